What follows belongs to an exercise in optimizing a design on an open flow for small area, a short achievable clock period and few clock cycles; a production flow would make more cautious choices. Where RTL was checked, it was by simulation tests only, not by an equivalence proof against the original. Runs are listed by start time; runs that overlapped did not see each other's results, and the first one shown may already differ from the original design. The series may have gaps, and a smaller design here may also do less where the tests do not look. Only the layout flow was run in runs 3 to 6, 9, 10, 13, 16, 20, 22 and 23; the RTL was not checked for function there. Power is estimated from default activity; no workload was simulated.

==> design.v <==
module bat_ms (
    input  wire        clk,
    input  wire        rst,
    input  wire        start,
    input  wire [1:0]  cfg_nsrc_m1,
    input  wire [15:0] cfg_bits_in_m1,           
    input  wire [15:0] cfg_in_align_repeat,      
    input  wire [15:0] cfg_in_align_bits_m1,     
    input  wire [3:0]  cfg_out_align_repeat,
    input  wire [3:0]  cfg_out_align_bits_m1,
    input  wire [15:0] cfg_repeat,
    input  wire [3:0]  in_valid,
    input  wire [3:0]  in_eod,
    input  wire [31:0] in_data,
    output wire [3:0]  in_ready,
    output wire        out_valid,
    output wire [7:0]  out_data,
    input  wire        out_ready,
    output wire        busy,
    output reg         ended_eod
);
    localparam [3:0] S_IDLE     = 4'd0,
                     S_SETUP    = 4'd1,
                     S_EXTRACT  = 4'd2,
                     S_DRAIN    = 4'd3,
                     S_INALIGN  = 4'd4,
                     S_SKIP     = 4'd5,
                     S_NEXT     = 4'd6,
                     S_OUTALIGN = 4'd7,
                     S_WEND     = 4'd8,
                     S_FLUSH    = 4'd9;
    reg [3:0]  state;
    reg [1:0]  nsrc_m1;
    reg [4:0]  bits_in [0:3];     
    reg [3:0]  in_n    [0:3];     
    reg [4:0]  in_u    [0:3];     
    reg [3:0]  out_m;             
    reg [4:0]  out_u;             
    reg [15:0] repeat_cnt;        
    reg [4:0]  in_rem  [0:3];
    reg [4:0]  out_rem;
    reg [3:0]  setup_cnt;
    reg [1:0]  src;               
    reg [3:0]  in_cd [0:3];
    reg [3:0]  out_cd;
    reg [15:0] rep_left;
    reg [4:0]  skip_left;
    reg [22:0] acc   [0:3];
    reg [4:0]  acc_n [0:3];
    reg [22:0] em;
    reg [4:0]  em_n;
    reg        drain_wend;        
    integer i;
    wire [4:0]  cur_bits  = bits_in[src];
    wire [22:0] cur_acc   = acc[src];
    wire [4:0]  cur_acc_n = acc_n[src];
    wire [4:0]  cur_left  = cur_acc_n - cur_bits;
    wire [22:0] cur_shift = cur_acc >> cur_left;
    wire [15:0] cur_mask  = (17'd1 << cur_bits) - 17'd1;
    wire [15:0] cur_sample = cur_shift[15:0] & cur_mask;
    wire        cur_valid = in_valid[src];
    wire        cur_eod   = in_eod[src];
    wire [7:0]  cur_data  = in_data[8*src +: 8];
    wire [4:0]  cur_pad   = (in_rem[src] == 5'd0) ? 5'd0 : in_u[src] - in_rem[src];
    reg  [6:0]  out_window_bits;
    always @(*) begin
        out_window_bits = 7'd0;
        for (i = 0; i < 4; i = i + 1)
            if (i <= nsrc_m1)
                out_window_bits = out_window_bits + {2'd0, bits_in[i]};
    end
    wire [10:0] out_cycle_bits = out_window_bits * out_m;
    wire [5:0]  out_rem_sh     = {out_rem, out_cycle_bits[setup_cnt]};
    wire [4:0]  out_pad = (out_rem == 5'd0) ? 5'd0 : out_u - out_rem;
    wire need_byte_ext  = (state == S_EXTRACT) && (cur_acc_n < cur_bits);
    wire need_byte_skip = (state == S_SKIP) && (skip_left != 5'd0) && (cur_acc_n == 5'd0);
    wire need_byte      = need_byte_ext || need_byte_skip;
    assign in_ready  = need_byte ? (4'b0001 << src) : 4'b0000;
    assign busy      = (state != S_IDLE);
    assign out_valid = ((state == S_DRAIN) && (em_n >= 5'd8)) ||
                       ((state == S_FLUSH) && (em_n != 5'd0));
    wire [30:0] em_win = {em, 8'd0} >> em_n;
    assign out_data  = em_win[7:0];
    wire take = need_byte && cur_valid;
    reg [8:0] in_cycle_bits;
    reg [5:0] in_rem_sh;
    always @(posedge clk) begin
        if (rst) begin
            state     <= S_IDLE;
            ended_eod <= 1'b0;
            em_n      <= 5'd0;
            for (i = 0; i < 4; i = i + 1)
                acc_n[i] <= 5'd0;
        end else begin
            case (state)
            S_IDLE: begin
                if (start) begin
                    nsrc_m1 <= cfg_nsrc_m1;
                    for (i = 0; i < 4; i = i + 1) begin
                        bits_in[i] <= {1'b0, cfg_bits_in_m1[4*i +: 4]} + 5'd1;
                        in_n[i]    <= cfg_in_align_repeat[4*i +: 4];
                        in_u[i]    <= {1'b0, cfg_in_align_bits_m1[4*i +: 4]} + 5'd1;
                        in_cd[i]   <= cfg_in_align_repeat[4*i +: 4];
                        in_rem[i]  <= 5'd0;
                        acc_n[i]   <= 5'd0;
                    end
                    out_m      <= cfg_out_align_repeat;
                    out_u      <= {1'b0, cfg_out_align_bits_m1} + 5'd1;
                    out_cd     <= cfg_out_align_repeat;
                    repeat_cnt <= cfg_repeat;
                    rep_left   <= cfg_repeat;
                    em_n       <= 5'd0;
                    out_rem    <= 5'd0;
                    setup_cnt  <= 4'd10;
                    state      <= S_SETUP;
                end
            end
            S_SETUP: begin
                for (i = 0; i < 4; i = i + 1) begin
                    in_cycle_bits = bits_in[i] * in_n[i];
                    in_rem_sh = {in_rem[i], (setup_cnt < 4'd9) ? in_cycle_bits[setup_cnt] : 1'b0};
                    in_rem[i] <= (in_rem_sh >= {1'b0, in_u[i]}) ? in_rem_sh[4:0] - in_u[i] : in_rem_sh[4:0];
                end
                out_rem <= (out_rem_sh >= {1'b0, out_u}) ? out_rem_sh[4:0] - out_u : out_rem_sh[4:0];
                setup_cnt <= setup_cnt - 4'd1;
                if (setup_cnt == 4'd0) begin
                    src   <= 2'd0;
                    state <= S_EXTRACT;
                end
            end
            S_EXTRACT: begin
                if (cur_acc_n >= cur_bits) begin
                    acc_n[src] <= cur_left;
                    em         <= (em << cur_bits) | {7'd0, cur_sample};
                    em_n       <= em_n + cur_bits;
                    drain_wend <= 1'b0;
                    state      <= S_DRAIN;
                end else if (take) begin
                    if (cur_eod) begin
                        ended_eod <= 1'b1;
                        state     <= S_FLUSH;
                    end else begin
                        acc[src]   <= {cur_acc[14:0], cur_data};
                        acc_n[src] <= cur_acc_n + 5'd8;
                    end
                end
            end
            S_DRAIN: begin
                if (em_n >= 5'd8) begin
                    if (out_ready)
                        em_n <= em_n - 5'd8;
                end else if (drain_wend) begin
                    state <= S_WEND;
                end else begin
                    state <= S_INALIGN;
                end
            end
            S_INALIGN: begin
                if (in_n[src] == 4'd0) begin
                    state <= S_NEXT;
                end else if (in_cd[src] == 4'd1) begin
                    in_cd[src] <= in_n[src];
                    skip_left  <= cur_pad;
                    state      <= S_SKIP;
                end else begin
                    in_cd[src] <= in_cd[src] - 4'd1;
                    state      <= S_NEXT;
                end
            end
            S_SKIP: begin
                if (skip_left == 5'd0) begin
                    state <= S_NEXT;
                end else if (cur_acc_n != 5'd0) begin
                    if (cur_acc_n >= skip_left) begin
                        acc_n[src] <= cur_acc_n - skip_left;
                        skip_left  <= 5'd0;
                    end else begin
                        acc_n[src] <= 5'd0;
                        skip_left  <= skip_left - cur_acc_n;
                    end
                end else if (take) begin
                    if (cur_eod) begin
                        ended_eod <= 1'b1;
                        state     <= S_FLUSH;
                    end else begin
                        acc[src]   <= {15'd0, cur_data};
                        acc_n[src] <= 5'd8;
                    end
                end
            end
            S_NEXT: begin
                if (src == nsrc_m1) begin
                    state <= S_OUTALIGN;
                end else begin
                    src   <= src + 2'd1;
                    state <= S_EXTRACT;
                end
            end
            S_OUTALIGN: begin
                if (out_m == 4'd0) begin
                    state <= S_WEND;
                end else if (out_cd == 4'd1) begin
                    out_cd     <= out_m;
                    em         <= em << out_pad;
                    em_n       <= em_n + out_pad;
                    drain_wend <= 1'b1;
                    state      <= S_DRAIN;
                end else begin
                    out_cd <= out_cd - 4'd1;
                    state  <= S_WEND;
                end
            end
            S_WEND: begin
                if (repeat_cnt != 16'd0 && rep_left == 16'd1) begin
                    ended_eod <= 1'b0;
                    state     <= S_FLUSH;
                end else begin
                    if (repeat_cnt != 16'd0)
                        rep_left <= rep_left - 16'd1;
                    src   <= 2'd0;
                    state <= S_EXTRACT;
                end
            end
            S_FLUSH: begin
                if (em_n == 5'd0)
                    state <= S_IDLE;
                else if (out_ready)
                    em_n <= 5'd0;
            end
            default: state <= S_IDLE;
            endcase
        end
    end
endmodule
==> run.sh <==
#!/bin/bash
# synth_recipe.tcl (not shown) runs the flow's synth.tcl, then flattens the netlist and writes it again
# the make line also repeats each setting of config.mk as NAME=value (left out here)
make -C /OpenROAD-flow-scripts/flow DESIGN_CONFIG=/design/flow/config.mk WORK_HOME=/design/flow/orfs CLKGATE_MAP_FILE= SYNTH_SCRIPT=/design/flow/synth_recipe.tcl finish
==> config.mk <==
export PLATFORM = sky130hd
export DESIGN_NAME = bat_ms
export DESIGN_NICKNAME = bat_ms
export VERILOG_FILES = /design/flow/design.v
export SDC_FILE = /design/flow/constraint.sdc
export NUM_CORES = 4
export LEC_CHECK = 0
export CAP_MARGIN = 20
export CORE_MARGIN = 2
export CORE_UTILIZATION = 40
export PLACE_DENSITY = 0.6
export SLEW_MARGIN = 20
==> constraint.sdc <==
create_clock -name core_clock -period 10.0 [get_ports {clk}]
set_input_delay 2.0000 -clock core_clock [delete_from_list [all_inputs] [get_ports {clk}]]
set_output_delay 2.0000 -clock core_clock [all_outputs]
set_load 0.01 [all_outputs]
==> metrics list, run 1 <==
- The run finished with no timing, DRC or antenna violations.
- The startpoint identified for the worst hold timing path is ended_eod.
* Root Buffer Master: sky130_fd_sc_hd__clkbuf_16
* Leakage power: roughly 11 nW
- STA puts the critical path data arrival time at 9.09 ns.
- Final critical-path required period: between 8 and 9 ns
- DR iter-0 viols: roughly 2,100
- Final-stage net count: 2,972
- Buffers inserted during clock tree synthesis total 39.
- Slew Limit Headroom: 0.2740
* Antenna Violating Nets Remaining: 0
* Total half-perimeter wirelength after legalization and detailed placement: 55.18 mm
- After detailed routing, the total wire length is 73.96 mm.
- CTS-repair resized insts: 0
* Origin of the worst setup path: bits_in[0][0]
- Number of buffers inserted to repair setup after CTS: 0
- Pint: 0.004470 W
* Most frequent CP cell: sky130_fd_sc_hd__ha_1
- Residual DRC count: 0
- Worst R2R Start: bits_in[0][0]
- CTS tree: done
* Max-cap violations: 0
* Area of the core: 61,710 µm²
* Placed cell count: 3,443
- The first global-routing pass estimated 115.5 mm of wire.
- For the pin with the worst max-slew slack, the measured transition is 1.086 ns.
- STA puts the critical path data required time at slightly above 10 ns.
- Of the total power, combinational logic draws 0.574.
- Via total after detailed routing: roughly 21,000
* Setup violation total in the final timing report: 0
- Measured along the x axis, the die boundary spans 253.9 µm.
- The setup path with the least slack is of type flip-flop to flip-flop.
- Congestion Overflow GR: 0
* Number of global-route vias before repair: 20,417
- Most common cell after layout, fill and taps aside: sky130_fd_sc_hd__edfxtp_1
- Commonest register cell after synthesis: sky130_fd_sc_hd__edfxtp_1
- Synthesis instantiated 80 different standard cells from the library.
- Fraction of the mapped netlist area in adder cells: 0.1181
- Initial Util: 0.4049
* Die area: 64,480 µm²
- Of the synthesized area, sequential elements account for 0.3594.
- Counting along the longest clock path gives a buffer depth of 3.
- Reg power frac: 0.231
* F_max: 113.6 MHz
- Relative to the synthesized area, the layout overhead comes to 14.30%.
- After synthesis, the largest family of logic cells by area is compound AO/OA/AOI/OAI gates.
* Avg Inst Size Synth: ~10 µm²
- Hold WS: 0.5993 ns
- At the end of routability-driven placement, the weighted congestion stood at 0.9460.
- In this run, synthesis produced a sequential element count of about 300.
- Sum Neg Setup Slack: 0 ns
- Entering global routing, the biggest net connects 58 pins.
- Across the routed clock network, the largest skew measured is around 0.022 ns.
- Setup repair after global routing left no endpoint under its margin.
* # diodes: 0
* Clock Sinks: 303
- Using the TritonRoute via totals, the vias-per-cell ratio works out to 5.877.
- Critical-path maximum fanout: 8
* Max Transition Viols Final: 0
- DRT Pass-1 Iters: 8
- Highest-count cells in the layout ignoring fill and taps: 291 x sky130_fd_sc_hd__edfxtp_1, 228 x sky130_fd_sc_hd__nand2_1, 214 x sky130_fd_sc_hd__nor2_1, 159 x sky130_fd_sc_hd__ha_1
- Worst IR Drop VDD: roughly 0.19 mV
- Io pins: 133
- Syn_nets: between 2,000 and 3,000
- Clock Pin Slew Worst Setup and Hold Paths: 0.06 ns
* Total of buffers placed on input and output ports: about 130
* Async set-or-reset flop fraction in the synthesized netlist: 0
- GRT Util Overall: 0.2285
* Syn Std Cell Area: 24,990 µm²
* Routed length per placed instance: roughly 21 µm
* Path category of the worst min-delay check: flip-flop to flip-flop
* Worst setup SP type: flip-flop
* Final Core Density: 0.4628
- Slowest CP cell: sky130_fd_sc_hd__o41ai_1
- Number of buffers inserted for hold repair after clock tree synthesis: 0
- Of the cells placed in the final design, the portion with a size suffix greater than 1 is 0.08965.
- Counting every instance in the synthesized netlist gives 2,570.
- Insertion delay of the later-clocked pin in the worst-skew pair: 0.57 ns
- Largest stage delay, worst path: around 0.68 ns
- In this run the power spent charging and discharging nets is 0.003620 W.
- Of the total power, the share spent switching nets is 0.4475.
- H-tree depth: 2
* Ratio of final minimum period to clock period: 0.8806
- Number of hold-slack violations in the final timing report: 0
* Crit. End Element: flip-flop
- Power per Cell Area: 283.3 nW/µm²
- Post-synthesis mux area share: 0.1275
* Initial antenna violation count: 1
* Die extent in y: 253.9 µm
* Part of the power in the clock network: 0.195
* Post-synth EDFFs: about 290
- Of the total synthesized cell area, the portion taken by XOR and XNOR cells is 0.03435.
- The finished layout holds about 3,500 standard cells, fillers aside.
- Number of warnings reported in the yosys synthesis log: 5
* Standard-cell rows: 91
- The share of the synthesized area in compound gates (AO/OA/AOI/OAI) is 0.1586.
* Share of synthesized cell area in and, or, nand and nor gates: 0.1548
==> state kept, by name, summed over array words and instances (netlist names), 5 cells and up, named ones only <==
signal,flops
acc,92
acc_n,20
bits_in,20
em,23
em_n,5
in_cd,16
in_n,16
in_rem,20
in_u,20
out_rem,5
out_u,5
rep_left,16
repeat_cnt,16
skip_left,5
==> area by class of cell <==
cell class,instances,area (µm²)
Multi-Input combinational cell,1966,14860
Inverter,164,616.8
Tap cell,837,1047
Clock inverter,24,409.1
Fill cell,5850,33150
Timing Repair Buffer,173,1629
Sequential cell,303,8981
Clock buffer,47,1016
==> Yosys cell counts (6+ instances only) <==
library cell	n	area [µm²]
sky130_fd_sc_hd__a221oi_1	16	140.1
sky130_fd_sc_hd__o21ai_0	159	795.8
sky130_fd_sc_hd__a22oi_1	16	120.1
sky130_fd_sc_hd__buf_2	18	90.09
sky130_fd_sc_hd__mux2i_1	135	1351
sky130_fd_sc_hd__xnor2_1	55	481.7
sky130_fd_sc_hd__nand3b_1	6	45.04
sky130_fd_sc_hd__o21bai_1	7	52.55
sky130_fd_sc_hd__nand2_1	228	855.8
sky130_fd_sc_hd__a32oi_1	6	52.55
sky130_fd_sc_hd__o22ai_1	36	225.2
sky130_fd_sc_hd__and3_1	19	118.9
sky130_fd_sc_hd__a2111oi_0	7	61.31
sky130_fd_sc_hd__nor2_1	214	803.3
sky130_fd_sc_hd__edfxtp_1	291	8738
sky130_fd_sc_hd__a31oi_1	18	112.6
sky130_fd_sc_hd__fa_1	48	960.9
sky130_fd_sc_hd__buf_1	18	67.56
sky130_fd_sc_hd__xor2_1	43	376.6
sky130_fd_sc_hd__nand4_1	9	56.30
sky130_fd_sc_hd__clkbuf_1	96	360.4
sky130_fd_sc_hd__o21a_1	12	90.09
sky130_fd_sc_hd__a211oi_1	40	300.3
sky130_fd_sc_hd__dfxtp_1	12	240.2
sky130_fd_sc_hd__mux4_2	59	1329
sky130_fd_sc_hd__nand3_1	51	255.2
sky130_fd_sc_hd__ha_1	159	1989
sky130_fd_sc_hd__inv_1	159	596.8
sky130_fd_sc_hd__o211ai_1	29	217.7
sky130_fd_sc_hd__nor2b_1	41	256.5
sky130_fd_sc_hd__a21o_1	32	240.2
sky130_fd_sc_hd__and2_1	105	656.9
sky130_fd_sc_hd__nand2b_1	22	137.6
sky130_fd_sc_hd__a21oi_1	155	775.7
sky130_fd_sc_hd__a222oi_1	17	170.2
sky130_fd_sc_hd__nor4_1	15	93.84
sky130_fd_sc_hd__or3_1	16	100.1
sky130_fd_sc_hd__nor3_1	51	255.2
sky130_fd_sc_hd__mux2_2	45	506.7
sky130_fd_sc_hd__o221ai_1	15	131.4
==> critical path: cells and delay by family (launching register included) <==
kind | cells | cell delay [ns]
mux | 3 | 0.87
compound gates | 11 | 2.43
fa+ha+maj | 9 | 2.93
flops | 1 | 0.51
buf+inv | 3 | 0.19
simple gates | 7 | 1.36
xor+xnor | 2 | 0.22
==> through the flow <==
step	worst slack, ns	power (W)	area, µm²
after floorplan	2.322	0.005186	24990
after global placement	1.676	0.006338	27120
after detailed placement	1.305	0.006420	27120
after CTS	1.259	0.008034	28550
after global routing	0.6818	0.008660	28560
final	1.194	0.008089	28560
==> worst paths after layout <==
path                                   end  slack, ns  cells past startpoint
worst min register to register   ended_eod       0.60                      2
worst min-delay path             ended_eod       0.60                      2
worst max register to register  out_rem[1]       1.19                     35
worst max-delay path            out_rem[1]       1.19                     35
==> cells by family (layout without fill, tap and decap cells) <==
kind of cell	Yosys count	in the layout
flip-flops	303	303
multiplexers	239	239
buffers and inverters	301	408
AND/OR/NAND/NOR	803	803
AO/OA/AOI/OAI	619	619
XOR/XNOR	98	98
adder cells (fa/ha/maj)	207	207
==> power groups by stage <==
stage	clock network (W)	logic, W	registers, W
after floorplan	0	0.00342	0.00177
after global placement	0	0.00445	0.00188
after detailed placement	0	0.00453	0.00189
after CTS	0.00160	0.00457	0.00186
after global routing	0.00165	0.00512	0.00189
final	0.00158	0.00464	0.00187
==> routing by layer <==
layer	global-route usage	vias to the layer above	wire length [µm]
li1	-	9650	-
met1	0.3265	10050	33430
met2	0.3603	835	33080
met3	0.03390	117	5883
met4	0.06269	0	1567
met5	0	-	0
Testbench counts, summed over its fixed seeds: cycles 294,229.
==> run 2, diff against run 1 <==
==> design.v (replaced) <==
module bat_ms (
    input  wire        clk,
    input  wire        rst,
    input  wire        start,
    input  wire [1:0]  cfg_nsrc_m1,
    input  wire [15:0] cfg_bits_in_m1,           
    input  wire [15:0] cfg_in_align_repeat,      
    input  wire [15:0] cfg_in_align_bits_m1,     
    input  wire [3:0]  cfg_out_align_repeat,
    input  wire [3:0]  cfg_out_align_bits_m1,
    input  wire [15:0] cfg_repeat,
    input  wire [3:0]  in_valid,
    input  wire [3:0]  in_eod,
    input  wire [31:0] in_data,
    output wire [3:0]  in_ready,
    output wire        out_valid,
    output wire [7:0]  out_data,
    input  wire        out_ready,
    output wire        busy,
    output reg         ended_eod
);
    localparam [1:0] S_IDLE = 2'd0,
                     S_RUN  = 2'd1,
                     S_SKIP = 2'd2,
                     S_END  = 2'd3;
    reg [1:0]  state;
    reg [1:0]  nsrc_m1;
    reg [3:0]  bm1   [0:3];       
    reg [3:0]  in_n  [0:3];       
    reg [3:0]  in_pu [0:3];       
    reg [3:0]  out_m;             
    reg [3:0]  out_pu;            
    reg [15:0] rep_left;
    reg        rep_en;
    reg [1:0]  src;
    reg [3:0]  in_cd [0:3];
    reg [3:0]  out_cd;
    reg [3:0]  skip_left;
    reg [14:0] acc   [0:3];
    reg [3:0]  acc_n [0:3];
    reg        s_v;
    reg [15:0] s_bits;
    reg [4:0]  s_w;
    reg        s_pad;
    reg [23:0] em;
    reg [5:0]  em_n;
    reg [2:0]  pp;                
    reg [1:0]  pph;               
    reg [2:0]  pk;                
    reg [3:0]  pc;                
    reg [4:0]  pr;                
    reg [4:0]  pb;                
    integer i;
    wire       flushing  = (state == S_END) && !s_v;
    assign out_valid = (em_n[5:3] != 3'd0) || (flushing && em_n[2:0] != 3'd0);
    assign out_data  = em[23:16];
    wire       fire      = out_valid && out_ready;
    wire       s_take    = s_v && ({1'b0, em_n} + {2'b0, s_w} <= 7'd24);
    wire [23:0] s_ins    = {s_bits, 8'd0} >> em_n[4:0];
    wire [3:0]  c_bm1   = bm1[src];
    wire [4:0]  c_b     = {1'b0, c_bm1} + 5'd1;
    wire [3:0]  c_n     = in_n[src];
    wire [3:0]  c_cd    = in_cd[src];
    wire [3:0]  c_pad   = in_pu[src];
    wire [14:0] c_acc   = acc[src];
    wire [3:0]  c_an    = acc_n[src];
    wire        c_valid = in_valid[src];
    wire        c_eod   = in_eod[src];
    wire [7:0]  c_data  = in_data[8*src +: 8];
    wire        last     = (src == nsrc_m1);
    wire        skipdue  = (c_n != 4'd0) && (c_cd == 4'd1);
    wire        opaddue  = last && (out_m != 4'd0) && (out_cd == 4'd1);
    wire        pad_ok   = (!skipdue || (pp > {1'b0, src})) && (!opaddue || (pp == 3'd5));
    wire        s_free   = !s_v || s_take;
    wire        need     = (c_an <= c_bm1);
    wire        run_go   = (state == S_RUN) && s_free && pad_ok;
    wire        run_rdy  = run_go && need;
    wire        skip_rdy = (state == S_SKIP) && s_free;
    assign in_ready = (run_rdy || skip_rdy) ? (4'b0001 << src) : 4'b0000;
    wire        take     = (run_rdy || skip_rdy) && c_valid;
    wire        take_eod = take && c_eod;
    wire        take_dat = take && !c_eod;
    wire [22:0] x_bits   = {c_acc, c_data};
    wire [4:0]  x_n      = {1'b0, c_an} + (need ? 5'd8 : 5'd0);
    wire [37:0] x_sh     = {x_bits, 15'd0} >> c_an;
    wire [15:0] s_mask   = ~(16'hffff >> c_b);
    wire [15:0] smp      = x_sh[22:7] & s_mask;
    wire        have     = x_n >= c_b;              
    wire [4:0]  left     = x_n - c_b;               
    wire        issue    = run_go && have && (!need || take_dat);
    wire        skip_in  = skipdue && ({1'b0, c_pad} > left);
    wire        skip_done = skip_rdy && take_dat && (skip_left <= 4'd8);
    wire        step_done = (issue && !skip_in) || skip_done;
    wire        win_end   = step_done && last;
    wire        rep_end   = win_end && rep_en && (rep_left == 16'd1);
    reg  [6:0]  win_bits;
    always @(*) begin
        win_bits = {5'd0, nsrc_m1} + 7'd1;
        for (i = 0; i < 4; i = i + 1)
            if (i <= nsrc_m1)
                win_bits = win_bits + {3'd0, bm1[i]};
    end
    wire        pp_src   = (pp[2] == 1'b0);
    wire [1:0]  ppi      = pp[1:0];
    wire [6:0]  pu_x     = pp_src ? {2'd0, {1'b0, bm1[ppi]} + 5'd1} : win_bits;
    wire [3:0]  pu_y     = pp_src ? in_n[ppi] : out_m;
    wire [4:0]  pu_u     = pp_src ? {1'b0, in_pu[ppi]} + 5'd1 : {1'b0, out_pu} + 5'd1;
    wire        pu_need  = pp_src ? ((ppi <= nsrc_m1) && (pu_y != 4'd0)) : (pu_y != 4'd0);
    wire [5:0]  pr_dbl   = {pr, pu_x[pk]};
    wire [5:0]  pr_dbs   = pr_dbl - {1'b0, pu_u};
    wire [4:0]  pr_red   = pr_dbs[5] ? pr_dbl[4:0] : pr_dbs[4:0];
    wire [5:0]  pr_sub   = {1'b0, pr} - {1'b0, pb};
    wire [5:0]  pr_sua   = pr_sub + {1'b0, pu_u};
    wire [4:0]  pr_acc   = pr_sub[5] ? pr_sua[4:0] : pr_sub[4:0];
    assign busy = (state != S_IDLE);
    always @(posedge clk) begin
        if (rst) begin
            state     <= S_IDLE;
            ended_eod <= 1'b0;
            s_v       <= 1'b0;
            em_n      <= 6'd0;
            em        <= 24'd0;
        end else begin
            if (s_take) begin
                em   <= fire ? ((em | s_ins) << 8) : (em | s_ins);
                em_n <= em_n + s_w + (s_pad ? {2'b0, out_pu} : 6'd0) - (fire ? 6'd8 : 6'd0);
            end else if (fire) begin
                em   <= em << 8;
                em_n <= (em_n[5:3] != 3'd0) ? em_n - 6'd8 : 6'd0;
            end
            if (s_take)
                s_v <= 1'b0;
            if (state != S_IDLE && pp != 3'd5) begin
                if (!pu_need) begin
                    pp  <= pp + 3'd1;
                    pk  <= (pp == 3'd3) ? 3'd6 : 3'd4;
                end else if (pph == 2'd0) begin
                    pr <= pr_red;
                    pk <= pk - 3'd1;
                    if (pk == 3'd0) begin
                        pph <= 2'd1;
                        pb  <= pr_red;
                        pr  <= 5'd0;
                        pc  <= pu_y;
                    end
                end else if (pph == 2'd1) begin
                    pr <= pr_acc;
                    pc <= pc - 4'd1;
                    if (pc == 4'd1)
                        pph <= 2'd2;
                end else begin
                    if (pp_src)
                        in_pu[ppi] <= pr[3:0];
                    else
                        out_pu <= pr[3:0];
                    pp  <= pp + 3'd1;
                    pph <= 2'd0;
                    pr  <= 5'd0;
                    pk  <= (pp == 3'd3) ? 3'd6 : 3'd4;
                end
            end
            case (state)
            S_IDLE: begin
                if (start) begin
                    nsrc_m1 <= cfg_nsrc_m1;
                    for (i = 0; i < 4; i = i + 1) begin
                        bm1[i]   <= cfg_bits_in_m1[4*i +: 4];
                        in_n[i]  <= cfg_in_align_repeat[4*i +: 4];
                        in_cd[i] <= cfg_in_align_repeat[4*i +: 4];
                        in_pu[i] <= cfg_in_align_bits_m1[4*i +: 4];
                        acc_n[i] <= 4'd0;
                    end
                    out_m    <= cfg_out_align_repeat;
                    out_cd   <= cfg_out_align_repeat;
                    out_pu   <= cfg_out_align_bits_m1;
                    rep_left <= cfg_repeat;
                    rep_en   <= (cfg_repeat != 16'd0);
                    src      <= 2'd0;
                    pp       <= 3'd0;
                    pph      <= 2'd0;
                    pk       <= 3'd4;
                    pr       <= 5'd0;
                    em       <= 24'd0;
                    state    <= S_RUN;
                end
            end
            S_RUN: begin
                if (take_eod) begin
                    ended_eod <= 1'b1;
                    state     <= S_END;
                end else if (issue) begin
                    s_v    <= 1'b1;
                    s_bits <= smp;
                    s_w    <= c_b;
                    s_pad  <= opaddue && !skip_in;
                    if (take)
                        acc[src] <= x_bits[14:0];
                    if (skip_in) begin
                        acc_n[src] <= 4'd0;
                        skip_left  <= c_pad - left[3:0];
                        state      <= S_SKIP;
                    end else begin
                        acc_n[src] <= left[3:0] - (skipdue ? c_pad : 4'd0);
                    end
                end else if (take_dat) begin
                    acc[src]   <= x_bits[14:0];
                    acc_n[src] <= x_n[3:0];
                end
                if (issue && c_n != 4'd0)
                    in_cd[src] <= skipdue ? c_n : c_cd - 4'd1;
            end
            S_SKIP: begin
                if (take_eod) begin
                    ended_eod <= 1'b1;
                    state     <= S_END;
                end else if (take_dat) begin
                    acc[src] <= x_bits[14:0];
                    if (skip_done) begin
                        acc_n[src] <= 4'd8 - skip_left;
                        state      <= S_RUN;
                        if (opaddue) begin
                            s_v    <= 1'b1;
                            s_bits <= 16'd0;
                            s_w    <= 5'd0;
                            s_pad  <= 1'b1;
                        end
                    end else begin
                        skip_left <= skip_left - 4'd8;
                    end
                end
            end
            S_END: begin
                if (!s_v && em_n == 6'd0)
                    state <= S_IDLE;
            end
            endcase
            if (step_done) begin
                if (last) begin
                    src <= 2'd0;
                    if (out_m != 4'd0)
                        out_cd <= (out_cd == 4'd1) ? out_m : out_cd - 4'd1;
                    if (rep_en)
                        rep_left <= rep_left - 16'd1;
                end else begin
                    src <= src + 2'd1;
                end
            end
            if (rep_end) begin
                ended_eod <= 1'b0;
                state     <= S_END;
            end
        end
    end
endmodule
==> run 2 against run 1 <==
  * Still clean on timing, DRC and antenna
  * Count of clock-buffer cells in the layout down 11
  * Sequential share of layout area rose by 5.0 points
  * Hold slack got worse by 0.13 ns
  * Die area fell by 30%
  * Setup slack gained 0.32 ns
  * Synthesized area fell by 30%
  * Clock power shrank 27%
  * Core utilization is 0.85 points higher
  * Largest cell class unchanged
==> metrics list, run 2 <==
- Result of the run: finished clean
* Clock Sinks: 259 (-15%)
* Area of the multi-input gates: 9300 µm² (-37%)
- The power per unit of standard cell area came to 275.0 nW/µm² (-2.9%).
- The register area came to 7401 µm² (-18%).
* Leakage power: 7.719 nW (-31%)
- The tree is rooted in a sky130_fd_sc_hd__clkbuf_16.
* Pint: 0.003337 W (-25%)
* NetSw: 0.002245 W (-38%)
- CTS-repair resized insts: 0 (unchanged)
- The critical path in this run is classified as flip-flop to flip-flop.
- The register with the most flip-flops in the final layout is acc.
* CTS tree: done
- Endpoint of the most critical register-to-register path: pr[4]
- Least-Margin Pin Slew: 0.9424 ns (-0.1441 ns)
- The hold slack is 0.4704 ns (-0.1289 ns).
- DR iter-0 viols: 1,066 (-49%)
- The total negative slack for setup checks is 0 ns (unchanged).
- Buffers plus inverters on the worst setup path: 4 (+1)
- In this run the critical register-to-register path is launched from nsrc_m1[1].
* Worst-case register-to-register setup slack: 1.51 ns (+0.32 ns)
* Data arrival at the endpoint of the critical path: 8.78 ns (-0.31 ns)
- Io pins: 133 (unchanged)
- By instance count, the leading cell after synthesis is sky130_fd_sc_hd__edfxtp_1.
* Unrepaired setup endpoints after global routing: false
- Number of buffers inserted to repair setup after CTS: 0 (unchanged)
* Final Instance Area: 20,300 µm² (-29%)
- HP Start: em[1]
* Congestion Overflow GR: 0 (unchanged)
- Number of global-route vias before repair: 13,704 (-33%)
* Number of distinct library cells after synthesis: 97 (+21%)
- Fillers: 3,970 (-32%)
- DRT Pass-1 Iters: 7 (-1)
- F_max: 117.8 MHz (+3.7%)
- The proportion of power drawn by the clock network came to 0.206 (+0.011).
- The worst reg-to-reg path cell count is 35 (unchanged).
* Max-cap violations: 0 (unchanged)
* # diodes: 0 (unchanged)
- By count the netlist is led by 221 x sky130_fd_sc_hd__edfxtp_1, 171 x sky130_fd_sc_hd__nand2_1, 129 x sky130_fd_sc_hd__nor2_1.
* Highest-count cells in the layout ignoring fill and taps: 221 x sky130_fd_sc_hd__edfxtp_1, 171 x sky130_fd_sc_hd__nand2_1, 132 x sky130_fd_sc_hd__clkdlybuf4s50_1, 128 x sky130_fd_sc_hd__nor2_1, 106 x sky130_fd_sc_hd__ha_1
* Die extent in y: 213.1 µm (-16%)
- The pin count of the biggest net entering global routing is 46 (-21%).
* Flip-flop count of the largest register after layout: 60 (-35%)
- Fraction of layout instances using a drive strength above 1: 0.09612 (+0.006469)
- The number of synthesized flops with an enable pin came to 221 (-24%).
- Switching part of the total: 0.4022 (-0.04526)
* Top cell type by total area after synthesis: sky130_fd_sc_hd__edfxtp_1
* Commonest register cell after synthesis: sky130_fd_sc_hd__edfxtp_1
- The number of H-tree levels came to 1 (-1).
- Gp weighted congestion: 0.8926 (-5.6%)
- The clock period minus worst slack is 8.491 ns (-0.3154 ns).
- Instance count along the most critical hold path: 2 (unchanged)
* Initial antenna violation count: 0 (-1)
- The HPWL reported at the end of detailed placement was 35.37 mm (-36%).
* Cell family with the largest share of critical-path delay: compound AO/OA/AOI/OAI gates
* Number of vias per cell after detailed routing: 5.689 (-3.2%)
- The sequential-to-total area share from yosys stat is 0.4230 (+0.06362).
- The path with the worst hold slack has its endpoint at em[1].
* Worst setup SP type: flip-flop
- Longest Clk Path Bufs: 3 (unchanged)
* Max Transition Viols Final: 0 (unchanged)
- Number of buffers inserted for hold repair after clock tree synthesis: 0 (unchanged)
- Among the stages of the critical path, the cell type that occurs most often is sky130_fd_sc_hd__ha_1.
- Syn Std Cell Area: 17,490 µm² (-30%)
* Insertion delay of the later-clocked pin in the worst-skew pair: 0.58 ns (about the same)
* Number of hold-slack violations in the final timing report: 0 (unchanged)
- The number of standard cells after synthesis came to 1,668 (-35%).
- The global routing usage summed across all routing layers came to 0.2118 (-0.01670).
- Area growth from synthesis to layout: 16.08%
* Worst IR Drop VDD: 0.1625 mV (-16%)
- Number of buffers added by the clock tree synthesis step: 31 (-21%)
* Horizontal extent of the die: 213.1 µm (-16%)
- Async set-or-reset flop fraction in the synthesized netlist: 0 (unchanged)
- The number of remaining DRC errors is 0 (unchanged).
- Slew Limit Headroom: 0.3711 (+0.09710)
- Synth area leaders: sky130_fd_sc_hd__edfxtp_1 38%, sky130_fd_sc_hd__ha_1 7.6%, sky130_fd_sc_hd__mux4_2 5.8%
- The number of synthesized register bits is 259 (-15%).
* Avg Inst Size Synth: 10.48 µm² (+7.8%)
* Yosys top cell area share: 0.3795 (+0.02974)
- Number of warnings reported in the yosys synthesis log: 3 (-2)
* Reg power frac: 0.283 (+0.052)
* Initial Util: 0.4060 (+0.001108)
- The portion of total power attributed to combinational logic came to 0.510 (-0.064).
* Setup violation total in the final timing report: 0 (unchanged)
* Layout Skew: 0.01720 ns (-0.005055 ns)
* Most common cell after layout, fill and taps aside: sky130_fd_sc_hd__edfxtp_1
- The total via count after detailed routing came to 13,449 (-35%).
- The total wirelength of the detailed-routed design came to 47.30 mm (-36%).
- The average routed wire per standard cell was 20.01 µm (-4.9%).
- The worst setup path is captured at a flip-flop.
- The area inside the core boundary came to 43,080 µm² (-30%).
- Ratio of final minimum period to clock period: 0.8491 (-0.03154)
- Required time worst endpoint: 10.29 ns (about the same)
* Path category of the worst min-delay check: flip-flop to flip-flop
* Total of buffers placed on input and output ports: 132 (unchanged)
- Final-stage net count: 1,995 (-33%)
- The total power after layout came to 0.005583 W (-31%).
* Slowest CP cell: sky130_fd_sc_hd__xnor2_1
* Standard-cell rows: 76 (-16%)
- The clock-pin slew reported for the worst setup and hold paths after clock tree synthesis is 0.06 ns (about the same).
* Critical-path maximum fanout: 8 (unchanged)
* Antenna Violating Nets Remaining: 0 (unchanged)
- Die area: 45,410 µm² (-30%)
- First-pass GRT wire length: 75.07 mm (-35%)
- Largest registers: acc (60), em (24)
* Placement-stage cell area: 19,240 µm² (-29%)
- Largest stage delay, worst path: 0.63 ns (-0.05 ns)
- Syn_nets: 1,908 (-34%)
## run 2: worst max-delay path by stage
stage,start,to,slack [ns],depth (start not counted)
finish,nsrc_m1[1],pr[4],1.51,35
global route,nsrc_m1[1],pr[4],0.88,35
CTS,nsrc_m1[1],pr[4],1.68,35
detailed placement,nsrc_m1[1],pr[4],1.69,35
global placement,nsrc_m1[1],pr[4],1.87,35
floorplan,src[0],s_bits[0],1.56,21
## run 2: per-layer routing
metal,global-route usage,part of all wire,vias to the layer above
li1,-,-,6395
met1,0.2782,0.43,6583
met2,0.3623,0.49,391
met3,0.02574,0.052,80
met4,0.07065,0.028,0
met5,0,0,-
## run 2: stage by stage
stage / worst slack (ns) / instances / util
2_1_floorplan: 1.557 / 1668 / -
3_3_place_gp: 1.867 / 2306 / 0.4468
3_5_place_dp: 1.695 / 2306 / 0.4468
4_1_cts: 1.681 / 2363 / 0.4708
5_1_grt: 0.8846 / 2364 / 0.4713
6_report: 1.509 / 2364 / 0.4713
## run 2: cells by family after synthesis
kind of cell,share of synthesized area
DFF,0.4230
adders and majority gates,0.09415
xor gates and xnor gates,0.02583
buffers and inverters,0.04636
and+or+nand+nor,0.1398
AOI/OAI and AO/OA,0.1478
muxes,0.1231
## run 2: area by class of cell
| cell class | instances | share of cell area |
|---|---|---|
| clock buffers | 36 | 0.03914 |
| clock inverters | 21 | 0.01183 |
| inverters | 103 | 0.01904 |
| multi-input cells | 1213 | 0.4581 |
| flip-flops and latches | 259 | 0.3646 |
| well taps | 585 | 0.03606 |
| repair buffers | 147 | 0.07125 |
## run 2: power groups by stage
stage,logic [W],clock network [W],registers [W]
after floorplan,0.00218,0,0.00152
after global placement,0.00276,0,0.00160
after detailed placement,0.00282,0,0.00160
after CTS,0.00283,0.00117,0.00158
after global routing,0.00318,0.00121,0.00160
final,0.00285,0.00115,0.00158
## run 2: worst reg2reg max path: cells and delay by family (launching register included)
kind,cells,cell delay [ns]
XOR/XNOR,2,0.87
AO/OA/AOI/OAI,13,2.66
multiplexers,1,0.43
flip-flops,1,0.51
AND/OR/NAND/NOR,9,1.41
adder cells (fa/ha/maj),6,1.96
buffers and inverters,4,0.36
Testbench counts for the RTL of run 2, summed over its fixed seeds: cycles 51,187.
==> run 3, diff against run 2 <==
--- a/design.v
+++ b/design.v
@@ -36,8 +36,10 @@
     reg [3:0]  in_cd [0:3];
     reg [3:0]  out_cd;
     reg [3:0]  skip_left;
-    reg [14:0] acc   [0:3];
-    reg [3:0]  acc_n [0:3];
+    reg [6:0]  acc   [0:3];
+    reg [2:0]  acc_n [0:3];
+    reg        part;
+    reg [7:0]  hold;
     reg        s_v;
     reg [15:0] s_bits;
     reg [4:0]  s_w;
@@ -46,10 +48,9 @@
     reg [5:0]  em_n;
     reg [2:0]  pp;                
     reg [1:0]  pph;               
-    reg [2:0]  pk;                
-    reg [3:0]  pc;                
-    reg [4:0]  pr;                
-    reg [4:0]  pb;                
+    reg [3:0]  pk;                
+    reg [3:0]  pr;                
+    reg [3:0]  pb;                
     integer i;
     wire       flushing  = (state == S_END) && !s_v;
     assign out_valid = (em_n[5:3] != 3'd0) || (flushing && em_n[2:0] != 3'd0);
@@ -62,8 +63,9 @@
     wire [3:0]  c_n     = in_n[src];
     wire [3:0]  c_cd    = in_cd[src];
     wire [3:0]  c_pad   = in_pu[src];
-    wire [14:0] c_acc   = acc[src];
-    wire [3:0]  c_an    = acc_n[src];
+    wire [6:0]  c_a7    = acc[src];
+    wire [14:0] c_acc   = {c_a7, part ? hold : {1'b0, c_a7}};
+    wire [3:0]  c_an    = {part, acc_n[src]};
     wire        c_valid = in_valid[src];
     wire        c_eod   = in_eod[src];
     wire [7:0]  c_data  = in_data[8*src +: 8];
@@ -106,12 +108,12 @@
     wire [3:0]  pu_y     = pp_src ? in_n[ppi] : out_m;
     wire [4:0]  pu_u     = pp_src ? {1'b0, in_pu[ppi]} + 5'd1 : {1'b0, out_pu} + 5'd1;
     wire        pu_need  = pp_src ? ((ppi <= nsrc_m1) && (pu_y != 4'd0)) : (pu_y != 4'd0);
-    wire [5:0]  pr_dbl   = {pr, pu_x[pk]};
+    wire [5:0]  pr_dbl   = {1'b0, pr, pu_x[pk[2:0]]};
     wire [5:0]  pr_dbs   = pr_dbl - {1'b0, pu_u};
-    wire [4:0]  pr_red   = pr_dbs[5] ? pr_dbl[4:0] : pr_dbs[4:0];
-    wire [5:0]  pr_sub   = {1'b0, pr} - {1'b0, pb};
-    wire [5:0]  pr_sua   = pr_sub + {1'b0, pu_u};
-    wire [4:0]  pr_acc   = pr_sub[5] ? pr_sua[4:0] : pr_sub[4:0];
+    wire [3:0]  pr_red   = pr_dbs[5] ? pr_dbl[3:0] : pr_dbs[3:0];
+    wire [4:0]  pr_sub   = {1'b0, pr} - {1'b0, pb};
+    wire [4:0]  pr_sua   = pr_sub + pu_u;
+    wire [3:0]  pr_acc   = pr_sub[4] ? pr_sua[3:0] : pr_sub[3:0];
     assign busy = (state != S_IDLE);
     always @(posedge clk) begin
         if (rst) begin
@@ -133,30 +135,30 @@
             if (state != S_IDLE && pp != 3'd5) begin
                 if (!pu_need) begin
                     pp  <= pp + 3'd1;
-                    pk  <= (pp == 3'd3) ? 3'd6 : 3'd4;
+                    pk  <= (pp == 3'd3) ? 4'd6 : 4'd4;
                 end else if (pph == 2'd0) begin
                     pr <= pr_red;
-                    pk <= pk - 3'd1;
-                    if (pk == 3'd0) begin
+                    pk <= pk - 4'd1;
+                    if (pk == 4'd0) begin
                         pph <= 2'd1;
                         pb  <= pr_red;
-                        pr  <= 5'd0;
-                        pc  <= pu_y;
+                        pr  <= 4'd0;
+                        pk  <= pu_y;
                     end
                 end else if (pph == 2'd1) begin
                     pr <= pr_acc;
-                    pc <= pc - 4'd1;
-                    if (pc == 4'd1)
+                    pk <= pk - 4'd1;
+                    if (pk == 4'd1)
                         pph <= 2'd2;
                 end else begin
                     if (pp_src)
-                        in_pu[ppi] <= pr[3:0];
+                        in_pu[ppi] <= pr;
                     else
-                        out_pu <= pr[3:0];
+                        out_pu <= pr;
                     pp  <= pp + 3'd1;
                     pph <= 2'd0;
-                    pr  <= 5'd0;
-                    pk  <= (pp == 3'd3) ? 3'd6 : 3'd4;
+                    pr  <= 4'd0;
+                    pk  <= (pp == 3'd3) ? 4'd6 : 4'd4;
                 end
             end
             case (state)
@@ -168,7 +170,7 @@
                         in_n[i]  <= cfg_in_align_repeat[4*i +: 4];
                         in_cd[i] <= cfg_in_align_repeat[4*i +: 4];
                         in_pu[i] <= cfg_in_align_bits_m1[4*i +: 4];
-                        acc_n[i] <= 4'd0;
+                        acc_n[i] <= 3'd0;
                     end
                     out_m    <= cfg_out_align_repeat;
                     out_cd   <= cfg_out_align_repeat;
@@ -178,8 +180,9 @@
                     src      <= 2'd0;
                     pp       <= 3'd0;
                     pph      <= 2'd0;
-                    pk       <= 3'd4;
-                    pr       <= 5'd0;
+                    pk       <= 4'd4;
+                    pr       <= 4'd0;
+                    part     <= 1'b0;
                     em       <= 24'd0;
                     state    <= S_RUN;
                 end
@@ -193,18 +196,19 @@
                     s_bits <= smp;
                     s_w    <= c_b;
                     s_pad  <= opaddue && !skip_in;
+                    part   <= 1'b0;
                     if (take)
-                        acc[src] <= x_bits[14:0];
+                        acc[src] <= c_data[6:0];
                     if (skip_in) begin
-                        acc_n[src] <= 4'd0;
+                        acc_n[src] <= 3'd0;
                         skip_left  <= c_pad - left[3:0];
                         state      <= S_SKIP;
                     end else begin
-                        acc_n[src] <= left[3:0] - (skipdue ? c_pad : 4'd0);
+                        acc_n[src] <= left[2:0] - (skipdue ? c_pad[2:0] : 3'd0);
                     end
                 end else if (take_dat) begin
-                    acc[src]   <= x_bits[14:0];
-                    acc_n[src] <= x_n[3:0];
+                    part <= 1'b1;
+                    hold <= c_data;
                 end
                 if (issue && c_n != 4'd0)
                     in_cd[src] <= skipdue ? c_n : c_cd - 4'd1;
@@ -214,9 +218,9 @@
                     ended_eod <= 1'b1;
                     state     <= S_END;
                 end else if (take_dat) begin
-                    acc[src] <= x_bits[14:0];
+                    acc[src] <= c_data[6:0];
                     if (skip_done) begin
-                        acc_n[src] <= 4'd8 - skip_left;
+                        acc_n[src] <= 3'd0 - skip_left[2:0];
                         state      <= S_RUN;
                         if (opaddue) begin
                             s_v    <= 1'b1;
--- a/config.mk
+++ b/config.mk
@@ -5,8 +5,10 @@
 export SDC_FILE = /design/flow/constraint.sdc
 export NUM_CORES = 4
 export LEC_CHECK = 0
+export ABC_CLOCK_PERIOD_IN_PS = 5000
 export CAP_MARGIN = 20
 export CORE_MARGIN = 2
 export CORE_UTILIZATION = 40
 export PLACE_DENSITY = 0.6
+export SETUP_SLACK_MARGIN = 5
 export SLEW_MARGIN = 20
==> run 3 against run 2 <==
  * Synthesized area down 7.9%
  * Global-route usage grew 1.5 points
  * Sequential cell count is 32 lower
  * Final area is 2.3% higher
  * Clock skew increased by 0.018 ns
  * First-iteration DRC count is essentially flat
  * Die area down 7.8%
  * Via count is 0.20% higher
  * Highest routed layer unchanged
==> metrics list, run 3 <==
* Result of the run: finished clean
- Total of buffers placed on input and output ports: 132 (unchanged)
- Final Routed Wirelength: 47.87 mm (+1.2%)
- The synthesized-area fraction occupied by and/or/nand/nor cells came to 0.1436 (+0.003811).
* DRT Pass-1 Iters: 6 (-1)
* Number of distinct library cells after synthesis: 85 (-12%)
- The worst setup path is launched from a flip-flop.
- STA classifies the critical path endpoint as a flip-flop.
- Counting instances in the post-synthesis netlist gives the leading cell types as 189 x sky130_fd_sc_hd__edfxtp_1, 169 x sky130_fd_sc_hd__nand2_1, 132 x sky130_fd_sc_hd__nor2_1.
- The slew at the pin closest to its max-slew limit was 1.121 ns (+0.1782 ns).
- The die width was 204.6 µm (-4.0%).
- Area of the multi-input gates: 9982 µm² (+7.3%)
- The number of antenna-violating nets in the routed design came to 0 (unchanged).
* Io pins: 133 (unchanged)
* Number of hold-slack violations in the final timing report: 0 (unchanged)
- By instance count, the cell type seen most on the critical path is sky130_fd_sc_hd__inv_2.
- Gp weighted congestion: 0.9063 (+1.5%)
- Gate Count Post-Synth: 1,614 (-3.2%)
- Async set-or-reset flop fraction in the synthesized netlist: 0 (unchanged)
- Syn Std Cell Area: 16,100 µm² (-7.9%)
- Area of the core: 39,730 µm² (-7.8%)
- Hold WS: 0.4793 ns (+0.008937 ns)
- Synth area leaders: sky130_fd_sc_hd__edfxtp_1 35%, sky130_fd_sc_hd__ha_1 7.8%, sky130_fd_sc_hd__mux4_2 5.2%
* Classification of the worst setup path: flip-flop to flip-flop
- The slowest stage of the critical path belongs to the cell sky130_fd_sc_hd__fa_2.
- Pin count of the biggest net entering global routing: 46 (unchanged)
- Data arrival at the endpoint of the critical path: 7.00 ns (-1.78 ns)
- Largest registers: acc (28), em (24)
- # diodes: 0 (unchanged)
- The number of cells on the worst hold path is 2 (unchanged).
- The utilization after layout is 0.5226 (+0.05129).
- Ratio of final minimum period to clock period: 0.6726 (-0.1765)
- Leakage power: 7.889 nW (+2.2%)
- The row count is 73 (-3.9%).
- The number of clock sinks seen by CTS was 227 (-12%).
* Required time worst endpoint: 10.27 ns (-0.02 ns)
* Leading cell type by number of instances after synthesis: sky130_fd_sc_hd__edfxtp_1
- Max-cap violations: 0 (unchanged)
- Buffers plus inverters on the worst setup path: 5 (+1)
* Main combinational cell family by area after synthesis: compound AO/OA/AOI/OAI gates
- The detailed-route vias per instance was 5.734 (+0.80%).
* Largest register by flop count: acc
- Synthesized-area fraction occupied by ao, oa, aoi and oai cells: 0.1664 (+0.01857)
- Fraction of the mapped netlist area in adder cells: 0.09838 (+0.004229)
- Routed length per placed instance: 20.37 µm (+1.8%)
- Share of synthesized area occupied by flip-flops and latches: 0.3998 (-0.02323)
- Total half-perimeter wirelength after legalization and detailed placement: 33.82 mm (-4.4%)
* Final-stage net count: 2,040 (+2.3%)
- The worst hold path belongs to the class flip-flop to flip-flop.
- The final-report setup violation count came to 0 (unchanged).
* Clock Pin Slew Worst Setup and Hold Paths: 0.06 ns (about the same)
* Syn_nets: 1,849 (-3.1%)
* Commonest register cell after synthesis: sky130_fd_sc_hd__edfxtp_1
- Critical-path maximum fanout: 5 (-3)
* Layout Skew: 0.03568 ns (+0.01848 ns)
- The total via count after detailed routing is 13,476 (+0.20%).
- Largest stage delay, worst path: 0.54 ns (-0.09 ns)
- The number of remaining DRC errors is 0 (unchanged).
* XOR/XNOR share of the synthesized area: 0.02394 (-0.001893)
- Number of global-route vias before repair: 13,582 (-0.89%)
* Highest-count cells in the layout ignoring fill and taps: 189 x sky130_fd_sc_hd__edfxtp_1, 164 x sky130_fd_sc_hd__nand2_1, 128 x sky130_fd_sc_hd__clkdlybuf4s50_1, 125 x sky130_fd_sc_hd__nor2_1, 92 x sky130_fd_sc_hd__a21oi_1
- Unrepaired setup endpoints after global routing: true
- The maximum resistive drop on vdd came to 0.1678 mV (+3.3%).
- Final Instance Area: 20,760 µm² (+2.3%)
- Die area: 41,870 µm² (-7.8%)
* Cell family with the largest share of critical-path delay: compound AO/OA/AOI/OAI gates
- Root Buffer Master: sky130_fd_sc_hd__clkbuf_16
- The startpoint identified for the worst hold timing path is em[18].
* First-pass GRT wire length: 74.69 mm (-0.51%)
* Avg Inst Size Synth: 9.975 µm² (-4.9%)
- Area of all sequential standard cells: 6441 µm² (-13%)
- Number of warnings reported in the yosys synthesis log: 3 (unchanged)
- Initial antenna violation count: 0 (unchanged)
* Power per Cell Area: 269.1 nW/µm² (-2.2%)
- Post-synthesis mux area share: 0.1191 (-0.004004)
* Slew Limit Headroom: 0.2509 (-0.1202)
- The final number of max-transition violations came to 0 (unchanged).
- Insertion delay of the later-clocked pin in the worst-skew pair: 0.56 ns (-0.02 ns)
- Compared with the post-synthesis result, the final layout area differs by 28.96%.
- Sum Neg Setup Slack: 0 ns (unchanged)
* DR iter-0 viols: 1,067 (+0.094%)
- The TritonCTS buffer count came to 26 (-16%).
* Congestion Overflow GR: 0 (unchanged)
- Longest Clk Path Bufs: 3 (unchanged)
- The clock period minus worst slack is 6.726 ns (-1.765 ns).
- Initial Util: 0.4052 (-0.0007501)
- The timing-limited maximum frequency is 148.7 MHz (+26%).
* FF-to-FF path depth: 32 (-8.6%)
- The post-place instance area came to 18,030 µm² (-6.3%).
- The slack of the worst reg-to-reg path is 3.27 ns (+1.76 ns).
- The share of post-route cells with drive strength above 1 is 0.2186 (+0.1225).
- CTS tree: done
- Worst R2R Start: nsrc_m1[1]
- The global routing usage summed across all routing layers was 0.2267 (+0.01493).
* Yosys top cell area share: 0.3525 (-0.02698)
- The number of synthesized flops with an enable pin was 189 (-14%).
- Most common cell after layout, fill and taps aside: sky130_fd_sc_hd__edfxtp_1
- The number of flip-flops in the largest register came to 28 (-53%).
* H-tree depth: 1 (unchanged)
* Die extent in y: 204.6 µm (-4.0%)
* Top cell type by total area after synthesis: sky130_fd_sc_hd__edfxtp_1
- Fillers: 3,492 (-12%)
- The number of synthesized register bits came to 227 (-12%).
- Endpoint of the most critical register-to-register path: pr[3]
* Worst Hold End: em[18]
[run 3: changes by cell type after synthesis, moves of 6 or more]
| cell | delta |
|---|---|
| sky130_fd_sc_hd__edfxtp_1 | -32 |
| sky130_fd_sc_hd__mux2i_1 | -16 |
| sky130_fd_sc_hd__a21oi_1 | +15 |
| sky130_fd_sc_hd__mux2_2 | +14 |
| sky130_fd_sc_hd__o21ai_0 | +13 |
| sky130_fd_sc_hd__mux4_2 | -8 |
| sky130_fd_sc_hd__nand3_1 | -8 |
| sky130_fd_sc_hd__or3_1 | -8 |
| sky130_fd_sc_hd__xnor2_1 | -8 |
| sky130_fd_sc_hd__a21o_1 | -7 |
| sky130_fd_sc_hd__o31ai_1 | +6 |
[run 3: cell families (layout without fill, tap and decap cells)]
family                     after synthesis  after routing
AOI/OAI and AO/OA                      406            407
buffers and inverters                  193            400
and+or+nand+nor                        487            489
adders and majority gates              117            117
xor gates and xnor gates                44             44
DFF                                    227            227
muxes                                  140            141
[run 3: area by class of cell]
class                           instances  area share
Multi-Input combinational cell       1198      0.4808
Sequential cell                       227      0.3102
Timing Repair Buffer                  245      0.1161
Clock buffer                           35     0.03447
Tap cell                              525     0.03164
Inverter                              106     0.02085
Clock inverter                         13    0.005725
Timing Repair inverter                  1   0.0002411
[run 3: worst register-to-register path: cells and delay by family (launching register included)]
family                   cells  cell delay [ns]
AO/OA/AOI/OAI               13             2.34
adder cells (fa/ha/maj)      6             1.97
multiplexers                 3             0.82
flip-flops                   1             0.42
AND/OR/NAND/NOR              3             0.36
XOR/XNOR                     2             0.31
buffers and inverters        5             0.23
[run 3: power breakdown]
group          internal (W)  switching (W)  leakage, nW  total, W
sequential          0.00124       0.000134         2.08   0.00137
combinational       0.00153        0.00173         5.41   0.00326
clock              0.000552       0.000396        0.401  0.000948
total               0.00333        0.00226         7.89   0.00559
[run 3: layer usage]
layer  routed length, µm  vias to the layer above  track usage
met3                2167                       93      0.02848
li1                    -                     6381            -
met2               23600                      387       0.3890
met4                1809                        0      0.08023
met1               20290                     6615       0.2938
met5                   0                        -            0
[run 3: worst max-delay path by stage]
| stage | start | slack (ns) | end | cells after the start |
|---|---|---|---|---|
| after global placement | nsrc_m1[1] | 3.01 | pr[3] | 29 |
| final | nsrc_m1[1] | 3.27 | pr[3] | 32 |
| after floorplan | nsrc_m1[1] | 3.54 | pr[3] | 32 |
| after detailed placement | nsrc_m1[1] | 2.91 | pr[3] | 29 |
| after global routing | nsrc_m1[1] | 2.98 | pr[3] | 32 |
| after CTS | nsrc_m1[1] | 3.30 | pr[3] | 32 |
[run 3: metrics by stage]
step	setup WS (ns)	cells	total power, W
6_report	3.274	2350	0.005586
4_1_cts	3.303	2327	0.005283
3_3_place_gp	3.013	2199	0.003873
2_1_floorplan	3.538	1614	0.003313
5_1_grt	2.975	2350	0.005961
3_5_place_dp	2.905	2199	0.003926
[run 3: what timing repair did]
item,in CTS,in global routing
hold buffers,0,0
gates cloned,6,1
pin swaps,47,64
gates resized for setup,140,101
setup buffers,74,22
endpoints found under the setup margin,153,151
==> run 4, diff against run 3 <==
--- a/config.mk
+++ b/config.mk
@@ -5,10 +5,8 @@
 export SDC_FILE = /design/flow/constraint.sdc
 export NUM_CORES = 4
 export LEC_CHECK = 0
-export ABC_CLOCK_PERIOD_IN_PS = 5000
 export CAP_MARGIN = 20
 export CORE_MARGIN = 2
 export CORE_UTILIZATION = 40
 export PLACE_DENSITY = 0.6
-export SETUP_SLACK_MARGIN = 5
 export SLEW_MARGIN = 20
==> run 4 against run 3 <==
  * Sequential cell count unchanged
  * Synthesized cell count unchanged
  * Final cell count down 4.3%
  * Via count down 4.4%
  * Combinational power down 25%
  * Clock power down 1%
  * Synthesized area unchanged
==> metrics list, run 4 <==
* Result of the run: finished clean
- Number of distinct library cells after synthesis: 85 (unchanged)
* Commonest register cell after synthesis: sky130_fd_sc_hd__edfxtp_1
- The final global-route overflow total came to 0 (unchanged).
* Critical-path maximum fanout: 9 (+4)
- Final critical-path required period: 7.754 ns (+1.028 ns)
- The biggest area contributor in the post-synthesis netlist is sky130_fd_sc_hd__edfxtp_1.
- Area growth from synthesis to layout: 15.95%
- Worst IR Drop VDD: 0.1535 mV (-8.5%)
* Share of synthesized area occupied by flip-flops and latches: 0.3998 (unchanged)
- Post-synth EDFFs: 189 (unchanged)
- The total wirelength of the detailed-routed design came to 43.14 mm (-9.9%).
- Path category of the worst min-delay check: flip-flop to flip-flop
- The number of clock sinks seen by CTS was 227 (unchanged).
- The relative max-transition margin came to 0.3364 (+0.08551).
* Leakage power: 7.137 nW (-9.5%)
- In this run the critical register-to-register path is captured at pr[3].
- The die footprint was 41,870 µm² (unchanged).
- Total power: 0.004748 W (-15%)
- Worst Hold End: em[4]
- The detailed-route vias per instance came to 5.726 (-0.15%).
- Root Buffer Master: sky130_fd_sc_hd__clkbuf_16
* Avg Inst Size Synth: 9.975 µm² (unchanged)
- Total half-perimeter wirelength after legalization and detailed placement: 32.91 mm (-2.7%)
* Worst setup SP type: flip-flop
- Number of buffers added by the clock tree synthesis step: 27 (+3.8%)
* Gp weighted congestion: 0.8953 (-1.2%)
- The largest registers in the layout are acc (28), em (24).
* Initial Util: 0.4052 (unchanged)
- Number of buffers inserted to repair setup after CTS: 0 (-100%)
- The buffer depth of the longest clock path is 3 (unchanged).
- The fraction of synthesis flops using an asynchronous set or reset pin came to 0 (unchanged).
- The average routed wire per standard cell was 19.18 µm (-5.8%).
* Final-stage net count: 1,939 (-5.0%)
- XOR/XNOR share of the synthesized area: 0.02394 (unchanged)
- The slack of the worst reg-to-reg path is 2.25 ns (-1.03 ns).
- By area the synthesized netlist is led by sky130_fd_sc_hd__edfxtp_1 35%, sky130_fd_sc_hd__ha_1 7.8%, sky130_fd_sc_hd__mux4_2 5.2%.
* Highest-count cells in the layout ignoring fill and taps: 189 x sky130_fd_sc_hd__edfxtp_1, 169 x sky130_fd_sc_hd__nand2_1, 132 x sky130_fd_sc_hd__clkdlybuf4s50_1, 131 x sky130_fd_sc_hd__nor2_1
* DR iter-0 viols: 1,221 (+14%)
- Crit. End Element: flip-flop
- DRT Pass-1 Iters: 8 (+2)
- Leading cell type by number of instances after synthesis: sky130_fd_sc_hd__edfxtp_1
- CTS-repair resized insts: 0 (-100%)
- The cts-stage hold buffer count is 0 (unchanged).
- Clock Pin Slew Worst Setup and Hold Paths: 0.06 ns (about the same)
* Yosys top cell area share: 0.3525 (unchanged)
- HP Start: em[4]
- GRT Util Overall: 0.2086 (-0.01808)
* Data arrival at the endpoint of the critical path: 8.02 ns (+1.02 ns)
- The via count of the first global-routing pass was 12,805 (-5.7%).
- Sum Neg Setup Slack: 0 ns (unchanged)
- The largest individual stage delay along the critical path comes from the cell sky130_fd_sc_hd__edfxtp_1.
- Insertion delay of the later-clocked pin in the worst-skew pair: 0.56 ns (about the same)
- The worst reg-to-reg path cell count is 31 (-3.1%).
* Initial antenna violation count: 0 (unchanged)
* Required time worst endpoint: 10.26 ns (about the same)
* Die extent in y: 204.6 µm (unchanged)
- TritonCTS built the clock tree.
* Residual DRC count: 0 (unchanged)
* Via total after detailed routing: 12,877 (-4.4%)
- # diodes: 0 (unchanged)
- Flip-flop count of the largest register after layout: 28 (unchanged)
* Fraction of layout instances using a drive strength above 1: 0.09339 (-0.1252)
- Max-cap violations: 0 (unchanged)
- The net count after synthesis came to 1,849 (unchanged).
* Fraction of the mapped netlist area in adder cells: 0.09838 (unchanged)
- Area of the core: 39,730 µm² (unchanged)
- After synthesis, the largest family of logic cells by area is compound AO/OA/AOI/OAI gates.
* Layout Skew: 0.02571 ns (-0.009968 ns)
- The number of synthesized register bits came to 227 (unchanged).
- Share of synthesized cell area in and, or, nand and nor gates: 0.1436 (unchanged)
* Synthesized-area fraction occupied by ao, oa, aoi and oai cells: 0.1664 (unchanged)
- Horizontal extent of the die: 204.6 µm (unchanged)
- Setup repair after global routing left no endpoint under its margin.
- The number of cells on the worst hold path came to 2 (unchanged).
* Gate Count Post-Synth: 1,614 (unchanged)
- Syn Std Cell Area: 16,100 µm² (unchanged)
* Largest stage delay, worst path: 0.57 ns (+0.03 ns)
- Post-synthesis mux area share: 0.1191 (unchanged)
- The post-route fraction of the period consumed by the critical path was 0.7754 (+0.1028).
- The final number of max-transition violations came to 0 (unchanged).
- The timing-limited maximum frequency was 129.0 MHz (-13%).
- Most common cell after layout, fill and taps aside: sky130_fd_sc_hd__edfxtp_1
- The hold violation count in the final report is 0 (unchanged).
- Total of buffers placed on input and output ports: 132 (unchanged)
- Io pins: 133 (unchanged)
* Antenna Violating Nets Remaining: 0 (unchanged)
- Setup violation total in the final timing report: 0 (unchanged)
- Worst R2R Start: nsrc_m1[1]
* H-tree depth: 1 (unchanged)
- The number of synthesis warnings came to 3 (unchanged).
- Counting instances in the post-synthesis netlist gives the leading cell types as 189 x sky130_fd_sc_hd__edfxtp_1, 169 x sky130_fd_sc_hd__nand2_1, 132 x sky130_fd_sc_hd__nor2_1.
- Pin count of the biggest net entering global routing: 48 (+4.3%)
- The row count came to 73 (unchanged).
- The worst setup path is of the flip-flop to flip-flop kind.
- First-pass GRT wire length: 69.51 mm (-6.9%)
* Least-Margin Pin Slew: 0.9918 ns (-0.1288 ns)
- The power per unit of standard cell area came to 254.3 nW/µm² (-5.5%).
- More flip-flops sit in one register than any other, and that register is acc.
[run 4: layer usage]
metal / routed length, µm / global-route usage / vias to the layer above
li1: - / - / 6175
met1: 18650 / 0.2716 / 6250
met2: 21040 / 0.3593 / 361
met3: 1968 / 0.02482 / 91
met4: 1482 / 0.06962 / 0
met5: 0 / 0 / -
[run 4: cells by family (layout without fill, tap and decap cells)]
logic type / count (synthesis) / count (layout)
AOI/OAI and AO/OA: 406 / 406
xor gates and xnor gates: 44 / 44
adders and majority gates: 117 / 117
buffers and inverters: 193 / 303
DFF: 227 / 227
muxes: 140 / 140
and+or+nand+nor: 487 / 487
[run 4: per-stage QoR]
stage	setup WS [ns]	cell area (µm²)	hold slack, ns	utilization	cells
after floorplan	3.106	16100	0.4350	-	1614
after global placement	2.621	17820	0.4532	0.4485	2200
after detailed placement	2.343	17820	0.4553	0.4485	2200
after CTS	2.344	18660	0.4715	0.4695	2249
after global routing	1.560	18670	0.4907	0.4698	2249
final	2.246	18670	0.4687	0.4698	2249
[run 4: worst max-delay path by stage]
stage | from | end | slack, ns
after floorplan | nsrc_m1[1] | pr[3] | 3.11
after global placement | nsrc_m1[1] | pr[3] | 2.62
after detailed placement | nsrc_m1[1] | pr[3] | 2.34
after CTS | nsrc_m1[1] | pr[3] | 2.34
after global routing | nsrc_m1[1] | pr[3] | 1.56
final | nsrc_m1[1] | pr[3] | 2.25
[run 4: critical path, delay by kind of cell (launching register included)]
| kind | cells | cell delay (ns) |
|---|---|---|
| DFF | 1 | 0.57 |
| adders and majority gates | 6 | 2.00 |
| AOI/OAI and AO/OA | 14 | 3.08 |
| buffers and inverters | 3 | 0.24 |
| xor gates and xnor gates | 3 | 0.61 |
| and+or+nand+nor | 3 | 0.34 |
| muxes | 2 | 0.60 |
[run 4: final cells by class]
type | count | area, µm²
sequential | 227 | 6436
inverter | 106 | 397.9
clock buffer | 33 | 708.2
tap | 525 | 656.9
fill | 3775 | 21060
clock inverter | 16 | 126.4
multi-input combinational | 1194 | 8901
timing repair buffer | 148 | 1441
[run 4: power breakdown]
part / total (W) / internal (W) / switching, W
logic: 0.00243 / 0.00104 / 0.00139
clock network: 0.000935 / 0.000531 / 0.000404
registers: 0.00138 / 0.00124 / 0.000139
total: 0.00475 / 0.00281 / 0.00193
==> run 5, diff against run 4 <==
==> design.v (replaced) <==
module bat_ms (
    input  wire        clk,
    input  wire        rst,
    input  wire        start,
    input  wire [1:0]  cfg_nsrc_m1,
    input  wire [15:0] cfg_bits_in_m1,           
    input  wire [15:0] cfg_in_align_repeat,      
    input  wire [15:0] cfg_in_align_bits_m1,     
    input  wire [3:0]  cfg_out_align_repeat,
    input  wire [3:0]  cfg_out_align_bits_m1,
    input  wire [15:0] cfg_repeat,
    input  wire [3:0]  in_valid,
    input  wire [3:0]  in_eod,
    input  wire [31:0] in_data,
    output wire [3:0]  in_ready,
    output wire        out_valid,
    output wire [7:0]  out_data,
    input  wire        out_ready,
    output wire        busy,
    output reg         ended_eod
);
    localparam [1:0] S_IDLE = 2'd0,
                     S_RUN  = 2'd1,
                     S_SKIP = 2'd2,
                     S_END  = 2'd3;
    reg [1:0]  state;
    reg [1:0]  nsrc_m1;
    reg [3:0]  bm1   [0:3];       
    reg [3:0]  in_n  [0:3];       
    reg [3:0]  in_pu [0:3];       
    reg [3:0]  out_m;             
    reg [3:0]  out_pu;            
    reg [15:0] rep_left;
    reg        rep_en;
    reg        rep_last;          
    reg [6:0]  win;               
    reg [1:0]  src;
    reg        lst;               
    reg [3:0]  in_cd [0:3];
    reg        sd    [0:3];       
    reg [3:0]  out_cd;
    reg        od;                
    reg [3:0]  skip_left;
    reg [6:0]  acc   [0:3];
    reg [2:0]  acc_n [0:3];
    reg        nd    [0:3];
    reg        part;
    reg [7:0]  hold;
    reg        s_v;
    reg [15:0] s_bits;
    reg [4:0]  s_lim;
    reg        s_pad;
    reg [23:0] em;
    reg [5:0]  em_n;
    reg [2:0]  pp;                
    reg        pph;               
    reg [3:0]  pk;                
    reg [3:0]  pr;                
    reg [3:0]  pb;                
    integer i;
    wire        flushing = (state == S_END) && !s_v;
    assign out_valid = (em_n[5:3] != 3'd0) || (flushing && em_n[2:0] != 3'd0);
    assign out_data  = em[23:16];
    wire        fire     = out_valid && out_ready;
    wire        s_take   = s_v && (em_n <= {1'b0, s_lim});
    wire [23:0] s_ins    = {s_bits, 8'd0} >> em_n[4:0];
    wire [5:0]  s_add    = 6'd24 - {1'b0, s_lim} + (s_pad ? {2'b0, out_pu} : 6'd0);
    wire        done_now = flushing && (em_n == 6'd0 || (em_n <= 6'd8 && out_ready));
    wire [3:0]  c_bm1   = bm1[src];
    wire [3:0]  c_n     = in_n[src];
    wire [3:0]  c_cd    = in_cd[src];
    wire [3:0]  c_pad   = in_pu[src];
    wire [6:0]  c_a7    = acc[src];
    wire [2:0]  c_a3    = acc_n[src];
    wire        c_sd    = sd[src];
    wire        c_valid = in_valid[src];
    wire        c_eod   = in_eod[src];
    wire [7:0]  c_data  = in_data[8*src +: 8];
    wire        opaddue  = lst && od;
    wire        pad_ok   = (!c_sd || (pp > {1'b0, src})) && (!opaddue || (pp == 3'd5));
    wire        s_free   = !s_v || s_take;
    wire        need     = part || nd[src];
    wire        run_go   = (state == S_RUN) && s_free && pad_ok;
    wire        run_rdy  = run_go && need;
    wire        skip_rdy = (state == S_SKIP) && s_free;
    assign in_ready = (run_rdy || skip_rdy) ? (4'b0001 << src) : 4'b0000;
    wire        take     = (run_rdy || skip_rdy) && c_valid;
    wire        take_eod = take && c_eod;
    wire        take_dat = take && !c_eod;
    wire [14:0] c_acc    = {c_a7, part ? hold : {1'b0, c_a7}};
    wire [3:0]  c_an     = {part, c_a3};
    wire [22:0] x_bits   = {c_acc, c_data};
    wire [37:0] x_sh     = {x_bits, 15'd0} >> c_an;
    wire [15:0] s_mask   = ~(16'h7fff >> c_bm1);
    wire [15:0] smp      = x_sh[22:7] & s_mask;
    wire [3:0]  d        = {1'b0, c_a3} + ~c_bm1;
    wire [2:0]  left     = d[2:0];
    wire        issue    = run_go && (!need || (take_dat && (part || d[3])));
    wire        partial  = run_go && need && !part && !d[3] && take_dat;
    wire        skip_in  = c_sd && (c_pad > {1'b0, left});
    wire [2:0]  a_new    = left - (c_sd ? c_pad[2:0] : 3'd0);
    wire [2:0]  a_skip   = 3'd0 - skip_left[2:0];
    wire        skip_done = skip_rdy && take_dat && (skip_left <= 4'd8);
    wire        step_done = (issue && !skip_in) || skip_done;
    wire        win_end   = step_done && lst;
    wire        rep_end   = win_end && rep_last;
    wire        pp_src   = (pp[2] == 1'b0);
    wire [1:0]  ppi      = pp[1:0];
    wire [6:0]  pu_x     = pp_src ? {2'd0, {1'b0, bm1[ppi]} + 5'd1} : win;
    wire [3:0]  pu_y     = pp_src ? in_n[ppi] : out_m;
    wire [4:0]  pu_u     = pp_src ? {1'b0, in_pu[ppi]} + 5'd1 : {1'b0, out_pu} + 5'd1;
    wire        pu_need  = pp_src ? ((ppi <= nsrc_m1) && (pu_y != 4'd0)) : (pu_y != 4'd0);
    wire        pu_small = pu_x < {2'd0, pu_u};
    wire [5:0]  pr_dbl   = {1'b0, pr, pu_x[pk[2:0]]};
    wire [5:0]  pr_dbs   = pr_dbl - {1'b0, pu_u};
    wire [3:0]  pr_red   = pr_dbs[5] ? pr_dbl[3:0] : pr_dbs[3:0];
    wire [4:0]  pr_sub   = {1'b0, pr} - {1'b0, pb};
    wire [4:0]  pr_sua   = pr_sub + pu_u;
    wire [3:0]  pr_acc   = pr_sub[4] ? pr_sua[3:0] : pr_sub[3:0];
    assign busy = (state != S_IDLE);
    always @(posedge clk) begin
        win <= {5'd0, nsrc_m1} + 7'd1 + {3'd0, bm1[0]}
             + ((nsrc_m1 >= 2'd1) ? {3'd0, bm1[1]} : 7'd0)
             + ((nsrc_m1 >= 2'd2) ? {3'd0, bm1[2]} : 7'd0)
             + ((nsrc_m1 == 2'd3) ? {3'd0, bm1[3]} : 7'd0);
        if (rst) begin
            state     <= S_IDLE;
            ended_eod <= 1'b0;
            s_v       <= 1'b0;
            em_n      <= 6'd0;
            em        <= 24'd0;
        end else begin
            if (s_take) begin
                em   <= fire ? ((em | s_ins) << 8) : (em | s_ins);
                em_n <= em_n + s_add - (fire ? 6'd8 : 6'd0);
            end else if (fire) begin
                em   <= em << 8;
                em_n <= (em_n[5:3] != 3'd0) ? em_n - 6'd8 : 6'd0;
            end
            if (s_free) begin
                s_v    <= issue || (skip_done && opaddue);
                s_bits <= (state == S_RUN) ? smp : 16'd0;
                s_lim  <= (state == S_RUN) ? 5'd23 - {1'b0, c_bm1} : 5'd24;
                s_pad  <= opaddue && ((state != S_RUN) || !skip_in);
            end
            if (state != S_IDLE && pp != 3'd5) begin
                if (!pu_need) begin
                    pp  <= pp + 3'd1;
                    pk  <= (pp == 3'd3) ? 4'd6 : 4'd4;
                end else if (pph == 1'b0) begin
                    pr <= pr_red;
                    pk <= pk - 4'd1;
                    if (pu_small || pk == 4'd0) begin
                        pph <= 1'b1;
                        pb  <= pu_small ? pu_x[3:0] : pr_red;
                        pr  <= 4'd0;
                        pk  <= pu_y;
                    end
                end else begin
                    pr <= pr_acc;
                    pk <= pk - 4'd1;
                    if (pk == 4'd1) begin
                        if (pp_src)
                            in_pu[ppi] <= pr_acc;
                        else
                            out_pu <= pr_acc;
                        pp  <= pp + 3'd1;
                        pph <= 1'b0;
                        pr  <= 4'd0;
                        pk  <= (pp == 3'd3) ? 4'd6 : 4'd4;
                    end
                end
            end
            if (take)
                hold <= c_data;
            case (state)
            S_IDLE: begin
                if (start) begin
                    nsrc_m1 <= cfg_nsrc_m1;
                    for (i = 0; i < 4; i = i + 1) begin
                        bm1[i]   <= cfg_bits_in_m1[4*i +: 4];
                        in_n[i]  <= cfg_in_align_repeat[4*i +: 4];
                        in_cd[i] <= cfg_in_align_repeat[4*i +: 4];
                        sd[i]    <= (cfg_in_align_repeat[4*i +: 4] == 4'd1);
                        in_pu[i] <= cfg_in_align_bits_m1[4*i +: 4];
                        acc_n[i] <= 3'd0;
                        nd[i]    <= 1'b1;
                    end
                    out_m    <= cfg_out_align_repeat;
                    out_cd   <= cfg_out_align_repeat;
                    od       <= (cfg_out_align_repeat == 4'd1);
                    out_pu   <= cfg_out_align_bits_m1;
                    rep_left <= cfg_repeat;
                    rep_en   <= (cfg_repeat != 16'd0);
                    rep_last <= (cfg_repeat == 16'd1);
                    src      <= 2'd0;
                    lst      <= (cfg_nsrc_m1 == 2'd0);
                    pp       <= 3'd0;
                    pph      <= 1'b0;
                    pk       <= 4'd4;
                    pr       <= 4'd0;
                    part     <= 1'b0;
                    em       <= 24'd0;
                    state    <= S_RUN;
                end
            end
            S_RUN: begin
                if (take_eod) begin
                    ended_eod <= 1'b1;
                    state     <= S_END;
                end else if (issue) begin
                    part <= 1'b0;
                    if (take)
                        acc[src] <= c_data[6:0];
                    if (skip_in) begin
                        acc_n[src] <= 3'd0;
                        nd[src]    <= 1'b1;
                        skip_left  <= c_pad - {1'b0, left};
                        state      <= S_SKIP;
                    end else begin
                        acc_n[src] <= a_new;
                        nd[src]    <= ({1'b0, a_new} <= c_bm1);
                    end
                    if (c_n != 4'd0) begin
                        in_cd[src] <= c_sd ? c_n : c_cd - 4'd1;
                        sd[src]    <= c_sd ? (c_n == 4'd1) : (c_cd == 4'd2);
                    end
                end else if (partial) begin
                    part <= 1'b1;
                end
            end
            S_SKIP: begin
                if (take_eod) begin
                    ended_eod <= 1'b1;
                    state     <= S_END;
                end else if (take_dat) begin
                    acc[src] <= c_data[6:0];
                    if (skip_done) begin
                        acc_n[src] <= a_skip;
                        nd[src]    <= ({1'b0, a_skip} <= c_bm1);
                        state      <= S_RUN;
                    end else begin
                        skip_left <= skip_left - 4'd8;
                    end
                end
            end
            S_END: begin
                if (done_now)
                    state <= S_IDLE;
            end
            endcase
            if (step_done) begin
                if (lst) begin
                    src <= 2'd0;
                    lst <= (nsrc_m1 == 2'd0);
                    if (out_m != 4'd0) begin
                        out_cd <= od ? out_m : out_cd - 4'd1;
                        od     <= od ? (out_m == 4'd1) : (out_cd == 4'd2);
                    end
                    if (rep_en) begin
                        rep_left <= rep_left - 16'd1;
                        rep_last <= (rep_left == 16'd2);
                    end
                end else begin
                    src <= src + 2'd1;
                    lst <= (src + 2'd1 == nsrc_m1);
                end
            end
            if (rep_end) begin
                ended_eod <= 1'b0;
                state     <= S_END;
            end
        end
    end
endmodule
--- a/config.mk
+++ b/config.mk
@@ -5,8 +5,10 @@
 export SDC_FILE = /design/flow/constraint.sdc
 export NUM_CORES = 4
 export LEC_CHECK = 0
+export ABC_CLOCK_PERIOD_IN_PS = 5000
 export CAP_MARGIN = 20
 export CORE_MARGIN = 2
 export CORE_UTILIZATION = 40
 export PLACE_DENSITY = 0.6
+export SETUP_SLACK_MARGIN = 5
 export SLEW_MARGIN = 20
==> run 5 against run 4 <==
  * Clock power increased by 8%
  * Largest cell class unchanged
  * Via count increased by 0.16%
  * Critical endpoint is now in_ready[0]
  * Count of clock-buffer cells in the layout increased by 7
==> metrics list, run 5 <==
- Number of distinct library cells after synthesis: 91 (+7.1%)
- Least-Margin Pin Slew: 0.9756 ns (-0.01621 ns)
- Syn Std Cell Area: 16,260 µm² (+0.99%)
- The synthesized area divided by synthesized cell count is 10.34 µm² (+3.6%).
* Commonest register cell after synthesis: sky130_fd_sc_hd__edfxtp_1
- Initial Util: 0.4074 (+0.002126)
* Worst setup SP type: flip-flop
- The final global-route overflow total is 0 (unchanged).
- Largest registers: acc (28), em (24)
* Final standard cell count with taps included and fillers excluded: 2,237 (-0.53%)
* Power per Cell Area: 256.5 nW/µm² (+0.86%)
- sky130_fd_sc_hd__edfxtp_1 is the most common cell in the netlist.
- DRT Pass-1 Iters: 7 (-1)
- Final-stage net count: 1,915 (-1.2%)
- The die width was 205.6 µm (+0.48%).
* Via total after detailed routing: 12,897 (+0.16%)
- The average routed wire per standard cell was 20.14 µm (+5.0%).
- The HPWL reported at the end of detailed placement was 33.57 mm (+2.0%).
- Yosys attributes the largest share of cell area to sky130_fd_sc_hd__edfxtp_1 36%, sky130_fd_sc_hd__ha_1 6.6%, sky130_fd_sc_hd__dfxtp_1 5.9%.
- Post-synth EDFFs: 196 (+3.7%)
- Clock Sinks: 244 (+7.5%)
- The clock period minus worst slack came to 4.987 ns (-2.767 ns).
- Data arrival at the endpoint of the critical path: 2.99 ns (-5.03 ns)
* Antenna Violating Nets Remaining: 0 (unchanged)
- Crit. End Element: primary output
* Max Transition Viols Final: 0 (unchanged)
- The number of synthesis warnings is 3 (unchanged).
- The number of flip-flops in the largest register was 28 (unchanged).
- GRT Util Overall: 0.2153 (+0.006712)
- The max-cap check violation count came to 0 (unchanged).
- The TritonCTS buffer count was 28 (+3.7%).
- The net count after synthesis is 1,798 (-2.8%).
* DR iter-0 viols: 1,155 (-5.4%)
- The pin count of the biggest net entering global routing is 53 (+10%).
- The library cell used most frequently in the layout, excluding fill and tap cells, is sky130_fd_sc_hd__edfxtp_1.
- Total of buffers placed on input and output ports: 132 (unchanged)
- Layout Skew: 0.03319 ns (+0.007477 ns)
- Standard-cell rows: 73 (unchanged)
- The via count of the first global-routing pass is 13,025 (+1.7%).
- Placed cell count: 2,157 (-2.0%)
- The proportion of netlist area held by the largest area contributor is 0.3620 (+0.009483).
- The total wirelength of the detailed-routed design came to 45.05 mm (+4.4%).
- The wire length of the first global-routing pass is 71.60 mm (+3.0%).
* H-tree depth: 1 (unchanged)
- The global placement routability congestion is 0.9116 (+1.8%).
- Die area: 42,280 µm² (+0.97%)
* Worst IR Drop VDD: 0.1519 mV (-1.0%)
* Required time worst endpoint: 8.00 ns (-2.26 ns)
- Critical-path maximum fanout: 5 (-4)
- Unrepaired setup endpoints after global routing: true
* Die extent in y: 205.6 µm (+0.48%)
- The register with the most flip-flops in the final layout is acc.
- The number of placed I/O pins is 133 (unchanged).
- The initial antenna violation count came to 1 (+1).
- Gate Count Post-Synth: 1,573 (-2.5%)
* Sum Neg Setup Slack: 0 ns (unchanged)
* Top cell type by total area after synthesis: sky130_fd_sc_hd__edfxtp_1
* Area growth from synthesis to layout: 19.02%
* Fraction of layout instances using a drive strength above 1: 0.1309 (+0.03753)
- The post-route fraction of the period consumed by the critical path was 0.4987 (-0.2767).
* Slew Limit Headroom: 0.3427 (+0.006374)
- Leakage power: 7.554 nW (+5.9%)
- The number of remaining DRC errors is 0 (unchanged).
- The sequential-to-total area share from yosys stat came to 0.4211 (+0.02133).
- Seq cells post-synth: 244 (+7.5%)
- Setup violation total in the final timing report: 0 (unchanged)
- The flow ran to the end and the layout has no timing, DRC or antenna violations.
* Number of hold-slack violations in the final timing report: 0 (unchanged)
- The detailed-route vias per instance is 5.765 (+0.69%).
- The worst setup path is of the flip-flop to primary output kind.
- The clock insertion delay at the later pin of the skew report came to 0.58 ns (+0.02 ns).
- Clock Pin Slew Worst Setup and Hold Paths: 0.06 ns (about the same)
- F_max: 200.5 MHz (+55%)
- The tightest min-delay check is of the flip-flop to flip-flop type.
- TritonCTS built the clock tree.
- Longest Clk Path Bufs: 3 (unchanged)
- Root Buffer Master: sky130_fd_sc_hd__clkbuf_16
* Async set-or-reset flop fraction in the synthesized netlist: 0 (unchanged)
- The slack of the worst reg-to-reg path was 5.21 ns (+2.96 ns).
- The area inside the core boundary came to 39,910 µm² (+0.46%).
- Highest-count cells in the layout ignoring fill and taps: 196 x sky130_fd_sc_hd__edfxtp_1, 158 x sky130_fd_sc_hd__nor2_1, 136 x sky130_fd_sc_hd__nand2_1, 128 x sky130_fd_sc_hd__clkdlybuf4s50_1, 102 x sky130_fd_sc_hd__inv_1
- Sorting the synthesized cells by how often they occur yields 196 x sky130_fd_sc_hd__edfxtp_1, 160 x sky130_fd_sc_hd__nor2_1, 138 x sky130_fd_sc_hd__nand2_1.
## run 5: cell count changes in the layout (fill, tap and decap cells not counted), sizes merged, moves of 9 or more
cell    delta
a211oi    -13
a21oi     -13
buf       +26
dfxtp     +10
ha        -15
nand2     -30
nor2      +24
o21ai     -12
or3       +10
xnor2      -9
## run 5: critical path, cell delays in order, from the launching register on
cell and delay [ns]:
sky130_fd_sc_hd__edfxtp_1 0.46, sky130_fd_sc_hd__ha_1 0.34, sky130_fd_sc_hd__nor2b_1 0.18, sky130_fd_sc_hd__a2bb2oi_2 0.22, sky130_fd_sc_hd__o2111ai_2 0.16, sky130_fd_sc_hd__a31oi_4 0.26
sky130_fd_sc_hd__and2_1 0.21, sky130_fd_sc_hd__clkdlybuf4s50_1 0.56
## run 5: report_power, final
group	total, W	leakage [nW]	internal [W]	switching (W)
Sequential	0.00150	2.24	0.00137	0.000132
Combinational	0.00245	4.88	0.00102	0.00143
Clock	0.00101	0.431	0.000584	0.000424
Total	0.00496	7.55	0.00298	0.00199
## run 5: final cells by class
class                   count  area [µm²]
well taps                 525       656.9
clock inverters            11       127.6
inverters                 112       440.4
fillers                  3656       20560
repair buffers            176        1737
clock buffers              40       765.7
multi-input cells        1128        8765
diodes                      1       2.502
flip-flops and latches    244        6857
## run 5: repair_timing
action | CTS | global route
cloned | 1 | 2
setup endpoints to repair | 126 | 79
gates resized for setup | 36 | 25
endpoints found under the hold margin | 0 | 0
setup buffers | 11 | 14
pin swaps | 5 | 3
hold buffers | 0 | 0
## run 5: cell families after synthesis
kind of cell | count (synthesis) | share of synthesized area
AND/OR/NAND/NOR | 473 | 0.1371
AO/OA/AOI/OAI | 368 | 0.1524
flip-flops | 244 | 0.4211
buffers and inverters | 202 | 0.05133
multiplexers | 150 | 0.1295
adder cells (fa/ha/maj) | 108 | 0.09265
XOR/XNOR | 28 | 0.01593
## run 5: per-stage QoR
step | area (µm²) | total power, W | utilization | setup slack (ns) | hold WS (ns)
after floorplan | 16260 | 0.003210 | - | 5.006 | 0.4390
after global placement | 17960 | 0.003802 | 0.4499 | 4.247 | 0.4519
after detailed placement | 17960 | 0.003849 | 0.4499 | 4.038 | 0.4660
after CTS | 19100 | 0.004922 | 0.4784 | 4.985 | 0.4787
after global routing | 19350 | 0.005324 | 0.4848 | 4.910 | 0.5001
final | 19350 | 0.004964 | 0.4848 | 5.013 | 0.4710
## run 5: worst paths after layout
check             startpoint           end  cells after the start
hold reg to reg        em[1]         em[1]                      2
hold / removal         em[1]         em[1]                      2
setup reg to reg      src[0]  rep_left[14]                     19
setup / recovery       pp[1]   in_ready[0]                      7
## run 5: layer usage
metal | up-vias | routed length [µm] | track usage
li1 | 6075 | - | -
met1 | 6325 | 20030 | 0.2940
met2 | 412 | 21390 | 0.3575
met3 | 85 | 2339 | 0.02629
met4 | 0 | 1290 | 0.06578
met5 | - | 0 | 0
==> run 6, diff against run 5 <==
--- a/config.mk
+++ b/config.mk
@@ -5,7 +5,7 @@
 export SDC_FILE = /design/flow/constraint.sdc
 export NUM_CORES = 4
 export LEC_CHECK = 0
-export ABC_CLOCK_PERIOD_IN_PS = 5000
+export ABC_CLOCK_PERIOD_IN_PS = 3000
 export CAP_MARGIN = 20
 export CORE_MARGIN = 2
 export CORE_UTILIZATION = 40
==> run 6 against run 5 <==
  * Sequential share of layout area is the same
  * Power is the same
  * Global-route usage did not move
  * Non-clock buffer count unchanged
  * Sequential power about the same
  * Maximum frequency stayed put
==> metrics list, run 6 <==
- Pin count of the biggest net entering global routing: 53 (unchanged)
- The run finished with no timing, DRC or antenna violations.
* Async set-or-reset flop fraction in the synthesized netlist: 0 (unchanged)
* Final Core Density: 0.4848 (unchanged)
* Critical-path maximum fanout: 5 (unchanged)
- Seq cells post-synth: 244 (unchanged)
- The total via count after detailed routing is 12,897 (unchanged).
- Post-synth EDFFs: 196 (unchanged)
* Gate Count Post-Synth: 1,573 (unchanged)
* Final Instance Area: 19,350 µm² (unchanged)
- Largest register by flop count: acc
* Layout Skew: 0.03319 ns (unchanged)
- The critical path data arrival time was 2.99 ns (about the same).
* GRT Util Overall: 0.2153 (unchanged)
- Area of the core: 39,910 µm² (unchanged)
- Total half-perimeter wirelength after legalization and detailed placement: 33.57 mm (unchanged)
- Standard-cell rows: 73 (unchanged)
* Gp weighted congestion: 0.9116 (unchanged)
- Ratio of final minimum period to clock period: 0.4987 (unchanged)
* Syn_nets: 1,798 (unchanged)
- Initial Util: 0.4074 (unchanged)
* Clock Sinks: 244 (unchanged)
- Worst-case register-to-register setup slack: 5.21 ns (about the same)
* DR iter-0 viols: 1,155 (unchanged)
* Commonest register cell after synthesis: sky130_fd_sc_hd__edfxtp_1
* Worst Hold End: em[1]
* Placement-stage cell area: 17,960 µm² (unchanged)
* Met3 WL post-DR: 2.339 mm (unchanged)
* F_max: 200.5 MHz (unchanged)
* CTS tree: done
- Sum Neg Setup Slack: 0 ns (unchanged)
- The detailed-route vias per instance was 5.765 (unchanged).
- Leading cell type by number of instances after synthesis: sky130_fd_sc_hd__edfxtp_1
* Number of global-route vias before repair: 13,025 (unchanged)
- Area growth from synthesis to layout: 19.02% (unchanged)
- The number of placed I/O pins was 133 (unchanged).
- Top cell type by total area after synthesis: sky130_fd_sc_hd__edfxtp_1
- The buffer depth of the longest clock path came to 3 (unchanged).
- The max-cap check violation count is 0 (unchanged).
* Leakage power: 7.554 nW (unchanged)
- Most common cell after layout, fill and taps aside: sky130_fd_sc_hd__edfxtp_1
- Max Transition Viols Final: 0 (unchanged)
- Initial antenna violation count: 1 (unchanged)
- Root Buffer Master: sky130_fd_sc_hd__clkbuf_16
- The clock period minus worst slack came to 4.987 ns (unchanged).
* Placed cell count: 2,157 (unchanged)
* Unrepaired setup endpoints after global routing: true
* Highest-count cells in the layout ignoring fill and taps: 196 x sky130_fd_sc_hd__edfxtp_1, 158 x sky130_fd_sc_hd__nor2_1, 136 x sky130_fd_sc_hd__nand2_1, 128 x sky130_fd_sc_hd__clkdlybuf4s50_1, 102 x sky130_fd_sc_hd__inv_1
- Number of hold-slack violations in the final timing report: 0 (unchanged)
* Die area: 42,280 µm² (unchanged)
* Endpoint of the most critical register-to-register path: rep_left[14]
- The synthesized area divided by synthesized cell count came to 10.34 µm² (unchanged).
- The number of H-tree levels was 1 (unchanged).
- Required time worst endpoint: 8.00 ns (about the same)
* Instance count along the most critical hold path: 2 (unchanged)
- Residual DRC count: 0 (unchanged)
- The final net count was 1,915 (unchanged).
- The slew at the pin closest to its max-slew limit was 0.9756 ns (unchanged).
- HP Start: em[1]
- The worst reg-to-reg path cell count came to 19 (unchanged).
- Highest routing layer actually used: met4
- Routed length on met2: 21.39 mm (unchanged)
- The post-route met1 wirelength was 20.03 mm (unchanged).
* Worst IR Drop VDD: 0.1519 mV (unchanged)
- The number of synthesis warnings was 3 (unchanged).
* Routed length per placed instance: 20.14 µm (unchanged)
* Setup violation total in the final timing report: 0 (unchanged)
- Classification of the worst setup path: flip-flop to primary output
- The count of unique library cells instantiated by Yosys is 91 (unchanged).
- Crit. End Element: primary output
* Fraction of layout instances using a drive strength above 1: 0.1309 (unchanged)
- The sequential-to-total area share from yosys stat came to 0.4211 (unchanged).
* Horizontal extent of the die: 205.6 µm (unchanged)
- In this run the critical register-to-register path is launched from src[0].
- Yosys top cell area share: 0.3620 (unchanged)
- Worst setup SP type: flip-flop
- DRT Pass-1 Iters: 7 (unchanged)
* Largest registers: acc (28), em (24)
* Final standard cell count with taps included and fillers excluded: 2,237 (unchanged)
- The number of buffers added on ports came to 132 (unchanged).
* Insertion delay of the later-clocked pin in the worst-skew pair: 0.58 ns (about the same)
- Final Routed Wirelength: 45.05 mm (unchanged)
- Number of buffers added by the clock tree synthesis step: 28 (unchanged)
* Number of buffers inserted for hold repair after clock tree synthesis: 0 (unchanged)
* Power per Cell Area: 256.5 nW/µm² (unchanged)
* Antenna Violating Nets Remaining: 0 (unchanged)
- Flip-flop count of the largest register after layout: 28 (unchanged)
* Clock Pin Slew Worst Setup and Hold Paths: 0.06 ns (about the same)
- The wire length of the first global-routing pass is 71.60 mm (unchanged).
- Synth area leaders: sky130_fd_sc_hd__edfxtp_1 36%, sky130_fd_sc_hd__ha_1 6.6%, sky130_fd_sc_hd__dfxtp_1 5.9%
- The relative max-transition margin is 0.3427 (unchanged).
- Total power: 0.004964 W (unchanged)
- The height of the die was 205.6 µm (unchanged).
- Path category of the worst min-delay check: flip-flop to flip-flop
* Congestion Overflow GR: 0 (unchanged)
- The post-synthesis instance area is 16,260 µm² (unchanged).
- The commonest cells after synthesis are 196 x sky130_fd_sc_hd__edfxtp_1, 160 x sky130_fd_sc_hd__nor2_1, 138 x sky130_fd_sc_hd__nand2_1.
run 6: cell counts after synthesis:
No cell type changed its count.
run 6: repair_timing:
item	4_1_cts	5_1_grt
gates resized for setup	36	25
pin swaps	5	3
gates cloned	1	2
setup endpoints to repair	126	79
setup buffers	11	14
run 6: logic make-up after synthesis:
logic type               after synthesis  share of synthesized area
adder cells (fa/ha/maj)              108                    0.09265
buffers and inverters                202                    0.05133
multiplexers                         150                     0.1295
XOR/XNOR                              28                    0.01593
flip-flops                           244                     0.4211
AO/OA/AOI/OAI                        368                     0.1524
AND/OR/NAND/NOR                      473                     0.1371
run 6: final cells by class:
class / instances / area [µm²]
diodes: 1 / 2.502
clock buffers: 40 / 765.7
clock inverters: 11 / 127.6
fillers: 3656 / 20560
inverters: 112 / 440.4
multi-input cells: 1128 / 8765
flip-flops and latches: 244 / 6857
well taps: 525 / 656.9
repair buffers: 176 / 1737
run 6: per-layer routing:
layer  up-vias  track usage
met5         -            0
met4         0      0.06578
met3        85      0.02629
met2       412       0.3575
met1      6325       0.2940
li1       6075            -
run 6: stage by stage:
stage / setup slack (ns) / hold WS [ns]
after floorplan: 5.006 / 0.4390
after global placement: 4.247 / 0.4519
after detailed placement: 4.038 / 0.4660
after CTS: 4.985 / 0.4787
after global routing: 4.910 / 0.5001
final: 5.013 / 0.4710
run 6: worst max-delay path: stages, from the launching register on:
cell                              delay (ns)
sky130_fd_sc_hd__edfxtp_1               0.46
sky130_fd_sc_hd__ha_1                   0.34
sky130_fd_sc_hd__nor2b_1                0.18
sky130_fd_sc_hd__a2bb2oi_2              0.22
sky130_fd_sc_hd__o2111ai_2              0.16
sky130_fd_sc_hd__a31oi_4                0.26
sky130_fd_sc_hd__and2_1                 0.21
sky130_fd_sc_hd__clkdlybuf4s50_1        0.56
run 6: worst max-delay path by stage:
stage               startpoint            to  slack [ns]
finish                   pp[1]   in_ready[0]        5.01
CTS                      pp[1]   in_ready[0]        4.98
floorplan                  rst   in_cd[3][0]        5.01
detailed placement      src[1]  rep_left[11]        4.04
global placement     out_ready       em_n[5]        4.25
global route            src[1]   in_ready[0]        4.91
run 6: where the power goes:
part	switching, W	internal, W	total (W)
registers	0.000132	0.00137	0.00150
clock network	0.000424	0.000584	0.00101
logic	0.00143	0.00102	0.00245
total	0.00199	0.00298	0.00496
==> run 7, diff against run 6 <==
--- a/design.v
+++ b/design.v
@@ -33,7 +33,6 @@
     reg [15:0] rep_left;
     reg        rep_en;
     reg        rep_last;          
-    reg [6:0]  win;               
     reg [1:0]  src;
     reg        lst;               
     reg [3:0]  in_cd [0:3];
@@ -53,10 +52,9 @@
     reg [23:0] em;
     reg [5:0]  em_n;
     reg [2:0]  pp;                
-    reg        pph;               
     reg [3:0]  pk;                
-    reg [3:0]  pr;                
-    reg [3:0]  pb;                
+    reg [1:0]  poi;               
+    reg [5:0]  pr;                
     integer i;
     wire        flushing = (state == S_END) && !s_v;
     assign out_valid = (em_n[5:3] != 3'd0) || (flushing && em_n[2:0] != 3'd0);
@@ -106,23 +104,13 @@
     wire        rep_end   = win_end && rep_last;
     wire        pp_src   = (pp[2] == 1'b0);
     wire [1:0]  ppi      = pp[1:0];
-    wire [6:0]  pu_x     = pp_src ? {2'd0, {1'b0, bm1[ppi]} + 5'd1} : win;
+    wire [3:0]  pu_xm1   = bm1[pp_src ? ppi : poi];
     wire [3:0]  pu_y     = pp_src ? in_n[ppi] : out_m;
-    wire [4:0]  pu_u     = pp_src ? {1'b0, in_pu[ppi]} + 5'd1 : {1'b0, out_pu} + 5'd1;
+    wire [3:0]  pu_um1   = pp_src ? in_pu[ppi] : out_pu;
     wire        pu_need  = pp_src ? ((ppi <= nsrc_m1) && (pu_y != 4'd0)) : (pu_y != 4'd0);
-    wire        pu_small = pu_x < {2'd0, pu_u};
-    wire [5:0]  pr_dbl   = {1'b0, pr, pu_x[pk[2:0]]};
-    wire [5:0]  pr_dbs   = pr_dbl - {1'b0, pu_u};
-    wire [3:0]  pr_red   = pr_dbs[5] ? pr_dbl[3:0] : pr_dbs[3:0];
-    wire [4:0]  pr_sub   = {1'b0, pr} - {1'b0, pb};
-    wire [4:0]  pr_sua   = pr_sub + pu_u;
-    wire [3:0]  pr_acc   = pr_sub[4] ? pr_sua[3:0] : pr_sub[3:0];
+    wire [5:0]  pr_next  = pr + (pr[5] ? {2'b00, pu_um1} : {2'b11, ~pu_xm1}) + {5'd0, pr[5]};
     assign busy = (state != S_IDLE);
     always @(posedge clk) begin
-        win <= {5'd0, nsrc_m1} + 7'd1 + {3'd0, bm1[0]}
-             + ((nsrc_m1 >= 2'd1) ? {3'd0, bm1[1]} : 7'd0)
-             + ((nsrc_m1 >= 2'd2) ? {3'd0, bm1[2]} : 7'd0)
-             + ((nsrc_m1 == 2'd3) ? {3'd0, bm1[3]} : 7'd0);
         if (rst) begin
             state     <= S_IDLE;
             ended_eod <= 1'b0;
@@ -146,29 +134,24 @@
             if (state != S_IDLE && pp != 3'd5) begin
                 if (!pu_need) begin
                     pp  <= pp + 3'd1;
-                    pk  <= (pp == 3'd3) ? 4'd6 : 4'd4;
-                end else if (pph == 1'b0) begin
-                    pr <= pr_red;
-                    pk <= pk - 4'd1;
-                    if (pu_small || pk == 4'd0) begin
-                        pph <= 1'b1;
-                        pb  <= pu_small ? pu_x[3:0] : pr_red;
-                        pr  <= 4'd0;
-                        pk  <= pu_y;
+                end else if (pr[5] || pk != pu_y) begin
+                    pr <= pr_next;
+                    if (!pr[5]) begin
+                        if (pp_src || poi == nsrc_m1) begin
+                            pk  <= pk + 4'd1;
+                            poi <= 2'd0;
+                        end else begin
+                            poi <= poi + 2'd1;
+                        end
                     end
                 end else begin
-                    pr <= pr_acc;
-                    pk <= pk - 4'd1;
-                    if (pk == 4'd1) begin
-                        if (pp_src)
-                            in_pu[ppi] <= pr_acc;
-                        else
-                            out_pu <= pr_acc;
-                        pp  <= pp + 3'd1;
-                        pph <= 1'b0;
-                        pr  <= 4'd0;
-                        pk  <= (pp == 3'd3) ? 4'd6 : 4'd4;
-                    end
+                    if (pp_src)
+                        in_pu[ppi] <= pr[3:0];
+                    else
+                        out_pu <= pr[3:0];
+                    pp <= pp + 3'd1;
+                    pk <= 4'd0;
+                    pr <= 6'd0;
                 end
             end
             if (take)
@@ -196,9 +179,9 @@
                     src      <= 2'd0;
                     lst      <= (cfg_nsrc_m1 == 2'd0);
                     pp       <= 3'd0;
-                    pph      <= 1'b0;
-                    pk       <= 4'd4;
-                    pr       <= 4'd0;
+                    pk       <= 4'd0;
+                    poi      <= 2'd0;
+                    pr       <= 6'd0;
                     part     <= 1'b0;
                     em       <= 24'd0;
                     state    <= S_RUN;
==> flow/run.sh (new file) <==
#!/bin/bash
set -euo pipefail
MARGIN=6
sed "s|^make -C |make SETUP_SLACK_MARGIN=${MARGIN} -C |" standard.sh > standard_margin.sh
bash standard_margin.sh > standard_margin.log 2>&1
==> standard.sh (new file) <==
#!/bin/bash
# synth_recipe.tcl (not shown) runs the flow's synth.tcl, then flattens the netlist and writes it again
# the make line also repeats each setting of config.mk as NAME=value (left out here)
make -C /OpenROAD-flow-scripts/flow DESIGN_CONFIG=/design/flow/config.mk WORK_HOME=/design/flow/orfs CLKGATE_MAP_FILE= SYNTH_SCRIPT=/design/flow/synth_recipe.tcl "${@:-finish}"
--- a/config.mk
+++ b/config.mk
@@ -5,10 +5,8 @@
 export SDC_FILE = /design/flow/constraint.sdc
 export NUM_CORES = 4
 export LEC_CHECK = 0
-export ABC_CLOCK_PERIOD_IN_PS = 3000
 export CAP_MARGIN = 20
 export CORE_MARGIN = 2
 export CORE_UTILIZATION = 40
 export PLACE_DENSITY = 0.6
-export SETUP_SLACK_MARGIN = 5
 export SLEW_MARGIN = 20
removed: run.sh
==> run 7 against run 6 <==
  * Global-route usage up 0.96 points
  * Clock skew rose by 0.010 ns
  * Final area increased by 0.89%
  * Critical endpoint is now in_ready[3]
==> metrics list, run 7 <==
* Initial antenna violation count: 0 (-1)
* FF-to-FF path depth: 17 (-2)
- TritonCTS built the clock tree.
- Avg Inst Size Synth: 10.59 µm² (+2.5%)
- Cell family with the largest share of critical-path delay: buffers and inverters
- Critical-path maximum fanout: 3 (-2)
- Part of the power in the clock network: 0.255 (+0.052)
* Required time worst endpoint: 8.00 ns (about the same)
- Async set-or-reset flop fraction in the synthesized netlist: 0 (unchanged)
- The detailed-route vias per instance was 5.822 (+0.99%).
* Slowest CP cell: sky130_fd_sc_hd__edfxtp_1
- Result of the run: finished clean
- The final-report setup violation count is 0 (unchanged).
- The number of optimization iterations in the first detailed-route pass was 8 (+1).
- The smallest setup slack after layout is 5.341 ns (+0.3278 ns).
* Number of warnings reported in the yosys synthesis log: 3 (unchanged)
- By count the netlist is led by 195 x sky130_fd_sc_hd__edfxtp_1, 178 x sky130_fd_sc_hd__nand2_1, 114 x sky130_fd_sc_hd__nor2_1.
* Largest registers: acc (28), em (24)
* GRT Util Overall: 0.2249 (+0.009586)
- The cts-stage hold buffer count is 0 (unchanged).
* Commonest register cell after synthesis: sky130_fd_sc_hd__edfxtp_1
- The number of synthesized register bits is 236 (-3.3%).
* Top cell type by total area after synthesis: sky130_fd_sc_hd__edfxtp_1
- The hold violation count in the final report came to 0 (unchanged).
- Pint: 0.002781 W (-6.5%)
- Final-stage net count: 1,804 (-5.8%)
- The maximum resistive drop on vdd is 0.1892 mV (+25%).
- Standard-cell rows: 70 (-4.1%)
* Area growth from synthesis to layout: 30.08%
- The number of buffers added on ports is 132 (unchanged).
- The count of unique library cells instantiated by Yosys is 84 (-7.7%).
- The cell total after placement came to 1,951 (-9.6%).
- The total leakage power came to 7.458 nW (-1.3%).
* Synth area leaders: sky130_fd_sc_hd__edfxtp_1 39%, sky130_fd_sc_hd__mux4_2 6.6%, sky130_fd_sc_hd__dfxtp_1 5.5%
- Initial Util: 0.4080 (+0.0006392)
* Least-Margin Pin Slew: 0.9671 ns (-0.008529 ns)
* Power per Cell Area: 223.7 nW/µm² (-13%)
- In this run the critical register-to-register path is captured at rep_left[15].
- Post-synth EDFFs: 195 (-0.51%)
- The die width is 197.7 µm (-3.8%).
- Yosys instantiated no cell more often than sky130_fd_sc_hd__edfxtp_1.
* Area of the core: 36,790 µm² (-7.8%)
* Critical Path End: in_ready[3]
- The sequential-to-total area share from yosys stat is 0.4449 (+0.02377).
- Number of buffers added by the clock tree synthesis step: 28 (unchanged)
- Largest register by flop count: acc
- The sequential share of power is 0.313 (+0.010).
- Final standard cell count with taps included and fillers excluded: 2,105 (-5.9%)
* Io pins: 133 (unchanged)
- The proportion of netlist area held by the largest area contributor is 0.3902 (+0.02818).
* Syn Std Cell Area: 15,010 µm² (-7.7%)
- In this run the worst setup path begins at s_lim[3].
- The timing-limited maximum frequency came to 214.6 MHz (+7.0%).
- The total via count after detailed routing is 12,256 (-5.0%).
- Fraction of layout instances using a drive strength above 1: 0.2541 (+0.1232)
- The clock insertion delay at the later pin of the skew report was 0.58 ns (about the same).
* DR iter-0 viols: 1,057 (-8.5%)
- The portion of total power attributed to combinational logic was 0.431 (-0.063).
- Routed length per placed instance: 20.99 µm (+4.2%)
* Number of global-route vias before repair: 12,336 (-5.3%)
- Gp weighted congestion: 0.8649 (-5.1%)
- Ratio of final minimum period to clock period: 0.4659 (-0.03278)
- Crit. End Element: primary output
- Critical Path, Cell by Cell: inv_2, ha_4, and4b_1, and3_4, a311oi_4, buf_4, o21ai_4, buf_6, and2_4, buf_6
- Leaving out fill and tap cells, the most frequent cells in the layout are 195 x sky130_fd_sc_hd__edfxtp_1, 170 x sky130_fd_sc_hd__nand2_1, 117 x sky130_fd_sc_hd__clkdlybuf4s50_1, 108 x sky130_fd_sc_hd__nor2_1, 89 x sky130_fd_sc_hd__buf_4.
- The number of clock sinks seen by CTS was 236 (-3.3%).
- Max Transition Viols Final: 0 (unchanged)
- The buffer depth of the longest clock path is 3 (unchanged).
* Final critical-path required period: 4.659 ns (-0.3278 ns)
* Layout Skew: 0.04329 ns (+0.01010 ns)
* Congestion Overflow GR: 0 (unchanged)
* Root Buffer Master: sky130_fd_sc_hd__clkbuf_16
* H-tree depth: 1 (unchanged)
- The total negative slack for setup checks was 0 ns (unchanged).
- The count of antenna diodes in the layout was 0 (-1).
- The critical path data arrival time is 2.66 ns (-0.33 ns).
- The slack of the worst reg-to-reg path was 5.62 ns (+0.41 ns).
- The total power after layout came to 0.004368 W (-12%).
- Most frequent CP cell: sky130_fd_sc_hd__buf_6
- Post-place setup slack: 4.439 ns (+0.4008 ns)
* Flip-flop count of the largest register after layout: 28 (unchanged)
- Max-cap violations: 0 (unchanged)
* Unrepaired setup endpoints after global routing: true
* Pin count of the biggest net entering global routing: 61 (+15%)
- The relative max-transition margin was 0.3523 (+0.009550).
- Fillers: 3,179 (-13%)
- The maximum single-stage delay on the critical path was 0.43 ns (-0.13 ns).
- The number of antenna-violating nets in the routed design is 0 (unchanged).
* Area of all sequential standard cells: 6705 µm² (-2.2%)
- Die extent in y: 197.7 µm (-3.8%)
* Worst setup SP type: flip-flop
- The die footprint was 39,090 µm² (-7.6%).
* Syn_nets: 1,606 (-11%)
- The switching portion of total power is 0.3633 (-0.03733).
* Gate Count Post-Synth: 1,417 (-9.9%)
* NetSw: 0.001587 W (-20%)
- Buffers plus inverters on the worst setup path: 4 (+3)
- Classification of the worst setup path: flip-flop to primary output
- The total wirelength of the detailed-routed design is 44.18 mm (-1.9%).
- The wire length of the first global-routing pass is 68.72 mm (-4.0%).
- Number of cells on the critical path: 10 (+3)
- Clock Pin Slew Worst Setup and Hold Paths: 0.06 ns (about the same)
- In this run the critical register-to-register path is launched from src[1].
- Path category of the worst min-delay check: flip-flop to flip-flop
- Most common cell after layout, fill and taps aside: sky130_fd_sc_hd__edfxtp_1
* Residual DRC count: 0 (unchanged)
- Area of the multi-input gates: 8502 µm² (-3.0%)
- Total half-perimeter wirelength after legalization and detailed placement: 30.39 mm (-9.5%)
## run 7: worst reg2reg max path: cells and delay by family, from the launching register on
family / cells / cell delay (ns)
AND/OR/NAND/NOR: 2 / 0.41
adder cells (fa/ha/maj): 4 / 1.14
flip-flops: 1 / 0.50
multiplexers: 2 / 0.63
AO/OA/AOI/OAI: 6 / 1.12
buffers and inverters: 3 / 0.30
## run 7: worst min path at each step
stage	startpoint	end	slack [ns]	cells past startpoint
after global routing	em[2]	em[2]	0.51	2
final	em[3]	em[3]	0.47	2
after floorplan	em[0]	em[0]	0.44	2
after global placement	em[7]	em[7]	0.45	2
after detailed placement	em[0]	em[0]	0.46	2
after CTS	em[7]	em[7]	0.47	2
## run 7: final cells by class
| class | instances | share of cell area |
|---|---|---|
| multi-input cells | 1028 | 0.4355 |
| flip-flops and latches | 236 | 0.3435 |
| repair buffers | 246 | 0.1214 |
| clock buffers | 36 | 0.03954 |
| well taps | 468 | 0.02999 |
| inverters | 74 | 0.01711 |
| clock inverters | 16 | 0.01218 |
| repair inverters | 1 | 0.0008332 |
## run 7: cell families (layout without fill, tap and decap cells)
| kind of cell | count (synthesis) | after routing | synth area share |
|---|---|---|---|
| AO/OA/AOI/OAI | 306 | 306 | 0.1396 |
| adder cells (fa/ha/maj) | 72 | 72 | 0.06536 |
| flip-flops | 236 | 236 | 0.4449 |
| multiplexers | 160 | 162 | 0.1489 |
| XOR/XNOR | 27 | 27 | 0.01576 |
| buffers and inverters | 155 | 373 | 0.04277 |
| AND/OR/NAND/NOR | 461 | 461 | 0.1428 |
## run 7: metal layers
layer	vias up	wire [µm]	global-route usage
li1	5734	-	-
met1	6023	19210	0.3040
met2	419	21360	0.3788
met3	80	2233	0.02470
met4	0	1378	0.07324
met5	-	0	0
## run 7: what timing repair did
| action | CTS | global route |
|---|---|---|
| gates cloned | 6 | 0 |
| setup endpoints to repair | 222 | 145 |
| setup buffers | 81 | 15 |
| resized for setup | 164 | 36 |
| endpoints found under the hold margin | 0 | 0 |
| pin swaps | 40 | 26 |
## run 7: stage by stage
step / cell area (µm²) / util / hold WS [ns]
6_report: 19520 / 0.5307 / 0.4673
5_1_grt: 19520 / 0.5307 / 0.5053
4_1_cts: 19250 / 0.5233 / 0.4736
3_5_place_dp: 16930 / 0.4603 / 0.4583
3_3_place_gp: 16930 / 0.4603 / 0.4498
2_1_floorplan: 15430 / - / 0.4393
## run 7: power by group through the flow
stage | logic, W | clock network (W) | registers (W)
floorplan | 0.00116 | 0 | 0.00134
global placement | 0.00150 | 0 | 0.00140
detailed placement | 0.00153 | 0 | 0.00140
CTS | 0.00178 | 0.00113 | 0.00136
global route | 0.00205 | 0.00116 | 0.00138
finish | 0.00188 | 0.00112 | 0.00137
Testbench counts for the RTL of run 7, summed over its fixed seeds: cycles 51,516.
==> run 8, diff against run 7 <==
==> run.sh (new file) <==
#!/bin/bash
# synth_recipe.tcl (not shown) runs the flow's synth.tcl, then flattens the netlist and writes it again
# the make line also repeats each setting of config.mk as NAME=value (left out here)
make -C /OpenROAD-flow-scripts/flow DESIGN_CONFIG=/design/flow/config.mk WORK_HOME=/design/flow/orfs CLKGATE_MAP_FILE= SYNTH_SCRIPT=/design/flow/synth_recipe.tcl finish
--- a/config.mk
+++ b/config.mk
@@ -9,4 +9,5 @@
 export CORE_MARGIN = 2
 export CORE_UTILIZATION = 40
 export PLACE_DENSITY = 0.6
+export SETUP_SLACK_MARGIN = 5
 export SLEW_MARGIN = 20
removed: flow/run.sh
removed: standard.sh
==> run 8 against run 7 <==
  * Final area down 7.8%
  * Maximum frequency down 4.0%
  * Non-clock buffer count fell by 82
  * Setup slack got worse by 0.20 ns
  * Power shrank 8.1%
  * Synthesized cell count did not move
  * Core utilization shrank 4.1 points
  * Count of clock-buffer cells in the layout down 5
  * Largest power group unchanged
==> metrics list, run 8 <==
- Largest register by flop count: acc
- The total negative slack for setup checks was 0 ns (unchanged).
- In the post-synthesis netlist, the biggest area contributors are sky130_fd_sc_hd__edfxtp_1 39%, sky130_fd_sc_hd__mux4_2 6.6%, sky130_fd_sc_hd__dfxtp_1 5.5%.
- The data required time of the worst path is 8.00 ns (about the same).
* Residual DRC count: 0 (unchanged)
- # diodes: 0 (unchanged)
- The buffer depth of the longest clock path was 3 (unchanged).
* Cell types with the highest counts after synthesis: 195 x sky130_fd_sc_hd__edfxtp_1, 178 x sky130_fd_sc_hd__nand2_1, 114 x sky130_fd_sc_hd__nor2_1
* Share of synthesized area occupied by flip-flops and latches: 0.4449 (unchanged)
* Path category of the worst min-delay check: flip-flop to flip-flop
* Layout Skew: 0.01388 ns (-0.02941 ns)
- Number of global-route vias before repair: 11,645 (-5.6%)
- The worst reg-to-reg path cell count is 16 (-1).
- Slew Limit Headroom: 0.3612 (+0.008947)
* H-tree depth: 1 (unchanged)
- The average routed wire per standard cell came to 20.25 µm (-3.5%).
- Leakage power: 6.831 nW (-8.4%)
- Number of hold-slack violations in the final timing report: 0 (unchanged)
* Clock Sinks: 236 (unchanged)
- By instance count, the leading cell after synthesis is sky130_fd_sc_hd__edfxtp_1.
- The run finished with no timing, DRC or antenna violations.
- The global routing usage summed across all routing layers is 0.2102 (-0.01478).
* Gp weighted congestion: 0.8538 (-1.3%)
- Max-cap violations: 0 (unchanged)
- Die extent in y: 197.7 µm (unchanged)
- Pint: 0.002590 W (-6.9%)
- The die width is 197.7 µm (unchanged).
* Root Buffer Master: sky130_fd_sc_hd__clkbuf_16
- The number of placed I/O pins was 133 (unchanged).
- Largest registers: acc (28), em (24)
- In this run the most critical hold path is launched from em[1].
- The worst setup path is captured at a primary output.
- Initial antenna violation count: 1 (+1)
- The violation count after the first detailed-routing iteration was 887 (-16%).
- Post-synth EDFFs: 195 (unchanged)
* First-pass GRT wire length: 64.38 mm (-6.3%)
* Instance count along the most critical hold path: 2 (unchanged)
* Clock Pin Slew Worst Setup and Hold Paths: 0.06 ns (about the same)
- The worst setup path is of the flip-flop to primary output kind.
- The slack of the worst reg-to-reg path is 5.19 ns (-0.43 ns).
* Commonest register cell after synthesis: sky130_fd_sc_hd__edfxtp_1
- Fraction of layout instances using a drive strength above 1: 0.1502 (-0.1039)
* Worst R2R Start: src[0]
* Number of vias per cell after detailed routing: 5.792 (-0.51%)
* Total half-perimeter wirelength after legalization and detailed placement: 30.05 mm (-1.1%)
- Final Routed Wirelength: 40.89 mm (-7.5%)
- The sequential share of power is 0.341 (+0.028).
- The portion of total power attributed to combinational logic is 0.383 (-0.048).
- Setup violation total in the final timing report: 0 (unchanged)
- Max Transition Viols Final: 0 (unchanged)
- TritonCTS built the clock tree.
- The maximum resistive drop on vdd was 0.1287 mV (-32%).
- The final global-route overflow total came to 0 (unchanged).
- The post-synthesis instance area was 15,010 µm² (unchanged).
* Area of the core: 36,790 µm² (unchanged)
- The fraction of synthesis flops using an asynchronous set or reset pin came to 0 (unchanged).
- Avg Inst Size Synth: 10.59 µm² (unchanged)
* Critical-path maximum fanout: 4 (+1)
- Number of buffers inserted for hold repair after clock tree synthesis: 0 (unchanged)
* Fillers: 3,408 (+7.2%)
- Initial Util: 0.4080 (unchanged)
* Endpoint of the most critical register-to-register path: in_cd[0][3]
- Data arrival at the endpoint of the critical path: 2.86 ns (+0.20 ns)
* Number of warnings reported in the yosys synthesis log: 3 (unchanged)
* Origin of the worst setup path: s_lim[4]
- The library cell used most frequently in the layout, excluding fill and tap cells, is sky130_fd_sc_hd__edfxtp_1.
- Area growth from synthesis to layout: 19.97%
* Switching part of the total: 0.3551 (-0.008184)
- Leaving out fill and tap cells, the most frequent cells in the layout are 195 x sky130_fd_sc_hd__edfxtp_1, 176 x sky130_fd_sc_hd__nand2_1, 128 x sky130_fd_sc_hd__clkdlybuf4s50_1, 111 x sky130_fd_sc_hd__nor2_1, 71 x sky130_fd_sc_hd__mux2i_1.
* Seq cells post-synth: 236 (unchanged)
* Antenna Violating Nets Remaining: 0 (unchanged)
- NetSw: 0.001426 W (-10%)
- The TritonCTS buffer count was 27 (-3.6%).
- Worst Hold End: em[1]
- The number of buffers added on ports came to 132 (unchanged).
* Gate Count Post-Synth: 1,417 (unchanged)
- The final net count was 1,719 (-4.7%).
* Via total after detailed routing: 11,695 (-4.6%)
* Insertion delay of the later-clocked pin in the worst-skew pair: 0.55 ns (-0.03 ns)
- The row count was 70 (unchanged).
- Final Core Density: 0.4895 (-0.04126)
* Top cell type by total area after synthesis: sky130_fd_sc_hd__edfxtp_1
- STA classifies the critical path startpoint as a flip-flop.
- Number of distinct library cells after synthesis: 84 (unchanged)
- Pin count of the biggest net entering global routing: 62 (+1.6%)
- Yosys top cell area share: 0.3902 (unchanged)
- Ratio of final minimum period to clock period: 0.4856 (+0.01965)
- The clock period minus worst slack came to 4.856 ns (+0.1965 ns).
- The slew at the pin closest to its max-slew limit came to 0.9558 ns (-0.01122 ns).
* DRT Pass-1 Iters: 5 (-3)
- The proportion of power drawn by the clock network was 0.276 (+0.021).
* Die area: 39,090 µm² (unchanged)
- Setup repair after global routing could not meet its margin everywhere.
- The power per unit of standard cell area came to 223.0 nW/µm² (-0.31%).
* F_max: 205.9 MHz (-4.0%)
* Syn_nets: 1,606 (unchanged)
* Flip-flop count of the largest register after layout: 28 (unchanged)
run 8: power by group through the flow:
stage	registers (W)	logic, W	clock network (W)
floorplan	0.00134	0.00111	0
global route	0.00139	0.00171	0.00117
CTS	0.00137	0.00151	0.00113
detailed placement	0.00139	0.00147	0
finish	0.00137	0.00154	0.00111
global placement	0.00139	0.00144	0
run 8: worst max-delay path: stages, from the launching register on:
cell and delay, ns:
sky130_fd_sc_hd__edfxtp_1 0.37, sky130_fd_sc_hd__inv_1 0.14, sky130_fd_sc_hd__ha_1 0.26, sky130_fd_sc_hd__and4b_1 0.24
sky130_fd_sc_hd__and3_4 0.20, sky130_fd_sc_hd__a311oi_4 0.24, sky130_fd_sc_hd__buf_4 0.19, sky130_fd_sc_hd__nor3_4 0.05
sky130_fd_sc_hd__nand2_1 0.07, sky130_fd_sc_hd__o21ai_2 0.10, sky130_fd_sc_hd__and2_1 0.18, sky130_fd_sc_hd__dlygate4sd2_1 0.28
run 8: layout make-up:
cell class / count / area [µm²] / share of cell area
Tap cell: 468 / 585.6 / 0.03252
Sequential cell: 236 / 6690 / 0.3716
Clock buffer: 31 / 700.7 / 0.03892
Inverter: 74 / 289.0 / 0.01605
Multi-Input combinational cell: 1027 / 7854 / 0.4362
Timing Repair Buffer: 164 / 1584 / 0.08798
Clock inverter: 19 / 301.5 / 0.01675
run 8: how the worst max path moves through the flow:
stage	endpoint
2_1_floorplan	rep_left[11]
3_3_place_gp	em_n[5]
3_5_place_dp	em_n[5]
4_1_cts	rep_left[12]
5_1_grt	in_cd[3][3]
6_report	in_ready[3]
run 8: logic make-up (layout without fill, tap and decap cells):
logic type               count (synthesis)  after routing  synth area share
AO/OA/AOI/OAI                          306            306            0.1396
AND/OR/NAND/NOR                        461            461            0.1428
flip-flops                             236            236            0.4449
buffers and inverters                  155            288           0.04277
adder cells (fa/ha/maj)                 72             72           0.06536
multiplexers                           160            161            0.1489
XOR/XNOR                                27             27           0.01576
run 8: layer usage:
layer  vias up  global-route usage  routed length (µm)
li1       5541                   -                   -
met1      5713              0.2852               18220
met2       371              0.3485               19320
met3        68             0.02879                2180
met4         2             0.06739                1152
met5         -                   0                  13
run 8: per-stage QoR:
stage                     total power [W]  hold WS, ns  setup slack (ns)  cells  instance area (µm²)
final                            0.004016       0.4716             5.144   2019                18000
after floorplan                  0.002441       0.4393             5.017   1417                15020
after global placement           0.002827       0.4512             3.900   1953                16680
after detailed placement         0.002862       0.4624             3.790   1953                16680
after CTS                        0.004010       0.4768             5.035   2017                17870
after global routing             0.004267       0.4928             4.924   2019                18000
run 8: repair_timing:
action                     in CTS  in global routing
setup buffers                  14                  1
gates resized for setup        36                 22
gates cloned                    0                  1
pin swaps                       3                  2
setup endpoints to repair      68                 78
==> run 9, diff against run 8 <==
--- a/design.v
+++ b/design.v
@@ -41,11 +41,11 @@
     reg        od;                
     reg [3:0]  skip_left;
     reg [6:0]  acc   [0:3];
-    reg [2:0]  acc_n [0:3];
-    reg        nd    [0:3];
+    reg [4:0]  ad    [0:3];
     reg        part;
     reg [7:0]  hold;
     reg        s_v;
+    reg        s_free;
     reg [15:0] s_bits;
     reg [4:0]  s_lim;
     reg        s_pad;
@@ -63,21 +63,24 @@
     wire        s_take   = s_v && (em_n <= {1'b0, s_lim});
     wire [23:0] s_ins    = {s_bits, 8'd0} >> em_n[4:0];
     wire [5:0]  s_add    = 6'd24 - {1'b0, s_lim} + (s_pad ? {2'b0, out_pu} : 6'd0);
+    wire [5:0]  em_a     = em_n + (s_take ? s_add : 6'd0);
+    wire [5:0]  em_f     = em_a - 6'd8;
+    wire [5:0]  em_n_nx  = !fire ? em_a : (em_n[5:3] != 3'd0) ? em_f : 6'd0;
     wire        done_now = flushing && (em_n == 6'd0 || (em_n <= 6'd8 && out_ready));
     wire [3:0]  c_bm1   = bm1[src];
     wire [3:0]  c_n     = in_n[src];
     wire [3:0]  c_cd    = in_cd[src];
     wire [3:0]  c_pad   = in_pu[src];
     wire [6:0]  c_a7    = acc[src];
-    wire [2:0]  c_a3    = acc_n[src];
+    wire [4:0]  c_ad    = ad[src];
+    wire [2:0]  c_a3    = c_ad[2:0] + c_bm1[2:0] + 3'd1;
     wire        c_sd    = sd[src];
     wire        c_valid = in_valid[src];
     wire        c_eod   = in_eod[src];
     wire [7:0]  c_data  = in_data[8*src +: 8];
     wire        opaddue  = lst && od;
     wire        pad_ok   = (!c_sd || (pp > {1'b0, src})) && (!opaddue || (pp == 3'd5));
-    wire        s_free   = !s_v || s_take;
-    wire        need     = part || nd[src];
+    wire        need     = part || c_ad[4];
     wire        run_go   = (state == S_RUN) && s_free && pad_ok;
     wire        run_rdy  = run_go && need;
     wire        skip_rdy = (state == S_SKIP) && s_free;
@@ -91,13 +94,14 @@
     wire [37:0] x_sh     = {x_bits, 15'd0} >> c_an;
     wire [15:0] s_mask   = ~(16'h7fff >> c_bm1);
     wire [15:0] smp      = x_sh[22:7] & s_mask;
-    wire [3:0]  d        = {1'b0, c_a3} + ~c_bm1;
-    wire [2:0]  left     = d[2:0];
-    wire        issue    = run_go && (!need || (take_dat && (part || d[3])));
-    wire        partial  = run_go && need && !part && !d[3] && take_dat;
+    wire [2:0]  left     = c_ad[2:0];
+    wire        one_ok   = c_ad[3];
+    wire        issue    = run_go && (!need || (take_dat && (part || one_ok)));
+    wire        partial  = run_go && need && !part && !one_ok && take_dat;
     wire        skip_in  = c_sd && (c_pad > {1'b0, left});
     wire [2:0]  a_new    = left - (c_sd ? c_pad[2:0] : 3'd0);
     wire [2:0]  a_skip   = 3'd0 - skip_left[2:0];
+    wire [4:0]  nbm1     = ~{1'b0, c_bm1};
     wire        skip_done = skip_rdy && take_dat && (skip_left <= 4'd8);
     wire        step_done = (issue && !skip_in) || skip_done;
     wire        win_end   = step_done && lst;
@@ -115,21 +119,24 @@
             state     <= S_IDLE;
             ended_eod <= 1'b0;
             s_v       <= 1'b0;
+            s_free    <= 1'b1;
             em_n      <= 6'd0;
             em        <= 24'd0;
         end else begin
-            if (s_take) begin
-                em   <= fire ? ((em | s_ins) << 8) : (em | s_ins);
-                em_n <= em_n + s_add - (fire ? 6'd8 : 6'd0);
-            end else if (fire) begin
-                em   <= em << 8;
-                em_n <= (em_n[5:3] != 3'd0) ? em_n - 6'd8 : 6'd0;
-            end
+            if (s_take)
+                em <= fire ? ((em | s_ins) << 8) : (em | s_ins);
+            else if (fire)
+                em <= em << 8;
+            em_n <= em_n_nx;
             if (s_free) begin
                 s_v    <= issue || (skip_done && opaddue);
                 s_bits <= (state == S_RUN) ? smp : 16'd0;
                 s_lim  <= (state == S_RUN) ? 5'd23 - {1'b0, c_bm1} : 5'd24;
                 s_pad  <= opaddue && ((state != S_RUN) || !skip_in);
+                s_free <= !(issue || (skip_done && opaddue)) ||
+                          (em_n_nx <= ((state == S_RUN) ? 6'd23 - {2'b0, c_bm1} : 6'd24));
+            end else begin
+                s_free <= (em_n_nx <= {1'b0, s_lim});
             end
             if (state != S_IDLE && pp != 3'd5) begin
                 if (!pu_need) begin
@@ -166,8 +173,7 @@
                         in_cd[i] <= cfg_in_align_repeat[4*i +: 4];
                         sd[i]    <= (cfg_in_align_repeat[4*i +: 4] == 4'd1);
                         in_pu[i] <= cfg_in_align_bits_m1[4*i +: 4];
-                        acc_n[i] <= 3'd0;
-                        nd[i]    <= 1'b1;
+                        ad[i]    <= ~{1'b0, cfg_bits_in_m1[4*i +: 4]};
                     end
                     out_m    <= cfg_out_align_repeat;
                     out_cd   <= cfg_out_align_repeat;
@@ -196,13 +202,11 @@
                     if (take)
                         acc[src] <= c_data[6:0];
                     if (skip_in) begin
-                        acc_n[src] <= 3'd0;
-                        nd[src]    <= 1'b1;
+                        ad[src]    <= nbm1;
                         skip_left  <= c_pad - {1'b0, left};
                         state      <= S_SKIP;
                     end else begin
-                        acc_n[src] <= a_new;
-                        nd[src]    <= ({1'b0, a_new} <= c_bm1);
+                        ad[src]    <= {2'b0, a_new} + nbm1;
                     end
                     if (c_n != 4'd0) begin
                         in_cd[src] <= c_sd ? c_n : c_cd - 4'd1;
@@ -219,8 +223,7 @@
                 end else if (take_dat) begin
                     acc[src] <= c_data[6:0];
                     if (skip_done) begin
-                        acc_n[src] <= a_skip;
-                        nd[src]    <= ({1'b0, a_skip} <= c_bm1);
+                        ad[src]    <= {2'b0, a_skip} + nbm1;
                         state      <= S_RUN;
                     end else begin
                         skip_left <= skip_left - 4'd8;
==> run 9 against run 8 <==
  * Still clean on timing, DRC and antenna
  * Non-clock buffer count unchanged
  * First-iteration DRC count up 3.2%
  * Largest cell class unchanged
  * Count of clock-buffer cells in the layout up 4
  * Highest routed layer is now met4
  * Sequential power up 3%
  * Final area up 2.8%
  * Synthesized area up 5.2%
==> metrics list, run 9 <==
- The clock-pin slew reported for the worst setup and hold paths after clock tree synthesis is 0.07 ns (about the same).
- Setup repair after global routing left no endpoint under its margin.
- Largest registers: acc (28), em (24), ad (20)
- The number of synthesized register bits is 241 (+2.1%).
- The proportion of netlist area held by the largest area contributor is 0.3786 (-0.01160).
* Commonest register cell after synthesis: sky130_fd_sc_hd__edfxtp_1
- The worst hold path belongs to the class flip-flop to flip-flop.
* Instance count along the most critical hold path: 2 (unchanged)
- Number of buffers inserted for hold repair after clock tree synthesis: 0 (unchanged)
- Residual DRC count: 0 (unchanged)
- The number of buffers added on ports came to 132 (unchanged).
- Setup violation total in the final timing report: 0 (unchanged)
* Area growth from synthesis to layout: 17.29%
- The worst-case setup slack after placement is 4.462 ns (+0.6715 ns).
- Data arrival at the endpoint of the critical path: 2.91 ns (+0.05 ns)
- The initial core utilization came to 0.4065 (-0.001445).
* Total half-perimeter wirelength after legalization and detailed placement: 32.36 mm (+7.7%)
- The clock insertion delay at the later pin of the skew report came to 0.58 ns (+0.03 ns).
- The relative max-transition margin was 0.3080 (-0.05322).
- Longest Clk Path Bufs: 3 (unchanged)
* Sum Neg Setup Slack: 0 ns (unchanged)
- The maximum net fanout on the critical path came to 19 (+15).
* Congestion Overflow GR: 0 (unchanged)
* Worst setup SP type: flip-flop
* Pin count of the biggest net entering global routing: 51 (-18%)
- Async set-or-reset flop fraction in the synthesized netlist: 0 (unchanged)
- The area inside the core boundary is 38,830 µm² (+5.6%).
- Worst IR Drop VDD: 0.1277 mV (-0.77%)
* Final worst-path setup slack: 5.087 ns (-0.05710 ns)
- The number of antenna-violating nets in the routed design was 0 (unchanged).
- The worst clock skew is 0.02801 ns (+0.01413 ns).
- Fraction of layout instances using a drive strength above 1: 0.1304 (-0.01982)
- Number of distinct library cells after synthesis: 88 (+4.8%)
- # diodes: 0 (unchanged)
* Power per Cell Area: 236.1 nW/µm² (+5.8%)
- DR iter-0 viols: 915 (+3.2%)
- The utilization after layout came to 0.4768 (-0.01263).
- Post-synth EDFFs: 199 (+2.1%)
* Flip-flop count of the largest register after layout: 28 (unchanged)
* Number of global-route vias before repair: 12,025 (+3.3%)
* First-pass GRT wire length: 66.96 mm (+4.0%)
- Least-Margin Pin Slew: 1.038 ns (+0.08215 ns)
- Clock Sinks: 241 (+2.1%)
* Crit. End Element: primary output
- Number of warnings reported in the yosys synthesis log: 3 (unchanged)
- FF-to-FF path depth: 15 (-1)
- Tracing the worst setup path back leads to its startpoint at src[1].
- The total via count after detailed routing came to 12,338 (+5.5%).
* Root Buffer Master: sky130_fd_sc_hd__clkbuf_16
- The final net count is 1,816 (+5.6%).
- The number of H-tree levels was 1 (unchanged).
- Standard-cell rows: 72 (+2.9%)
- The total leakage power was 6.769 nW (-0.91%).
- The post-synthesis instance area came to 15,790 µm² (+5.2%).
- Required time worst endpoint: 8.00 ns (about the same)
* F_max: 203.6 MHz (-1.2%)
- Top cell type by total area after synthesis: sky130_fd_sc_hd__edfxtp_1
* Routed length per placed instance: 20.01 µm (-1.2%)
- The detailed-route vias per instance is 5.715 (-1.3%).
- The TritonCTS buffer count was 27 (unchanged).
- Highest-count cells in the layout ignoring fill and taps: 199 x sky130_fd_sc_hd__edfxtp_1, 134 x sky130_fd_sc_hd__nand2_1, 132 x sky130_fd_sc_hd__clkdlybuf4s50_1, 126 x sky130_fd_sc_hd__nor2_1, 104 x sky130_fd_sc_hd__a21oi_1
- The flow ran to the end and the layout has no timing, DRC or antenna violations.
- The clock period minus worst slack was 4.913 ns (+0.05710 ns).
- Most common cell after layout, fill and taps aside: sky130_fd_sc_hd__edfxtp_1
- Die extent in y: 202.7 µm (+2.5%)
* Final Routed Wirelength: 43.21 mm (+5.7%)
- HP Start: em[14]
- Share of synthesized area occupied by flip-flops and latches: 0.4318 (-0.01302)
* Largest register by flop count: acc
- Max-cap violations: 0 (unchanged)
* Cell types with the highest counts after synthesis: 199 x sky130_fd_sc_hd__edfxtp_1, 135 x sky130_fd_sc_hd__nand2_1, 126 x sky130_fd_sc_hd__nor2_1
* Worst R2R Start: src[1]
- The final number of max-transition violations came to 0 (unchanged).
- Syn_nets: 1,713 (+6.7%)
- Horizontal extent of the die: 202.7 µm (+2.5%)
* Io pins: 133 (unchanged)
- The initial antenna violation count was 1 (unchanged).
- DRT Pass-1 Iters: 5 (unchanged)
- The number of standard cells after synthesis was 1,517 (+7.1%).
* Die area: 41,070 µm² (+5.1%)
- Classification of the worst setup path: flip-flop to primary output
- Ratio of final minimum period to clock period: 0.4913 (+0.005710)
- TritonCTS built the clock tree.
* Avg Inst Size Synth: 10.41 µm² (-1.8%)
- Number of hold-slack violations in the final timing report: 0 (unchanged)
- The global placement routability congestion is 0.8852 (+3.7%).
- GRT Util Overall: 0.2069 (-0.003278)
- Synth area leaders: sky130_fd_sc_hd__edfxtp_1 38%, sky130_fd_sc_hd__mux4_2 6.7%, sky130_fd_sc_hd__ha_1 5.5%
* Leading cell type by number of instances after synthesis: sky130_fd_sc_hd__edfxtp_1
-- run 9: report_power, final --
part / total, W / internal (W) / switching, W
Sequential: 0.00141 / 0.00129 / 0.000124
Clock: 0.000945 / 0.000517 / 0.000429
Combinational: 0.00201 / 0.000830 / 0.00118
Total: 0.00437 / 0.00263 / 0.00174
-- run 9: repair_timing --
item,CTS,global route
pin swaps,1,1
gates resized for setup,15,13
setup buffers,5,9
gates cloned,0,0
endpoints found under the setup margin,21,10
endpoints found under the hold margin,0,0
-- run 9: final cells by class --
class	instances	area (µm²)
Fill cell	3591	20310
Multi-Input combinational cell	1118	8374
Sequential cell	241	6823
Timing Repair Buffer	164	1582
Clock buffer	35	725.7
Tap cell	518	648.1
Inverter	68	260.3
Clock inverter	15	101.3
-- run 9: worst max-delay path, stage by stage, from the launching register on --
cell,delay (ns)
sky130_fd_sc_hd__edfxtp_1,0.36
sky130_fd_sc_hd__buf_8,0.21
sky130_fd_sc_hd__clkinvlp_4,0.12
sky130_fd_sc_hd__ha_1,0.29
sky130_fd_sc_hd__nor2b_1,0.17
sky130_fd_sc_hd__o21ai_2,0.08
sky130_fd_sc_hd__a31oi_4,0.23
sky130_fd_sc_hd__a21boi_4,0.12
sky130_fd_sc_hd__nor2b_1,0.18
sky130_fd_sc_hd__clkdlybuf4s50_1,0.56
-- run 9: per-layer routing --
| metal | wire, µm | global-route usage | vias up |
|---|---|---|---|
| met4 | 1648 | 0.08003 | 0 |
| met5 | 0 | 0 | - |
| li1 | - | - | 5903 |
| met3 | 2224 | 0.02889 | 85 |
| met1 | 18600 | 0.2708 | 5969 |
| met2 | 20740 | 0.3480 | 381 |
-- run 9: cells by family after synthesis --
logic type                 after synthesis  synth area share
and+or+nand+nor                        465            0.1442
AOI/OAI and AO/OA                      396            0.1605
DFF                                    241            0.4318
buffers and inverters                  158           0.04288
muxes                                  142            0.1325
adders and majority gates               78           0.06611
xor gates and xnor gates                37           0.02196
-- run 9: stage by stage --
stage                     total power (W)  cell area, µm²  hold slack (ns)  instances
after floorplan                  0.002855           15790           0.4365       1517
after global placement           0.003368           17470           0.4515       2095
after detailed placement         0.003384           17470           0.4589       2095
after CTS                        0.004366           18390           0.4758       2150
after global routing             0.004665           18510           0.5010       2159
final                            0.004370           18510           0.4702       2159
-- run 9: path summary, 6_finish.rpt --
check,slack (ns),end
max reg2reg,5.41,s_bits[3]
min,0.47,em[14]
max,5.09,in_ready[2]
min reg2reg,0.47,em[14]
==> run 10, diff against run 9 <==
==> flow/run.sh (new file) <==
#!/bin/bash
set -euo pipefail
MARGIN=6
sed "s|^make -C |make SETUP_SLACK_MARGIN=${MARGIN} -C |" standard.sh > standard_margin.sh
bash standard_margin.sh > standard_margin.log 2>&1
==> standard.sh (new file) <==
#!/bin/bash
# synth_recipe.tcl (not shown) runs the flow's synth.tcl, then flattens the netlist and writes it again
# the make line also repeats each setting of config.mk as NAME=value (left out here)
make -C /OpenROAD-flow-scripts/flow DESIGN_CONFIG=/design/flow/config.mk WORK_HOME=/design/flow/orfs CLKGATE_MAP_FILE= SYNTH_SCRIPT=/design/flow/synth_recipe.tcl "${@:-finish}"
--- a/config.mk
+++ b/config.mk
@@ -9,5 +9,4 @@
 export CORE_MARGIN = 2
 export CORE_UTILIZATION = 40
 export PLACE_DENSITY = 0.6
-export SETUP_SLACK_MARGIN = 5
 export SLEW_MARGIN = 20
removed: run.sh
==> run 10 against run 9 <==
  * Still clean on timing, DRC and antenna
  * Core utilization rose by 3.0 points
  * Synthesized cell count unchanged
  * Synthesized area stayed put
  * Wire length is 5.5% higher
  * Via count up 3.9%
  * Non-clock buffer count grew 52
  * Combinational power grew 9%
  * Clock power rose by 12%
==> metrics list, run 10 <==
* Gp weighted congestion: 0.8911 (+0.67%)
- Leakage power: 7.255 nW (+7.2%)
- The post-route fraction of the period consumed by the critical path came to 0.4406 (-0.05063).
- The biggest area contributor in the post-synthesis netlist is sky130_fd_sc_hd__edfxtp_1.
- The smallest setup slack after layout is 5.594 ns (+0.5063 ns).
- Synth area leaders: sky130_fd_sc_hd__edfxtp_1 38%, sky130_fd_sc_hd__mux4_2 6.7%, sky130_fd_sc_hd__ha_1 5.5%
* Final standard cell count with taps included and fillers excluded: 2,216 (+2.6%)
- The total met3 wirelength after detailed routing is 2.336 mm (+5.0%).
- The worst setup path is of the flip-flop to primary output kind.
* Number of distinct library cells after synthesis: 88 (unchanged)
* GRT Util Overall: 0.2157 (+0.008851)
- DR iter-0 viols: 1,099 (+20%)
* Initial antenna violation count: 0 (-1)
- Leaving out fill and tap cells, the most frequent cell in the layout is sky130_fd_sc_hd__edfxtp_1.
- Standard-cell rows: 72 (unchanged)
- The share of post-route cells with drive strength above 1 is 0.2038 (+0.07336).
- The number of H-tree levels was 1 (unchanged).
- The buffer depth of the longest clock path came to 3 (unchanged).
- The number of synthesis warnings came to 3 (unchanged).
- Routed length per placed instance: 20.58 µm (+2.8%)
- Congestion Overflow GR: 0 (unchanged)
* Antenna Violating Nets Remaining: 0 (unchanged)
- Slew Limit Headroom: 0.4673 (+0.1593)
* Largest registers: acc (28), em (24), ad (20)
* Path category of the worst min-delay check: flip-flop to flip-flop
- The total power after layout is 0.004661 W (+6.6%).
- Slowest CP cell: sky130_fd_sc_hd__mux4_2
- Post-place setup slack: 4.455 ns (-0.006730 ns)
- Sum Neg Setup Slack: 0 ns (unchanged)
- Clock Pin Slew Worst Setup and Hold Paths: 0.06 ns (about the same)
- The HPWL reported at the end of detailed placement was 32.21 mm (-0.48%).
- F_max: 226.9 MHz (+11%)
- Gate Count Post-Synth: 1,517 (unchanged)
* Number of vias per cell after detailed routing: 5.787 (+1.3%)
* Highest-count cells in the layout ignoring fill and taps: 199 x sky130_fd_sc_hd__edfxtp_1, 131 x sky130_fd_sc_hd__nand2_1, 122 x sky130_fd_sc_hd__nor2_1, 118 x sky130_fd_sc_hd__clkdlybuf4s50_1, 97 x sky130_fd_sc_hd__a21oi_1
- Yosys top cell area share: 0.3786 (unchanged)
- The number of flip-flops in the largest register came to 28 (unchanged).
- The total wirelength of the detailed-routed design came to 45.61 mm (+5.5%).
* Final-stage net count: 1,872 (+3.1%)
- Async set-or-reset flop fraction in the synthesized netlist: 0 (unchanged)
* Critical-path maximum fanout: 5 (-14)
- Die area: 41,070 µm² (unchanged)
- The power per unit of standard cell area was 236.9 nW/µm² (+0.37%).
* Leading cell type by number of instances after synthesis: sky130_fd_sc_hd__edfxtp_1
- Final critical-path required period: 4.406 ns (-0.5063 ns)
* Critical Path, Cell by Cell: buf_12, mux4_2, or2_4, a21boi_4, nor2b_1, buf_2
- Least-Margin Pin Slew: 0.7907 ns (-0.2473 ns)
- Number of global-route vias before repair: 12,523 (+4.1%)
- The sequential-to-total area share from yosys stat was 0.4318 (unchanged).
- The hold violation count in the final report came to 0 (unchanged).
* Placed cell count: 2,093 (-0.095%)
- Max-cap violations: 0 (unchanged)
- The final-report setup violation count was 0 (unchanged).
* Initial Util: 0.4065 (unchanged)
- Area growth from synthesis to layout: 24.62%
- Die extent in y: 202.7 µm (unchanged)
* Crit. End Element: primary output
* Layout Skew: 0.05929 ns (+0.03128 ns)
- The number of synthesized flops with an enable pin is 199 (unchanged).
- The number of optimization iterations in the first detailed-route pass is 6 (+1).
* Required time worst endpoint: 8.00 ns (about the same)
* Max Transition Viols Final: 0 (unchanged)
- The TritonCTS buffer count was 28 (+3.7%).
- Routed length on met2: 22.87 mm (+10%)
* Commonest register cell after synthesis: sky130_fd_sc_hd__edfxtp_1
* Syn_nets: 1,713 (unchanged)
- The run finished with no timing, DRC or antenna violations.
- The area inside the core boundary came to 38,830 µm² (unchanged).
- TritonCTS built the clock tree.
* Routed length on met1: 19.09 mm (+2.7%)
- Via total after detailed routing: 12,823 (+3.9%)
- The wire length of the first global-routing pass is 69.81 mm (+4.3%).
- Largest register by flop count: acc
- The maximum single-stage delay on the critical path is 0.50 ns (-0.06 ns).
- The pin count of the biggest net entering global routing is 52 (+2.0%).
- Routed signal wires occupy layers up through met4.
- Syn Std Cell Area: 15,790 µm² (unchanged)
- The number of remaining DRC errors was 0 (unchanged).
- The number of synthesized register bits came to 241 (unchanged).
- # diodes: 0 (unchanged)
* Total of buffers placed on input and output ports: 132 (unchanged)
- The die width was 202.7 µm (unchanged).
- CTS placed an instance of sky130_fd_sc_hd__clkbuf_16 at the clock tree root.
- The number of clock sinks seen by CTS was 241 (unchanged).
* Fillers: 3,446 (-4.0%)
* Io pins: 133 (unchanged)
- Cell types with the highest counts after synthesis: 199 x sky130_fd_sc_hd__edfxtp_1, 135 x sky130_fd_sc_hd__nand2_1, 126 x sky130_fd_sc_hd__nor2_1
- The synthesized area divided by synthesized cell count is 10.41 µm² (unchanged).
* Worst IR Drop VDD: 0.1399 mV (+9.6%)
- Setup repair after global routing could not meet its margin everywhere.
* Insertion delay of the later-clocked pin in the worst-skew pair: 0.60 ns (+0.02 ns)
- STA classifies the critical path startpoint as a flip-flop.
* Data arrival at the endpoint of the critical path: 2.41 ns (-0.50 ns)
run 10: final timing paths:
kind / from / endpoint / slack, ns / cells past startpoint
setup / recovery: flip-flop / in_ready[3] / 5.59 / 6
hold / removal: em[14] / em[14] / 0.47 / 2
setup reg to reg: out_pu[1] / s_free / 5.91 / 17
hold reg to reg: em[14] / em[14] / 0.47 / 2
run 10: through the flow:
step | hold WS (ns) | utilization | area, µm²
global route | 0.4993 | 0.5066 | 19670
detailed placement | 0.4588 | 0.4526 | 17570
CTS | 0.4725 | 0.4955 | 19240
finish | 0.4712 | 0.5066 | 19670
global placement | 0.4514 | 0.4526 | 17570
floorplan | 0.4365 | - | 15970
run 10: critical path, delay by kind of cell (launching register included):
kind,cells,cell delay [ns]
and+or+nand+nor,2,0.38
DFF,1,0.36
muxes,1,0.50
buffers and inverters,2,0.27
AOI/OAI and AO/OA,1,0.28
run 10: cell type report:
| cell class | instances | area (µm²) | share of cell area |
|---|---|---|---|
| Clock buffer | 37 | 795.8 | 0.04045 |
| Clock inverter | 15 | 158.9 | 0.008078 |
| Inverter | 68 | 270.3 | 0.01374 |
| Multi-Input combinational cell | 1121 | 8881 | 0.4515 |
| Sequential cell | 241 | 6837 | 0.3475 |
| Tap cell | 518 | 648.1 | 0.03295 |
| Timing Repair Buffer | 216 | 2081 | 0.1058 |
run 10: what timing repair did:
item,4_1_cts,5_1_grt
gates resized for setup,112,58
pin swaps,17,24
hold buffers,0,0
gates cloned,4,1
setup buffers,42,24
endpoints found under the setup margin,216,100
run 10: routing by layer:
layer  track usage  vias up
met5             0        -
met4       0.06595        0
met3       0.02970       82
met2        0.3788      419
met1        0.2760     6292
li1              -     6030
run 10: cells by family (layout without fill, tap and decap cells):
family	count (synthesis)	after routing	share of synthesized area
muxes	142	142	0.1325
AOI/OAI and AO/OA	396	396	0.1605
xor gates and xnor gates	37	37	0.02196
adders and majority gates	78	78	0.06611
buffers and inverters	158	336	0.04288
and+or+nand+nor	465	468	0.1442
DFF	241	241	0.4318
run 10: power by group:
part	leakage, nW	switching [W]	total [W]	internal (W)
Combinational	4.56	0.00126	0.00219	0.000932
Clock	0.470	0.000443	0.00106	0.000614
Sequential	2.22	0.000128	0.00142	0.00129
Total	7.26	0.00183	0.00466	0.00283
==> run 11, diff against run 10 <==
--- a/design.v
+++ b/design.v
@@ -47,9 +47,9 @@
     reg        s_v;
     reg        s_free;
     reg [15:0] s_bits;
-    reg [4:0]  s_lim;
+    reg [5:0]  s_lim;
     reg        s_pad;
-    reg [23:0] em;
+    reg [31:0] em;
     reg [5:0]  em_n;
     reg [2:0]  pp;                
     reg [3:0]  pk;                
@@ -58,11 +58,11 @@
     integer i;
     wire        flushing = (state == S_END) && !s_v;
     assign out_valid = (em_n[5:3] != 3'd0) || (flushing && em_n[2:0] != 3'd0);
-    assign out_data  = em[23:16];
+    assign out_data  = em[31:24];
     wire        fire     = out_valid && out_ready;
-    wire        s_take   = s_v && (em_n <= {1'b0, s_lim});
-    wire [23:0] s_ins    = {s_bits, 8'd0} >> em_n[4:0];
-    wire [5:0]  s_add    = 6'd24 - {1'b0, s_lim} + (s_pad ? {2'b0, out_pu} : 6'd0);
+    wire        s_take   = s_v && (em_n <= s_lim);
+    wire [31:0] s_ins    = {s_bits, 16'd0} >> em_n[4:0];
+    wire [5:0]  s_add    = 6'd32 - s_lim + (s_pad ? {2'b0, out_pu} : 6'd0);
     wire [5:0]  em_a     = em_n + (s_take ? s_add : 6'd0);
     wire [5:0]  em_f     = em_a - 6'd8;
     wire [5:0]  em_n_nx  = !fire ? em_a : (em_n[5:3] != 3'd0) ? em_f : 6'd0;
@@ -112,7 +112,8 @@
     wire [3:0]  pu_y     = pp_src ? in_n[ppi] : out_m;
     wire [3:0]  pu_um1   = pp_src ? in_pu[ppi] : out_pu;
     wire        pu_need  = pp_src ? ((ppi <= nsrc_m1) && (pu_y != 4'd0)) : (pu_y != 4'd0);
-    wire [5:0]  pr_next  = pr + (pr[5] ? {2'b00, pu_um1} : {2'b11, ~pu_xm1}) + {5'd0, pr[5]};
+    wire [5:0]  pr_one   = pr + (pr[5] ? {2'b00, pu_um1} : {2'b11, ~pu_xm1}) + {5'd0, pr[5]};
+    wire [5:0]  pr_next  = pr_one + (pr_one[5] ? {2'b00, pu_um1} + 6'd1 : 6'd0);
     assign busy = (state != S_IDLE);
     always @(posedge clk) begin
         if (rst) begin
@@ -121,7 +122,7 @@
             s_v       <= 1'b0;
             s_free    <= 1'b1;
             em_n      <= 6'd0;
-            em        <= 24'd0;
+            em        <= 32'd0;
         end else begin
             if (s_take)
                 em <= fire ? ((em | s_ins) << 8) : (em | s_ins);
@@ -131,10 +132,10 @@
             if (s_free) begin
                 s_v    <= issue || (skip_done && opaddue);
                 s_bits <= (state == S_RUN) ? smp : 16'd0;
-                s_lim  <= (state == S_RUN) ? 5'd23 - {1'b0, c_bm1} : 5'd24;
+                s_lim  <= (state == S_RUN) ? 6'd31 - {2'b0, c_bm1} : 6'd32;
                 s_pad  <= opaddue && ((state != S_RUN) || !skip_in);
                 s_free <= !(issue || (skip_done && opaddue)) ||
-                          (em_n_nx <= ((state == S_RUN) ? 6'd23 - {2'b0, c_bm1} : 6'd24));
+                          (em_n_nx <= ((state == S_RUN) ? 6'd31 - {2'b0, c_bm1} : 6'd32));
             end else begin
                 s_free <= (em_n_nx <= {1'b0, s_lim});
             end
@@ -189,7 +190,7 @@
                     poi      <= 2'd0;
                     pr       <= 6'd0;
                     part     <= 1'b0;
-                    em       <= 24'd0;
+                    em       <= 32'd0;
                     state    <= S_RUN;
                 end
             end
==> run.sh (new file) <==
#!/bin/bash
# synth_recipe.tcl (not shown) runs the flow's synth.tcl, then flattens the netlist and writes it again
# the make line also repeats each setting of config.mk as NAME=value (left out here)
make -C /OpenROAD-flow-scripts/flow DESIGN_CONFIG=/design/flow/config.mk WORK_HOME=/design/flow/orfs CLKGATE_MAP_FILE= SYNTH_SCRIPT=/design/flow/synth_recipe.tcl finish
--- a/config.mk
+++ b/config.mk
@@ -9,4 +9,5 @@
 export CORE_MARGIN = 2
 export CORE_UTILIZATION = 40
 export PLACE_DENSITY = 0.6
+export SETUP_SLACK_MARGIN = 5
 export SLEW_MARGIN = 20
removed: flow/run.sh
removed: standard.sh
==> run 11 against run 10 <==
  * Critical path depth fell by 3
  * Global-route usage fell by 0.21 points
  * Synthesized cell count rose by 1.4%
  * Setup slack got worse by 0.43 ns
==> metrics list, run 11 <==
- The relative max-transition margin came to 0.2020 (-0.2653).
* Classification of the worst setup path: flip-flop to primary output
- The data required time of the worst path is 8.00 ns (about the same).
- Largest registers: em (32), acc (28), ad (20)
* Die extent in y: 205.1 µm (+1.2%)
- GRT Util Overall: 0.2136 (-0.002125)
- The slack of the worst reg-to-reg path was 5.26 ns (-0.65 ns).
- Congestion Overflow GR: 0 (unchanged)
* Result of the run: finished clean
- Area of the core: 39,820 µm² (+2.6%)
- The timing-limited maximum frequency is 206.6 MHz (-8.9%).
* Avg Inst Size Synth: 10.52 µm² (+1.1%)
- Syn_nets: 1,741 (+1.6%)
- The sequential-to-total area share from yosys stat was 0.4332 (+0.001336).
* Horizontal extent of the die: 205.1 µm (+1.2%)
- From synthesis to final layout, the design area changed by 18.16%.
* Total half-perimeter wirelength after legalization and detailed placement: 33.56 mm (+4.2%)
* Critical-path maximum fanout: 23 (+18)
- The average routed wire per standard cell is 20.51 µm (-0.33%).
- Initial antenna violation count: 0 (unchanged)
- Async set-or-reset flop fraction in the synthesized netlist: 0 (unchanged)
- The power per unit of standard cell area came to 254.1 nW/µm² (+7.2%).
- The most used flip-flop cell after synthesis is sky130_fd_sc_hd__edfxtp_1.
* Flip-flop count of the largest register after layout: 32 (+14%)
* Max-cap violations: 0 (unchanged)
- The die footprint came to 42,060 µm² (+2.4%).
* Top cell type by total area after synthesis: sky130_fd_sc_hd__edfxtp_1
- Largest stage delay, worst path: 0.75 ns (+0.25 ns)
* Ratio of final minimum period to clock period: 0.4839 (+0.04329)
- Total of buffers placed on input and output ports: 132 (unchanged)
- Fraction of layout instances using a drive strength above 1: 0.1264 (-0.07734)
* Antenna Violating Nets Remaining: 0 (unchanged)
- Cell types with the highest counts after synthesis: 200 x sky130_fd_sc_hd__edfxtp_1, 145 x sky130_fd_sc_hd__nand2_1, 121 x sky130_fd_sc_hd__nor2_1
- The hold violation count in the final report is 0 (unchanged).
* Critical Path, Cell by Cell: nor3_1, o21ai_1, clkdlybuf4s50_1
- The multi-input gate area in the final layout was 8567 µm² (-3.5%).
* Crit. End Element: primary output
- The detailed-route vias per instance was 5.775 (-0.20%).
- TritonCTS built the clock tree.
- Least-Margin Pin Slew: 1.184 ns (+0.3938 ns)
- The total power after layout was 0.004856 W (+4.2%).
- The total negative slack for setup checks was 0 ns (unchanged).
* DRT Pass-1 Iters: 6 (unchanged)
* Max Transition Viols Final: 0 (unchanged)
* Number of buffers added by the clock tree synthesis step: 29 (+3.6%)
- Gate Count Post-Synth: 1,538 (+1.4%)
- The number of filler cells placed in the layout came to 3,713 (+7.7%).
- Root Buffer Master: sky130_fd_sc_hd__clkbuf_16
- The internal cell power came to 0.002971 W (+4.8%).
- Syn Std Cell Area: 16,180 µm² (+2.5%)
- Area of all sequential standard cells: 7018 µm² (+2.7%)
- The row count was 73 (+1.4%).
- The number of H-tree levels is 1 (unchanged).
- The proportion of netlist area held by the largest area contributor was 0.3713 (-0.007280).
- Instance count along the most critical hold path: 2 (unchanged)
- Number of warnings reported in the yosys synthesis log: 3 (unchanged)
* Clock Pin Slew Worst Setup and Hold Paths: 0.06 ns (about the same)
* First-pass GRT wire length: 70.43 mm (+0.88%)
- Final critical-path required period: 4.839 ns (+0.4329 ns)
* Insertion delay of the later-clocked pin in the worst-skew pair: 0.58 ns (-0.02 ns)
- Reg power frac: 0.305 (about the same)
* Layout Skew: 0.02162 ns (-0.03767 ns)
* Io pins: 133 (unchanged)
- Number of distinct library cells after synthesis: 80 (-9.1%)
- Unrepaired setup endpoints after global routing: true
* # diodes: 0 (unchanged)
- Leading cell type by number of instances after synthesis: sky130_fd_sc_hd__edfxtp_1
* Combinational cell fraction of total power: 0.463 (-0.006)
- The global placement routability congestion was 0.8668 (-2.7%).
* DR iter-0 viols: 1,049 (-4.5%)
- In the layout the commonest cells are 200 x sky130_fd_sc_hd__edfxtp_1, 144 x sky130_fd_sc_hd__nand2_1, 128 x sky130_fd_sc_hd__clkdlybuf4s50_1, 119 x sky130_fd_sc_hd__nor2_1, 101 x sky130_fd_sc_hd__a21oi_1.
- The final-report setup violation count was 0 (unchanged).
- Post-synth EDFFs: 200 (+0.50%)
- The library cell used most frequently in the layout, excluding fill and tap cells, is sky130_fd_sc_hd__edfxtp_1.
- Final-stage net count: 1,844 (-1.5%)
- The cts-stage hold buffer count is 0 (unchanged).
- The proportion of power drawn by the clock network came to 0.232 (+0.005).
- The path class of the tightest hold or removal check is flip-flop to flip-flop.
- The worst reg-to-reg path cell count was 21 (+4).
* Longest Clk Path Bufs: 3 (unchanged)
* Synth area leaders: sky130_fd_sc_hd__edfxtp_1 37%, sky130_fd_sc_hd__mux4_2 6.7%, sky130_fd_sc_hd__dfxtp_1 6.2%
- Worst IR Drop VDD: 0.1385 mV (-1.0%)
* Largest register by flop count: em
* Seq cells post-synth: 250 (+3.7%)
- Worst setup SP type: flip-flop
- Slowest CP cell: sky130_fd_sc_hd__nor3_1
* NetSw: 0.001885 W (+3.2%)
* Initial Util: 0.4062 (about the same)
- Data arrival at the endpoint of the critical path: 2.84 ns (+0.43 ns)
* Final Routed Wirelength: 44.84 mm (-1.7%)
- The switching portion of total power came to 0.3882 (-0.003676).
* Clock Sinks: 250 (+3.7%)
- The number of remaining DRC errors came to 0 (unchanged).
* Leakage power: 7.273 nW (+0.25%)
* Pin count of the biggest net entering global routing: 48 (-7.7%)
- Via total after detailed routing: 12,624 (-1.6%)
* Hold WS: 0.4594 ns (-0.01180 ns)
* Number of global-route vias before repair: 12,611 (+0.70%)
## run 11: cell count changes in the layout (fill, tap and decap cells not counted), moves of 10 or more
cell	previous run	this run
sky130_fd_sc_hd__buf_4	68	21
sky130_fd_sc_hd__a211oi_1	19	33
sky130_fd_sc_hd__clkdlybuf4s50_1	118	128
sky130_fd_sc_hd__inv_1	57	68
sky130_fd_sc_hd__mux2i_1	53	73
sky130_fd_sc_hd__o21ai_4	10	0
sky130_fd_sc_hd__ha_1	58	73
sky130_fd_sc_hd__a22oi_1	16	6
sky130_fd_sc_hd__nand2_1	131	144
## run 11: final timing paths
path / start / endpoint
setup / recovery: em_n[3] / out_valid
setup reg to reg: s_lim[4] / s_free
hold / removal: em[3] / em[3]
hold reg to reg: em[3] / em[3]
## run 11: power by group through the flow
stage | logic (W) | clock network (W) | registers, W
after floorplan | 0.00167 | 0 | 0.00144
after global placement | 0.00214 | 0 | 0.00150
after detailed placement | 0.00218 | 0 | 0.00151
after CTS | 0.00223 | 0.00114 | 0.00148
after global routing | 0.00249 | 0.00118 | 0.00150
final | 0.00225 | 0.00113 | 0.00148
## run 11: cell families (layout without fill, tap and decap cells)
kind of cell             after synthesis  count (layout)  synth area share
adder cells (fa/ha/maj)               85              85           0.07039
XOR/XNOR                              42              42           0.02274
buffers and inverters                163             286           0.04177
AO/OA/AOI/OAI                        385             385            0.1572
AND/OR/NAND/NOR                      448             448            0.1314
flip-flops                           250             250            0.4332
multiplexers                         165             165            0.1433
## run 11: metrics by stage
step	instances	setup slack (ns)	area, µm²	util
6_report	2186	5.161	19110	0.4800
5_1_grt	2186	4.876	19110	0.4800
4_1_cts	2185	5.014	19060	0.4785
3_5_place_dp	2123	4.667	17890	0.4492
3_3_place_gp	2122	4.596	17870	0.4488
2_1_floorplan	1538	5.245	16180	-
## run 11: final cells by class
cell class / count / area share
multi-input combinational: 1125 / 0.4482
timing repair buffer: 158 / 0.08261
clock inverter: 15 / 0.01159
inverter: 77 / 0.01512
tap: 525 / 0.03437
clock buffer: 36 / 0.04091
sequential: 250 / 0.3672
## run 11: worst max-delay path, delay by kind of cell (launching register included)
family | cells | cell delay [ns]
buffers and inverters | 1 | 0.60
AO/OA/AOI/OAI | 1 | 0.46
AND/OR/NAND/NOR | 1 | 0.75
flip-flops | 1 | 0.46
## run 11: timing repair
item	CTS	global route
endpoints found under the setup margin	23	8
hold endpoints to repair	0	0
resized for setup	19	13
cloned	1	0
pin swaps	0	0
setup buffers	10	1
## run 11: layer usage
| metal | global-route usage | vias to the layer above | wire length [µm] |
|---|---|---|---|
| met1 | 0.2826 | 6207 | 19690 |
| met5 | 0 | - | 0 |
| met3 | 0.02354 | 85 | 1836 |
| met2 | 0.3643 | 360 | 21740 |
| li1 | - | 5972 | - |
| met4 | 0.07246 | 0 | 1577 |
Testbench counts for the RTL of run 11, summed over its fixed seeds: cycles 48,584.
==> run 12, diff against run 11 <==
==> flow/run.sh (new file) <==
#!/bin/bash
set -euo pipefail
MARGIN=6
sed "s|^make -C |make SETUP_SLACK_MARGIN=${MARGIN} -C |" standard.sh > standard_margin.sh
bash standard_margin.sh > standard_margin.log 2>&1
==> standard.sh (new file) <==
#!/bin/bash
# synth_recipe.tcl (not shown) runs the flow's synth.tcl, then flattens the netlist and writes it again
# the make line also repeats each setting of config.mk as NAME=value (left out here)
make -C /OpenROAD-flow-scripts/flow DESIGN_CONFIG=/design/flow/config.mk WORK_HOME=/design/flow/orfs CLKGATE_MAP_FILE= SYNTH_SCRIPT=/design/flow/synth_recipe.tcl "${@:-finish}"
--- a/config.mk
+++ b/config.mk
@@ -7,7 +7,6 @@
 export LEC_CHECK = 0
 export CAP_MARGIN = 20
 export CORE_MARGIN = 2
-export CORE_UTILIZATION = 40
-export PLACE_DENSITY = 0.6
-export SETUP_SLACK_MARGIN = 5
+export CORE_UTILIZATION = 65
+export PLACE_DENSITY = 0.8
 export SLEW_MARGIN = 20
removed: run.sh
==> run 12 against run 11 <==
  * Final cell count fell by 4.8%
  * Setup slack improved by 0.41 ns
  * Hold slack worse by 0.0036 ns
  * Non-clock buffer count increased by 96
  * Power is 12% higher
  * Register-to-register slack gained 0.40 ns
  * Sequential power about the same
  * Clock power shrank 4%
  * Critical endpoint is now in_ready[0]
  * Still clean on timing, DRC and antenna
  * Synthesized area unchanged
  * Synthesized cell count unchanged
  * Sequential cell count did not move
  * Maximum frequency is 9.3% higher
==> metrics list, run 12 <==
- The number of synthesized flops with an enable pin came to 200 (unchanged).
- Synthesized-area fraction occupied by ao, oa, aoi and oai cells: 0.1572 (unchanged)
- Congestion Overflow GR: 0 (unchanged)
- Io pins: 133 (unchanged)
- Synth area leaders: sky130_fd_sc_hd__edfxtp_1 37%, sky130_fd_sc_hd__mux4_2 6.7%, sky130_fd_sc_hd__dfxtp_1 6.2%
- The top cell types in the final layout, fill and taps aside, are 200 x sky130_fd_sc_hd__edfxtp_1, 134 x sky130_fd_sc_hd__nand2_1, 117 x sky130_fd_sc_hd__clkdlybuf4s50_1, 111 x sky130_fd_sc_hd__nor2_1, 107 x sky130_fd_sc_hd__buf_4.
* Die extent in y: 161.8 µm (-21%)
* Horizontal extent of the die: 161.8 µm (-21%)
- The proportion of netlist area held by the largest area contributor was 0.3713 (unchanged).
* Standard-cell rows: 57 (-22%)
- The worst hold path belongs to the class flip-flop to flip-flop.
- Final critical-path required period: 4.429 ns (-0.4103 ns)
- The total negative slack for setup checks was 0 ns (unchanged).
- Number of buffers inserted for hold repair after clock tree synthesis: 0 (unchanged)
- Power per Cell Area: 267.7 nW/µm² (+5.4%)
- The number of antenna-violating nets in the routed design came to 0 (unchanged).
- Slew Limit Headroom: 0.2895 (+0.08748)
- The average routed wire per standard cell was 24.04 µm (+17%).
- Final-stage net count: 1,939 (+5.2%)
* Total power: 0.005415 W (+12%)
- The number of optimization iterations in the first detailed-route pass was 8 (+2).
* Required time worst endpoint: 8.00 ns (about the same)
- GRT Util Overall: 0.3625 (+0.1489)
* XOR/XNOR share of the synthesized area: 0.02274 (unchanged)
* Least-Margin Pin Slew: 1.062 ns (-0.1226 ns)
- Share of synthesized area occupied by flip-flops and latches: 0.4332 (unchanged)
- First-pass GRT wire length: 74.42 mm (+5.7%)
* CTS tree: done
* Syn Std Cell Area: 16,180 µm² (unchanged)
* Layout Skew: 0.03569 ns (+0.01407 ns)
* Clock Sinks: 250 (unchanged)
- The worst setup path is of the flip-flop to primary output kind.
* Residual DRC count: 0 (unchanged)
* Via total after detailed routing: 14,218 (+13%)
- Main combinational cell family by area after synthesis: compound AO/OA/AOI/OAI gates
- In the synthesized netlist the dominant register cell turns out to be sky130_fd_sc_hd__edfxtp_1.
- Initial antenna violation count: 0 (unchanged)
- Area of the core: 24,390 µm² (-39%)
* H-tree depth: 1 (unchanged)
* Flip-flop count of the largest register after layout: 32 (unchanged)
- The final number of max-transition violations came to 0 (unchanged).
* Syn_nets: 1,741 (unchanged)
* Worst IR Drop VDD: 0.1908 mV (+38%)
- Origin of the worst setup path: state[0]
- Number of distinct library cells after synthesis: 80 (unchanged)
- Avg Inst Size Synth: 10.52 µm² (unchanged)
- Top cell type by total area after synthesis: sky130_fd_sc_hd__edfxtp_1
- The signal on the critical path passes through inv_1, ha_1, nand2_1, and2_4, nor2_2, buf_2.
- Ratio of final minimum period to clock period: 0.4429 (-0.04103)
- The library cell used most frequently in the layout, excluding fill and tap cells, is sky130_fd_sc_hd__edfxtp_1.
- The max-cap check violation count came to 0 (unchanged).
- The number of synthesized register bits came to 250 (unchanged).
- Number of global-route vias before repair: 13,723 (+8.8%)
* Leading cell type by number of instances after synthesis: sky130_fd_sc_hd__edfxtp_1
- Cell types with the highest counts after synthesis: 200 x sky130_fd_sc_hd__edfxtp_1, 145 x sky130_fd_sc_hd__nand2_1, 121 x sky130_fd_sc_hd__nor2_1
- More flip-flops sit in one register than any other, and that register is em.
- Number of hold-slack violations in the final timing report: 0 (unchanged)
- Leakage power: 7.831 nW (+7.7%)
* Critical-path maximum fanout: 9 (-61%)
* Area growth from synthesis to layout: 25.05%
- CTS placed an instance of sky130_fd_sc_hd__clkbuf_16 at the clock tree root.
- Total of buffers placed on input and output ports: 132 (unchanged)
- Total half-perimeter wirelength after legalization and detailed placement: 32.46 mm (-3.3%)
- The mux share of post-synthesis cell area is 0.1433 (unchanged).
* Setup violation total in the final timing report: 0 (unchanged)
- The largest registers in the layout are em (32), acc (28), ad (20).
- F_max: 225.8 MHz (+9.3%)
- Gp weighted congestion: 0.9869 (+14%)
- Die area: 26,160 µm² (-38%)
* Final Routed Wirelength: 50.05 mm (+12%)
- The clock insertion delay at the later pin of the skew report was 0.58 ns (about the same).
- The count of antenna diodes in the layout is 0 (unchanged).
* Pin count of the biggest net entering global routing: 58 (+21%)
- Async set-or-reset flop fraction in the synthesized netlist: 0 (unchanged)
- Gate Count Post-Synth: 1,538 (unchanged)
* Number of warnings reported in the yosys synthesis log: 3 (unchanged)
* Clock Pin Slew Worst Setup and Hold Paths: 0.06 ns (about the same)
* Number of vias per cell after detailed routing: 6.829 (+18%)
- Initial Util: 0.6632 (+0.2570)
- The number of filler cells placed in the layout came to 1,367 (-63%).
* Longest Clk Path Bufs: 3 (unchanged)
- Worst setup SP type: flip-flop
- Result of the run: finished clean
- HP Start: em[5]
- Fraction of the mapped netlist area in adder cells: 0.07039 (unchanged)
- The violation count after the first detailed-routing iteration is 1,853 (+77%).
* Largest stage delay, worst path: 0.45 ns (-0.30 ns)
* Slowest CP cell: sky130_fd_sc_hd__ha_1
- Setup repair after global routing could not meet its margin everywhere.
- Fraction of layout instances using a drive strength above 1: 0.2361 (+0.1096)
* Data arrival at the endpoint of the critical path: 2.43 ns (-0.41 ns)
- Number of buffers added by the clock tree synthesis step: 28 (-3.4%)
- The cell family contributing the most delay on the critical path is simple AND/OR/NAND/NOR gates.
* Crit. End Element: primary output
- The number of buffers and inverters on the critical path came to 2 (+1).
* Worst R2R Start: pp[2]
- The synthesized-area fraction occupied by and/or/nand/nor cells is 0.1314 (unchanged).
==> run 12: logic make-up after synthesis <==
family	Yosys count
compound gates	385
xor+xnor	42
fa+ha+maj	85
buf+inv	163
flops	250
mux	165
simple gates	448
==> run 12: cell type report <==
cell class	count	area (µm²)	share of cell area
multi-input cells	1125	9171	0.4534
flip-flops and latches	250	7030	0.3476
clock buffers	35	750.7	0.03711
inverters	77	320.3	0.01584
repair buffers	254	2332	0.1153
well taps	324	405.4	0.02004
clock inverters	17	216.5	0.01070
==> run 12: per-stage QoR <==
stage / hold WS [ns] / setup WS [ns] / util / std cells / area [µm²]
2_1_floorplan: 0.4240 / 5.610 / - / 1538 / 16330
3_3_place_gp: 0.4365 / 4.679 / 0.7256 / 1920 / 17700
3_5_place_dp: 0.4447 / 4.599 / 0.7256 / 1920 / 17700
4_1_cts: 0.4567 / 5.682 / 0.8045 / 2047 / 19620
5_1_grt: 0.4805 / 5.521 / 0.8293 / 2082 / 20230
6_report: 0.4557 / 5.571 / 0.8293 / 2082 / 20230
==> run 12: worst reg2reg max path: stages, from the launching register on <==
cell and delay (ns):
sky130_fd_sc_hd__edfxtp_1 0.38, sky130_fd_sc_hd__buf_6 0.15, sky130_fd_sc_hd__mux2i_4 0.24, sky130_fd_sc_hd__buf_12 0.14, sky130_fd_sc_hd__buf_12 0.10, sky130_fd_sc_hd__mux4_2 0.57, sky130_fd_sc_hd__mux2i_2 0.21, sky130_fd_sc_hd__ha_1 0.27
sky130_fd_sc_hd__a21o_1 0.16, sky130_fd_sc_hd__a21o_1 0.19, sky130_fd_sc_hd__a21o_1 0.19, sky130_fd_sc_hd__a21o_4 0.25, sky130_fd_sc_hd__nor2_4 0.10, sky130_fd_sc_hd__ha_1 0.23, sky130_fd_sc_hd__a21o_1 0.17, sky130_fd_sc_hd__a21oi_2 0.15
sky130_fd_sc_hd__o21bai_1 0.09, sky130_fd_sc_hd__a21oi_2 0.16, sky130_fd_sc_hd__xor2_1 0.20, sky130_fd_sc_hd__nand3_1 0.10, sky130_fd_sc_hd__a21oi_1 0.14
==> run 12: power breakdown <==
part	total, W	leakage [nW]	switching, W	internal, W
combinational	0.00285	5.05	0.00160	0.00125
sequential	0.00149	2.30	0.000141	0.00134
clock	0.00108	0.482	0.000443	0.000639
==> run 12: layer usage <==
| layer | vias up | share of wire | GRT usage | routed length [µm] |
|---|---|---|---|---|
| li1 | 6186 | - | - | - |
| met1 | 6790 | 0.36 | 0.4653 | 17880 |
| met2 | 1007 | 0.48 | 0.6202 | 24220 |
| met3 | 235 | 0.10 | 0.04750 | 5031 |
| met4 | 0 | 0.058 | 0.1617 | 2917 |
| met5 | - | 0 | 0 | 0 |
==> run 12: worst paths after layout <==
path         cells after the start  slack [ns]           to
max                              6        5.57  in_ready[0]
min                              2        0.46        em[5]
max reg2reg                     20        5.66        pr[5]
min reg2reg                      2        0.46        em[5]
==> run 12: repair_timing <==
item / CTS / global route
gates cloned: 0 / 1
pin swaps: 41 / 36
setup endpoints to repair: 253 / 155
resized for setup: 158 / 67
setup buffers: 75 / 34
==> run 13, diff against run 12 <==
--- a/design.v
+++ b/design.v
@@ -41,11 +41,11 @@
     reg        od;                
     reg [3:0]  skip_left;
     reg [6:0]  acc   [0:3];
-    reg [4:0]  ad    [0:3];
+    reg [2:0]  acc_n [0:3];
+    reg        nd    [0:3];
     reg        part;
     reg [7:0]  hold;
     reg        s_v;
-    reg        s_free;
     reg [15:0] s_bits;
     reg [5:0]  s_lim;
     reg        s_pad;
@@ -63,24 +63,21 @@
     wire        s_take   = s_v && (em_n <= s_lim);
     wire [31:0] s_ins    = {s_bits, 16'd0} >> em_n[4:0];
     wire [5:0]  s_add    = 6'd32 - s_lim + (s_pad ? {2'b0, out_pu} : 6'd0);
-    wire [5:0]  em_a     = em_n + (s_take ? s_add : 6'd0);
-    wire [5:0]  em_f     = em_a - 6'd8;
-    wire [5:0]  em_n_nx  = !fire ? em_a : (em_n[5:3] != 3'd0) ? em_f : 6'd0;
     wire        done_now = flushing && (em_n == 6'd0 || (em_n <= 6'd8 && out_ready));
     wire [3:0]  c_bm1   = bm1[src];
     wire [3:0]  c_n     = in_n[src];
     wire [3:0]  c_cd    = in_cd[src];
     wire [3:0]  c_pad   = in_pu[src];
     wire [6:0]  c_a7    = acc[src];
-    wire [4:0]  c_ad    = ad[src];
-    wire [2:0]  c_a3    = c_ad[2:0] + c_bm1[2:0] + 3'd1;
+    wire [2:0]  c_a3    = acc_n[src];
     wire        c_sd    = sd[src];
     wire        c_valid = in_valid[src];
     wire        c_eod   = in_eod[src];
     wire [7:0]  c_data  = in_data[8*src +: 8];
     wire        opaddue  = lst && od;
     wire        pad_ok   = (!c_sd || (pp > {1'b0, src})) && (!opaddue || (pp == 3'd5));
-    wire        need     = part || c_ad[4];
+    wire        s_free   = !s_v || s_take;
+    wire        need     = part || nd[src];
     wire        run_go   = (state == S_RUN) && s_free && pad_ok;
     wire        run_rdy  = run_go && need;
     wire        skip_rdy = (state == S_SKIP) && s_free;
@@ -94,14 +91,13 @@
     wire [37:0] x_sh     = {x_bits, 15'd0} >> c_an;
     wire [15:0] s_mask   = ~(16'h7fff >> c_bm1);
     wire [15:0] smp      = x_sh[22:7] & s_mask;
-    wire [2:0]  left     = c_ad[2:0];
-    wire        one_ok   = c_ad[3];
-    wire        issue    = run_go && (!need || (take_dat && (part || one_ok)));
-    wire        partial  = run_go && need && !part && !one_ok && take_dat;
+    wire [3:0]  d        = {1'b0, c_a3} + ~c_bm1;
+    wire [2:0]  left     = d[2:0];
+    wire        issue    = run_go && (!need || (take_dat && (part || d[3])));
+    wire        partial  = run_go && need && !part && !d[3] && take_dat;
     wire        skip_in  = c_sd && (c_pad > {1'b0, left});
     wire [2:0]  a_new    = left - (c_sd ? c_pad[2:0] : 3'd0);
     wire [2:0]  a_skip   = 3'd0 - skip_left[2:0];
-    wire [4:0]  nbm1     = ~{1'b0, c_bm1};
     wire        skip_done = skip_rdy && take_dat && (skip_left <= 4'd8);
     wire        step_done = (issue && !skip_in) || skip_done;
     wire        win_end   = step_done && lst;
@@ -120,24 +116,21 @@
             state     <= S_IDLE;
             ended_eod <= 1'b0;
             s_v       <= 1'b0;
-            s_free    <= 1'b1;
             em_n      <= 6'd0;
             em        <= 32'd0;
         end else begin
-            if (s_take)
-                em <= fire ? ((em | s_ins) << 8) : (em | s_ins);
-            else if (fire)
-                em <= em << 8;
-            em_n <= em_n_nx;
+            if (s_take) begin
+                em   <= fire ? ((em | s_ins) << 8) : (em | s_ins);
+                em_n <= em_n + s_add - (fire ? 6'd8 : 6'd0);
+            end else if (fire) begin
+                em   <= em << 8;
+                em_n <= (em_n[5:3] != 3'd0) ? em_n - 6'd8 : 6'd0;
+            end
             if (s_free) begin
                 s_v    <= issue || (skip_done && opaddue);
                 s_bits <= (state == S_RUN) ? smp : 16'd0;
                 s_lim  <= (state == S_RUN) ? 6'd31 - {2'b0, c_bm1} : 6'd32;
                 s_pad  <= opaddue && ((state != S_RUN) || !skip_in);
-                s_free <= !(issue || (skip_done && opaddue)) ||
-                          (em_n_nx <= ((state == S_RUN) ? 6'd31 - {2'b0, c_bm1} : 6'd32));
-            end else begin
-                s_free <= (em_n_nx <= {1'b0, s_lim});
             end
             if (state != S_IDLE && pp != 3'd5) begin
                 if (!pu_need) begin
@@ -174,7 +167,8 @@
                         in_cd[i] <= cfg_in_align_repeat[4*i +: 4];
                         sd[i]    <= (cfg_in_align_repeat[4*i +: 4] == 4'd1);
                         in_pu[i] <= cfg_in_align_bits_m1[4*i +: 4];
-                        ad[i]    <= ~{1'b0, cfg_bits_in_m1[4*i +: 4]};
+                        acc_n[i] <= 3'd0;
+                        nd[i]    <= 1'b1;
                     end
                     out_m    <= cfg_out_align_repeat;
                     out_cd   <= cfg_out_align_repeat;
@@ -203,11 +197,13 @@
                     if (take)
                         acc[src] <= c_data[6:0];
                     if (skip_in) begin
-                        ad[src]    <= nbm1;
+                        acc_n[src] <= 3'd0;
+                        nd[src]    <= 1'b1;
                         skip_left  <= c_pad - {1'b0, left};
                         state      <= S_SKIP;
                     end else begin
-                        ad[src]    <= {2'b0, a_new} + nbm1;
+                        acc_n[src] <= a_new;
+                        nd[src]    <= ({1'b0, a_new} <= c_bm1);
                     end
                     if (c_n != 4'd0) begin
                         in_cd[src] <= c_sd ? c_n : c_cd - 4'd1;
@@ -224,7 +220,8 @@
                 end else if (take_dat) begin
                     acc[src] <= c_data[6:0];
                     if (skip_done) begin
-                        ad[src]    <= {2'b0, a_skip} + nbm1;
+                        acc_n[src] <= a_skip;
+                        nd[src]    <= ({1'b0, a_skip} <= c_bm1);
                         state      <= S_RUN;
                     end else begin
                         skip_left <= skip_left - 4'd8;
==> run.sh (new file) <==
#!/bin/bash
# synth_recipe.tcl (not shown) runs the flow's synth.tcl, then flattens the netlist and writes it again
# the make line also repeats each setting of config.mk as NAME=value (left out here)
make -C /OpenROAD-flow-scripts/flow DESIGN_CONFIG=/design/flow/config.mk WORK_HOME=/design/flow/orfs CLKGATE_MAP_FILE= SYNTH_SCRIPT=/design/flow/synth_recipe.tcl finish
--- a/config.mk
+++ b/config.mk
@@ -7,6 +7,7 @@
 export LEC_CHECK = 0
 export CAP_MARGIN = 20
 export CORE_MARGIN = 2
-export CORE_UTILIZATION = 65
-export PLACE_DENSITY = 0.8
+export CORE_UTILIZATION = 40
+export PLACE_DENSITY = 0.6
+export SETUP_SLACK_MARGIN = 5
 export SLEW_MARGIN = 20
removed: flow/run.sh
removed: standard.sh
==> run 13 against run 12 <==
  * Clock power about the same
  * Register-to-register slack got worse by 0.52 ns
  * Sequential power decreased by 3%
  * Core utilization decreased by 34 points
  * Sequential share of layout area increased by 1.5 points
  * Via count decreased by 13%
  * Clock skew increased by 0.0021 ns
  * Critical endpoint is now in_ready[1]
  * First-iteration DRC count decreased by 47%
  * Hold slack improved by 0.0091 ns
  * Final cell count increased by 3.0%
==> metrics list, run 13 <==
- The number of clock sinks seen by CTS came to 245 (-2.0%).
* Final critical-path required period: 4.913 ns (+0.4836 ns)
* Number of buffers inserted for hold repair after clock tree synthesis: 0 (unchanged)
* First-pass GRT wire length: 69.48 mm (-6.6%)
- The maximum resistive drop on vdd was 0.3183 mV (+67%).
* Fraction of layout instances using a drive strength above 1: 0.1537 (-0.08241)
- Relative to the synthesized area, the layout overhead comes to 21.03%.
- The worst hold path belongs to the class flip-flop to flip-flop.
- Most common cell after layout, fill and taps aside: sky130_fd_sc_hd__edfxtp_1
* Total power: 0.004643 W (-14%)
* Hold WS: 0.4648 ns (+0.009099 ns)
* # diodes: 0 (unchanged)
- The number of cells on the worst hold path was 2 (unchanged).
- The die footprint came to 40,820 µm² (+56%).
- Number of buffers added by the clock tree synthesis step: 28 (unchanged)
* FF-to-FF path depth: 19 (-5.0%)
- The height of the die came to 202.0 µm (+25%).
- Async set-or-reset flop fraction in the synthesized netlist: 0 (unchanged)
- Longest Clk Path Bufs: 3 (unchanged)
- Root Buffer Master: sky130_fd_sc_hd__clkbuf_16
* Leakage power: 7.097 nW (-9.4%)
- CTS tree: done
- Clock Pin Slew Worst Setup and Hold Paths: 0.06 ns (about the same)
- Post-synth EDFFs: 196 (-2.0%)
- The HPWL reported at the end of detailed placement was 31.58 mm (-2.7%).
- The proportion of netlist area held by the largest area contributor is 0.3752 (+0.003892).
- The slew at the pin closest to its max-slew limit is 1.009 ns (-0.05309 ns).
- The number of antenna-violating nets in the routed design is 0 (unchanged).
- Horizontal extent of the die: 202.0 µm (+25%)
* Number of vias per cell after detailed routing: 5.783 (-15%)
- Io pins: 133 (unchanged)
- The synthesized area divided by synthesized cell count is 10.62 µm² (+0.99%).
- Pin count of the biggest net entering global routing: 51 (-12%)
- Reg power frac: 0.312 (+0.038)
* Initial Util: 0.4059 (-0.2573)
- Final worst-path setup slack: 5.087 ns (-0.4836 ns)
- The number of buffers added on ports was 132 (unchanged).
- F_max: 203.6 MHz (-9.8%)
- The count of unique library cells instantiated by Yosys came to 79 (-1.3%).
- The number of optimization iterations in the first detailed-route pass is 7 (-1).
* Slew Limit Headroom: 0.3259 (+0.03638)
* Setup violation total in the final timing report: 0 (unchanged)
- Top cell type by total area after synthesis: sky130_fd_sc_hd__edfxtp_1
* Final-stage net count: 1,802 (-7.1%)
- Flip-flop count of the largest register after layout: 32 (unchanged)
- Gate Count Post-Synth: 1,477 (-4.0%)
* Post-place setup slack: 3.723 ns (-0.8760 ns)
- Max-cap violations: 0 (unchanged)
- The number of remaining DRC errors is 0 (unchanged).
- Setup repair after global routing could not meet its margin everywhere.
- The portion of total power attributed to combinational logic was 0.454 (-0.072).
- By instance count, the leading cell after synthesis is sky130_fd_sc_hd__edfxtp_1.
* DR iter-0 viols: 985 (-47%)
- The total via count after detailed routing was 12,405 (-13%).
* Largest registers: em (32), acc (28)
- The data required time of the worst path came to 8.00 ns (about the same).
* Power per Cell Area: 244.5 nW/µm² (-8.7%)
* Syn_nets: 1,672 (-4.0%)
- Initial antenna violation count: 1 (+1)
* NetSw: 0.001740 W (-20%)
- The row count is 72 (+26%).
* Max Transition Viols Final: 0 (unchanged)
* Highest-count cells in the layout ignoring fill and taps: 196 x sky130_fd_sc_hd__edfxtp_1, 148 x sky130_fd_sc_hd__nand2_1, 128 x sky130_fd_sc_hd__clkdlybuf4s50_1, 110 x sky130_fd_sc_hd__nor2_1, 77 x sky130_fd_sc_hd__a21oi_1
- Ratio of final minimum period to clock period: 0.4913 (+0.04836)
- Crit. End Element: primary output
- Congestion Overflow GR: 0 (unchanged)
- Among all flip-flop cells after synthesis, the most frequent one is sky130_fd_sc_hd__edfxtp_1.
- The worst setup path is launched from a flip-flop.
- Gp weighted congestion: 0.8879 (-10%)
- Synth area leaders: sky130_fd_sc_hd__edfxtp_1 38%, sky130_fd_sc_hd__mux4_2 7.5%, sky130_fd_sc_hd__dfxtp_1 6.3%
* Part of the power in the clock network: 0.234 (+0.034)
- The via count of the first global-routing pass came to 12,321 (-10%).
* Result of the run: finished clean
- Cell types with the highest counts after synthesis: 196 x sky130_fd_sc_hd__edfxtp_1, 149 x sky130_fd_sc_hd__nand2_1, 113 x sky130_fd_sc_hd__nor2_1
- Number of hold-slack violations in the final timing report: 0 (unchanged)
* Data arrival at the endpoint of the critical path: 2.91 ns (+0.48 ns)
- Classification of the worst setup path: flip-flop to primary output
- Share of synthesized area occupied by flip-flops and latches: 0.4377 (+0.004541)
* Pint: 0.002903 W (-10%)
- The total negative slack for setup checks came to 0 ns (unchanged).
- H-tree depth: 1 (unchanged)
* Final Routed Wirelength: 44.86 mm (-10%)
- The average routed wire per standard cell came to 20.91 µm (-13%).
- Insertion delay of the later-clocked pin in the worst-skew pair: 0.58 ns (about the same)
* Seq cells post-synth: 245 (-2.0%)
* GRT Util Overall: 0.2141 (-0.1483)
* Number of warnings reported in the yosys synthesis log: 3 (unchanged)
- Layout Skew: 0.03779 ns (+0.002094 ns)
- The area inside the core boundary was 38,650 µm² (+58%).
* Critical-path maximum fanout: 7 (-2)
* Switching part of the total: 0.3747 (-0.02824)
- Syn Std Cell Area: 15,690 µm² (-3.0%)
* Largest register by flop count: em
[run 13: power by group through the flow]
stage          Clock [W]  Combinational [W]  Sequential, W
5_1_grt          0.00115            0.00234        0.00146
2_1_floorplan          0            0.00151        0.00141
4_1_cts          0.00111            0.00205        0.00144
3_3_place_gp           0            0.00191        0.00148
3_5_place_dp           0            0.00194        0.00149
6_report         0.00109            0.00211        0.00145
[run 13: path summary, 6_finish.rpt]
check | to | slack [ns] | from
max | in_ready[1] | 5.09 | src[1]
min | em[7] | 0.46 | em[7]
max reg2reg | rep_left[8] | 5.14 | src[0]
min reg2reg | em[7] | 0.46 | em[7]
[run 13: metrics by stage]
| stage | util | cell area (µm²) | instances |
|---|---|---|---|
| 2_1_floorplan | - | 15700 | 1477 |
| 3_3_place_gp | 0.4493 | 17360 | 2052 |
| 3_5_place_dp | 0.4493 | 17360 | 2052 |
| 4_1_cts | 0.4838 | 18700 | 2128 |
| 5_1_grt | 0.4913 | 18990 | 2145 |
| 6_report | 0.4913 | 18990 | 2145 |
[run 13: worst max-delay path: stages, from the launching register on]
cell	delay [ns]
sky130_fd_sc_hd__edfxtp_1	0.44
sky130_fd_sc_hd__inv_2	0.11
sky130_fd_sc_hd__ha_1	0.31
sky130_fd_sc_hd__nor2b_1	0.15
sky130_fd_sc_hd__o21ai_1	0.12
sky130_fd_sc_hd__a311o_1	0.39
sky130_fd_sc_hd__a21oi_4	0.21
sky130_fd_sc_hd__buf_4	0.17
sky130_fd_sc_hd__and2_1	0.15
sky130_fd_sc_hd__dlygate4sd2_1	0.28
[run 13: area by class of cell]
type	count	area (µm²)
Sequential cell	245	6880
Fill cell	3488	19660
Clock inverter	15	237.7
Multi-Input combinational cell	1068	8374
Inverter	79	319.1
Clock buffer	35	737.0
Timing Repair Buffer	185	1790
Tap cell	518	648.1
[run 13: metal layers]
layer  wire length [µm]  vias up  track usage
li1                   -     5820            -
met1              19670     6094       0.2914
met2              21300      411       0.3542
met3               2367       80      0.02370
met4               1523        0      0.07721
met5                  0        -            0
[run 13: repair_timing]
action / 4_1_cts / 5_1_grt
setup buffers: 24 / 15
resized for setup: 40 / 28
pin swaps: 6 / 4
endpoints found under the setup margin: 135 / 51
gates cloned: 2 / 2
[run 13: logic make-up (layout without fill, tap and decap cells)]
| family | Yosys count | after routing | synth area share |
|---|---|---|---|
| buffers and inverters | 167 | 314 | 0.04419 |
| flip-flops | 245 | 245 | 0.4377 |
| AND/OR/NAND/NOR | 456 | 458 | 0.1381 |
| adder cells (fa/ha/maj) | 77 | 77 | 0.06668 |
| multiplexers | 162 | 163 | 0.1483 |
| XOR/XNOR | 35 | 35 | 0.01954 |
| AO/OA/AOI/OAI | 335 | 335 | 0.1455 |
==> run 14, diff against run 13 <==
==> design.v: back to that of run 11 <==
==> flow/run.sh (new file) <==
#!/bin/bash
set -euo pipefail
MARGIN=6
sed "s|^make -C |make SETUP_SLACK_MARGIN=${MARGIN} -C |" standard.sh > standard_margin.sh
bash standard_margin.sh > standard_margin.log 2>&1
==> standard.sh (new file) <==
#!/bin/bash
# synth_recipe.tcl (not shown) runs the flow's synth.tcl, then flattens the netlist and writes it again
# the make line also repeats each setting of config.mk as NAME=value (left out here)
make -C /OpenROAD-flow-scripts/flow DESIGN_CONFIG=/design/flow/config.mk WORK_HOME=/design/flow/orfs CLKGATE_MAP_FILE= SYNTH_SCRIPT=/design/flow/synth_recipe.tcl "${@:-finish}"
--- a/config.mk
+++ b/config.mk
@@ -9,5 +9,4 @@
 export CORE_MARGIN = 2
 export CORE_UTILIZATION = 40
 export PLACE_DENSITY = 0.6
-export SETUP_SLACK_MARGIN = 5
 export SLEW_MARGIN = 20
removed: run.sh
==> run 14 against run 13 <==
  * Synthesized area is 3.1% higher
  * Power is 16% higher
  * Highest routed layer unchanged
  * Final area is 8.8% higher
  * Count of clock-buffer cells in the layout is 4 higher
  * Register-to-register slack better by 0.57 ns
  * First-iteration DRC count is 14% higher
  * Clock skew is 0.013 ns lower
  * Critical path type unchanged
  * Sequential power hardly changed
  * Non-clock buffer count is 76 higher
  * Combinational power is 35% higher
==> metrics list, run 14 <==
- Yosys instantiated no cell more often than sky130_fd_sc_hd__edfxtp_1.
* Number of buffers inserted for hold repair after clock tree synthesis: 0 (unchanged)
- The number of optimization iterations in the first detailed-route pass was 6 (-1).
* CTS tree: done
* GRT Util Overall: 0.2213 (+0.007134)
- The final number of max-transition violations is 0 (unchanged).
* # diodes: 0 (unchanged)
- Number of buffers added by the clock tree synthesis step: 29 (+3.6%)
- The power per unit of standard cell area is 260.8 nW/µm² (+6.6%).
- The wire length of the first global-routing pass came to 72.98 mm (+5.0%).
* Number of distinct library cells after synthesis: 80 (+1.3%)
* Final Core Density: 0.5185 (+0.02722)
* Clock Pin Slew Worst Setup and Hold Paths: 0.06 ns (about the same)
- The number of synthesis warnings is 3 (unchanged).
- The die width is 205.1 µm (+1.5%).
- Worst IR Drop VDD: 0.2028 mV (-36%)
- The hold violation count in the final report was 0 (unchanged).
- Commonest register cell after synthesis: sky130_fd_sc_hd__edfxtp_1
- Initial Util: 0.4062 (about the same)
- DR iter-0 viols: 1,122 (+14%)
* Via total after detailed routing: 13,204 (+6.4%)
* F_max: 228.3 MHz (+12%)
- Sorting the synthesized cells by area gives the leading types as sky130_fd_sc_hd__edfxtp_1 37%, sky130_fd_sc_hd__mux4_2 6.7%, sky130_fd_sc_hd__dfxtp_1 6.2%.
- Gate Count Post-Synth: 1,538 (+4.1%)
- Area of the core: 39,820 µm² (+3.0%)
* Crit. End Element: primary output
- The clock insertion delay at the later pin of the skew report was 0.57 ns (about the same).
- The number of synthesized flops with an enable pin came to 200 (+2.0%).
- The average routed wire per standard cell came to 20.72 µm (-0.92%).
- The synthesized area divided by synthesized cell count was 10.52 µm² (-0.98%).
* Syn Std Cell Area: 16,180 µm² (+3.1%)
- The detailed-route vias per instance is 5.768 (-0.26%).
* Die extent in y: 205.1 µm (+1.5%)
- HP Start: em[2]
* Antenna Violating Nets Remaining: 0 (unchanged)
* Max-cap violations: 0 (unchanged)
- The number of placed I/O pins was 133 (unchanged).
* Flip-flop count of the largest register after layout: 32 (unchanged)
* Fraction of layout instances using a drive strength above 1: 0.2375 (+0.08387)
* Required time worst endpoint: 8.00 ns (about the same)
* Least-Margin Pin Slew: 0.7972 ns (-0.2115 ns)
- Total of buffers placed on input and output ports: 132 (unchanged)
- Die area: 42,060 µm² (+3.1%)
* Final Routed Wirelength: 47.43 mm (+5.7%)
- Result of the run: finished clean
* Post-place setup slack: 4.302 ns (+0.5793 ns)
- Path category of the worst min-delay check: flip-flop to flip-flop
- Final critical-path required period: 4.380 ns (-0.5331 ns)
- Async set-or-reset flop fraction in the synthesized netlist: 0 (unchanged)
* Initial antenna violation count: 0 (-1)
- The total negative slack for setup checks came to 0 ns (unchanged).
- In the synthesized netlist, the cells that appear most often are 200 x sky130_fd_sc_hd__edfxtp_1, 145 x sky130_fd_sc_hd__nand2_1, 121 x sky130_fd_sc_hd__nor2_1.
* Slew Limit Headroom: 0.4672 (+0.1414)
- The tree is rooted in a sky130_fd_sc_hd__clkbuf_16.
- Worst R2R Start: pp[0]
* Top cell type by total area after synthesis: sky130_fd_sc_hd__edfxtp_1
- The total power after layout is 0.005384 W (+16%).
- Longest Clk Path Bufs: 3 (unchanged)
- Clock Sinks: 250 (+2.0%)
- Critical-path maximum fanout: 5 (-2)
- Layout Skew: 0.02498 ns (-0.01281 ns)
- Ratio of final minimum period to clock period: 0.4380 (-0.05331)
- Standard-cell rows: 73 (+1.4%)
* Highest-count cells in the layout ignoring fill and taps: 200 x sky130_fd_sc_hd__edfxtp_1, 135 x sky130_fd_sc_hd__nand2_1, 117 x sky130_fd_sc_hd__clkdlybuf4s50_1, 111 x sky130_fd_sc_hd__nor2_1, 101 x sky130_fd_sc_hd__buf_4
- Area growth from synthesis to layout: 27.65%
- The smallest setup slack after layout was 5.620 ns (+0.5331 ns).
* Most common cell after layout, fill and taps aside: sky130_fd_sc_hd__edfxtp_1
- In the final layout, the registers with the most flip-flops are em (32), acc (28), ad (20).
- The sequential-to-total area share from yosys stat came to 0.4332 (-0.004541).
- Number of global-route vias before repair: 13,075 (+6.1%)
- Unrepaired setup endpoints after global routing: true
* Gp weighted congestion: 0.8745 (-1.5%)
* Total half-perimeter wirelength after legalization and detailed placement: 33.39 mm (+5.7%)
- The final net count is 1,947 (+8.0%).
- Ranked by flip-flop count, first place goes to em.
* Leakage power: 7.896 nW (+11%)
- By startpoint and endpoint, the worst setup path is classified as flip-flop to primary output.
- The final global-route overflow total was 0 (unchanged).
- Setup violation total in the final timing report: 0 (unchanged)
* Hold WS: 0.4536 ns (-0.01124 ns)
* Seq cells post-synth: 250 (+2.0%)
- The critical path data arrival time was 2.38 ns (-0.53 ns).
- The pin count of the biggest net entering global routing came to 49 (-3.9%).
- The proportion of netlist area held by the largest area contributor is 0.3713 (-0.003892).
- The number of H-tree levels came to 1 (unchanged).
- Syn_nets: 1,741 (+4.1%)
- Residual DRC count: 0 (unchanged)
* Worst setup SP type: flip-flop
[run 14: where the power goes]
| group | internal, W | leakage (nW) | switching, W |
|---|---|---|---|
| clock network | 0.000640 | 0.470 | 0.000434 |
| logic | 0.00131 | 5.12 | 0.00153 |
| registers | 0.00134 | 2.30 | 0.000131 |
| total | 0.00329 | 7.90 | 0.00209 |
[run 14: per-layer routing]
layer,vias to the layer above,GRT usage,part of all wire
met3,93,0.02259,0.046
met5,-,0,0
met4,0,0.06141,0.030
li1,6208,-,-
met2,404,0.3902,0.50
met1,6499,0.2884,0.42
[run 14: cell families (layout without fill, tap and decap cells)]
group | count (synthesis) | in the layout | synth area share
AND/OR/NAND/NOR | 448 | 448 | 0.1314
AO/OA/AOI/OAI | 385 | 385 | 0.1572
flip-flops | 250 | 250 | 0.4332
multiplexers | 165 | 165 | 0.1433
buffers and inverters | 163 | 389 | 0.04177
adder cells (fa/ha/maj) | 85 | 85 | 0.07039
XOR/XNOR | 42 | 42 | 0.02274
[run 14: repair_timing]
action	4_1_cts	5_1_grt
setup endpoints to repair	245	135
pin swaps	50	42
setup buffers	70	43
gates cloned	2	0
gates resized for setup	164	68
[run 14: critical path: stages, from the launching register on]
cell	delay, ns
sky130_fd_sc_hd__dfxtp_4	0.36
sky130_fd_sc_hd__buf_12	0.11
sky130_fd_sc_hd__mux4_2	0.58
sky130_fd_sc_hd__a31o_4	0.29
sky130_fd_sc_hd__and2_4	0.21
sky130_fd_sc_hd__nor2b_4	0.12
sky130_fd_sc_hd__buf_2	0.13
[run 14: worst paths after layout]
path	end	slack [ns]	cells past startpoint
worst max-delay path	in_ready[1]	5.62	6
worst min register to register	em[2]	0.45	2
worst min-delay path	em[2]	0.45	2
worst max register to register	pr[5]	5.71	19
[run 14: metrics by stage]
step                      std cells  cell area (µm²)
after floorplan                1538            16330
after global placement         2123            17960
after detailed placement       2123            17960
after CTS                      2246            20010
after global routing           2289            20650
final                          2289            20650
[run 14: cell type report]
type / instances / area (µm²)
clock inverters: 12 / 152.6
flip-flops and latches: 250 / 7036
well taps: 525 / 656.9
clock buffers: 39 / 804.5
multi-input cells: 1125 / 9206
fillers: 3603 / 19170
inverters: 77 / 315.3
repair buffers: 261 / 2477
Testbench counts for the RTL of run 14, summed over its fixed seeds: cycles 48,584.
==> run 15, diff against run 14 <==
==> flow/run.sh (replaced) <==
#!/bin/bash
set -euo pipefail
MARGIN=6.5
sed "s|^make -C |make SETUP_SLACK_MARGIN=${MARGIN} -C |" standard.sh > standard_margin.sh
bash standard_margin.sh > standard_margin.log 2>&1
==> run 15 against run 14 <==
  * Via count increased by 3.5%
  * Global-route usage up 1.2 points
  * Clock skew down 0.0011 ns
  * First-iteration DRC count increased by 1.3%
  * Power rose by 6.4%
  * Still clean on timing, DRC and antenna
  * Count of clock-buffer cells in the layout up 5
  * Critical path type unchanged
  * Maximum frequency about the same
  * Die area unchanged
  * Largest power group unchanged
  * Combinational power up 12%
  * Wire length is 5.9% higher
==> metrics list, run 15 <==
* Number of warnings reported in the yosys synthesis log: 3 (unchanged)
* Worst setup SP type: flip-flop
* Fraction of the mapped netlist area in adder cells: 0.07039 (unchanged)
* Post-synthesis mux area share: 0.1433 (unchanged)
- The worst clock skew was 0.02392 ns (-0.001060 ns).
- The count of unique library cells instantiated by Yosys is 80 (unchanged).
* Final critical-path required period: 4.382 ns (+0.002790 ns)
- Slew Limit Headroom: 0.3350 (-0.1322)
- Seq cells post-synth: 250 (unchanged)
- The number of H-tree levels came to 1 (unchanged).
- After synthesis, the largest family of logic cells by area is compound AO/OA/AOI/OAI gates.
- Gp weighted congestion: 0.8867 (+1.4%)
* Number of buffers inserted for hold repair after clock tree synthesis: 0 (unchanged)
- Longest Clk Path Bufs: 3 (unchanged)
- The most used flip-flop cell after synthesis is sky130_fd_sc_hd__edfxtp_1.
- The register area came to 7037 µm² (about the same).
* Sum Neg Setup Slack: 0 ns (unchanged)
- The average routed wire per standard cell was 21.45 µm (+3.5%).
- The multi-input gate area in the final layout came to 9874 µm² (+7.3%).
- Leakage power: 8.463 nW (+7.2%)
* DR iter-0 viols: 1,137 (+1.3%)
- The min-delay analysis places its worst path in the category flip-flop to flip-flop.
- TritonCTS built the clock tree.
* Final Routed Wirelength: 50.23 mm (+5.9%)
- Leading cell type by number of instances after synthesis: sky130_fd_sc_hd__edfxtp_1
- Max-cap violations: 0 (unchanged)
- Synthesized-area fraction occupied by ao, oa, aoi and oai cells: 0.1572 (unchanged)
* Worst IR Drop VDD: 0.1507 mV (-26%)
- The area inside the core boundary was 39,820 µm² (unchanged).
- Sorting the synthesized cells by area gives the leading types as sky130_fd_sc_hd__edfxtp_1 37%, sky130_fd_sc_hd__mux4_2 6.7%, sky130_fd_sc_hd__dfxtp_1 6.2%.
- Highest-count cells in the layout ignoring fill and taps: 200 x sky130_fd_sc_hd__edfxtp_1, 129 x sky130_fd_sc_hd__nand2_1, 112 x sky130_fd_sc_hd__nor2_1, 112 x sky130_fd_sc_hd__clkdlybuf4s50_1, 101 x sky130_fd_sc_hd__buf_4
* Largest register by flop count: em
- Unrepaired setup endpoints after global routing: true
- The total via count after detailed routing was 13,667 (+3.5%).
* Syn Std Cell Area: 16,180 µm² (unchanged)
- The die footprint is 42,060 µm² (unchanged).
- The critical path data arrival time was 2.38 ns (about the same).
* Share of synthesized cell area in and, or, nand and nor gates: 0.1314 (unchanged)
- In the final layout, the registers with the most flip-flops are em (32), acc (28), ad (20).
* First-pass GRT wire length: 76.20 mm (+4.4%)
- Number of buffers added by the clock tree synthesis step: 29 (unchanged)
- The utilization after layout came to 0.5539 (+0.03535).
- The maximum net fanout on the critical path came to 6 (+1).
- The number of flip-flops in the largest register came to 32 (unchanged).
- Crit. End Element: primary output
* Yosys top cell area share: 0.3713 (unchanged)
* Total half-perimeter wirelength after legalization and detailed placement: 33.49 mm (+0.29%)
- Initial antenna violation count: 0 (unchanged)
- Clock tree synthesis selected as its root buffer the cell sky130_fd_sc_hd__clkbuf_16.
- Result of the run: finished clean
- The number of synthesized flops with an enable pin came to 200 (unchanged).
- The share of the synthesized netlist area taken by xor and xnor gates came to 0.02274 (unchanged).
- Leaving out fill and tap cells, the most frequent cell in the layout is sky130_fd_sc_hd__edfxtp_1.
* Ratio of final minimum period to clock period: 0.4382 (about the same)
* # diodes: 0 (unchanged)
- The number of optimization iterations in the first detailed-route pass is 5 (-1).
- The data required time of the worst path is 8.00 ns (about the same).
- Die extent in y: 205.1 µm (unchanged)
- F_max: 228.2 MHz (about the same)
- Relative to the synthesized area, the layout overhead comes to 36.36%.
- The slew at the pin closest to its max-slew limit was 0.9939 ns (+0.1966 ns).
- The net count after synthesis was 1,741 (unchanged).
- The row count is 73 (unchanged).
- The number of filler cells placed in the layout was 3,340 (-7.3%).
- GRT Util Overall: 0.2332 (+0.01191)
- The synthesized area divided by synthesized cell count came to 10.52 µm² (unchanged).
- Fraction of layout instances using a drive strength above 1: 0.3056 (+0.06809)
- The largest total area in the synthesized netlist belongs to sky130_fd_sc_hd__edfxtp_1.
- The number of placed I/O pins came to 133 (unchanged).
* Congestion Overflow GR: 0 (unchanged)
- Horizontal extent of the die: 205.1 µm (unchanged)
- The final net count is 1,996 (+2.5%).
- The number of antenna-violating nets in the routed design is 0 (unchanged).
* Insertion delay of the later-clocked pin in the worst-skew pair: 0.58 ns (about the same)
- Number of global-route vias before repair: 13,524 (+3.4%)
- The detailed-route vias per instance came to 5.838 (+1.2%).
- The fraction of synthesis flops using an asynchronous set or reset pin is 0 (unchanged).
- Pin count of the biggest net entering global routing: 37 (-24%)
- The number of clock sinks seen by CTS was 250 (unchanged).
- The clock-pin slew reported for the worst setup and hold paths after clock tree synthesis came to 0.07 ns (about the same).
- The final number of max-transition violations is 0 (unchanged).
* Initial Util: 0.4062 (unchanged)
- Sorting the synthesized cells by how often they occur yields 200 x sky130_fd_sc_hd__edfxtp_1, 145 x sky130_fd_sc_hd__nand2_1, 121 x sky130_fd_sc_hd__nor2_1.
- The final-report setup violation count came to 0 (unchanged).
- The critical path in this run is classified as flip-flop to primary output.
- Share of synthesized area occupied by flip-flops and latches: 0.4332 (unchanged)
- The number of standard cells after synthesis came to 1,538 (unchanged).
- Power per Cell Area: 259.7 nW/µm² (-0.39%)
- Total power: 0.005729 W (+6.4%)
- The number of buffers added on ports came to 132 (unchanged).
- Number of hold-slack violations in the final timing report: 0 (unchanged)
* Residual DRC count: 0 (unchanged)
[run 15: layout make-up]
| cell class | instances | area share |
|---|---|---|
| inverters | 77 | 0.01594 |
| multi-input cells | 1127 | 0.4477 |
| repair buffers | 306 | 0.1435 |
| repair inverters | 2 | 0.0009644 |
| flip-flops and latches | 250 | 0.3190 |
| well taps | 525 | 0.02978 |
| clock buffers | 44 | 0.04011 |
| clock inverters | 10 | 0.002950 |
[run 15: final timing paths]
path	startpoint	to	slack, ns	cells after the start
setup reg to reg	pp[0]	pr[5]	5.71	20
hold / removal	em[1]	em[1]	0.45	2
setup / recovery	pp[0]	in_ready[1]	5.62	9
hold reg to reg	em[1]	em[1]	0.45	2
[run 15: per-layer routing]
metal | track usage | vias up | routed length [µm]
met4 | 0.08864 | 0 | 1899
li1 | - | 6327 | -
met2 | 0.3943 | 502 | 24410
met3 | 0.03961 | 112 | 3138
met1 | 0.2986 | 6726 | 20770
met5 | 0 | - | 0
[run 15: critical path, stage by stage, from the launching register on]
cell and delay (ns):
sky130_fd_sc_hd__edfxtp_1 0.43, sky130_fd_sc_hd__buf_6 0.15, sky130_fd_sc_hd__buf_4 0.13, sky130_fd_sc_hd__ha_4 0.17, sky130_fd_sc_hd__and2_4 0.19, sky130_fd_sc_hd__o221ai_2 0.17, sky130_fd_sc_hd__a31o_4 0.13, sky130_fd_sc_hd__and2_4 0.24
sky130_fd_sc_hd__nor2b_4 0.06, sky130_fd_sc_hd__buf_6 0.12
[run 15: kinds of logic (layout without fill, tap and decap cells)]
kind of cell,after synthesis,after routing
and+or+nand+nor,448,449
AOI/OAI and AO/OA,385,385
DFF,250,250
muxes,165,165
buffers and inverters,163,439
adders and majority gates,85,85
xor gates and xnor gates,42,43
[run 15: per-stage QoR]
step	instances	cell area [µm²]	setup WS, ns	hold slack (ns)
after global routing	2341	22060	5.569	0.4935
after CTS	2300	21180	5.609	0.4534
after global placement	2123	18200	4.797	0.4366
after floorplan	1538	16690	5.611	0.4240
final	2341	22060	5.618	0.4544
after detailed placement	2123	18200	4.721	0.4397
[run 15: report_power, final]
part / internal, W / switching [W] / leakage, nW / total [W]
clock: 0.000611 / 0.000443 / 0.467 / 0.00105
sequential: 0.00134 / 0.000138 / 2.30 / 0.00148
combinational: 0.00152 / 0.00168 / 5.69 / 0.00319
total: 0.00347 / 0.00226 / 8.46 / 0.00573
[run 15: timing repair]
action	CTS	global route
endpoints found under the setup margin	278	223
gates resized for setup	283	117
gates cloned	11	2
hold endpoints to repair	0	0
setup buffers	112	39
pin swaps	71	60
==> run 16, diff against run 15 <==
--- a/design.v
+++ b/design.v
@@ -46,6 +46,7 @@
     reg [7:0]  hold;
     reg        s_v;
     reg        s_free;
+    reg [4:0]  pok;
     reg [15:0] s_bits;
     reg [5:0]  s_lim;
     reg        s_pad;
@@ -79,12 +80,17 @@
     wire        c_eod   = in_eod[src];
     wire [7:0]  c_data  = in_data[8*src +: 8];
     wire        opaddue  = lst && od;
-    wire        pad_ok   = (!c_sd || (pp > {1'b0, src})) && (!opaddue || (pp == 3'd5));
+    wire        pad_ok   = (!c_sd || pok[src]) && (!opaddue || pok[4]);
     wire        need     = part || c_ad[4];
     wire        run_go   = (state == S_RUN) && s_free && pad_ok;
     wire        run_rdy  = run_go && need;
     wire        skip_rdy = (state == S_SKIP) && s_free;
-    assign in_ready = (run_rdy || skip_rdy) ? (4'b0001 << src) : 4'b0000;
+    wire        rdy_com  = s_free && ((state == S_SKIP) || ((state == S_RUN) && !(opaddue && !pok[4])));
+    genvar g;
+    generate for (g = 0; g < 4; g = g + 1) begin : g_rdy
+        assign in_ready[g] = (src == g) && rdy_com &&
+                             ((state == S_SKIP) || ((part || ad[g][4]) && (!sd[g] || pok[g])));
+    end endgenerate
     wire        take     = (run_rdy || skip_rdy) && c_valid;
     wire        take_eod = take && c_eod;
     wire        take_dat = take && !c_eod;
@@ -142,6 +148,7 @@
             if (state != S_IDLE && pp != 3'd5) begin
                 if (!pu_need) begin
                     pp  <= pp + 3'd1;
+                    pok <= {pok[3:0], 1'b1};
                 end else if (pr[5] || pk != pu_y) begin
                     pr <= pr_next;
                     if (!pr[5]) begin
@@ -158,6 +165,7 @@
                     else
                         out_pu <= pr[3:0];
                     pp <= pp + 3'd1;
+                    pok <= {pok[3:0], 1'b1};
                     pk <= 4'd0;
                     pr <= 6'd0;
                 end
@@ -186,6 +194,7 @@
                     src      <= 2'd0;
                     lst      <= (cfg_nsrc_m1 == 2'd0);
                     pp       <= 3'd0;
+                    pok      <= 5'd0;
                     pk       <= 4'd0;
                     poi      <= 2'd0;
                     pr       <= 6'd0;
==> flow/run.sh (replaced) <==
#!/bin/bash
set -euo pipefail
MARGIN=6
sed "s|^make -C |make SETUP_SLACK_MARGIN=${MARGIN} -C |" standard.sh > standard_margin.sh
bash standard_margin.sh > standard_margin.log 2>&1
==> run 16 against run 15 <==
  * Setup slack better by 0.14 ns
  * First-iteration DRC count down 0.26%
  * Synthesized area up 3.7%
  * Global-route usage is 1.3 points lower
  * Still clean
  * Clock power increased by 12%
  * Combinational power rose by 2%
  * Critical path depth up 3
  * Hold slack gained 0.019 ns
  * Power rose by 4.7%
  * Critical path type is now input port to flip-flop
  * Final cell count grew 0.56%
  * Wire length down 2.5%
==> metrics list, run 16 <==
- Initial Util: 0.4026 (-0.003601)
- Routed length per placed instance: 20.81 µm (-3.0%)
* Slew Limit Headroom: 0.3292 (-0.005766)
- The area inside the core boundary was 41,670 µm² (+4.6%).
* CTS tree: done
- Path category of the worst min-delay check: flip-flop to flip-flop
* Highest-count cells in the layout ignoring fill and taps: 205 x sky130_fd_sc_hd__edfxtp_1, 141 x sky130_fd_sc_hd__nand2_1, 124 x sky130_fd_sc_hd__nor2_1, 117 x sky130_fd_sc_hd__clkdlybuf4s50_1, 111 x sky130_fd_sc_hd__a21oi_1
* Number of hold-slack violations in the final timing report: 0 (unchanged)
- Async set-or-reset flop fraction in the synthesized netlist: 0 (unchanged)
- The die footprint came to 43,590 µm² (+3.6%).
- The met1 track utilization from global routing is 0.2922 (-0.006385).
- Number of warnings reported in the yosys synthesis log: 3 (unchanged)
- The cts-stage hold buffer count was 0 (unchanged).
* Number of buffers added by the clock tree synthesis step: 30 (+3.4%)
- Critical-path maximum fanout: 24 (+18)
- Reg power frac: 0.259 (about the same)
- Number of vias per cell after detailed routing: 5.807 (-0.53%)
- The worst setup path is launched from an input port.
- Classification of the worst setup path: input port to flip-flop
- The total leakage power was 8.073 nW (-4.6%).
* Most common cell after layout, fill and taps aside: sky130_fd_sc_hd__edfxtp_1
- The height of the die was 208.8 µm (+1.8%).
* Syn_nets: 1,817 (+4.4%)
- Ratio of final minimum period to clock period: 0.4243 (-0.01398)
- Syn Std Cell Area: 16,770 µm² (+3.7%)
- Horizontal extent of the die: 208.8 µm (+1.8%)
* Final worst-path setup slack: 5.757 ns (+0.1398 ns)
* Required time worst endpoint: 10.54 ns (+2.54 ns)
- The number of optimization iterations in the first detailed-route pass came to 6 (+1).
- First-pass GRT wire length: 76.18 mm (about the same)
- Summed over all instances, the cell type with the most area after synthesis is sky130_fd_sc_hd__edfxtp_1.
- Met2 track demand over resource: 0.3648 (-0.02948)
- Fraction of the mapped netlist area in adder cells: 0.06639 (-0.004002)
- The synthesized area divided by synthesized cell count came to 10.38 µm² (-1.3%).
- The maximum resistive drop on vdd was 0.3310 mV (+120%).
- Slowest CP cell: sky130_fd_sc_hd__clkdlybuf4s50_1
- The final net count is 1,991 (-0.25%).
- Share of synthesized area occupied by flip-flops and latches: 0.4267 (-0.006494)
- The final global-route overflow total was 0 (unchanged).
- The root buffer cell chosen for the clock tree is sky130_fd_sc_hd__clkbuf_16.
* Final Instance Area: 21,110 µm² (-4.3%)
* Gate Count Post-Synth: 1,616 (+5.1%)
- Hold WS: 0.4734 ns (+0.01904 ns)
- The power per unit of standard cell area came to 284.1 nW/µm² (+9.4%).
- Post-place setup slack: 4.461 ns (-0.2601 ns)
- The global routing usage summed across all routing layers came to 0.2204 (-0.01283).
- Final Routed Wirelength: 48.98 mm (-2.5%)
- F_max: 235.7 MHz (+3.3%)
- Pint: 0.003578 W (+3.1%)
* Initial antenna violation count: 1 (+1)
- Grt met3 use: 0.03411 (-0.005497)
* Number of distinct library cells after synthesis: 87 (+8.8%)
* Main combinational cell family by area after synthesis: compound AO/OA/AOI/OAI gates
- Max Transition Viols Final: 0 (unchanged)
- STA classifies the critical path endpoint as a flip-flop.
- By area the synthesized netlist is led by sky130_fd_sc_hd__edfxtp_1 37%, sky130_fd_sc_hd__mux4_2 6.4%, sky130_fd_sc_hd__dfxtp_1 6.0%.
- The buffer depth of the longest clock path was 3 (unchanged).
* Insertion delay of the later-clocked pin in the worst-skew pair: 0.60 ns (+0.02 ns)
- NetSw: 0.002419 W (+7.2%)
- Sum Neg Setup Slack: 0 ns (unchanged)
- Combinational cell fraction of total power: 0.544 (-0.013)
- The HPWL reported at the end of detailed placement came to 34.54 mm (+3.1%).
- The number of remaining DRC errors came to 0 (unchanged).
- Largest stage delay, worst path: 0.70 ns (+0.27 ns)
* Final critical-path required period: 4.243 ns (-0.1398 ns)
- Grt peak-use layer: met2
* Clock Pin Slew Worst Setup and Hold Paths: 0.06 ns (about the same)
* Post-synthesis mux area share: 0.1485 (+0.005183)
- Fillers: 3,738 (+12%)
- The number of antenna-violating nets in the routed design is 0 (unchanged).
- In the final layout, the registers with the most flip-flops are em (32), acc (28), ad (20).
* Leading cell type by number of instances after synthesis: sky130_fd_sc_hd__edfxtp_1
- Yosys top cell area share: 0.3670 (-0.004287)
- The flow ran to the end and the layout has no timing, DRC or antenna violations.
* Unrepaired setup endpoints after global routing: true
- Pin count of the biggest net entering global routing: 60 (+62%)
* Layout Skew: 0.03733 ns (+0.01342 ns)
* Number of global-route vias before repair: 13,627 (+0.76%)
- Clock Sinks: 255 (+2.0%)
* DR iter-0 viols: 1,134 (-0.26%)
* Cell types with the highest counts after synthesis: 205 x sky130_fd_sc_hd__edfxtp_1, 150 x sky130_fd_sc_hd__nand2_1, 136 x sky130_fd_sc_hd__nor2_1
- The number of H-tree levels is 1 (unchanged).
* Placement-stage cell area: 18,630 µm² (+2.4%)
* Io pins: 133 (unchanged)
* Fraction of layout instances using a drive strength above 1: 0.2155 (-0.09007)
* Via total after detailed routing: 13,670 (+0.022%)
- The critical path goes through clkdlybuf4s50_1, nand2_2, o21ai_0, ha_1, nor2b_1, o21a_1, o21a_1, o21ai_0, nand2b_1, a21oi_1, o32ai_2, nand2_1.
- The final-report setup violation count came to 0 (unchanged).
- The row count came to 75 (+2.7%).
- Largest register by flop count: em
- The share of the synthesized netlist area taken by xor and xnor gates came to 0.02283 (+0.00008426).
* Gp weighted congestion: 0.8798 (-0.78%)
* Synthesized-area fraction occupied by ao, oa, aoi and oai cells: 0.1540 (-0.003217)
- Flip-flop count of the largest register after layout: 32 (unchanged)
* Area growth from synthesis to layout: 25.86%
* Share of synthesized cell area in and, or, nand and nor gates: 0.1368 (+0.005384)
- Least-Margin Pin Slew: 1.004 ns (+0.009890 ns)
- The proportion of power drawn by the clock network is 0.197 (+0.013).
* Switching part of the total: 0.4034 (+0.009311)
* Total of buffers placed on input and output ports: 132 (unchanged)
- The number of synthesized flops with an enable pin was 205 (+2.5%).
- Commonest register cell after synthesis: sky130_fd_sc_hd__edfxtp_1
- The number of synthesized register bits was 255 (+2.0%).
- The critical path data arrival time is 4.78 ns (+2.40 ns).
* Max-cap violations: 0 (unchanged)
==> run 16: cell types whose count changed in the layout (fill, tap and decap cells not counted), moves of 11 or more <==
cell / previous run / this run
sky130_fd_sc_hd__nor2_1: 112 / 124
sky130_fd_sc_hd__nand2_1: 129 / 141
sky130_fd_sc_hd__nor3_1: 28 / 39
sky130_fd_sc_hd__a21oi_1: 79 / 111
sky130_fd_sc_hd__mux2i_1: 66 / 81
sky130_fd_sc_hd__o21ai_0: 50 / 61
sky130_fd_sc_hd__buf_4: 101 / 76
sky130_fd_sc_hd__inv_1: 54 / 71
sky130_fd_sc_hd__buf_6: 55 / 13
sky130_fd_sc_hd__a21oi_2: 21 / 6
==> run 16: repair_timing <==
| action | 4_1_cts | 5_1_grt |
|---|---|---|
| setup buffers | 62 | 22 |
| resized for setup | 137 | 51 |
| cloned | 4 | 1 |
| setup endpoints to repair | 236 | 118 |
| pin swaps | 38 | 32 |
==> run 16: layout make-up <==
cell class,instances,area [µm²],share of cell area
multi-input combinational,1181,9507,0.4503
timing repair buffer,234,2301,0.1090
clock buffer,32,758.2,0.03592
sequential,255,7188,0.3405
antenna,1,2.502,0.0001185
inverter,88,359.1,0.01701
clock inverter,24,321.6,0.01523
tap,539,674.4,0.03194
==> run 16: worst paths after layout <==
kind | end | start | slack, ns | cells past startpoint
setup / recovery | s_free | out_ready | 5.76 | 12
hold / removal | em[4] | em[4] | 0.47 | 2
setup reg to reg | s_free | em_n[4] | 5.79 | 22
hold reg to reg | em[4] | em[4] | 0.47 | 2
==> run 16: metal layers <==
| metal | wire, µm | part of all wire | vias up |
|---|---|---|---|
| li1 | - | - | 6425 |
| met1 | 21080 | 0.43 | 6631 |
| met2 | 23180 | 0.47 | 493 |
| met3 | 2793 | 0.057 | 121 |
| met4 | 1921 | 0.039 | 0 |
| met5 | 0 | 0 | - |
==> run 16: through the flow <==
stage	power, W	util	std cells
3_5_place_dp	0.004214	0.4471	2208
2_1_floorplan	0.003561	-	1616
4_1_cts	0.005704	0.4971	2330
6_report	0.005997	0.5067	2354
5_1_grt	0.006375	0.5067	2354
3_3_place_gp	0.004174	0.4469	2208
==> run 16: worst max-delay path: cells and delay by family <==
| kind | cells | cell delay (ns) |
|---|---|---|
| AOI/OAI and AO/OA | 6 | 1.25 |
| adders and majority gates | 1 | 0.23 |
| buffers and inverters | 1 | 0.70 |
| and+or+nand+nor | 4 | 0.61 |
==> run 16: kinds of logic after synthesis <==
family | after synthesis
compound gates | 397
buf+inv | 182
xor+xnor | 42
simple gates | 480
flops | 255
fa+ha+maj | 83
mux | 177
==> run 16: power groups by stage <==
stage / combinational (W) / clock, W / sequential [W]
3_5_place_dp: 0.00265 / 0 / 0.00156
6_report: 0.00326 / 0.00118 / 0.00155
3_3_place_gp: 0.00261 / 0 / 0.00156
4_1_cts: 0.00296 / 0.00120 / 0.00155
5_1_grt: 0.00357 / 0.00124 / 0.00157
2_1_floorplan: 0.00207 / 0 / 0.00149
==> run 17, diff against run 16 <==
--- a/design.v
+++ b/design.v
@@ -46,7 +46,6 @@
     reg [7:0]  hold;
     reg        s_v;
     reg        s_free;
-    reg [4:0]  pok;
     reg [15:0] s_bits;
     reg [5:0]  s_lim;
     reg        s_pad;
@@ -80,17 +79,12 @@
     wire        c_eod   = in_eod[src];
     wire [7:0]  c_data  = in_data[8*src +: 8];
     wire        opaddue  = lst && od;
-    wire        pad_ok   = (!c_sd || pok[src]) && (!opaddue || pok[4]);
+    wire        pad_ok   = (!c_sd || (pp > {1'b0, src})) && (!opaddue || (pp == 3'd5));
     wire        need     = part || c_ad[4];
     wire        run_go   = (state == S_RUN) && s_free && pad_ok;
     wire        run_rdy  = run_go && need;
     wire        skip_rdy = (state == S_SKIP) && s_free;
-    wire        rdy_com  = s_free && ((state == S_SKIP) || ((state == S_RUN) && !(opaddue && !pok[4])));
-    genvar g;
-    generate for (g = 0; g < 4; g = g + 1) begin : g_rdy
-        assign in_ready[g] = (src == g) && rdy_com &&
-                             ((state == S_SKIP) || ((part || ad[g][4]) && (!sd[g] || pok[g])));
-    end endgenerate
+    assign in_ready = (run_rdy || skip_rdy) ? (4'b0001 << src) : 4'b0000;
     wire        take     = (run_rdy || skip_rdy) && c_valid;
     wire        take_eod = take && c_eod;
     wire        take_dat = take && !c_eod;
@@ -148,7 +142,6 @@
             if (state != S_IDLE && pp != 3'd5) begin
                 if (!pu_need) begin
                     pp  <= pp + 3'd1;
-                    pok <= {pok[3:0], 1'b1};
                 end else if (pr[5] || pk != pu_y) begin
                     pr <= pr_next;
                     if (!pr[5]) begin
@@ -165,7 +158,6 @@
                     else
                         out_pu <= pr[3:0];
                     pp <= pp + 3'd1;
-                    pok <= {pok[3:0], 1'b1};
                     pk <= 4'd0;
                     pr <= 6'd0;
                 end
@@ -194,7 +186,6 @@
                     src      <= 2'd0;
                     lst      <= (cfg_nsrc_m1 == 2'd0);
                     pp       <= 3'd0;
-                    pok      <= 5'd0;
                     pk       <= 4'd0;
                     poi      <= 2'd0;
                     pr       <= 6'd0;
==> flow/run.sh (replaced) <==
#!/bin/bash
set -euo pipefail
MARGIN=5.5
sed "s|^make -C |make SETUP_SLACK_MARGIN=${MARGIN} -C |" standard.sh > standard_margin.sh
bash standard_margin.sh > standard_margin.log 2>&1
==> run 17 against run 16 <==
  * First-iteration DRC count is 5.3% lower
  * Non-clock buffer count is 27 lower
  * Synthesized cell count is 4.8% lower
  * Core utilization is 1.2 points lower
  * Register-to-register slack worse by 0.26 ns
  * Maximum frequency is 6.5% lower
  * Global-route usage is 0.23 points lower
  * Critical path depth is 2 lower
  * Highest routed layer unchanged
  * Wire length is 4.3% lower
  * Still clean
  * Sequential share of layout area is 1.6 points higher
  * Count of clock-buffer cells in the layout stayed put
==> metrics list, run 17 <==
- First-pass GRT wire length: 71.24 mm (-6.5%)
- The number of filler cells placed in the layout was 3,615 (-3.3%).
- Compared with the post-synthesis result, the final layout area differs by 21.72%.
- Syn Std Cell Area: 16,180 µm² (-3.6%)
- The number of clock sinks seen by CTS is 250 (-2.0%).
- Final Routed Wirelength: 46.88 mm (-4.3%)
- The number of placed I/O pins came to 133 (unchanged).
- Number of buffers added by the clock tree synthesis step: 29 (-3.3%)
- DRT Pass-1 Iters: 8 (+2)
- The power per unit of standard cell area came to 257.4 nW/µm² (-9.4%).
- Worst IR Drop VDD: 0.1530 mV (-54%)
* H-tree depth: 1 (unchanged)
- Pin count of the biggest net entering global routing: 49 (-18%)
* Crit. End Element: primary output
- Fraction of layout instances using a drive strength above 1: 0.1819 (-0.03367)
- Final-stage net count: 1,893 (-4.9%)
- Total of buffers placed on input and output ports: 132 (unchanged)
- Avg Inst Size Synth: 10.52 µm² (+1.3%)
- The library cell used most frequently in the layout, excluding fill and tap cells, is sky130_fd_sc_hd__edfxtp_1.
- Leakage power: 7.434 nW (-7.9%)
- The number of antenna-violating nets in the routed design was 0 (unchanged).
- Layout Skew: 0.01422 ns (-0.02312 ns)
- Commonest register cell after synthesis: sky130_fd_sc_hd__edfxtp_1
* Die extent in y: 205.1 µm (-1.8%)
- Initial Util: 0.4062 (+0.003601)
- Horizontal extent of the die: 205.1 µm (-1.8%)
* Critical-path maximum fanout: 7 (-71%)
- The total negative slack for setup checks was 0 ns (unchanged).
- In this run the critical register-to-register path is captured at pr[5].
* Number of buffers inserted for hold repair after clock tree synthesis: 0 (unchanged)
* Highest-count cells in the layout ignoring fill and taps: 200 x sky130_fd_sc_hd__edfxtp_1, 139 x sky130_fd_sc_hd__nand2_1, 128 x sky130_fd_sc_hd__clkdlybuf4s50_1, 115 x sky130_fd_sc_hd__nor2_1, 97 x sky130_fd_sc_hd__a21oi_1
- The final cell area excluding filler cells came to 19,690 µm² (-6.7%).
- Worst-case register-to-register setup slack: 5.53 ns (-0.26 ns)
* Synth area leaders: sky130_fd_sc_hd__edfxtp_1 37%, sky130_fd_sc_hd__mux4_2 6.7%, sky130_fd_sc_hd__dfxtp_1 6.2%
* CTS tree: done
- Number of warnings reported in the yosys synthesis log: 3 (unchanged)
- The fraction of synthesis flops using an asynchronous set or reset pin came to 0 (unchanged).
* Via total after detailed routing: 12,961 (-5.2%)
- Placement-stage cell area: 17,890 µm² (-3.9%)
* Total power: 0.005068 W (-15%)
- Congestion Overflow GR: 0 (unchanged)
* Max-cap violations: 0 (unchanged)
* Number of vias per cell after detailed routing: 5.799 (-0.14%)
- Hold WS: 0.4518 ns (-0.02164 ns)
- The run finished with no timing, DRC or antenna violations.
* Area of all sequential standard cells: 7027 µm² (-2.2%)
- The min-delay analysis places its worst path in the category flip-flop to flip-flop.
- Worst Hold End: em[2]
- The post-route fraction of the period consumed by the critical path came to 0.4537 (+0.02941).
- Total half-perimeter wirelength after legalization and detailed placement: 34.11 mm (-1.2%)
* # diodes: 0 (-1)
- The clock period minus worst slack came to 4.537 ns (+0.2941 ns).
- Area of the multi-input gates: 8803 µm² (-7.4%)
- The final number of max-transition violations came to 0 (unchanged).
* Data arrival at the endpoint of the critical path: 2.54 ns (-2.24 ns)
- The number of standard cells after synthesis was 1,538 (-4.8%).
* Worst setup SP type: flip-flop
- In this run the clock root is driven by a sky130_fd_sc_hd__clkbuf_16.
- The largest registers in the layout are em (32), acc (28), ad (20).
- The row count came to 73 (-2.7%).
- The number of flip-flops in the largest register was 32 (unchanged).
- The initial antenna violation count is 0 (-1).
* Least-Margin Pin Slew: 1.105 ns (+0.1008 ns)
- The global routing usage summed across all routing layers is 0.2181 (-0.002288).
- Summed over all instances, the cell type with the most area after synthesis is sky130_fd_sc_hd__edfxtp_1.
* Classification of the worst setup path: flip-flop to primary output
- The timing-limited maximum frequency came to 220.4 MHz (-6.5%).
- The via count of the first global-routing pass came to 12,691 (-6.9%).
* Worst R2R Start: pp[0]
- The net count after synthesis came to 1,741 (-4.2%).
- Clock Pin Slew Worst Setup and Hold Paths: 0.06 ns (about the same)
- The die footprint was 42,060 µm² (-3.5%).
- Setup violation total in the final timing report: 0 (unchanged)
* Insertion delay of the later-clocked pin in the worst-skew pair: 0.58 ns (-0.02 ns)
- The worst reg-to-reg path cell count was 20 (-9.1%).
- The number of synthesized flops with an enable pin came to 200 (-2.4%).
* Seq cells post-synth: 250 (-2.0%)
- The data required time of the worst path came to 8.00 ns (-2.54 ns).
- More flip-flops sit in one register than any other, and that register is em.
* Unrepaired setup endpoints after global routing: true
- Yosys top cell area share: 0.3713 (+0.004287)
- Area of the core: 39,820 µm² (-4.4%)
- Slew Limit Headroom: 0.2609 (-0.06832)
* HP Start: em[2]
- The violation count after the first detailed-routing iteration is 1,074 (-5.3%).
- The number of remaining DRC errors is 0 (unchanged).
* Share of synthesized area occupied by flip-flops and latches: 0.4332 (+0.006494)
- Cell types with the highest counts after synthesis: 200 x sky130_fd_sc_hd__edfxtp_1, 145 x sky130_fd_sc_hd__nand2_1, 121 x sky130_fd_sc_hd__nor2_1
* Longest Clk Path Bufs: 3 (unchanged)
- Number of hold-slack violations in the final timing report: 0 (unchanged)
* Instance count along the most critical hold path: 2 (unchanged)
- Gp weighted congestion: 0.8926 (+1.5%)
- By instance count, the leading cell after synthesis is sky130_fd_sc_hd__edfxtp_1.
- The average routed wire per standard cell is 20.97 µm (+0.81%).
- Number of distinct library cells after synthesis: 80 (-8.0%)
[run 17: cell count changes after synthesis, moves of 11 or more]
cell                       previous run  this run
sky130_fd_sc_hd__nor2_1             136       121
sky130_fd_sc_hd__a21oi_1            117       101
sky130_fd_sc_hd__inv_1               82        71
sky130_fd_sc_hd__mux2_4              17         0
sky130_fd_sc_hd__o21ai_0             71        84
sky130_fd_sc_hd__mux2_2              27        40
sky130_fd_sc_hd__a211oi_1            19        33
[run 17: report_power, final]
group / internal [W] / switching, W
Clock: 0.000585 / 0.000448
Sequential: 0.00134 / 0.000137
Combinational: 0.00113 / 0.00143
[run 17: cells by family after synthesis]
family | Yosys count | synth area share
xor gates and xnor gates | 42 | 0.02274
DFF | 250 | 0.4332
muxes | 165 | 0.1433
and+or+nand+nor | 448 | 0.1314
AOI/OAI and AO/OA | 385 | 0.1572
buffers and inverters | 163 | 0.04177
adders and majority gates | 85 | 0.07039
[run 17: layout make-up]
class,instances,area share
clock buffer,32,0.03743
tap,525,0.03336
clock inverter,19,0.009024
multi-input combinational,1125,0.4471
timing repair buffer,207,0.1008
sequential,250,0.3569
inverter,77,0.01538
[run 17: worst max-delay path by stage]
stage / from / end / slack, ns / cells past startpoint
final: pp[0] / in_ready[3] / 5.46 / 10
after global routing: pp[0] / pr[5] / 5.36 / 20
after CTS: pp[1] / in_ready[2] / 5.34 / 8
after detailed placement: rst / sd[1] / 4.42 / 7
after global placement: rst / in_cd[1][1] / 4.53 / 7
after floorplan: em_n[0] / s_free / 5.38 / 25
[run 17: metrics by stage]
stage	setup WS, ns	utilization	std cells
after floorplan	5.377	-	1538
after global placement	4.525	0.4492	2123
after detailed placement	4.418	0.4493	2123
after CTS	5.336	0.4809	2197
after global routing	5.359	0.4944	2235
final	5.463	0.4944	2235
[run 17: worst max-delay path, stage by stage (launching register included)]
cell	delay (ns)
sky130_fd_sc_hd__edfxtp_1	0.44
sky130_fd_sc_hd__buf_4	0.18
sky130_fd_sc_hd__inv_4	0.10
sky130_fd_sc_hd__ha_1	0.24
sky130_fd_sc_hd__nand2_1	0.08
sky130_fd_sc_hd__o21ai_2	0.08
sky130_fd_sc_hd__a31o_4	0.24
sky130_fd_sc_hd__and2_4	0.20
sky130_fd_sc_hd__buf_4	0.14
sky130_fd_sc_hd__nor2b_2	0.11
sky130_fd_sc_hd__buf_2	0.14
[run 17: timing repair]
| item | 4_1_cts | 5_1_grt |
|---|---|---|
| endpoints found under the setup margin | 137 | 130 |
| pin swaps | 2 | 25 |
| gates resized for setup | 54 | 74 |
| gates cloned | 1 | 1 |
| setup buffers | 22 | 37 |
[run 17: metal layers]
layer	vias to the layer above	wire [µm]	global-route usage
li1	6083	-	-
met1	6314	19250	0.2776
met2	463	23270	0.3763
met3	101	2819	0.03850
met4	0	1537	0.06886
met5	-	0	0
Testbench counts for the RTL of run 17, summed over its fixed seeds: cycles 48,584.
==> run 18, diff against run 17 <==
==> flow/run.sh (replaced) <==
#!/bin/bash
set -euo pipefail
MARGIN=6
sed "s|^make -C |make SETUP_SLACK_MARGIN=${MARGIN} 'BUFFER_PORTS_ARGS=-buffer_cell sky130_fd_sc_hd__buf_1' -C |" standard.sh > standard_margin.sh
bash standard_margin.sh > standard_margin.log 2>&1
==> run 18 against run 17 <==
  * Final area down 1.0%
  * Synthesized area stayed put
  * Sequential cell count stayed put
  * Setup slack gained 0.13 ns
  * Synthesized cell count is the same
  * Count of clock-buffer cells in the layout rose by 10
  * Final cell count increased by 1.5%
  * Combinational power is 5% higher
  * First-iteration DRC count rose by 13%
  * Wire length increased by 0.96%
  * Critical endpoint is now in_ready[0]
  * Largest cell class unchanged
==> metrics list, run 18 <==
- For this run, the leading register cell type out of synthesis is sky130_fd_sc_hd__edfxtp_1.
- Worst setup SP type: flip-flop
- The power dissipated by switching net loads was 0.002081 W (+3.5%).
- Data arrival at the endpoint of the critical path: 2.41 ns (-0.13 ns)
- The global routing usage summed across all routing layers was 0.2224 (+0.004323).
- Switching part of the total: 0.3957 (-0.0008764)
- Max-cap violations: 0 (unchanged)
* Number of buffers inserted for hold repair after clock tree synthesis: 0 (unchanged)
- The global placement routability congestion came to 0.8923 (about the same).
- The number of filler cells placed in the layout was 3,693 (+2.2%).
- The timing-limited maximum frequency is 226.7 MHz (+2.9%).
* Required time worst endpoint: 8.00 ns (about the same)
* Congestion Overflow GR: 0 (unchanged)
- The die footprint came to 42,060 µm² (unchanged).
- The sequential-to-total area share from yosys stat was 0.4332 (unchanged).
* Standard-cell rows: 73 (unchanged)
- The internal cell power was 0.003177 W (+3.9%).
- Following the worst setup path forward leads to its endpoint at in_ready[0].
- The number of antenna-violating nets in the routed design came to 0 (unchanged).
- Unrepaired setup endpoints after global routing: true
* Result of the run: finished clean
* Final critical-path required period: 4.410 ns (-0.1266 ns)
* Number of global-route vias before repair: 13,014 (+2.5%)
- DR iter-0 viols: 1,210 (+13%)
- Post-synth EDFFs: 200 (unchanged)
- Leading cell type by number of instances after synthesis: sky130_fd_sc_hd__edfxtp_1
- Worst IR Drop VDD: 0.2077 mV (+36%)
- The number of synthesized register bits was 250 (unchanged).
- Initial Util: 0.4062 (unchanged)
- Top cell type by total area after synthesis: sky130_fd_sc_hd__edfxtp_1
- In this run the critical register-to-register path is captured at pr[5].
* Die extent in y: 205.1 µm (unchanged)
- Longest Clk Path Bufs: 3 (unchanged)
- The clock insertion delay at the later pin of the skew report is 0.59 ns (about the same).
- Routed length per placed instance: 20.87 µm (-0.51%)
- Pin count of the biggest net entering global routing: 49 (unchanged)
- The count of antenna diodes in the layout came to 0 (unchanged).
- Total of buffers placed on input and output ports: 132 (unchanged)
- Number of hold-slack violations in the final timing report: 0 (unchanged)
* Worst-case register-to-register setup slack: 5.69 ns (+0.16 ns)
* Setup violation total in the final timing report: 0 (unchanged)
- Highest-count cells in the layout ignoring fill and taps: 200 x sky130_fd_sc_hd__edfxtp_1, 136 x sky130_fd_sc_hd__nand2_1, 128 x sky130_fd_sc_hd__buf_1, 113 x sky130_fd_sc_hd__nor2_1, 95 x sky130_fd_sc_hd__a21oi_1
* Power per Cell Area: 269.8 nW/µm² (+4.8%)
- Final Routed Wirelength: 47.33 mm (+0.96%)
* Worst R2R Start: pp[0]
* Syn Std Cell Area: 16,180 µm² (unchanged)
* Origin of the worst setup path: pp[0]
- First-pass GRT wire length: 73.13 mm (+2.7%)
- The HPWL reported at the end of detailed placement came to 33.98 mm (-0.40%).
- The number of synthesis warnings is 3 (unchanged).
- More flip-flops sit in one register than any other, and that register is em.
- Reg power frac: 0.282 (-0.010)
- Critical-path maximum fanout: 5 (-2)
- The number of placed I/O pins came to 133 (unchanged).
- Flip-flop count of the largest register after layout: 32 (unchanged)
- Crit. End Element: primary output
- Async set-or-reset flop fraction in the synthesized netlist: 0 (unchanged)
* FF-to-FF path depth: 16 (-20%)
- The worst clock skew is 0.02769 ns (+0.01348 ns).
- Leakage power: 7.347 nW (-1.2%)
- Gate Count Post-Synth: 1,538 (unchanged)
- The detailed-route vias per instance came to 5.799 (about the same).
- The slew at the pin closest to its max-slew limit was 0.6986 ns (-0.4060 ns).
- The die width came to 205.1 µm (unchanged).
- Sum Neg Setup Slack: 0 ns (unchanged)
* Combinational cell fraction of total power: 0.509 (+0.005)
* Clock Pin Slew Worst Setup and Hold Paths: 0.06 ns (about the same)
* Most common cell after layout, fill and taps aside: sky130_fd_sc_hd__edfxtp_1
* Slew Limit Headroom: 0.5210 (+0.2601)
- Number of distinct library cells after synthesis: 80 (unchanged)
* Syn_nets: 1,741 (unchanged)
- By area the synthesized netlist is led by sky130_fd_sc_hd__edfxtp_1 37%, sky130_fd_sc_hd__mux4_2 6.7%, sky130_fd_sc_hd__dfxtp_1 6.2%.
- The TritonCTS buffer count was 29 (unchanged).
- The total power after layout was 0.005258 W (+3.8%).
- Ratio of final minimum period to clock period: 0.4410 (-0.01266)
- Largest registers: em (32), acc (28), ad (20)
* Final-stage net count: 1,923 (+1.6%)
- CTS tree: done
- Via total after detailed routing: 13,152 (+1.5%)
- The worst setup path is of the flip-flop to primary output kind.
* Area growth from synthesis to layout: 20.48%
- The tightest min-delay check is of the flip-flop to flip-flop type.
- Residual DRC count: 0 (unchanged)
- Fraction of layout instances using a drive strength above 1: 0.2186 (+0.03672)
- H-tree depth: 1 (unchanged)
- Root Buffer Master: sky130_fd_sc_hd__clkbuf_16
- Avg Inst Size Synth: 10.52 µm² (unchanged)
- The final number of max-transition violations was 0 (unchanged).
* Part of the power in the clock network: 0.209 (+0.005)
* Initial antenna violation count: 0 (unchanged)
- The number of clock sinks seen by CTS was 250 (unchanged).
- Cell types with the highest counts after synthesis: 200 x sky130_fd_sc_hd__edfxtp_1, 145 x sky130_fd_sc_hd__nand2_1, 121 x sky130_fd_sc_hd__nor2_1
* DRT Pass-1 Iters: 5 (-3)
- Yosys top cell area share: 0.3713 (unchanged)
* Area of the core: 39,820 µm² (unchanged)
-- run 18: cell types whose count changed in the layout (fill, tap and decap cells not counted), sizes merged --
cell and change:
buf +161, clkbuf +7, clkdlybuf4s50 -128, clkinv -3, clkinvlp -2, inv -2
-- run 18: what timing repair did --
item / in CTS / in global routing
setup buffers: 60 / 30
gates resized for setup: 98 / 57
cloned: 1 / 0
setup endpoints to repair: 193 / 133
pin swaps: 27 / 34
-- run 18: kinds of logic (layout without fill, tap and decap cells) --
kind of cell	after synthesis	count (layout)	share of synthesized area
AO/OA/AOI/OAI	385	385	0.1572
XOR/XNOR	42	42	0.02274
adder cells (fa/ha/maj)	85	85	0.07039
buffers and inverters	163	368	0.04177
flip-flops	250	250	0.4332
multiplexers	165	165	0.1433
AND/OR/NAND/NOR	448	448	0.1314
-- run 18: power groups by stage --
stage	sequential [W]	clock [W]	combinational, W
6_report	0.00148	0.00110	0.00268
5_1_grt	0.00150	0.00115	0.00292
4_1_cts	0.00148	0.00111	0.00237
3_5_place_dp	0.00151	0	0.00217
3_3_place_gp	0.00151	0	0.00212
2_1_floorplan	0.00144	0	0.00172
-- run 18: layout make-up --
| class | count | area, µm² | share of cell area |
|---|---|---|---|
| well taps | 525 | 656.9 | 0.03371 |
| repair buffers | 237 | 1428 | 0.07325 |
| flip-flops and latches | 250 | 7027 | 0.3606 |
| clock inverters | 12 | 132.6 | 0.006805 |
| multi-input cells | 1125 | 9075 | 0.4657 |
| clock buffers | 42 | 855.8 | 0.04391 |
| inverters | 77 | 314.1 | 0.01611 |
-- run 18: worst min path at each step --
stage | end | startpoint | depth (start not counted) | slack (ns)
after CTS | em[3] | em[3] | 2 | 0.45
after detailed placement | em[3] | em[3] | 2 | 0.44
after floorplan | em[0] | em[0] | 2 | 0.42
after global routing | em[6] | em[6] | 2 | 0.47
final | em[3] | em[3] | 2 | 0.45
after global placement | em[2] | em[2] | 2 | 0.44
-- run 18: critical path, cell delays in order (launching register included) --
cell and delay (ns):
sky130_fd_sc_hd__edfxtp_1 0.48, sky130_fd_sc_hd__buf_4 0.19, sky130_fd_sc_hd__buf_4 0.14, sky130_fd_sc_hd__ha_4 0.15, sky130_fd_sc_hd__and2_4 0.14, sky130_fd_sc_hd__o221ai_2 0.14
sky130_fd_sc_hd__a31o_2 0.15, sky130_fd_sc_hd__and2_4 0.24, sky130_fd_sc_hd__nor2_4 0.05, sky130_fd_sc_hd__buf_2 0.14
-- run 18: stage by stage --
| step | cells | hold slack, ns | cell area [µm²] | utilization | setup slack [ns] |
|---|---|---|---|---|---|
| after floorplan | 1538 | 0.4240 | 16330 | - | 5.610 |
| after global placement | 2122 | 0.4372 | 17130 | 0.4302 | 4.764 |
| after detailed placement | 2122 | 0.4405 | 17130 | 0.4302 | 4.615 |
| after CTS | 2237 | 0.4537 | 18950 | 0.4757 | 5.610 |
| after global routing | 2268 | 0.4725 | 19490 | 0.4894 | 5.513 |
| final | 2268 | 0.4494 | 19490 | 0.4894 | 5.590 |
-- run 18: layer usage --
| metal | wire, µm | up-vias | track usage |
|---|---|---|---|
| li1 | - | 6159 | - |
| met1 | 20080 | 6473 | 0.2893 |
| met2 | 23190 | 426 | 0.3801 |
| met3 | 2183 | 94 | 0.02418 |
| met4 | 1870 | 0 | 0.08659 |
| met5 | 0 | - | 0 |
==> run 19, diff against run 18 <==
==> flow/run.sh (replaced) <==
#!/bin/bash
set -euo pipefail
MARGIN=6
sed "s|^make -C |make SETUP_SLACK_MARGIN=${MARGIN} 'BUFFER_PORTS_ARGS=-buffer_cell sky130_fd_sc_hd__buf_2' -C |" standard.sh > standard_margin.sh
bash standard_margin.sh > standard_margin.log 2>&1
==> run 19 against run 18 <==
  * First-iteration DRC count shrank 20%
  * Final area grew 0.21%
  * Non-clock buffer count shrank 6
  * Critical path depth shrank 2
  * Critical path type unchanged
  * Highest routed layer unchanged
==> metrics list, run 19 <==
- The timing-limited maximum frequency is 228.9 MHz (+0.94%).
* Critical-path maximum fanout: 5 (unchanged)
- The detailed-route vias per instance was 5.764 (-0.60%).
- Leakage power: 7.661 nW (+4.3%)
* Root Buffer Master: sky130_fd_sc_hd__clkbuf_16
- Via total after detailed routing: 13,027 (-0.95%)
- Largest register by flop count: em
* Number of buffers added by the clock tree synthesis step: 28 (-3.4%)
- The clock insertion delay at the later pin of the skew report came to 0.57 ns (-0.02 ns).
- Leading cell type by number of instances after synthesis: sky130_fd_sc_hd__edfxtp_1
- Longest Clk Path Bufs: 3 (unchanged)
* Power per Cell Area: 259.6 nW/µm² (-3.8%)
* Layout Skew: 0.01242 ns (-0.01527 ns)
- The data required time of the worst path came to 8.00 ns (about the same).
- Worst setup SP type: flip-flop
* Highest-count cells in the layout ignoring fill and taps: 200 x sky130_fd_sc_hd__edfxtp_1, 136 x sky130_fd_sc_hd__nand2_1, 127 x sky130_fd_sc_hd__buf_2, 113 x sky130_fd_sc_hd__nor2_1, 95 x sky130_fd_sc_hd__a21oi_1
* Share of synthesized area occupied by flip-flops and latches: 0.4332 (unchanged)
- Total of buffers placed on input and output ports: 132 (unchanged)
- The clock-pin slew reported for the worst setup and hold paths after clock tree synthesis was 0.06 ns (about the same).
* H-tree depth: 1 (unchanged)
- Pint: 0.003051 W (-4.0%)
- The worst-case setup slack after placement was 4.713 ns (+0.09825 ns).
- The worst hold path belongs to the class flip-flop to flip-flop.
- The post-route fraction of the period consumed by the critical path was 0.4369 (-0.004113).
- Classification of the worst setup path: flip-flop to primary output
* Initial Util: 0.4062 (unchanged)
- Max-cap violations: 0 (unchanged)
- The proportion of netlist area held by the largest area contributor is 0.3713 (unchanged).
- Async set-or-reset flop fraction in the synthesized netlist: 0 (unchanged)
- Placement-stage cell area: 17,280 µm² (+0.88%)
* Routed length per placed instance: 20.32 µm (-2.6%)
- Sorting the synthesized cells by area gives the leading types as sky130_fd_sc_hd__edfxtp_1 37%, sky130_fd_sc_hd__mux4_2 6.7%, sky130_fd_sc_hd__dfxtp_1 6.2%.
- DRT Pass-1 Iters: 5 (unchanged)
- Setup violation total in the final timing report: 0 (unchanged)
- The count of antenna diodes in the layout is 0 (unchanged).
- Total half-perimeter wirelength after legalization and detailed placement: 33.13 mm (-2.5%)
- Part of the power in the clock network: 0.192 (-0.017)
- The critical path data arrival time was 2.37 ns (-0.04 ns).
* Io pins: 133 (unchanged)
- Standard-cell rows: 73 (unchanged)
* Initial antenna violation count: 0 (unchanged)
- The power dissipated by switching net loads is 0.002020 W (-2.9%).
* Switching part of the total: 0.3983 (+0.002608)
- CTS tree: done
* Number of hold-slack violations in the final timing report: 0 (unchanged)
- Reg power frac: 0.292 (+0.010)
* Sum Neg Setup Slack: 0 ns (unchanged)
- Post-synth EDFFs: 200 (unchanged)
* Crit. End Element: primary output
- The relative max-transition margin came to 0.3308 (-0.1901).
- The number of clock sinks seen by CTS came to 250 (unchanged).
- The number of filler cells placed in the layout is 3,640 (-1.4%).
- The total wirelength of the detailed-routed design is 45.91 mm (-3.0%).
- The die width came to 205.1 µm (unchanged).
* Final critical-path required period: 4.369 ns (-0.04113 ns)
- The count of unique library cells instantiated by Yosys came to 80 (unchanged).
- The final global-route overflow total was 0 (unchanged).
- The wire length of the first global-routing pass came to 71.18 mm (-2.7%).
* Residual DRC count: 0 (unchanged)
- Top cell type by total area after synthesis: sky130_fd_sc_hd__edfxtp_1
- The number of synthesized register bits was 250 (unchanged).
- Combinational cell fraction of total power: 0.516 (+0.007)
- Most common cell after layout, fill and taps aside: sky130_fd_sc_hd__edfxtp_1
- The number of standard cells after synthesis is 1,538 (unchanged).
* Syn Std Cell Area: 16,180 µm² (unchanged)
- Number of warnings reported in the yosys synthesis log: 3 (unchanged)
- Counting instances in the post-synthesis netlist gives the leading cell types as 200 x sky130_fd_sc_hd__edfxtp_1, 145 x sky130_fd_sc_hd__nand2_1, 121 x sky130_fd_sc_hd__nor2_1.
- Pin count of the biggest net entering global routing: 63 (+29%)
- Area growth from synthesis to layout: 20.74%
- Least-Margin Pin Slew: 1.000 ns (+0.3015 ns)
- Unrepaired setup endpoints after global routing: true
* Commonest register cell after synthesis: sky130_fd_sc_hd__edfxtp_1
* Number of global-route vias before repair: 12,723 (-2.2%)
* Antenna Violating Nets Remaining: 0 (unchanged)
* Total power: 0.005071 W (-3.6%)
* DR iter-0 viols: 972 (-20%)
- Area of the core: 39,820 µm² (unchanged)
- The global routing usage summed across all routing layers was 0.2163 (-0.006137).
* Flip-flop count of the largest register after layout: 32 (unchanged)
- Syn_nets: 1,741 (unchanged)
- Worst IR Drop VDD: 0.1723 mV (-17%)
- Final Instance Area: 19,530 µm² (+0.21%)
- The share of post-route cells with drive strength above 1 is 0.2865 (+0.06787).
- The global placement routability congestion is 0.9156 (+2.6%).
* Avg Inst Size Synth: 10.52 µm² (unchanged)
- In the final layout, the registers with the most flip-flops are em (32), acc (28), ad (20).
- The final number of max-transition violations came to 0 (unchanged).
* Final-stage net count: 1,916 (-0.36%)
- Die area: 42,060 µm² (unchanged)
- The run finished with no timing, DRC or antenna violations.
- The smallest setup slack after layout came to 5.631 ns (+0.04113 ns).
- The height of the die came to 205.1 µm (unchanged).
## run 19: cell count changes in the layout (fill, tap and decap cells not counted), sizes merged
| cell | delta |
|---|---|
| bufinv | -1 |
| clkinv | +2 |
| clkbuf | +2 |
| buf | -9 |
| inv | -2 |
## run 19: per-stage QoR
stage | instances | util | hold slack [ns]
after global placement | 2120 | 0.4339 | 0.4364
after detailed placement | 2120 | 0.4339 | 0.4424
after global routing | 2260 | 0.4904 | 0.4780
final | 2260 | 0.4904 | 0.4539
after floorplan | 1538 | - | 0.4240
after CTS | 2232 | 0.4762 | 0.4565
## run 19: power groups by stage
stage                     sequential, W  clock, W  combinational [W]
final                           0.00148  0.000973            0.00262
after floorplan                 0.00144         0            0.00172
after global placement          0.00151         0            0.00214
after global routing            0.00150   0.00104            0.00288
after CTS                       0.00147  0.000990            0.00243
after detailed placement        0.00151         0            0.00217
## run 19: critical path, stage by stage (launching register included)
cell	delay, ns
sky130_fd_sc_hd__dfxtp_4	0.39
sky130_fd_sc_hd__buf_12	0.11
sky130_fd_sc_hd__mux4_2	0.55
sky130_fd_sc_hd__o221ai_2	0.19
sky130_fd_sc_hd__a31o_2	0.14
sky130_fd_sc_hd__and2_4	0.21
sky130_fd_sc_hd__nor2b_2	0.06
sky130_fd_sc_hd__buf_2	0.13
## run 19: timing repair
action	4_1_cts	5_1_grt
hold buffers	0	0
pin swaps	43	30
setup endpoints to repair	210	128
setup buffers	59	27
cloned	1	1
gates resized for setup	102	69
## run 19: final timing paths
check / from / endpoint / slack (ns) / cells past startpoint
setup reg to reg: pp[0] / pr[5] / 5.74 / 18
hold reg to reg: em[5] / em[5] / 0.45 / 2
hold / removal: em[5] / em[5] / 0.45 / 2
setup / recovery: flip-flop / in_ready[3] / 5.63 / 7
## run 19: metal layers
layer  global-route usage  wire (µm)
met1               0.2906      19690
met2               0.3644      22250
met3              0.02736       2392
met4              0.06603       1582
met5                    0          0
## run 19: kinds of logic after synthesis
family	after synthesis	share of synthesized area
AND/OR/NAND/NOR	448	0.1314
AO/OA/AOI/OAI	385	0.1572
flip-flops	250	0.4332
multiplexers	165	0.1433
buffers and inverters	163	0.04177
adder cells (fa/ha/maj)	85	0.07039
XOR/XNOR	42	0.02274
## run 19: layout make-up
type | count | area [µm²] | share of cell area
Multi-Input combinational cell | 1125 | 9114 | 0.4667
Sequential cell | 250 | 7033 | 0.3601
Timing Repair Buffer | 231 | 1560 | 0.07989
Clock buffer | 41 | 749.5 | 0.03838
Tap cell | 525 | 656.9 | 0.03363
Inverter | 77 | 315.3 | 0.01614
Clock inverter | 11 | 101.3 | 0.005189
==> run 20, diff against run 19 <==
--- a/design.v
+++ b/design.v
@@ -46,6 +46,7 @@
     reg [7:0]  hold;
     reg        s_v;
     reg        s_free;
+    reg [4:0]  pok;
     reg [15:0] s_bits;
     reg [5:0]  s_lim;
     reg        s_pad;
@@ -79,12 +80,17 @@
     wire        c_eod   = in_eod[src];
     wire [7:0]  c_data  = in_data[8*src +: 8];
     wire        opaddue  = lst && od;
-    wire        pad_ok   = (!c_sd || (pp > {1'b0, src})) && (!opaddue || (pp == 3'd5));
+    wire        pad_ok   = (!c_sd || pok[src]) && (!opaddue || pok[4]);
     wire        need     = part || c_ad[4];
     wire        run_go   = (state == S_RUN) && s_free && pad_ok;
     wire        run_rdy  = run_go && need;
     wire        skip_rdy = (state == S_SKIP) && s_free;
-    assign in_ready = (run_rdy || skip_rdy) ? (4'b0001 << src) : 4'b0000;
+    wire        rdy_com  = s_free && ((state == S_SKIP) || ((state == S_RUN) && !(opaddue && !pok[4])));
+    genvar g;
+    generate for (g = 0; g < 4; g = g + 1) begin : g_rdy
+        assign in_ready[g] = (src == g) && rdy_com &&
+                             ((state == S_SKIP) || ((part || ad[g][4]) && (!sd[g] || pok[g])));
+    end endgenerate
     wire        take     = (run_rdy || skip_rdy) && c_valid;
     wire        take_eod = take && c_eod;
     wire        take_dat = take && !c_eod;
@@ -142,6 +148,7 @@
             if (state != S_IDLE && pp != 3'd5) begin
                 if (!pu_need) begin
                     pp  <= pp + 3'd1;
+                    pok <= {pok[3:0], 1'b1};
                 end else if (pr[5] || pk != pu_y) begin
                     pr <= pr_next;
                     if (!pr[5]) begin
@@ -158,6 +165,7 @@
                     else
                         out_pu <= pr[3:0];
                     pp <= pp + 3'd1;
+                    pok <= {pok[3:0], 1'b1};
                     pk <= 4'd0;
                     pr <= 6'd0;
                 end
@@ -186,6 +194,7 @@
                     src      <= 2'd0;
                     lst      <= (cfg_nsrc_m1 == 2'd0);
                     pp       <= 3'd0;
+                    pok      <= 5'd0;
                     pk       <= 4'd0;
                     poi      <= 2'd0;
                     pr       <= 6'd0;
==> flow/run.sh (replaced) <==
#!/bin/bash
set -euo pipefail
MARGIN=6
sed "s|^make -C |make SETUP_SLACK_MARGIN=${MARGIN} 'BUFFER_PORTS_ARGS=-buffer_cell sky130_fd_sc_hd__buf_1' -C |" standard.sh > standard_margin.sh
bash standard_margin.sh > standard_margin.log 2>&1
==> run 20 against run 19 <==
  * Register-to-register slack gained 0.03 ns
  * Clock power rose by about 20%
  * Hold slack improved by 0.020 ns
  * Synthesized area up 3.7%
  * Power rose by 13%
  * Highest routed layer unchanged
==> metrics list, run 20 <==
- Met2 track demand over resource: 0.3724 (+0.008032)
* Total of buffers placed on input and output ports: 132 (unchanged)
- The met3 usage in global routing was 0.02810 (+0.0007410).
* Io pins: 133 (unchanged)
- The worst setup path is of the flip-flop to flip-flop kind.
- Sum Neg Setup Slack: 0 ns (unchanged)
* Synth area leaders: sky130_fd_sc_hd__edfxtp_1 37%, sky130_fd_sc_hd__mux4_2 6.4%, sky130_fd_sc_hd__dfxtp_1 6.0%
- Relative to the synthesized area, the layout overhead comes to 18.91%.
- The clock-pin slew reported for the worst setup and hold paths after clock tree synthesis came to 0.06 ns (about the same).
* Fraction of layout instances using a drive strength above 1: 0.2004 (-0.08601)
- Pin count of the biggest net entering global routing: 60 (-4.8%)
* Number of distinct library cells after synthesis: 87 (+8.8%)
* Worst-case register-to-register setup slack: 5.77 ns (+0.03 ns)
- Worst IR Drop VDD: 0.3646 mV (+110%)
- The worst clock skew is 0.02369 ns (+0.01127 ns).
- Switching part of the total: 0.4045 (+0.006177)
* Max-cap violations: 0 (unchanged)
- The hold slack is 0.4741 ns (+0.02023 ns).
- The clock insertion delay at the later pin of the skew report is 0.58 ns (about the same).
* Result of the run: finished clean
* Seq cells post-synth: 255 (+2.0%)
- The net count after synthesis is 1,817 (+4.4%).
- Die extent in y: 208.8 µm (+1.8%)
* DR iter-0 viols: 965 (-0.72%)
- Longest Clk Path Bufs: 3 (unchanged)
* Required time worst endpoint: 10.32 ns (+2.32 ns)
* Initial Util: 0.4026 (-0.003601)
- Largest stage delay, worst path: 0.61 ns (+0.06 ns)
- Crit. End Element: flip-flop
* Initial antenna violation count: 0 (unchanged)
* Routed length per placed instance: 20.29 µm (-0.14%)
* Pint: 0.003401 W (+11%)
- The critical path data arrival time was 4.55 ns (+2.18 ns).
- Number of global-route vias before repair: 13,382 (+5.2%)
- The global placement routability congestion is 0.8758 (-4.3%).
* Most common cell after layout, fill and taps aside: sky130_fd_sc_hd__edfxtp_1
- Standard-cell rows: 75 (+2.7%)
- Gate Count Post-Synth: 1,616 (+5.1%)
* Critical-path maximum fanout: 4 (-1)
* Cell family with the largest share of critical-path delay: compound AO/OA/AOI/OAI gates
- The number of H-tree levels came to 1 (unchanged).
* Final critical-path required period: 4.225 ns (-0.1440 ns)
* Placement-stage cell area: 17,820 µm² (+3.1%)
* Clock Sinks: 255 (+2.0%)
- Antenna Violating Nets Remaining: 0 (unchanged)
- The die footprint is 43,590 µm² (+3.6%).
- The number of buffers and inverters on the critical path was 3 (+1).
- The HPWL reported at the end of detailed placement was 34.18 mm (+3.2%).
* Top cell type by total area after synthesis: sky130_fd_sc_hd__edfxtp_1
* Final-stage net count: 1,974 (+3.0%)
- Number of buffers added by the clock tree synthesis step: 29 (+3.6%)
- Number of vias per cell after detailed routing: 5.765 (about the same)
* Grt peak-use layer: met2
- GRT Util Overall: 0.2143 (-0.001970)
- Least-Margin Pin Slew: 0.8514 ns (-0.1486 ns)
* Unrepaired setup endpoints after global routing: true
* Final Core Density: 0.4787 (-0.01171)
- The proportion of power drawn by the clock network came to 0.204 (+0.012).
- Congestion Overflow GR: 0 (unchanged)
* Path category of the worst min-delay check: flip-flop to flip-flop
- Reg power frac: 0.271 (-0.021)
* Leakage power: 7.589 nW (-0.93%)
- TritonCTS built the clock tree.
- Max Transition Viols Final: 0 (unchanged)
* Final worst-path setup slack: 5.775 ns (+0.1440 ns)
- The sequential-to-total area share from yosys stat is 0.4267 (-0.006494).
- Critical Path, Cell by Cell: buf_12, buf_12, a21boi_4, mux4_2, nand2_2, o21ai_2, fa_2, inv_2, a21o_1, a21o_1, a21o_1, a21o_1, nor2_1, ha_2, fa_2, a21oi_2, nor2_1, nor2_1, xor2_1, nor3_1, a21oi_1, nor2_1
- The final-report setup violation count came to 0 (unchanged).
- Flip-flop count of the largest register after layout: 32 (unchanged)
- The power per unit of standard cell area is 286.3 nW/µm² (+10%).
- Via total after detailed routing: 13,461 (+3.3%)
- The die width is 208.8 µm (+1.8%).
* Met1 layer usage reported by global route: 0.2830 (-0.007538)
* Largest registers: em (32), acc (28), ad (20)
- Fillers: 3,899 (+7.1%)
* Number of hold-slack violations in the final timing report: 0 (unchanged)
- The area inside the core boundary came to 41,670 µm² (+4.6%).
- The fraction of synthesis flops using an asynchronous set or reset pin is 0 (unchanged).
* Number of warnings reported in the yosys synthesis log: 3 (unchanged)
- The total wirelength of the detailed-routed design came to 47.37 mm (+3.2%).
* # diodes: 0 (unchanged)
- The final cell area excluding filler cells is 19,950 µm² (+2.1%).
- STA classifies the critical path startpoint as a flip-flop.
* First-pass GRT wire length: 74.23 mm (+4.3%)
- Root Buffer Master: sky130_fd_sc_hd__clkbuf_16
* Ratio of final minimum period to clock period: 0.4225 (-0.01440)
* Slew Limit Headroom: 0.4310 (+0.1002)
* NetSw: 0.002310 W (+14%)
* Post-place setup slack: 4.800 ns (+0.08701 ns)
* F_max: 236.7 MHz (+3.4%)
- Combinational cell fraction of total power: 0.525 (+0.009)
- The number of synthesized flops with an enable pin came to 205 (+2.5%).
- More flip-flops sit in one register than any other, and that register is em.
- The number of optimization iterations in the first detailed-route pass is 6 (+1).
- Counting instances in the post-synthesis netlist gives the leading cell types as 205 x sky130_fd_sc_hd__edfxtp_1, 150 x sky130_fd_sc_hd__nand2_1, 136 x sky130_fd_sc_hd__nor2_1.
- Avg Inst Size Synth: 10.38 µm² (-1.3%)
- Yosys instantiated no cell more often than sky130_fd_sc_hd__edfxtp_1.
* Slowest CP cell: sky130_fd_sc_hd__mux4_2
- Leaving out fill and tap cells, the most frequent cells in the layout are 205 x sky130_fd_sc_hd__edfxtp_1, 143 x sky130_fd_sc_hd__nand2_1, 128 x sky130_fd_sc_hd__nor2_1, 128 x sky130_fd_sc_hd__buf_1, 110 x sky130_fd_sc_hd__a21oi_1.
- The post-synthesis instance area was 16,770 µm² (+3.7%).
* Yosys top cell area share: 0.3670 (-0.004287)
* Residual DRC count: 0 (unchanged)
- Among all flip-flop cells after synthesis, the most frequent one is sky130_fd_sc_hd__edfxtp_1.
-- run 20: cell count changes after synthesis, sizes merged, moves of 11 or more --
cell,delta
nand3,-11
a21oi,+16
nor3,+11
nor2,+17
a211oi,-14
-- run 20: kinds of logic after synthesis --
kind of cell,count (synthesis),synth area share
buf+inv,182,0.04483
compound gates,397,0.1540
xor+xnor,42,0.02283
flops,255,0.4267
fa+ha+maj,83,0.06639
mux,177,0.1485
simple gates,480,0.1368
-- run 20: area by class of cell --
| cell class | instances | area, µm² | share of cell area |
|---|---|---|---|
| flip-flops and latches | 255 | 7176 | 0.3598 |
| clock buffers | 31 | 733.2 | 0.03676 |
| repair buffers | 219 | 1295 | 0.06493 |
| clock inverters | 23 | 306.5 | 0.01537 |
| multi-input cells | 1180 | 9410 | 0.4718 |
| well taps | 539 | 674.4 | 0.03381 |
| inverters | 88 | 350.3 | 0.01756 |
-- run 20: power groups by stage --
stage                     clock, W  combinational (W)  sequential [W]
after floorplan                  0            0.00207         0.00149
after global placement           0            0.00255         0.00156
after detailed placement         0            0.00259         0.00157
after CTS                  0.00119            0.00281         0.00154
after global routing       0.00122            0.00331         0.00157
final                      0.00117            0.00300         0.00155
-- run 20: path summary, 6_finish.rpt --
kind	start	endpoint	cells after the start
setup reg to reg	pp[2]	pr[4]	22
hold reg to reg	em[24]	em[24]	2
hold / removal	em[24]	em[24]	2
setup / recovery	pp[2]	pr[4]	22
-- run 20: worst register-to-register path, cell delays in order (launching register included) --
cell and delay [ns]:
sky130_fd_sc_hd__edfxtp_1 0.43, sky130_fd_sc_hd__buf_12 0.16, sky130_fd_sc_hd__buf_12 0.12, sky130_fd_sc_hd__a21boi_4 0.24, sky130_fd_sc_hd__mux4_2 0.61, sky130_fd_sc_hd__nand2_2 0.10
sky130_fd_sc_hd__o21ai_2 0.06, sky130_fd_sc_hd__fa_2 0.35, sky130_fd_sc_hd__inv_2 0.06, sky130_fd_sc_hd__a21o_1 0.11, sky130_fd_sc_hd__a21o_1 0.13, sky130_fd_sc_hd__a21o_1 0.12
sky130_fd_sc_hd__a21o_1 0.18, sky130_fd_sc_hd__nor2_1 0.06, sky130_fd_sc_hd__ha_2 0.18, sky130_fd_sc_hd__fa_2 0.37, sky130_fd_sc_hd__a21oi_2 0.12, sky130_fd_sc_hd__nor2_1 0.05
sky130_fd_sc_hd__nor2_1 0.12, sky130_fd_sc_hd__xor2_1 0.16, sky130_fd_sc_hd__nor3_1 0.06, sky130_fd_sc_hd__a21oi_1 0.13, sky130_fd_sc_hd__nor2_1 0.05
-- run 20: repair_timing --
item	CTS	global route
pin swaps	27	23
gates resized for setup	81	33
setup buffers	34	33
setup endpoints to repair	117	121
cloned	2	1
hold buffers	0	0
-- run 20: per-stage QoR --
| step | power, W | std cells |
|---|---|---|
| 6_report | 0.005711 | 2335 |
| 5_1_grt | 0.006102 | 2335 |
| 4_1_cts | 0.005543 | 2301 |
| 3_5_place_dp | 0.004161 | 2211 |
| 3_3_place_gp | 0.004113 | 2210 |
| 2_1_floorplan | 0.003561 | 1616 |
-- run 20: routing by layer --
metal,wire [µm],part of all wire
met1,20310,0.43
met2,23310,0.49
met3,2485,0.052
met4,1268,0.027
met5,0,0
==> run 21, diff against run 20 <==
--- a/design.v
+++ b/design.v
@@ -46,7 +46,6 @@
     reg [7:0]  hold;
     reg        s_v;
     reg        s_free;
-    reg [4:0]  pok;
     reg [15:0] s_bits;
     reg [5:0]  s_lim;
     reg        s_pad;
@@ -80,17 +79,12 @@
     wire        c_eod   = in_eod[src];
     wire [7:0]  c_data  = in_data[8*src +: 8];
     wire        opaddue  = lst && od;
-    wire        pad_ok   = (!c_sd || pok[src]) && (!opaddue || pok[4]);
+    wire        pad_ok   = (!c_sd || (pp > {1'b0, src})) && (!opaddue || (pp == 3'd5));
     wire        need     = part || c_ad[4];
     wire        run_go   = (state == S_RUN) && s_free && pad_ok;
     wire        run_rdy  = run_go && need;
     wire        skip_rdy = (state == S_SKIP) && s_free;
-    wire        rdy_com  = s_free && ((state == S_SKIP) || ((state == S_RUN) && !(opaddue && !pok[4])));
-    genvar g;
-    generate for (g = 0; g < 4; g = g + 1) begin : g_rdy
-        assign in_ready[g] = (src == g) && rdy_com &&
-                             ((state == S_SKIP) || ((part || ad[g][4]) && (!sd[g] || pok[g])));
-    end endgenerate
+    assign in_ready = (run_rdy || skip_rdy) ? (4'b0001 << src) : 4'b0000;
     wire        take     = (run_rdy || skip_rdy) && c_valid;
     wire        take_eod = take && c_eod;
     wire        take_dat = take && !c_eod;
@@ -148,7 +142,6 @@
             if (state != S_IDLE && pp != 3'd5) begin
                 if (!pu_need) begin
                     pp  <= pp + 3'd1;
-                    pok <= {pok[3:0], 1'b1};
                 end else if (pr[5] || pk != pu_y) begin
                     pr <= pr_next;
                     if (!pr[5]) begin
@@ -165,7 +158,6 @@
                     else
                         out_pu <= pr[3:0];
                     pp <= pp + 3'd1;
-                    pok <= {pok[3:0], 1'b1};
                     pk <= 4'd0;
                     pr <= 6'd0;
                 end
@@ -194,7 +186,6 @@
                     src      <= 2'd0;
                     lst      <= (cfg_nsrc_m1 == 2'd0);
                     pp       <= 3'd0;
-                    pok      <= 5'd0;
                     pk       <= 4'd0;
                     poi      <= 2'd0;
                     pr       <= 6'd0;
==> flow/run.sh (replaced) <==
#!/bin/bash
set -euo pipefail
MARGIN=5.5
sed "s|^make -C |make SETUP_SLACK_MARGIN=${MARGIN} 'BUFFER_PORTS_ARGS=-buffer_cell sky130_fd_sc_hd__buf_1' -C |" standard.sh > standard_margin.sh
bash standard_margin.sh > standard_margin.log 2>&1
==> run 21 against run 20 <==
  * Die area down 3.5%
  * Clock power shrank 9%
  * Critical path depth fell by 14
  * Hold slack worse by 0.018 ns
  * Count of clock-buffer cells in the layout up 4
  * Clock skew rose by 0.015 ns
  * Maximum frequency down 4.6%
  * Power down 14%
  * Sequential cell count down 5
  * Non-clock buffer count fell by 19
  * Sequential power decreased by 5%
  * Global-route usage decreased by 0.22 points
  * Largest cell class unchanged
==> metrics list, run 21 <==
- The wire length of the first global-routing pass is 69.88 mm (-5.9%).
* Share of synthesized area occupied by flip-flops and latches: 0.4332 (+0.006494)
- The tightest min-delay check is of the flip-flop to flip-flop type.
- Met2 track demand over resource: 0.3618 (-0.01057)
- The max-cap check violation count came to 0 (unchanged).
* Root Buffer Master: sky130_fd_sc_hd__clkbuf_16
- Post-synth EDFFs: 200 (-2.4%)
- Synthesized-area fraction occupied by ao, oa, aoi and oai cells: 0.1572 (+0.003217)
- Via total after detailed routing: 12,840 (-4.6%)
- Unrepaired setup endpoints after global routing: false
- Slew Limit Headroom: 0.3090 (-0.1220)
- Number of buffers added by the clock tree synthesis step: 29 (unchanged)
- The post-route fraction of the period consumed by the critical path came to 0.4427 (+0.02016).
- Result of the run: finished clean
* Total of buffers placed on input and output ports: 132 (unchanged)
* Number of global-route vias before repair: 12,535 (-6.3%)
- Fraction of layout instances using a drive strength above 1: 0.1630 (-0.03749)
- Worst setup SP type: flip-flop
- Most common cell after layout, fill and taps aside: sky130_fd_sc_hd__edfxtp_1
* Pin count of the biggest net entering global routing: 65 (+8.3%)
* DR iter-0 viols: 919 (-4.8%)
- Main combinational cell family by area after synthesis: compound AO/OA/AOI/OAI gates
* Grt peak-use layer: met2
* Share of synthesized cell area in and, or, nand and nor gates: 0.1314 (-0.005384)
- Io pins: 133 (unchanged)
- The clock period minus worst slack was 4.427 ns (+0.2016 ns).
* Top cell type by total area after synthesis: sky130_fd_sc_hd__edfxtp_1
* Seq cells post-synth: 250 (-2.0%)
* Grt met3 use: 0.02307 (-0.005036)
- The count of antenna diodes in the layout was 0 (unchanged).
- The final cell area excluding filler cells was 18,630 µm² (-6.6%).
- STA classifies the critical path endpoint as a primary output.
* Antenna Violating Nets Remaining: 0 (unchanged)
- The critical path data arrival time was 2.43 ns (-2.12 ns).
- Final-stage net count: 1,886 (-4.5%)
* Post-synthesis mux area share: 0.1433 (-0.005183)
* Number of vias per cell after detailed routing: 5.755 (-0.17%)
- The fraction of synthesis flops using an asynchronous set or reset pin is 0 (unchanged).
- TritonCTS built the clock tree.
* Clock Sinks: 250 (-2.0%)
- The proportion of netlist area held by the largest area contributor was 0.3713 (+0.004287).
* Critical-path maximum fanout: 6 (+2)
- Compared with the post-synthesis result, the final layout area differs by 15.20%.
* Cell types with the highest counts after synthesis: 200 x sky130_fd_sc_hd__edfxtp_1, 145 x sky130_fd_sc_hd__nand2_1, 121 x sky130_fd_sc_hd__nor2_1
* Congestion Overflow GR: 0 (unchanged)
- The data required time of the worst path is 8.00 ns (-2.32 ns).
- Residual DRC count: 0 (unchanged)
- The fraction of the mapped netlist area in adder cells is 0.07039 (+0.004002).
* F_max: 225.9 MHz (-4.6%)
* Layout Skew: 0.03914 ns (+0.01545 ns)
- Worst IR Drop VDD: 0.1462 mV (-60%)
- Least-Margin Pin Slew: 1.033 ns (+0.1812 ns)
- Insertion delay of the later-clocked pin in the worst-skew pair: 0.59 ns (about the same)
- Number of warnings reported in the yosys synthesis log: 3 (unchanged)
- The power per unit of standard cell area was 262.4 nW/µm² (-8.4%).
* Leading cell type by number of instances after synthesis: sky130_fd_sc_hd__edfxtp_1
- The hold violation count in the final report came to 0 (unchanged).
* Area of the core: 39,820 µm² (-4.4%)
* Die area: 42,060 µm² (-3.5%)
- DRT Pass-1 Iters: 6 (unchanged)
- The final number of max-transition violations was 0 (unchanged).
* Placement-stage cell area: 17,060 µm² (-4.3%)
* Number of buffers inserted for hold repair after clock tree synthesis: 0 (unchanged)
* Horizontal extent of the die: 205.1 µm (-1.8%)
* Largest registers: em (32), acc (28), ad (20)
* XOR/XNOR share of the synthesized area: 0.02274 (-0.00008426)
* H-tree depth: 1 (unchanged)
- Die extent in y: 205.1 µm (-1.8%)
* Largest register by flop count: em
* Final Routed Wirelength: 45.12 mm (-4.7%)
- The smallest setup slack after layout was 5.573 ns (-0.2016 ns).
- Gp weighted congestion: 0.9010 (+2.9%)
- The met1 track utilization from global routing is 0.2818 (-0.001192).
- After synthesis, the cell types taking the most area are sky130_fd_sc_hd__edfxtp_1 37%, sky130_fd_sc_hd__mux4_2 6.7%, sky130_fd_sc_hd__dfxtp_1 6.2%.
* Number of distinct library cells after synthesis: 80 (-8.0%)
* Setup violation total in the final timing report: 0 (unchanged)
- Flip-flop count of the largest register after layout: 32 (unchanged)
- The row count was 73 (-2.7%).
- The initial antenna violation count came to 0 (unchanged).
- The synthesized area divided by synthesized cell count came to 10.52 µm² (+1.3%).
* Routed length per placed instance: 20.23 µm (-0.30%)
- The critical path in this run is classified as flip-flop to primary output.
- Gate Count Post-Synth: 1,538 (-4.8%)
- Post-place setup slack: 4.639 ns (-0.1611 ns)
* Longest Clk Path Bufs: 3 (unchanged)
* Syn Std Cell Area: 16,180 µm² (-3.6%)
- Syn_nets: 1,741 (-4.2%)
- Commonest register cell after synthesis: sky130_fd_sc_hd__edfxtp_1
* Initial Util: 0.4062 (+0.003601)
- GRT Util Overall: 0.2121 (-0.002216)
- The top cell types in the final layout, fill and taps aside, are 200 x sky130_fd_sc_hd__edfxtp_1, 144 x sky130_fd_sc_hd__nand2_1, 131 x sky130_fd_sc_hd__buf_1, 118 x sky130_fd_sc_hd__nor2_1, 99 x sky130_fd_sc_hd__a21oi_1.
* Sum Neg Setup Slack: 0 ns (unchanged)
* Total half-perimeter wirelength after legalization and detailed placement: 33.20 mm (-2.9%)
- The total leakage power came to 7.030 nW (-7.4%).
- Clock Pin Slew Worst Setup and Hold Paths: 0.06 ns (about the same)
[run 21: changes by cell type after synthesis, moves of 13 or more]
cell,change
sky130_fd_sc_hd__a211oi_1,+14
sky130_fd_sc_hd__a21oi_1,-16
sky130_fd_sc_hd__mux2_2,+13
sky130_fd_sc_hd__mux2_4,-17
sky130_fd_sc_hd__nor2_1,-15
sky130_fd_sc_hd__o21ai_0,+13
[run 21: cells by family (layout without fill, tap and decap cells)]
group | count (synthesis) | in the layout
AO/OA/AOI/OAI | 385 | 385
XOR/XNOR | 42 | 42
adder cells (fa/ha/maj) | 85 | 85
buffers and inverters | 163 | 331
flip-flops | 250 | 250
multiplexers | 165 | 165
AND/OR/NAND/NOR | 448 | 448
[run 21: final timing paths]
check / to / startpoint / slack (ns) / cells after the start
worst min-delay path: em[5] / em[5] / 0.46 / 2
worst max register to register: pr[4] / pp[0] / 5.66 / 22
worst max-delay path: in_ready[2] / pp[1] / 5.57 / 8
worst min register to register: em[5] / em[5] / 0.46 / 2
[run 21: area by class of cell]
type                    count  area, µm²
repair buffers            200       1040
well taps                 525      656.9
flip-flops and latches    250       7024
fillers                  3808      21190
clock buffers              35      788.3
clock inverters            19      171.4
multi-input cells        1125       8652
inverters                  77      301.5
[run 21: timing repair]
action	in CTS	in global routing
setup endpoints to repair	30	76
setup buffers	17	37
gates resized for setup	29	42
pin swaps	0	9
[run 21: worst max-delay path, stage by stage, from the launching register on]
cell and delay, ns:
sky130_fd_sc_hd__edfxtp_1 0.43, sky130_fd_sc_hd__buf_6 0.16, sky130_fd_sc_hd__ha_1 0.28, sky130_fd_sc_hd__nor2b_2 0.14
sky130_fd_sc_hd__o21ai_2 0.07, sky130_fd_sc_hd__a31o_2 0.26, sky130_fd_sc_hd__and2_4 0.19, sky130_fd_sc_hd__nor2b_1 0.13
sky130_fd_sc_hd__buf_1 0.16
[run 21: routing by layer]
layer / vias up / part of all wire / wire length (µm)
met3: 82 / 0.045 / 2039
met2: 383 / 0.49 / 21990
li1: 6070 / - / -
met5: - / 0 / 0
met4: 0 / 0.031 / 1420
met1: 6305 / 0.44 / 19680
[run 21: metrics by stage]
step,total power [W],utilization,hold WS [ns],cells
floorplan,0.003106,-,0.4240,1538
global placement,0.003612,0.4285,0.4372,2123
detailed placement,0.003642,0.4285,0.4417,2123
CTS,0.004767,0.4573,0.4559,2194
global route,0.005215,0.4679,0.4670,2231
finish,0.004889,0.4679,0.4557,2231
[run 21: report_power, final]
group          switching, W  internal (W)  leakage (nW)  total, W
logic               0.00136      0.000989          4.25   0.00235
registers          0.000133       0.00134          2.30   0.00148
clock network      0.000451      0.000616         0.475   0.00107
total               0.00194       0.00295          7.03   0.00489
Testbench counts for the RTL of run 21, summed over its fixed seeds: cycles 48,584.
==> run 22, diff against run 21 <==
--- a/design.v
+++ b/design.v
@@ -46,6 +46,7 @@
     reg [7:0]  hold;
     reg        s_v;
     reg        s_free;
+    reg [4:0]  pok;
     reg [15:0] s_bits;
     reg [5:0]  s_lim;
     reg        s_pad;
@@ -79,12 +80,17 @@
     wire        c_eod   = in_eod[src];
     wire [7:0]  c_data  = in_data[8*src +: 8];
     wire        opaddue  = lst && od;
-    wire        pad_ok   = (!c_sd || (pp > {1'b0, src})) && (!opaddue || (pp == 3'd5));
+    wire        pad_ok   = (!c_sd || pok[src]) && (!opaddue || pok[4]);
     wire        need     = part || c_ad[4];
     wire        run_go   = (state == S_RUN) && s_free && pad_ok;
     wire        run_rdy  = run_go && need;
     wire        skip_rdy = (state == S_SKIP) && s_free;
-    assign in_ready = (run_rdy || skip_rdy) ? (4'b0001 << src) : 4'b0000;
+    wire        rdy_com  = s_free && ((state == S_SKIP) || ((state == S_RUN) && !(opaddue && !pok[4])));
+    genvar g;
+    generate for (g = 0; g < 4; g = g + 1) begin : g_rdy
+        assign in_ready[g] = (src == g) && rdy_com &&
+                             ((state == S_SKIP) || ((part || ad[g][4]) && (!sd[g] || pok[g])));
+    end endgenerate
     wire        take     = (run_rdy || skip_rdy) && c_valid;
     wire        take_eod = take && c_eod;
     wire        take_dat = take && !c_eod;
@@ -142,6 +148,7 @@
             if (state != S_IDLE && pp != 3'd5) begin
                 if (!pu_need) begin
                     pp  <= pp + 3'd1;
+                    pok <= {pok[3:0], 1'b1};
                 end else if (pr[5] || pk != pu_y) begin
                     pr <= pr_next;
                     if (!pr[5]) begin
@@ -158,6 +165,7 @@
                     else
                         out_pu <= pr[3:0];
                     pp <= pp + 3'd1;
+                    pok <= {pok[3:0], 1'b1};
                     pk <= 4'd0;
                     pr <= 6'd0;
                 end
@@ -186,6 +194,7 @@
                     src      <= 2'd0;
                     lst      <= (cfg_nsrc_m1 == 2'd0);
                     pp       <= 3'd0;
+                    pok      <= 5'd0;
                     pk       <= 4'd0;
                     poi      <= 2'd0;
                     pr       <= 6'd0;
==> run 22 against run 21 <==
  * Clock power hardly changed
  * Still clean on timing, DRC and antenna
  * Wire length rose by 1.9%
  * Final area rose by 2.3%
  * Final cell count up 2.8%
==> metrics list, run 22 <==
- The maximum single-stage delay on the critical path was 0.72 ns (+0.29 ns).
- Yosys top cell area share: 0.3670 (-0.004287)
- The clock-pin slew reported for the worst setup and hold paths after clock tree synthesis came to 0.06 ns (about the same).
* Cell family with the largest share of critical-path delay: compound AO/OA/AOI/OAI gates
* Top cell type by total area after synthesis: sky130_fd_sc_hd__edfxtp_1
- Total of buffers placed on input and output ports: 132 (unchanged)
- STA classifies the critical path endpoint as a flip-flop.
* Final-stage net count: 1,932 (+2.4%)
- Die area: 43,590 µm² (+3.6%)
* Sum Neg Setup Slack: 0 ns (unchanged)
- The count of antenna diodes in the layout was 0 (unchanged).
- Post-place setup slack: 4.529 ns (-0.1100 ns)
- Area growth from synthesis to layout: 13.70%
- Final worst-path setup slack: 5.578 ns (+0.004370 ns)
- Avg Inst Size Synth: 10.38 µm² (-1.3%)
- The logic depth of the worst path, buffers included was 12 (+4).
* Data arrival at the endpoint of the critical path: 4.97 ns (+2.54 ns)
* F_max: 226.1 MHz (about the same)
* FF-to-FF path depth: 24 (+9.1%)
- H-tree depth: 1 (unchanged)
- The setup path with the least slack is of type input port to flip-flop.
* Residual DRC count: 0 (unchanged)
* Flip-flop count of the largest register after layout: 32 (unchanged)
- The register area was 7164 µm² (+2.0%).
* Synth area leaders: sky130_fd_sc_hd__edfxtp_1 37%, sky130_fd_sc_hd__mux4_2 6.4%, sky130_fd_sc_hd__dfxtp_1 6.0%
- Pin count of the biggest net entering global routing: 65 (unchanged)
- DRT Pass-1 Iters: 5 (-1)
- Number of warnings reported in the yosys synthesis log: 3 (unchanged)
- The number of synthesized register bits is 255 (+2.0%).
- The detailed-route vias per instance was 5.739 (-0.28%).
* Fillers: 3,951 (+3.8%)
- The final number of max-transition violations came to 0 (unchanged).
- In this run the critical register-to-register path is captured at s_free.
* Fraction of layout instances using a drive strength above 1: 0.1437 (-0.01928)
- Least-Margin Pin Slew: 0.9147 ns (-0.1180 ns)
- The total via count after detailed routing came to 13,160 (+2.5%).
- Final Routed Wirelength: 45.99 mm (+1.9%)
- Largest registers: em (32), acc (28), ad (20)
- Share of synthesized area occupied by flip-flops and latches: 0.4267 (-0.006494)
- Setup repair after global routing could not meet its margin everywhere.
- The clock period minus worst slack came to 4.422 ns (-0.004370 ns).
- Gp weighted congestion: 0.8880 (-1.4%)
- The global routing usage summed across all routing layers came to 0.2091 (-0.002969).
* XOR/XNOR share of the synthesized area: 0.02283 (+0.00008426)
- The area inside the core boundary is 41,670 µm² (+4.6%).
* Slew Limit Headroom: 0.3887 (+0.07970)
- The mux share of post-synthesis cell area came to 0.1485 (+0.005183).
- The initial core utilization came to 0.4026 (-0.003601).
* Result of the run: finished clean
* Number of global-route vias before repair: 13,159 (+5.0%)
- The buffer depth of the longest clock path came to 3 (unchanged).
- Async set-or-reset flop fraction in the synthesized netlist: 0 (unchanged)
- Share of synthesized cell area in and, or, nand and nor gates: 0.1368 (+0.005384)
- The max-cap check violation count is 0 (unchanged).
- Insertion delay of the later-clocked pin in the worst-skew pair: 0.60 ns (about the same)
- Counting instances in the post-synthesis netlist gives the leading cell types as 205 x sky130_fd_sc_hd__edfxtp_1, 150 x sky130_fd_sc_hd__nand2_1, 136 x sky130_fd_sc_hd__nor2_1.
* Ratio of final minimum period to clock period: 0.4422 (about the same)
- The final-report setup violation count came to 0 (unchanged).
- Leakage power: 7.182 nW (+2.2%)
* Synthesized-area fraction occupied by ao, oa, aoi and oai cells: 0.1540 (-0.003217)
* Number of distinct library cells after synthesis: 87 (+8.8%)
* Path category of the worst min-delay check: flip-flop to flip-flop
- em holds more flip-flops than any other register.
- The worst register-to-register path begins at s_lim[1].
* Slowest CP cell: sky130_fd_sc_hd__o21ai_0
* Worst IR Drop VDD: 0.3272 mV (+120%)
* Power per Cell Area: 283.3 nW/µm² (+8.0%)
- Buffers plus inverters on the worst setup path: 1 (-1)
- Worst setup SP type: input port
- Highest-count cells in the layout ignoring fill and taps: 205 x sky130_fd_sc_hd__edfxtp_1, 148 x sky130_fd_sc_hd__nand2_1, 133 x sky130_fd_sc_hd__nor2_1, 132 x sky130_fd_sc_hd__buf_1, 114 x sky130_fd_sc_hd__a21oi_1
* Initial antenna violation count: 0 (unchanged)
- Standard-cell rows: 75 (+2.7%)
- The violation count after the first detailed-routing iteration was 977 (+6.3%).
* Worst-case register-to-register setup slack: 5.67 ns (about the same)
- The maximum net fanout on the critical path came to 24 (+18).
- The number of clock sinks seen by CTS is 255 (+2.0%).
- The data required time of the worst path is 10.54 ns (+2.54 ns).
- The TritonCTS buffer count came to 29 (unchanged).
- Congestion Overflow GR: 0 (unchanged)
* Critical Path End: s_free
- Leading cell type by number of instances after synthesis: sky130_fd_sc_hd__edfxtp_1
- The worst clock skew came to 0.03770 ns (-0.001441 ns).
- Critical Path, Cell by Cell: buf_1, nand2_1, o21ai_0, ha_1, nor2b_1, o21a_1, o21a_1, o21ai_0, nand2b_1, a21oi_1, o32ai_2, nand2_1
- Number of buffers inserted for hold repair after clock tree synthesis: 0 (unchanged)
- Most common cell after layout, fill and taps aside: sky130_fd_sc_hd__edfxtp_1
- The average routed wire per standard cell was 20.06 µm (-0.84%).
* Main combinational cell family by area after synthesis: compound AO/OA/AOI/OAI gates
- The utilization after layout was 0.4577 (-0.01017).
- Total half-perimeter wirelength after legalization and detailed placement: 33.81 mm (+1.8%)
- The number of antenna-violating nets in the routed design is 0 (unchanged).
- Area of the multi-input gates: 9064 µm² (+4.8%)
- Syn Std Cell Area: 16,770 µm² (+3.7%)
- The number of standard cells after synthesis is 1,616 (+5.1%).
- Syn_nets: 1,817 (+4.4%)
* Commonest register cell after synthesis: sky130_fd_sc_hd__edfxtp_1
- The hold slack is 0.4703 ns (+0.01462 ns).
* Post-synth EDFFs: 205 (+2.5%)
* Fraction of the mapped netlist area in adder cells: 0.06639 (-0.004002)
- Horizontal extent of the die: 208.8 µm (+1.8%)
- Origin of the worst setup path: out_ready
- The number of placed I/O pins came to 133 (unchanged).
- Root Buffer Master: sky130_fd_sc_hd__clkbuf_16
- CTS tree: done
- First-pass GRT wire length: 73.01 mm (+4.5%)
* Number of hold-slack violations in the final timing report: 0 (unchanged)
- Die extent in y: 208.8 µm (+1.8%)
-- run 22: cell count changes after synthesis, moves of 10 or more --
cell / change
sky130_fd_sc_hd__inv_1: +11
sky130_fd_sc_hd__mux2_2: -13
sky130_fd_sc_hd__a21oi_1: +16
sky130_fd_sc_hd__nor2_1: +15
sky130_fd_sc_hd__o21ai_0: -13
sky130_fd_sc_hd__o21ai_1: +10
sky130_fd_sc_hd__mux2_4: +17
sky130_fd_sc_hd__a211oi_1: -14
-- run 22: cells by family (layout without fill, tap and decap cells) --
group / Yosys count / after routing
and+or+nand+nor: 480 / 480
DFF: 255 / 255
adders and majority gates: 83 / 83
xor gates and xnor gates: 42 / 42
buffers and inverters: 182 / 319
muxes: 177 / 177
AOI/OAI and AO/OA: 397 / 398
-- run 22: worst min-delay path by stage --
| stage | startpoint | endpoint | slack (ns) | cells past startpoint |
|---|---|---|---|---|
| 5_1_grt | em[6] | em[6] | 0.50 | 2 |
| 3_3_place_gp | em[7] | em[7] | 0.45 | 2 |
| 2_1_floorplan | em[4] | em[4] | 0.44 | 2 |
| 3_5_place_dp | em[4] | em[4] | 0.46 | 2 |
| 4_1_cts | em[4] | em[4] | 0.47 | 2 |
| 6_report | em[4] | em[4] | 0.47 | 2 |
-- run 22: metal layers --
layer	part of all wire	track usage	up-vias
met5	0	0	-
met4	0.024	0.05197	0
met3	0.050	0.02450	77
met2	0.49	0.3646	376
met1	0.43	0.2774	6439
li1	-	-	6268
-- run 22: what timing repair did --
| item | CTS | global route |
|---|---|---|
| resized for setup | 20 | 37 |
| setup buffers | 10 | 14 |
| gates cloned | 1 | 0 |
| pin swaps | 5 | 21 |
| setup endpoints to repair | 88 | 95 |
-- run 22: worst reg2reg max path: cells and delay by family, from the launching register on --
kind | cells | cell delay, ns
flip-flops | 1 | 0.41
adder cells (fa/ha/maj) | 5 | 1.30
XOR/XNOR | 1 | 0.22
buffers and inverters | 3 | 0.23
AND/OR/NAND/NOR | 8 | 1.04
AO/OA/AOI/OAI | 7 | 1.01
-- run 22: final cells by class --
type / count / area share
clock buffer: 35 / 0.03923
clock inverter: 19 / 0.01096
inverter: 88 / 0.01804
multi-input combinational: 1180 / 0.4752
sequential: 255 / 0.3756
tap: 539 / 0.03536
timing repair buffer: 177 / 0.04553
-- run 22: report_power, final --
group / total (W) / switching [W] / internal, W
clock: 0.00108 / 0.000467 / 0.000617
combinational: 0.00277 / 0.00160 / 0.00117
sequential: 0.00154 / 0.000160 / 0.00139
total: 0.00540 / 0.00223 / 0.00318
-- run 22: metrics by stage --
stage / instances / cell area, µm² / total power [W]
floorplan: 1616 / 16790 / 0.003494
global placement: 2213 / 17690 / 0.004056
detailed placement: 2214 / 17700 / 0.004090
CTS: 2279 / 18830 / 0.005255
global route: 2293 / 19070 / 0.005799
finish: 2293 / 19070 / 0.005403
==> run 23, diff against run 22 <==
==> design.v: back to that of run 13 <==
==> run 23 against run 22 <==
  * Still clean on timing, DRC and antenna
  * Wire length fell by 3.3%
  * Setup slack worse by 0.23 ns
  * Power shrank 12%
  * Sequential power fell by 6%
  * First-iteration DRC count rose by 1.8%
  * Critical path type is now flip-flop to primary output
==> metrics list, run 23 <==
- Result of the run: finished clean
* Insertion delay of the later-clocked pin in the worst-skew pair: 0.59 ns (about the same)
* Routed length on met1: 19.35 mm (-2.6%)
- Final-stage net count: 1,830 (-5.3%)
- Largest registers: em (32), acc (28)
- Final Routed Wirelength: 44.46 mm (-3.3%)
* Root Buffer Master: sky130_fd_sc_hd__clkbuf_16
* Part of the power in the clock network: 0.232 (+0.031)
* Max-cap violations: 0 (unchanged)
* DRT Pass-1 Iters: 8 (+3)
- Avg Inst Size Synth: 10.62 µm² (+2.3%)
- Horizontal extent of the die: 202.0 µm (-3.2%)
* Pin count of the biggest net entering global routing: 62 (-4.6%)
- Leakage power: 6.961 nW (-3.1%)
- The critical path data arrival time is 2.65 ns (-2.32 ns).
- Antenna Violating Nets Remaining: 0 (unchanged)
* Reg power frac: 0.304 (+0.018)
* First-pass GRT wire length: 68.94 mm (-5.6%)
- NetSw: 0.001811 W (-19%)
* Number of vias per cell after detailed routing: 5.749 (+0.18%)
* Combinational cell fraction of total power: 0.464 (-0.050)
- Standard-cell rows: 72 (-4.0%)
- The final global-route overflow total came to 0 (unchanged).
* Worst-case register-to-register setup slack: 5.49 ns (-0.18 ns)
* Power per Cell Area: 253.8 nW/µm² (-10%)
- The via count of the first global-routing pass came to 12,240 (-7.0%).
- Most common cell after layout, fill and taps aside: sky130_fd_sc_hd__edfxtp_1
* Initial Util: 0.4059 (+0.003336)
* CTS tree: done
- Number of distinct library cells after synthesis: 79 (-9.2%)
- Async set-or-reset flop fraction in the synthesized netlist: 0 (unchanged)
* Commonest register cell after synthesis: sky130_fd_sc_hd__edfxtp_1
* Pint: 0.002964 W (-6.7%)
- Setup repair after global routing could not meet its margin everywhere.
* Switching part of the total: 0.3793 (-0.03308)
- Worst R2R Start: src[0]
- The number of H-tree levels was 1 (unchanged).
* Highest routing layer actually used: met5
- Top cell type by total area after synthesis: sky130_fd_sc_hd__edfxtp_1
- Routed length on met2: 21.04 mm (-7.2%)
* Share of synthesized area occupied by flip-flops and latches: 0.4377 (+0.01103)
- Largest register by flop count: em
- Syn Std Cell Area: 15,690 µm² (-6.5%)
- Cell types with the highest counts after synthesis: 196 x sky130_fd_sc_hd__edfxtp_1, 149 x sky130_fd_sc_hd__nand2_1, 113 x sky130_fd_sc_hd__nor2_1
- Fillers: 3,506 (-11%)
- Layout Skew: 0.01739 ns (-0.02031 ns)
- Area of all sequential standard cells: 6887 µm² (-3.9%)
- HP Start: em[0]
- The total via count after detailed routing is 12,505 (-5.0%).
- Ratio of final minimum period to clock period: 0.4653 (+0.02307)
* Synth area leaders: sky130_fd_sc_hd__edfxtp_1 38%, sky130_fd_sc_hd__mux4_2 7.5%, sky130_fd_sc_hd__dfxtp_1 6.3%
- The maximum net fanout on the critical path is 5 (-79%).
* Worst setup SP type: flip-flop
- Max Transition Viols Final: 0 (unchanged)
* Highest-count cells in the layout ignoring fill and taps: 196 x sky130_fd_sc_hd__edfxtp_1, 147 x sky130_fd_sc_hd__nand2_1, 127 x sky130_fd_sc_hd__buf_1, 105 x sky130_fd_sc_hd__nor2_1, 68 x sky130_fd_sc_hd__a21oi_1
- Seq cells post-synth: 245 (-3.9%)
- The number of synthesis warnings came to 3 (unchanged).
* Initial antenna violation count: 3 (+3)
- Path category of the worst min-delay check: flip-flop to flip-flop
* F_max: 214.9 MHz (-5.0%)
- Io pins: 133 (unchanged)
- The hold violation count in the final report was 0 (unchanged).
- The number of remaining DRC errors is 0 (unchanged).
- The clock period minus worst slack was 4.653 ns (+0.2307 ns).
- The data required time of the worst path came to 8.00 ns (-2.54 ns).
- The number of clock sinks seen by CTS is 245 (-3.9%).
- Longest Clk Path Bufs: 3 (unchanged)
- The utilization after layout came to 0.4868 (+0.02908).
- Classification of the worst setup path: flip-flop to primary output
* Post-synth EDFFs: 196 (-4.4%)
* # diodes: 0 (unchanged)
* Fraction of layout instances using a drive strength above 1: 0.2052 (+0.06152)
* Setup violation total in the final timing report: 0 (unchanged)
* Sum Neg Setup Slack: 0 ns (unchanged)
* Die extent in y: 202.0 µm (-3.2%)
- The number of standard cells after synthesis was 1,477 (-8.6%).
- Total half-perimeter wirelength after legalization and detailed placement: 31.00 mm (-8.3%)
- The net count after synthesis is 1,672 (-8.0%).
- The number of flip-flops in the largest register was 32 (unchanged).
- The number of buffers added on ports is 132 (unchanged).
- Gp weighted congestion: 0.8835 (-0.51%)
- Die area: 40,820 µm² (-6.4%)
- The multi-input gate area in the final layout is 8725 µm² (-3.7%).
* Least-Margin Pin Slew: 1.026 ns (+0.1112 ns)
- The total met3 wirelength after detailed routing came to 2.664 mm (+15%).
- The TritonCTS buffer count is 29 (unchanged).
* GRT Util Overall: 0.2124 (+0.003323)
- Worst IR Drop VDD: 0.2516 mV (-23%)
- The relative max-transition margin came to 0.3144 (-0.07435).
* Yosys top cell area share: 0.3752 (+0.008180)
- The violation count after the first detailed-routing iteration came to 995 (+1.8%).
- Routed length per placed instance: 20.44 µm (+1.9%)
- Among all cell types in the netlist, the one instantiated most often is sky130_fd_sc_hd__edfxtp_1.
- The clock-pin slew reported for the worst setup and hold paths after clock tree synthesis is 0.06 ns (about the same).
- Area growth from synthesis to layout: 19.93%
* Area of the core: 38,650 µm² (-7.2%)
* Crit. End Element: primary output
[run 23: kinds of logic after synthesis]
family | synth area share
AO/OA/AOI/OAI | 0.1455
XOR/XNOR | 0.01954
adder cells (fa/ha/maj) | 0.06668
buffers and inverters | 0.04419
flip-flops | 0.4377
multiplexers | 0.1483
AND/OR/NAND/NOR | 0.1381
[run 23: cell type report]
cell class / count / area share
Clock buffer: 31 / 0.03897
Clock inverter: 22 / 0.01403
Inverter: 79 / 0.01762
Multi-Input combinational cell: 1071 / 0.4637
Sequential cell: 245 / 0.3660
Tap cell: 518 / 0.03445
Timing Repair Buffer: 208 / 0.06491
Timing Repair inverter: 1 / 0.0002660
[run 23: critical path, cell delays in order, from the launching register on]
cell	delay [ns]
sky130_fd_sc_hd__dfxtp_4	0.38
sky130_fd_sc_hd__buf_12	0.11
sky130_fd_sc_hd__mux4_2	0.57
sky130_fd_sc_hd__a311o_1	0.44
sky130_fd_sc_hd__a21oi_4	0.26
sky130_fd_sc_hd__and2_4	0.20
sky130_fd_sc_hd__buf_6	0.10
[run 23: per-stage QoR]
step / cell area [µm²] / std cells / setup WS [ns] / power [W] / hold slack, ns
floorplan: 15820 / 1477 / 5.517 / 0.002939 / 0.4350
global placement: 16590 / 2050 / 4.168 / 0.003373 / 0.4486
detailed placement: 16590 / 2050 / 3.936 / 0.003404 / 0.4541
CTS: 18160 / 2143 / 5.370 / 0.004642 / 0.4685
global route: 18810 / 2175 / 5.309 / 0.005078 / 0.5041
finish: 18810 / 2175 / 5.347 / 0.004775 / 0.4634
[run 23: what timing repair did]
item                       in CTS  in global routing
pin swaps                      12                 47
hold endpoints to repair        0                  0
setup endpoints to repair     148                108
hold buffers                    0                  0
gates cloned                    2                  5
setup buffers                  38                 27
gates resized for setup        64                 84
[run 23: worst paths after layout]
| path | end | depth (start not counted) |
|---|---|---|
| max | in_ready[3] | 6 |
| min | em[0] | 2 |
| max reg2reg | od | 20 |
| min reg2reg | em[0] | 2 |
[run 23: routing by layer]
layer,global-route usage,vias up
li1,-,5893
met1,0.2877,6082
met2,0.3531,426
met3,0.03031,100
met4,0.06565,4
met5,0,-
[run 23: power groups by stage]
stage               registers (W)  clock network [W]  logic, W
floorplan                 0.00141                  0   0.00153
global placement          0.00149                  0   0.00189
detailed placement        0.00149                  0   0.00191
CTS                       0.00144            0.00113   0.00207
global route              0.00147            0.00116   0.00244
finish                    0.00145            0.00111   0.00221
==> run 24, diff against run 23 <==
==> design.v: back to that of run 11 <==
==> flow/run.sh (replaced) <==
#!/bin/bash
set -euo pipefail
MARGIN=5
sed "s|^make -C |make SETUP_SLACK_MARGIN=${MARGIN} 'BUFFER_PORTS_ARGS=-buffer_cell sky130_fd_sc_hd__buf_1' -C |" standard.sh > standard_margin.sh
bash standard_margin.sh > standard_margin.log 2>&1
==> run 24 against run 23 <==
  * Still clean
  * Hold slack worse by 0.0083 ns
  * Maximum frequency down 3.4%
  * Synthesized cell count up 4.1%
  * Critical path depth up 2
  * Critical path type unchanged
==> metrics list, run 24 <==
- Initial Util: 0.4062 (about the same)
- DRT Pass-1 Iters: 5 (-3)
- The total wirelength of the detailed-routed design came to 44.52 mm (+0.12%).
- The number of cells on the worst hold path is 2 (unchanged).
* Clock Sinks: 250 (+2.0%)
- DR iter-0 viols: 1,011 (+1.6%)
* Total of buffers placed on input and output ports: 132 (unchanged)
- The layer flagged by global routing as most heavily used is met2.
- Most common cell after layout, fill and taps aside: sky130_fd_sc_hd__edfxtp_1
* Yosys top cell area share: 0.3713 (-0.003892)
- F_max: 207.7 MHz (-3.4%)
- Die area: 42,060 µm² (+3.1%)
- Final Core Density: 0.4573 (-0.02952)
- The height of the die is 205.1 µm (+1.5%).
- The post-route fraction of the period consumed by the critical path came to 0.4815 (+0.01621).
* Switching part of the total: 0.3862 (+0.006963)
* Max Transition Viols Final: 0 (unchanged)
- The sequential-to-total area share from yosys stat came to 0.4332 (-0.004541).
- The total negative slack for setup checks was 0 ns (unchanged).
- The count of antenna diodes in the layout was 0 (unchanged).
* Insertion delay of the later-clocked pin in the worst-skew pair: 0.58 ns (about the same)
- Combinational cell fraction of total power: 0.452 (-0.012)
- Largest registers: em (32), acc (28), ad (20)
* Total power: 0.004806 W (+0.65%)
* Congestion Overflow GR: 0 (unchanged)
- NetSw: 0.001856 W (+2.5%)
* Crit. End Element: primary output
* Least-Margin Pin Slew: 1.032 ns (+0.005552 ns)
- The number of synthesized register bits came to 250 (+2.0%).
- Longest Clk Path Bufs: 3 (unchanged)
* Horizontal extent of the die: 205.1 µm (+1.5%)
- Hold WS: 0.4551 ns (-0.008291 ns)
* HP Start: em[4]
- H-tree depth: 1 (unchanged)
- Worst IR Drop VDD: 0.1379 mV (-45%)
- The worst setup path is of the flip-flop to primary output kind.
* Path category of the worst min-delay check: flip-flop to flip-flop
- The critical path data arrival time is 2.82 ns (+0.17 ns).
* Number of buffers added by the clock tree synthesis step: 29 (unchanged)
- The average routed wire per standard cell is 20.36 µm (-0.39%).
* Number of hold-slack violations in the final timing report: 0 (unchanged)
* Number of buffers inserted for hold repair after clock tree synthesis: 0 (unchanged)
- Top cell type by total area after synthesis: sky130_fd_sc_hd__edfxtp_1
- The final-report setup violation count was 0 (unchanged).
* CTS tree: done
- Worst Hold End: em[4]
- The flow ran to the end and the layout has no timing, DRC or antenna violations.
* Endpoint of the most critical register-to-register path: pr[5]
- The clock period minus worst slack was 4.815 ns (+0.1621 ns).
* Area of the core: 39,820 µm² (+3.0%)
* Gp weighted congestion: 0.9096 (+3.0%)
- By area the synthesized netlist is led by sky130_fd_sc_hd__edfxtp_1 37%, sky130_fd_sc_hd__mux4_2 6.7%, sky130_fd_sc_hd__dfxtp_1 6.2%.
- The met1 track utilization from global routing came to 0.2823 (-0.005399).
- The register with the most flip-flops in the final layout is em.
* Power per Cell Area: 263.9 nW/µm² (+4.0%)
- Io pins: 133 (unchanged)
- Highest-count cells in the layout ignoring fill and taps: 200 x sky130_fd_sc_hd__edfxtp_1, 144 x sky130_fd_sc_hd__nand2_1, 132 x sky130_fd_sc_hd__buf_1, 120 x sky130_fd_sc_hd__nor2_1, 101 x sky130_fd_sc_hd__a21oi_1
- Async set-or-reset flop fraction in the synthesized netlist: 0 (unchanged)
- Fraction of layout instances using a drive strength above 1: 0.1210 (-0.08418)
* Syn_nets: 1,741 (+4.1%)
* Part of the power in the clock network: 0.239 (+0.007)
- Reg power frac: 0.310 (+0.006)
- Max-cap violations: 0 (unchanged)
- In the synthesized netlist the dominant register cell turns out to be sky130_fd_sc_hd__edfxtp_1.
- The number of synthesis warnings is 3 (unchanged).
* Area growth from synthesis to layout: 12.58%
* Leading cell type by number of instances after synthesis: sky130_fd_sc_hd__edfxtp_1
- The post-synthesis instance area came to 16,180 µm² (+3.1%).
- The pin count of the biggest net entering global routing came to 63 (+1.6%).
* Unrepaired setup endpoints after global routing: true
- Clock tree synthesis selected as its root buffer the cell sky130_fd_sc_hd__clkbuf_16.
- Layout Skew: 0.03845 ns (+0.02106 ns)
- Number of vias per cell after detailed routing: 5.757 (+0.13%)
* Clock Pin Slew Worst Setup and Hold Paths: 0.05 ns (about the same)
* Grt met3 use: 0.02227 (-0.008041)
- Final-stage net count: 1,842 (+0.66%)
* Leakage power: 6.832 nW (-1.9%)
- Pint: 0.002950 W (-0.48%)
- The number of standard cells after synthesis was 1,538 (+4.1%).
- Standard-cell rows: 73 (+1.4%)
- First-pass GRT wire length: 70.35 mm (+2.0%)
* Cell types with the highest counts after synthesis: 200 x sky130_fd_sc_hd__edfxtp_1, 145 x sky130_fd_sc_hd__nand2_1, 121 x sky130_fd_sc_hd__nor2_1
- The worst reg-to-reg path cell count came to 18 (-10%).
* Post-synth EDFFs: 200 (+2.0%)
- The initial antenna violation count was 0 (-3).
- The relative max-transition margin came to 0.3051 (-0.009312).
* Number of distinct library cells after synthesis: 80 (+1.3%)
- The number of antenna-violating nets in the routed design is 0 (unchanged).
- The global routing usage summed across all routing layers came to 0.2140 (+0.001613).
- Total half-perimeter wirelength after legalization and detailed placement: 33.51 mm (+8.1%)
- Required time worst endpoint: 8.00 ns (about the same)
- The worst setup path is launched from a flip-flop.
- The slack of the worst reg-to-reg path came to 5.31 ns (-0.18 ns).
* Via total after detailed routing: 12,585 (+0.64%)
- The number of remaining DRC errors was 0 (unchanged).
* Flip-flop count of the largest register after layout: 32 (unchanged)
- Number of global-route vias before repair: 12,590 (+2.9%)
- The global-route track usage on met2 came to 0.3779 (+0.02480).
- The maximum net fanout on the critical path is 7 (+2).
- Avg Inst Size Synth: 10.52 µm² (-0.98%)
* Worst R2R Start: pp[1]
==> run 24: changes by cell type after synthesis, sizes merged, moves of 7 or more <==
cell / before / now
a21oi: 79 / 102
and2: 36 / 28
and3: 8 / 17
ha: 66 / 75
mux2i: 66 / 76
nand3: 44 / 30
nand4: 10 / 3
nor2: 113 / 121
o21ai: 66 / 91
o22ai: 6 / 19
o31ai: 14 / 4
==> run 24: layout make-up <==
type                       instances  area (µm²)
fill                            3778       21610
multi-input combinational       1125        8538
sequential                       250        7022
clock buffer                      38       759.5
timing repair buffer             156       683.2
tap                              525       656.9
inverter                          77       289.0
clock inverter                    15       262.8
==> run 24: critical path, stage by stage (launching register included) <==
cell and delay, ns:
sky130_fd_sc_hd__edfxtp_1 0.50, sky130_fd_sc_hd__inv_1 0.28, sky130_fd_sc_hd__ha_1 0.29, sky130_fd_sc_hd__nand2_1 0.06
sky130_fd_sc_hd__o21ai_0 0.16, sky130_fd_sc_hd__a31o_2 0.30, sky130_fd_sc_hd__and2_2 0.25, sky130_fd_sc_hd__nor2b_1 0.22
sky130_fd_sc_hd__buf_1 0.19
==> run 24: what timing repair did <==
| action | in CTS | in global routing |
|---|---|---|
| setup buffers | 8 | 3 |
| resized for setup | 10 | 11 |
| setup endpoints to repair | 24 | 16 |
| hold endpoints to repair | 0 | 0 |
| pin swaps | 0 | 0 |
==> run 24: cells by family after synthesis <==
kind of cell	count (synthesis)	share of synthesized area
AND/OR/NAND/NOR	448	0.1314
AO/OA/AOI/OAI	385	0.1572
flip-flops	250	0.4332
multiplexers	165	0.1433
buffers and inverters	163	0.04177
adder cells (fa/ha/maj)	85	0.07039
XOR/XNOR	42	0.02274
==> run 24: worst max-delay path by stage <==
stage,start,endpoint,depth (start not counted)
3_3_place_gp,em_n[1],s_free,21
4_1_cts,pp[1],in_ready[3],8
2_1_floorplan,em_n[0],s_free,25
6_report,pp[0],in_ready[1],8
3_5_place_dp,src[0],s_bits[11],13
5_1_grt,s_lim[1],s_free,24
==> run 24: per-layer routing <==
metal	vias to the layer above	share of wire
met5	-	0
met4	0	0.019
met3	48	0.046
met2	380	0.50
met1	6173	0.43
li1	5984	-
==> run 24: power groups by stage <==
| stage | clock, W | combinational, W | sequential [W] |
|---|---|---|---|
| after floorplan | 0 | 0.00167 | 0.00144 |
| after global placement | 0 | 0.00207 | 0.00151 |
| after detailed placement | 0 | 0.00212 | 0.00152 |
| after CTS | 0.00116 | 0.00215 | 0.00149 |
| after global routing | 0.00121 | 0.00243 | 0.00151 |
| final | 0.00115 | 0.00217 | 0.00149 |
==> run 24: stage by stage <==
stage	std cells	cell area, µm²	setup WS [ns]
after detailed placement	2122	17040	4.557
after CTS	2183	18150	5.062
after global routing	2186	18210	4.973
after global placement	2122	17040	4.801
after floorplan	1538	16180	5.245
final	2186	18210	5.185
Testbench counts for the RTL of run 24, summed over its fixed seeds: cycles 48,584.
==> run 25, diff against run 24 <==
==> flow/run.sh (replaced) <==
#!/bin/bash
set -euo pipefail
MARGIN=5.5
sed "s|^make -C |make SETUP_SLACK_MARGIN=${MARGIN} 'BUFFER_PORTS_ARGS=-buffer_cell sky130_fd_sc_hd__buf_1' -C |" standard.sh > standard_margin.sh
bash standard_margin.sh > standard_margin.log 2>&1
--- a/config.mk
+++ b/config.mk
@@ -8,5 +8,7 @@
 export CAP_MARGIN = 20
 export CORE_MARGIN = 2
 export CORE_UTILIZATION = 40
+export CTS_CLUSTER_DIAMETER = 100
+export CTS_CLUSTER_SIZE = 40
 export PLACE_DENSITY = 0.6
 export SLEW_MARGIN = 20
==> run 25 against run 24 <==
  * Final cell count increased by 0.41%
  * Sequential share of layout area increased by 0.27 points
  * Final area decreased by 0.63%
  * Sequential cell count unchanged
  * Critical path type unchanged
  * Critical endpoint unchanged
==> metrics list, run 25 <==
- The flow ran to the end and the layout has no timing, DRC or antenna violations.
- The utilization after layout is 0.4544 (-0.002891).
- Longest Clk Path Bufs: 3 (unchanged)
- The fraction of the mapped netlist area in adder cells is 0.07039 (unchanged).
* Slew Limit Headroom: 0.3256 (+0.02049)
- F_max: 227.0 MHz (+9.3%)
* Worst-case register-to-register setup slack: 5.66 ns (+0.35 ns)
* Layout Skew: 0.05072 ns (+0.01227 ns)
* Crit. End Element: primary output
- Final-stage net count: 1,865 (+1.2%)
- The hold violation count in the final report is 0 (unchanged).
- The cts-stage hold buffer count was 0 (unchanged).
- Final Instance Area: 18,100 µm² (-0.63%)
- Critical Path, Cell by Cell: buf_4, ha_1, nor2b_1, o21ai_2, a31o_2, and2_4, nor2b_1, buf_1
- The number of synthesized register bits came to 250 (unchanged).
- The number of flip-flops in the largest register came to 32 (unchanged).
* Most common cell after layout, fill and taps aside: sky130_fd_sc_hd__edfxtp_1
* # diodes: 0 (unchanged)
* Area of the core: 39,820 µm² (unchanged)
- Yosys top cell area share: 0.3713 (unchanged)
- Met3 WL post-DR: 1.808 mm (-12%)
- More flip-flops sit in one register than any other, and that register is em.
* Antenna Violating Nets Remaining: 0 (unchanged)
- The height of the die is 205.1 µm (unchanged).
- Number of distinct library cells after synthesis: 80 (unchanged)
* Highest-count cells in the layout ignoring fill and taps: 200 x sky130_fd_sc_hd__edfxtp_1, 144 x sky130_fd_sc_hd__nand2_1, 130 x sky130_fd_sc_hd__buf_1, 117 x sky130_fd_sc_hd__nor2_1, 100 x sky130_fd_sc_hd__a21oi_1
* Die area: 42,060 µm² (unchanged)
- The synthesized-area fraction occupied by and/or/nand/nor cells came to 0.1314 (unchanged).
- The number of buffers added on ports came to 132 (unchanged).
- The HPWL reported at the end of detailed placement is 33.20 mm (-0.93%).
- The clock insertion delay at the later pin of the skew report is 0.53 ns (-0.05 ns).
- The total negative slack for setup checks is 0 ns (unchanged).
- The number of synthesized flops with an enable pin was 200 (unchanged).
- Clock Pin Slew Worst Setup and Hold Paths: 0.11 ns (+0.06 ns)
- GRT Util Overall: 0.2093 (-0.004691)
- The total via count after detailed routing came to 12,664 (+0.63%).
* Critical-path maximum fanout: 8 (+1)
- Compared with the post-synthesis result, the final layout area differs by 11.87%.
- Fraction of layout instances using a drive strength above 1: 0.1473 (+0.02629)
- The maximum single-stage delay on the critical path came to 0.43 ns (-0.07 ns).
- The final number of max-transition violations is 0 (unchanged).
- Standard-cell rows: 73 (unchanged)
- Worst IR Drop VDD: 0.1484 mV (+7.6%)
- Gp weighted congestion: 0.9010 (-0.95%)
- Io pins: 133 (unchanged)
- Number of global-route vias before repair: 12,348 (-1.9%)
- The total leakage power is 6.756 nW (-1.1%).
- Synthesized-area fraction occupied by ao, oa, aoi and oai cells: 0.1572 (unchanged)
- The post-place instance area was 17,060 µm² (+0.12%).
* Cell family with the largest share of critical-path delay: simple AND/OR/NAND/NOR gates
- Number of vias per cell after detailed routing: 5.769 (+0.22%)
- Counting stages on the worst path, the most repeated cell is sky130_fd_sc_hd__nor2b_1.
- The post-route met1 wirelength is 19.53 mm (+1.6%).
- Initial Util: 0.4062 (unchanged)
- The critical path is of the flip-flop to primary output type.
- The largest registers in the layout are em (32), acc (28), ad (20).
- Post-synthesis mux area share: 0.1433 (unchanged)
* Residual DRC count: 0 (unchanged)
* Path category of the worst min-delay check: flip-flop to flip-flop
* Share of synthesized area occupied by flip-flops and latches: 0.4332 (unchanged)
- The detailed route wirelength on metal2 was 22.23 mm (-0.76%).
- Gate Count Post-Synth: 1,538 (unchanged)
* Async set-or-reset flop fraction in the synthesized netlist: 0 (unchanged)
* Buffers plus inverters on the worst setup path: 2 (unchanged)
- DRT Pass-1 Iters: 6 (+1)
* Congestion Overflow GR: 0 (unchanged)
- The net count after synthesis was 1,741 (unchanged).
- Leading cell type by number of instances after synthesis: sky130_fd_sc_hd__edfxtp_1
- The average routed wire per standard cell came to 20.30 µm (-0.30%).
- The number of clock sinks seen by CTS came to 250 (unchanged).
- The clock period minus worst slack is 4.404 ns (-0.4107 ns).
* Syn Std Cell Area: 16,180 µm² (unchanged)
- Number of warnings reported in the yosys synthesis log: 3 (unchanged)
- Placed cell count: 2,123 (+0.047%)
- H-tree depth: 1 (unchanged)
- The data required time of the worst path is 8.00 ns (about the same).
- Fillers: 3,854 (+2.0%)
- The slowest stage of the critical path belongs to the cell sky130_fd_sc_hd__edfxtp_1.
- In this run the top signal layer used is met4.
* Initial antenna violation count: 0 (unchanged)
- The power per unit of standard cell area is 246.7 nW/µm² (-6.5%).
- Number of buffers added by the clock tree synthesis step: 14 (-52%)
- Least-Margin Pin Slew: 1.008 ns (-0.02356 ns)
- Setup repair after global routing could not meet its margin everywhere.
* Pin count of the biggest net entering global routing: 65 (+3.2%)
* Final Routed Wirelength: 44.57 mm (+0.11%)
* CTS tree: done
- Data arrival at the endpoint of the critical path: 2.40 ns (-0.42 ns)
* Main combinational cell family by area after synthesis: compound AO/OA/AOI/OAI gates
- The non-filler instance count after layout was 2,195 (+0.41%).
* Worst setup SP type: flip-flop
- The wire length of the first global-routing pass is 69.22 mm (-1.6%).
- The die width was 205.1 µm (unchanged).
* Setup violation total in the final timing report: 0 (unchanged)
- Avg Inst Size Synth: 10.52 µm² (unchanged)
* Commonest register cell after synthesis: sky130_fd_sc_hd__edfxtp_1
- The max-cap check violation count came to 0 (unchanged).
* XOR/XNOR share of the synthesized area: 0.02274 (unchanged)
* Synth area leaders: sky130_fd_sc_hd__edfxtp_1 37%, sky130_fd_sc_hd__mux4_2 6.7%, sky130_fd_sc_hd__dfxtp_1 6.2%
- Cell types with the highest counts after synthesis: 200 x sky130_fd_sc_hd__edfxtp_1, 145 x sky130_fd_sc_hd__nand2_1, 121 x sky130_fd_sc_hd__nor2_1
* Top cell type by total area after synthesis: sky130_fd_sc_hd__edfxtp_1
- The cell sitting at the root of the clock tree is a sky130_fd_sc_hd__clkbuf_16.
- DR iter-0 viols: 980 (-3.1%)
- Ratio of final minimum period to clock period: 0.4404 (-0.04107)
==> run 25: cell counts after synthesis <==
Identical to the previous run, type by type.
==> run 25: power breakdown <==
group          total [W]  switching [W]  leakage (nW)  internal (W)
Sequential       0.00147       0.000134          2.30       0.00134
Combinational    0.00231        0.00134          4.22      0.000969
Clock           0.000680       0.000380         0.235      0.000300
==> run 25: metrics by stage <==
stage,power (W),hold WS [ns],setup WS [ns]
floorplan,0.003106,0.4240,5.377
global route,0.004772,0.4761,5.430
finish,0.004464,0.4608,5.596
global placement,0.003612,0.4372,4.654
CTS,0.004382,0.4606,5.482
detailed placement,0.003642,0.4417,4.639
==> run 25: area by class of cell <==
| type | count | area [µm²] | share of cell area |
|---|---|---|---|
| Inverter | 77 | 301.5 | 0.01666 |
| Timing Repair Buffer | 194 | 984.7 | 0.05441 |
| Sequential cell | 250 | 7027 | 0.3883 |
| Tap cell | 525 | 656.9 | 0.03630 |
| Multi-Input combinational cell | 1125 | 8646 | 0.4778 |
| Clock inverter | 8 | 91.34 | 0.005047 |
| Clock buffer | 16 | 389.1 | 0.02150 |
==> run 25: per-layer routing <==
metal / GRT usage / vias up
met5: 0 / -
met2: 0.3678 / 352
met1: 0.2806 / 6245
met4: 0.04496 / 0
met3: 0.01957 / 56
li1: - / 6011
==> run 25: final timing paths <==
check              from     endpoint  cells after the start
setup / recovery  pp[1]  in_ready[1]                      8
hold / removal    em[2]        em[2]                      2
setup reg to reg  pp[2]        pr[5]                     18
hold reg to reg   em[2]        em[2]                      2
==> run 25: tightest hold or removal path: stages (launching register included) <==
cell,delay [ns]
sky130_fd_sc_hd__dfxtp_1,0.31
sky130_fd_sc_hd__a21oi_1,0.05
sky130_fd_sc_hd__nor2_1,0.07
==> run 25: cells by family (layout without fill, tap and decap cells) <==
logic type	Yosys count	after routing
AOI/OAI and AO/OA	385	385
xor gates and xnor gates	42	42
adders and majority gates	85	85
buffers and inverters	163	295
DFF	250	250
muxes	165	165
and+or+nand+nor	448	448
==> run 25: repair_timing <==
| action | in CTS | in global routing |
|---|---|---|
| pin swaps | 1 | 7 |
| hold endpoints to repair | 0 | 0 |
| setup buffers | 20 | 28 |
| setup endpoints to repair | 52 | 46 |
| resized for setup | 36 | 28 |
==> run 26, diff against run 25 <==
--- a/config.mk
+++ b/config.mk
@@ -7,8 +7,6 @@
 export LEC_CHECK = 0
 export CAP_MARGIN = 20
 export CORE_MARGIN = 2
-export CORE_UTILIZATION = 40
-export CTS_CLUSTER_DIAMETER = 100
-export CTS_CLUSTER_SIZE = 40
-export PLACE_DENSITY = 0.6
+export CORE_UTILIZATION = 50
+export PLACE_DENSITY = 0.7
 export SLEW_MARGIN = 20
==> run 26 against run 25 <==
  * Still clean on timing, DRC and antenna
  * Core utilization up 12 points
  * Global-route usage up 4.1 points
  * Die area fell by 20%
  * Power increased by 8.1%
  * Wire length is 3.3% lower
  * Clock skew decreased by 0.035 ns
  * Setup slack got worse by 0.029 ns
  * Synthesized area did not move
  * Hold slack lost 0.0047 ns
  * Final cell count is 4.9% lower
  * Maximum frequency decreased by 0.65%
  * Critical endpoint is now in_ready[3]
  * Largest cell class unchanged
  * Highest routed layer unchanged
==> metrics list, run 26 <==
* Max-cap violations: 0 (unchanged)
- The wire length of the first global-routing pass is 66.73 mm (-3.6%).
- Worst-case register-to-register setup slack: 5.72 ns (+0.06 ns)
- The average routed wire per standard cell came to 20.64 µm (+1.7%).
* Least-Margin Pin Slew: 1.004 ns (-0.003788 ns)
* Number of global-route vias before repair: 12,340 (-0.065%)
- The timing-limited maximum frequency was 225.6 MHz (-0.65%).
- The total leakage power was 6.912 nW (+2.3%).
- The clock-pin slew reported for the worst setup and hold paths after clock tree synthesis came to 0.07 ns (-0.04 ns).
- The sequential-to-total area share from yosys stat came to 0.4332 (unchanged).
* Path category of the worst min-delay check: flip-flop to flip-flop
* Endpoint of the most critical register-to-register path: pr[5]
- Most common cell after layout, fill and taps aside: sky130_fd_sc_hd__edfxtp_1
- The power dissipated by switching net loads came to 0.001916 W (+3.3%).
* Async set-or-reset flop fraction in the synthesized netlist: 0 (unchanged)
- The share of post-route cells with drive strength above 1 came to 0.1579 (+0.01056).
- The area growth from synthesis to layout is 13.26%.
* Area of the multi-input gates: 8670 µm² (+0.27%)
- Area of the core: 31,720 µm² (-20%)
- The flow ran to the end and the layout has no timing, DRC or antenna violations.
- The smallest setup slack after layout came to 5.567 ns (-0.02869 ns).
- Critical Path End: in_ready[3]
* Sum Neg Setup Slack: 0 ns (unchanged)
- The internal cell power is 0.002913 W (+12%).
- Origin of the worst setup path: pp[1]
- The number of optimization iterations in the first detailed-route pass came to 6 (unchanged).
- Number of vias per cell after detailed routing: 6.167 (+6.9%)
* Leading cell type by number of instances after synthesis: sky130_fd_sc_hd__edfxtp_1
- The number of synthesis warnings is 3 (unchanged).
- Yosys top cell area share: 0.3713 (unchanged)
* Gate Count Post-Synth: 1,538 (unchanged)
* Worst setup SP type: flip-flop
* Largest register by flop count: em
- The worst setup path is of the flip-flop to primary output kind.
- The height of the die came to 183.9 µm (-10%).
* Syn Std Cell Area: 16,180 µm² (unchanged)
* Worst R2R Start: pp[2]
* Required time worst endpoint: 8.00 ns (about the same)
* Post-place setup slack: 4.645 ns (+0.006090 ns)
* Via total after detailed routing: 12,876 (+1.7%)
* DR iter-0 viols: 1,268 (+29%)
- The count of unique library cells instantiated by Yosys was 80 (unchanged).
- In the layout the commonest cells are 200 x sky130_fd_sc_hd__edfxtp_1, 144 x sky130_fd_sc_hd__nand2_1, 130 x sky130_fd_sc_hd__buf_1, 118 x sky130_fd_sc_hd__nor2_1, 99 x sky130_fd_sc_hd__a21oi_1.
- FF-to-FF path depth: 17 (-1)
- The net count after synthesis came to 1,741 (unchanged).
* Number of hold-slack violations in the final timing report: 0 (unchanged)
- The relative max-transition margin came to 0.3281 (+0.002534).
* Clock Sinks: 250 (unchanged)
- The row count came to 65 (-11%).
* Power per Cell Area: 263.5 nW/µm² (+6.8%)
- Flip-flop count of the largest register after layout: 32 (unchanged)
* Seq cells post-synth: 250 (unchanged)
- Root Buffer Master: sky130_fd_sc_hd__clkbuf_16
- Congestion Overflow GR: 0 (unchanged)
- The final net count was 1,867 (+0.11%).
* Final critical-path required period: 4.433 ns (+0.02869 ns)
- The number of H-tree levels is 1 (unchanged).
- In the synthesized netlist the dominant register cell turns out to be sky130_fd_sc_hd__edfxtp_1.
- The maximum net fanout on the critical path is 6 (-2).
* Initial Util: 0.5100 (+0.1038)
- Number of buffers added by the clock tree synthesis step: 27 (+13)
* Combinational cell fraction of total power: 0.480 (-0.038)
* Total half-perimeter wirelength after legalization and detailed placement: 31.27 mm (-5.8%)
* Avg Inst Size Synth: 10.52 µm² (unchanged)
- Ratio of final minimum period to clock period: 0.4433 (+0.002869)
- Hold WS: 0.4561 ns (-0.004695 ns)
- Initial antenna violation count: 1 (+1)
- GRT Util Overall: 0.2501 (+0.04078)
- The clock insertion delay at the later pin of the skew report was 0.56 ns (+0.03 ns).
- The pin count of the biggest net entering global routing came to 64 (-1.5%).
* Synth area leaders: sky130_fd_sc_hd__edfxtp_1 37%, sky130_fd_sc_hd__mux4_2 6.7%, sky130_fd_sc_hd__dfxtp_1 6.2%
- Post-synth EDFFs: 200 (unchanged)
* Final Core Density: 0.5776 (+0.1232)
- The die footprint is 33,810 µm² (-20%).
* CTS tree: done
* Io pins: 133 (unchanged)
- sky130_fd_sc_hd__edfxtp_1 takes more of the synthesized area than any other cell.
- Gp weighted congestion: 0.9564 (+6.1%)
* Cell types with the highest counts after synthesis: 200 x sky130_fd_sc_hd__edfxtp_1, 145 x sky130_fd_sc_hd__nand2_1, 121 x sky130_fd_sc_hd__nor2_1
* Setup violation total in the final timing report: 0 (unchanged)
- The cts-stage hold buffer count came to 0 (unchanged).
- The die width is 183.9 µm (-10%).
- The critical path data arrival time came to 2.43 ns (+0.03 ns).
* Crit. End Element: primary output
- The worst clock skew is 0.01550 ns (-0.03522 ns).
* Reg power frac: 0.307 (-0.023)
- Area of all sequential standard cells: 7030 µm² (about the same)
* Max Transition Viols Final: 0 (unchanged)
* Part of the power in the clock network: 0.214 (+0.062)
* Fillers: 2,679 (-30%)
- Total of buffers placed on input and output ports: 132 (unchanged)
- The switching portion of total power was 0.3968 (-0.01881).
* Unrepaired setup endpoints after global routing: true
- Worst IR Drop VDD: 0.1622 mV (+9.3%)
- The buffer depth of the longest clock path is 3 (unchanged).
- The number of antenna-violating nets in the routed design is 0 (unchanged).
* Largest registers: em (32), acc (28), ad (20)
* Residual DRC count: 0 (unchanged)
- Final Routed Wirelength: 43.09 mm (-3.3%)
==> run 26: cell families after synthesis <==
group | after synthesis | synth area share
and+or+nand+nor | 448 | 0.1314
AOI/OAI and AO/OA | 385 | 0.1572
DFF | 250 | 0.4332
muxes | 165 | 0.1433
buffers and inverters | 163 | 0.04177
adders and majority gates | 85 | 0.07039
xor gates and xnor gates | 42 | 0.02274
==> run 26: power groups by stage <==
stage / clock network (W) / registers [W] / logic, W
floorplan: 0 / 0.00144 / 0.00167
global placement: 0 / 0.00150 / 0.00208
detailed placement: 0 / 0.00151 / 0.00211
CTS: 0.00104 / 0.00148 / 0.00217
global route: 0.00108 / 0.00150 / 0.00256
finish: 0.00103 / 0.00148 / 0.00232
==> run 26: through the flow <==
step	std cells	power [W]	area, µm²
2_1_floorplan	1538	0.003106	16190
3_3_place_gp	1997	0.003579	16890
3_5_place_dp	1997	0.003622	16890
4_1_cts	2058	0.004697	17950
5_1_grt	2088	0.005139	18320
6_report	2088	0.004828	18320
==> run 26: area by class of cell <==
type,count,area share
timing repair buffer,183,0.04924
antenna,1,0.0001366
clock inverter,14,0.009493
inverter,77,0.01632
sequential,250,0.3838
multi-input combinational,1125,0.4732
tap,402,0.02746
clock buffer,36,0.04036
==> run 26: critical path, stage by stage (launching register included) <==
cell and delay (ns):
sky130_fd_sc_hd__edfxtp_1 0.39, sky130_fd_sc_hd__buf_4 0.15, sky130_fd_sc_hd__inv_2 0.11, sky130_fd_sc_hd__ha_4 0.20, sky130_fd_sc_hd__and2_4 0.18, sky130_fd_sc_hd__o221ai_1 0.12
sky130_fd_sc_hd__a31o_2 0.25, sky130_fd_sc_hd__and2_4 0.19, sky130_fd_sc_hd__nor2b_2 0.12, sky130_fd_sc_hd__buf_1 0.15
==> run 26: routing by layer <==
metal,vias to the layer above,share of wire,global-route usage
met5,-,0,0
met4,0,0.034,0.07968
met1,6209,0.41,0.3222
met2,525,0.50,0.4365
met3,95,0.061,0.03407
li1,6047,-,-
==> run 26: worst min-delay path by stage <==
stage,start,end,slack [ns],cells past startpoint
floorplan,em[0],em[0],0.42,2
global placement,em[3],em[3],0.43,2
detailed placement,em[3],em[3],0.44,2
CTS,em[3],em[3],0.46,2
global route,em[2],em[2],0.49,2
finish,em[3],em[3],0.46,2
==> run 26: what timing repair did <==
action	CTS	global route
setup buffers	11	29
endpoints found under the setup margin	32	73
pin swaps	1	6
gates resized for setup	32	43
==> run 27, diff against run 26 <==
--- a/config.mk
+++ b/config.mk
@@ -7,6 +7,8 @@
 export LEC_CHECK = 0
 export CAP_MARGIN = 20
 export CORE_MARGIN = 2
-export CORE_UTILIZATION = 50
-export PLACE_DENSITY = 0.7
+export CORE_UTILIZATION = 40
+export CTS_CLUSTER_DIAMETER = 60
+export CTS_CLUSTER_SIZE = 25
+export PLACE_DENSITY = 0.6
 export SLEW_MARGIN = 20
==> run 27 against run 26 <==
  * Sequential share of layout area down 0.62 points
  * Critical path depth down 1
  * Die area up 24%
  * Largest cell class unchanged
  * Count of clock-buffer cells in the layout down 10
  * First-iteration DRC count down 13%
  * Critical path type unchanged
  * Final cell count up 6.3%
  * Non-clock buffer count up 11
  * Global-route usage down 3.9 points
  * Via count down 1.2%
  * Still clean
  * Hold slack better by 0.0013 ns
  * Sequential power about the same
  * Combinational power about the same
==> metrics list, run 27 <==
- First-pass GRT wire length: 69.58 mm (+4.3%)
- The power dissipated by switching net loads was 0.002004 W (+4.6%).
- The buffer depth of the longest clock path came to 3 (unchanged).
- The sequential-to-total area share from yosys stat came to 0.4332 (unchanged).
- The share of post-route cells with drive strength above 1 was 0.1647 (+0.006835).
- Summed over all instances, the cell type with the most area after synthesis is sky130_fd_sc_hd__edfxtp_1.
- The detailed-route vias per instance was 5.734 (-7.0%).
- The number of synthesized register bits was 250 (unchanged).
* Initial antenna violation count: 0 (-1)
- Die extent in y: 205.1 µm (+12%)
- In the synthesized netlist the dominant register cell turns out to be sky130_fd_sc_hd__edfxtp_1.
* Number of distinct library cells after synthesis: 80 (unchanged)
* Total half-perimeter wirelength after legalization and detailed placement: 33.20 mm (+6.2%)
- Clock Sinks: 250 (unchanged)
* Grt met3 use: 0.02704 (-0.007029)
* Syn_nets: 1,741 (unchanged)
- Setup repair after global routing left no endpoint under its margin.
- Slew Limit Headroom: 0.3257 (-0.002360)
- Classification of the worst setup path: flip-flop to primary output
- Fillers: 3,791 (+42%)
* Result of the run: finished clean
* Grt peak-use layer: met2
* Yosys top cell area share: 0.3713 (unchanged)
* Met2 track demand over resource: 0.3627 (-0.07384)
- The number of synthesis warnings came to 3 (unchanged).
- The number of H-tree levels was 1 (unchanged).
- The number of flip-flops in the largest register is 32 (unchanged).
- Reg power frac: 0.302 (-0.005)
* Avg Inst Size Synth: 10.52 µm² (unchanged)
- Async set-or-reset flop fraction in the synthesized netlist: 0 (unchanged)
- The tightest min-delay check is of the flip-flop to flip-flop type.
- The total leakage power is 6.990 nW (+1.1%).
- Io pins: 133 (unchanged)
- Number of global-route vias before repair: 12,457 (+0.95%)
* Die area: 42,060 µm² (+24%)
- The number of antenna-violating nets in the routed design was 0 (unchanged).
* Residual DRC count: 0 (unchanged)
- The root buffer cell chosen for the clock tree is sky130_fd_sc_hd__clkbuf_16.
- STA classifies the critical path startpoint as a flip-flop.
* Largest register by flop count: em
- The internal cell power is 0.002888 W (-0.83%).
- The hold violation count in the final report came to 0 (unchanged).
* Gp weighted congestion: 0.9010 (-5.8%)
- Data arrival at the endpoint of the critical path: 2.41 ns (-0.02 ns)
* Highest-count cells in the layout ignoring fill and taps: 200 x sky130_fd_sc_hd__edfxtp_1, 143 x sky130_fd_sc_hd__nand2_1, 129 x sky130_fd_sc_hd__buf_1, 117 x sky130_fd_sc_hd__nor2_1, 99 x sky130_fd_sc_hd__a21oi_1
- Least-Margin Pin Slew: 1.008 ns (+0.003527 ns)
- Congestion Overflow GR: 0 (unchanged)
* CTS tree: done
- Initial Util: 0.4062 (-0.1038)
- The max-cap check violation count is 0 (unchanged).
- Area of the core: 39,820 µm² (+26%)
- The post-synthesis instance area is 16,180 µm² (unchanged).
- The number of buffers added on ports came to 132 (unchanged).
- Post-synth EDFFs: 200 (unchanged)
- The data required time of the worst path was 8.00 ns (about the same).
- Routed length per placed instance: 20.16 µm (-2.3%)
- Max Transition Viols Final: 0 (unchanged)
- Final Routed Wirelength: 44.73 mm (+3.8%)
- Placed cell count: 2,123 (+6.3%)
- DR iter-0 viols: 1,104 (-13%)
- Final Core Density: 0.4674 (-0.1102)
* Via total after detailed routing: 12,723 (-1.2%)
- The global routing usage summed across all routing layers came to 0.2107 (-0.03938).
* Pin count of the biggest net entering global routing: 65 (+1.6%)
* Number of buffers added by the clock tree synthesis step: 26 (-3.7%)
* DRT Pass-1 Iters: 9 (+3)
- Part of the power in the clock network: 0.218 (+0.004)
- Clock Pin Slew Worst Setup and Hold Paths: 0.07 ns (about the same)
* Gate Count Post-Synth: 1,538 (unchanged)
- Switching part of the total: 0.4096 (+0.01287)
- After synthesis, the most frequently instantiated cells are 200 x sky130_fd_sc_hd__edfxtp_1, 145 x sky130_fd_sc_hd__nand2_1, 121 x sky130_fd_sc_hd__nor2_1.
- Relative to the synthesized area, the layout overhead comes to 15.07%.
- Worst IR Drop VDD: 0.1818 mV (+12%)
- The worst clock skew came to 0.03326 ns (+0.01776 ns).
- Final-stage net count: 1,877 (+0.54%)
- Ratio of final minimum period to clock period: 0.4414 (-0.001941)
* Worst-case register-to-register setup slack: 5.70 ns (-0.02 ns)
- The portion of total power attributed to combinational logic came to 0.480 (about the same).
- Insertion delay of the later-clocked pin in the worst-skew pair: 0.58 ns (+0.02 ns)
- Setup violation total in the final timing report: 0 (unchanged)
* Met1 layer usage reported by global route: 0.2800 (-0.04225)
- By area the synthesized netlist is led by sky130_fd_sc_hd__edfxtp_1 37%, sky130_fd_sc_hd__mux4_2 6.7%, sky130_fd_sc_hd__dfxtp_1 6.2%.
- Sum Neg Setup Slack: 0 ns (unchanged)
* F_max: 226.6 MHz (+0.44%)
- The count of antenna diodes in the layout came to 0 (-1).
- Leading cell type by number of instances after synthesis: sky130_fd_sc_hd__edfxtp_1
- Horizontal extent of the die: 205.1 µm (+12%)
- Critical-path maximum fanout: 6 (unchanged)
- Leaving out fill and tap cells, the most frequent cell in the layout is sky130_fd_sc_hd__edfxtp_1.
* Largest registers: em (32), acc (28), ad (20)
* Power per Cell Area: 262.9 nW/µm² (-0.26%)
* Standard-cell rows: 73 (+12%)
- The cts-stage hold buffer count is 0 (unchanged).
- Final standard cell count with taps included and fillers excluded: 2,219 (+6.3%)
- The worst setup path is captured at a primary output.
* Final critical-path required period: 4.414 ns (-0.01941 ns)
-- run 27: cell count changes in the layout (fill, tap and decap cells not counted), moves of 3 or more --
cell                       delta
sky130_fd_sc_hd__buf_4        +9
sky130_fd_sc_hd__inv_6        +5
sky130_fd_sc_hd__clkbuf_8     -3
sky130_fd_sc_hd__inv_12       +3
sky130_fd_sc_hd__clkbuf_1     -6
sky130_fd_sc_hd__clkinv_8     +7
sky130_fd_sc_hd__clkinv_2     -4
-- run 27: worst paths after layout --
path,startpoint,endpoint,cells past startpoint
setup / recovery,pp[1],in_ready[2],8
hold reg to reg,em[2],em[2],2
hold / removal,em[2],em[2],2
setup reg to reg,pp[2],pr[5],17
-- run 27: final cells by class --
type                    count  area (µm²)  area share
well taps                 525       656.9     0.03529
repair buffers            194       993.5     0.05337
clock buffers              26       650.6     0.03496
multi-input cells        1125        8671      0.4659
flip-flops and latches    250        7027      0.3775
inverters                  77       301.5     0.01620
clock inverters            22       312.8     0.01681
-- run 27: power groups by stage --
stage	Clock, W	Sequential, W	Combinational (W)
final	0.00107	0.00148	0.00235
after global routing	0.00112	0.00149	0.00260
after CTS	0.00109	0.00148	0.00220
after detailed placement	0	0.00151	0.00213
after global placement	0	0.00151	0.00211
after floorplan	0	0.00144	0.00167
-- run 27: critical path, stage by stage, from the launching register on --
cell and delay [ns]:
sky130_fd_sc_hd__edfxtp_1 0.44, sky130_fd_sc_hd__buf_6 0.17, sky130_fd_sc_hd__ha_1 0.28, sky130_fd_sc_hd__nor2b_2 0.14
sky130_fd_sc_hd__o21ai_2 0.08, sky130_fd_sc_hd__a31o_2 0.27, sky130_fd_sc_hd__and2_4 0.19, sky130_fd_sc_hd__nor2b_1 0.13
sky130_fd_sc_hd__clkbuf_2 0.14
-- run 27: per-stage QoR --
step | worst slack [ns] | total power [W] | cell area [µm²] | hold slack [ns]
finish | 5.586 | 0.004893 | 18610 | 0.4574
global route | 5.464 | 0.005221 | 18610 | 0.4735
CTS | 5.279 | 0.004766 | 18220 | 0.4563
detailed placement | 4.639 | 0.003642 | 17060 | 0.4417
global placement | 4.654 | 0.003612 | 17060 | 0.4372
floorplan | 5.377 | 0.003106 | 16190 | 0.4240
-- run 27: layer usage --
metal	wire (µm)	vias to the layer above
met5	0	-
met2	22190	371
met1	19310	6219
met4	1126	0
li1	-	6062
met3	2096	71
-- run 27: what timing repair did --
action | in CTS | in global routing
gates resized for setup | 29 | 48
endpoints found under the setup margin | 29 | 70
pin swaps | 0 | 13
setup buffers | 17 | 31
-- run 27: logic make-up after synthesis --
family / synth area share
AOI/OAI and AO/OA: 0.1572
xor gates and xnor gates: 0.02274
adders and majority gates: 0.07039
DFF: 0.4332
muxes: 0.1433
buffers and inverters: 0.04177
and+or+nand+nor: 0.1314
==> run 28, diff against run 27 <==
--- a/config.mk
+++ b/config.mk
@@ -7,8 +7,8 @@
 export LEC_CHECK = 0
 export CAP_MARGIN = 20
 export CORE_MARGIN = 2
-export CORE_UTILIZATION = 40
-export CTS_CLUSTER_DIAMETER = 60
-export CTS_CLUSTER_SIZE = 25
-export PLACE_DENSITY = 0.6
+export CORE_UTILIZATION = 55
+export CTS_CLUSTER_DIAMETER = 70
+export CTS_CLUSTER_SIZE = 30
+export PLACE_DENSITY = 0.75
 export SLEW_MARGIN = 20
==> run 28 against run 27 <==
  * Final area down 3.2%
  * Via count up 1.4%
  * Non-clock buffer count down 20
  * Count of clock-buffer cells in the layout down 6
  * Critical path depth down 2
  * Global-route usage up 6.3 points
  * Core utilization up 16 points
  * Clock power down 19%
  * Synthesized area unchanged
  * Hold slack better by 0.0022 ns
  * Register-to-register slack worse by 0.10 ns
  * Wire length down 4.7%
  * Critical endpoint unchanged
==> metrics list, run 28 <==
- Commonest register cell after synthesis: sky130_fd_sc_hd__edfxtp_1
- Largest registers: em (32), acc (28), ad (20)
- Pin count of the biggest net entering global routing: 61 (-6.2%)
- Routed signal wires occupy layers up through met4.
* DR iter-0 viols: 1,231 (+12%)
- The net count after synthesis came to 1,741 (unchanged).
* Leakage power: 6.782 nW (-3.0%)
* Number of distinct library cells after synthesis: 80 (unchanged)
* Async set-or-reset flop fraction in the synthesized netlist: 0 (unchanged)
- # diodes: 0 (unchanged)
- sky130_fd_sc_hd__edfxtp_1 takes more of the synthesized area than any other cell.
- The HPWL reported at the end of detailed placement was 31.32 mm (-5.7%).
- The worst hold path begins at em[6].
- Data arrival at the endpoint of the critical path: 2.42 ns (about the same)
* Number of global-route vias before repair: 12,689 (+1.9%)
* Die area: 30,800 µm² (-27%)
* Gate Count Post-Synth: 1,538 (unchanged)
- In this run the critical register-to-register path is launched from s_lim[4].
* Standard-cell rows: 62 (-15%)
- Post-synth EDFFs: 200 (unchanged)
* CTS tree: done
* Yosys top cell area share: 0.3713 (unchanged)
- The number of flip-flops in the largest register is 32 (unchanged).
- The number of optimization iterations in the first detailed-route pass was 7 (-2).
- Sum Neg Setup Slack: 0 ns (unchanged)
* Total of buffers placed on input and output ports: 132 (unchanged)
* Via total after detailed routing: 12,904 (+1.4%)
- The number of antenna-violating nets in the routed design is 0 (unchanged).
* Number of warnings reported in the yosys synthesis log: 3 (unchanged)
- Horizontal extent of the die: 175.5 µm (-14%)
- The global placement routability congestion is 0.9258 (+2.8%).
- First-pass GRT wire length: 67.05 mm (-3.6%)
- By startpoint and endpoint, the worst setup path is classified as flip-flop to primary output.
- STA classifies the critical path endpoint as a primary output.
* Die extent in y: 175.5 µm (-14%)
- Congestion Overflow GR: 0 (unchanged)
- Synth area leaders: sky130_fd_sc_hd__edfxtp_1 37%, sky130_fd_sc_hd__mux4_2 6.7%, sky130_fd_sc_hd__dfxtp_1 6.2%
- The number of clock sinks seen by CTS was 250 (unchanged).
- The clock-pin slew reported for the worst setup and hold paths after clock tree synthesis came to 0.10 ns (+0.03 ns).
- Area growth from synthesis to layout: 11.39%
- The clock insertion delay at the later pin of the skew report is 0.53 ns (-0.05 ns).
* Most common cell after layout, fill and taps aside: sky130_fd_sc_hd__edfxtp_1
- The number of H-tree levels came to 1 (unchanged).
- CTS placed an instance of sky130_fd_sc_hd__clkbuf_16 at the clock tree root.
- The number of filler cells placed in the layout came to 2,349 (-38%).
- Final critical-path required period: 4.415 ns (+0.001450 ns)
- The maximum net fanout on the critical path is 7 (+1).
- The post-route fraction of the period consumed by the critical path was 0.4415 (about the same).
- The buffer depth of the longest clock path came to 3 (unchanged).
* Routed length on met1: 17.43 mm (-9.8%)
- Routed length per placed instance: 20.87 µm (+3.5%)
* F_max: 226.5 MHz (about the same)
- The hold slack was 0.4596 ns (+0.002188 ns).
- Number of buffers added by the clock tree synthesis step: 19 (-27%)
- The detailed route wirelength on metal2 came to 21.27 mm (-4.2%).
* Final-stage net count: 1,850 (-1.4%)
- Avg Inst Size Synth: 10.52 µm² (unchanged)
- After synthesis, the most frequently instantiated cells are 200 x sky130_fd_sc_hd__edfxtp_1, 145 x sky130_fd_sc_hd__nand2_1, 121 x sky130_fd_sc_hd__nor2_1.
- Least-Margin Pin Slew: 0.9908 ns (-0.01690 ns)
- The global routing usage summed across all routing layers was 0.2737 (+0.06297).
- The total wirelength of the detailed-routed design is 42.63 mm (-4.7%).
- The final number of max-transition violations is 0 (unchanged).
- Leading cell type by number of instances after synthesis: sky130_fd_sc_hd__edfxtp_1
- Initial Util: 0.5605 (+0.1543)
- Seq cells post-synth: 250 (unchanged)
- The number of remaining DRC errors came to 0 (unchanged).
- Setup repair after global routing could not meet its margin everywhere.
- The power per unit of standard cell area is 258.7 nW/µm² (-1.6%).
- Share of synthesized area occupied by flip-flops and latches: 0.4332 (unchanged)
- Required time worst endpoint: 8.00 ns (about the same)
- The worst clock skew came to 0.02583 ns (-0.007431 ns).
- The initial antenna violation count was 0 (unchanged).
- The detailed-route vias per instance was 6.316 (+10%).
* Worst setup SP type: flip-flop
- The relative max-transition margin is 0.3370 (+0.01131).
- The final-report setup violation count was 0 (unchanged).
- Number of hold-slack violations in the final timing report: 0 (unchanged)
- Io pins: 133 (unchanged)
- The maximum resistive drop on vdd came to 0.1697 mV (-6.7%).
* Highest-count cells in the layout ignoring fill and taps: 200 x sky130_fd_sc_hd__edfxtp_1, 144 x sky130_fd_sc_hd__nand2_1, 130 x sky130_fd_sc_hd__buf_1, 117 x sky130_fd_sc_hd__nor2_1, 99 x sky130_fd_sc_hd__a21oi_1
- Largest register by flop count: em
* Syn Std Cell Area: 16,180 µm² (unchanged)
- Met3 WL post-DR: 2.740 mm (+31%)
* Area of the core: 28,860 µm² (-28%)
- Max-cap violations: 0 (unchanged)
- Fraction of layout instances using a drive strength above 1: 0.1429 (-0.02184)
- Path category of the worst min-delay check: flip-flop to flip-flop
* Result of the run: finished clean
## run 28: cell counts after synthesis
No cell type changed its count.
## run 28: cell families (layout without fill, tap and decap cells)
family | Yosys count | in the layout | share of synthesized area
compound gates | 385 | 385 | 0.1572
xor+xnor | 42 | 42 | 0.02274
fa+ha+maj | 85 | 85 | 0.07039
buf+inv | 163 | 284 | 0.04177
flops | 250 | 250 | 0.4332
mux | 165 | 165 | 0.1433
simple gates | 448 | 448 | 0.1314
## run 28: final timing paths
kind | to | cells after the start | slack [ns]
max | in_ready[2] | 6 | 5.58
min | em[6] | 2 | 0.46
max reg2reg | s_free | 24 | 5.60
min reg2reg | em[6] | 2 | 0.46
## run 28: final cells by class
class                           count  area [µm²]  share of cell area
Multi-Input combinational cell   1125        8648              0.4800
Tap cell                          384       480.5             0.02666
Clock buffer                       20       479.2             0.02660
Timing Repair Buffer              174       847.1             0.04701
Clock inverter                     13       239.0             0.01326
Sequential cell                   250        7025              0.3899
Inverter                           77       299.0             0.01660
## run 28: power by group
part | internal, W | total (W) | switching (W) | leakage (nW)
clock network | 0.000401 | 0.000872 | 0.000470 | 0.342
registers | 0.00134 | 0.00148 | 0.000135 | 2.30
logic | 0.000958 | 0.00231 | 0.00136 | 4.14
total | 0.00270 | 0.00466 | 0.00196 | 6.78
## run 28: stage by stage
step / util / power (W) / area (µm²) / worst slack [ns] / std cells
CTS: 0.6185 / 0.004555 / 17850 / 5.489 / 2031
global placement: 0.5844 / 0.003575 / 16860 / 4.762 / 1979
detailed placement: 0.5845 / 0.003625 / 16870 / 4.654 / 1979
global route: 0.6244 / 0.004949 / 18020 / 5.275 / 2043
floorplan: - / 0.003106 / 16190 / 5.377 / 1538
finish: 0.6244 / 0.004662 / 18020 / 5.585 / 2043
## run 28: what timing repair did
action,4_1_cts,5_1_grt
resized for setup,45,21
setup buffers,19,12
pin swaps,1,4
hold buffers,0,0
setup endpoints to repair,28,60
## run 28: critical path: stages, from the launching register on
cell and delay, ns:
sky130_fd_sc_hd__dfxtp_4 0.38, sky130_fd_sc_hd__buf_12 0.12, sky130_fd_sc_hd__mux4_2 0.58, sky130_fd_sc_hd__a31o_2 0.30, sky130_fd_sc_hd__and2_4 0.20, sky130_fd_sc_hd__nor2b_2 0.15
sky130_fd_sc_hd__buf_1 0.16
## run 28: per-layer routing
layer	vias up	GRT usage
li1	5997	-
met1	6282	0.3615
met2	532	0.4820
met3	93	0.02727
met4	0	0.07679
met5	-	0
==> run 29, diff against run 28 <==
--- a/config.mk
+++ b/config.mk
@@ -7,8 +7,8 @@
 export LEC_CHECK = 0
 export CAP_MARGIN = 20
 export CORE_MARGIN = 2
-export CORE_UTILIZATION = 55
-export CTS_CLUSTER_DIAMETER = 70
+export CORE_UTILIZATION = 50
+export CTS_CLUSTER_DIAMETER = 80
 export CTS_CLUSTER_SIZE = 30
-export PLACE_DENSITY = 0.75
+export PLACE_DENSITY = 0.7
 export SLEW_MARGIN = 20
==> run 29 against run 28 <==
  * Hold slack gained 0.0019 ns
  * Critical endpoint is now in_ready[1]
  * Clock power fell by 19%
  * Critical path type unchanged
  * Power decreased by 4.6%
  * Highest routed layer unchanged
  * Largest power group unchanged
  * Non-clock buffer count is the same
  * Still clean
==> metrics list, run 29 <==
- The run finished with no timing, DRC or antenna violations.
- Among all cell types in the netlist, the one instantiated most often is sky130_fd_sc_hd__edfxtp_1.
* DRT Pass-1 Iters: 8 (+1)
- Max-cap violations: 0 (unchanged)
- Final critical-path required period: 4.447 ns (+0.03232 ns)
- Layout Skew: 0.04658 ns (+0.02075 ns)
- Die area: 33,810 µm² (+9.8%)
* Congestion Overflow GR: 0 (unchanged)
- The timing-limited maximum frequency is 224.8 MHz (-0.73%).
- Worst setup SP type: flip-flop
* Largest register by flop count: em
* First-pass GRT wire length: 65.92 mm (-1.7%)
- Fraction of layout instances using a drive strength above 1: 0.1393 (-0.003548)
- Final Instance Area: 17,830 µm² (-1.0%)
- Initial Util: 0.5100 (-0.05055)
- The final number of max-transition violations is 0 (unchanged).
- The global routing usage summed across all routing layers was 0.2471 (-0.02661).
* Clock Sinks: 250 (unchanged)
* Area growth from synthesis to layout: 10.23%
- Insertion delay of the later-clocked pin in the worst-skew pair: 0.52 ns (about the same)
- Final-stage net count: 1,846 (-0.22%)
* Number of vias per cell after detailed routing: 6.174 (-2.2%)
- The post-synthesis instance area is 16,180 µm² (unchanged).
- The synthesized area divided by synthesized cell count is 10.52 µm² (unchanged).
- Traced cell by cell, the critical path runs through buf_4, ha_4, and2_4, o221ai_1, a31o_2, and2_4, nor2b_2, clkbuf_2.
- Area of all sequential standard cells: 7028 µm² (about the same)
- The maximum net fanout on the critical path is 7 (unchanged).
- Counting instances in the post-synthesis netlist gives the leading cell types as 200 x sky130_fd_sc_hd__edfxtp_1, 145 x sky130_fd_sc_hd__nand2_1, 121 x sky130_fd_sc_hd__nor2_1.
* Largest stage delay, worst path: 0.53 ns (-0.05 ns)
* Yosys top cell area share: 0.3713 (unchanged)
* Number of hold-slack violations in the final timing report: 0 (unchanged)
- Number of warnings reported in the yosys synthesis log: 3 (unchanged)
- Sum Neg Setup Slack: 0 ns (unchanged)
- The HPWL reported at the end of detailed placement was 31.27 mm (-0.15%).
* Via total after detailed routing: 12,682 (-1.7%)
- Instance count along the most critical hold path: 2 (unchanged)
- Most common cell after layout, fill and taps aside: sky130_fd_sc_hd__edfxtp_1
- Classification of the worst setup path: flip-flop to primary output
- For hold timing, the worst endpoint is em[3].
- The number of filler cells placed in the layout came to 2,730 (+16%).
* Longest Clk Path Bufs: 3 (unchanged)
* Share of synthesized area occupied by flip-flops and latches: 0.4332 (unchanged)
- The largest registers in the layout are em (32), acc (28), ad (20).
- HP Start: em[3]
- Slew Limit Headroom: 0.3230 (-0.01402)
* H-tree depth: 1 (unchanged)
* Number of distinct library cells after synthesis: 80 (unchanged)
- The die width is 183.9 µm (+4.8%).
* Flip-flop count of the largest register after layout: 32 (unchanged)
- The total leakage power is 6.683 nW (-1.5%).
- Path category of the worst min-delay check: flip-flop to flip-flop
* Most frequent CP cell: sky130_fd_sc_hd__and2_4
- FF-to-FF path depth: 18 (-25%)
- The startpoint identified for the worst register-to-register timing path is pp[0].
* Number of global-route vias before repair: 12,182 (-4.0%)
* Syn_nets: 1,741 (unchanged)
* Antenna Violating Nets Remaining: 0 (unchanged)
* Highest-count cells in the layout ignoring fill and taps: 200 x sky130_fd_sc_hd__edfxtp_1, 144 x sky130_fd_sc_hd__nand2_1, 128 x sky130_fd_sc_hd__buf_1, 119 x sky130_fd_sc_hd__nor2_1, 101 x sky130_fd_sc_hd__a21oi_1
- Unrepaired setup endpoints after global routing: true
- The critical path data arrival time came to 2.45 ns (+0.03 ns).
- Post-synth EDFFs: 200 (unchanged)
- The cell family contributing the most delay on the critical path is flip-flops.
- Die extent in y: 183.9 µm (+4.8%)
* Slowest CP cell: sky130_fd_sc_hd__edfxtp_1
* Initial antenna violation count: 1 (+1)
* Standard-cell rows: 65 (+4.8%)
* Buffers plus inverters on the worst setup path: 2 (unchanged)
- The number of remaining DRC errors came to 0 (unchanged).
- Routed length per placed instance: 20.53 µm (-1.6%)
- Of all cell types, the one taking the most synthesized area is sky130_fd_sc_hd__edfxtp_1.
- Async set-or-reset flop fraction in the synthesized netlist: 0 (unchanged)
- The number of synthesized register bits came to 250 (unchanged).
- Among all flip-flop cells after synthesis, the most frequent one is sky130_fd_sc_hd__edfxtp_1.
* Worst-case register-to-register setup slack: 5.62 ns (+0.02 ns)
- Number of buffers added by the clock tree synthesis step: 15 (-4)
- The cts-stage hold buffer count is 0 (unchanged).
- Total of buffers placed on input and output ports: 132 (unchanged)
* Placement-stage cell area: 16,890 µm² (+0.13%)
- The number of placed I/O pins is 133 (unchanged).
- Area of the multi-input gates: 8650 µm² (about the same)
- Gate Count Post-Synth: 1,538 (unchanged)
- The root buffer cell chosen for the clock tree is sky130_fd_sc_hd__clkbuf_16.
- Synth area leaders: sky130_fd_sc_hd__edfxtp_1 37%, sky130_fd_sc_hd__mux4_2 6.7%, sky130_fd_sc_hd__dfxtp_1 6.2%
* Endpoint of the most critical register-to-register path: pr[5]
* Crit. End Element: primary output
* Pin count of the biggest net entering global routing: 64 (+4.9%)
* CTS tree: done
- Area of the core: 31,720 µm² (+9.9%)
- DR iter-0 viols: 1,199 (-2.6%)
- The clock-pin slew reported for the worst setup and hold paths after clock tree synthesis came to 0.11 ns (about the same).
- The final-report setup violation count came to 0 (unchanged).
- Final Routed Wirelength: 42.17 mm (-1.1%)
- Power per Cell Area: 249.6 nW/µm² (-3.5%)
- The maximum resistive drop on vdd is 0.2430 mV (+43%).
* Least-Margin Pin Slew: 1.012 ns (+0.02095 ns)
- Origin of the worst setup path: pp[0]
* Gp weighted congestion: 0.9564 (+3.3%)
- Ratio of final minimum period to clock period: 0.4447 (+0.003232)
* Required time worst endpoint: 8.00 ns (about the same)
==> run 29: cell counts after synthesis <==
Identical to the previous run, type by type.
==> run 29: how the worst max path moves through the flow <==
stage                     slack, ns          end  cells past startpoint
after detailed placement       4.65   s_bits[11]                     13
after floorplan                5.38       s_free                     25
after global routing           5.33       s_free                     22
after CTS                      5.35  in_ready[1]                      8
final                          5.55  in_ready[1]                      8
after global placement         4.80   s_bits[11]                     13
==> run 29: what timing repair did <==
| action | 4_1_cts | 5_1_grt |
|---|---|---|
| setup buffers | 13 | 18 |
| gates resized for setup | 33 | 33 |
| endpoints found under the setup margin | 51 | 40 |
| pin swaps | 1 | 3 |
==> run 29: layout make-up <==
cell class,count,share of cell area
clock buffer,17,0.02267
antenna,1,0.0001404
sequential,250,0.3942
tap,402,0.02821
multi-input combinational,1125,0.4851
clock inverter,8,0.005825
timing repair buffer,174,0.04695
inverter,77,0.01691
==> run 29: cell families (layout without fill, tap and decap cells) <==
kind of cell    after synthesis  in the layout  share of synthesized area
compound gates              385            385                     0.1572
xor+xnor                     42             42                    0.02274
fa+ha+maj                    85             85                    0.07039
buf+inv                     163            276                    0.04177
flops                       250            250                     0.4332
mux                         165            165                     0.1433
other cells                   0              1                          0
simple gates                448            448                     0.1314
==> run 29: worst reg2reg max path, delay by kind of cell (launching register included) <==
kind / cells / cell delay (ns)
muxes: 3 / 1.02
buffers and inverters: 1 / 0.15
adders and majority gates: 2 / 0.53
and+or+nand+nor: 2 / 0.24
DFF: 1 / 0.53
AOI/OAI and AO/OA: 9 / 1.59
xor gates and xnor gates: 1 / 0.17
==> run 29: routing by layer <==
metal	global-route usage	share of wire	up-vias
met1	0.3232	0.41	6154
met4	0.08224	0.035	0
met2	0.4299	0.49	477
li1	-	-	5972
met3	0.02575	0.057	79
met5	0	0	-
==> run 29: stage by stage <==
| step | power [W] | std cells | worst slack (ns) | hold slack (ns) | util |
|---|---|---|---|---|---|
| global placement | 0.003579 | 1997 | 4.799 | 0.4350 | 0.5324 |
| global route | 0.004759 | 2054 | 5.334 | 0.5015 | 0.5621 |
| detailed placement | 0.003622 | 1997 | 4.645 | 0.4430 | 0.5325 |
| CTS | 0.004363 | 2035 | 5.351 | 0.4643 | 0.5539 |
| finish | 0.004450 | 2054 | 5.553 | 0.4615 | 0.5621 |
| floorplan | 0.003106 | 1538 | 5.377 | 0.4240 | - |
==> run 29: power by group <==
group          switching, W  internal, W
sequential         0.000135      0.00134
combinational       0.00133     0.000944
clock              0.000371     0.000333
==> run 30, diff against run 29 <==
--- a/config.mk
+++ b/config.mk
@@ -8,7 +8,7 @@
 export CAP_MARGIN = 20
 export CORE_MARGIN = 2
 export CORE_UTILIZATION = 50
-export CTS_CLUSTER_DIAMETER = 80
-export CTS_CLUSTER_SIZE = 30
+export CTS_CLUSTER_DIAMETER = 70
+export CTS_CLUSTER_SIZE = 25
 export PLACE_DENSITY = 0.7
 export SLEW_MARGIN = 20
==> run 30 against run 29 <==
  * Still clean
  * Sequential power about the same
  * Final cell count up 0.34%
  * Register-to-register slack worse by 0.05 ns
  * Critical path type unchanged
  * Largest cell class unchanged
==> metrics list, run 30 <==
* Residual DRC count: 0 (unchanged)
* Gate Count Post-Synth: 1,538 (unchanged)
- Number of distinct library cells after synthesis: 80 (unchanged)
- The average routed wire per standard cell came to 20.64 µm (+0.53%).
* Least-Margin Pin Slew: 1.019 ns (+0.006926 ns)
- The area inside the core boundary came to 31,720 µm² (unchanged).
* Origin of the worst setup path: pp[1]
* Result of the run: finished clean
- The die footprint is 33,810 µm² (unchanged).
- Via total after detailed routing: 12,777 (+0.75%)
- Standard-cell rows: 65 (unchanged)
- Insertion delay of the later-clocked pin in the worst-skew pair: 0.55 ns (+0.03 ns)
- Relative to the synthesized area, the layout overhead comes to 11.08%.
- Cell types with the highest counts after synthesis: 200 x sky130_fd_sc_hd__edfxtp_1, 145 x sky130_fd_sc_hd__nand2_1, 121 x sky130_fd_sc_hd__nor2_1
- The fraction of synthesis flops using an asynchronous set or reset pin was 0 (unchanged).
* Slowest CP cell: sky130_fd_sc_hd__edfxtp_1
- Largest register by flop count: em
- Initial Util: 0.5100 (unchanged)
* First-pass GRT wire length: 66.47 mm (+0.83%)
* Final critical-path required period: 4.487 ns (+0.03971 ns)
* Io pins: 133 (unchanged)
- The final net count was 1,848 (+0.11%).
- The number of H-tree levels was 1 (unchanged).
- Power per Cell Area: 256.1 nW/µm² (+2.6%)
- Number of global-route vias before repair: 12,227 (+0.37%)
- The non-filler instance count after layout came to 2,061 (+0.34%).
* Ratio of final minimum period to clock period: 0.4487 (+0.003971)
- Max Transition Viols Final: 0 (unchanged)
- Unrepaired setup endpoints after global routing: true
- Flip-flop count of the largest register after layout: 32 (unchanged)
- Required time worst endpoint: 8.00 ns (about the same)
- The hold slack is 0.4609 ns (-0.0005780 ns).
- The detailed-route vias per instance is 6.199 (+0.41%).
* Horizontal extent of the die: 183.9 µm (unchanged)
* HP Start: em[3]
- Data arrival at the endpoint of the critical path: 2.49 ns (+0.04 ns)
* Critical-path maximum fanout: 7 (unchanged)
* Fillers: 2,711 (-0.70%)
- The multi-input gate area in the final layout came to 8665 µm² (+0.17%).
- The HPWL reported at the end of detailed placement was 31.27 mm (unchanged).
- Critical Path, Cell by Cell: buf_4, inv_2, ha_4, and2_4, o221ai_1, a31o_2, and2_4, nor2_1, clkbuf_2
- Congestion Overflow GR: 0 (unchanged)
* Pin count of the biggest net entering global routing: 64 (unchanged)
- The worst setup path is launched from a flip-flop.
* Synth area leaders: sky130_fd_sc_hd__edfxtp_1 37%, sky130_fd_sc_hd__mux4_2 6.7%, sky130_fd_sc_hd__dfxtp_1 6.2%
- The post-synthesis instance area is 16,180 µm² (unchanged).
* Top cell type by total area after synthesis: sky130_fd_sc_hd__edfxtp_1
- In the synthesized netlist the dominant register cell turns out to be sky130_fd_sc_hd__edfxtp_1.
- Leading cell type by number of instances after synthesis: sky130_fd_sc_hd__edfxtp_1
* Fraction of layout instances using a drive strength above 1: 0.1466 (+0.007253)
* Seq cells post-synth: 250 (unchanged)
- The final-report setup violation count came to 0 (unchanged).
- The sequential-to-total area share from yosys stat is 0.4332 (unchanged).
* Root Buffer Master: sky130_fd_sc_hd__clkbuf_16
* Largest registers: em (32), acc (28), ad (20)
* Number of warnings reported in the yosys synthesis log: 3 (unchanged)
* DR iter-0 viols: 1,186 (-1.1%)
- Slew Limit Headroom: 0.3184 (-0.004634)
- Yosys top cell area share: 0.3713 (unchanged)
- Clock Sinks: 250 (unchanged)
- The number of buffers added on ports is 132 (unchanged).
- Most common cell after layout, fill and taps aside: sky130_fd_sc_hd__edfxtp_1
- The hold violation count in the final report came to 0 (unchanged).
- The initial antenna violation count is 1 (unchanged).
- Number of buffers added by the clock tree synthesis step: 19 (+4)
* Total power: 0.004602 W (+3.4%)
- Buffers plus inverters on the worst setup path: 3 (+1)
- The smallest setup slack after layout was 5.513 ns (-0.03971 ns).
- Path category of the worst min-delay check: flip-flop to flip-flop
- F_max: 222.9 MHz (-0.89%)
* Crit. End Element: primary output
- The cell total after placement was 1,997 (unchanged).
* Most frequent CP cell: sky130_fd_sc_hd__and2_4
* Worst IR Drop VDD: 0.1895 mV (-22%)
- The buffer depth of the longest clock path is 3 (unchanged).
* Sum Neg Setup Slack: 0 ns (unchanged)
- In this run the critical register-to-register path is launched from em_n[4].
- Syn_nets: 1,741 (unchanged)
- Area of all sequential standard cells: 7028 µm² (unchanged)
- Largest stage delay, worst path: 0.43 ns (-0.10 ns)
- Avg Inst Size Synth: 10.52 µm² (unchanged)
* Die extent in y: 183.9 µm (unchanged)
- The clock-pin slew reported for the worst setup and hold paths after clock tree synthesis was 0.09 ns (-0.02 ns).
* Final Routed Wirelength: 42.54 mm (+0.87%)
- The max-cap check violation count was 0 (unchanged).
- In the layout the commonest cells are 200 x sky130_fd_sc_hd__edfxtp_1, 144 x sky130_fd_sc_hd__nand2_1, 128 x sky130_fd_sc_hd__buf_1, 119 x sky130_fd_sc_hd__nor2_1, 99 x sky130_fd_sc_hd__a21oi_1.
- DRT Pass-1 Iters: 6 (-2)
- CTS tree: done
- Layout Skew: 0.04151 ns (-0.005069 ns)
* Antenna Violating Nets Remaining: 0 (unchanged)
- The worst-case setup slack after placement was 4.645 ns (unchanged).
- Gp weighted congestion: 0.9564 (unchanged)
* GRT Util Overall: 0.2493 (+0.002166)
- Post-synth EDFFs: 200 (unchanged)
* Cell family with the largest share of critical-path delay: simple AND/OR/NAND/NOR gates
* Classification of the worst setup path: flip-flop to primary output
- The total leakage power was 6.737 nW (+0.80%).
==> run 30: cell counts after synthesis <==
Identical to the previous run, type by type.
==> run 30: final cells by class <==
| class | instances | area share |
|---|---|---|
| multi-input combinational | 1125 | 0.4822 |
| sequential | 250 | 0.3912 |
| timing repair buffer | 172 | 0.04554 |
| tap | 402 | 0.02799 |
| clock buffer | 21 | 0.02744 |
| inverter | 77 | 0.01678 |
| clock inverter | 13 | 0.008705 |
| antenna | 1 | 0.0001393 |
==> run 30: final timing paths <==
| path | depth (start not counted) | slack, ns | endpoint |
|---|---|---|---|
| worst max register to register | 20 | 5.57 | s_free |
| worst min register to register | 2 | 0.46 | em[3] |
| worst min-delay path | 2 | 0.46 | em[3] |
| worst max-delay path | 9 | 5.51 | in_ready[0] |
==> run 30: report_power, final <==
group	internal, W	switching (W)	leakage [nW]	total [W]
Combinational	0.000964	0.00134	4.12	0.00230
Sequential	0.00134	0.000139	2.30	0.00148
Clock	0.000386	0.000432	0.315	0.000817
Total	0.00269	0.00191	6.74	0.00460
==> run 30: logic make-up (layout without fill, tap and decap cells) <==
kind of cell	after synthesis	in the layout	synth area share
buf+inv	163	283	0.04177
flops	250	250	0.4332
other cells	0	1	0
xor+xnor	42	42	0.02274
mux	165	165	0.1433
fa+ha+maj	85	85	0.07039
simple gates	448	448	0.1314
compound gates	385	385	0.1572
==> run 30: repair_timing <==
action | in CTS | in global routing
setup buffers | 12 | 17
hold buffers | 0 | 0
pin swaps | 0 | 5
gates resized for setup | 34 | 38
setup endpoints to repair | 44 | 39
==> run 30: per-layer routing <==
| metal | track usage | routed length (µm) | vias up |
|---|---|---|---|
| li1 | - | - | 6000 |
| met1 | 0.3260 | 17480 | 6176 |
| met2 | 0.4356 | 21100 | 511 |
| met3 | 0.02734 | 2474 | 90 |
| met4 | 0.07680 | 1481 | 0 |
| met5 | 0 | 0 | - |
==> run 30: worst min-delay path: cells and delay by family, from the launching register on <==
| family | cells | cell delay (ns) |
|---|---|---|
| simple gates | 1 | 0.07 |
| flops | 1 | 0.31 |
| compound gates | 1 | 0.05 |
==> run 30: stage by stage <==
step,utilization,cell area [µm²]
2_1_floorplan,-,16190
3_3_place_gp,0.5324,16890
3_5_place_dp,0.5325,16890
4_1_cts,0.5582,17700
5_1_grt,0.5665,17970
6_report,0.5665,17970

afterwards: timing with drivers on the ports:
No port has a modelled driver above. Below, the same layouts with a new extraction and two added sets of constraints. Step 1 sets driving cells, clkbuf_16 on the clock port and buf_2 on the other inputs (assumed; they add their load-dependent delay and slew). Step 2 moves the port delays by t, midway between the first and last clock arrival at a register: inputs arrive t later, outputs are due t later. That takes back most of the time a late clock gives input paths. Three values: ideal ports, drivers, drivers and shift; two values: the first two.
run | shift t [ns] | setup slack, ns | worst register clock-pin slew, ns | worst slew at a driven data input, ns
run 1 | 0.617 | 1.194 / 1.194 / 1.194 | 0.06 / 0.06 | 0.05
run 2 | 0.629 | 1.509 / 1.509 / 1.509 | 0.06 / 0.06 | 0.06
run 3 | 0.600 | 3.274 / 3.274 / 3.274 | 0.07 / 0.07 | 0.06
run 4 | 0.598 | 2.246 / 2.246 / 2.246 | 0.06 / 0.06 | 0.06
run 5 | 0.623 | 5.013 / 4.957 / 4.596 | 0.07 / 0.07 | 0.07
run 6 | 0.623 | 5.013 / 4.957 / 4.596 | 0.07 / 0.07 | 0.07
run 7 | 0.615 | 5.341 / 5.286 / 5.280 | 0.07 / 0.07 | 0.06
run 8 | 0.602 | 5.144 / 5.090 / 4.599 | 0.07 / 0.07 | 0.04
run 9 | 0.621 | 5.087 / 5.032 / 4.641 | 0.07 / 0.07 | 0.06
run 10 | 0.626 | 5.594 / 5.538 / 5.260 | 0.07 / 0.07 | 0.07
run 11 | 0.626 | 5.161 / 5.107 / 4.633 | 0.06 / 0.06 | 0.06
run 12 | 0.613 | 5.571 / 5.518 / 5.366 | 0.07 / 0.07 | 0.06
run 13 | 0.616 | 5.087 / 5.035 / 4.560 | 0.06 / 0.06 | 0.07
run 14 | 0.615 | 5.620 / 5.565 / 5.312 | 0.06 / 0.06 | 0.07
run 15 | 0.624 | 5.618 / 5.560 / 5.306 | 0.07 / 0.07 | 0.06
run 16 | 0.639 | 5.757 / 5.784 / 5.144 | 0.07 / 0.07 | 0.07
run 17 | 0.621 | 5.463 / 5.409 / 4.916 | 0.06 / 0.06 | 0.07
run 18 | 0.635 | 5.590 / 5.536 / 5.286 | 0.07 / 0.07 | 0.06
run 19 | 0.613 | 5.631 / 5.580 / 5.329 | 0.06 / 0.06 | 0.07
run 20 | 0.624 | 5.775 / 5.775 / 5.430 | 0.07 / 0.07 | 0.07
run 21 | 0.625 | 5.573 / 5.521 / 5.120 | 0.07 / 0.07 | 0.05
run 22 | 0.636 | 5.578 / 5.599 / 4.963 | 0.07 / 0.07 | 0.06
run 23 | 0.631 | 5.347 / 5.292 / 5.078 | 0.07 / 0.07 | 0.08
run 24 | 0.617 | 5.185 / 5.133 / 4.891 | 0.06 / 0.06 | 0.07
run 25 | 0.558 | 5.596 / 5.541 / 5.156 | 0.12 / 0.12 | 0.04
run 26 | 0.605 | 5.567 / 5.517 / 5.032 | 0.07 / 0.07 | 0.08
run 27 | 0.615 | 5.586 / 5.533 / 5.035 | 0.08 / 0.08 | 0.04
run 28 | 0.573 | 5.585 / 5.532 / 5.096 | 0.11 / 0.11 | 0.07
run 29 | 0.548 | 5.553 / 5.503 / 5.063 | 0.11 / 0.11 | 0.09
run 30 | 0.577 | 5.513 / 5.461 / 5.053 | 0.09 / 0.09 | 0.09
After both steps setup and hold are still met in every run listed. For run 22, which loses most, drivers alone change the setup slack by +0.021 ns; drivers and shift together by -0.615 ns.
